From an optimization exercise on the open Yosys and OpenROAD flow, aimed at small area, a short achievable clock period and few clock cycles per item; shortcuts taken in it are not production practice.
Where RTL was checked, it was by simulation tests only, not by an equivalence proof against the original.
The runs stand in the order in which they began. Some may have run side by side, so a run need not build on the results above it, and the first need not be the original design.
The series may have gaps, and a smaller design here may also do less where the tests do not look.
Function not checked in runs 2, 5 to 8, 13 to 21 and 24: the RTL went through the layout flow alone.

### flow/config.mk
export PLATFORM = sky130hd
export DESIGN_NAME = fb_draw
export DESIGN_NICKNAME = fb_draw
export VERILOG_FILES = /design/flow/design.v
export SDC_FILE = /design/flow/constraint.sdc
export NUM_CORES = 4
export LEC_CHECK = 0
export CAP_MARGIN = 20
export CORE_MARGIN = 2
export CORE_UTILIZATION = 40
export PLACE_DENSITY = 0.6
export SLEW_MARGIN = 20
### flow/constraint.sdc
create_clock -name core_clock -period 15.0 [get_ports {clk}]
set_input_delay 3.0000 -clock core_clock [delete_from_list [all_inputs] [get_ports {clk}]]
set_output_delay 3.0000 -clock core_clock [all_outputs]
set_load 0.01 [all_outputs]
### flow/design.v
module fb_draw (
    input  wire        clk,
    input  wire        rst,         
    input  wire        cmd_valid,
    output wire        cmd_ready,
    input  wire [2:0]  cmd_op,      
    input  wire [15:0] cmd_x,       
    input  wire [15:0] cmd_y,       
    input  wire [15:0] cmd_len,     
    input  wire [15:0] cmd_h,       
    input  wire [7:0]  cmd_c,       
    input  wire        dat_valid,
    output wire        dat_ready,
    input  wire [7:0]  dat_byte,
    output wire        px_valid,
    input  wire        px_ready,
    output wire [7:0]  px_x,
    output wire [6:0]  px_y,
    output wire [7:0]  px_c,
    output wire        ack          
);
    localparam W = 160;
    localparam H = 128;
    localparam OP_CLEAR  = 3'd0;
    localparam OP_PIXEL  = 3'd1;
    localparam OP_HLINE  = 3'd2;
    localparam OP_VLINE  = 3'd3;
    localparam OP_CIRCLE = 3'd4;
    localparam OP_BLIT   = 3'd5;
    localparam S_IDLE  = 3'd0;
    localparam S_CLEAR = 3'd1;
    localparam S_LINE  = 3'd2;    
    localparam S_CIRC  = 3'd3;
    localparam S_BLIT  = 3'd4;
    localparam S_DONE  = 3'd5;
    reg [2:0] state;
    reg        vert;               
    reg signed [17:0] ox, oy;      
    reg [15:0] len;                
    reg [15:0] bh;                 
    reg [7:0]  col;
    reg [16:0] i;                  
    reg [16:0] j;                  
    reg [16:0] cx, cy;             
    reg signed [21:0] cd;          
    reg [2:0]  oct;                
    assign cmd_ready = (state == S_IDLE);
    assign ack       = (state == S_DONE);
    reg signed [17:0] pxs, pys;
    wire signed [17:0] scx = {1'b0, cx};
    wire signed [17:0] scy = {1'b0, cy};
    always @(*) begin
        pxs = 18'sd0;
        pys = 18'sd0;
        case (state)
            S_CLEAR: begin pxs = {1'b0, i}; pys = {1'b0, j}; end
            S_LINE: begin
                if (vert) begin pxs = ox;             pys = oy + {1'b0, i}; end
                else      begin pxs = ox + {1'b0, i}; pys = oy;             end
            end
            S_CIRC: begin
                case (oct)
                    3'd0: begin pxs = ox + scx; pys = oy + scy; end
                    3'd1: begin pxs = ox + scy; pys = oy + scx; end
                    3'd2: begin pxs = ox - scy; pys = oy + scx; end
                    3'd3: begin pxs = ox - scx; pys = oy + scy; end
                    3'd4: begin pxs = ox - scx; pys = oy - scy; end
                    3'd5: begin pxs = ox - scy; pys = oy - scx; end
                    3'd6: begin pxs = ox + scy; pys = oy - scx; end
                    default: begin pxs = ox + scx; pys = oy - scy; end
                endcase
            end
            S_BLIT: begin pxs = ox + {1'b0, i}; pys = oy + {1'b0, j}; end
            default: ;
        endcase
    end
    wire in_range = (pxs >= 0) && (pxs < W) && (pys >= 0) && (pys < H);
    wire drawing  = (state == S_CLEAR) || (state == S_LINE) || (state == S_CIRC) ||
                    (state == S_BLIT && dat_valid);
    assign px_valid  = drawing && in_range;
    assign px_x      = pxs[7:0];
    assign px_y      = pys[6:0];
    assign px_c      = (state == S_BLIT) ? dat_byte : ((state == S_CLEAR) ? 8'd0 : col);
    assign dat_ready = (state == S_BLIT) && (!in_range || px_ready);
    wire step = drawing && (!in_range || px_ready);
    wire [16:0]        ny    = cy + 1;
    wire signed [21:0] sny   = {5'd0, ny};
    wire               d_neg = cd[21];
    wire [17:0]        nx18  = d_neg ? {1'b0, cx} : {1'b0, cx} - 18'd1;    
    wire [16:0]        nx    = nx18[16:0];
    wire signed [21:0] snx   = {{4{nx18[17]}}, nx18};
    wire signed [21:0] nd    = d_neg ? (cd + 2 * sny + 1) : (cd + 2 * (sny - snx) + 1);
    wire               more  = !nx18[17] && (nx >= ny);
    always @(posedge clk) begin
        if (rst) begin
            state <= S_IDLE;
            vert  <= 1'b0;
            ox    <= 18'sd0;
            oy    <= 18'sd0;
            len   <= 16'd0;
            bh    <= 16'd0;
            col   <= 8'd0;
            i     <= 17'd0;
            j     <= 17'd0;
            cx    <= 17'd0;
            cy    <= 17'd0;
            cd    <= 22'sd0;
            oct   <= 3'd0;
        end else begin
            case (state)
                S_IDLE: begin
                    if (cmd_valid) begin
                        ox  <= {{2{cmd_x[15]}}, cmd_x};
                        oy  <= {{2{cmd_y[15]}}, cmd_y};
                        col <= cmd_c;
                        bh  <= cmd_h;
                        i   <= 17'd0;
                        j   <= 17'd0;
                        case (cmd_op)
                            OP_CLEAR: state <= S_CLEAR;
                            OP_PIXEL: begin
                                vert  <= 1'b0;
                                len   <= 16'd1;
                                state <= S_LINE;
                            end
                            OP_HLINE, OP_VLINE: begin
                                vert  <= (cmd_op == OP_VLINE);
                                len   <= cmd_len;
                                state <= (cmd_len == 16'd0) ? S_DONE : S_LINE;
                            end
                            OP_CIRCLE: begin
                                cx    <= {1'b0, cmd_len};
                                cy    <= 17'd0;
                                cd    <= 22'sd1 - $signed({6'd0, cmd_len});
                                oct   <= 3'd0;
                                state <= S_CIRC;
                            end
                            OP_BLIT: begin
                                len   <= cmd_len;
                                state <= (cmd_len == 16'd0 || cmd_h == 16'd0) ? S_DONE : S_BLIT;
                            end
                            default: state <= S_DONE;
                        endcase
                    end
                end
                S_CLEAR: begin
                    if (step) begin
                        if (i == W - 1) begin
                            i <= 17'd0;
                            if (j == H - 1) state <= S_DONE;
                            else            j <= j + 1;
                        end else begin
                            i <= i + 1;
                        end
                    end
                end
                S_LINE: begin
                    if (step) begin
                        if (i == {1'b0, len} - 1) state <= S_DONE;
                        else                      i <= i + 1;
                    end
                end
                S_CIRC: begin
                    if (step) begin
                        oct <= oct + 1;
                        if (oct == 3'd7) begin
                            cx <= nx;
                            cy <= ny;
                            cd <= nd;
                            if (!more) state <= S_DONE;
                        end
                    end
                end
                S_BLIT: begin
                    if (step) begin
                        if (i == {1'b0, len} - 1) begin
                            i <= 17'd0;
                            if (j == {1'b0, bh} - 1) state <= S_DONE;
                            else                     j <= j + 1;
                        end else begin
                            i <= i + 1;
                        end
                    end
                end
                default: state <= S_IDLE;    
            endcase
        end
    end
endmodule
### flow/run.sh
#!/bin/bash
# synth_recipe.tcl (not shown) runs the flow's synth.tcl, then flattens the netlist and writes it again
# the make line also repeats each setting of config.mk as NAME=value (left out here)
make -C /OpenROAD-flow-scripts/flow DESIGN_CONFIG=/design/flow/config.mk WORK_HOME=/design/flow/orfs CLKGATE_MAP_FILE= SYNTH_SCRIPT=/design/flow/synth_recipe.tcl finish
==> metrics.yaml, run 1 <==
status:
  status: "complete, no violations"
cts:
  clk_path_buf_depth: 2
  clkTransAtPathRegs_ns: 0.08
  postCtsSetupBuffers: 0
  numCtsBuffers: 17
  cts_resized: 0
  cts_tree: "built"
  cts.sink_count: 169
  cts-root-buf: "clkbuf_16"
  postCtsHoldBufs: 0
  clock_latency_ns: 0.50
  htree_levels: 4
critical_path:
  cp_max_fo: 7
  crit_chain: "inv_1 > ha_1 > nand2_2 > or3_1 > or3_4 > or3_4 > or3_1 > or3_4 > or3_4 > and2_1 > xnor2_1 > a222oi_1 > ha_1 > nor2_1 > a2111oi_0 > o21ai_0 > a2111oi_0 > and4_1 > a31o_2 > o2111ai_2 > nor3_2 > nor2_1 > clkdlybuf4s50_1"
  cp_slowest_cell: "clkdlybuf4s50_1"
  critPathLaunchType: "flip-flop"
  cp.arrival_ns: 7.53
  criticalPathCategory: "reg -> out"
  slowest_delay_ns: 0.52
  end_kind: "primary output"
  worst_path_most_repeated_cell: "or3_4"
  required_ns: 12.00
layout:
  stdcell_count: 3382
  fillCellCount: 4933
  layout.nets: 3021
  area_delta_synth_final_pct: 11.0
  post-route-util_pct: 45.0
  drive_gt1_share_pct: 4.23
  diodes: 0
timing:
  fin_crit_sh_pct: 70.2
  whs_ns: 0.463
  slew_headroom_pct: 30.5
  grt_setup_unrepaired: "no"
  tightestPinTransition_ns: 1.04
  fin_worst_skew_ns: 0.0199
  hold_viol_final: 0
  tns_ns: 0
  setup_viol: 0
  drv_slew: 0
  fmax_ghz: 0.0950
  post-route-min-period_ns: 10.53
synthesis:
  synth-edff-count: 0
  synthArstFlopShare_pct: 0
  yosys-top-cells-area: "dfxtp_1 (17%), ha_1 (11%), a21oi_1 (6.9%)"
  syn-mean-instance-area_um2: 7.03
  synth_seq_area_share_pct: 17.5
  synthDominantCellAreaShare_pct: 17.5
  ys_types: 92
  syn_nets: 3018
  syn_inst: 2751
  yosys_warnings: 1
  syn_area_um2: 19400
  synth-seq-cells: 169
  synth_area_leader_cell: "dfxtp_1"
  ys.flop_type: "dfxtp_1"
grt:
  grt_max_degree: 104
  grt_pass1_vias: 19000
  use_met2_pct: 43.4
  grt-ovfl-total: 0
  use_met3_pct: 4.87
  grt_usage_pct: 27.6
  met1_usage_pct: 39.0
  antenna_found_initial: 0
  grt_busiest_layer: "met2"
  grt_first_pass_wirelength_um: 109000
route:
  wire_per_inst_um: 20.7
  vias_per_cell: 6.13
  num_vias: 20700
  drc: 0
  ant_nets: 0
  dr.first_iter.drc_count: 1937
  drt-total-wl_um: 70000
  dr.pass1.iters: 6
place:
  dp.cells: 3350
  hpwlAfterDp_um: 54000
  io_buffers: 114
  finalWeightedCongestion: 0.915
die:
  die_h_um: 224
  die_x_um: 224
  start_util_pct: 40.5
  core_area_um2: 47700
  ioPinCount: 115
  rows: 80
  fp.dieArea_um2: 50200
job:
  drv_cap: 0
min_path:
  hold_class: "reg -> reg"
## critical path, delay by kind of cell (launching register included)
kind                     cells  cell delay, ns
flip-flops                   1            0.38
XOR/XNOR                     1            0.12
AND/OR/NAND/NOR             12            3.52
AO/OA/AOI/OAI                6            1.88
buffers and inverters        2            0.64
adder cells (fa/ha/maj)      2            0.49
## registers in the layout, summed over array words and instances (netlist names)
| register | cells |
|---|---|
| cd | 22 |
| cx | 17 |
| cy | 17 |
| i | 17 |
| j | 17 |
| bh | 16 |
| len | 16 |
| ox | 16 |
| oy | 16 |
| col | 8 |
| oct | 3 |
| state | 3 |
| vert | 1 |
## cell families after synthesis
kind of cell	Yosys count	synth area share, %
DFF	169	17.5
AOI/OAI and AO/OA	839	28.0
adders and majority gates	179	11.9
muxes	42	2.24
xor gates and xnor gates	183	8.28
and+or+nand+nor	1071	26.7
buffers and inverters	268	5.39
## routing by layer
metal  wire length (µm)  vias to the layer above
met2              30600                      707
met1              32900                     9823
met4               1490                        0
met5                  0                        -
li1                   -                    10100
met3               4990                       84
## per-stage QoR
step | area (µm²) | setup slack, ns
3_3_place_gp | 20900 | 5.29
5_1_grt | 21500 | 3.73
2_1_floorplan | 19400 | 6.47
3_5_place_dp | 20900 | 5.11
4_1_cts | 21500 | 4.55
6_report | 21500 | 4.47
## path summary, 6_finish.rpt
path / from / endpoint / slack, ns / cells past startpoint
min reg2reg: col[4] / col[4] / 0.46 / 2
min: col[4] / col[4] / 0.46 / 2
max: cx[0] / dat_ready / 4.47 / 23
max reg2reg: cx[0] / cd[5] / 7.60 / 24
## cell usage in the layout (no fill, tap or decap), drive strengths merged, types with 22 or more instances in the layout
cell type,Yosys,final
a21oi,268,268
nand2b,31,31
nor2,243,243
o211ai,31,31
o21a,27,27
a21o,22,22
a31oi,30,30
xor2,58,58
a211oi,48,48
clkdlybuf4s50,0,113
nor4,32,32
nand2,335,335
and3,41,41
nor2b,30,30
nand3,92,92
ha,171,171
or3,46,46
inv,106,114
nor3,117,117
buf,25,31
o21ai,180,180
xnor2,125,125
mux2i,32,32
a211o,25,25
dfxtp,169,169
## layout make-up
cell class	instances	area [µm²]	share of cell area, %
clock inverter	14	151	0.705
tap	615	769	3.58
multi-input combinational	2314	15000	69.7
timing repair buffer	144	1360	6.35
sequential	169	3380	15.8
inverter	108	405	1.89
clock buffer	18	429	2.00
## synthesized netlist by cell type, types with 17 or more instances
master    number
nand2b_1      31
xor2_1        58
nor2b_1       30
a31oi_1       30
ha_1         171
o21a_1        27
a21oi_1      267
nor3_1       115
clkbuf_1     135
nand2_1      334
o211ai_1      31
inv_1        106
a21o_1        22
o31ai_1       18
nor4_1        31
nor2_1       241
nand3_1       92
or3_1         42
o21ai_0      166
a211o_1       25
and3_1        41
dfxtp_1      169
nand4_1       17
mux2i_1       32
xnor2_1      125
a211oi_1      48
Testbench counts, summed over its fixed seeds: cycles 281,131, items 2,400.
Power of run 1 is not shown: the default activity estimate is doubtful for this run.
==> run 2: changes to the inputs <==
==> flow/design.v (replaced) <==
module fb_draw (
    input  wire        clk,
    input  wire        rst,         
    input  wire        cmd_valid,
    output wire        cmd_ready,
    input  wire [2:0]  cmd_op,      
    input  wire [15:0] cmd_x,       
    input  wire [15:0] cmd_y,       
    input  wire [15:0] cmd_len,     
    input  wire [15:0] cmd_h,       
    input  wire [7:0]  cmd_c,       
    input  wire        dat_valid,
    output wire        dat_ready,
    input  wire [7:0]  dat_byte,
    output wire        px_valid,
    input  wire        px_ready,
    output wire [7:0]  px_x,
    output wire [6:0]  px_y,
    output wire [7:0]  px_c,
    output wire        ack          
);
    localparam OP_CLEAR  = 3'd0;
    localparam OP_PIXEL  = 3'd1;
    localparam OP_HLINE  = 3'd2;
    localparam OP_VLINE  = 3'd3;
    localparam OP_CIRCLE = 3'd4;
    localparam OP_BLIT   = 3'd5;
    reg rdy;           
    reg ackr;          
    reg busy;          
    reg m_setup;       
    reg m_rect;        
    reg m_circ;        
    reg m_blit;        
    reg vert;          
    reg clr;           
    reg signed [15:0] ox, oy;      
    reg [15:0] cx, cy;             
    reg signed [16:0] u;           
    reg signed [17:0] dd;          
    reg [15:0] bh;                 
    reg [2:0]  oct;                
    reg       pv;
    reg [7:0] ox_r;
    reg [6:0] oy_r;
    reg [7:0] pc;
    reg       sv;
    reg [7:0] sb;
    reg       dr;
    assign cmd_ready = rdy;
    assign ack       = ackr;
    assign px_valid  = pv;
    assign px_x      = ox_r;
    assign px_y      = oy_r;
    assign px_c      = pc;
    assign dat_ready = dr;
    wire acc = rdy & cmd_valid;
    wire ld  = !pv | px_ready;                  
    wire signed [17:0] sx  = ox;
    wire signed [17:0] sy  = oy;
    wire signed [17:0] ucx = {2'b00, cx};
    wire signed [17:0] ucy = {2'b00, cy};
    wire signed [17:0] va = sx + ucx;    
    wire signed [17:0] vb = sx - ucx;    
    wire signed [17:0] vc = sx + ucy;    
    wire signed [17:0] ve = sx - ucy;    
    wire signed [17:0] vf = sy + ucy;    
    wire signed [17:0] vg = sy - ucy;    
    wire signed [17:0] vh = sy + ucx;    
    wire signed [17:0] vk = sy - ucx;    
    function inx;   
        input [17:0] v;
        inx = (v[17:8] == 10'd0) && !(v[7] && (v[6] || v[5]));
    endfunction
    function iny;   
        input [17:0] v;
        iny = (v[17:7] == 11'd0);
    endfunction
    wire xa = inx(va), xb = inx(vb), xc = inx(vc), xe_ = inx(ve);
    wire yf = iny(vf), yg = iny(vg), yh = iny(vh), yk = iny(vk);
    wire [7:0] vis = {xa & yg, xc & yk, xe_ & yk, xb & yg,
                      xb & yf, xe_ & yh, xc & yh, xa & yf};
    wire cy0 = (cy == 16'd0);
    wire u0  = (u == 17'sd0);
    wire [7:0] dup = (cy0 ? 8'b1101_0100 : 8'd0) | (u0 ? 8'b1010_1010 : 8'd0);
    wire [7:0] rem = vis & ~dup & (8'hFF << oct);
    wire [7:0] sel = rem & (~rem + 8'd1);
    wire [7:0] rest = rem & ~sel;
    reg  [2:0] sidx;
    always @(*) begin
        casez (rem)
            8'b???????1: sidx = 3'd0;
            8'b??????10: sidx = 3'd1;
            8'b?????100: sidx = 3'd2;
            8'b????1000: sidx = 3'd3;
            8'b???10000: sidx = 3'd4;
            8'b??100000: sidx = 3'd5;
            8'b?1000000: sidx = 3'd6;
            default:     sidx = 3'd7;
        endcase
    end
    reg [7:0] cpx;
    reg [6:0] cpy;
    always @(*) begin
        case (sidx)
            3'd0: begin cpx = va[7:0]; cpy = vf[6:0]; end
            3'd1: begin cpx = vc[7:0]; cpy = vh[6:0]; end
            3'd2: begin cpx = ve[7:0]; cpy = vh[6:0]; end
            3'd3: begin cpx = vb[7:0]; cpy = vf[6:0]; end
            3'd4: begin cpx = vb[7:0]; cpy = vg[6:0]; end
            3'd5: begin cpx = ve[7:0]; cpy = vk[6:0]; end
            3'd6: begin cpx = vc[7:0]; cpy = vk[6:0]; end
            default: begin cpx = va[7:0]; cpy = vg[6:0]; end
        endcase
    end
    wire               c_live = m_circ & !u[16];
    wire               dneg   = dd[17] & ~(&dd[16:1]);           
    wire [15:0]        cy1    = cy + 16'd1;
    wire signed [17:0] nu2    = {~u, 1'b1};                     
    wire signed [17:0] dadd   = dneg ? {1'b0, cy1, 1'b1} : (nu2 + 18'sd6);
    wire signed [17:0] dd_n   = dd + dadd;
    wire signed [16:0] u_n    = u - (dneg ? 17'sd1 : 17'sd2);
    wire signed [17:0] sbase = vert ? sy : sx;
    wire signed [17:0] send  = sbase + {1'b0, u} - 18'sd1;
    wire [7:0]         slim  = vert ? 8'd127 : 8'd159;
    wire               oth   = vert ? inx(sx) : iny(sy);
    wire               s_lo  = sbase[17];                        
    wire               s_hi  = !s_lo && (sbase[16:0] > {9'd0, slim});
    wire               e_lo  = send[17];
    wire               e_hi  = !e_lo && (send[16:0] > {9'd0, slim});
    wire               s_ne  = clr | (oth & (u != 17'sd0) & !s_hi & !e_lo);
    wire [7:0]         s_s   = s_lo ? 8'd0 : sbase[7:0];
    wire [7:0]         s_e   = e_hi ? slim : send[7:0];
    wire [7:0] xe_r = bh[7:0];
    wire [6:0] ye_r = bh[14:8];
    wire at_lx = (ox_r == xe_r);
    wire at_ly = (oy_r == ye_r);
    wire at_last = at_lx & at_ly;
    wire take   = dr & dat_valid;
    wire have   = sv | take;
    wire [7:0] byte_in = sv ? sb : dat_byte;
    wire row_end = (u == 17'sd1);
    wire blk_end = (cy1 == bh);
    wire more = m_setup | (m_rect & !at_last) | c_live | m_blit;
    wire ack_n = busy & !more & ld;
    always @(posedge clk) begin
        if (rst) begin
            rdy     <= 1'b1;
            ackr    <= 1'b0;
            busy    <= 1'b0;
            m_setup <= 1'b0;
            m_rect  <= 1'b0;
            m_circ  <= 1'b0;
            m_blit  <= 1'b0;
            pv      <= 1'b0;
            sv      <= 1'b0;
            dr      <= 1'b0;
        end else begin
            ackr <= ack_n;
            rdy  <= acc ? 1'b0 : (ack_n | !busy);
            if (acc) begin
                busy    <= 1'b1;
                pv      <= 1'b0;
                sv      <= 1'b0;
                ox      <= cmd_x;
                oy      <= cmd_y;
                cy      <= 16'd0;
                oct     <= 3'd0;
                pc      <= (cmd_op == OP_CLEAR) ? 8'd0 : cmd_c;
                bh      <= cmd_h;
                vert    <= (cmd_op == OP_VLINE);
                clr     <= (cmd_op == OP_CLEAR);
                m_setup <= (cmd_op == OP_CLEAR) || (cmd_op == OP_PIXEL) ||
                           (cmd_op == OP_HLINE) || (cmd_op == OP_VLINE);
                m_rect  <= 1'b0;
                m_circ  <= (cmd_op == OP_CIRCLE);
                m_blit  <= (cmd_op == OP_BLIT) && (cmd_len != 16'd0) && (cmd_h != 16'd0);
                dr      <= (cmd_op == OP_BLIT) && (cmd_len != 16'd0) && (cmd_h != 16'd0);
                cx      <= (cmd_op == OP_CIRCLE) ? cmd_len : 16'd0;
                u       <= (cmd_op == OP_PIXEL) ? 17'sd1 : {1'b0, cmd_len};
                dd      <= (cmd_op == OP_CIRCLE) ? ~{2'b00, cmd_len} : {2'b00, cmd_len};
            end else begin
                if (ack_n) begin
                    busy   <= 1'b0;
                    m_rect <= 1'b0;
                    m_circ <= 1'b0;
                end
                if (m_setup) begin
                    m_setup <= 1'b0;
                    m_rect  <= s_ne;
                    pv      <= s_ne;
                    if (clr) begin
                        ox_r <= 8'd0;
                        oy_r <= 7'd0;
                        bh   <= {1'b0, 7'd127, 8'd159};
                    end else if (vert) begin
                        ox_r <= ox[7:0];
                        oy_r <= s_s[6:0];
                        bh   <= {1'b0, s_e[6:0], ox[7:0]};
                    end else begin
                        ox_r <= s_s;
                        oy_r <= oy[6:0];
                        bh   <= {1'b0, oy[6:0], s_e};
                    end
                end
                if (m_rect && ld) begin
                    if (at_last) begin
                        pv <= 1'b0;
                    end else if (!at_lx) begin
                        ox_r <= ox_r + 8'd1;
                    end else begin
                        if (clr) ox_r <= 8'd0;
                        oy_r <= oy_r + 7'd1;
                    end
                end
                if (m_circ && ld) begin
                    if (c_live) begin
                        pv   <= |rem;
                        ox_r <= cpx;
                        oy_r <= cpy;
                        if (rest == 8'd0) begin
                            oct <= 3'd0;
                            cy  <= cy1;
                            if (!dneg) cx <= cx - 16'd1;
                            dd  <= dd_n;
                            u   <= u_n;
                        end else begin
                            oct <= sidx + 3'd1;
                        end
                    end else begin
                        pv <= 1'b0;
                    end
                end
                if (m_blit || sv) begin
                    if (ld && have) begin
                        pv   <= xa & yf;
                        ox_r <= va[7:0];
                        oy_r <= vf[6:0];
                        pc   <= byte_in;
                        sv   <= 1'b0;
                        if (row_end) begin
                            cx <= 16'd0;
                            u  <= dd[16:0];
                            cy <= cy1;
                            if (blk_end) begin
                                m_blit <= 1'b0;
                                dr     <= 1'b0;
                            end else begin
                                dr     <= 1'b1;
                            end
                        end else begin
                            cx <= cx + 16'd1;
                            u  <= u - 17'sd1;
                            dr <= 1'b1;
                        end
                    end else begin
                        if (ld) pv <= 1'b0;
                        if (take) begin    
                            sb <= dat_byte;
                            sv <= 1'b1;
                            dr <= 1'b0;
                        end
                    end
                end else if (!m_setup && !m_rect && !m_circ && ld) begin
                    pv <= 1'b0;
                end
            end
        end
    end
endmodule
==> metrics.yaml, run 2 <==
status:
  status: "complete, no violations"  # unchanged
layout:
  largest-register: "dd"  # was cd
  area_delta_synth_final_pct: 10.4  # was 11.0%
  largest_reg_flops: 18  # was 22
  drive_gt1_share_pct: 4.58  # was 4.23%
  top_regs: "dd: 18 flops, u: 17 flops"
  final_cell_mix: "nor2_1 (251), a21oi_1 (235), ha_1 (222)"  # was nand2_1 (332), a21oi_1 (267), nor2_1 (239)
  layout.nets: 3104  # was 3021
  fillCellCount: 5397  # was 4933
  diodes: 0  # unchanged
  layout_commonest_cell: "nor2_1"  # was nand2_1
synthesis:
  yosys.area_share.simple_pct: 22.6  # was 26.7%
  synth_compound_area_share_pct: 26.2  # was 28.0%
  synth_most_common_cell: "nor2_1"  # was nand2_1
  synth_seq_area_share_pct: 21.8  # was 17.5%
  syn_inst: 2764  # was 2751
  ys_types: 104  # was 92
  synthDominantCellAreaShare_pct: 20.9  # was 17.5%
  synthArstFlopShare_pct: 0  # unchanged
  ys.flop_type: "edfxtp_1"  # was dfxtp_1
  syn_area_um2: 21700  # was 19400 µm²
  synth_area_leader_cell: "edfxtp_1"  # was dfxtp_1
  synth-edff-count: 151  # was 0
  synth-seq-cells: 161  # was 169
  synthXorXnorAreaFrac_pct: 6.61  # was 8.28%
  yosys_warnings: 1  # unchanged
  netlist_top_cells_count: "nor2_1 (255), a21oi_1 (235), ha_1 (222)"  # was nand2_1 (334), a21oi_1 (267), nor2_1 (241)
  syn-mean-instance-area_um2: 7.86  # was 7.03 µm²
  synth_mux_area_share_pct: 3.19  # was 2.24%
  yosys-top-cells-area: "edfxtp_1 (21%), ha_1 (13%), a21oi_1 (5.4%)"  # was dfxtp_1 (17%), ha_1 (11%), a21oi_1 (6.9%)
  synth_fa_ha_area_share_pct: 13.9  # was 11.9%
  syn_nets: 3085  # was 3018
  synth_comb_area_leader: "compound AO/OA/AOI/OAI gates"  # unchanged
grt:
  grt_max_degree: 63  # was 104
  grt-ovfl-total: 0  # unchanged
  grt_usage_pct: 32.8  # was 27.6%
  grt_first_pass_wirelength_um: 139000  # was 109000 µm
  grt_pass1_vias: 21700  # was 19000
  antenna_found_initial: 1  # was 0
cts:
  numCtsBuffers: 17  # unchanged
  htree_levels: 4  # unchanged
  cts_tree: "built"  # unchanged
  clk_path_buf_depth: 2  # unchanged
  cts.sink_count: 161  # was 169
  cts_resized: 0  # unchanged
  postCtsHoldBufs: 0  # unchanged
  clock_latency_ns: 0.51  # was 0.50 ns
  clkTransAtPathRegs_ns: 0.07  # was 0.08 ns
  postCtsSetupBuffers: 0  # unchanged
  cts-root-buf: "clkbuf_16"  # unchanged
die:
  core_area_um2: 53700  # was 47700 µm²
  ioPinCount: 115  # unchanged
  die_x_um: 237  # was 224 µm
  die_h_um: 237  # was 224 µm
  fp.dieArea_um2: 56200  # was 50200 µm²
  rows: 85  # was 80
  start_util_pct: 40.4  # was 40.5%
critical_path:
  cp_max_fo: 11  # was 7
  r2r_slack_ns: 8.29  # was 7.60 ns
  critPathLaunchType: "flip-flop"  # unchanged
  worstReg2RegStart: "ox[1]"  # was cx[0]
  worst_r2r_endpoint: "oy_r[1]"  # was cd[5]
  required_ns: 15.22  # was 12.00 ns
  rr_worst_depth: 19  # was 24
  cp.arrival_ns: 6.93  # was 7.53 ns
  criticalPathCategory: "reg -> reg"  # was reg -> out
  crit_end: "oy_r[1]"  # was dat_ready
  critPathLaunch: "ox[1]"  # was cx[0]
  end_kind: "flip-flop"  # was primary output
route:
  drc: 0  # unchanged
  wl_met1_um: 38600  # was 32900 µm
  num_vias: 22700  # was 20700
  dr_wl_met3_um: 7200  # was 4990 µm
  wire_per_inst_um: 26.9  # was 20.7 µm
  dr.first_iter.drc_count: 2706  # was 1937
  drt-total-wl_um: 93800  # was 70000 µm
  ant_nets: 0  # unchanged
  highest_layer: "met4"  # unchanged
  vias_per_cell: 6.51  # was 6.13
  dr.pass1.iters: 6  # unchanged
  wl_met2_um: 42700  # was 30600 µm
timing:
  whs_ns: 0.522  # was 0.463 ns
  grt_setup_unrepaired: "no"  # unchanged
  slew_headroom_pct: 30.4  # was 30.5%
  tightestPinTransition_ns: 1.03  # was 1.04 ns
  setup_viol: 0  # unchanged
  post-route-min-period_ns: 6.71  # was 10.53 ns
  fmax_ghz: 0.149  # was 0.0950 GHz
  setup_slack_ns: 8.29  # was 4.47 ns
  hold_viol_final: 0  # unchanged
  fin_worst_skew_ns: 0.0238  # was 0.0199 ns
  drv_slew: 0  # unchanged
  fin_crit_sh_pct: 44.7  # was 70.2%
  tns_ns: 0  # unchanged
min_path:
  hold_class: "reg -> reg"  # unchanged
job:
  drv_cap: 0  # unchanged
place:
  hpwlAfterDp_um: 73900  # was 54000 µm
  finalWeightedCongestion: 1.05  # was 0.915
  io_buffers: 114  # unchanged
  dpl_worst_slack_ns: 8.47  # was 5.11 ns
## run 2: cell types whose count changed after synthesis, sizes merged, moves of 30 or more
cell / previous run / this run
edfxtp: 0 / 151
o21ai: 180 / 144
ha: 171 / 222
nand2: 335 / 182
inv: 106 / 163
o22ai: 12 / 53
dfxtp: 169 / 10
a21oi: 268 / 238
## run 2: routing by layer
layer / GRT usage (%) / vias up
met5: 0 / -
met4: 18.5 / 0
met3: 5.54 / 247
met2: 53.2 / 1133
met1: 41.4 / 10900
li1: - / 10400
## run 2: worst min-delay path by stage
| stage | endpoint | from | slack (ns) | cells past startpoint |
|---|---|---|---|---|
| after floorplan | busy | busy | 0.45 | 2 |
| after global placement | busy | busy | 0.49 | 2 |
| after detailed placement | m_circ | m_circ | 0.51 | 2 |
| after CTS | m_circ | m_circ | 0.51 | 2 |
| after global routing | m_circ | m_circ | 0.54 | 2 |
| final | busy | busy | 0.52 | 2 |
## run 2: area by class of cell
| cell class | instances | area (µm²) | share of cell area [%] |
|---|---|---|---|
| Clock buffer | 17 | 425 | 1.77 |
| Tap cell | 696 | 871 | 3.63 |
| Inverter | 168 | 631 | 2.63 |
| Clock inverter | 14 | 166 | 0.694 |
| Timing Repair Buffer | 143 | 1360 | 5.69 |
| Sequential cell | 161 | 4730 | 19.7 |
| Multi-Input combinational cell | 2292 | 15800 | 65.8 |
## run 2: worst max-delay path, stage by stage (launching register included)
cell      delay (ns)
edfxtp_1        0.83
inv_1           0.33
fa_1            0.53
nor2b_1         0.24
o21ba_2         0.22
o211ai_1        0.17
a221o_1         0.36
a211oi_1        0.59
nand3_1         0.15
nor4_1          0.52
nand3_1         0.29
nand3_1         0.15
a21boi_0        0.09
o21ai_0         0.28
nand2_1         0.17
ha_1            0.26
a21oi_1         0.79
o22ai_1         0.15
nor3_1          0.19
o22ai_1         0.11
## run 2: cells by family (layout without fill, tap and decap cells)
| group | Yosys count | count (layout) |
|---|---|---|
| buf+inv | 311 | 342 |
| fa+ha+maj | 236 | 236 |
| compound gates | 850 | 850 |
| flops | 161 | 161 |
| mux | 68 | 68 |
| simple gates | 974 | 974 |
| xor+xnor | 164 | 164 |
## run 2: stage by stage
stage	cell area, µm²	cells	utilization, %
floorplan	21700	2764	-
finish	24000	3491	44.7
global placement	23400	3457	43.5
detailed placement	23400	3458	43.5
global route	24000	3491	44.7
CTS	24000	3489	44.6
Power of run 2 is not shown: the default activity estimate is doubtful for this run.
==> run 3: changes to the inputs <==
==> flow/design.v (replaced) <==
module fb_draw (
    input  wire        clk,
    input  wire        rst,         
    input  wire        cmd_valid,
    output wire        cmd_ready,
    input  wire [2:0]  cmd_op,      
    input  wire [15:0] cmd_x,       
    input  wire [15:0] cmd_y,       
    input  wire [15:0] cmd_len,     
    input  wire [15:0] cmd_h,       
    input  wire [7:0]  cmd_c,       
    input  wire        dat_valid,
    output wire        dat_ready,
    input  wire [7:0]  dat_byte,
    output wire        px_valid,
    input  wire        px_ready,
    output wire [7:0]  px_x,
    output wire [6:0]  px_y,
    output wire [7:0]  px_c,
    output wire        ack          
);
    localparam OP_CLEAR  = 3'd0;
    localparam OP_PIXEL  = 3'd1;
    localparam OP_HLINE  = 3'd2;
    localparam OP_VLINE  = 3'd3;
    localparam OP_CIRCLE = 3'd4;
    localparam OP_BLIT   = 3'd5;
    reg rdy;           
    reg ackr;          
    reg busy;          
    reg m_setup;       
    reg m_scan;        
    reg m_circ;        
    reg isblit;        
    reg cend;          
    reg g;             
    reg [1:0] ptr;     
    reg signed [15:0] ox, oy;      
    reg [15:0] cx, cy;             
    reg signed [17:0] dd;          
    reg [15:0] bh;                 
    reg       pv;
    reg [7:0] pxr;
    reg [6:0] pyr;
    reg [7:0] pc;
    reg       dr;
    reg       sv;
    reg [7:0] sb;
    assign cmd_ready = rdy;
    assign ack       = ackr;
    assign px_valid  = pv;
    assign px_x      = pxr;
    assign px_y      = pyr;
    assign px_c      = pc;
    assign dat_ready = dr;
    wire acc = rdy & cmd_valid;
    wire ld  = !pv | px_ready;                  
    wire [15:0] p = g ? cy : cx;
    wire [15:0] q = g ? cx : cy;
    wire signed [17:0] sx = ox;
    wire signed [17:0] sy = oy;
    wire signed [17:0] P1 = sx + $signed({2'b00, p});
    wire signed [17:0] P2 = sx - $signed({2'b00, p});
    wire signed [17:0] Q1 = sy + $signed({2'b00, q});
    wire signed [17:0] Q2 = sy - $signed({2'b00, q});
    function inx;   
        input [17:0] v;
        inx = (v[17:8] == 10'd0) && !(v[7] && (v[6] || v[5]));
    endfunction
    function iny;   
        input [17:0] v;
        iny = (v[17:7] == 11'd0);
    endfunction
    wire vx1 = inx(P1), vx2 = inx(P2), vy1 = iny(Q1), vy2 = iny(Q2);
    wire [3:0] vis = {vx1 & vy2, vx2 & vy2, vx2 & vy1, vx1 & vy1};
    wire cy0 = (cy == 16'd0);
    wire [3:0] dup = cy0 ? (g ? 4'b0110 : 4'b1100) : 4'b0000;
    wire [3:0] rem = m_circ ? (vis & ~dup & (4'b1111 << ptr)) : {3'b000, vis[0]};
    wire [3:0] rest = rem & (rem - 4'd1);       
    wire [1:0] sidx = rem[0] ? 2'd0 : rem[1] ? 2'd1 : rem[2] ? 2'd2 : 2'd3;
    wire [7:0] selx = (sidx == 2'd1 || sidx == 2'd2) ? P2[7:0] : P1[7:0];
    wire [6:0] sely = sidx[1] ? Q2[6:0] : Q1[6:0];
    wire               c_live = m_circ & !cend;
    wire               dneg   = dd[17] & ~(&dd[16:1]);           
    wire [15:0]        cy1    = cy + 16'd1;
    wire signed [16:0] cxm1   = $signed({1'b0, cx}) - 17'sd1;
    wire signed [17:0] w2     = $signed({2'b00, cy1}) - $signed({cxm1[16], cxm1});   
    wire [16:0]        dop    = dneg ? {1'b0, cy1} : w2[16:0];
    wire signed [17:0] dd_n   = dd + $signed({dop, 1'b1});
    wire               w2le0  = w2[17] | (w2 == 18'sd0);
    wire               w2le1  = w2[17] | (w2[17:1] == 17'd0);
    wire               c_last = dneg ? !w2le1 : !w2le0;           
    wire signed [17:0] base = g ? sy : sx;
    wire signed [17:0] lsum = g ? Q1 : P1;                         
    wire [7:0]         lim  = g ? 8'd128 : 8'd160;
    wire               oth  = g ? inx(sx) : iny(sy);
    wire               b_lo = base[17];
    wire               b_hi = !b_lo && (base[16:0] >= {9'd0, lim});
    wire               e_hi = !lsum[17] && (lsum[16:0] > {9'd0, lim});
    wire               e_gt = !lsum[17] && (lsum != 18'sd0);       
    wire               l_ne = oth & (cx != 16'd0) & !b_hi & e_gt;
    wire [7:0]         l_s  = b_lo ? 8'd0 : base[7:0];
    wire [7:0]         l_e  = e_hi ? lim : lsum[7:0];
    wire [7:0]         l_n  = l_e - l_s;
    wire take    = dr & dat_valid;
    wire have    = !isblit | sv | take;
    wire [7:0] byte_in = sv ? sb : dat_byte;
    wire [15:0] cx1 = cx + 16'd1;
    wire row_end = (cx1 == dd[15:0]);
    wire blk_end = (cy1 == bh);
    wire more  = m_setup | m_scan | c_live;
    wire ack_n = busy & !more & ld;
    always @(posedge clk) begin
        if (rst) begin
            rdy     <= 1'b1;
            ackr    <= 1'b0;
            busy    <= 1'b0;
            m_setup <= 1'b0;
            m_scan  <= 1'b0;
            m_circ  <= 1'b0;
            pv      <= 1'b0;
            sv      <= 1'b0;
            dr      <= 1'b0;
        end else begin
            ackr <= ack_n;
            rdy  <= acc ? 1'b0 : (ack_n | !busy);
            if (ack_n) begin
                busy   <= 1'b0;
                m_circ <= 1'b0;
            end
            if (acc) begin
                busy    <= 1'b1;
                pv      <= 1'b0;
                sv      <= 1'b0;
                ox      <= (cmd_op == OP_CLEAR) ? 16'sd0 : cmd_x;
                oy      <= (cmd_op == OP_CLEAR) ? 16'sd0 : cmd_y;
                cx      <= (cmd_op == OP_PIXEL) ? 16'd1 :
                           (cmd_op == OP_CLEAR || cmd_op == OP_BLIT) ? 16'd0 : cmd_len;
                cy      <= 16'd0;
                dd      <= (cmd_op == OP_CIRCLE) ? ~{2'b00, cmd_len} :
                           (cmd_op == OP_CLEAR) ? 18'sd160 : {2'b00, cmd_len};
                bh      <= (cmd_op == OP_CLEAR) ? 16'd128 : cmd_h;
                pc      <= (cmd_op == OP_CLEAR) ? 8'd0 : cmd_c;
                g       <= (cmd_op == OP_VLINE);
                ptr     <= 2'd0;
                cend    <= 1'b0;
                isblit  <= (cmd_op == OP_BLIT);
                m_setup <= (cmd_op == OP_PIXEL) || (cmd_op == OP_HLINE) || (cmd_op == OP_VLINE);
                m_circ  <= (cmd_op == OP_CIRCLE);
                m_scan  <= (cmd_op == OP_CLEAR) ||
                           ((cmd_op == OP_BLIT) && (cmd_len != 16'd0) && (cmd_h != 16'd0));
                dr      <= (cmd_op == OP_BLIT) && (cmd_len != 16'd0) && (cmd_h != 16'd0);
            end else if (m_setup) begin
                m_setup <= 1'b0;
                pv      <= l_ne;
                pxr     <= g ? ox[7:0] : l_s;
                pyr     <= g ? l_s[6:0] : oy[6:0];
                m_scan  <= l_ne && (l_n != 8'd1);
                g       <= 1'b0;
                if (g) oy <= {8'd0, l_s};
                else   ox <= {8'd0, l_s};
                cx      <= g ? 16'd0 : 16'd1;
                cy      <= g ? 16'd1 : 16'd0;
                dd      <= g ? 18'sd1 : {10'd0, l_n};
                bh      <= g ? {8'd0, l_n} : 16'd1;
            end else if (c_live) begin
                if (ld) begin
                    pv  <= |rem;
                    pxr <= selx;
                    pyr <= sely;
                    if (rest == 4'd0) begin
                        ptr <= 2'd0;
                        g   <= !g;
                        if (g) begin
                            cy   <= cy1;
                            if (!dneg) cx <= cxm1[15:0];
                            dd   <= dd_n;
                            cend <= c_last;
                        end
                    end else begin
                        ptr <= sidx + 2'd1;
                    end
                end
            end else if (m_scan) begin
                if (ld && have) begin
                    pv  <= vis[0];
                    pxr <= P1[7:0];
                    pyr <= Q1[6:0];
                    if (isblit) pc <= byte_in;
                    sv  <= 1'b0;
                    if (row_end) begin
                        cx <= 16'd0;
                        cy <= cy1;
                    end else begin
                        cx <= cx1;
                    end
                    if (row_end && blk_end) begin
                        m_scan <= 1'b0;
                        dr     <= 1'b0;
                    end else begin
                        dr     <= isblit;
                    end
                end else begin
                    if (ld) pv <= 1'b0;
                    if (take) begin    
                        sb <= dat_byte;
                        sv <= 1'b1;
                        dr <= 1'b0;
                    end
                end
            end else if (ld) begin
                pv <= 1'b0;
            end
        end
    end
endmodule
==> metrics.yaml, run 3 <==
layout:
  area_delta_synth_final_pct: 14.4  # was 10.4%
  largest_reg_flops: 18  # unchanged
  fillCellCount: 3532  # was 5397
  post-route-cell-area_um2: 16800  # was 24000 µm²
  final_cell_mix: "nor2_1 (146), nand2_1 (138), edfxtp_1 (134)"  # was nor2_1 (251), a21oi_1 (235), ha_1 (222)
  layout_commonest_cell: "nor2_1"  # unchanged
  drive_gt1_share_pct: 5.47  # was 4.58%
  layout.nets: 2007  # was 3104
  largest-register: "dd"  # unchanged
  stdcell_count: 2279  # was 3491
synthesis:
  synth-edff-count: 134  # was 151
  netlist_top_cells_count: "nor2_1 (148), nand2_1 (138), edfxtp_1 (134)"  # was nor2_1 (255), a21oi_1 (235), ha_1 (222)
  synthDominantCellAreaShare_pct: 27.4  # was 20.9%
  ys_types: 92  # was 104
  ys.flop_type: "edfxtp_1"  # unchanged
  syn-mean-instance-area_um2: 8.46  # was 7.86 µm²
  syn_area_um2: 14700  # was 21700 µm²
  yosys-top-cells-area: "edfxtp_1 (27%), ha_1 (9.7%), xnor2_1 (5.9%)"  # was edfxtp_1 (21%), ha_1 (13%), a21oi_1 (5.4%)
  syn_inst: 1736  # was 2764
  synth_most_common_cell: "nor2_1"  # unchanged
  synth_seq_area_share_pct: 28.6  # was 21.8%
  syn_nets: 1945  # was 3085
  synth-seq-cells: 143  # was 161
  yosys_warnings: 1  # unchanged
  synth_area_leader_cell: "edfxtp_1"  # unchanged
  synthArstFlopShare_pct: 0  # unchanged
timing:
  fin_crit_sh_pct: 48.3  # was 44.7%
  setup_viol: 0  # unchanged
  slew_headroom_pct: 25.6  # was 30.4%
  drv_slew: 0  # unchanged
  grt_setup_unrepaired: "no"  # unchanged
  post-route-min-period_ns: 7.24  # was 6.71 ns
  fin_worst_skew_ns: 0.0223  # was 0.0238 ns
  hold_viol_final: 0  # unchanged
  fmax_ghz: 0.138  # was 0.149 GHz
  tightestPinTransition_ns: 1.12  # was 1.03 ns
  tns_ns: 0  # unchanged
cts:
  cts_tree: "built"  # unchanged
  postCtsSetupBuffers: 0  # unchanged
  clock_latency_ns: 0.46  # was 0.51 ns
  numCtsBuffers: 17  # unchanged
  cts_resized: 0  # unchanged
  cts-root-buf: "clkbuf_16"  # unchanged
  htree_levels: 4  # unchanged
  postCtsHoldBufs: 0  # unchanged
  cts.sink_count: 143  # was 161
  clk_path_buf_depth: 2  # unchanged
  clkTransAtPathRegs_ns: 0.07  # about the same
place:
  dp.cells: 2247  # was 3458
  io_buffers: 114  # unchanged
  hpwlAfterDp_um: 39700  # was 73900 µm
  finalWeightedCongestion: 0.939  # was 1.05
  placed_area_um2: 16200  # was 23400 µm²
route:
  highest_layer: "met4"  # unchanged
  dr_wl_met3_um: 3560  # was 7200 µm
  dr.pass1.iters: 5  # was 6
  drt-total-wl_um: 50800  # was 93800 µm
  vias_per_cell: 6.02  # was 6.51
  num_vias: 13700  # was 22700
  wire_per_inst_um: 22.3  # was 26.9 µm
  ant_nets: 0  # unchanged
  dr.first_iter.drc_count: 1347  # was 2706
  wl_met2_um: 22600  # was 42700 µm
  drc: 0  # unchanged
  wl_met1_um: 22700  # was 38600 µm
die:
  fp.dieArea_um2: 38300  # was 56200 µm²
  die_h_um: 196  # was 237 µm
  rows: 70  # was 85
  core_area_um2: 36300  # was 53700 µm²
  ioPinCount: 115  # unchanged
  die_x_um: 196  # was 237 µm
  start_util_pct: 40.4  # about the same
grt:
  grt_usage_pct: 26.4  # was 32.8%
  grt_pass1_vias: 13000  # was 21700
  grt-ovfl-total: 0  # unchanged
  grt_first_pass_wirelength_um: 77200  # was 139000 µm
  grt_max_degree: 69  # was 63
  antenna_found_initial: 0  # was 1
critical_path:
  rr_worst_depth: 26  # was 19
  cp_max_fo: 68  # was 11
  criticalPathCategory: "reg -> reg"  # unchanged
  end_kind: "flip-flop"  # unchanged
  required_ns: 15.31  # was 15.22 ns
  cp.arrival_ns: 7.55  # was 6.93 ns
  critPathLaunchType: "flip-flop"  # unchanged
status:
  status: "complete, no violations"  # unchanged
min_path:
  holdPathStages: 2  # unchanged
  hold_class: "reg -> reg"  # unchanged
job:
  drv_cap: 0  # unchanged
-- run 3: cell count changes in the layout (fill, tap and decap cells not counted), sizes merged, moves of 26 or more --
cell	before	now
a21oi	238	90
o21ai	144	93
nand3	103	59
nor2	256	149
o22ai	53	14
a211oi	35	9
ha	222	114
inv	172	120
o211ai	52	6
nand2	182	138
nor3	98	53
-- run 3: cells by family after synthesis --
kind of cell	after synthesis	synth area share, %
xor+xnor	147	8.76
fa+ha+maj	121	10.7
compound gates	421	19.7
mux	70	4.86
buf+inv	203	5.51
flops	143	28.6
simple gates	631	21.8
-- run 3: worst max-delay path, cell delays in order, from the launching register on --
cell,delay (ns)
edfxtp_1,0.34
buf_4,0.69
o21ai_0,0.25
ha_1,0.28
fa_1,0.43
nor2b_1,0.18
o21a_1,0.26
nor3_1,0.47
o221a_2,0.31
nor4b_1,0.05
o31ai_1,0.55
nor2_1,0.12
and3_1,0.22
o21ai_0,0.57
nand2_1,0.24
nand3_1,0.16
ha_1,0.15
inv_1,0.05
fa_1,0.39
a21o_1,0.17
a21o_1,0.20
a21o_1,0.17
a21oi_1,0.17
xnor2_1,0.15
nor4_1,0.30
o21a_1,0.17
nor3_1,0.04
-- run 3: stage by stage --
stage	util (%)	hold WS (ns)	setup slack [ns]
2_1_floorplan	-	0.455	8.22
3_3_place_gp	44.6	0.472	8.09
3_5_place_dp	44.6	0.477	7.91
4_1_cts	46.2	0.488	7.86
5_1_grt	46.2	0.512	7.33
6_report	46.2	0.484	7.76
-- run 3: per-layer routing --
layer / vias to the layer above / global-route usage (%)
met1: 6625 / 36.0
met2: 527 / 41.1
li1: 6474 / -
met3: 87 / 4.84
met4: 0 / 11.1
met5: - / 0
-- run 3: layout make-up --
type | instances | area [µm²] | share of cell area (%)
multi-input cells | 1390 | 9720 | 57.9
well taps | 468 | 586 | 3.49
repair buffers | 131 | 1270 | 7.55
diodes | 1 | 2.50 | 0.0149
clock inverters | 14 | 154 | 0.916
clock buffers | 17 | 425 | 2.53
flip-flops and latches | 143 | 4200 | 25.0
inverters | 115 | 434 | 2.58
-- run 3: final timing paths --
check	slack, ns	end	startpoint
worst max-delay path	7.76	m_scan	g
worst min-delay path	0.48	busy	busy
worst min register to register	0.48	busy	busy
worst max register to register	7.76	m_scan	g
Testbench counts for the RTL of run 3, summed over its fixed seeds: cycles 121,668, items 2,400.
Power of run 3 is not shown: the default activity estimate is doubtful for this run.
==> run 4: changes to the inputs <==
--- a/flow/config.mk
+++ b/flow/config.mk
@@ -5,8 +5,8 @@
 export SDC_FILE = /design/flow/constraint.sdc
 export NUM_CORES = 4
 export LEC_CHECK = 0
-export CAP_MARGIN = 20
+export CAP_MARGIN = 70
 export CORE_MARGIN = 2
 export CORE_UTILIZATION = 40
 export PLACE_DENSITY = 0.6
-export SLEW_MARGIN = 20
+export SLEW_MARGIN = 70
==> metrics.yaml, run 4 <==
status:
  status: "complete, no violations"  # unchanged
synthesis:
  synth_mux_area_share_pct: 4.86  # unchanged
  synthDominantCellAreaShare_pct: 27.4  # unchanged
  yosys-top-cells-area: "edfxtp_1 (27%), ha_1 (9.7%), xnor2_1 (5.9%)"  # unchanged
  synth_compound_area_share_pct: 19.7  # unchanged
  synth-seq-cells: 143  # unchanged
  synthArstFlopShare_pct: 0  # unchanged
  synth_fa_ha_area_share_pct: 10.7  # unchanged
  synth_seq_area_share_pct: 28.6  # unchanged
  netlist_top_cells_count: "nor2_1 (148), nand2_1 (138), edfxtp_1 (134)"  # unchanged
  ys.flop_type: "edfxtp_1"  # unchanged
  syn-mean-instance-area_um2: 8.46  # unchanged
  ys_types: 92  # unchanged
  synth-edff-count: 134  # unchanged
  synth_area_leader_cell: "edfxtp_1"  # unchanged
  syn_nets: 1945  # unchanged
  yosys_warnings: 1  # unchanged
  synth_comb_area_leader: "simple AND/OR/NAND/NOR gates"  # unchanged
  synthXorXnorAreaFrac_pct: 8.76  # unchanged
  yosys.area_share.simple_pct: 21.8  # unchanged
  synth_most_common_cell: "nor2_1"  # unchanged
  syn_inst: 1736  # unchanged
  syn_area_um2: 14700  # unchanged
route:
  drc: 0  # unchanged
  dr.pass1.iters: 5  # unchanged
  num_vias: 14000  # was 13700
  wl_met1_um: 23000  # was 22700 µm
  dr.first_iter.drc_count: 1373  # was 1347
  highest_layer: "met5"  # was met4
  ant_nets: 0  # unchanged
  wl_met2_um: 23800  # was 22600 µm
  dr_wl_met3_um: 3300  # was 3560 µm
  vias_per_cell: 6.05  # was 6.02
  wire_per_inst_um: 22.3  # about the same
  drt-total-wl_um: 51700  # was 50800 µm
place:
  finalWeightedCongestion: 0.939  # unchanged
  dp.cells: 2280  # was 2247
  io_buffers: 114  # unchanged
  hpwlAfterDp_um: 40600  # was 39700 µm
grt:
  antenna_found_initial: 1  # was 0
  grt_usage_pct: 27.0  # was 26.4%
  grt_first_pass_wirelength_um: 78700  # was 77200 µm
  grt-ovfl-total: 0  # unchanged
  grt_pass1_vias: 13200  # was 13000
  grt_max_degree: 43  # was 69
critical_path:
  required_ns: 15.33  # was 15.31 ns
  criticalPathCategory: "reg -> reg"  # unchanged
  cp_max_fo: 38  # was 68
  end_kind: "flip-flop"  # unchanged
  cp.arrival_ns: 6.58  # was 7.55 ns
  critPathLaunchType: "flip-flop"  # unchanged
timing:
  fin_crit_sh_pct: 41.6  # was 48.3%
  setup_viol: 0  # unchanged
  fmax_ghz: 0.160  # was 0.138 GHz
  drv_slew: 0  # unchanged
  tightestPinTransition_ns: 0.489  # was 1.12 ns
  grt_setup_unrepaired: "no"  # unchanged
  fin_worst_skew_ns: 0.0209  # was 0.0223 ns
  tns_ns: 0  # unchanged
  slew_headroom_pct: 67.4  # was 25.6%
  post-route-min-period_ns: 6.24  # was 7.24 ns
  hold_viol_final: 0  # unchanged
layout:
  fillCellCount: 3446  # was 3532
  layout.nets: 2043  # was 2007
  final-seq-area_um2: 4210  # was 4200 µm²
  largest-register: "dd"  # unchanged
  final_cell_mix: "nor2_1 (143), nand2_1 (135), edfxtp_1 (134)"  # was nor2_1 (146), nand2_1 (138), edfxtp_1 (134)
  drive_gt1_share_pct: 11.6  # was 5.47%
  area_delta_synth_final_pct: 19.8  # was 14.4%
  post-route-util_pct: 48.4  # was 46.2%
  stdcell_count: 2316  # was 2279
  largest_reg_flops: 18  # unchanged
  layout_commonest_cell: "nor2_1"  # unchanged
  multi_input_area_um2: 10300  # was 9720 µm²
cts:
  clock_latency_ns: 0.46  # about the same
  cts_tree: "built"  # unchanged
  htree_levels: 4  # unchanged
  cts-root-buf: "clkbuf_16"  # unchanged
  clk_path_buf_depth: 2  # unchanged
  cts_resized: 0  # unchanged
  postCtsHoldBufs: 0  # unchanged
  postCtsSetupBuffers: 0  # unchanged
  cts.sink_count: 143  # unchanged
  clkTransAtPathRegs_ns: 0.07  # about the same
  numCtsBuffers: 17  # unchanged
die:
  start_util_pct: 40.4  # unchanged
  fp.dieArea_um2: 38300  # unchanged
  ioPinCount: 115  # unchanged
  die_x_um: 196  # unchanged
  core_area_um2: 36300  # unchanged
  rows: 70  # unchanged
  die_h_um: 196  # unchanged
min_path:
  hold_class: "reg -> reg"  # unchanged
job:
  drv_cap: 0  # unchanged
run 4: cell count changes in the layout (fill, tap and decap cells not counted), sizes merged:
| cell | delta |
|---|---|
| buf | +35 |
| bufinv | -1 |
| clkbuf | +1 |
| clkinv | +1 |
| clkdlybuf4s50 | -1 |
| inv | -1 |
| clkdlybuf4s18 | +1 |
| clkdlybuf4s15 | +1 |
| clkinvlp | +1 |
run 4: layout make-up:
class	count	share of cell area, %
Multi-Input combinational cell	1390	58.5
Sequential cell	143	23.9
Timing Repair Buffer	167	8.60
Tap cell	468	3.33
Inverter	115	2.48
Clock buffer	18	2.44
Clock inverter	14	0.739
Antenna cell	1	0.0142
run 4: critical path, stage by stage (launching register included):
cell and delay [ns]:
edfxtp_1 0.39, buf_8 0.29, buf_12 0.28, mux2i_1 0.33, ha_2 0.43, nor2_1 0.32, o21ai_0 0.22, a31o_2 0.30
a2111o_1 0.40, a22oi_1 0.22, nand3_1 0.16, nor3_1 0.28, o21ai_2 0.15, a21oi_1 0.26, ha_1 0.28, a21o_1 0.17
a21o_1 0.21, nand3_1 0.09, nand2_1 0.10, a21o_1 0.19, a21oi_1 0.18, xor2_1 0.19, xnor2_1 0.15, nor4_1 0.30
o21a_1 0.17, nor3_1 0.04
run 4: path summary, 6_finish.rpt:
kind,endpoint,cells after the start,startpoint,slack [ns]
worst max-delay path,m_scan,25,g,8.76
worst min-delay path,busy,2,busy,0.49
worst max register to register,m_scan,25,g,8.76
worst min register to register,busy,2,busy,0.49
run 4: cell families (layout without fill, tap and decap cells):
kind of cell,Yosys count,after routing
AND/OR/NAND/NOR,631,631
multiplexers,70,70
flip-flops,143,143
AO/OA/AOI/OAI,421,421
other,0,1
XOR/XNOR,147,147
buffers and inverters,203,314
adder cells (fa/ha/maj),121,121
run 4: layer usage:
metal  global-route usage, %  vias up
met5                       0        -
met1                    36.8     6839
met3                    4.30       82
li1                        -     6555
met2                    43.2      545
met4                    9.70        2
run 4: metrics by stage:
stage | setup WS (ns) | hold slack [ns] | cell area, µm²
CTS | 8.71 | 0.488 | 17400
global placement | 8.09 | 0.472 | 16200
detailed placement | 8.71 | 0.478 | 16900
floorplan | 8.22 | 0.455 | 14700
finish | 8.76 | 0.489 | 17600
global route | 8.30 | 0.531 | 17600
Power of run 4 is not shown: the default activity estimate is doubtful for this run.
==> run 5: changes to the inputs <==
==> flow/design.v (replaced) <==
module fb_draw (
    input  wire        clk,
    input  wire        rst,         
    input  wire        cmd_valid,
    output wire        cmd_ready,
    input  wire [2:0]  cmd_op,      
    input  wire [15:0] cmd_x,       
    input  wire [15:0] cmd_y,       
    input  wire [15:0] cmd_len,     
    input  wire [15:0] cmd_h,       
    input  wire [7:0]  cmd_c,       
    input  wire        dat_valid,
    output wire        dat_ready,
    input  wire [7:0]  dat_byte,
    output wire        px_valid,
    input  wire        px_ready,
    output wire [7:0]  px_x,
    output wire [6:0]  px_y,
    output wire [7:0]  px_c,
    output wire        ack          
);
    localparam OP_CLEAR  = 3'd0;
    localparam OP_PIXEL  = 3'd1;
    localparam OP_HLINE  = 3'd2;
    localparam OP_VLINE  = 3'd3;
    localparam OP_CIRCLE = 3'd4;
    localparam OP_BLIT   = 3'd5;
    function [17:0] fadd;
        input [17:0] a, b;
        input        ci;
        reg   [17:0] g, p, gg, pp;
        reg   [18:0] c;
        integer i, k;
        begin
            g = a & b;
            p = a ^ b;
            gg = g;
            pp = p;
            for (k = 1; k < 18; k = k * 2)
                for (i = 0; i < 18; i = i + 1)
                    if ((i / k) % 2 == 1) begin
                        gg[i] = gg[i] | (pp[i] & gg[(i / k) * k - 1]);
                        pp[i] = pp[i] & pp[(i / k) * k - 1];
                    end
            c[0] = ci;
            for (i = 0; i < 18; i = i + 1)
                c[i + 1] = gg[i] | (pp[i] & ci);
            fadd = p ^ c[17:0];
        end
    endfunction
    function [15:0] finc;
        input [15:0] a;
        integer i;
        begin
            for (i = 0; i < 16; i = i + 1)
                finc[i] = a[i] ^ (&(a | ~((16'd1 << i) - 16'd1)));
        end
    endfunction
    function [15:0] fdec;
        input [15:0] a;
        integer i;
        begin
            for (i = 0; i < 16; i = i + 1)
                fdec[i] = a[i] ^ ~(|(a & ((16'd1 << i) - 16'd1)));
        end
    endfunction
    reg rdy;           
    reg ackr;          
    reg busy;          
    reg m_setup;       
    reg m_scan;        
    reg m_circ;        
    reg isblit;        
    reg g;             
    reg first;         
    reg cinit;         
    reg [1:0] ptr;     
    reg signed [15:0] ox, oy;      
    reg [15:0] cx, cy;             
    reg signed [17:0] dd;          
    reg signed [17:0] ff;          
    reg       pv;
    reg [7:0] pxr;
    reg [6:0] pyr;
    reg [7:0] pc;
    reg       dr;
    reg       sv;
    reg [7:0] sb;
    assign cmd_ready = rdy;
    assign ack       = ackr;
    assign px_valid  = pv;
    assign px_x      = pxr;
    assign px_y      = pyr;
    assign px_c      = pc;
    assign dat_ready = dr;
    wire acc = rdy & cmd_valid;
    wire ld  = !pv | px_ready;                  
    wire [17:0] sx  = {{2{ox[15]}}, ox};
    wire [17:0] sy  = {{2{oy[15]}}, oy};
    wire [17:0] ucx = {2'b00, cx};
    wire [17:0] ucy = {2'b00, cy};
    wire [17:0] P1 = fadd(sx, ucx, 1'b0);
    wire [17:0] P2 = fadd(sx, ~ucx, 1'b1);
    wire [17:0] Q1 = fadd(sy, ucy, 1'b0);
    wire [17:0] Q2 = fadd(sy, ~ucy, 1'b1);
    function inx;   
        input [17:0] v;
        inx = (v[17:8] == 10'd0) && !(v[7] && (v[6] || v[5]));
    endfunction
    function iny;   
        input [17:0] v;
        iny = (v[17:7] == 11'd0);
    endfunction
    wire vx1 = inx(P1), vx2 = inx(P2), vy1 = iny(Q1), vy2 = iny(Q2);
    wire [3:0] vis = {vx1 & vy2, vx2 & vy2, vx2 & vy1, vx1 & vy1};
    wire [3:0] dup = first ? (g ? 4'b0110 : 4'b1100) : 4'b0000;
    wire [3:0] rem = vis & ~dup & (4'b1111 << ptr);
    wire [3:0] rest = rem & (rem - 4'd1);       
    wire [1:0] sidx = rem[0] ? 2'd0 : rem[1] ? 2'd1 : rem[2] ? 2'd2 : 2'd3;
    wire [7:0] selx = (sidx == 2'd1 || sidx == 2'd2) ? P2[7:0] : P1[7:0];
    wire [6:0] sely = sidx[1] ? Q2[6:0] : Q1[6:0];
    wire        c_live = m_circ & (cinit | ff[17] | (ff[16:3] == 14'd0 && !(ff[2] && ff[1])));   
    wire        dneg   = dd[17] & ~(&dd[16:1]);           
    wire [15:0] cx1    = finc(cx);
    wire [15:0] cy1    = finc(cy);
    wire [15:0] cym1   = fdec(cy);
    wire [17:0] dop    = dneg ? {1'b0, cx1, 1'b1} : ff;    
    wire [17:0] dd_n   = fadd(dd, dop, 1'b0);
    wire [17:0] ff_n   = ff + {15'd0, cinit | !dneg, cinit | dneg, 1'b0};
    wire [17:0] base = g ? sy : sx;
    wire [17:0] lsum = g ? Q1 : P1;                                
    wire [7:0]  lim  = g ? 8'd128 : 8'd160;
    wire        oth  = g ? inx(sx) : iny(sy);
    wire        b_lo = base[17];
    wire        b_hi = !b_lo && (base[16:0] >= {9'd0, lim});
    wire        e_hi = !lsum[17] && (lsum[16:0] > {9'd0, lim});
    wire        e_gt = !lsum[17] && (lsum != 18'd0);              
    wire        l_ne = oth & !b_hi & e_gt & (lsum != base);        
    wire [7:0]  l_s  = b_lo ? 8'd0 : base[7:0];
    wire [7:0]  l_e  = e_hi ? lim : lsum[7:0];
    wire take    = dr & dat_valid;
    wire have    = !isblit | sv | take;
    wire [7:0] byte_in = sv ? sb : dat_byte;
    wire row_end = (cx1 == dd[15:0]);
    wire blk_end = (cy1 == ff[15:0]);
    wire more  = m_setup | m_scan | c_live;
    wire ack_n = busy & !more & ld;
    always @(posedge clk) begin
        if (rst) begin
            rdy     <= 1'b1;
            ackr    <= 1'b0;
            busy    <= 1'b0;
            m_setup <= 1'b0;
            m_scan  <= 1'b0;
            m_circ  <= 1'b0;
            pv      <= 1'b0;
            sv      <= 1'b0;
            dr      <= 1'b0;
        end else begin
            ackr <= ack_n;
            rdy  <= acc ? 1'b0 : (ack_n | !busy);
            if (ack_n) begin
                busy   <= 1'b0;
                m_circ <= 1'b0;
            end
            if (acc) begin
                busy    <= 1'b1;
                pv      <= 1'b0;
                sv      <= 1'b0;
                ox      <= (cmd_op == OP_CLEAR) ? 16'sd0 : cmd_x;
                oy      <= (cmd_op == OP_CLEAR) ? 16'sd0 : cmd_y;
                cx      <= (cmd_op == OP_PIXEL) ? 16'd1 :
                           (cmd_op == OP_HLINE || cmd_op == OP_CIRCLE) ? cmd_len : 16'd0;
                cy      <= (cmd_op == OP_VLINE) ? cmd_len : 16'd0;
                dd      <= (cmd_op == OP_CIRCLE) ? ~{2'b00, cmd_len} :
                           (cmd_op == OP_CLEAR) ? 18'sd160 : {2'b00, cmd_len};
                ff      <= (cmd_op == OP_CIRCLE) ? {1'b1, ~cmd_len, 1'b1} :      
                           (cmd_op == OP_CLEAR) ? 18'sd128 : {2'b00, cmd_h};
                pc      <= (cmd_op == OP_CLEAR) ? 8'd0 : cmd_c;
                g       <= (cmd_op == OP_VLINE);
                first   <= 1'b1;
                cinit   <= 1'b1;
                ptr     <= 2'd0;
                isblit  <= (cmd_op == OP_BLIT);
                m_setup <= (cmd_op == OP_PIXEL) || (cmd_op == OP_HLINE) || (cmd_op == OP_VLINE);
                m_circ  <= (cmd_op == OP_CIRCLE);
                m_scan  <= (cmd_op == OP_CLEAR) ||
                           ((cmd_op == OP_BLIT) && (cmd_len != 16'd0) && (cmd_h != 16'd0));
                dr      <= (cmd_op == OP_BLIT) && (cmd_len != 16'd0) && (cmd_h != 16'd0);
            end else if (m_setup) begin
                m_setup <= 1'b0;
                m_scan  <= l_ne;
                g       <= 1'b0;
                if (g) begin
                    oy <= 16'sd0;
                    cx <= 16'd0;
                    cy <= {8'd0, l_s};
                    dd <= 18'sd1;
                    ff <= {10'd0, l_e};
                end else begin
                    ox <= 16'sd0;
                    cx <= {8'd0, l_s};
                    cy <= 16'd0;
                    dd <= {10'd0, l_e};
                    ff <= 18'sd1;
                end
            end else if (m_circ) begin
                if (cinit) begin
                    cinit <= 1'b0;
                    ff    <= ff_n;                      
                end
                if (c_live && ld) begin
                    pv  <= |rem;
                    pxr <= selx;
                    pyr <= sely;
                    if (rest == 4'd0) begin
                        ptr <= 2'd0;
                        g   <= !g;
                        if (!g) begin                   
                            cx <= cy;
                            cy <= cx;
                        end else begin                  
                            first <= 1'b0;
                            cx    <= dneg ? cy : cym1;
                            cy    <= cx1;
                            dd    <= dd_n;
                            ff    <= ff_n;
                        end
                    end else begin
                        ptr <= sidx + 2'd1;
                    end
                end else if (ld) begin
                    pv <= 1'b0;
                end
            end else if (m_scan) begin
                if (ld && have) begin
                    pv  <= vis[0];
                    pxr <= P1[7:0];
                    pyr <= Q1[6:0];
                    if (isblit) pc <= byte_in;
                    sv  <= 1'b0;
                    if (row_end) begin
                        cx <= 16'd0;
                        cy <= cy1;
                    end else begin
                        cx <= cx1;
                    end
                    if (row_end && blk_end) begin
                        m_scan <= 1'b0;
                        dr     <= 1'b0;
                    end else begin
                        dr     <= isblit;
                    end
                end else begin
                    if (ld) pv <= 1'b0;
                    if (take) begin    
                        sb <= dat_byte;
                        sv <= 1'b1;
                        dr <= 1'b0;
                    end
                end
            end else if (ld) begin
                pv <= 1'b0;
            end
        end
    end
endmodule
--- a/flow/config.mk
+++ b/flow/config.mk
@@ -5,8 +5,8 @@
 export SDC_FILE = /design/flow/constraint.sdc
 export NUM_CORES = 4
 export LEC_CHECK = 0
-export CAP_MARGIN = 70
+export CAP_MARGIN = 95
 export CORE_MARGIN = 2
 export CORE_UTILIZATION = 40
 export PLACE_DENSITY = 0.6
-export SLEW_MARGIN = 70
+export SLEW_MARGIN = 95
==> metrics.yaml, run 5 <==
status:
  status: "aborted with a tool error"  # was complete, no violations
  stop_stage: "detailed placement"
  firstError: "[ERROR DPL-0038] Utilization greater than 100%, impossible to legalize"
synthesis:
  syn_nets: 1719  # was 1945
  yosys_warnings: 1  # unchanged
  syn-mean-instance-area_um2: 8.69  # was 8.46 µm²
  synth-seq-cells: 146  # was 143
  synth_most_common_cell: "nand2_1"  # was nor2_1
  ys_types: 84  # was 92
  syn_inst: 1522  # was 1736
  yosys-top-cells-area: "edfxtp_1 (31%), ha_1 (9.0%), xnor2_1 (6.9%)"  # was edfxtp_1 (27%), ha_1 (9.7%), xnor2_1 (5.9%)
  synthArstFlopShare_pct: 0  # unchanged
  synth_area_leader_cell: "edfxtp_1"  # unchanged
  synthDominantCellAreaShare_pct: 31.1  # was 27.4%
  netlist_top_cells_count: "nand2_1 (149), edfxtp_1 (137), a21oi_1 (113)"  # was nor2_1 (148), nand2_1 (138), edfxtp_1 (134)
  synth_seq_area_share_pct: 32.5  # was 28.6%
  synth-edff-count: 137  # was 134
  ys.flop_type: "edfxtp_1"  # unchanged
  syn_area_um2: 13200  # was 14700 µm²
die:
  ioPinCount: 115  # unchanged
  die_h_um: 186  # was 196 µm
  rows: 66  # was 70
  die_x_um: 186  # was 196 µm
  start_util_pct: 40.7  # was 40.4%
place:
  finalWeightedCongestion: 1.02  # was 0.939
  io_buffers: 114  # unchanged
## run 5: cell count changes after synthesis, moves of 19 or more
cell | previous run | this run
nor2_1 | 148 | 106
a21o_1 | 43 | 10
inv_1 | 111 | 79
mux2i_1 | 59 | 28
a21oi_1 | 87 | 113
nand3_1 | 58 | 34
o21ai_0 | 85 | 108
ha_1 | 114 | 95
## run 5: worst max path at each step
| stage | startpoint | endpoint | slack (ns) | cells past startpoint |
|---|---|---|---|---|
| floorplan | dat_valid | pxr[0] | 9.43 | 6 |
| global placement | cy[0] | ff[13] | 9.07 | 22 |
## run 5: metrics by stage
step	setup slack (ns)	cell area, µm²
after floorplan	9.43	13200
after global placement	9.07	14800
## run 5: cell families after synthesis
family	count (synthesis)	synth area share, %
AOI/OAI and AO/OA	388	18.9
xor gates and xnor gates	155	10.3
adders and majority gates	109	11.1
buffers and inverters	156	4.56
DFF	146	32.5
muxes	37	2.88
and+or+nand+nor	531	19.8
==> run 6: changes to the inputs <==
--- a/flow/config.mk
+++ b/flow/config.mk
@@ -5,8 +5,8 @@
 export SDC_FILE = /design/flow/constraint.sdc
 export NUM_CORES = 4
 export LEC_CHECK = 0
-export CAP_MARGIN = 95
+export CAP_MARGIN = 70
 export CORE_MARGIN = 2
 export CORE_UTILIZATION = 40
 export PLACE_DENSITY = 0.6
-export SLEW_MARGIN = 95
+export SLEW_MARGIN = 70
==> metrics.yaml, run 6 <==
status:
  status: "complete, no violations"  # was aborted with a tool error
critical_path:
  cp_max_fo: 9
  cp.arrival_ns: 6.41
  criticalPathCategory: "reg -> reg"
  required_ns: 15.18
  end_kind: "flip-flop"
  critPathLaunchType: "flip-flop"
layout:
  post-route-cell-area_um2: 15900
  area_delta_synth_final_pct: 19.9
  layout.nets: 1822
  layout_commonest_cell: "nand2_1"
  top_regs: "dd: 18 flops, ff: 18 flops"
  final_cell_mix: "nand2_1 (147), edfxtp_1 (137), clkdlybuf4s50_1 (110)"
  drive_gt1_share_pct: 10.2
  diodes: 0
cts:
  clock_latency_ns: 0.46
  clk_path_buf_depth: 2
  cts-root-buf: "clkbuf_16"
  postCtsHoldBufs: 0
  cts_resized: 0
  postCtsSetupBuffers: 0
  cts.sink_count: 146
  clkTransAtPathRegs_ns: 0.07
  cts_tree: "built"
  htree_levels: 4
  numCtsBuffers: 17
timing:
  tns_ns: 0
  whs_ns: 0.505
  post-route-min-period_ns: 6.24
  fmax_ghz: 0.160
  fin_crit_sh_pct: 41.6
  setup_viol: 0
  grt_setup_unrepaired: "no"
  hold_viol_final: 0
  drv_slew: 0
  tightestPinTransition_ns: 0.502
  fin_worst_skew_ns: 0.0162
  slew_headroom_pct: 66.3
grt:
  grt-ovfl-total: 0
  met1_usage_pct: 38.7
  grt_pass1_vias: 11800
  grt_busiest_layer: "met2"
  use_met3_pct: 5.73
  grt_first_pass_wirelength_um: 71800
  grt_max_degree: 65
  grt_usage_pct: 28.2
  use_met2_pct: 42.8
  antenna_found_initial: 0
die:
  start_util_pct: 40.7  # unchanged
  core_area_um2: 32500
  die_h_um: 186  # unchanged
  fp.dieArea_um2: 34600
  rows: 66  # unchanged
  ioPinCount: 115  # unchanged
  die_x_um: 186  # unchanged
route:
  drt-total-wl_um: 48500
  vias_per_cell: 5.97
  num_vias: 12400
  ant_nets: 0
  drc: 0
  dr.first_iter.drc_count: 1479
  wire_per_inst_um: 23.3
  dr.pass1.iters: 7
synthesis:
  syn_nets: 1719  # unchanged
  yosys_warnings: 1  # unchanged
  ys.flop_type: "edfxtp_1"  # unchanged
  synthDominantCellAreaShare_pct: 31.1  # unchanged
  syn_inst: 1522  # unchanged
  synth_area_leader_cell: "edfxtp_1"  # unchanged
  synth-edff-count: 137  # unchanged
  syn-mean-instance-area_um2: 8.69  # unchanged
  netlist_top_cells_count: "nand2_1 (149), edfxtp_1 (137), a21oi_1 (113)"  # unchanged
  synth-seq-cells: 146  # unchanged
  yosys-top-cells-area: "edfxtp_1 (31%), ha_1 (9.0%), xnor2_1 (6.9%)"  # unchanged
  ys_types: 84  # unchanged
  synthArstFlopShare_pct: 0  # unchanged
  synth_most_common_cell: "nand2_1"  # unchanged
  synth_seq_area_share_pct: 32.5  # unchanged
  syn_area_um2: 13200  # unchanged
place:
  hpwlAfterDp_um: 37800
  placed_area_um2: 15200
  io_buffers: 114  # unchanged
  finalWeightedCongestion: 1.02  # unchanged
job:
  drv_cap: 0
min_path:
  hold_class: "reg -> reg"
[run 6: cell counts after synthesis]
No cell type changed its count.
[run 6: routing by layer]
metal	part of all wire, %	up-vias	routed length, µm
li1	-	5756	-
met1	43	5910	20700
met2	44	621	21400
met3	8.8	123	4290
met4	4.4	0	2120
met5	0	-	0
[run 6: area by class of cell]
class | count | area (µm²)
sequential | 146 | 4300
clock inverter | 11 | 105
inverter | 82 | 308
multi-input combinational | 1220 | 8700
timing repair buffer | 158 | 1460
fill | 3133 | 16700
clock buffer | 21 | 450
tap | 442 | 553
[run 6: through the flow]
stage	setup slack, ns	std cells	util, %
2_1_floorplan	9.43	1522	-
3_3_place_gp	9.07	2025	45.6
3_5_place_dp	8.96	2044	46.8
4_1_cts	8.88	2076	48.5
5_1_grt	8.51	2080	48.8
6_report	8.76	2080	48.8
[run 6: worst max-delay path, stage by stage (launching register included)]
cell	delay, ns
edfxtp_1	0.64
ha_1	0.25
fa_1	0.20
nor2b_1	0.29
o211ai_4	0.15
a311oi_2	0.44
a311oi_1	0.18
or3_1	0.44
nor2b_1	0.18
ha_1	0.29
inv_1	0.06
a2111o_1	0.43
a2111oi_4	0.40
buf_2	0.24
nand4_1	0.13
o31a_1	0.29
a211oi_4	0.25
buf_4	0.22
buf_2	0.22
buf_2	0.21
nand3b_1	0.14
xor2_1	0.16
o221ai_1	0.12
[run 6: cells by family after synthesis]
group / Yosys count / synth area share [%]
and+or+nand+nor: 531 / 19.8
AOI/OAI and AO/OA: 388 / 18.9
buffers and inverters: 156 / 4.56
xor gates and xnor gates: 155 / 10.3
DFF: 146 / 32.5
adders and majority gates: 109 / 11.1
muxes: 37 / 2.88
[run 6: final timing paths]
path | start | depth (start not counted) | slack [ns] | end
max | cx[0] | 22 | 8.76 | ff[13]
min | busy | 2 | 0.51 | ackr
max reg2reg | cx[0] | 22 | 8.76 | ff[13]
min reg2reg | busy | 2 | 0.51 | ackr
Power of run 6 is not shown: the default activity estimate is doubtful for this run.
==> run 7: changes to the inputs <==
--- a/flow/config.mk
+++ b/flow/config.mk
@@ -7,6 +7,7 @@
 export LEC_CHECK = 0
 export CAP_MARGIN = 70
 export CORE_MARGIN = 2
-export CORE_UTILIZATION = 40
+export CORE_UTILIZATION = 30
+export GPL_TIMING_DRIVEN = 1
 export PLACE_DENSITY = 0.6
 export SLEW_MARGIN = 70
==> metrics.yaml, run 7 <==
timing:
  drv_slew: 0  # unchanged
  fin_crit_sh_pct: 40.0  # was 41.6%
  setup_viol: 0  # unchanged
  grt_setup_unrepaired: "no"  # unchanged
  slew_headroom_pct: 69.8  # was 66.3%
  tns_ns: 0  # unchanged
  tightestPinTransition_ns: 0.450  # was 0.502 ns
  post-route-min-period_ns: 5.99  # was 6.24 ns
  fin_worst_skew_ns: 0.0218  # was 0.0162 ns
  whs_ns: 0.537  # was 0.505 ns
  hold_viol_final: 0  # unchanged
  fmax_ghz: 0.167  # was 0.160 GHz
synthesis:
  syn_area_um2: 13200  # unchanged
  ys_types: 84  # unchanged
  yosys-top-cells-area: "edfxtp_1 (31%), ha_1 (9.0%), xnor2_1 (6.9%)"  # unchanged
  yosys_warnings: 1  # unchanged
  synth_seq_area_share_pct: 32.5  # unchanged
  syn-mean-instance-area_um2: 8.69  # unchanged
  synth-seq-cells: 146  # unchanged
  ys.flop_type: "edfxtp_1"  # unchanged
  syn_inst: 1522  # unchanged
  netlist_top_cells_count: "nand2_1 (149), edfxtp_1 (137), a21oi_1 (113)"  # unchanged
  synth-edff-count: 137  # unchanged
  synth_most_common_cell: "nand2_1"  # unchanged
  syn_nets: 1719  # unchanged
  synthDominantCellAreaShare_pct: 31.1  # unchanged
  synthArstFlopShare_pct: 0  # unchanged
  synth_area_leader_cell: "edfxtp_1"  # unchanged
grt:
  use_met2_pct: 34.2  # was 42.8%
  use_met3_pct: 4.04  # was 5.73%
  grt_usage_pct: 21.0  # was 28.2%
  grt_busiest_layer: "met2"  # unchanged
  met1_usage_pct: 28.1  # was 38.7%
  grt_pass1_vias: 12000  # was 11800
  grt-ovfl-total: 0  # unchanged
  grt_first_pass_wirelength_um: 73800  # was 71800 µm
  grt_max_degree: 48  # was 65
  antenna_found_initial: 0  # unchanged
critical_path:
  r2r_slack_ns: 9.01  # was 8.76 ns
  crit_end: "ff[5]"  # was ff[13]
  required_ns: 15.18  # about the same
  worstReg2RegStart: "cx[2]"  # was cx[0]
  critPathLaunchType: "flip-flop"  # unchanged
  rr_worst_depth: 22  # unchanged
  critPathLaunch: "cx[2]"  # was cx[0]
  end_kind: "flip-flop"  # unchanged
  cp_max_fo: 7  # was 9
  worst_r2r_endpoint: "ff[5]"  # was ff[13]
  criticalPathCategory: "reg -> reg"  # unchanged
  cp.arrival_ns: 6.18  # was 6.41 ns
die:
  rows: 76  # was 66
  core_area_um2: 43300  # was 32500 µm²
  fp.dieArea_um2: 45800  # was 34600 µm²
  die_x_um: 214  # was 186 µm
  die_h_um: 214  # was 186 µm
  start_util_pct: 30.6  # was 40.7%
  ioPinCount: 115  # unchanged
route:
  ant_nets: 0  # unchanged
  drc: 0  # unchanged
  vias_per_cell: 5.50  # was 5.97
  drt-total-wl_um: 48500  # about the same
  num_vias: 12200  # was 12400
  dr.first_iter.drc_count: 1082  # was 1479
  wire_per_inst_um: 21.8  # was 23.3 µm
  dr.pass1.iters: 7  # unchanged
layout:
  fillCellCount: 4409  # was 3133
  layout.nets: 1821  # was 1822
  diodes: 0  # unchanged
  top_regs: "dd: 18 flops, ff: 18 flops"  # unchanged
  drive_gt1_share_pct: 10.4  # was 10.2%
  final_cell_mix: "nand2_1 (147), edfxtp_1 (137), clkdlybuf4s50_1 (113)"  # was nand2_1 (147), edfxtp_1 (137), clkdlybuf4s50_1 (110)
  area_delta_synth_final_pct: 22.1  # was 19.9%
  layout_commonest_cell: "nand2_1"  # unchanged
cts:
  htree_levels: 4  # unchanged
  cts_resized: 0  # unchanged
  clock_latency_ns: 0.46  # about the same
  cts_tree: "built"  # unchanged
  clk_path_buf_depth: 2  # unchanged
  postCtsHoldBufs: 0  # unchanged
  postCtsSetupBuffers: 0  # unchanged
  cts.sink_count: 146  # unchanged
  numCtsBuffers: 17  # unchanged
  cts-root-buf: "clkbuf_16"  # unchanged
  clkTransAtPathRegs_ns: 0.07  # about the same
place:
  hpwlAfterDp_um: 38600  # was 37800 µm
  finalWeightedCongestion: 0.939  # was 1.02
  io_buffers: 114  # unchanged
min_path:
  min-delay-start: "busy"  # unchanged
  hold_class: "reg -> reg"  # unchanged
job:
  drv_cap: 0  # unchanged
status:
  status: "complete, no violations"  # unchanged
## run 7: worst min path at each step
stage,end,slack (ns),cells after the start
5_1_grt,ackr,0.56,2
2_1_floorplan,ackr,0.47,2
4_1_cts,ackr,0.55,2
6_report,ackr,0.54,2
3_3_place_gp,ackr,0.54,2
3_5_place_dp,ackr,0.54,2
## run 7: stage by stage
step / util, % / instance area, µm² / instances / worst slack [ns]
floorplan: - / 13200 / 1522 / 9.43
global placement: 34.7 / 15000 / 2168 / 8.62
detailed placement: 35.6 / 15400 / 2188 / 9.02
CTS: 37.0 / 16000 / 2220 / 8.99
global route: 37.3 / 16200 / 2222 / 8.67
finish: 37.3 / 16200 / 2222 / 9.01
## run 7: cell families (layout without fill, tap and decap cells)
kind of cell / after synthesis / count (layout) / synth area share (%)
and+or+nand+nor: 531 / 531 / 19.8
AOI/OAI and AO/OA: 388 / 388 / 18.9
buffers and inverters: 156 / 271 / 4.56
xor gates and xnor gates: 155 / 155 / 10.3
DFF: 146 / 146 / 32.5
adders and majority gates: 109 / 109 / 11.1
muxes: 37 / 37 / 2.88
## run 7: cell type report
type | count | area, µm² | share of cell area (%)
Multi-Input combinational cell | 1220 | 8760 | 54.2
Sequential cell | 146 | 4300 | 26.6
Tap cell | 585 | 732 | 4.53
Clock buffer | 20 | 437 | 2.70
Timing Repair Buffer | 157 | 1470 | 9.07
Inverter | 82 | 309 | 1.91
Clock inverter | 12 | 155 | 0.960
## run 7: metal layers
| metal | up-vias | part of all wire [%] | wire (µm) |
|---|---|---|---|
| li1 | 5740 | - | - |
| met1 | 5914 | 44 | 21300 |
| met2 | 503 | 46 | 22500 |
| met3 | 72 | 7.1 | 3460 |
| met4 | 0 | 2.5 | 1210 |
| met5 | - | 0 | 0 |
## run 7: worst max-delay path, stage by stage (launching register included)
cell	delay, ns
edfxtp_1	0.48
inv_1	0.21
ha_1	0.30
nor2b_1	0.27
o211ai_4	0.16
a311oi_4	0.38
a311oi_1	0.18
or3_1	0.45
nor2b_1	0.19
ha_1	0.29
inv_1	0.05
a2111o_1	0.44
a2111oi_4	0.38
buf_2	0.23
nand4_1	0.13
o31a_1	0.29
a211oi_4	0.22
buf_2	0.24
buf_2	0.23
buf_2	0.21
nor2b_1	0.08
xnor2_1	0.15
o221ai_1	0.13
Power of run 7 is not shown: the default activity estimate is doubtful for this run.
==> run 8: changes to the inputs <==
==> flow/config.mk (replaced) <==
export PLATFORM = sky130hd
export DESIGN_NAME = fb_draw
export DESIGN_NICKNAME = fb_draw
export VERILOG_FILES = /design/flow/design.v
export SDC_FILE = /design/flow/constraint.sdc
export NUM_CORES = 4
export LEC_CHECK = 0
export CAP_MARGIN = 85
export CORE_MARGIN = 2
export CORE_UTILIZATION = 30
export PLACE_DENSITY = 0.6
export SLEW_MARGIN = 85
==> metrics.yaml, run 8 <==
timing:
  tns_ns: 0  # unchanged
  fmax_ghz: 0.0696  # was 0.167 GHz
  slew_headroom_pct: 79.3  # was 69.8%
  fin_crit_sh_pct: 95.7  # was 40.0%
  hold_viol_final: 0  # unchanged
  fin_worst_skew_ns: 0.0189  # was 0.0218 ns
  drv_slew: 0  # unchanged
  setup_viol: 0  # unchanged
  grt_setup_unrepaired: "no"  # unchanged
  tightestPinTransition_ns: 0.311  # was 0.450 ns
  post-route-min-period_ns: 14.36  # was 5.99 ns
die:
  core_area_um2: 43300  # unchanged
  die_h_um: 214  # unchanged
  fp.dieArea_um2: 45800  # unchanged
  die_x_um: 214  # unchanged
  ioPinCount: 115  # unchanged
  rows: 76  # unchanged
  start_util_pct: 30.6  # unchanged
cts:
  clkTransAtPathRegs_ns: 0.07  # about the same
  clock_latency_ns: 0.47  # was 0.46 ns
  cts-root-buf: "clkbuf_16"  # unchanged
  clk_path_buf_depth: 2  # unchanged
  numCtsBuffers: 17  # unchanged
  cts.sink_count: 146  # unchanged
  htree_levels: 4  # unchanged
  postCtsHoldBufs: 0  # unchanged
  cts_tree: "built"  # unchanged
critical_path:
  cp_slowest_cell: "clkdlybuf4s50_1"  # was edfxtp_1
  r2r_slack_ns: 0.64  # was 9.01 ns
  criticalPathCategory: "reg -> reg"  # unchanged
  crit_end: "m_scan"  # was ff[5]
  required_ns: 15.35  # was 15.18 ns
  critPathLaunchType: "flip-flop"  # unchanged
  cp_max_fo: 7  # unchanged
  rr_worst_depth: 46  # was 22
  worst_path_most_repeated_cell: "clkdlybuf4s50_1"  # was buf_2
  worst_r2r_endpoint: "m_scan"  # was ff[5]
  critPathLaunch: "cy[5]"  # was cx[2]
  end_kind: "flip-flop"  # unchanged
  worstReg2RegStart: "cy[5]"  # was cx[2]
  slowest_delay_ns: 0.55  # was 0.48 ns
  cp.arrival_ns: 14.71  # was 6.18 ns
place:
  hpwlAfterDp_um: 42000  # was 38600 µm
  finalWeightedCongestion: 0.939  # unchanged
  io_buffers: 114  # unchanged
synthesis:
  synth_seq_area_share_pct: 32.5  # unchanged
  syn-mean-instance-area_um2: 8.69  # unchanged
  syn_nets: 1719  # unchanged
  synth_most_common_cell: "nand2_1"  # unchanged
  ys_types: 84  # unchanged
  netlist_top_cells_count: "nand2_1 (149), edfxtp_1 (137), a21oi_1 (113)"  # unchanged
  synthDominantCellAreaShare_pct: 31.1  # unchanged
  ys.flop_type: "edfxtp_1"  # unchanged
  yosys-top-cells-area: "edfxtp_1 (31%), ha_1 (9.0%), xnor2_1 (6.9%)"  # unchanged
  yosys_warnings: 1  # unchanged
  syn_area_um2: 13200  # unchanged
  synthArstFlopShare_pct: 0  # unchanged
  synth-edff-count: 137  # unchanged
  syn_inst: 1522  # unchanged
  synth_area_leader_cell: "edfxtp_1"  # unchanged
  synth-seq-cells: 146  # unchanged
grt:
  grt_first_pass_wirelength_um: 80000  # was 73800 µm
  grt_usage_pct: 22.6  # was 21.0%
  grt-ovfl-total: 0  # unchanged
  antenna_found_initial: 1  # was 0
  grt_pass1_vias: 13700  # was 12000
  grt_max_degree: 26  # was 48
route:
  vias_per_cell: 5.42  # was 5.50
  drc: 0  # unchanged
  num_vias: 14000  # was 12200
  dr.first_iter.drc_count: 1480  # was 1082
  wire_per_inst_um: 21.0  # was 21.8 µm
  dr.pass1.iters: 6  # was 7
  drt-total-wl_um: 54200  # was 48500 µm
  ant_nets: 0  # unchanged
layout:
  area_delta_synth_final_pct: 58.5  # was 22.1%
  layout.nets: 2183  # was 1821
  final_cell_mix: "clkdlybuf4s50_1 (194), nand2_1 (140), edfxtp_1 (137)"  # was nand2_1 (147), edfxtp_1 (137), clkdlybuf4s50_1 (113)
  drive_gt1_share_pct: 31.1  # was 10.4%
  layout_commonest_cell: "clkdlybuf4s50_1"  # was nand2_1
  top_regs: "dd: 18 flops, ff: 18 flops"  # unchanged
job:
  drv_cap: 0  # unchanged
min_path:
  hold_class: "reg -> reg"  # unchanged
status:
  status: "complete, no violations"  # unchanged
run 8: changes by cell type in the layout (fill, tap and decap cells not counted), sizes merged, moves of 3 or more:
cell / previous run / this run
buf: 40 / 244
clkbuf: 22 / 83
clkdlybuf4s15: 0 / 5
clkdlybuf4s18: 2 / 5
clkdlybuf4s25: 0 / 6
clkdlybuf4s50: 113 / 194
clkinv: 6 / 10
inv: 83 / 79
run 8: worst min path at each step:
stage	startpoint	cells after the start	slack (ns)	to
3_5_place_dp	busy	2	0.51	ackr
5_1_grt	busy	2	0.53	ackr
2_1_floorplan	busy	2	0.47	ackr
3_3_place_gp	busy	2	0.54	ackr
6_report	busy	2	0.52	ackr
4_1_cts	busy	2	0.52	ackr
run 8: area by class of cell:
cell class / instances / area, µm²
Fill cell: 3912 / 22300
Multi-Input combinational cell: 1220 / 11100
Sequential cell: 146 / 4300
Timing Repair Buffer: 519 / 3870
Tap cell: 585 / 732
Clock buffer: 19 / 443
Inverter: 82 / 320
Clock inverter: 13 / 161
Antenna cell: 1 / 2.50
run 8: cell families (layout without fill, tap and decap cells):
family / after synthesis / in the layout / synth area share, %
mux: 37 / 37 / 2.88
xor+xnor: 155 / 155 / 10.3
compound gates: 388 / 388 / 18.9
other cells: 0 / 1 / 0
simple gates: 531 / 531 / 19.8
buf+inv: 156 / 633 / 4.56
flops: 146 / 146 / 32.5
fa+ha+maj: 109 / 109 / 11.1
run 8: layer usage:
metal | routed length, µm | global-route usage [%]
met5 | 0 | 0
met4 | 2030 | 9.44
met3 | 3770 | 3.52
met2 | 26000 | 37.1
met1 | 22400 | 29.7
run 8: critical path: cells and delay by family, from the launching register on:
kind / cells / cell delay, ns
adder cells (fa/ha/maj): 2 / 0.52
AND/OR/NAND/NOR: 8 / 1.16
buffers and inverters: 27 / 10.78
multiplexers: 1 / 0.08
flip-flops: 1 / 0.37
AO/OA/AOI/OAI: 8 / 1.35
run 8: metrics by stage:
stage | cell area [µm²] | instances | util [%] | hold WS (ns) | setup WS (ns)
after floorplan | 13200 | 1522 | - | 0.468 | 9.43
after global placement | 15000 | 2168 | 34.7 | 0.536 | 8.62
after detailed placement | 18800 | 2478 | 43.4 | 0.510 | 7.16
after CTS | 19400 | 2510 | 44.8 | 0.520 | 7.08
after global routing | 21000 | 2584 | 48.5 | 0.535 | 0.267
final | 21000 | 2585 | 48.5 | 0.516 | 0.639
run 8: repair_timing:
item                       CTS  global route
setup buffers                0             0
setup endpoints to repair    0             1
resized for setup            0             1
Power of run 8 is not shown: the default activity estimate is doubtful for this run.
==> run 9: changes to the inputs <==
--- a/flow/design.v
+++ b/flow/design.v
@@ -74,7 +74,9 @@
     reg g;             
     reg first;         
     reg cinit;         
-    reg [1:0] ptr;     
+    reg [3:0] emask;   
+    reg [7:0] ex1, ex2;    
+    reg [6:0] ey1, ey2;    
     reg signed [15:0] ox, oy;      
     reg [15:0] cx, cy;             
     reg signed [17:0] dd;          
@@ -113,12 +115,13 @@
     endfunction
     wire vx1 = inx(P1), vx2 = inx(P2), vy1 = iny(Q1), vy2 = iny(Q2);
     wire [3:0] vis = {vx1 & vy2, vx2 & vy2, vx2 & vy1, vx1 & vy1};
-    wire [3:0] dup = first ? (g ? 4'b0110 : 4'b1100) : 4'b0000;
-    wire [3:0] rem = vis & ~dup & (4'b1111 << ptr);
-    wire [3:0] rest = rem & (rem - 4'd1);       
-    wire [1:0] sidx = rem[0] ? 2'd0 : rem[1] ? 2'd1 : rem[2] ? 2'd2 : 2'd3;
-    wire [7:0] selx = (sidx == 2'd1 || sidx == 2'd2) ? P2[7:0] : P1[7:0];
-    wire [6:0] sely = sidx[1] ? Q2[6:0] : Q1[6:0];
+    wire [3:0] dup  = first ? (g ? 4'b0110 : 4'b1100) : 4'b0000;
+    wire [3:0] gvis = vis & ~dup;               
+    wire [3:0] erest = emask & (emask - 4'd1);   
+    wire [1:0] sidx  = emask[0] ? 2'd0 : emask[1] ? 2'd1 : emask[2] ? 2'd2 : 2'd3;
+    wire [7:0] selx  = (sidx == 2'd1 || sidx == 2'd2) ? ex2 : ex1;
+    wire [6:0] sely  = sidx[1] ? ey2 : ey1;
+    wire       efree = (emask == 4'd0) | (ld & (erest == 4'd0));
     wire        c_live = m_circ & (cinit | ff[17] | (ff[16:3] == 14'd0 && !(ff[2] && ff[1])));   
     wire        dneg   = dd[17] & ~(&dd[16:1]);           
     wire [15:0] cx1    = finc(cx);
@@ -143,7 +146,7 @@
     wire [7:0] byte_in = sv ? sb : dat_byte;
     wire row_end = (cx1 == dd[15:0]);
     wire blk_end = (cy1 == ff[15:0]);
-    wire more  = m_setup | m_scan | c_live;
+    wire more  = m_setup | m_scan | c_live | (emask != 4'd0);
     wire ack_n = busy & !more & ld;
     always @(posedge clk) begin
         if (rst) begin
@@ -153,6 +156,7 @@
             m_setup <= 1'b0;
             m_scan  <= 1'b0;
             m_circ  <= 1'b0;
+            emask   <= 4'd0;
             pv      <= 1'b0;
             sv      <= 1'b0;
             dr      <= 1'b0;
@@ -180,7 +184,7 @@
                 g       <= (cmd_op == OP_VLINE);
                 first   <= 1'b1;
                 cinit   <= 1'b1;
-                ptr     <= 2'd0;
+                emask   <= 4'd0;
                 isblit  <= (cmd_op == OP_BLIT);
                 m_setup <= (cmd_op == OP_PIXEL) || (cmd_op == OP_HLINE) || (cmd_op == OP_VLINE);
                 m_circ  <= (cmd_op == OP_CIRCLE);
@@ -209,28 +213,31 @@
                     cinit <= 1'b0;
                     ff    <= ff_n;                      
                 end
-                if (c_live && ld) begin
-                    pv  <= |rem;
-                    pxr <= selx;
-                    pyr <= sely;
-                    if (rest == 4'd0) begin
-                        ptr <= 2'd0;
-                        g   <= !g;
-                        if (!g) begin                   
-                            cx <= cy;
-                            cy <= cx;
-                        end else begin                  
-                            first <= 1'b0;
-                            cx    <= dneg ? cy : cym1;
-                            cy    <= cx1;
-                            dd    <= dd_n;
-                            ff    <= ff_n;
-                        end
-                    end else begin
-                        ptr <= sidx + 2'd1;
-                    end
-                end else if (ld) begin
-                    pv <= 1'b0;
+                if (ld) begin
+                    pv    <= (emask != 4'd0);
+                    pxr   <= selx;
+                    pyr   <= sely;
+                    emask <= erest;
+                end
+                if (c_live && (efree || gvis == 4'd0)) begin
+                    if (efree) begin
+                        emask <= gvis;
+                        ex1   <= P1[7:0];
+                        ex2   <= P2[7:0];
+                        ey1   <= Q1[6:0];
+                        ey2   <= Q2[6:0];
+                    end
+                    g <= !g;
+                    if (!g) begin                       
+                        cx <= cy;
+                        cy <= cx;
+                    end else begin                      
+                        first <= 1'b0;
+                        cx    <= dneg ? cy : cym1;
+                        cy    <= cx1;
+                        dd    <= dd_n;
+                        ff    <= ff_n;
+                    end
                 end
             end else if (m_scan) begin
                 if (ld && have) begin
==> flow/flow/run.sh (new file) <==
#!/bin/bash
# Standard layout flow, with timing repair aimed at a setup slack of 9.5 ns.
bash standard.sh SETUP_SLACK_MARGIN=9.5 finish > standard.log 2>&1
==> flow/standard.sh (new file) <==
#!/bin/bash
# synth_recipe.tcl (not shown) runs the flow's synth.tcl, then flattens the netlist and writes it again
# the make line also repeats each setting of config.mk as NAME=value (left out here)
make -C /OpenROAD-flow-scripts/flow DESIGN_CONFIG=/design/flow/config.mk WORK_HOME=/design/flow/orfs CLKGATE_MAP_FILE= SYNTH_SCRIPT=/design/flow/synth_recipe.tcl "${@:-finish}"
--- a/flow/config.mk
+++ b/flow/config.mk
@@ -5,8 +5,9 @@
 export SDC_FILE = /design/flow/constraint.sdc
 export NUM_CORES = 4
 export LEC_CHECK = 0
-export CAP_MARGIN = 85
+export CAP_MARGIN = 70
 export CORE_MARGIN = 2
 export CORE_UTILIZATION = 30
+export GPL_TIMING_DRIVEN = 1
 export PLACE_DENSITY = 0.6
-export SLEW_MARGIN = 85
+export SLEW_MARGIN = 70
removed: flow/run.sh
==> metrics.yaml, run 9 <==
synthesis:
  syn_inst: 1599  # was 1522
  synth-edff-count: 163  # was 137
  syn_area_um2: 14400  # was 13200 µm²
  yosys_warnings: 1  # unchanged
  synth_most_common_cell: "edfxtp_1"  # was nand2_1
  syn-mean-instance-area_um2: 9.01  # was 8.69 µm²
  syn_nets: 1796  # was 1719
  synthArstFlopShare_pct: 0  # unchanged
  synth-seq-cells: 176  # was 146
  yosys-top-cells-area: "edfxtp_1 (34%), ha_1 (8.2%), xnor2_1 (6.6%)"  # was edfxtp_1 (31%), ha_1 (9.0%), xnor2_1 (6.9%)
  synth_area_leader_cell: "edfxtp_1"  # unchanged
  synth_seq_area_share_pct: 35.8  # was 32.5%
  ys.flop_type: "edfxtp_1"  # unchanged
  netlist_top_cells_count: "edfxtp_1 (163), nor2_1 (128), a21oi_1 (124)"  # was nand2_1 (149), edfxtp_1 (137), a21oi_1 (113)
  ys_types: 81  # was 84
  synthDominantCellAreaShare_pct: 34.0  # was 31.1%
job:
  drv_cap: 0  # unchanged
route:
  drt-total-wl_um: 50600  # was 54200 µm
  dr.first_iter.drc_count: 1272  # was 1480
  drc: 0  # unchanged
  num_vias: 12700  # was 14000
  dr.pass1.iters: 6  # unchanged
  vias_per_cell: 5.47  # was 5.42
  ant_nets: 0  # unchanged
  wire_per_inst_um: 21.7  # was 21.0 µm
critical_path:
  critPathLaunchType: "input pin"  # was flip-flop
  required_ns: 15.21  # was 15.35 ns
  cp_max_fo: 6  # was 7
  crit_chain: "clkdlybuf4s50_1 > nor2b_2 > maj3_1 > o22a_1 > o32ai_2 > nand2_1 > nand2b_4 > a211o_4 > o221a_4 > nand4_1 > a311o_1"
  worstReg2RegStart: "cy[0]"  # was cy[5]
  rr_worst_depth: 18  # was 46
  cp.arrival_ns: 5.62  # was 14.71 ns
  worst_r2r_endpoint: "dd[5]"  # was m_scan
  cp_top_family: "compound AO/OA/AOI/OAI gates"  # was buffers and inverters
  crit_buf_inv: 1  # was 27
  criticalPathCategory: "in -> reg"  # was reg -> reg
  slowest_delay_ns: 0.53  # was 0.55 ns
  end_kind: "flip-flop"  # unchanged
  cp_slowest_cell: "clkdlybuf4s50_1"  # unchanged
  r2r_slack_ns: 9.82  # was 0.64 ns
timing:
  grt_setup_unrepaired: "yes"  # was no
  slew_headroom_pct: 68.5  # was 79.3%
  fin_worst_skew_ns: 0.0186  # was 0.0189 ns
  post-route-min-period_ns: 5.41  # was 14.36 ns
  setup_viol: 0  # unchanged
  setup_slack_ns: 9.59  # was 0.639 ns
  fmax_ghz: 0.185  # was 0.0696 GHz
  tightestPinTransition_ns: 0.468  # was 0.311 ns
  hold_viol_final: 0  # unchanged
  drv_slew: 0  # unchanged
  fin_crit_sh_pct: 36.1  # was 95.7%
  tns_ns: 0  # unchanged
min_path:
  holdPathStages: 2  # unchanged
  min_to: "pv"  # was ackr
  min-delay-start: "pv"  # was busy
  hold_class: "reg -> reg"  # unchanged
grt:
  grt_pass1_vias: 12300  # was 13700
  antenna_found_initial: 1  # unchanged
  grt_first_pass_wirelength_um: 75600  # was 80000 µm
  grt-ovfl-total: 0  # unchanged
  grt_max_degree: 61  # was 26
  grt_usage_pct: 20.1  # was 22.6%
place:
  finalWeightedCongestion: 0.926  # was 0.939
  dpl_worst_slack_ns: 8.96  # was 7.16 ns
  hpwlAfterDp_um: 39100  # was 42000 µm
  io_buffers: 114  # unchanged
die:
  rows: 80  # was 76
  fp.dieArea_um2: 49800  # was 45800 µm²
  die_x_um: 223  # was 214 µm
  core_area_um2: 47500  # was 43300 µm²
  start_util_pct: 30.3  # was 30.6%
  ioPinCount: 115  # unchanged
  die_h_um: 223  # was 214 µm
layout:
  diodes: 0  # was 1
  layout_commonest_cell: "edfxtp_1"  # was clkdlybuf4s50_1
  layout.nets: 1900  # was 2183
  final_cell_mix: "edfxtp_1 (163), nand2_1 (121), a21oi_1 (121)"  # was clkdlybuf4s50_1 (194), nand2_1 (140), edfxtp_1 (137)
  fillCellCount: 4814  # was 3912
  area_delta_synth_final_pct: 21.2  # was 58.5%
  drive_gt1_share_pct: 10.5  # was 31.1%
  top_regs: "dd: 18 flops, ff: 18 flops"  # unchanged
cts:
  htree_levels: 4  # unchanged
  cts.sink_count: 176  # was 146
  cts_tree: "built"  # unchanged
  clkTransAtPathRegs_ns: 0.07  # about the same
  numCtsBuffers: 17  # unchanged
  clk_path_buf_depth: 2  # unchanged
  clock_latency_ns: 0.47  # about the same
  cts-root-buf: "clkbuf_16"  # unchanged
status:
  status: "complete, no violations"  # unchanged
[run 9: cell types whose count changed in the layout (fill, tap and decap cells not counted), moves of 25 or more]
cell / change
ha_1: +37
ha_2: -25
o21ai_0: +41
inv_1: +25
xnor2_1: +31
buf_1: -112
a21oi_1: +43
o21ai_1: -25
nor2_1: +53
edfxtp_1: +26
clkdlybuf4s50_1: -81
buf_2: -77
clkbuf_2: -57
[run 9: cell type report]
| class | count | area [µm²] | area share, % |
|---|---|---|---|
| tap | 615 | 769 | 4.40 |
| multi-input combinational | 1242 | 9040 | 51.8 |
| clock buffer | 21 | 440 | 2.52 |
| timing repair buffer | 170 | 1590 | 9.09 |
| inverter | 96 | 360 | 2.06 |
| clock inverter | 11 | 115 | 0.659 |
| sequential | 176 | 5160 | 29.5 |
[run 9: worst max-delay path by stage]
stage                   start     end  slack (ns)  cells past startpoint
detailed placement   px_ready  ff[15]        8.96                     11
finish               px_ready  ff[15]        9.59                     11
global route            dd[4]  dd[17]        9.47                     20
CTS                  px_ready  ff[15]        9.57                     11
floorplan           cmd_valid   dd[0]        9.52                      6
global placement     px_ready  dd[15]        8.95                      9
[run 9: timing repair]
action                     CTS  global route
setup buffers                1            13
gates resized for setup      0            12
hold buffers                 0             0
gates cloned                 0             1
pin swaps                    0             3
setup endpoints to repair    2            29
[run 9: worst reg2reg max path: cells and delay by family, from the launching register on]
kind                       cells  cell delay, ns
AOI/OAI and AO/OA              9            2.16
adders and majority gates      3            0.97
buffers and inverters          2            0.10
DFF                            1            0.53
and+or+nand+nor                4            1.18
[run 9: logic make-up (layout without fill, tap and decap cells)]
logic type | Yosys count | in the layout | share of synthesized area (%)
multiplexers | 54 | 54 | 3.83
flip-flops | 176 | 176 | 35.8
adder cells (fa/ha/maj) | 110 | 110 | 10.3
AND/OR/NAND/NOR | 527 | 527 | 18.3
XOR/XNOR | 153 | 153 | 9.30
buffers and inverters | 182 | 298 | 4.88
AO/OA/AOI/OAI | 397 | 398 | 17.6
[run 9: through the flow]
stage          cells  area (µm²)  utilization [%]  hold slack [ns]
2_1_floorplan   1599       14400                -            0.475
3_3_place_gp    2261       16200             34.0            0.511
3_5_place_dp    2279       16600             34.9            0.510
4_1_cts         2312       17200             36.1            0.521
5_1_grt         2331       17500             36.8            0.566
6_report        2331       17500             36.8            0.520
[run 9: layer usage]
metal	vias up	wire length, µm	GRT usage, %
li1	6014	-	-
met1	6090	21300	26.2
met2	537	23800	32.7
met3	98	3290	2.94
met4	2	2230	9.31
met5	-	16	0
Testbench counts for the RTL of run 9, summed over its fixed seeds: cycles 120,140, items 2,400.
Power of run 9 is not shown: the default activity estimate is doubtful for this run.
==> run 10: changes to the inputs <==
==> flow/flow/run.sh (replaced) <==
#!/bin/bash
# Standard layout flow, with timing repair aimed at a setup slack of 10.5 ns.
bash standard.sh SETUP_SLACK_MARGIN=10.5 finish > standard.log 2>&1
==> metrics.yaml, run 10 <==
status:
  status: "complete, no violations"  # unchanged
synthesis:
  ys_types: 81  # unchanged
  syn_inst: 1599  # unchanged
  synth_area_leader_cell: "edfxtp_1"  # unchanged
  yosys-top-cells-area: "edfxtp_1 (34%), ha_1 (8.2%), xnor2_1 (6.6%)"  # unchanged
  syn_nets: 1796  # unchanged
  synth-edff-count: 163  # unchanged
  synth_seq_area_share_pct: 35.8  # unchanged
  synthDominantCellAreaShare_pct: 34.0  # unchanged
  yosys_warnings: 1  # unchanged
  synth_most_common_cell: "edfxtp_1"  # unchanged
  netlist_top_cells_count: "edfxtp_1 (163), nor2_1 (128), a21oi_1 (124)"  # unchanged
  syn_area_um2: 14400  # unchanged
  ys.flop_type: "edfxtp_1"  # unchanged
  synth-seq-cells: 176  # unchanged
  synthArstFlopShare_pct: 0  # unchanged
  syn-mean-instance-area_um2: 9.01  # unchanged
place:
  placed_area_um2: 16800  # was 16600 µm²
  dp.cells: 2293  # was 2279
  finalWeightedCongestion: 0.951  # was 0.926
  hpwlAfterDp_um: 39600  # was 39100 µm
  io_buffers: 114  # unchanged
  dpl_worst_slack_ns: 9.18  # was 8.96 ns
layout:
  fillCellCount: 4593  # was 4814
  stdcell_count: 2491  # was 2331
  diodes: 0  # unchanged
  drive_gt1_share_pct: 24.0  # was 10.5%
  multi_input_area_um2: 9740  # was 9040 µm²
  layout.nets: 2060  # was 1900
  layout_commonest_cell: "edfxtp_1"  # unchanged
  final-seq-area_um2: 5160  # about the same
  final_cell_mix: "edfxtp_1 (163), buf_4 (162), nand2_1 (113)"  # was edfxtp_1 (163), nand2_1 (121), a21oi_1 (121)
  post-route-cell-area_um2: 19600  # was 17500 µm²
  area_delta_synth_final_pct: 36.3  # was 21.2%
  top_regs: "dd: 18 flops, ff: 18 flops"  # unchanged
cts:
  cts.sink_count: 176  # unchanged
  clk_path_buf_depth: 2  # unchanged
  cts-root-buf: "clkbuf_16"  # unchanged
  cts_tree: "built"  # unchanged
  clock_latency_ns: 0.46  # was 0.47 ns
  postCtsHoldBufs: 0  # unchanged
  clkTransAtPathRegs_ns: 0.07  # about the same
  numCtsBuffers: 17  # unchanged
  htree_levels: 4  # unchanged
critical_path:
  criticalPathCategory: "in -> reg"  # unchanged
  critPathLaunchType: "input pin"  # unchanged
  crit_chain: "buf_8 > nor2b_4 > maj3_2 > o22a_1 > o32ai_2 > nand2_2 > nand2b_4 > a211o_4 > o221a_4 > nand4_1 > xnor2_1 > a221o_1"  # was clkdlybuf4s50_1 > nor2b_2 > maj3_1 > o22a_1 > o32ai_2 > nand2_1 > nand2b_4 > a211o_4 > o221a_4 > nand4_1 > a311o_1
  cp_max_fo: 6  # unchanged
  end_kind: "flip-flop"  # unchanged
  rr_worst_depth: 21  # was 18
  required_ns: 15.20  # was 15.21 ns
  worstReg2RegStart: "ox[4]"  # was cy[0]
  cp.arrival_ns: 4.89  # was 5.62 ns
  cp_slowest_cell: "a221o_1"  # was clkdlybuf4s50_1
  slowest_delay_ns: 0.30  # was 0.53 ns
  critPathLaunch: "px_ready"  # unchanged
die:
  ioPinCount: 115  # unchanged
  start_util_pct: 30.3  # unchanged
  die_x_um: 223  # unchanged
  core_area_um2: 47500  # unchanged
  die_h_um: 223  # unchanged
  rows: 80  # unchanged
  fp.dieArea_um2: 49800  # unchanged
timing:
  setup_slack_ns: 10.31  # was 9.59 ns
  hold_viol_final: 0  # unchanged
  setup_viol: 0  # unchanged
  fin_crit_sh_pct: 31.3  # was 36.1%
  grt_setup_unrepaired: "yes"  # unchanged
  fin_worst_skew_ns: 0.0182  # was 0.0186 ns
  fmax_ghz: 0.213  # was 0.185 GHz
  post-route-min-period_ns: 4.69  # was 5.41 ns
  slew_headroom_pct: 67.8  # was 68.5%
  tns_ns: 0  # unchanged
  tightestPinTransition_ns: 0.483  # was 0.468 ns
  drv_slew: 0  # unchanged
route:
  vias_per_cell: 5.58  # was 5.47
  ant_nets: 0  # unchanged
  drc: 0  # unchanged
  dr.first_iter.drc_count: 1256  # was 1272
  dr.pass1.iters: 8  # was 6
  drt-total-wl_um: 54600  # was 50600 µm
  wire_per_inst_um: 21.9  # was 21.7 µm
  num_vias: 13900  # was 12700
grt:
  grt_usage_pct: 21.2  # was 20.1%
  grt-ovfl-total: 0  # unchanged
  grt_first_pass_wirelength_um: 79800  # was 75600 µm
  grt_max_degree: 47  # was 61
  antenna_found_initial: 1  # unchanged
  grt_pass1_vias: 13000  # was 12300
min_path:
  hold_class: "reg -> reg"  # unchanged
  holdPathStages: 2  # unchanged
  min-delay-start: "ey2[0]"  # was pv
job:
  drv_cap: 0  # unchanged
## run 10: per-layer routing
metal	vias up	global-route usage [%]	routed length, µm
met2	660	34.7	25100
met3	151	3.17	3570
met4	2	12.5	3570
li1	6336	-	-
met1	6747	26.5	22300
met5	-	0	13
## run 10: critical path, delay by kind of cell
kind / cells / cell delay, ns
compound gates: 5 / 0.96
fa+ha+maj: 1 / 0.28
simple gates: 4 / 0.41
buf+inv: 1 / 0.08
xor+xnor: 1 / 0.16
## run 10: cells by family (layout without fill, tap and decap cells)
logic type / Yosys count / in the layout / synth area share [%]
XOR/XNOR: 153 / 153 / 9.30
buffers and inverters: 182 / 458 / 4.88
multiplexers: 54 / 54 / 3.83
adder cells (fa/ha/maj): 110 / 110 / 10.3
AO/OA/AOI/OAI: 397 / 398 / 17.6
AND/OR/NAND/NOR: 527 / 527 / 18.3
flip-flops: 176 / 176 / 35.8
## run 10: path summary, 6_finish.rpt
path	end	slack, ns
hold reg to reg	pyr[0]	0.54
setup reg to reg	ff[12]	10.37
hold / removal	pyr[0]	0.54
setup / recovery	ff[9]	10.31
## run 10: through the flow
stage | utilization, % | hold slack (ns)
2_1_floorplan | - | 0.475
3_3_place_gp | 34.2 | 0.509
3_5_place_dp | 35.3 | 0.507
4_1_cts | 38.6 | 0.531
5_1_grt | 41.3 | 0.570
6_report | 41.3 | 0.536
## run 10: what timing repair did
item | in CTS | in global routing
gates cloned | 4 | 1
endpoints found under the setup margin | 215 | 113
pin swaps | 30 | 57
gates resized for setup | 117 | 101
setup buffers | 67 | 89
## run 10: final cells by class
type / instances / share of cell area (%)
flip-flops and latches: 176 / 26.3
clock inverters: 9 / 0.357
well taps: 615 / 3.92
multi-input cells: 1242 / 49.6
inverters: 96 / 1.99
repair buffers: 330 / 15.3
clock buffers: 23 / 2.60
Power of run 10 is not shown: the default activity estimate is doubtful for this run.
==> run 11: changes to the inputs <==
==> flow/run.sh (new file) <==
#!/bin/bash
# synth_recipe.tcl (not shown) runs the flow's synth.tcl, then flattens the netlist and writes it again
# the make line also repeats each setting of config.mk as NAME=value (left out here)
make -C /OpenROAD-flow-scripts/flow DESIGN_CONFIG=/design/flow/config.mk WORK_HOME=/design/flow/orfs CLKGATE_MAP_FILE= SYNTH_SCRIPT=/design/flow/synth_recipe.tcl finish
removed: flow/flow/run.sh
removed: flow/standard.sh
==> metrics.yaml, run 11 <==
grt:
  grt_pass1_vias: 12500  # was 13000
  grt_max_degree: 57  # was 47
  antenna_found_initial: 2  # was 1
  grt_first_pass_wirelength_um: 76700  # was 79800 µm
  grt_usage_pct: 20.3  # was 21.2%
  grt-ovfl-total: 0  # unchanged
synthesis:
  synthDominantCellAreaShare_pct: 34.0  # unchanged
  netlist_top_cells_count: "edfxtp_1 (163), nor2_1 (128), a21oi_1 (124)"  # unchanged
  syn_nets: 1796  # unchanged
  synth_area_leader_cell: "edfxtp_1"  # unchanged
  yosys-top-cells-area: "edfxtp_1 (34%), ha_1 (8.2%), xnor2_1 (6.6%)"  # unchanged
  synth_most_common_cell: "edfxtp_1"  # unchanged
  synth-seq-cells: 176  # unchanged
  syn_area_um2: 14400  # unchanged
  syn-mean-instance-area_um2: 9.01  # unchanged
  synth-edff-count: 163  # unchanged
  synth_seq_area_share_pct: 35.8  # unchanged
  ys.flop_type: "edfxtp_1"  # unchanged
  syn_inst: 1599  # unchanged
  synthArstFlopShare_pct: 0  # unchanged
  yosys_warnings: 1  # unchanged
  ys_types: 81  # unchanged
timing:
  setup_slack_ns: 9.42  # was 10.31 ns
  slew_headroom_pct: 68.1  # was 67.8%
  hold_viol_final: 0  # unchanged
  tightestPinTransition_ns: 0.473  # was 0.483 ns
  post-route-min-period_ns: 5.58  # was 4.69 ns
  tns_ns: 0  # unchanged
  drv_slew: 0  # unchanged
  fin_crit_sh_pct: 37.2  # was 31.3%
  fmax_ghz: 0.179  # was 0.213 GHz
  grt_setup_unrepaired: "no"  # was yes
  setup_viol: 0  # unchanged
  fin_worst_skew_ns: 0.0207  # was 0.0182 ns
critical_path:
  worstReg2RegStart: "dd[14]"  # was ox[4]
  cp.arrival_ns: 5.77  # was 4.89 ns
  required_ns: 15.19  # was 15.20 ns
  criticalPathCategory: "reg -> reg"  # was in -> reg
  end_kind: "flip-flop"  # unchanged
  cp_max_fo: 25  # was 6
  critPathLaunch: "dd[14]"  # was px_ready
  critPathLaunchType: "flip-flop"  # was input pin
layout:
  drive_gt1_share_pct: 9.73  # was 24.0%
  diodes: 0  # unchanged
  area_delta_synth_final_pct: 19.7  # was 36.3%
  fillCellCount: 4735  # was 4593
  post-route-util_pct: 36.3  # was 41.3%
  final-seq-area_um2: 5160  # about the same
  post-route-cell-area_um2: 17300  # was 19600 µm²
  top_regs: "dd: 18 flops, ff: 18 flops"  # unchanged
  layout.nets: 1880  # was 2060
  multi_input_area_um2: 8960  # was 9740 µm²
  layout_commonest_cell: "edfxtp_1"  # unchanged
  final_cell_mix: "edfxtp_1 (163), nand2_1 (121), a21oi_1 (120)"  # was edfxtp_1 (163), buf_4 (162), nand2_1 (113)
die:
  core_area_um2: 47500  # unchanged
  ioPinCount: 115  # unchanged
  die_h_um: 223  # unchanged
  fp.dieArea_um2: 49800  # unchanged
  die_x_um: 223  # unchanged
  rows: 80  # unchanged
  start_util_pct: 30.3  # unchanged
min_path:
  min-delay-start: "pv"  # was ey2[0]
  hold_class: "reg -> reg"  # unchanged
route:
  wire_per_inst_um: 21.8  # was 21.9 µm
  drc: 0  # unchanged
  drt-total-wl_um: 50300  # was 54600 µm
  dr.first_iter.drc_count: 1172  # was 1256
  num_vias: 12800  # was 13900
  vias_per_cell: 5.53  # was 5.58
  ant_nets: 0  # unchanged
  dr.pass1.iters: 7  # was 8
status:
  status: "complete, no violations"  # unchanged
place:
  hpwlAfterDp_um: 39400  # was 39600 µm
  dpl_worst_slack_ns: 9.08  # was 9.18 ns
  placed_area_um2: 16500  # was 16800 µm²
  finalWeightedCongestion: 0.964  # was 0.951
  io_buffers: 114  # unchanged
job:
  drv_cap: 0  # unchanged
cts:
  clk_path_buf_depth: 2  # unchanged
  cts_resized: 0  # was 117
  clkTransAtPathRegs_ns: 0.07  # about the same
  numCtsBuffers: 17  # unchanged
  postCtsSetupBuffers: 0  # was 67
  cts_tree: "built"  # unchanged
  cts.sink_count: 176  # unchanged
  clock_latency_ns: 0.47  # was 0.46 ns
  postCtsHoldBufs: 0  # unchanged
  htree_levels: 4  # unchanged
  cts-root-buf: "clkbuf_16"  # unchanged
[run 11: cell counts after synthesis]
No cell type changed its count.
[run 11: worst paths after layout]
kind	endpoint	slack, ns	cells past startpoint
hold / removal	pv	0.54	2
setup reg to reg	dd[17]	9.42	19
hold reg to reg	pv	0.54	2
setup / recovery	dd[17]	9.42	19
[run 11: layout make-up]
class / count / share of cell area [%]
clock buffer: 20 / 2.77
clock inverter: 12 / 0.544
inverter: 96 / 2.09
multi-input combinational: 1241 / 51.9
sequential: 176 / 29.9
tap: 615 / 4.46
timing repair buffer: 151 / 8.32
[run 11: stage by stage]
stage          hold slack [ns]  std cells
2_1_floorplan            0.475       1599
3_3_place_gp             0.513       2264
3_5_place_dp             0.517       2276
4_1_cts                  0.528       2308
5_1_grt                  0.558       2311
6_report                 0.540       2311
[run 11: cell families (layout without fill, tap and decap cells)]
kind of cell,after synthesis,after routing,share of synthesized area [%]
AO/OA/AOI/OAI,397,397,17.6
XOR/XNOR,153,153,9.30
AND/OR/NAND/NOR,527,527,18.3
buffers and inverters,182,279,4.88
multiplexers,54,54,3.83
adder cells (fa/ha/maj),110,110,10.3
flip-flops,176,176,35.8
[run 11: per-layer routing]
layer | GRT usage, % | part of all wire [%]
met1 | 25.9 | 43
met2 | 32.7 | 46
met4 | 10.8 | 5.3
met5 | 0 | 0.042
met3 | 3.54 | 6.1
[run 11: worst max-delay path, cell delays in order (launching register included)]
cell and delay [ns]:
edfxtp_1 0.50, nand4_1 0.14, nor4_1 0.40, nand2b_1 0.38, buf_4 0.34, mux2_2 0.37, ha_1 0.30, a21oi_1 0.25
o21bai_1 0.11, a21oi_1 0.25, o21bai_1 0.16, a211oi_1 0.36, o21ai_0 0.23, a31oi_1 0.31, o21bai_1 0.14, a21oi_1 0.24
o21bai_1 0.16, fa_1 0.43, xor2_1 0.15, o21ai_0 0.08
Power of run 11 is not shown: the default activity estimate is doubtful for this run.
==> run 12: changes to the inputs <==
==> flow/config.mk (replaced) <==
export PLATFORM = sky130hd
export DESIGN_NAME = fb_draw
export DESIGN_NICKNAME = fb_draw
export VERILOG_FILES = /design/flow/design.v
export SDC_FILE = /design/flow/constraint.sdc
export NUM_CORES = 4
export LEC_CHECK = 0
export CAP_MARGIN = 80
export CORE_MARGIN = 2
export CORE_UTILIZATION = 25
export GPL_TIMING_DRIVEN = 1
export PLACE_DENSITY = 0.6
export SLEW_MARGIN = 80
==> metrics.yaml, run 12 <==
timing:
  drv_slew: 0  # unchanged
  post-route-min-period_ns: 5.82  # was 5.58 ns
  tns_ns: 0  # unchanged
  fin_worst_skew_ns: 0.0176  # was 0.0207 ns
  setup_viol: 0  # unchanged
  slew_headroom_pct: 81.7  # was 68.1%
  grt_setup_unrepaired: "no"  # unchanged
  hold_viol_final: 0  # unchanged
  fmax_ghz: 0.172  # was 0.179 GHz
  tightestPinTransition_ns: 0.267  # was 0.473 ns
  fin_crit_sh_pct: 38.8  # was 37.2%
die:
  die_x_um: 244  # was 223 µm
  die_h_um: 244  # was 223 µm
  fp.dieArea_um2: 59600  # was 49800 µm²
  ioPinCount: 115  # unchanged
  start_util_pct: 25.1  # was 30.3%
  core_area_um2: 57400  # was 47500 µm²
  rows: 88  # was 80
cts:
  clock_latency_ns: 0.47  # about the same
  postCtsSetupBuffers: 0  # unchanged
  cts.sink_count: 176  # unchanged
  cts_resized: 0  # unchanged
  cts-root-buf: "clkbuf_16"  # unchanged
  clk_path_buf_depth: 2  # unchanged
  htree_levels: 4  # unchanged
  clkTransAtPathRegs_ns: 0.08  # was 0.07 ns
  postCtsHoldBufs: 0  # unchanged
  cts_tree: "built"  # unchanged
  numCtsBuffers: 17  # unchanged
layout:
  post-route-cell-area_um2: 19000  # was 17300 µm²
  top_regs: "dd: 18 flops, ff: 18 flops"  # unchanged
  final_cell_mix: "edfxtp_1 (163), nand2_1 (119), nor2_1 (111), a21oi_1 (111), clkdlybuf4s50_1 (99)"  # was edfxtp_1 (163), nand2_1 (121), a21oi_1 (120)
  stdcell_count: 2565  # was 2311
  layout_commonest_cell: "edfxtp_1"  # unchanged
  drive_gt1_share_pct: 19.8  # was 9.73%
  area_delta_synth_final_pct: 31.7  # was 19.7%
  post-route-util_pct: 33.1  # was 36.3%
  layout.nets: 1984  # was 1880
synthesis:
  netlist_top_cells_count: "edfxtp_1 (163), nor2_1 (128), a21oi_1 (124)"  # unchanged
  synthArstFlopShare_pct: 0  # unchanged
  yosys-top-cells-area: "edfxtp_1 (34%), ha_1 (8.2%), xnor2_1 (6.6%)"  # unchanged
  synthDominantCellAreaShare_pct: 34.0  # unchanged
  syn_inst: 1599  # unchanged
  synth-edff-count: 163  # unchanged
  synth_area_leader_cell: "edfxtp_1"  # unchanged
  yosys_warnings: 1  # unchanged
  syn_nets: 1796  # unchanged
  ys.flop_type: "edfxtp_1"  # unchanged
  synth_seq_area_share_pct: 35.8  # unchanged
  syn-mean-instance-area_um2: 9.01  # unchanged
  ys_types: 81  # unchanged
  syn_area_um2: 14400  # unchanged
  synth-seq-cells: 176  # unchanged
  synth_most_common_cell: "edfxtp_1"  # unchanged
route:
  ant_nets: 0  # unchanged
  drt-total-wl_um: 52500  # was 50300 µm
  wire_per_inst_um: 20.5  # was 21.8 µm
  dr.pass1.iters: 5  # was 7
  num_vias: 13100  # was 12800
  dr.first_iter.drc_count: 1020  # was 1172
  drc: 0  # unchanged
  vias_per_cell: 5.12  # was 5.53
grt:
  grt_max_degree: 36  # was 57
  grt-ovfl-total: 0  # unchanged
  grt_pass1_vias: 12900  # was 12500
  grt_first_pass_wirelength_um: 79700  # was 76700 µm
  grt_usage_pct: 17.5  # was 20.3%
  antenna_found_initial: 5  # was 2
critical_path:
  criticalPathCategory: "reg -> reg"  # unchanged
  worst_r2r_endpoint: "ff[15]"  # was dd[17]
  critPathLaunchType: "flip-flop"  # unchanged
  required_ns: 15.21  # was 15.19 ns
  end_kind: "flip-flop"  # unchanged
  cp_max_fo: 12  # was 25
  rr_worst_depth: 24  # was 19
  cp.arrival_ns: 6.03  # was 5.77 ns
  r2r_slack_ns: 9.18  # was 9.42 ns
  worstReg2RegStart: "cx[5]"  # was dd[14]
place:
  placed_area_um2: 17800  # was 16500 µm²
  hpwlAfterDp_um: 41600  # was 39400 µm
  io_buffers: 114  # unchanged
  finalWeightedCongestion: 0.924  # was 0.964
  dp.cells: 2517  # was 2276
min_path:
  hold_class: "reg -> reg"  # unchanged
  min_to: "pv"  # unchanged
  holdPathStages: 2  # unchanged
  min-delay-start: "pv"  # unchanged
job:
  drv_cap: 0  # unchanged
status:
  status: "complete, no violations"  # unchanged
-- run 12: per-stage QoR --
step,worst slack (ns),hold slack (ns)
after floorplan,8.68,0.475
after global placement,8.96,0.495
after detailed placement,9.01,0.509
after CTS,9.22,0.518
after global routing,8.80,0.558
final,9.18,0.517
-- run 12: area by class of cell --
class | instances | area (µm²)
fill | 5791 | 38400
multi-input combinational | 1241 | 9750
sequential | 176 | 5160
timing repair buffer | 255 | 2130
tap | 765 | 957
clock buffer | 17 | 425
inverter | 96 | 362
clock inverter | 14 | 189
antenna | 1 | 2.50
-- run 12: logic make-up (layout without fill, tap and decap cells) --
logic type	after synthesis	count (layout)	synth area share [%]
AND/OR/NAND/NOR	527	527	18.3
adder cells (fa/ha/maj)	110	110	10.3
multiplexers	54	54	3.83
other	0	1	0
buffers and inverters	182	382	4.88
flip-flops	176	176	35.8
AO/OA/AOI/OAI	397	397	17.6
XOR/XNOR	153	153	9.30
-- run 12: worst max-delay path by stage --
stage | startpoint | end | slack, ns | cells past startpoint
after floorplan | px_ready | ex1[1] | 8.68 | 6
after global placement | cmd_valid | dd[11] | 8.96 | 10
after detailed placement | px_ready | ff[15] | 9.01 | 11
after CTS | cx[5] | ff[15] | 9.22 | 24
after global routing | cx[5] | ff[15] | 8.80 | 24
final | cx[5] | ff[15] | 9.18 | 24
-- run 12: critical path, stage by stage, from the launching register on --
cell             delay (ns)
edfxtp_1               0.44
buf_2                  0.20
inv_1                  0.06
ha_2                   0.44
inv_1                  0.17
a2111oi_4              0.34
clkdlybuf4s25_1        0.36
a211oi_4               0.08
buf_2                  0.15
a311oi_4               0.32
buf_1                  0.21
nor2_1                 0.11
nor2_1                 0.17
nor2_1                 0.06
nor2_1                 0.10
nor2_1                 0.05
nor2_1                 0.09
ha_1                   0.28
o2111a_1               0.21
nand4_1                0.19
buf_1                  0.21
a31o_1                 0.31
o221a_4                0.37
nand4_1                0.22
a311o_1                0.39
-- run 12: layer usage --
layer  GRT usage [%]  routed length (µm)  vias up
met1            21.6               21700     6331
met2            29.0               25000      507
met5               0                  43        -
met4            9.79                2800        8
li1                -                   -     6171
met3            2.75                2960      119
Power of run 12 is not shown: the default activity estimate is doubtful for this run.
==> run 13: changes to the inputs <==
--- a/flow/design.v
+++ b/flow/design.v
@@ -81,39 +81,38 @@
     reg [15:0] cx, cy;             
     reg signed [17:0] dd;          
     reg signed [17:0] ff;          
-    reg       pv;
-    reg [7:0] pxr;
-    reg [6:0] pyr;
     reg [7:0] pc;
     reg       dr;
     reg       sv;
     reg [7:0] sb;
     assign cmd_ready = rdy;
     assign ack       = ackr;
-    assign px_valid  = pv;
-    assign px_x      = pxr;
-    assign px_y      = pyr;
+    assign px_valid  = (emask != 4'd0);
     assign px_c      = pc;
     assign dat_ready = dr;
     wire acc = rdy & cmd_valid;
-    wire ld  = !pv | px_ready;                  
-    wire [17:0] sx  = {{2{ox[15]}}, ox};
-    wire [17:0] sy  = {{2{oy[15]}}, oy};
-    wire [17:0] ucx = {2'b00, cx};
-    wire [17:0] ucy = {2'b00, cy};
-    wire [17:0] P1 = fadd(sx, ucx, 1'b0);
-    wire [17:0] P2 = fadd(sx, ~ucx, 1'b1);
-    wire [17:0] Q1 = fadd(sy, ucy, 1'b0);
-    wire [17:0] Q2 = fadd(sy, ~ucy, 1'b1);
-    function inx;   
-        input [17:0] v;
-        inx = (v[17:8] == 10'd0) && !(v[7] && (v[6] || v[5]));
-    endfunction
-    function iny;   
-        input [17:0] v;
-        iny = (v[17:7] == 11'd0);
-    endfunction
-    wire vx1 = inx(P1), vx2 = inx(P2), vy1 = iny(Q1), vy2 = iny(Q2);
+    function hzero;   
+        input [10:0] a, b;
+        input        ci;
+        hzero = ((a ^ b) == {(a[9:0] | b[9:0]), ci});
+    endfunction
+    wire [8:0] xs1 = {1'b0, ox[7:0]} + {1'b0, cx[7:0]};
+    wire [8:0] xs2 = {1'b0, ox[7:0]} + {1'b0, ~cx[7:0]} + 9'd1;
+    wire [10:0] xh  = {{3{ox[15]}}, ox[15:8]};
+    wire hx1 = hzero(xh, {3'b000, cx[15:8]}, xs1[8]);
+    wire hx2 = hzero(xh, {3'b111, ~cx[15:8]}, xs2[8]);
+    wire [7:0] ys1 = {1'b0, oy[6:0]} + {1'b0, cy[6:0]};
+    wire [7:0] ys2 = {1'b0, oy[6:0]} + {1'b0, ~cy[6:0]} + 8'd1;
+    wire [10:0] yh  = {{2{oy[15]}}, oy[15:7]};
+    wire hy1 = hzero(yh, {2'b00, cy[15:7]}, ys1[7]);
+    wire hy2 = hzero(yh, {2'b11, ~cy[15:7]}, ys2[7]);
+    wire [7:0] P1 = xs1[7:0], P2 = xs2[7:0];
+    wire [6:0] Q1 = ys1[6:0], Q2 = ys2[6:0];
+    function lx;   
+        input [7:0] v;
+        lx = !(v[7] && (v[6] || v[5]));
+    endfunction
+    wire vx1 = hx1 & lx(P1), vx2 = hx2 & lx(P2), vy1 = hy1, vy2 = hy2;
     wire [3:0] vis = {vx1 & vy2, vx2 & vy2, vx2 & vy1, vx1 & vy1};
     wire [3:0] dup  = first ? (g ? 4'b0110 : 4'b1100) : 4'b0000;
     wire [3:0] gvis = vis & ~dup;               
@@ -121,24 +120,26 @@
     wire [1:0] sidx  = emask[0] ? 2'd0 : emask[1] ? 2'd1 : emask[2] ? 2'd2 : 2'd3;
     wire [7:0] selx  = (sidx == 2'd1 || sidx == 2'd2) ? ex2 : ex1;
     wire [6:0] sely  = sidx[1] ? ey2 : ey1;
-    wire       efree = (emask == 4'd0) | (ld & (erest == 4'd0));
+    assign px_x = selx;
+    assign px_y = sely;
+    wire       ld    = (emask == 4'd0) | (px_ready & (erest == 4'd0));
     wire        c_live = m_circ & (cinit | ff[17] | (ff[16:3] == 14'd0 && !(ff[2] && ff[1])));   
     wire        dneg   = dd[17] & ~(&dd[16:1]);           
     wire [15:0] cx1    = finc(cx);
     wire [15:0] cy1    = finc(cy);
     wire [15:0] cym1   = fdec(cy);
-    wire [17:0] dop    = dneg ? {1'b0, cx1, 1'b1} : ff;    
+    wire [17:0] dop    = (dneg & m_circ) ? {1'b0, cx1, 1'b1} : ff;    
     wire [17:0] dd_n   = fadd(dd, dop, 1'b0);
     wire [17:0] ff_n   = ff + {15'd0, cinit | !dneg, cinit | dneg, 1'b0};
-    wire [17:0] base = g ? sy : sx;
-    wire [17:0] lsum = g ? Q1 : P1;                                
+    wire [17:0] base = dd;
+    wire [17:0] lsum = dd_n;                                       
     wire [7:0]  lim  = g ? 8'd128 : 8'd160;
-    wire        oth  = g ? inx(sx) : iny(sy);
+    wire        oth  = g ? (ox[15:8] == 8'd0 && lx(ox[7:0])) : (oy[15:7] == 9'd0);
     wire        b_lo = base[17];
     wire        b_hi = !b_lo && (base[16:0] >= {9'd0, lim});
     wire        e_hi = !lsum[17] && (lsum[16:0] > {9'd0, lim});
     wire        e_gt = !lsum[17] && (lsum != 18'd0);              
-    wire        l_ne = oth & !b_hi & e_gt & (lsum != base);        
+    wire        l_ne = oth & !b_hi & e_gt & (ff[15:0] != 16'd0);   
     wire [7:0]  l_s  = b_lo ? 8'd0 : base[7:0];
     wire [7:0]  l_e  = e_hi ? lim : lsum[7:0];
     wire take    = dr & dat_valid;
@@ -146,7 +147,7 @@
     wire [7:0] byte_in = sv ? sb : dat_byte;
     wire row_end = (cx1 == dd[15:0]);
     wire blk_end = (cy1 == ff[15:0]);
-    wire more  = m_setup | m_scan | c_live | (emask != 4'd0);
+    wire more  = m_setup | m_scan | c_live;
     wire ack_n = busy & !more & ld;
     always @(posedge clk) begin
         if (rst) begin
@@ -157,8 +158,7 @@
             m_scan  <= 1'b0;
             m_circ  <= 1'b0;
             emask   <= 4'd0;
-            pv      <= 1'b0;
-            sv      <= 1'b0;
+                        sv      <= 1'b0;
             dr      <= 1'b0;
         end else begin
             ackr <= ack_n;
@@ -169,17 +169,19 @@
             end
             if (acc) begin
                 busy    <= 1'b1;
-                pv      <= 1'b0;
-                sv      <= 1'b0;
+                                sv      <= 1'b0;
                 ox      <= (cmd_op == OP_CLEAR) ? 16'sd0 : cmd_x;
                 oy      <= (cmd_op == OP_CLEAR) ? 16'sd0 : cmd_y;
-                cx      <= (cmd_op == OP_PIXEL) ? 16'd1 :
-                           (cmd_op == OP_HLINE || cmd_op == OP_CIRCLE) ? cmd_len : 16'd0;
-                cy      <= (cmd_op == OP_VLINE) ? cmd_len : 16'd0;
+                cx      <= (cmd_op == OP_CIRCLE) ? cmd_len : 16'd0;
+                cy      <= 16'd0;
                 dd      <= (cmd_op == OP_CIRCLE) ? ~{2'b00, cmd_len} :
-                           (cmd_op == OP_CLEAR) ? 18'sd160 : {2'b00, cmd_len};
+                           (cmd_op == OP_CLEAR) ? 18'sd160 :
+                           (cmd_op == OP_BLIT) ? {2'b00, cmd_len} :
+                           (cmd_op == OP_VLINE) ? {{2{cmd_y[15]}}, cmd_y} : {{2{cmd_x[15]}}, cmd_x};
                 ff      <= (cmd_op == OP_CIRCLE) ? {1'b1, ~cmd_len, 1'b1} :      
-                           (cmd_op == OP_CLEAR) ? 18'sd128 : {2'b00, cmd_h};
+                           (cmd_op == OP_CLEAR) ? 18'sd128 :
+                           (cmd_op == OP_BLIT) ? {2'b00, cmd_h} :
+                           (cmd_op == OP_PIXEL) ? 18'd1 : {2'b00, cmd_len};
                 pc      <= (cmd_op == OP_CLEAR) ? 8'd0 : cmd_c;
                 g       <= (cmd_op == OP_VLINE);
                 first   <= 1'b1;
@@ -213,14 +215,9 @@
                     cinit <= 1'b0;
                     ff    <= ff_n;                      
                 end
-                if (ld) begin
-                    pv    <= (emask != 4'd0);
-                    pxr   <= selx;
-                    pyr   <= sely;
-                    emask <= erest;
-                end
-                if (c_live && (efree || gvis == 4'd0)) begin
-                    if (efree) begin
+                if (px_ready) emask <= erest;
+                if (c_live && (ld || gvis == 4'd0)) begin
+                    if (ld) begin
                         emask <= gvis;
                         ex1   <= P1[7:0];
                         ex2   <= P2[7:0];
@@ -241,9 +238,9 @@
                 end
             end else if (m_scan) begin
                 if (ld && have) begin
-                    pv  <= vis[0];
-                    pxr <= P1[7:0];
-                    pyr <= Q1[6:0];
+                    emask <= {3'b000, vis[0]};
+                    ex1   <= P1;
+                    ey1   <= Q1;
                     if (isblit) pc <= byte_in;
                     sv  <= 1'b0;
                     if (row_end) begin
@@ -259,15 +256,15 @@
                         dr     <= isblit;
                     end
                 end else begin
-                    if (ld) pv <= 1'b0;
+                    if (px_ready) emask <= 4'd0;
                     if (take) begin    
                         sb <= dat_byte;
                         sv <= 1'b1;
                         dr <= 1'b0;
                     end
                 end
-            end else if (ld) begin
-                pv <= 1'b0;
+            end else if (px_ready) begin
+                emask <= 4'd0;
             end
         end
     end
==> flow/config.mk (replaced) <==
export PLATFORM = sky130hd
export DESIGN_NAME = fb_draw
export DESIGN_NICKNAME = fb_draw
export VERILOG_FILES = /design/flow/design.v
export SDC_FILE = /design/flow/constraint.sdc
export NUM_CORES = 4
export LEC_CHECK = 0
export CAP_MARGIN = 60
export CORE_MARGIN = 2
export CORE_UTILIZATION = 30
export GPL_TIMING_DRIVEN = 1
export PLACE_DENSITY = 0.6
export SLEW_MARGIN = 60
==> metrics.yaml, run 13 <==
status:
  status: "complete, no violations"  # unchanged
timing:
  tightestPinTransition_ns: 0.611  # was 0.267 ns
  post-route-min-period_ns: 6.57  # was 5.82 ns
  hold_viol_final: 0  # unchanged
  drv_slew: 0  # unchanged
  grt_setup_unrepaired: "no"  # unchanged
  setup_viol: 0  # unchanged
  tns_ns: 0  # unchanged
  fmax_ghz: 0.152  # was 0.172 GHz
  fin_crit_sh_pct: 43.8  # was 38.8%
  slew_headroom_pct: 58.9  # was 81.7%
  fin_worst_skew_ns: 0.0278  # was 0.0176 ns
route:
  ant_nets: 0  # unchanged
  wire_per_inst_um: 22.4  # was 20.5 µm
  drc: 0  # unchanged
  dr.pass1.iters: 5  # unchanged
  vias_per_cell: 5.53  # was 5.12
  num_vias: 12000  # was 13100
  dr.first_iter.drc_count: 1342  # was 1020
  drt-total-wl_um: 48400  # was 52500 µm
layout:
  diodes: 0  # was 1
  top_regs: "dd: 18 flops, ff: 18 flops"  # unchanged
  drive_gt1_share_pct: 8.09  # was 19.8%
  layout_commonest_cell: "edfxtp_1"  # unchanged
  layout.nets: 1749  # was 1984
  area_delta_synth_final_pct: 18.8  # was 31.7%
  fillCellCount: 4531  # was 5791
  final_cell_mix: "edfxtp_1 (150), nand2_1 (134), clkdlybuf4s50_1 (113)"  # was edfxtp_1 (163), nand2_1 (119), nor2_1 (111), a21oi_1 (111), clkdlybuf4s50_1 (99)
critical_path:
  cp_max_fo: 30  # was 12
  critPathLaunchType: "flip-flop"  # unchanged
  cp.arrival_ns: 6.91  # was 6.03 ns
  end_kind: "flip-flop"  # unchanged
  required_ns: 15.34  # was 15.21 ns
  criticalPathCategory: "reg -> reg"  # unchanged
die:
  ioPinCount: 115  # unchanged
  core_area_um2: 43900  # was 57400 µm²
  fp.dieArea_um2: 46000  # was 59600 µm²
  die_h_um: 214  # was 244 µm
  rows: 77  # was 88
  start_util_pct: 30.3  # was 25.1%
  die_x_um: 214  # was 244 µm
synthesis:
  synth-edff-count: 150  # was 163
  synth_area_leader_cell: "edfxtp_1"  # unchanged
  synth_seq_area_share_pct: 35.7  # was 35.8%
  syn_area_um2: 13300  # was 14400 µm²
  syn-mean-instance-area_um2: 9.02  # was 9.01 µm²
  synth-seq-cells: 162  # was 176
  yosys-top-cells-area: "edfxtp_1 (34%), ha_1 (8.9%), xnor2_1 (6.4%)"  # was edfxtp_1 (34%), ha_1 (8.2%), xnor2_1 (6.6%)
  netlist_top_cells_count: "edfxtp_1 (150), nand2_1 (135), nor2_1 (115)"  # was edfxtp_1 (163), nor2_1 (128), a21oi_1 (124)
  synthArstFlopShare_pct: 0  # unchanged
  synthDominantCellAreaShare_pct: 33.9  # was 34.0%
  yosys_warnings: 1  # unchanged
  ys_types: 85  # was 81
  syn_nets: 1666  # was 1796
  ys.flop_type: "edfxtp_1"  # unchanged
  syn_inst: 1473  # was 1599
  synth_most_common_cell: "edfxtp_1"  # unchanged
cts:
  cts_tree: "built"  # unchanged
  clk_path_buf_depth: 2  # unchanged
  cts-root-buf: "clkbuf_16"  # unchanged
  htree_levels: 4  # unchanged
  postCtsHoldBufs: 0  # unchanged
  cts.sink_count: 162  # was 176
  cts_resized: 0  # unchanged
  clock_latency_ns: 0.48  # was 0.47 ns
  numCtsBuffers: 17  # unchanged
  clkTransAtPathRegs_ns: 0.07  # was 0.08 ns
  postCtsSetupBuffers: 0  # unchanged
grt:
  antenna_found_initial: 1  # was 5
  grt_first_pass_wirelength_um: 72600  # was 79700 µm
  grt_usage_pct: 20.9  # was 17.5%
  grt_max_degree: 70  # was 36
  grt-ovfl-total: 0  # unchanged
  grt_pass1_vias: 11600  # was 12900
place:
  hpwlAfterDp_um: 38200  # was 41600 µm
  finalWeightedCongestion: 0.971  # was 0.924
  io_buffers: 114  # unchanged
job:
  drv_cap: 0  # unchanged
min_path:
  hold_class: "reg -> reg"  # unchanged
run 13: cell count changes in the layout (fill, tap and decap cells not counted), sizes merged, moves of 12 or more:
cell,change
o21ai,-24
a21oi,-54
nand2,+13
mux2i,-20
clkdlybuf4s18,-13
nor2,-13
clkbuf,-12
buf,-89
edfxtp,-13
clkdlybuf4s50,+14
run 13: kinds of logic after synthesis:
group	after synthesis	synth area share, %
compound gates	346	17.5
fa+ha+maj	107	10.6
flops	162	35.7
xor+xnor	139	9.16
mux	45	3.58
simple gates	497	18.3
buf+inv	177	5.11
run 13: worst paths after layout:
check	startpoint	end	slack [ns]	cells past startpoint
hold / removal	busy	rdy	0.51	2
hold reg to reg	busy	rdy	0.51	2
setup reg to reg	dd[4]	dd[4]	8.43	18
setup / recovery	dd[4]	dd[4]	8.43	18
run 13: final cells by class:
| type | instances | area (µm²) | share of cell area, % |
|---|---|---|---|
| clock inverter | 15 | 123 | 0.777 |
| tap | 592 | 741 | 4.69 |
| timing repair buffer | 142 | 1350 | 8.58 |
| sequential | 162 | 4750 | 30.1 |
| clock buffer | 17 | 425 | 2.69 |
| inverter | 99 | 375 | 2.38 |
| multi-input combinational | 1134 | 8020 | 50.8 |
run 13: routing by layer:
layer | share of wire [%] | vias to the layer above | GRT usage [%]
met1 | 44 | 5754 | 28.8
li1 | - | 5536 | -
met3 | 7.8 | 92 | 3.56
met4 | 4.1 | 0 | 9.28
met5 | 0 | - | 0
met2 | 44 | 573 | 32.0
run 13: critical path, cell delays in order, from the launching register on:
cell and delay, ns:
edfxtp_1 0.58, nand4_1 0.16, o41ai_2 0.43, inv_1 0.16, nand2_2 0.40, mux2_2 0.39, ha_1 0.32, a21o_1 0.22
a221o_1 0.36, or3_1 0.31, o21a_1 0.22, a21o_1 0.22, a21o_1 0.21, fa_1 0.48, or4_1 0.55, nor4_2 0.55
a21oi_2 0.22, o31ai_2 0.42, a221o_1 0.23
run 13: stage by stage:
stage	cells	util, %	setup slack [ns]	hold WS (ns)	instance area, µm²
2_1_floorplan	1473	-	9.07	0.470	13300
5_1_grt	2161	35.9	8.11	0.537	15800
6_report	2161	35.9	8.43	0.508	15800
3_3_place_gp	2123	34.3	8.23	0.509	15100
4_1_cts	2161	35.9	8.34	0.513	15800
3_5_place_dp	2129	34.6	8.39	0.496	15200
Power of run 13 is not shown: the default activity estimate is doubtful for this run.
==> run 14: changes to the inputs <==
--- a/flow/config.mk
+++ b/flow/config.mk
@@ -5,9 +5,9 @@
 export SDC_FILE = /design/flow/constraint.sdc
 export NUM_CORES = 4
 export LEC_CHECK = 0
-export CAP_MARGIN = 60
+export CAP_MARGIN = 70
 export CORE_MARGIN = 2
 export CORE_UTILIZATION = 30
 export GPL_TIMING_DRIVEN = 1
 export PLACE_DENSITY = 0.6
-export SLEW_MARGIN = 60
+export SLEW_MARGIN = 70
==> metrics.yaml, run 14 <==
status:
  status: "complete, no violations"  # unchanged
timing:
  tightestPinTransition_ns: 0.471  # was 0.611 ns
  fin_worst_skew_ns: 0.0186  # was 0.0278 ns
  fin_crit_sh_pct: 41.9  # was 43.8%
  setup_viol: 0  # unchanged
  fmax_ghz: 0.159  # was 0.152 GHz
  slew_headroom_pct: 68.4  # was 58.9%
  hold_viol_final: 0  # unchanged
  post-route-min-period_ns: 6.28  # was 6.57 ns
  drv_slew: 0  # unchanged
  grt_setup_unrepaired: "no"  # unchanged
  tns_ns: 0  # unchanged
cts:
  cts_tree: "built"  # unchanged
  postCtsHoldBufs: 0  # unchanged
  clock_latency_ns: 0.47  # was 0.48 ns
  cts.sink_count: 162  # unchanged
  postCtsSetupBuffers: 0  # unchanged
  cts-root-buf: "clkbuf_16"  # unchanged
  cts_resized: 0  # unchanged
  clk_path_buf_depth: 2  # unchanged
  htree_levels: 4  # unchanged
  numCtsBuffers: 17  # unchanged
  clkTransAtPathRegs_ns: 0.08  # was 0.07 ns
synthesis:
  ys_types: 85  # unchanged
  yosys-top-cells-area: "edfxtp_1 (34%), ha_1 (8.9%), xnor2_1 (6.4%)"  # unchanged
  yosys_warnings: 1  # unchanged
  synth_most_common_cell: "edfxtp_1"  # unchanged
  syn_inst: 1473  # unchanged
  synth_area_leader_cell: "edfxtp_1"  # unchanged
  synthArstFlopShare_pct: 0  # unchanged
  syn_nets: 1666  # unchanged
  syn_area_um2: 13300  # unchanged
  ys.flop_type: "edfxtp_1"  # unchanged
  synth-edff-count: 150  # unchanged
  netlist_top_cells_count: "edfxtp_1 (150), nand2_1 (135), nor2_1 (115)"  # unchanged
  synth_seq_area_share_pct: 35.7  # unchanged
  synth-seq-cells: 162  # unchanged
  syn-mean-instance-area_um2: 9.02  # unchanged
  synthDominantCellAreaShare_pct: 33.9  # unchanged
route:
  dr.first_iter.drc_count: 1412  # was 1342
  vias_per_cell: 5.57  # was 5.53
  dr.pass1.iters: 6  # was 5
  drt-total-wl_um: 48900  # was 48400 µm
  num_vias: 12100  # was 12000
  ant_nets: 0  # unchanged
  wire_per_inst_um: 22.5  # was 22.4 µm
  drc: 0  # unchanged
critical_path:
  end_kind: "flip-flop"  # unchanged
  critPathLaunchType: "flip-flop"  # unchanged
  criticalPathCategory: "reg -> reg"  # unchanged
  r2r_slack_ns: 8.72  # was 8.43 ns
  required_ns: 15.33  # was 15.34 ns
  cp_max_fo: 30  # unchanged
  worst_r2r_endpoint: "dd[2]"  # was dd[4]
  cp.arrival_ns: 6.61  # was 6.91 ns
  rr_worst_depth: 19  # was 18
  worstReg2RegStart: "dd[4]"  # unchanged
grt:
  grt-ovfl-total: 0  # unchanged
  grt_usage_pct: 21.0  # was 20.9%
  grt_max_degree: 70  # unchanged
  grt_pass1_vias: 11800  # was 11600
  grt_first_pass_wirelength_um: 73100  # was 72600 µm
  antenna_found_initial: 1  # unchanged
layout:
  layout_commonest_cell: "edfxtp_1"  # unchanged
  area_delta_synth_final_pct: 21.2  # was 18.8%
  drive_gt1_share_pct: 10.4  # was 8.09%
  post-route-util_pct: 36.7  # was 35.9%
  final-seq-area_um2: 4750  # unchanged
  multi_input_area_um2: 8250  # was 8020 µm²
  top_regs: "dd: 18 flops, ff: 18 flops"  # unchanged
  fillCellCount: 4494  # was 4531
  post-route-cell-area_um2: 16100  # was 15800 µm²
  layout.nets: 1761  # was 1749
  final_cell_mix: "edfxtp_1 (150), nand2_1 (134), nor2_1 (111)"  # was edfxtp_1 (150), nand2_1 (134), clkdlybuf4s50_1 (113)
die:
  ioPinCount: 115  # unchanged
  fp.dieArea_um2: 46000  # unchanged
  rows: 77  # unchanged
  die_h_um: 214  # unchanged
  start_util_pct: 30.3  # unchanged
  die_x_um: 214  # unchanged
  core_area_um2: 43900  # unchanged
min_path:
  min-delay-start: "busy"  # unchanged
  hold_class: "reg -> reg"  # unchanged
  holdPathStages: 2  # unchanged
  min_to: "rdy"  # unchanged
place:
  placed_area_um2: 15400  # was 15200 µm²
  finalWeightedCongestion: 0.971  # unchanged
  io_buffers: 114  # unchanged
  hpwlAfterDp_um: 38500  # was 38200 µm
job:
  drv_cap: 0  # unchanged
-- run 14: layout make-up --
| class | count | area share (%) |
|---|---|---|
| diodes | 1 | 0.0155 |
| flip-flops and latches | 162 | 29.5 |
| well taps | 592 | 4.60 |
| multi-input cells | 1134 | 51.2 |
| repair buffers | 154 | 9.00 |
| clock buffers | 17 | 2.64 |
| clock inverters | 15 | 0.761 |
| inverters | 99 | 2.34 |
-- run 14: worst max path at each step --
stage	to	cells past startpoint	start
after floorplan	dd[0]	7	cmd_valid
after global placement	dd[1]	19	dd[4]
after detailed placement	dd[2]	18	dd[4]
after CTS	dd[2]	18	dd[4]
after global routing	dd[2]	19	dd[4]
final	dd[2]	19	dd[4]
-- run 14: metal layers --
metal  up-vias  wire length [µm]  global-route usage (%)
met3        92              3950                    4.07
met4         0              1780                    9.05
li1       5570                 -                       -
met1      5860             21300                    28.3
met2       580             21900                    32.8
met5         -                 0                       0
-- run 14: logic make-up after synthesis --
kind of cell	count (synthesis)	synth area share [%]
AOI/OAI and AO/OA	346	17.5
adders and majority gates	107	10.6
DFF	162	35.7
buffers and inverters	177	5.11
muxes	45	3.58
and+or+nand+nor	497	18.3
xor gates and xnor gates	139	9.16
-- run 14: worst max-delay path, stage by stage, from the launching register on --
cell and delay (ns):
edfxtp_1 0.59, nand4_1 0.16, o41ai_2 0.46, inv_1 0.19, nand2_4 0.28, nand2b_1 0.10
ha_1 0.20, fa_1 0.47, a211oi_1 0.33, o211ai_1 0.24, and3_1 0.26, o21a_1 0.24
a21o_1 0.21, a21o_1 0.21, fa_1 0.48, or4_1 0.59, nor4_4 0.38, a21oi_2 0.19
o31ai_4 0.31, a221o_1 0.22
-- run 14: metrics by stage --
step / std cells / worst slack (ns) / hold slack, ns
after floorplan: 1473 / 9.07 / 0.470
after global placement: 2123 / 8.23 / 0.509
after detailed placement: 2134 / 8.79 / 0.500
after CTS: 2166 / 8.73 / 0.507
after global routing: 2173 / 8.40 / 0.535
final: 2174 / 8.72 / 0.499
Power of run 14 is not shown: the default activity estimate is doubtful for this run.
==> run 15: changes to the inputs <==
--- a/flow/design.v
+++ b/flow/design.v
@@ -74,6 +74,7 @@
     reg g;             
     reg first;         
     reg cinit;         
+    reg dneg;          
     reg [3:0] emask;   
     reg [7:0] ex1, ex2;    
     reg [6:0] ey1, ey2;    
@@ -124,11 +125,10 @@
     assign px_y = sely;
     wire       ld    = (emask == 4'd0) | (px_ready & (erest == 4'd0));
     wire        c_live = m_circ & (cinit | ff[17] | (ff[16:3] == 14'd0 && !(ff[2] && ff[1])));   
-    wire        dneg   = dd[17] & ~(&dd[16:1]);           
     wire [15:0] cx1    = finc(cx);
     wire [15:0] cy1    = finc(cy);
     wire [15:0] cym1   = fdec(cy);
-    wire [17:0] dop    = (dneg & m_circ) ? {1'b0, cx1, 1'b1} : ff;    
+    wire [17:0] dop    = dneg ? {1'b0, cx1, 1'b1} : ff;    
     wire [17:0] dd_n   = fadd(dd, dop, 1'b0);
     wire [17:0] ff_n   = ff + {15'd0, cinit | !dneg, cinit | dneg, 1'b0};
     wire [17:0] base = dd;
@@ -186,6 +186,7 @@
                 g       <= (cmd_op == OP_VLINE);
                 first   <= 1'b1;
                 cinit   <= 1'b1;
+                dneg    <= (cmd_op == OP_CIRCLE) && (cmd_len[15:1] != 15'd0);    
                 emask   <= 4'd0;
                 isblit  <= (cmd_op == OP_BLIT);
                 m_setup <= (cmd_op == OP_PIXEL) || (cmd_op == OP_HLINE) || (cmd_op == OP_VLINE);
@@ -233,6 +234,7 @@
                         cx    <= dneg ? cy : cym1;
                         cy    <= cx1;
                         dd    <= dd_n;
+                        dneg  <= dd_n[17] & ~(&dd_n[16:1]);    
                         ff    <= ff_n;
                     end
                 end
==> metrics.yaml, run 15 <==
layout:
  drive_gt1_share_pct: 11.8  # was 10.4%
  diodes: 0  # was 1
  layout_commonest_cell: "edfxtp_1"  # unchanged
  stdcell_count: 2214  # was 2174
  layout.nets: 1794  # was 1761
  area_delta_synth_final_pct: 21.1  # was 21.2%
  top_regs: "dd: 18 flops, ff: 18 flops"  # unchanged
  final_cell_mix: "edfxtp_1 (151), nor2_1 (117), nand2_1 (115)"  # was edfxtp_1 (150), nand2_1 (134), nor2_1 (111)
  fillCellCount: 4541  # was 4494
cts:
  htree_levels: 4  # unchanged
  numCtsBuffers: 17  # unchanged
  cts.sink_count: 163  # was 162
  clkTransAtPathRegs_ns: 0.07  # was 0.08 ns
  postCtsSetupBuffers: 0  # unchanged
  clock_latency_ns: 0.46  # was 0.47 ns
  cts_resized: 0  # unchanged
  cts-root-buf: "clkbuf_16"  # unchanged
  clk_path_buf_depth: 2  # unchanged
  cts_tree: "built"  # unchanged
  postCtsHoldBufs: 0  # unchanged
route:
  dr.first_iter.drc_count: 1460  # was 1412
  ant_nets: 0  # unchanged
  vias_per_cell: 5.68  # was 5.57
  drt-total-wl_um: 50800  # was 48900 µm
  wire_per_inst_um: 22.9  # was 22.5 µm
  dr.pass1.iters: 6  # unchanged
  num_vias: 12600  # was 12100
  drc: 0  # unchanged
synthesis:
  syn_area_um2: 13700  # was 13300 µm²
  synth_fa_ha_area_share_pct: 10.2  # was 10.6%
  syn-mean-instance-area_um2: 9.11  # was 9.02 µm²
  yosys.area_share.simple_pct: 19.7  # was 18.3%
  netlist_top_cells_count: "edfxtp_1 (151), nor2_1 (125), nand2_1 (117)"  # was edfxtp_1 (150), nand2_1 (135), nor2_1 (115)
  synthArstFlopShare_pct: 0  # unchanged
  syn_inst: 1502  # was 1473
  synth_mux_area_share_pct: 3.28  # was 3.58%
  synth_comb_area_leader: "simple AND/OR/NAND/NOR gates"  # unchanged
  synth_most_common_cell: "edfxtp_1"  # unchanged
  synth_compound_area_share_pct: 17.9  # was 17.5%
  synthXorXnorAreaFrac_pct: 9.04  # was 9.16%
  synthDominantCellAreaShare_pct: 33.1  # was 33.9%
  ys.flop_type: "edfxtp_1"  # unchanged
  yosys_warnings: 1  # unchanged
  yosys-top-cells-area: "edfxtp_1 (33%), ha_1 (8.7%), xnor2_1 (5.7%)"  # was edfxtp_1 (34%), ha_1 (8.9%), xnor2_1 (6.4%)
  synth_area_leader_cell: "edfxtp_1"  # unchanged
  ys_types: 87  # was 85
  synth-seq-cells: 163  # was 162
  synth_seq_area_share_pct: 34.9  # was 35.7%
  syn_nets: 1695  # was 1666
  synth-edff-count: 151  # was 150
timing:
  setup_slack_ns: 9.05  # was 8.72 ns
  fmax_ghz: 0.168  # was 0.159 GHz
  hold_viol_final: 0  # unchanged
  grt_setup_unrepaired: "no"  # unchanged
  whs_ns: 0.517  # was 0.499 ns
  tightestPinTransition_ns: 0.507  # was 0.471 ns
  slew_headroom_pct: 66.1  # was 68.4%
  setup_viol: 0  # unchanged
  fin_worst_skew_ns: 0.0205  # was 0.0186 ns
  drv_slew: 0  # unchanged
  tns_ns: 0  # unchanged
  post-route-min-period_ns: 5.95  # was 6.28 ns
  fin_crit_sh_pct: 39.6  # was 41.9%
critical_path:
  criticalPathCategory: "reg -> reg"  # unchanged
  crit_chain: "ha_1 > nand3_2 > nor3_1 > ha_1 > xnor2_1 > a21oi_1 > ha_1 > nand2_1 > a211oi_1 > a22oi_1 > o211ai_1 > a21o_1 > fa_1 > nand3b_1 > a2111oi_2 > a211oi_2 > a2111oi_4 > a31oi_2 > nor2_1 > a21oi_1 > o21ai_0"  # was nand4_1 > o41ai_2 > inv_1 > nand2_4 > nand2b_1 > ha_1 > fa_1 > a211oi_1 > o211ai_1 > and3_1 > o21a_1 > a21o_1 > a21o_1 > fa_1 > or4_1 > nor4_4 > a21oi_2 > o31ai_4 > a221o_1
  slowest_delay_ns: 0.54  # was 0.59 ns
  worst_r2r_endpoint: "ff[1]"  # was dd[2]
  cp_slowest_cell: "edfxtp_1"  # unchanged
  critPathLaunchType: "flip-flop"  # unchanged
  required_ns: 15.29  # was 15.33 ns
  worst_path_most_repeated_cell: "ha_1"
  cp_max_fo: 8  # was 30
  worstReg2RegStart: "cx[0]"  # was dd[4]
  rr_worst_depth: 21  # was 19
  r2r_slack_ns: 9.05  # was 8.72 ns
  cp.arrival_ns: 6.24  # was 6.61 ns
  end_kind: "flip-flop"  # unchanged
place:
  hpwlAfterDp_um: 40200  # was 38500 µm
  dp.cells: 2178  # was 2134
  dpl_worst_slack_ns: 8.76  # was 8.79 ns
  finalWeightedCongestion: 0.975  # was 0.971
  io_buffers: 114  # unchanged
die:
  core_area_um2: 45200  # was 43900 µm²
  rows: 78  # was 77
  die_h_um: 218  # was 214 µm
  ioPinCount: 115  # unchanged
  start_util_pct: 30.3  # about the same
  fp.dieArea_um2: 47300  # was 46000 µm²
  die_x_um: 218  # was 214 µm
status:
  status: "complete, no violations"  # unchanged
min_path:
  hold_class: "reg -> reg"  # unchanged
  min-delay-start: "busy"  # unchanged
  min_to: "rdy"  # unchanged
  holdPathStages: 2  # unchanged
job:
  drv_cap: 0  # unchanged
grt:
  grt-ovfl-total: 0  # unchanged
  antenna_found_initial: 1  # unchanged
  grt_pass1_vias: 12100  # was 11800
  grt_usage_pct: 21.2  # was 21.0%
  grt_first_pass_wirelength_um: 75600  # was 73100 µm
  grt_max_degree: 56  # was 70
==> run 15: changes by cell type after synthesis, sizes merged, moves of 6 or more <==
cell	change
a21o	+9
mux2i	-6
nor3b	+7
o21ai	-27
o211ai	+12
nand3	+13
nand2	-18
nor2	+10
a21oi	+14
clkbuf	-7
a22oi	+8
xnor2	-8
o22a	+6
==> run 15: area by class of cell <==
| class | count | area [µm²] | share of cell area [%] |
|---|---|---|---|
| clock buffers | 21 | 493 | 2.98 |
| clock inverters | 11 | 86.3 | 0.521 |
| inverters | 95 | 363 | 2.19 |
| multi-input cells | 1168 | 8680 | 52.4 |
| flip-flops and latches | 163 | 4780 | 28.8 |
| well taps | 600 | 751 | 4.53 |
| repair buffers | 156 | 1410 | 8.50 |
==> run 15: worst max-delay path by stage <==
stage | from | to | cells past startpoint
detailed placement | px_ready | ff[16] | 13
global placement | cmd_op[1] | dd[4] | 9
CTS | cx[0] | dd[1] | 19
floorplan | px_ready | dd[0] | 9
finish | cx[0] | ff[1] | 21
global route | cx[0] | ff[1] | 21
==> run 15: per-layer routing <==
layer	GRT usage, %	vias up	part of all wire (%)
met5	0	-	0
met1	28.6	6107	42
met3	3.29	103	8.8
met2	33.9	639	46
met4	8.49	0	3.9
li1	-	5720	-
==> run 15: stage by stage <==
step / utilization [%] / area (µm²)
2_1_floorplan: - / 13700
3_3_place_gp: 34.1 / 15400
3_5_place_dp: 35.1 / 15800
4_1_cts: 36.3 / 16400
5_1_grt: 36.7 / 16600
6_report: 36.7 / 16600
==> run 15: cell families after synthesis <==
| family | after synthesis |
|---|---|
| mux | 42 |
| simple gates | 524 |
| compound gates | 358 |
| flops | 163 |
| xor+xnor | 138 |
| buf+inv | 171 |
| fa+ha+maj | 106 |
==> run 15: worst max-delay path, delay by kind of cell (launching register included) <==
family | cells | cell delay [ns]
AOI/OAI and AO/OA | 11 | 2.39
adders and majority gates | 4 | 1.38
and+or+nand+nor | 5 | 1.27
DFF | 1 | 0.54
xor gates and xnor gates | 1 | 0.20
Power of run 15 is not shown: the default activity estimate is doubtful for this run.
==> run 16: changes to the inputs <==
==> flow/flow/run.sh (new file) <==
#!/bin/bash
# Standard layout flow, with timing repair aimed at a setup slack of 11.5 ns.
bash standard.sh SETUP_SLACK_MARGIN=11.5 finish > standard.log 2>&1
==> flow/standard.sh (new file) <==
#!/bin/bash
# synth_recipe.tcl (not shown) runs the flow's synth.tcl, then flattens the netlist and writes it again
# the make line also repeats each setting of config.mk as NAME=value (left out here)
make -C /OpenROAD-flow-scripts/flow DESIGN_CONFIG=/design/flow/config.mk WORK_HOME=/design/flow/orfs CLKGATE_MAP_FILE= SYNTH_SCRIPT=/design/flow/synth_recipe.tcl "${@:-finish}"
removed: flow/run.sh
==> metrics.yaml, run 16 <==
critical_path:
  cp.arrival_ns: 5.34  # was 6.24 ns
  cp_max_fo: 7  # was 8
  required_ns: 15.33  # was 15.29 ns
  slowest_delay_ns: 0.50  # was 0.54 ns
  critPathLaunchType: "flip-flop"  # unchanged
  crit_chain: "ha_4 > nand3_4 > nor3_2 > ha_2 > mux2_4 > ha_4 > a21o_4 > a21o_4 > a22oi_2 > o211ai_1 > a21o_1 > fa_1 > nand3b_1 > a2111oi_4 > a211oi_2 > a2111oi_4 > a31oi_4 > o31ai_4 > a21o_1"  # was ha_1 > nand3_2 > nor3_1 > ha_1 > xnor2_1 > a21oi_1 > ha_1 > nand2_1 > a211oi_1 > a22oi_1 > o211ai_1 > a21o_1 > fa_1 > nand3b_1 > a2111oi_2 > a211oi_2 > a2111oi_4 > a31oi_2 > nor2_1 > a21oi_1 > o21ai_0
  criticalPathCategory: "reg -> reg"  # unchanged
  end_kind: "flip-flop"  # unchanged
  cp_slowest_cell: "fa_1"  # was edfxtp_1
  r2r_slack_ns: 9.99  # was 9.05 ns
route:
  drc: 0  # unchanged
  dr.pass1.iters: 5  # was 6
  ant_nets: 0  # unchanged
  vias_per_cell: 5.64  # was 5.68
  num_vias: 13600  # was 12600
  dr.first_iter.drc_count: 1539  # was 1460
  drt-total-wl_um: 55800  # was 50800 µm
  wire_per_inst_um: 23.0  # was 22.9 µm
cts:
  clk_path_buf_depth: 2  # unchanged
  cts-root-buf: "clkbuf_16"  # unchanged
  postCtsHoldBufs: 0  # unchanged
  cts_tree: "built"  # unchanged
  cts.sink_count: 163  # unchanged
  numCtsBuffers: 17  # unchanged
  clock_latency_ns: 0.46  # about the same
  clkTransAtPathRegs_ns: 0.07  # about the same
  htree_levels: 4  # unchanged
layout:
  area_delta_synth_final_pct: 50.7  # was 21.1%
  layout.nets: 2002  # was 1794
  multi_input_area_um2: 10200  # was 8680 µm²
  diodes: 0  # unchanged
  final_cell_mix: "edfxtp_1 (151), buf_6 (115), nor2_1 (103)"  # was edfxtp_1 (151), nor2_1 (117), nand2_1 (115)
  layout_commonest_cell: "edfxtp_1"  # unchanged
  fillCellCount: 4111  # was 4541
  final-seq-area_um2: 4800  # was 4780 µm²
  post-route-util_pct: 45.6  # was 36.7%
  top_regs: "dd: 18 flops, ff: 18 flops"  # unchanged
  drive_gt1_share_pct: 35.7  # was 11.8%
timing:
  tightestPinTransition_ns: 0.542  # was 0.507 ns
  slew_headroom_pct: 63.4  # was 66.1%
  fin_crit_sh_pct: 33.4  # was 39.6%
  drv_slew: 0  # unchanged
  fmax_ghz: 0.200  # was 0.168 GHz
  grt_setup_unrepaired: "yes"  # was no
  whs_ns: 0.533  # was 0.517 ns
  post-route-min-period_ns: 5.01  # was 5.95 ns
  tns_ns: 0  # unchanged
  fin_worst_skew_ns: 0.0156  # was 0.0205 ns
  setup_viol: 0  # unchanged
  hold_viol_final: 0  # unchanged
die:
  fp.dieArea_um2: 47300  # unchanged
  core_area_um2: 45200  # unchanged
  die_h_um: 218  # unchanged
  start_util_pct: 30.3  # unchanged
  rows: 78  # unchanged
  ioPinCount: 115  # unchanged
  die_x_um: 218  # unchanged
synthesis:
  ys.flop_type: "edfxtp_1"  # unchanged
  synth-edff-count: 151  # unchanged
  yosys_warnings: 1  # unchanged
  syn-mean-instance-area_um2: 9.11  # unchanged
  syn_nets: 1695  # unchanged
  synth_seq_area_share_pct: 34.9  # unchanged
  synthDominantCellAreaShare_pct: 33.1  # unchanged
  synth_area_leader_cell: "edfxtp_1"  # unchanged
  synth-seq-cells: 163  # unchanged
  syn_area_um2: 13700  # unchanged
  yosys-top-cells-area: "edfxtp_1 (33%), ha_1 (8.7%), xnor2_1 (5.7%)"  # unchanged
  synthArstFlopShare_pct: 0  # unchanged
  syn_inst: 1502  # unchanged
  synth_most_common_cell: "edfxtp_1"  # unchanged
  ys_types: 87  # unchanged
  netlist_top_cells_count: "edfxtp_1 (151), nor2_1 (125), nand2_1 (117)"  # unchanged
grt:
  grt_usage_pct: 22.9  # was 21.2%
  grt_max_degree: 56  # unchanged
  grt_first_pass_wirelength_um: 81500  # was 75600 µm
  antenna_found_initial: 0  # was 1
  grt-ovfl-total: 0  # unchanged
  grt_pass1_vias: 13400  # was 12100
place:
  io_buffers: 114  # unchanged
  hpwlAfterDp_um: 39200  # was 40200 µm
  finalWeightedCongestion: 0.940  # was 0.975
job:
  drv_cap: 0  # unchanged
min_path:
  hold_class: "reg -> reg"  # unchanged
status:
  status: "complete, no violations"  # unchanged
run 16: worst max-delay path, delay by kind of cell (launching register included):
kind	cells	cell delay (ns)
AOI/OAI and AO/OA	11	2.32
adders and majority gates	4	1.22
DFF	1	0.41
muxes	1	0.27
and+or+nand+nor	3	0.66
run 16: area by class of cell:
cell class,instances,share of cell area [%]
clock inverters,10,0.607
flip-flops and latches,163,23.3
repair inverters,2,0.0971
inverters,95,2.02
clock buffers,22,2.20
repair buffers,359,18.7
well taps,600,3.64
multi-input cells,1171,49.5
run 16: final timing paths:
| path | from | endpoint | cells after the start |
|---|---|---|---|
| worst max register to register | cx[0] | dd[2] | 19 |
| worst min-delay path | busy | rdy | 2 |
| worst min register to register | busy | rdy | 2 |
| worst max-delay path | cx[0] | dd[2] | 19 |
run 16: repair_timing:
| item | CTS | global route |
|---|---|---|
| setup buffers | 154 | 38 |
| pin swaps | 59 | 45 |
| cloned | 12 | 0 |
| hold endpoints to repair | 0 | 0 |
| setup endpoints to repair | 303 | 287 |
| resized for setup | 447 | 120 |
run 16: layer usage:
metal,global-route usage (%),wire length (µm),vias up
met5,0,0,-
met4,10.6,2790,0
met3,4.23,4850,166
met2,37.2,26000,698
met1,29.5,22100,6627
li1,-,-,6157
run 16: per-stage QoR:
stage                     cell area (µm²)  instances  setup WS, ns
after CTS                           19600       2380         10.13
after global routing                20600       2422          9.81
after detailed placement            16400       2182          8.83
after global placement              15900       2150          8.97
after floorplan                     14600       1502         10.09
final                               20600       2422          9.99
run 16: logic make-up (layout without fill, tap and decap cells):
group | count (synthesis) | after routing | synth area share, %
buf+inv | 171 | 488 | 4.89
fa+ha+maj | 106 | 106 | 10.2
compound gates | 358 | 358 | 17.9
mux | 42 | 42 | 3.28
xor+xnor | 138 | 138 | 9.04
simple gates | 524 | 527 | 19.7
flops | 163 | 163 | 34.9
Power of run 16 is not shown: the default activity estimate is doubtful for this run.
==> run 17: changes to the inputs <==
==> flow/flow/run.sh (replaced) <==
#!/bin/bash
# Standard layout flow, with timing repair aimed at a setup slack of 10.5 ns.
bash standard.sh SETUP_SLACK_MARGIN=10.5 finish > standard.log 2>&1
==> metrics.yaml, run 17 <==
layout:
  post-route-util_pct: 41.7  # was 45.6%
  layout.nets: 1923  # was 2002
  top_regs: "dd: 18 flops, ff: 18 flops"  # unchanged
  diodes: 0  # unchanged
  layout_commonest_cell: "edfxtp_1"  # unchanged
  area_delta_synth_final_pct: 37.6  # was 50.7%
  drive_gt1_share_pct: 25.2  # was 35.7%
  final_cell_mix: "edfxtp_1 (151), nor2_1 (112), nand2_1 (108)"  # was edfxtp_1 (151), buf_6 (115), nor2_1 (103)
route:
  dr.pass1.iters: 6  # was 5
  drt-total-wl_um: 54900  # was 55800 µm
  ant_nets: 0  # unchanged
  wire_per_inst_um: 23.4  # was 23.0 µm
  num_vias: 13400  # was 13600
  drc: 0  # unchanged
  dr.first_iter.drc_count: 1254  # was 1539
  vias_per_cell: 5.70  # was 5.64
timing:
  grt_setup_unrepaired: "yes"  # unchanged
  tns_ns: 0  # unchanged
  drv_slew: 0  # unchanged
  hold_viol_final: 0  # unchanged
  fin_crit_sh_pct: 33.5  # was 33.4%
  fmax_ghz: 0.199  # was 0.200 GHz
  fin_worst_skew_ns: 0.0180  # was 0.0156 ns
  post-route-min-period_ns: 5.03  # was 5.01 ns
  slew_headroom_pct: 60.8  # was 63.4%
  setup_viol: 0  # unchanged
  tightestPinTransition_ns: 0.580  # was 0.542 ns
critical_path:
  cp_max_fo: 7  # unchanged
  required_ns: 15.34  # was 15.33 ns
  critPathLaunchType: "flip-flop"  # unchanged
  end_kind: "flip-flop"  # unchanged
  criticalPathCategory: "reg -> reg"  # unchanged
  cp.arrival_ns: 5.37  # was 5.34 ns
place:
  io_buffers: 114  # unchanged
  finalWeightedCongestion: 0.969  # was 0.940
  hpwlAfterDp_um: 40900  # was 39200 µm
cts:
  clock_latency_ns: 0.47  # was 0.46 ns
  cts-root-buf: "clkbuf_16"  # unchanged
  cts_tree: "built"  # unchanged
  numCtsBuffers: 17  # unchanged
  clkTransAtPathRegs_ns: 0.08  # was 0.07 ns
  cts.sink_count: 163  # unchanged
  clk_path_buf_depth: 2  # unchanged
  htree_levels: 4  # unchanged
grt:
  grt_first_pass_wirelength_um: 80100  # was 81500 µm
  grt_max_degree: 56  # unchanged
  antenna_found_initial: 0  # unchanged
  grt_pass1_vias: 12800  # was 13400
  grt-ovfl-total: 0  # unchanged
  grt_usage_pct: 22.6  # was 22.9%
synthesis:
  ys_types: 87  # unchanged
  synth-edff-count: 151  # unchanged
  syn_nets: 1695  # unchanged
  syn_inst: 1502  # unchanged
  netlist_top_cells_count: "edfxtp_1 (151), nor2_1 (125), nand2_1 (117)"  # unchanged
  yosys_warnings: 1  # unchanged
  synth-seq-cells: 163  # unchanged
  synthArstFlopShare_pct: 0  # unchanged
  syn-mean-instance-area_um2: 9.11  # unchanged
  synth_most_common_cell: "edfxtp_1"  # unchanged
  ys.flop_type: "edfxtp_1"  # unchanged
  synth_seq_area_share_pct: 34.9  # unchanged
  yosys-top-cells-area: "edfxtp_1 (33%), ha_1 (8.7%), xnor2_1 (5.7%)"  # unchanged
  synth_area_leader_cell: "edfxtp_1"  # unchanged
  synthDominantCellAreaShare_pct: 33.1  # unchanged
  syn_area_um2: 13700  # unchanged
job:
  drv_cap: 0  # unchanged
die:
  ioPinCount: 115  # unchanged
  core_area_um2: 45200  # unchanged
  start_util_pct: 30.3  # unchanged
  die_x_um: 218  # unchanged
  rows: 78  # unchanged
  die_h_um: 218  # unchanged
  fp.dieArea_um2: 47300  # unchanged
min_path:
  hold_class: "reg -> reg"  # unchanged
status:
  status: "complete, no violations"  # unchanged
run 17: cell counts after synthesis:
No cell type changed its count.
run 17: logic make-up (layout without fill, tap and decap cells):
| kind of cell | after synthesis | count (layout) | synth area share [%] |
|---|---|---|---|
| adder cells (fa/ha/maj) | 106 | 106 | 10.2 |
| AO/OA/AOI/OAI | 358 | 358 | 17.9 |
| multiplexers | 42 | 42 | 3.28 |
| buffers and inverters | 171 | 410 | 4.89 |
| XOR/XNOR | 138 | 138 | 9.04 |
| flip-flops | 163 | 163 | 34.9 |
| AND/OR/NAND/NOR | 524 | 526 | 19.7 |
run 17: area by class of cell:
cell class	count	area, µm²
Clock inverter	15	190
Tap cell	600	751
Fill cell	4318	26400
Multi-Input combinational cell	1170	9590
Clock buffer	17	425
Timing Repair Buffer	283	2700
Sequential cell	163	4790
Inverter	95	382
run 17: through the flow:
stage	worst slack, ns	hold slack (ns)	area [µm²]	cells
6_report	9.97	0.519	18800	2343
5_1_grt	9.76	0.565	18800	2343
4_1_cts	10.01	0.527	17900	2294
3_5_place_dp	8.96	0.511	16100	2185
3_3_place_gp	8.87	0.501	15700	2153
2_1_floorplan	10.09	0.470	14000	1502
run 17: worst max-delay path: stages, from the launching register on:
cell	delay, ns
edfxtp_1	0.44
ha_4	0.20
nand3_4	0.17
nor3_4	0.20
ha_4	0.23
mux2_4	0.27
ha_4	0.23
a21o_4	0.22
a21o_4	0.22
a22oi_2	0.17
o211ai_1	0.14
a21o_1	0.19
fa_1	0.46
nand3b_1	0.22
buf_6	0.16
a2111oi_4	0.20
a211oi_2	0.11
a2111oi_4	0.19
buf_4	0.19
a31oi_4	0.14
o31ai_4	0.40
a21o_1	0.17
run 17: timing repair:
action | in CTS | in global routing
pin swaps | 45 | 52
hold buffers | 0 | 0
endpoints found under the setup margin | 222 | 155
gates resized for setup | 215 | 89
gates cloned | 4 | 0
setup buffers | 73 | 45
run 17: layer usage:
layer	routed length (µm)	vias to the layer above	global-route usage [%]
li1	-	5967	-
met4	2430	0	9.57
met1	22400	6526	29.4
met2	25500	735	36.3
met3	4620	138	4.46
met5	0	-	0
run 17: final timing paths:
check             depth (start not counted)  slack, ns   from    end
hold / removal                            2       0.52   busy    rdy
setup / recovery                         21       9.97  cx[0]  dd[6]
hold reg to reg                           2       0.52   busy    rdy
setup reg to reg                         21       9.97  cx[0]  dd[6]
Power of run 17 is not shown: the default activity estimate is doubtful for this run.
==> run 18: changes to the inputs <==
--- a/flow/design.v
+++ b/flow/design.v
@@ -217,7 +217,7 @@
                     ff    <= ff_n;                      
                 end
                 if (px_ready) emask <= erest;
-                if (c_live && (ld || gvis == 4'd0)) begin
+                if (c_live && ld) begin
                     if (ld) begin
                         emask <= gvis;
                         ex1   <= P1[7:0];
==> flow/run.sh (new file) <==
#!/bin/bash
# synth_recipe.tcl (not shown) runs the flow's synth.tcl, then flattens the netlist and writes it again
# the make line also repeats each setting of config.mk as NAME=value (left out here)
make -C /OpenROAD-flow-scripts/flow DESIGN_CONFIG=/design/flow/config.mk WORK_HOME=/design/flow/orfs CLKGATE_MAP_FILE= SYNTH_SCRIPT=/design/flow/synth_recipe.tcl finish
removed: flow/flow/run.sh
removed: flow/standard.sh
==> metrics.yaml, run 18 <==
layout:
  stdcell_count: 2137  # was 2343
  fillCellCount: 4343  # was 4318
  final_cell_mix: "edfxtp_1 (151), nand2_1 (110), clkdlybuf4s50_1 (109)"  # was edfxtp_1 (151), nor2_1 (112), nand2_1 (108)
  layout_commonest_cell: "edfxtp_1"  # unchanged
  area_delta_synth_final_pct: 23.1  # was 37.6%
  post-route-util_pct: 37.5  # was 41.7%
  top_regs: "dd: 18 flops, ff: 18 flops"  # unchanged
  multi_input_area_um2: 8240  # was 9590 µm²
  layout.nets: 1730  # was 1923
  final-seq-area_um2: 4780  # was 4790 µm²
  drive_gt1_share_pct: 12.6  # was 25.2%
critical_path:
  worst_r2r_endpoint: "ff[4]"  # was dd[6]
  r2r_slack_ns: 8.74  # was 9.97 ns
  required_ns: 15.21  # was 15.34 ns
  worstReg2RegStart: "cx[0]"  # unchanged
  criticalPathCategory: "reg -> reg"  # unchanged
  end_kind: "flip-flop"  # unchanged
  cp_max_fo: 14  # was 7
  cp.arrival_ns: 6.46  # was 5.37 ns
  cp_slowest_cell: "edfxtp_1"  # was fa_1
  crit_chain: "ha_1 > nand3_2 > inv_1 > nand2_1 > inv_1 > ha_1 > mux2_2 > ha_1 > a211oi_1 > nor2_1 > o41a_1 > or2_2 > a21o_1 > a21o_1 > fa_1 > xor2_1 > xnor2_1 > inv_1 > a31oi_4 > nor2_1 > a221o_1"  # was ha_4 > nand3_4 > nor3_4 > ha_4 > mux2_4 > ha_4 > a21o_4 > a21o_4 > a22oi_2 > o211ai_1 > a21o_1 > fa_1 > nand3b_1 > buf_6 > a2111oi_4 > a211oi_2 > a2111oi_4 > buf_4 > a31oi_4 > o31ai_4 > a21o_1
  rr_worst_depth: 21  # unchanged
  critPathLaunchType: "flip-flop"  # unchanged
  slowest_delay_ns: 0.56  # was 0.46 ns
synthesis:
  synth_area_leader_cell: "edfxtp_1"  # unchanged
  synthArstFlopShare_pct: 0  # unchanged
  synth_most_common_cell: "edfxtp_1"  # unchanged
  syn-mean-instance-area_um2: 9.28  # was 9.11 µm²
  synth-seq-cells: 163  # unchanged
  synth_seq_area_share_pct: 36.2  # was 34.9%
  ys.flop_type: "edfxtp_1"  # unchanged
  syn_nets: 1614  # was 1695
  synthDominantCellAreaShare_pct: 34.4  # was 33.1%
  synth-edff-count: 151  # unchanged
  yosys-top-cells-area: "edfxtp_1 (34%), ha_1 (9.0%), xnor2_1 (7.1%)"  # was edfxtp_1 (33%), ha_1 (8.7%), xnor2_1 (5.7%)
  ys_types: 73  # was 87
  syn_inst: 1421  # was 1502
  syn_area_um2: 13200  # was 13700 µm²
  netlist_top_cells_count: "edfxtp_1 (151), nor2_1 (114), nand2_1 (111)"  # was edfxtp_1 (151), nor2_1 (125), nand2_1 (117)
  yosys_warnings: 1  # unchanged
timing:
  tightestPinTransition_ns: 0.473  # was 0.580 ns
  fmax_ghz: 0.160  # was 0.199 GHz
  grt_setup_unrepaired: "no"  # was yes
  post-route-min-period_ns: 6.26  # was 5.03 ns
  drv_slew: 0  # unchanged
  fin_worst_skew_ns: 0.0163  # was 0.0180 ns
  fin_crit_sh_pct: 41.7  # was 33.5%
  tns_ns: 0  # unchanged
  setup_viol: 0  # unchanged
  slew_headroom_pct: 68.3  # was 60.8%
  hold_viol_final: 0  # unchanged
  whs_ns: 0.483  # was 0.519 ns
cts:
  htree_levels: 4  # unchanged
  cts_tree: "built"  # unchanged
  cts-root-buf: "clkbuf_16"  # unchanged
  postCtsHoldBufs: 0  # unchanged
  clk_path_buf_depth: 2  # unchanged
  cts_resized: 0  # was 215
  numCtsBuffers: 17  # unchanged
  clock_latency_ns: 0.47  # about the same
  postCtsSetupBuffers: 0  # was 73
  cts.sink_count: 163  # unchanged
  clkTransAtPathRegs_ns: 0.08  # about the same
route:
  drc: 0  # unchanged
  ant_nets: 0  # unchanged
  dr.pass1.iters: 5  # was 6
  dr.first_iter.drc_count: 1496  # was 1254
  num_vias: 12000  # was 13400
  wire_per_inst_um: 24.2  # was 23.4 µm
  vias_per_cell: 5.64  # was 5.70
  drt-total-wl_um: 51800  # was 54900 µm
die:
  ioPinCount: 115  # unchanged
  fp.dieArea_um2: 45700  # was 47300 µm²
  die_x_um: 214  # was 218 µm
  core_area_um2: 43300  # was 45200 µm²
  die_h_um: 214  # was 218 µm
  rows: 76  # was 78
  start_util_pct: 30.5  # was 30.3%
place:
  dp.cells: 2094  # was 2185
  hpwlAfterDp_um: 41600  # was 40900 µm
  finalWeightedCongestion: 1.02  # was 0.969
  io_buffers: 114  # unchanged
grt:
  grt_pass1_vias: 11700  # was 12800
  grt_max_degree: 45  # was 56
  grt_first_pass_wirelength_um: 75600  # was 80100 µm
  antenna_found_initial: 0  # unchanged
  grt-ovfl-total: 0  # unchanged
  grt_usage_pct: 22.7  # was 22.6%
min_path:
  hold_class: "reg -> reg"  # unchanged
  min-delay-start: "busy"  # unchanged
  holdPathStages: 2  # unchanged
  min_to: "busy"  # was rdy
job:
  drv_cap: 0  # unchanged
status:
  status: "complete, no violations"  # unchanged
## run 18: stage by stage
stage	setup WS (ns)	cell area, µm²
floorplan	9.10	13200
global placement	8.33	14900
detailed placement	8.92	15600
CTS	8.85	16100
global route	8.34	16200
finish	8.74	16200
## run 18: layer usage
| metal | share of wire (%) | vias to the layer above | track usage, % |
|---|---|---|---|
| met4 | 5.2 | 0 | 12.0 |
| met2 | 45 | 662 | 35.4 |
| li1 | - | 5432 | - |
| met3 | 8.9 | 139 | 4.53 |
| met1 | 41 | 5811 | 29.8 |
| met5 | 0 | - | 0 |
## run 18: cells by family after synthesis
logic type,Yosys count,synth area share [%]
buf+inv,168,4.89
mux,41,3.33
flops,163,36.2
simple gates,468,18.3
compound gates,325,16.8
fa+ha+maj,106,10.6
xor+xnor,150,9.96
## run 18: worst max path at each step
stage                     slack [ns]  depth (start not counted)    end       from
after floorplan                 9.10                          6  dd[0]   px_ready
after global placement          8.33                          6  sb[0]  cmd_valid
after detailed placement        8.92                         21  ff[4]      cx[0]
after CTS                       8.85                         21  ff[4]      cx[0]
after global routing            8.34                         21  ff[6]      cx[0]
final                           8.74                         21  ff[4]      cx[0]
## run 18: final cells by class
class,count,area share [%]
antenna,2,0.0308
sequential,163,29.4
clock buffer,17,2.62
inverter,97,2.29
timing repair buffer,168,9.47
tap,585,4.51
multi-input combinational,1090,50.8
clock inverter,15,0.848
## run 18: critical path: cells and delay by family (launching register included)
family | cells | cell delay, ns
buffers and inverters | 3 | 0.51
xor gates and xnor gates | 2 | 0.52
DFF | 1 | 0.56
muxes | 1 | 0.29
adders and majority gates | 4 | 1.33
AOI/OAI and AO/OA | 6 | 1.76
and+or+nand+nor | 5 | 1.04
Power of run 18 is not shown: the default activity estimate is doubtful for this run.
==> run 19: changes to the inputs <==
==> flow/flow/run.sh (new file) <==
#!/bin/bash
# Standard layout flow, with timing repair aimed at a setup slack of 10.5 ns.
bash standard.sh SETUP_SLACK_MARGIN=10.5 finish > standard.log 2>&1
==> flow/standard.sh (new file) <==
#!/bin/bash
# synth_recipe.tcl (not shown) runs the flow's synth.tcl, then flattens the netlist and writes it again
# the make line also repeats each setting of config.mk as NAME=value (left out here)
make -C /OpenROAD-flow-scripts/flow DESIGN_CONFIG=/design/flow/config.mk WORK_HOME=/design/flow/orfs CLKGATE_MAP_FILE= SYNTH_SCRIPT=/design/flow/synth_recipe.tcl "${@:-finish}"
removed: flow/run.sh
==> metrics.yaml, run 19 <==
synthesis:
  synth_comb_area_leader: "simple AND/OR/NAND/NOR gates"  # unchanged
  yosys-top-cells-area: "edfxtp_1 (34%), ha_1 (9.0%), xnor2_1 (7.1%)"  # unchanged
  syn_area_um2: 13200  # unchanged
  synthDominantCellAreaShare_pct: 34.4  # unchanged
  syn-mean-instance-area_um2: 9.28  # unchanged
  synth_mux_area_share_pct: 3.33  # unchanged
  yosys.area_share.simple_pct: 18.3  # unchanged
  synth-edff-count: 151  # unchanged
  synth_compound_area_share_pct: 16.8  # unchanged
  synthXorXnorAreaFrac_pct: 9.96  # unchanged
  ys.flop_type: "edfxtp_1"  # unchanged
  syn_inst: 1421  # unchanged
  syn_nets: 1614  # unchanged
  synthArstFlopShare_pct: 0  # unchanged
  synth_seq_area_share_pct: 36.2  # unchanged
  netlist_top_cells_count: "edfxtp_1 (151), nor2_1 (114), nand2_1 (111)"  # unchanged
  synth_most_common_cell: "edfxtp_1"  # unchanged
  ys_types: 73  # unchanged
  synth_fa_ha_area_share_pct: 10.6  # unchanged
  yosys_warnings: 1  # unchanged
  synth_area_leader_cell: "edfxtp_1"  # unchanged
  synth-seq-cells: 163  # unchanged
cts:
  cts.sink_count: 163  # unchanged
  htree_levels: 4  # unchanged
  clkTransAtPathRegs_ns: 0.08  # about the same
  clk_path_buf_depth: 2  # unchanged
  cts_tree: "built"  # unchanged
  postCtsHoldBufs: 0  # unchanged
  clock_latency_ns: 0.46  # was 0.47 ns
  cts-root-buf: "clkbuf_16"  # unchanged
  numCtsBuffers: 17  # unchanged
critical_path:
  crit_end: "dd[4]"  # was ff[4]
  slowest_delay_ns: 0.56  # about the same
  critPathLaunchType: "flip-flop"  # unchanged
  worst_r2r_endpoint: "dd[4]"  # was ff[4]
  required_ns: 15.32  # was 15.21 ns
  crit_buf_inv: 1  # was 3
  cp.arrival_ns: 5.64  # was 6.46 ns
  rr_worst_depth: 19  # was 21
  cp.depth: 19  # was 21
  cp_slowest_cell: "edfxtp_1"  # unchanged
  r2r_slack_ns: 9.68  # was 8.74 ns
  cp_top_family: "simple AND/OR/NAND/NOR gates"  # was compound AO/OA/AOI/OAI gates
  worstReg2RegStart: "cx[5]"  # was cx[0]
  crit_chain: "and4_2 > nand2_4 > inv_4 > ha_4 > mux2_4 > ha_4 > and4_4 > or3b_4 > a21oi_4 > or2_4 > a21o_1 > a21o_1 > fa_2 > nor3b_4 > nand4b_1 > a21oi_2 > a31oi_4 > o31ai_4 > a221o_1"  # was ha_1 > nand3_2 > inv_1 > nand2_1 > inv_1 > ha_1 > mux2_2 > ha_1 > a211oi_1 > nor2_1 > o41a_1 > or2_2 > a21o_1 > a21o_1 > fa_1 > xor2_1 > xnor2_1 > inv_1 > a31oi_4 > nor2_1 > a221o_1
  cp_max_fo: 6  # was 14
  end_kind: "flip-flop"  # unchanged
  critPathLaunch: "cx[5]"  # was cx[0]
  criticalPathCategory: "reg -> reg"  # unchanged
timing:
  hold_viol_final: 0  # unchanged
  tns_ns: 0  # unchanged
  fin_crit_sh_pct: 35.5  # was 41.7%
  fin_worst_skew_ns: 0.0154  # was 0.0163 ns
  fmax_ghz: 0.188  # was 0.160 GHz
  slew_headroom_pct: 66.2  # was 68.3%
  tightestPinTransition_ns: 0.504  # was 0.473 ns
  drv_slew: 0  # unchanged
  grt_setup_unrepaired: "yes"  # was no
  post-route-min-period_ns: 5.32  # was 6.26 ns
  setup_viol: 0  # unchanged
place:
  hpwlAfterDp_um: 40400  # was 41600 µm
  io_buffers: 114  # unchanged
  finalWeightedCongestion: 1.03  # was 1.02
  placed_area_um2: 15600  # about the same
layout:
  fillCellCount: 4186  # was 4343
  post-route-cell-area_um2: 17800  # was 16200 µm²
  layout_commonest_cell: "edfxtp_1"  # unchanged
  drive_gt1_share_pct: 22.2  # was 12.6%
  area_delta_synth_final_pct: 34.9  # was 23.1%
  top_regs: "dd: 18 flops, ff: 18 flops"  # unchanged
  final-seq-area_um2: 4790  # was 4780 µm²
  layout.nets: 1817  # was 1730
  final_cell_mix: "edfxtp_1 (151), nand2_1 (107), nor2_1 (99)"  # was edfxtp_1 (151), nand2_1 (110), clkdlybuf4s50_1 (109)
  multi_input_area_um2: 8820  # was 8240 µm²
min_path:
  holdPathStages: 2  # unchanged
  hold_class: "reg -> reg"  # unchanged
grt:
  grt_max_degree: 54  # was 45
  grt_pass1_vias: 12200  # was 11700
  grt_first_pass_wirelength_um: 77500  # was 75600 µm
  antenna_found_initial: 4  # was 0
  grt-ovfl-total: 0  # unchanged
  grt_usage_pct: 23.0  # was 22.7%
route:
  wire_per_inst_um: 23.6  # was 24.2 µm
  vias_per_cell: 5.59  # was 5.64
  dr.first_iter.drc_count: 1489  # was 1496
  ant_nets: 0  # unchanged
  drt-total-wl_um: 52500  # was 51800 µm
  dr.pass1.iters: 7  # was 5
  drc: 0  # unchanged
  num_vias: 12400  # was 12000
status:
  status: "complete, no violations"  # unchanged
die:
  ioPinCount: 115  # unchanged
  core_area_um2: 43300  # unchanged
  start_util_pct: 30.5  # unchanged
  fp.dieArea_um2: 45700  # unchanged
  die_h_um: 214  # unchanged
  rows: 76  # unchanged
  die_x_um: 214  # unchanged
job:
  drv_cap: 0  # unchanged
[run 19: worst min-delay path by stage]
| stage | start | endpoint | slack [ns] |
|---|---|---|---|
| 2_1_floorplan | busy | busy | 0.45 |
| 3_3_place_gp | busy | busy | 0.47 |
| 3_5_place_dp | busy | busy | 0.49 |
| 4_1_cts | busy | busy | 0.50 |
| 5_1_grt | busy | busy | 0.51 |
| 6_report | busy | busy | 0.49 |
[run 19: stage by stage]
stage	instances	worst slack, ns	hold slack (ns)	util [%]
after CTS	2184	9.78	0.500	39.4
after global routing	2222	9.61	0.513	41.1
after global placement	2057	8.47	0.474	34.9
final	2226	9.68	0.487	41.1
after floorplan	1421	10.12	0.455	-
after detailed placement	2094	9.01	0.490	36.1
[run 19: final cells by class]
type | instances | share of cell area, %
antenna | 4 | 0.0563
sequential | 163 | 26.9
timing repair buffer | 254 | 13.6
tap | 585 | 4.12
inverter | 97 | 2.24
clock buffer | 22 | 2.55
clock inverter | 10 | 0.886
multi-input combinational | 1091 | 49.6
[run 19: cell families after synthesis]
family / count (synthesis)
adder cells (fa/ha/maj): 106
AND/OR/NAND/NOR: 468
AO/OA/AOI/OAI: 325
multiplexers: 41
XOR/XNOR: 150
buffers and inverters: 168
flip-flops: 163
[run 19: worst reg2reg max path: stages (launching register included)]
cell	delay, ns
edfxtp_1	0.56
and4_2	0.35
nand2_4	0.08
inv_4	0.06
ha_4	0.19
mux2_4	0.27
ha_4	0.31
and4_4	0.26
or3b_4	0.42
a21oi_4	0.19
or2_4	0.15
a21o_1	0.12
a21o_1	0.18
fa_2	0.50
nor3b_4	0.26
nand4b_1	0.16
a21oi_2	0.28
a31oi_4	0.17
o31ai_4	0.43
a221o_1	0.24
[run 19: routing by layer]
metal	part of all wire [%]	track usage (%)
met5	0.025	0
met4	6.2	12.7
met2	44	36.1
met1	39	29.0
met3	10	5.84
[run 19: repair_timing]
| action | 4_1_cts | 5_1_grt |
|---|---|---|
| gates resized for setup | 169 | 89 |
| setup endpoints to repair | 214 | 118 |
| gates cloned | 1 | 0 |
| pin swaps | 42 | 43 |
| setup buffers | 57 | 29 |
Power of run 19 is not shown: the default activity estimate is doubtful for this run.
==> run 20: changes to the inputs <==
--- a/flow/design.v
+++ b/flow/design.v
@@ -82,6 +82,7 @@
     reg [15:0] cx, cy;             
     reg signed [17:0] dd;          
     reg signed [17:0] ff;          
+    reg [16:0] ee;                 
     reg [7:0] pc;
     reg       dr;
     reg       sv;
@@ -128,7 +129,7 @@
     wire [15:0] cx1    = finc(cx);
     wire [15:0] cy1    = finc(cy);
     wire [15:0] cym1   = fdec(cy);
-    wire [17:0] dop    = dneg ? {1'b0, cx1, 1'b1} : ff;    
+    wire [17:0] dop    = dneg ? {1'b0, ee} : ff;           
     wire [17:0] dd_n   = fadd(dd, dop, 1'b0);
     wire [17:0] ff_n   = ff + {15'd0, cinit | !dneg, cinit | dneg, 1'b0};
     wire [17:0] base = dd;
@@ -186,6 +187,7 @@
                 g       <= (cmd_op == OP_VLINE);
                 first   <= 1'b1;
                 cinit   <= 1'b1;
+                ee      <= 17'd3;
                 dneg    <= (cmd_op == OP_CIRCLE) && (cmd_len[15:1] != 15'd0);    
                 emask   <= 4'd0;
                 isblit  <= (cmd_op == OP_BLIT);
@@ -217,7 +219,7 @@
                     ff    <= ff_n;                      
                 end
                 if (px_ready) emask <= erest;
-                if (c_live && ld) begin
+                if (c_live && (ld || gvis == 4'd0)) begin
                     if (ld) begin
                         emask <= gvis;
                         ex1   <= P1[7:0];
@@ -234,6 +236,7 @@
                         cx    <= dneg ? cy : cym1;
                         cy    <= cx1;
                         dd    <= dd_n;
+                        ee    <= ee + 17'd2;
                         dneg  <= dd_n[17] & ~(&dd_n[16:1]);    
                         ff    <= ff_n;
                     end
==> flow/run.sh (new file) <==
#!/bin/bash
# synth_recipe.tcl (not shown) runs the flow's synth.tcl, then flattens the netlist and writes it again
# the make line also repeats each setting of config.mk as NAME=value (left out here)
make -C /OpenROAD-flow-scripts/flow DESIGN_CONFIG=/design/flow/config.mk WORK_HOME=/design/flow/orfs CLKGATE_MAP_FILE= SYNTH_SCRIPT=/design/flow/synth_recipe.tcl finish
removed: flow/flow/run.sh
removed: flow/standard.sh
==> metrics.yaml, run 20 <==
status:
  status: "complete, no violations"  # unchanged
grt:
  grt_max_degree: 44  # was 54
  grt_usage_pct: 18.8  # was 23.0%
  grt-ovfl-total: 0  # unchanged
  antenna_found_initial: 0  # was 4
  grt_pass1_vias: 11800  # was 12200
  grt_first_pass_wirelength_um: 70700  # was 77500 µm
route:
  dr.pass1.iters: 6  # was 7
  num_vias: 12000  # was 12400
  vias_per_cell: 5.42  # was 5.59
  wire_per_inst_um: 21.0  # was 23.6 µm
  drc: 0  # unchanged
  drt-total-wl_um: 46500  # was 52500 µm
  ant_nets: 0  # unchanged
  dr.first_iter.drc_count: 1183  # was 1489
min_path:
  min-delay-start: "m_scan"  # was busy
  hold_class: "reg -> reg"  # unchanged
  min_to: "m_scan"  # was busy
  holdPathStages: 2  # unchanged
synthesis:
  yosys-top-cells-area: "edfxtp_1 (36%), ha_1 (8.5%), xnor2_1 (5.7%)"  # was edfxtp_1 (34%), ha_1 (9.0%), xnor2_1 (7.1%)
  synthDominantCellAreaShare_pct: 35.6  # was 34.4%
  synth-edff-count: 167  # was 151
  synth-seq-cells: 179  # was 163
  syn_inst: 1503  # was 1421
  syn-mean-instance-area_um2: 9.38  # was 9.28 µm²
  ys.flop_type: "edfxtp_1"  # unchanged
  netlist_top_cells_count: "edfxtp_1 (167), nand2_1 (124), nor2_1 (116)"  # was edfxtp_1 (151), nor2_1 (114), nand2_1 (111)
  syn_nets: 1697  # was 1614
  synth_most_common_cell: "edfxtp_1"  # unchanged
  synth_seq_area_share_pct: 37.3  # was 36.2%
  synth_area_leader_cell: "edfxtp_1"  # unchanged
  syn_area_um2: 14100  # was 13200 µm²
  synthArstFlopShare_pct: 0  # unchanged
  yosys_warnings: 1  # unchanged
  ys_types: 83  # was 73
die:
  ioPinCount: 115  # unchanged
  start_util_pct: 30.4  # was 30.5%
  fp.dieArea_um2: 48800  # was 45700 µm²
  core_area_um2: 46500  # was 43300 µm²
  rows: 79  # was 76
  die_x_um: 221  # was 214 µm
  die_h_um: 221  # was 214 µm
timing:
  tightestPinTransition_ns: 0.469  # was 0.504 ns
  setup_slack_ns: 9.30  # was 9.68 ns
  tns_ns: 0  # unchanged
  hold_viol_final: 0  # unchanged
  whs_ns: 0.503  # was 0.487 ns
  fin_worst_skew_ns: 0.0175  # was 0.0154 ns
  fmax_ghz: 0.175  # was 0.188 GHz
  drv_slew: 0  # unchanged
  post-route-min-period_ns: 5.70  # was 5.32 ns
  setup_viol: 0  # unchanged
  grt_setup_unrepaired: "no"  # was yes
  slew_headroom_pct: 68.6  # was 66.2%
  fin_crit_sh_pct: 38.0  # was 35.5%
critical_path:
  required_ns: 15.15  # was 15.32 ns
  worst_r2r_endpoint: "dd[0]"  # was dd[4]
  cp.arrival_ns: 5.85  # was 5.64 ns
  end_kind: "flip-flop"  # unchanged
  critPathLaunchType: "input pin"  # was flip-flop
  r2r_slack_ns: 9.63  # was 9.68 ns
  criticalPathCategory: "in -> reg"  # was reg -> reg
  cp_max_fo: 17  # was 6
  rr_worst_depth: 18  # was 19
  critPathLaunch: "px_ready"  # was cx[5]
  worstReg2RegStart: "dneg"  # was cx[5]
place:
  io_buffers: 114  # unchanged
  dpl_worst_slack_ns: 8.73  # was 9.01 ns
  finalWeightedCongestion: 0.933  # was 1.03
  hpwlAfterDp_um: 37400  # was 40400 µm
cts:
  postCtsSetupBuffers: 0  # was 57
  postCtsHoldBufs: 0  # unchanged
  clk_path_buf_depth: 2  # unchanged
  htree_levels: 4  # unchanged
  cts.sink_count: 179  # was 163
  cts_resized: 0  # was 169
  cts-root-buf: "clkbuf_16"  # unchanged
  numCtsBuffers: 17  # unchanged
  clkTransAtPathRegs_ns: 0.07  # was 0.08 ns
  clock_latency_ns: 0.47  # was 0.46 ns
  cts_tree: "built"  # unchanged
layout:
  area_delta_synth_final_pct: 20.2  # was 34.9%
  post-route-util_pct: 36.5  # was 41.1%
  final_cell_mix: "edfxtp_1 (167), nand2_1 (124), clkdlybuf4s50_1 (112)"  # was edfxtp_1 (151), nand2_1 (107), nor2_1 (99)
  drive_gt1_share_pct: 10.6  # was 22.2%
  top_regs: "dd: 18 flops, ff: 18 flops"  # unchanged
  layout.nets: 1790  # was 1817
  layout_commonest_cell: "edfxtp_1"  # unchanged
job:
  drv_cap: 0  # unchanged
-- run 20: changes by cell type after synthesis, sizes merged, moves of 8 or more --
cell / change
edfxtp: +16
mux2i: +15
nand2: +13
nand3: +8
nand4: +10
o21ai: +21
o31ai: -8
xnor2: -15
xor2: +26
-- run 20: worst max-delay path: stages --
cell and delay [ns]:
clkdlybuf4s50_1 0.55, inv_1 0.08, maj3_1 0.35, o22a_1 0.20, o21ai_2 0.25, and2b_1 0.29
a31oi_1 0.09, and2_1 0.20, a21oi_1 0.12, buf_4 0.26, a21boi_1 0.21, buf_4 0.26
-- run 20: cell type report --
type	instances	area (µm²)
Tap cell	607	759
Antenna cell	1	2.50
Clock buffer	17	425
Clock inverter	15	194
Timing Repair Buffer	149	1420
Inverter	98	373
Multi-Input combinational cell	1151	8510
Sequential cell	179	5260
Fill cell	4660	29500
-- run 20: kinds of logic (layout without fill, tap and decap cells) --
group | after synthesis | count (layout) | synth area share (%)
AOI/OAI and AO/OA | 320 | 320 | 15.2
muxes | 60 | 60 | 4.50
xor gates and xnor gates | 161 | 161 | 10.1
other | 0 | 1 | 0
and+or+nand+nor | 503 | 503 | 18.2
adders and majority gates | 107 | 107 | 10.0
buffers and inverters | 173 | 279 | 4.77
DFF | 179 | 179 | 37.3
-- run 20: routing by layer --
metal / track usage (%) / vias up / part of all wire [%]
met1: 25.1 / 5826 / 43
met4: 6.06 / 0 / 2.3
li1: - / 5637 / -
met3: 3.89 / 59 / 7.9
met5: 0 / - / 0
met2: 30.5 / 503 / 46
-- run 20: worst max-delay path by stage --
stage	depth (start not counted)	endpoint
global placement	11	ff[6]
detailed placement	12	cy[13]
CTS	12	cy[14]
finish	12	cy[14]
global route	12	cy[14]
floorplan	9	cy[0]
-- run 20: metrics by stage --
step	instance area (µm²)	cells
after floorplan	14100	1503
after global placement	15800	2164
after detailed placement	16300	2182
after CTS	16900	2214
after global routing	16900	2216
final	17000	2217
Power of run 20 is not shown: the default activity estimate is doubtful for this run.
==> run 21: changes to the inputs <==
--- a/flow/design.v
+++ b/flow/design.v
@@ -219,7 +219,7 @@
                     ff    <= ff_n;                      
                 end
                 if (px_ready) emask <= erest;
-                if (c_live && (ld || gvis == 4'd0)) begin
+                if (c_live && ld) begin
                     if (ld) begin
                         emask <= gvis;
                         ex1   <= P1[7:0];
==> metrics.yaml, run 21 <==
route:
  ant_nets: 0  # unchanged
  drc: 0  # unchanged
  dr.pass1.iters: 6  # unchanged
  highest_layer: "met4"  # unchanged
  dr.first_iter.drc_count: 1453  # was 1183
  num_vias: 12100  # was 12000
  drt-total-wl_um: 49500  # was 46500 µm
  vias_per_cell: 5.58  # was 5.42
  wl_met2_um: 22100  # was 21600 µm
  wire_per_inst_um: 22.9  # was 21.0 µm
  wl_met1_um: 20200  # about the same
  dr_wl_met3_um: 4610  # was 3690 µm
die:
  rows: 78  # was 79
  core_area_um2: 45400  # was 46500 µm²
  fp.dieArea_um2: 47600  # was 48800 µm²
  die_x_um: 218  # was 221 µm
  start_util_pct: 30.4  # about the same
  die_h_um: 218  # was 221 µm
  ioPinCount: 115  # unchanged
place:
  finalWeightedCongestion: 1.00  # was 0.933
  hpwlAfterDp_um: 38900  # was 37400 µm
  io_buffers: 114  # unchanged
critical_path:
  cp.arrival_ns: 5.83  # was 5.85 ns
  slowest_delay_ns: 0.50  # was 0.55 ns
  cp_top_family: "buffers and inverters"  # unchanged
  cp_max_fo: 17  # unchanged
  criticalPathCategory: "in -> reg"  # unchanged
  end_kind: "flip-flop"  # unchanged
  crit_buf_inv: 5  # was 4
  required_ns: 15.17  # was 15.15 ns
  crit_chain: "clkdlybuf4s50_1 > inv_1 > maj3_1 > nor3_2 > o211ai_1 > buf_1 > o21a_1 > a21oi_1 > buf_4 > nor2b_4 > buf_6"  # was clkdlybuf4s50_1 > inv_1 > maj3_1 > o22a_1 > o21ai_2 > and2b_1 > a31oi_1 > and2_1 > a21oi_1 > buf_4 > a21boi_1 > buf_4
  critPathLaunchType: "input pin"  # unchanged
  cp_slowest_cell: "clkdlybuf4s50_1"  # unchanged
timing:
  slew_headroom_pct: 68.0  # was 68.6%
  drv_slew: 0  # unchanged
  tightestPinTransition_ns: 0.467  # was 0.469 ns
  post-route-min-period_ns: 5.66  # was 5.70 ns
  fin_worst_skew_ns: 0.0140  # was 0.0175 ns
  fmax_ghz: 0.177  # was 0.175 GHz
  whs_ns: 0.502  # was 0.503 ns
  setup_viol: 0  # unchanged
  hold_viol_final: 0  # unchanged
  fin_crit_sh_pct: 37.7  # was 38.0%
  grt_setup_unrepaired: "no"  # unchanged
  tns_ns: 0  # unchanged
layout:
  fillCellCount: 4559  # was 4660
  layout.nets: 1739  # was 1790
  drive_gt1_share_pct: 11.2  # was 10.6%
  area_delta_synth_final_pct: 19.6  # was 20.2%
  final-seq-area_um2: 5260  # about the same
  multi_input_area_um2: 8230  # was 8510 µm²
  final_cell_mix: "edfxtp_1 (167), nor2_1 (102), nand2_1 (99), clkdlybuf4s50_1 (99), xnor2_1 (98)"  # was edfxtp_1 (167), nand2_1 (124), clkdlybuf4s50_1 (112)
  layout_commonest_cell: "edfxtp_1"  # unchanged
  top_regs: "dd: 18 flops, ff: 18 flops"  # unchanged
synthesis:
  synth_mux_area_share_pct: 4.13  # was 4.50%
  synthXorXnorAreaFrac_pct: 10.7  # was 10.1%
  synth_fa_ha_area_share_pct: 10.2  # was 10.0%
  yosys_warnings: 1  # unchanged
  syn_inst: 1443  # was 1503
  netlist_top_cells_count: "edfxtp_1 (167), nor2_1 (110), xnor2_1 (102)"  # was edfxtp_1 (167), nand2_1 (124), nor2_1 (116)
  ys.flop_type: "edfxtp_1"  # unchanged
  syn_area_um2: 13800  # was 14100 µm²
  synth_most_common_cell: "edfxtp_1"  # unchanged
  synth_seq_area_share_pct: 38.1  # was 37.3%
  synth-seq-cells: 179  # unchanged
  synth_area_leader_cell: "edfxtp_1"  # unchanged
  synth_compound_area_share_pct: 15.6  # was 15.2%
  synth_comb_area_leader: "simple AND/OR/NAND/NOR gates"  # unchanged
  synthDominantCellAreaShare_pct: 36.4  # was 35.6%
  ys_types: 70  # was 83
  yosys.area_share.simple_pct: 16.7  # was 18.2%
  synth-edff-count: 167  # unchanged
  syn_nets: 1637  # was 1697
  syn-mean-instance-area_um2: 9.55  # was 9.38 µm²
  synthArstFlopShare_pct: 0  # unchanged
  yosys-top-cells-area: "edfxtp_1 (36%), ha_1 (8.7%), xnor2_1 (6.5%)"  # was edfxtp_1 (36%), ha_1 (8.5%), xnor2_1 (5.7%)
job:
  drv_cap: 0  # unchanged
cts:
  cts.sink_count: 179  # unchanged
  postCtsHoldBufs: 0  # unchanged
  clkTransAtPathRegs_ns: 0.06  # was 0.07 ns
  clk_path_buf_depth: 2  # unchanged
  numCtsBuffers: 17  # unchanged
  htree_levels: 4  # unchanged
  postCtsSetupBuffers: 0  # unchanged
  cts_resized: 0  # unchanged
  cts-root-buf: "clkbuf_16"  # unchanged
  cts_tree: "built"  # unchanged
  clock_latency_ns: 0.46  # was 0.47 ns
grt:
  antenna_found_initial: 4  # was 0
  grt_usage_pct: 21.0  # was 18.8%
  grt_max_degree: 45  # was 44
  grt_pass1_vias: 11900  # was 11800
  grt-ovfl-total: 0  # unchanged
  grt_first_pass_wirelength_um: 74500  # was 70700 µm
min_path:
  hold_class: "reg -> reg"  # unchanged
status:
  status: "complete, no violations"  # unchanged
run 21: cell types whose count changed after synthesis, moves of 9 or more:
| cell | previous run | this run |
|---|---|---|
| or3_1 | 9 | 0 |
| nand2_1 | 124 | 101 |
| buf_2 | 10 | 1 |
| mux2i_1 | 33 | 22 |
| o21ai_0 | 82 | 57 |
| xnor2_1 | 92 | 102 |
run 21: cell type report:
class,count,area share (%)
Multi-Input combinational cell,1099,49.9
Clock buffer,19,2.63
Clock inverter,12,0.706
Antenna cell,2,0.0304
Sequential cell,179,31.9
Timing Repair Buffer,151,8.03
Tap cell,600,4.56
Inverter,97,2.23
run 21: routing by layer:
metal	vias to the layer above	track usage, %
met5	-	0
met4	0	11.1
met3	126	3.62
met2	641	33.0
met1	5797	27.6
li1	5493	-
run 21: worst paths after layout:
check	from	to	slack, ns	depth (start not counted)
setup / recovery	px_ready	cy[15]	9.34	11
hold / removal	busy	busy	0.50	2
setup reg to reg	dneg	dd[1]	9.52	19
hold reg to reg	busy	busy	0.50	2
run 21: cell families after synthesis:
logic type / count (synthesis)
AO/OA/AOI/OAI: 313
XOR/XNOR: 166
adder cells (fa/ha/maj): 107
buffers and inverters: 165
flip-flops: 179
multiplexers: 53
AND/OR/NAND/NOR: 460
run 21: per-stage QoR:
stage | std cells | area (µm²) | setup slack [ns] | util (%)
6_report | 2159 | 16500 | 9.34 | 36.3
5_1_grt | 2159 | 16500 | 9.14 | 36.3
4_1_cts | 2154 | 16400 | 9.16 | 36.2
3_5_place_dp | 2123 | 15900 | 8.68 | 35.0
3_3_place_gp | 2109 | 15600 | 8.07 | 34.3
2_1_floorplan | 1443 | 13800 | 8.56 | -
run 21: worst reg2reg max path, cell delays in order (launching register included):
cell      delay, ns
edfxtp_1       0.53
buf_4          0.23
buf_4          0.17
mux2_2         0.40
ha_1           0.40
and4_1         0.29
o211ai_1       0.11
a31oi_1        0.30
nor2_1         0.13
o21bai_1       0.23
a21oi_1        0.12
fa_1           0.61
nand2_1        0.13
a2111o_1       0.40
a31oi_1        0.20
o211ai_1       0.16
o41ai_4        0.26
buf_2          0.24
a31oi_2        0.19
o221ai_1       0.22
Power of run 21 is not shown: the default activity estimate is doubtful for this run.
==> run 22: changes to the inputs <==
--- a/flow/design.v
+++ b/flow/design.v
@@ -220,13 +220,11 @@
                 end
                 if (px_ready) emask <= erest;
                 if (c_live && ld) begin
-                    if (ld) begin
-                        emask <= gvis;
-                        ex1   <= P1[7:0];
-                        ex2   <= P2[7:0];
-                        ey1   <= Q1[6:0];
-                        ey2   <= Q2[6:0];
-                    end
+                    emask <= gvis;
+                    ex1   <= P1[7:0];
+                    ex2   <= P2[7:0];
+                    ey1   <= Q1[6:0];
+                    ey2   <= Q2[6:0];
                     g <= !g;
                     if (!g) begin                       
                         cx <= cy;
==> metrics.yaml, run 22 <==
layout:
  multi_input_area_um2: 8560  # was 8230 µm²
  fillCellCount: 4643  # was 4559
  final_cell_mix: "edfxtp_1 (167), nor2_1 (108), nand2_1 (102)"  # was edfxtp_1 (167), nor2_1 (102), nand2_1 (99), clkdlybuf4s50_1 (99), xnor2_1 (98)
  final-seq-area_um2: 5260  # unchanged
  layout.nets: 1779  # was 1739
  top_regs: "dd: 18 flops, ff: 18 flops"  # unchanged
  post-route-util_pct: 36.3  # about the same
  layout_commonest_cell: "edfxtp_1"  # unchanged
  area_delta_synth_final_pct: 19.6  # about the same
  drive_gt1_share_pct: 11.9  # was 11.2%
synthesis:
  syn-mean-instance-area_um2: 9.53  # was 9.55 µm²
  ys_types: 83  # was 70
  syn_area_um2: 14100  # was 13800 µm²
  synthArstFlopShare_pct: 0  # unchanged
  yosys_warnings: 1  # unchanged
  synth_area_leader_cell: "edfxtp_1"  # unchanged
  syn_nets: 1679  # was 1637
  synthDominantCellAreaShare_pct: 35.5  # was 36.4%
  synth-edff-count: 167  # unchanged
  syn_inst: 1485  # was 1443
  synth-seq-cells: 179  # unchanged
  netlist_top_cells_count: "edfxtp_1 (167), nor2_1 (113), nand2_1 (104)"  # was edfxtp_1 (167), nor2_1 (110), xnor2_1 (102)
  ys.flop_type: "edfxtp_1"  # unchanged
  synth_most_common_cell: "edfxtp_1"  # unchanged
  synth_seq_area_share_pct: 37.2  # was 38.1%
  yosys-top-cells-area: "edfxtp_1 (35%), ha_1 (8.5%), xnor2_1 (5.8%)"  # was edfxtp_1 (36%), ha_1 (8.7%), xnor2_1 (6.5%)
grt:
  grt_max_degree: 43  # was 45
  grt_first_pass_wirelength_um: 76600  # was 74500 µm
  grt_pass1_vias: 11800  # was 11900
  grt_usage_pct: 20.9  # was 21.0%
  antenna_found_initial: 1  # was 4
  grt-ovfl-total: 0  # unchanged
timing:
  fin_crit_sh_pct: 37.6  # was 37.7%
  fin_worst_skew_ns: 0.0139  # was 0.0140 ns
  setup_viol: 0  # unchanged
  whs_ns: 0.518  # was 0.502 ns
  post-route-min-period_ns: 5.65  # was 5.66 ns
  drv_slew: 0  # unchanged
  tightestPinTransition_ns: 0.467  # about the same
  slew_headroom_pct: 68.9  # was 68.0%
  hold_viol_final: 0  # unchanged
  grt_setup_unrepaired: "no"  # unchanged
  fmax_ghz: 0.177  # about the same
  tns_ns: 0  # unchanged
cts:
  cts.sink_count: 179  # unchanged
  clkTransAtPathRegs_ns: 0.07  # was 0.06 ns
  postCtsSetupBuffers: 0  # unchanged
  postCtsHoldBufs: 0  # unchanged
  numCtsBuffers: 17  # unchanged
  cts-root-buf: "clkbuf_16"  # unchanged
  cts_resized: 0  # unchanged
  clk_path_buf_depth: 2  # unchanged
  cts_tree: "built"  # unchanged
  htree_levels: 4  # unchanged
  clock_latency_ns: 0.49  # was 0.46 ns
route:
  wl_met1_um: 21400  # was 20200 µm
  dr_wl_met3_um: 4680  # was 4610 µm
  num_vias: 12400  # was 12100
  ant_nets: 0  # unchanged
  dr.pass1.iters: 7  # was 6
  highest_layer: "met4"  # unchanged
  wire_per_inst_um: 23.2  # was 22.9 µm
  drt-total-wl_um: 51300  # was 49500 µm
  wl_met2_um: 22700  # was 22100 µm
  vias_per_cell: 5.63  # was 5.58
  dr.first_iter.drc_count: 1272  # was 1453
  drc: 0  # unchanged
die:
  start_util_pct: 30.4  # about the same
  core_area_um2: 46600  # was 45400 µm²
  die_h_um: 221  # was 218 µm
  fp.dieArea_um2: 48900  # was 47600 µm²
  die_x_um: 221  # was 218 µm
  ioPinCount: 115  # unchanged
  rows: 79  # was 78
job:
  drv_cap: 0  # unchanged
critical_path:
  cp_max_fo: 39  # was 17
  crit_chain: "clkdlybuf4s50_1 > nand2_1 > buf_4 > clkinv_1 > buf_6 > or3_2 > nor4_4 > clkdlybuf4s18_2"  # was clkdlybuf4s50_1 > inv_1 > maj3_1 > nor3_2 > o211ai_1 > buf_1 > o21a_1 > a21oi_1 > buf_4 > nor2b_4 > buf_6
  criticalPathCategory: "in -> reg"  # unchanged
  critPathLaunchType: "input pin"  # unchanged
  required_ns: 15.19  # was 15.17 ns
  cp_slowest_cell: "or3_2"  # was clkdlybuf4s50_1
  end_kind: "flip-flop"  # unchanged
  slowest_delay_ns: 0.61  # was 0.50 ns
  cp.arrival_ns: 5.83  # about the same
min_path:
  hold_class: "reg -> reg"  # unchanged
place:
  io_buffers: 114  # unchanged
  finalWeightedCongestion: 0.984  # was 1.00
  hpwlAfterDp_um: 40900  # was 38900 µm
status:
  status: "complete, no violations"  # unchanged
## run 22: per-layer routing
layer  vias to the layer above  GRT usage [%]
li1                       5643              -
met1                      6029           28.1
met2                       645           32.0
met3                       111           3.90
met4                         0           10.3
met5                         -              0
## run 22: cell families (layout without fill, tap and decap cells)
group / after synthesis / in the layout / share of synthesized area (%)
compound gates: 322 / 322 / 15.9
xor+xnor: 162 / 162 / 10.0
fa+ha+maj: 107 / 107 / 9.98
buf+inv: 169 / 282 / 4.62
flops: 179 / 179 / 37.2
mux: 60 / 60 / 4.51
other cells: 0 / 3 / 0
simple gates: 486 / 486 / 17.9
## run 22: final cells by class
type | count | share of cell area [%]
multi-input cells | 1137 | 50.6
flip-flops and latches | 179 | 31.1
repair buffers | 154 | 8.02
well taps | 607 | 4.49
clock buffers | 24 | 2.91
inverters | 96 | 2.14
clock inverters | 8 | 0.739
diodes | 3 | 0.0444
## run 22: path summary, 6_finish.rpt
check	start	end	slack, ns	depth (start not counted)
worst max-delay path	cmd_valid	sb[0]	9.35	8
worst min-delay path	busy	rdy	0.52	2
worst max register to register	dneg	dd[7]	9.83	18
worst min register to register	busy	rdy	0.52	2
## run 22: worst max-delay path, delay by kind of cell
family / cells / cell delay (ns)
AND/OR/NAND/NOR: 3 / 1.12
buffers and inverters: 5 / 1.67
## run 22: per-stage QoR
| step | setup WS, ns | cell area [µm²] | std cells |
|---|---|---|---|
| finish | 9.35 | 16900 | 2208 |
| detailed placement | 8.88 | 16200 | 2169 |
| global placement | 8.26 | 15900 | 2153 |
| global route | 9.26 | 16900 | 2205 |
| floorplan | 8.55 | 14100 | 1485 |
| CTS | 9.39 | 16800 | 2201 |
Testbench counts for the RTL of run 22, summed over its fixed seeds: cycles 122,404, items 2,400.
Power of run 22 is not shown: the default activity estimate is doubtful for this run.
==> run 23: changes to the inputs <==
==> flow/flow/run.sh (new file) <==
#!/bin/bash
# Standard layout flow, with timing repair aimed at a setup slack of 10.5 ns.
bash standard.sh SETUP_SLACK_MARGIN=10.5 finish > standard.log 2>&1
==> flow/standard.sh (new file) <==
#!/bin/bash
# synth_recipe.tcl (not shown) runs the flow's synth.tcl, then flattens the netlist and writes it again
# the make line also repeats each setting of config.mk as NAME=value (left out here)
make -C /OpenROAD-flow-scripts/flow DESIGN_CONFIG=/design/flow/config.mk WORK_HOME=/design/flow/orfs CLKGATE_MAP_FILE= SYNTH_SCRIPT=/design/flow/synth_recipe.tcl "${@:-finish}"
removed: flow/run.sh
==> metrics.yaml, run 23 <==
timing:
  tightestPinTransition_ns: 0.490  # was 0.467 ns
  fin_crit_sh_pct: 31.3  # was 37.6%
  tns_ns: 0  # unchanged
  setup_slack_ns: 10.30  # was 9.35 ns
  hold_viol_final: 0  # unchanged
  post-route-min-period_ns: 4.70  # was 5.65 ns
  slew_headroom_pct: 67.3  # was 68.9%
  grt_setup_unrepaired: "yes"  # was no
  drv_slew: 0  # unchanged
  setup_viol: 0  # unchanged
  fmax_ghz: 0.213  # was 0.177 GHz
  fin_worst_skew_ns: 0.0139  # about the same
layout:
  fillCellCount: 4514  # was 4643
  layout_commonest_cell: "edfxtp_1"  # unchanged
  top_regs: "dd: 18 flops, ff: 18 flops"  # unchanged
  post-route-cell-area_um2: 18600  # was 16900 µm²
  area_delta_synth_final_pct: 31.6  # was 19.6%
  drive_gt1_share_pct: 21.5  # was 11.9%
  diodes: 0  # was 3
  layout.nets: 1855  # was 1779
  final_cell_mix: "edfxtp_1 (167), nor2_1 (100), nand2_1 (92)"  # was edfxtp_1 (167), nor2_1 (108), nand2_1 (102)
  stdcell_count: 2281  # was 2208
route:
  vias_per_cell: 5.69  # was 5.63
  num_vias: 13000  # was 12400
  dr.first_iter.drc_count: 1746  # was 1272
  wire_per_inst_um: 24.0  # was 23.2 µm
  drc: 0  # unchanged
  drt-total-wl_um: 54700  # was 51300 µm
  ant_nets: 0  # unchanged
  dr.pass1.iters: 8  # was 7
critical_path:
  criticalPathCategory: "in -> reg"  # unchanged
  cp.arrival_ns: 4.89  # was 5.83 ns
  worst_path_most_repeated_cell: "buf_12"
  slowest_delay_ns: 0.46  # was 0.61 ns
  worstReg2RegStart: "dneg"  # unchanged
  critPathLaunch: "px_ready"  # was cmd_valid
  required_ns: 15.20  # was 15.19 ns
  cp_max_fo: 6  # was 39
  critPathLaunchType: "input pin"  # unchanged
  crit_chain: "buf_12 > inv_12 > maj3_2 > o31ai_4 > buf_12 > a31oi_4 > or3b_4 > buf_6 > nor3_4 > xnor2_1 > o21ai_1"  # was clkdlybuf4s50_1 > nand2_1 > buf_4 > clkinv_1 > buf_6 > or3_2 > nor4_4 > clkdlybuf4s18_2
  cp_slowest_cell: "or3b_4"  # was or3_2
  end_kind: "flip-flop"  # unchanged
grt:
  grt_busiest_layer: "met2"  # unchanged
  grt_usage_pct: 21.7  # was 20.9%
  use_met3_pct: 4.81  # was 3.90%
  use_met2_pct: 33.3  # was 32.0%
  grt_pass1_vias: 12500  # was 11800
  grt-ovfl-total: 0  # unchanged
  antenna_found_initial: 0  # was 1
  met1_usage_pct: 28.5  # was 28.1%
  grt_max_degree: 43  # unchanged
  grt_first_pass_wirelength_um: 79700  # was 76600 µm
place:
  finalWeightedCongestion: 0.995  # was 0.984
  placed_area_um2: 16400  # was 16200 µm²
  dpl_worst_slack_ns: 8.75  # was 8.88 ns
  hpwlAfterDp_um: 41200  # was 40900 µm
  io_buffers: 114  # unchanged
  dp.cells: 2172  # was 2169
synthesis:
  ys_types: 83  # unchanged
  syn_inst: 1485  # unchanged
  synth-edff-count: 167  # unchanged
  yosys.area_share.simple_pct: 17.9  # unchanged
  netlist_top_cells_count: "edfxtp_1 (167), nor2_1 (113), nand2_1 (104)"  # unchanged
  synthDominantCellAreaShare_pct: 35.5  # unchanged
  syn_area_um2: 14100  # unchanged
  syn-mean-instance-area_um2: 9.53  # unchanged
  synth-seq-cells: 179  # unchanged
  synth_fa_ha_area_share_pct: 9.98  # unchanged
  synth_area_leader_cell: "edfxtp_1"  # unchanged
  synthArstFlopShare_pct: 0  # unchanged
  yosys-top-cells-area: "edfxtp_1 (35%), ha_1 (8.5%), xnor2_1 (5.8%)"  # unchanged
  synth_seq_area_share_pct: 37.2  # unchanged
  ys.flop_type: "edfxtp_1"  # unchanged
  synthXorXnorAreaFrac_pct: 10.0  # unchanged
  synth_comb_area_leader: "simple AND/OR/NAND/NOR gates"  # unchanged
  synth_mux_area_share_pct: 4.51  # unchanged
  synth_most_common_cell: "edfxtp_1"  # unchanged
  syn_nets: 1679  # unchanged
  yosys_warnings: 1  # unchanged
  synth_compound_area_share_pct: 15.9  # unchanged
die:
  ioPinCount: 115  # unchanged
  core_area_um2: 46600  # unchanged
  fp.dieArea_um2: 48900  # unchanged
  start_util_pct: 30.4  # unchanged
  die_h_um: 221  # unchanged
  rows: 79  # unchanged
  die_x_um: 221  # unchanged
cts:
  htree_levels: 4  # unchanged
  cts.sink_count: 179  # unchanged
  clock_latency_ns: 0.47  # was 0.49 ns
  cts_tree: "built"  # unchanged
  clkTransAtPathRegs_ns: 0.07  # about the same
  clk_path_buf_depth: 2  # unchanged
  numCtsBuffers: 17  # unchanged
  postCtsHoldBufs: 0  # unchanged
  cts-root-buf: "clkbuf_16"  # unchanged
min_path:
  hold_class: "reg -> reg"  # unchanged
  min-delay-start: "busy"  # unchanged
status:
  status: "complete, no violations"  # unchanged
job:
  drv_cap: 0  # unchanged
==> run 23: repair_timing <==
item | CTS | global route
setup buffers | 40 | 25
endpoints found under the setup margin | 256 | 131
gates cloned | 7 | 1
gates resized for setup | 216 | 75
pin swaps | 21 | 27
==> run 23: metal layers <==
layer  routed length [µm]  share of wire [%]  vias to the layer above
li1                     -                  -                     5800
met1                22300                 41                     6244
met2                24200                 44                      788
met3                 5450                 10                      146
met4                 2800                5.1                        0
met5                    0                  0                        -
==> run 23: worst paths after layout <==
path	endpoint	slack, ns	cells past startpoint
worst max register to register	ff[7]	10.54	17
worst min-delay path	rdy	0.55	2
worst max-delay path	ff[17]	10.30	11
worst min register to register	rdy	0.55	2
==> run 23: kinds of logic after synthesis <==
| kind of cell | after synthesis |
|---|---|
| AO/OA/AOI/OAI | 322 |
| AND/OR/NAND/NOR | 486 |
| buffers and inverters | 169 |
| multiplexers | 60 |
| adder cells (fa/ha/maj) | 107 |
| flip-flops | 179 |
| XOR/XNOR | 162 |
==> run 23: area by class of cell <==
type                       instances  area, µm²  area share [%]
clock buffer                      17        425            2.28
inverter                          96        393            2.11
timing repair buffer             228       2340            12.6
multi-input combinational       1138       9240            49.6
clock inverter                    15        189            1.01
sequential                       179       5270            28.3
timing repair inverter             1       6.26          0.0336
tap                              607        759            4.08
==> run 23: worst max-delay path, delay by kind of cell <==
family	cells	cell delay, ns
AND/OR/NAND/NOR	2	0.58
buffers and inverters	4	0.45
AO/OA/AOI/OAI	3	0.39
adder cells (fa/ha/maj)	1	0.32
XOR/XNOR	1	0.14
==> run 23: per-stage QoR <==
stage	util, %	hold WS (ns)
2_1_floorplan	-	0.459
3_3_place_gp	34.3	0.545
3_5_place_dp	35.3	0.550
4_1_cts	38.6	0.568
5_1_grt	40.0	0.587
6_report	40.0	0.549
Power of run 23 is not shown: the default activity estimate is doubtful for this run.
==> run 24: changes to the inputs <==
--- a/flow/design.v
+++ b/flow/design.v
@@ -75,6 +75,7 @@
     reg first;         
     reg cinit;         
     reg dneg;          
+    reg r0;            
     reg [3:0] emask;   
     reg [7:0] ex1, ex2;    
     reg [6:0] ey1, ey2;    
@@ -82,7 +83,6 @@
     reg [15:0] cx, cy;             
     reg signed [17:0] dd;          
     reg signed [17:0] ff;          
-    reg [16:0] ee;                 
     reg [7:0] pc;
     reg       dr;
     reg       sv;
@@ -125,11 +125,11 @@
     assign px_x = selx;
     assign px_y = sely;
     wire       ld    = (emask == 4'd0) | (px_ready & (erest == 4'd0));
-    wire        c_live = m_circ & (cinit | ff[17] | (ff[16:3] == 14'd0 && !(ff[2] && ff[1])));   
+    wire        c_live = m_circ & (g | ((cx >= cy) & !(r0 & !first)));    
     wire [15:0] cx1    = finc(cx);
     wire [15:0] cy1    = finc(cy);
     wire [15:0] cym1   = fdec(cy);
-    wire [17:0] dop    = dneg ? {1'b0, ee} : ff;           
+    wire [17:0] dop    = dneg ? {1'b0, cy, 1'b1} : ff;
     wire [17:0] dd_n   = fadd(dd, dop, 1'b0);
     wire [17:0] ff_n   = ff + {15'd0, cinit | !dneg, cinit | dneg, 1'b0};
     wire [17:0] base = dd;
@@ -187,8 +187,8 @@
                 g       <= (cmd_op == OP_VLINE);
                 first   <= 1'b1;
                 cinit   <= 1'b1;
-                ee      <= 17'd3;
                 dneg    <= (cmd_op == OP_CIRCLE) && (cmd_len[15:1] != 15'd0);    
+                r0      <= (cmd_len == 16'd0);
                 emask   <= 4'd0;
                 isblit  <= (cmd_op == OP_BLIT);
                 m_setup <= (cmd_op == OP_PIXEL) || (cmd_op == OP_HLINE) || (cmd_op == OP_VLINE);
@@ -229,14 +229,15 @@
                     if (!g) begin                       
                         cx <= cy;
                         cy <= cx;
+                        if (!first) begin               
+                            dd   <= dd_n;
+                            dneg <= dd_n[17] & ~(&dd_n[16:1]);    
+                            ff   <= ff_n;
+                        end
                     end else begin                      
                         first <= 1'b0;
                         cx    <= dneg ? cy : cym1;
                         cy    <= cx1;
-                        dd    <= dd_n;
-                        ee    <= ee + 17'd2;
-                        dneg  <= dd_n[17] & ~(&dd_n[16:1]);    
-                        ff    <= ff_n;
                     end
                 end
             end else if (m_scan) begin
==> flow/run.sh (new file) <==
#!/bin/bash
# synth_recipe.tcl (not shown) runs the flow's synth.tcl, then flattens the netlist and writes it again
# the make line also repeats each setting of config.mk as NAME=value (left out here)
make -C /OpenROAD-flow-scripts/flow DESIGN_CONFIG=/design/flow/config.mk WORK_HOME=/design/flow/orfs CLKGATE_MAP_FILE= SYNTH_SCRIPT=/design/flow/synth_recipe.tcl finish
removed: flow/flow/run.sh
removed: flow/standard.sh
==> metrics.yaml, run 24 <==
timing:
  fin_worst_skew_ns: 0.0124  # was 0.0139 ns
  fin_crit_sh_pct: 38.6  # was 31.3%
  tns_ns: 0  # unchanged
  tightestPinTransition_ns: 0.465  # was 0.490 ns
  hold_viol_final: 0  # unchanged
  setup_viol: 0  # unchanged
  grt_setup_unrepaired: "no"  # was yes
  drv_slew: 0  # unchanged
  fmax_ghz: 0.173  # was 0.213 GHz
  post-route-min-period_ns: 5.80  # was 4.70 ns
  slew_headroom_pct: 68.1  # was 67.3%
critical_path:
  critPathLaunch: "px_ready"  # unchanged
  end_kind: "flip-flop"  # unchanged
  criticalPathCategory: "in -> reg"  # unchanged
  cp.arrival_ns: 5.94  # was 4.89 ns
  required_ns: 15.14  # was 15.20 ns
  critPathLaunchType: "input pin"  # unchanged
  worstReg2RegStart: "dneg"  # unchanged
  cp_max_fo: 17  # was 6
route:
  ant_nets: 0  # unchanged
  vias_per_cell: 5.65  # was 5.69
  drc: 0  # unchanged
  num_vias: 12300  # was 13000
  dr.pass1.iters: 7  # was 8
  dr.first_iter.drc_count: 1215  # was 1746
  drt-total-wl_um: 50100  # was 54700 µm
  wire_per_inst_um: 22.9  # was 24.0 µm
cts:
  postCtsHoldBufs: 0  # unchanged
  cts.sink_count: 164  # was 179
  cts_tree: "built"  # unchanged
  cts-root-buf: "clkbuf_16"  # unchanged
  htree_levels: 4  # unchanged
  postCtsSetupBuffers: 0  # was 40
  clock_latency_ns: 0.46  # was 0.47 ns
  clk_path_buf_depth: 2  # unchanged
  clkTransAtPathRegs_ns: 0.07  # about the same
  cts_resized: 0  # was 216
  numCtsBuffers: 17  # unchanged
synthesis:
  synth_seq_area_share_pct: 35.0  # was 37.2%
  ys.flop_type: "edfxtp_1"  # unchanged
  synth_area_leader_cell: "edfxtp_1"  # unchanged
  yosys-top-cells-area: "edfxtp_1 (33%), ha_1 (10%), xnor2_1 (7.5%)"  # was edfxtp_1 (35%), ha_1 (8.5%), xnor2_1 (5.8%)
  yosys_warnings: 1  # unchanged
  syn-mean-instance-area_um2: 9.38  # was 9.53 µm²
  synthDominantCellAreaShare_pct: 33.2  # was 35.5%
  syn_inst: 1465  # was 1485
  syn_area_um2: 13700  # was 14100 µm²
  syn_nets: 1674  # was 1679
  synthArstFlopShare_pct: 0  # unchanged
  ys_types: 83  # unchanged
  synth_most_common_cell: "edfxtp_1"  # unchanged
  synth-seq-cells: 164  # was 179
  synth-edff-count: 152  # was 167
  netlist_top_cells_count: "edfxtp_1 (152), xnor2_1 (117), ha_1 (111)"  # was edfxtp_1 (167), nor2_1 (113), nand2_1 (104)
die:
  core_area_um2: 45300  # was 46600 µm²
  die_h_um: 218  # was 221 µm
  die_x_um: 218  # was 221 µm
  start_util_pct: 30.3  # was 30.4%
  fp.dieArea_um2: 47500  # was 48900 µm²
  rows: 78  # was 79
  ioPinCount: 115  # unchanged
grt:
  grt_pass1_vias: 12000  # was 12500
  antenna_found_initial: 2  # was 0
  grt_max_degree: 42  # was 43
  grt_usage_pct: 21.0  # was 21.7%
  grt_first_pass_wirelength_um: 74700  # was 79700 µm
  grt-ovfl-total: 0  # unchanged
layout:
  stdcell_count: 2182  # was 2281
  area_delta_synth_final_pct: 20.3  # was 31.6%
  multi_input_area_um2: 8600  # was 9240 µm²
  drive_gt1_share_pct: 11.4  # was 21.5%
  layout.nets: 1777  # was 1855
  post-route-util_pct: 36.5  # was 40.0%
  fillCellCount: 4617  # was 4514
  final_cell_mix: "edfxtp_1 (152), xnor2_1 (115), ha_1 (111)"  # was edfxtp_1 (167), nor2_1 (100), nand2_1 (92)
  final-seq-area_um2: 4810  # was 5270 µm²
  top_regs: "dd: 18 flops, ff: 18 flops"  # unchanged
  layout_commonest_cell: "edfxtp_1"  # unchanged
place:
  finalWeightedCongestion: 0.982  # was 0.995
  dp.cells: 2142  # was 2172
  hpwlAfterDp_um: 38600  # was 41200 µm
  io_buffers: 114  # unchanged
job:
  drv_cap: 0  # unchanged
min_path:
  hold_class: "reg -> reg"  # unchanged
  min-delay-start: "busy"  # unchanged
status:
  status: "complete, no violations"  # unchanged
run 24: worst paths after layout:
check	to	slack [ns]	cells after the start
setup / recovery	cy[5]	9.20	9
hold / removal	busy	0.49	2
setup reg to reg	dneg	9.71	16
hold reg to reg	busy	0.49	2
run 24: cells by family (layout without fill, tap and decap cells):
family,count (synthesis),after routing,synth area share [%]
AND/OR/NAND/NOR,471,471,17.9
AO/OA/AOI/OAI,325,325,16.4
buffers and inverters,177,293,5.01
flip-flops,164,164,35.0
XOR/XNOR,151,151,9.83
adder cells (fa/ha/maj),122,122,11.6
multiplexers,55,55,4.26
other,0,1,0
run 24: layout make-up:
type | instances | share of cell area (%)
Inverter | 105 | 2.40
Tap cell | 600 | 4.54
Antenna cell | 1 | 0.0151
Multi-Input combinational cell | 1124 | 52.0
Sequential cell | 164 | 29.1
Timing Repair Buffer | 156 | 8.62
Clock buffer | 17 | 2.57
Clock inverter | 15 | 0.734
run 24: through the flow:
| stage | setup slack, ns | hold slack [ns] | area [µm²] |
|---|---|---|---|
| 4_1_cts | 9.11 | 0.492 | 16400 |
| 5_1_grt | 9.07 | 0.526 | 16500 |
| 3_5_place_dp | 8.62 | 0.482 | 15900 |
| 3_3_place_gp | 7.96 | 0.473 | 15500 |
| 6_report | 9.20 | 0.487 | 16500 |
| 2_1_floorplan | 8.82 | 0.459 | 13700 |
run 24: per-layer routing:
layer,global-route usage (%),wire length (µm)
met1,28.9,21900
met4,6.55,1290
met2,32.7,22200
met5,0,13
met3,4.66,4670
run 24: critical path: stages:
cell,delay [ns]
clkdlybuf4s50_1,0.56
inv_1,0.11
maj3_1,0.36
o22ai_1,0.24
a21o_1,0.44
nand3_2,0.33
a31oi_2,0.24
buf_4,0.29
and2_4,0.36
Power of run 24 is not shown: the default activity estimate is doubtful for this run.
==> run 25: changes to the inputs <==
--- a/flow/design.v
+++ b/flow/design.v
@@ -75,21 +75,23 @@
     reg first;         
     reg cinit;         
     reg dneg;          
-    reg r0;            
     reg [3:0] emask;   
+    reg       e_none;  
+    reg       e_one;   
     reg [7:0] ex1, ex2;    
     reg [6:0] ey1, ey2;    
     reg signed [15:0] ox, oy;      
     reg [15:0] cx, cy;             
     reg signed [17:0] dd;          
     reg signed [17:0] ff;          
+    reg [16:0] ee;                 
     reg [7:0] pc;
     reg       dr;
     reg       sv;
     reg [7:0] sb;
     assign cmd_ready = rdy;
     assign ack       = ackr;
-    assign px_valid  = (emask != 4'd0);
+    assign px_valid  = !e_none;
     assign px_c      = pc;
     assign dat_ready = dr;
     wire acc = rdy & cmd_valid;
@@ -119,17 +121,21 @@
     wire [3:0] dup  = first ? (g ? 4'b0110 : 4'b1100) : 4'b0000;
     wire [3:0] gvis = vis & ~dup;               
     wire [3:0] erest = emask & (emask - 4'd1);   
+    function [1:0] eflags;   
+        input [3:0] m;
+        eflags = {m == 4'd0, (m & (m - 4'd1)) == 4'd0};
+    endfunction
     wire [1:0] sidx  = emask[0] ? 2'd0 : emask[1] ? 2'd1 : emask[2] ? 2'd2 : 2'd3;
     wire [7:0] selx  = (sidx == 2'd1 || sidx == 2'd2) ? ex2 : ex1;
     wire [6:0] sely  = sidx[1] ? ey2 : ey1;
     assign px_x = selx;
     assign px_y = sely;
-    wire       ld    = (emask == 4'd0) | (px_ready & (erest == 4'd0));
-    wire        c_live = m_circ & (g | ((cx >= cy) & !(r0 & !first)));    
+    wire       ld    = e_none | (px_ready & e_one);
+    wire        c_live = m_circ & (cinit | ff[17] | (ff[16:3] == 14'd0 && !(ff[2] && ff[1])));   
     wire [15:0] cx1    = finc(cx);
     wire [15:0] cy1    = finc(cy);
     wire [15:0] cym1   = fdec(cy);
-    wire [17:0] dop    = dneg ? {1'b0, cy, 1'b1} : ff;
+    wire [17:0] dop    = dneg ? {1'b0, ee} : ff;           
     wire [17:0] dd_n   = fadd(dd, dop, 1'b0);
     wire [17:0] ff_n   = ff + {15'd0, cinit | !dneg, cinit | dneg, 1'b0};
     wire [17:0] base = dd;
@@ -159,6 +165,7 @@
             m_scan  <= 1'b0;
             m_circ  <= 1'b0;
             emask   <= 4'd0;
+            {e_none, e_one} <= 2'b11;
                         sv      <= 1'b0;
             dr      <= 1'b0;
         end else begin
@@ -187,9 +194,10 @@
                 g       <= (cmd_op == OP_VLINE);
                 first   <= 1'b1;
                 cinit   <= 1'b1;
+                ee      <= 17'd3;
                 dneg    <= (cmd_op == OP_CIRCLE) && (cmd_len[15:1] != 15'd0);    
-                r0      <= (cmd_len == 16'd0);
                 emask   <= 4'd0;
+            {e_none, e_one} <= 2'b11;
                 isblit  <= (cmd_op == OP_BLIT);
                 m_setup <= (cmd_op == OP_PIXEL) || (cmd_op == OP_HLINE) || (cmd_op == OP_VLINE);
                 m_circ  <= (cmd_op == OP_CIRCLE);
@@ -218,9 +226,13 @@
                     cinit <= 1'b0;
                     ff    <= ff_n;                      
                 end
-                if (px_ready) emask <= erest;
+                if (px_ready) begin
+                    emask <= erest;
+                    {e_none, e_one} <= eflags(erest);
+                end
                 if (c_live && ld) begin
                     emask <= gvis;
+                    {e_none, e_one} <= eflags(gvis);
                     ex1   <= P1[7:0];
                     ex2   <= P2[7:0];
                     ey1   <= Q1[6:0];
@@ -229,20 +241,20 @@
                     if (!g) begin                       
                         cx <= cy;
                         cy <= cx;
-                        if (!first) begin               
-                            dd   <= dd_n;
-                            dneg <= dd_n[17] & ~(&dd_n[16:1]);    
-                            ff   <= ff_n;
-                        end
                     end else begin                      
                         first <= 1'b0;
                         cx    <= dneg ? cy : cym1;
                         cy    <= cx1;
+                        dd    <= dd_n;
+                        ee    <= ee + 17'd2;
+                        dneg  <= dd_n[17] & ~(&dd_n[16:1]);    
+                        ff    <= ff_n;
                     end
                 end
             end else if (m_scan) begin
                 if (ld && have) begin
                     emask <= {3'b000, vis[0]};
+                    {e_none, e_one} <= {!vis[0], 1'b1};
                     ex1   <= P1;
                     ey1   <= Q1;
                     if (isblit) pc <= byte_in;
@@ -260,7 +272,10 @@
                         dr     <= isblit;
                     end
                 end else begin
-                    if (px_ready) emask <= 4'd0;
+                    if (px_ready) begin
+                        emask <= 4'd0;
+                        {e_none, e_one} <= 2'b11;
+                    end
                     if (take) begin    
                         sb <= dat_byte;
                         sv <= 1'b1;
@@ -269,6 +284,7 @@
                 end
             end else if (px_ready) begin
                 emask <= 4'd0;
+                {e_none, e_one} <= 2'b11;
             end
         end
     end
==> flow/flow/run.sh (new file) <==
#!/bin/bash
# Standard layout flow, with timing repair aimed at a setup slack of 10.5 ns.
bash standard.sh SETUP_SLACK_MARGIN=10.5 finish > standard.log 2>&1
==> flow/standard.sh (new file) <==
#!/bin/bash
# synth_recipe.tcl (not shown) runs the flow's synth.tcl, then flattens the netlist and writes it again
# the make line also repeats each setting of config.mk as NAME=value (left out here)
make -C /OpenROAD-flow-scripts/flow DESIGN_CONFIG=/design/flow/config.mk WORK_HOME=/design/flow/orfs CLKGATE_MAP_FILE= SYNTH_SCRIPT=/design/flow/synth_recipe.tcl "${@:-finish}"
removed: flow/run.sh
==> metrics.yaml, run 25 <==
layout:
  top_regs: "dd: 18 flops, ff: 18 flops"  # unchanged
  fillCellCount: 4642  # was 4617
  area_delta_synth_final_pct: 28.8  # was 20.3%
  final_cell_mix: "edfxtp_1 (167), nand2_1 (118), nor2_1 (99)"  # was edfxtp_1 (152), xnor2_1 (115), ha_1 (111)
  post-route-util_pct: 39.2  # was 36.5%
  multi_input_area_um2: 9080  # was 8600 µm²
  post-route-cell-area_um2: 18300  # was 16500 µm²
  final-seq-area_um2: 5310  # was 4810 µm²
  layout.nets: 1881  # was 1777
  layout_commonest_cell: "edfxtp_1"  # unchanged
  stdcell_count: 2307  # was 2182
  drive_gt1_share_pct: 18.7  # was 11.4%
  diodes: 0  # was 1
synthesis:
  synthDominantCellAreaShare_pct: 35.3  # was 33.2%
  syn_nets: 1710  # was 1674
  yosys-top-cells-area: "edfxtp_1 (35%), ha_1 (8.5%), xnor2_1 (6.1%)"  # was edfxtp_1 (33%), ha_1 (10%), xnor2_1 (7.5%)
  synth-edff-count: 167  # was 152
  yosys_warnings: 1  # unchanged
  ys_types: 77  # was 83
  synth_comb_area_leader: "simple AND/OR/NAND/NOR gates"  # unchanged
  netlist_top_cells_count: "edfxtp_1 (167), nand2_1 (125), nor2_1 (109)"  # was edfxtp_1 (152), xnor2_1 (117), ha_1 (111)
  synthXorXnorAreaFrac_pct: 10.3  # was 9.83%
  synth_mux_area_share_pct: 3.76  # was 4.26%
  synth_seq_area_share_pct: 37.3  # was 35.0%
  ys.flop_type: "edfxtp_1"  # unchanged
  synth-seq-cells: 181  # was 164
  synthArstFlopShare_pct: 0  # unchanged
  syn_area_um2: 14200  # was 13700 µm²
  synth_fa_ha_area_share_pct: 9.94  # was 11.6%
  synth_most_common_cell: "edfxtp_1"  # unchanged
  synth_compound_area_share_pct: 16.3  # was 16.4%
  synth_area_leader_cell: "edfxtp_1"  # unchanged
  syn-mean-instance-area_um2: 9.37  # was 9.38 µm²
  yosys.area_share.simple_pct: 17.6  # was 17.9%
  syn_inst: 1516  # was 1465
die:
  ioPinCount: 115  # unchanged
  start_util_pct: 30.4  # was 30.3%
  fp.dieArea_um2: 49100  # was 47500 µm²
  core_area_um2: 46700  # was 45300 µm²
  die_h_um: 222  # was 218 µm
  rows: 79  # was 78
  die_x_um: 222  # was 218 µm
status:
  status: "complete, no violations"  # unchanged
critical_path:
  end_kind: "primary output"  # was flip-flop
  crit_chain: "o21bai_4 > buf_12 > buf_4 > mux2_4 > buf_6"  # was clkdlybuf4s50_1 > inv_1 > maj3_1 > o22ai_1 > a21o_1 > nand3_2 > a31oi_2 > buf_4 > and2_4
  required_ns: 12.00  # was 15.14 ns
  critPathLaunch: "emask[0]"  # was px_ready
  r2r_slack_ns: 10.33  # was 9.71 ns
  slowest_delay_ns: 0.36  # was 0.56 ns
  criticalPathCategory: "reg -> out"  # was in -> reg
  critPathLaunchType: "flip-flop"  # was input pin
  cp_slowest_cell: "dfxtp_4"  # was clkdlybuf4s50_1
  crit_end: "px_x[4]"  # was cy[5]
  worst_r2r_endpoint: "dneg"  # unchanged
  rr_worst_depth: 18  # was 16
  worstReg2RegStart: "dneg"  # unchanged
  cp.arrival_ns: 1.68  # was 5.94 ns
  cp_max_fo: 7  # was 17
route:
  num_vias: 13000  # was 12300
  ant_nets: 0  # unchanged
  dr.first_iter.drc_count: 1488  # was 1215
  vias_per_cell: 5.65  # about the same
  drc: 0  # unchanged
  wire_per_inst_um: 23.4  # was 22.9 µm
  drt-total-wl_um: 54100  # was 50100 µm
  dr.pass1.iters: 18  # was 7
place:
  finalWeightedCongestion: 0.993  # was 0.982
  dp.cells: 2205  # was 2142
  io_buffers: 114  # unchanged
  placed_area_um2: 16600  # was 15900 µm²
  hpwlAfterDp_um: 40500  # was 38600 µm
cts:
  clock_latency_ns: 0.47  # was 0.46 ns
  clk_path_buf_depth: 2  # unchanged
  cts_tree: "built"  # unchanged
  clkTransAtPathRegs_ns: 0.07  # about the same
  cts.sink_count: 181  # was 164
  htree_levels: 4  # unchanged
  postCtsHoldBufs: 0  # unchanged
  cts-root-buf: "clkbuf_16"  # unchanged
  numCtsBuffers: 17  # unchanged
grt:
  grt-ovfl-total: 0  # unchanged
  grt_max_degree: 55  # was 42
  grt_usage_pct: 21.5  # was 21.0%
  grt_first_pass_wirelength_um: 79400  # was 74700 µm
  grt_pass1_vias: 12700  # was 12000
  antenna_found_initial: 0  # was 2
timing:
  fin_crit_sh_pct: 31.2  # was 38.6%
  grt_setup_unrepaired: "yes"  # was no
  tightestPinTransition_ns: 0.486  # was 0.465 ns
  fin_worst_skew_ns: 0.0116  # was 0.0124 ns
  drv_slew: 0  # unchanged
  hold_viol_final: 0  # unchanged
  tns_ns: 0  # unchanged
  fmax_ghz: 0.213  # was 0.173 GHz
  post-route-min-period_ns: 4.68  # was 5.80 ns
  slew_headroom_pct: 67.6  # was 68.1%
  setup_viol: 0  # unchanged
job:
  drv_cap: 0  # unchanged
min_path:
  hold_class: "reg -> reg"  # unchanged
  min-delay-start: "emask[3]"  # was busy
-- run 25: changes by cell type after synthesis, sizes merged, moves of 9 or more --
| cell | before | now |
|---|---|---|
| o21ai | 77 | 67 |
| xnor2 | 117 | 99 |
| xor2 | 32 | 68 |
| a31oi | 11 | 22 |
| o22a | 14 | 3 |
| edfxtp | 152 | 167 |
| and3 | 8 | 19 |
| ha | 111 | 96 |
| clkbuf | 52 | 61 |
| o221ai | 28 | 14 |
| nor2 | 98 | 109 |
| nand2 | 109 | 125 |
| a22oi | 20 | 29 |
-- run 25: final cells by class --
type	count	share of cell area [%]
Clock buffer	19	2.37
Multi-Input combinational cell	1160	49.6
Timing Repair Buffer	226	11.8
Inverter	101	2.16
Sequential cell	181	29.1
Clock inverter	13	0.794
Tap cell	607	4.15
-- run 25: kinds of logic after synthesis --
group,count (synthesis)
AOI/OAI and AO/OA,341
xor gates and xnor gates,167
adders and majority gates,107
buffers and inverters,177
DFF,181
muxes,50
and+or+nand+nor,493
-- run 25: worst min path at each step --
stage,cells after the start,slack [ns],end
finish,2,0.54,emask[3]
global placement,2,0.49,emask[3]
floorplan,2,0.47,emask[3]
global route,2,0.56,emask[3]
detailed placement,2,0.50,emask[3]
CTS,2,0.51,emask[3]
-- run 25: through the flow --
| step | setup WS, ns | hold slack (ns) |
|---|---|---|
| 3_3_place_gp | 8.91 | 0.491 |
| 3_5_place_dp | 9.30 | 0.499 |
| 2_1_floorplan | 10.01 | 0.471 |
| 6_report | 10.32 | 0.542 |
| 4_1_cts | 10.19 | 0.510 |
| 5_1_grt | 10.26 | 0.560 |
-- run 25: metal layers --
metal | up-vias | track usage [%] | part of all wire, %
li1 | 5902 | - | -
met1 | 6348 | 27.3 | 40
met2 | 660 | 35.0 | 47
met3 | 123 | 4.41 | 9.1
met4 | 0 | 10.4 | 4.4
met5 | - | 0 | 0
-- run 25: critical path: cells and delay by family, from the launching register on --
kind	cells	cell delay, ns
AOI/OAI and AO/OA	1	0.17
buffers and inverters	3	0.39
DFF	1	0.36
muxes	1	0.29
-- run 25: repair_timing --
| action | 4_1_cts | 5_1_grt |
|---|---|---|
| pin swaps | 29 | 31 |
| setup buffers | 42 | 17 |
| gates resized for setup | 177 | 47 |
| endpoints found under the setup margin | 239 | 58 |
| cloned | 6 | 0 |
Testbench counts for the RTL of run 25, summed over its fixed seeds: cycles 122,404, items 2,400.
Power of run 25 is not shown: the default activity estimate is doubtful for this run.
==> run 26: changes to the inputs <==
==> flow/flow/run.sh (replaced) <==
#!/bin/bash
# Standard layout flow, with timing repair aimed at a setup slack of 11.5 ns.
bash standard.sh SETUP_SLACK_MARGIN=11.5 finish > standard.log 2>&1
==> metrics.yaml, run 26 <==
status:
  status: "complete, no violations"  # unchanged
critical_path:
  end_kind: "primary output"  # unchanged
  critPathLaunchType: "flip-flop"  # unchanged
  cp.arrival_ns: 1.58  # was 1.68 ns
  required_ns: 12.00  # about the same
  worstReg2RegStart: "dneg"  # unchanged
  rr_worst_depth: 18  # unchanged
  r2r_slack_ns: 10.46  # was 10.33 ns
  worst_r2r_endpoint: "dneg"  # unchanged
  cp_max_fo: 8  # was 7
  criticalPathCategory: "reg -> out"  # unchanged
timing:
  setup_viol: 0  # unchanged
  grt_setup_unrepaired: "yes"  # unchanged
  fin_crit_sh_pct: 30.5  # was 31.2%
  tightestPinTransition_ns: 0.484  # was 0.486 ns
  slew_headroom_pct: 67.8  # was 67.6%
  drv_slew: 0  # unchanged
  hold_viol_final: 0  # unchanged
  fin_worst_skew_ns: 0.0171  # was 0.0116 ns
  setup_slack_ns: 10.42  # was 10.32 ns
  post-route-min-period_ns: 4.58  # was 4.68 ns
  fmax_ghz: 0.218  # was 0.213 GHz
  tns_ns: 0  # unchanged
  whs_ns: 0.521  # was 0.542 ns
cts:
  clk_path_buf_depth: 2  # unchanged
  numCtsBuffers: 17  # unchanged
  postCtsHoldBufs: 0  # unchanged
  cts-root-buf: "clkbuf_16"  # unchanged
  htree_levels: 4  # unchanged
  cts.sink_count: 181  # unchanged
  clock_latency_ns: 0.47  # about the same
  clkTransAtPathRegs_ns: 0.07  # about the same
  cts_tree: "built"  # unchanged
synthesis:
  syn_nets: 1710  # unchanged
  yosys-top-cells-area: "edfxtp_1 (35%), ha_1 (8.5%), xnor2_1 (6.1%)"  # unchanged
  synth-edff-count: 167  # unchanged
  synthArstFlopShare_pct: 0  # unchanged
  synth_area_leader_cell: "edfxtp_1"  # unchanged
  ys_types: 77  # unchanged
  netlist_top_cells_count: "edfxtp_1 (167), nand2_1 (125), nor2_1 (109)"  # unchanged
  syn-mean-instance-area_um2: 9.37  # unchanged
  ys.flop_type: "edfxtp_1"  # unchanged
  syn_inst: 1516  # unchanged
  syn_area_um2: 14200  # unchanged
  synth-seq-cells: 181  # unchanged
  synth_seq_area_share_pct: 37.3  # unchanged
  synth_most_common_cell: "edfxtp_1"  # unchanged
  yosys_warnings: 1  # unchanged
  synthDominantCellAreaShare_pct: 35.3  # unchanged
layout:
  final_cell_mix: "edfxtp_1 (167), buf_6 (125), buf_4 (95)"  # was edfxtp_1 (167), nand2_1 (118), nor2_1 (99)
  fillCellCount: 4245  # was 4642
  layout.nets: 2034  # was 1881
  multi_input_area_um2: 10100  # was 9080 µm²
  area_delta_synth_final_pct: 50.3  # was 28.8%
  diodes: 0  # unchanged
  top_regs: "dd: 18 flops, ff: 18 flops"  # unchanged
  final-seq-area_um2: 5320  # was 5310 µm²
  layout_commonest_cell: "edfxtp_1"  # unchanged
  stdcell_count: 2460  # was 2307
  drive_gt1_share_pct: 36.3  # was 18.7%
min_path:
  min_to: "emask[3]"  # unchanged
  min-delay-start: "emask[3]"  # unchanged
  hold_class: "reg -> reg"  # unchanged
  holdPathStages: 2  # unchanged
place:
  dp.cells: 2206  # was 2205
  io_buffers: 114  # unchanged
  dpl_worst_slack_ns: 9.11  # was 9.30 ns
  finalWeightedCongestion: 0.953  # was 0.993
  hpwlAfterDp_um: 39200  # was 40500 µm
route:
  dr.first_iter.drc_count: 1603  # was 1488
  drc: 0  # unchanged
  num_vias: 14000  # was 13000
  drt-total-wl_um: 58100  # was 54100 µm
  ant_nets: 0  # unchanged
  vias_per_cell: 5.69  # was 5.65
  wire_per_inst_um: 23.6  # was 23.4 µm
  dr.pass1.iters: 18  # unchanged
grt:
  grt_pass1_vias: 13700  # was 12700
  antenna_found_initial: 0  # unchanged
  grt_usage_pct: 22.6  # was 21.5%
  grt_max_degree: 55  # unchanged
  grt_first_pass_wirelength_um: 84000  # was 79400 µm
  grt-ovfl-total: 0  # unchanged
die:
  core_area_um2: 46700  # unchanged
  die_h_um: 222  # unchanged
  ioPinCount: 115  # unchanged
  fp.dieArea_um2: 49100  # unchanged
  start_util_pct: 30.4  # unchanged
  rows: 79  # unchanged
  die_x_um: 222  # unchanged
job:
  drv_cap: 0  # unchanged
-- run 26: cell counts after synthesis --
Identical to the previous run, type by type.
-- run 26: layer usage --
layer	wire length (µm)	share of wire, %	track usage (%)	vias up
met5	0	0	0	-
met4	3750	6.4	13.0	0
met3	5910	10	5.18	219
met2	26800	46	36.7	884
met1	21600	37	27.5	6678
li1	-	-	-	6221
-- run 26: per-stage QoR --
stage          area [µm²]  util (%)
2_1_floorplan       15200         -
3_3_place_gp        16400      35.2
3_5_place_dp        17000      36.4
4_1_cts             20100      43.0
5_1_grt             21300      45.7
6_report            21300      45.7
-- run 26: how the worst max path moves through the flow --
stage | slack, ns | endpoint | startpoint | depth (start not counted)
after global placement | 8.53 | cy[13] | cmd_valid | 6
after detailed placement | 9.11 | cy[14] | cmd_valid | 8
final | 10.42 | px_x[7] | emask[2] | 4
after CTS | 10.36 | dneg | dneg | 21
after global routing | 10.30 | dneg | dneg | 18
after floorplan | 10.01 | cy[0] | px_ready | 8
-- run 26: critical path: stages (launching register included) --
cell and delay (ns):
dfxtp_4 0.37, o21bai_4 0.16, buf_12 0.15, mux2_4 0.31
buf_6 0.12
-- run 26: kinds of logic (layout without fill, tap and decap cells) --
| family | after synthesis | after routing | synth area share [%] |
|---|---|---|---|
| DFF | 181 | 181 | 37.3 |
| adders and majority gates | 107 | 107 | 9.94 |
| and+or+nand+nor | 493 | 499 | 17.6 |
| xor gates and xnor gates | 167 | 167 | 10.3 |
| muxes | 50 | 50 | 3.76 |
| AOI/OAI and AO/OA | 341 | 341 | 16.3 |
| buffers and inverters | 177 | 508 | 4.86 |
-- run 26: final cells by class --
class,instances,share of cell area [%]
Multi-Input combinational cell,1164,47.5
Clock buffer,20,2.05
Sequential cell,181,24.9
Timing Repair Buffer,369,18.7
Tap cell,607,3.56
Inverter,101,2.01
Timing Repair inverter,6,0.317
Clock inverter,12,0.956
-- run 26: repair_timing --
action                     4_1_cts  5_1_grt
resized for setup              542      151
pin swaps                       76       56
setup buffers                  143       55
gates cloned                    16        5
setup endpoints to repair      337      312
Power of run 26 is not shown: the default activity estimate is doubtful for this run.
==> run 27: changes to the inputs <==
==> flow/flow/run.sh (replaced) <==
#!/bin/bash
# Standard layout flow, with timing repair aimed at a setup slack of 10 ns.
bash standard.sh SETUP_SLACK_MARGIN=10 finish > standard.log 2>&1
==> metrics.yaml, run 27 <==
cts:
  clk_path_buf_depth: 2  # unchanged
  numCtsBuffers: 17  # unchanged
  cts-root-buf: "clkbuf_16"  # unchanged
  htree_levels: 4  # unchanged
  clkTransAtPathRegs_ns: 0.08  # was 0.07 ns
  cts_tree: "built"  # unchanged
  cts.sink_count: 181  # unchanged
  clock_latency_ns: 0.47  # about the same
grt:
  grt_pass1_vias: 12200  # was 13700
  grt_usage_pct: 20.3  # was 22.6%
  grt_first_pass_wirelength_um: 75800  # was 84000 µm
  grt-ovfl-total: 0  # unchanged
  grt_busiest_layer: "met2"  # unchanged
  use_met2_pct: 32.3  # was 36.7%
  use_met3_pct: 4.40  # was 5.18%
  grt_max_degree: 54  # was 55
  met1_usage_pct: 27.3  # was 27.5%
  antenna_found_initial: 3  # was 0
synthesis:
  netlist_top_cells_count: "edfxtp_1 (167), nand2_1 (125), nor2_1 (109)"  # unchanged
  synth_area_leader_cell: "edfxtp_1"  # unchanged
  synthDominantCellAreaShare_pct: 35.3  # unchanged
  ys.flop_type: "edfxtp_1"  # unchanged
  synth-edff-count: 167  # unchanged
  ys_types: 77  # unchanged
  syn_inst: 1516  # unchanged
  synthArstFlopShare_pct: 0  # unchanged
  synth-seq-cells: 181  # unchanged
  yosys-top-cells-area: "edfxtp_1 (35%), ha_1 (8.5%), xnor2_1 (6.1%)"  # unchanged
  syn_area_um2: 14200  # unchanged
  syn-mean-instance-area_um2: 9.37  # unchanged
  yosys_warnings: 1  # unchanged
  synth_most_common_cell: "edfxtp_1"  # unchanged
  synth_seq_area_share_pct: 37.3  # unchanged
  syn_nets: 1710  # unchanged
place:
  dpl_worst_slack_ns: 8.92  # was 9.11 ns
  io_buffers: 114  # unchanged
  finalWeightedCongestion: 0.931  # was 0.953
  hpwlAfterDp_um: 39500  # was 39200 µm
timing:
  setup_slack_ns: 10.06  # was 10.42 ns
  fin_worst_skew_ns: 0.0121  # was 0.0171 ns
  hold_viol_final: 0  # unchanged
  fin_crit_sh_pct: 32.9  # was 30.5%
  grt_setup_unrepaired: "yes"  # unchanged
  tns_ns: 0  # unchanged
  setup_viol: 0  # unchanged
  drv_slew: 0  # unchanged
  tightestPinTransition_ns: 0.477  # was 0.484 ns
  post-route-min-period_ns: 4.94  # was 4.58 ns
  fmax_ghz: 0.203  # was 0.218 GHz
  slew_headroom_pct: 67.9  # was 67.8%
critical_path:
  cp_max_fo: 16  # was 8
  critPathLaunch: "dneg"  # was emask[2]
  crit_chain: "buf_6 > or2_2 > ha_1 > inv_1 > fa_1 > nor2b_1 > o21a_1 > o211a_1 > nor2_1 > o211a_1 > fa_1 > or4_1 > nor4_2 > nand4b_1 > nor3_2 > nand4b_1 > nor4_4 > o31ai_1"  # was o21bai_4 > buf_12 > mux2_4 > buf_6
  cp.arrival_ns: 5.16  # was 1.58 ns
  worstReg2RegStart: "dneg"  # unchanged
  r2r_slack_ns: 10.06  # was 10.46 ns
  end_kind: "flip-flop"  # was primary output
  slowest_delay_ns: 0.63  # was 0.37 ns
  cp_slowest_cell: "or4_1"  # was dfxtp_4
  critPathLaunchType: "flip-flop"  # unchanged
  rr_worst_depth: 18  # unchanged
  crit_buf_inv: 2  # unchanged
  cp_top_family: "simple AND/OR/NAND/NOR gates"  # was flip-flops
  required_ns: 15.22  # was 12.00 ns
  criticalPathCategory: "reg -> reg"  # was reg -> out
  worst_r2r_endpoint: "dneg"  # unchanged
route:
  wire_per_inst_um: 22.5  # was 23.6 µm
  ant_nets: 0  # unchanged
  vias_per_cell: 5.64  # was 5.69
  num_vias: 12700  # was 14000
  dr.first_iter.drc_count: 1428  # was 1603
  drt-total-wl_um: 50700  # was 58100 µm
  drc: 0  # unchanged
  dr.pass1.iters: 16  # was 18
layout:
  top_regs: "dd: 18 flops, ff: 18 flops"  # unchanged
  final_cell_mix: "edfxtp_1 (167), nand2_1 (119), nor2_1 (99)"  # was edfxtp_1 (167), buf_6 (125), buf_4 (95)
  area_delta_synth_final_pct: 22.8  # was 50.3%
  layout.nets: 1824  # was 2034
  post-route-util_pct: 37.4  # was 45.7%
  drive_gt1_share_pct: 13.1  # was 36.3%
  layout_commonest_cell: "edfxtp_1"  # unchanged
die:
  die_x_um: 222  # unchanged
  start_util_pct: 30.4  # unchanged
  ioPinCount: 115  # unchanged
  fp.dieArea_um2: 49100  # unchanged
  core_area_um2: 46700  # unchanged
  die_h_um: 222  # unchanged
  rows: 79  # unchanged
job:
  drv_cap: 0  # unchanged
min_path:
  min_to: "emask[3]"  # unchanged
  hold_class: "reg -> reg"  # unchanged
  holdPathStages: 2  # unchanged
  min-delay-start: "emask[3]"  # unchanged
status:
  status: "complete, no violations"  # unchanged
-- run 27: cell counts after synthesis --
No cell type changed its count.
-- run 27: how the worst max path moves through the flow --
stage / endpoint / slack (ns) / depth (start not counted)
global route: dneg / 9.93 / 20
floorplan: ff[6] / 9.99 / 9
finish: dneg / 10.06 / 18
global placement: dd[12] / 8.27 / 8
CTS: ff[6] / 10.01 / 10
detailed placement: oy[11] / 8.92 / 10
-- run 27: metrics by stage --
step / instances / hold WS (ns) / cell area, µm²
final: 2252 / 0.511 / 17400
after global routing: 2251 / 0.554 / 17400
after global placement: 2178 / 0.488 / 16000
after detailed placement: 2203 / 0.505 / 16500
after floorplan: 1516 / 0.471 / 14300
after CTS: 2243 / 0.513 / 17200
-- run 27: layout make-up --
class	instances	area [µm²]
well taps	607	759
clock inverters	15	150
flip-flops and latches	181	5310
diodes	2	5.00
repair buffers	171	1650
clock buffers	17	425
fillers	4647	29200
inverters	101	389
multi-input cells	1158	8750
-- run 27: layer usage --
layer / part of all wire [%] / wire length, µm / vias to the layer above
li1: - / - / 5797
met1: 42 / 21300 / 6124
met2: 45 / 23000 / 661
met3: 9.4 / 4760 / 109
met4: 3.2 / 1650 / 2
met5: 0.022 / 11 / -
-- run 27: cells by family after synthesis --
group / count (synthesis) / synth area share (%)
and+or+nand+nor: 493 / 17.6
AOI/OAI and AO/OA: 341 / 16.3
DFF: 181 / 37.3
buffers and inverters: 177 / 4.86
xor gates and xnor gates: 167 / 10.3
adders and majority gates: 107 / 9.94
muxes: 50 / 3.76
-- run 27: worst register-to-register path: stages, from the launching register on --
cell and delay, ns:
edfxtp_1 0.44, buf_6 0.21, or2_2 0.31, ha_1 0.19
inv_1 0.08, fa_1 0.21, nor2b_1 0.06, o21a_1 0.18
o211a_1 0.28, nor2_1 0.19, o211a_1 0.20, fa_1 0.51
or4_1 0.63, nor4_2 0.27, nand4b_1 0.15, nor3_2 0.18
nand4b_1 0.19, nor4_4 0.29, o31ai_1 0.12
-- run 27: repair_timing --
action | 4_1_cts | 5_1_grt
pin swaps | 4 | 4
hold buffers | 0 | 0
setup buffers | 7 | 2
setup endpoints to repair | 74 | 33
gates resized for setup | 17 | 24
cloned | 1 | 1
endpoints found under the hold margin | 0 | 0
Power of run 27 is not shown: the default activity estimate is doubtful for this run.
==> run 28: changes to the inputs <==
--- a/flow/design.v
+++ b/flow/design.v
@@ -230,13 +230,15 @@
                     emask <= erest;
                     {e_none, e_one} <= eflags(erest);
                 end
-                if (c_live && ld) begin
-                    emask <= gvis;
-                    {e_none, e_one} <= eflags(gvis);
-                    ex1   <= P1[7:0];
-                    ex2   <= P2[7:0];
-                    ey1   <= Q1[6:0];
-                    ey2   <= Q2[6:0];
+                if (c_live && (ld || gvis == 4'd0)) begin
+                    if (ld) begin
+                        emask <= gvis;
+                        {e_none, e_one} <= eflags(gvis);
+                        ex1   <= P1[7:0];
+                        ex2   <= P2[7:0];
+                        ey1   <= Q1[6:0];
+                        ey2   <= Q2[6:0];
+                    end
                     g <= !g;
                     if (!g) begin                       
                         cx <= cy;
==> flow/flow/run.sh (replaced) <==
#!/bin/bash
# Standard layout flow, with timing repair aimed at a setup slack of 10.5 ns.
bash standard.sh SETUP_SLACK_MARGIN=10.5 finish > standard.log 2>&1
==> metrics.yaml, run 28 <==
grt:
  grt_first_pass_wirelength_um: 81800  # was 75800 µm
  grt-ovfl-total: 0  # unchanged
  antenna_found_initial: 0  # was 3
  grt_usage_pct: 21.5  # was 20.3%
  grt_max_degree: 55  # was 54
  grt_pass1_vias: 13100  # was 12200
synthesis:
  ys_types: 87  # was 77
  syn_inst: 1617  # was 1516
  yosys_warnings: 1  # unchanged
  yosys-top-cells-area: "edfxtp_1 (34%), ha_1 (8.2%), xnor2_1 (5.7%)"  # was edfxtp_1 (35%), ha_1 (8.5%), xnor2_1 (6.1%)
  syn-mean-instance-area_um2: 9.11  # was 9.37 µm²
  synth-seq-cells: 181  # unchanged
  synth_most_common_cell: "edfxtp_1"  # unchanged
  synth_area_leader_cell: "edfxtp_1"  # unchanged
  synth-edff-count: 167  # unchanged
  syn_area_um2: 14700  # was 14200 µm²
  syn_nets: 1811  # was 1710
  ys.flop_type: "edfxtp_1"  # unchanged
  netlist_top_cells_count: "edfxtp_1 (167), nor2_1 (136), nand2_1 (134)"  # was edfxtp_1 (167), nand2_1 (125), nor2_1 (109)
  synthArstFlopShare_pct: 0  # unchanged
  synth_seq_area_share_pct: 36.0  # was 37.3%
  synthDominantCellAreaShare_pct: 34.0  # was 35.3%
cts:
  cts.sink_count: 181  # unchanged
  clkTransAtPathRegs_ns: 0.08  # about the same
  numCtsBuffers: 17  # unchanged
  htree_levels: 4  # unchanged
  clock_latency_ns: 0.47  # about the same
  clk_path_buf_depth: 2  # unchanged
  postCtsHoldBufs: 0  # unchanged
  cts-root-buf: "clkbuf_16"  # unchanged
  cts_tree: "built"  # unchanged
place:
  io_buffers: 114  # unchanged
  finalWeightedCongestion: 0.966  # was 0.931
  hpwlAfterDp_um: 42500  # was 39500 µm
timing:
  fin_worst_skew_ns: 0.0136  # was 0.0121 ns
  setup_viol: 0  # unchanged
  tns_ns: 0  # unchanged
  post-route-min-period_ns: 4.64  # was 4.94 ns
  tightestPinTransition_ns: 0.454  # was 0.477 ns
  fin_crit_sh_pct: 30.9  # was 32.9%
  fmax_ghz: 0.216  # was 0.203 GHz
  grt_setup_unrepaired: "yes"  # unchanged
  slew_headroom_pct: 69.5  # was 67.9%
  drv_slew: 0  # unchanged
  hold_viol_final: 0  # unchanged
min_path:
  holdPathStages: 2  # unchanged
  min-delay-start: "busy"  # was emask[3]
  min_to: "rdy"  # was emask[3]
  hold_class: "reg -> reg"  # unchanged
layout:
  diodes: 0  # was 2
  area_delta_synth_final_pct: 26.2  # was 22.8%
  drive_gt1_share_pct: 16.7  # was 13.1%
  layout.nets: 1951  # was 1824
  final_cell_mix: "edfxtp_1 (167), nand2_1 (127), nor2_1 (119)"  # was edfxtp_1 (167), nand2_1 (119), nor2_1 (99)
  top_regs: "dd: 18 flops, ff: 18 flops"  # unchanged
  layout_commonest_cell: "edfxtp_1"  # unchanged
die:
  die_h_um: 226  # was 222 µm
  core_area_um2: 48700  # was 46700 µm²
  fp.dieArea_um2: 50900  # was 49100 µm²
  start_util_pct: 30.2  # was 30.4%
  die_x_um: 226  # was 222 µm
  rows: 81  # was 79
  ioPinCount: 115  # unchanged
route:
  dr.first_iter.drc_count: 1409  # was 1428
  vias_per_cell: 5.59  # was 5.64
  wire_per_inst_um: 22.7  # was 22.5 µm
  drc: 0  # unchanged
  drt-total-wl_um: 55200  # was 50700 µm
  ant_nets: 0  # unchanged
  num_vias: 13600  # was 12700
  dr.pass1.iters: 5  # was 16
critical_path:
  cp_max_fo: 8  # was 16
  worst_r2r_endpoint: "dneg"  # unchanged
  worstReg2RegStart: "dneg"  # unchanged
  r2r_slack_ns: 10.49  # was 10.06 ns
  rr_worst_depth: 17  # was 18
  criticalPathCategory: "reg -> out"  # was reg -> reg
  cp.arrival_ns: 1.64  # was 5.16 ns
  required_ns: 12.00  # was 15.22 ns
  critPathLaunchType: "flip-flop"  # unchanged
  end_kind: "primary output"  # was flip-flop
job:
  drv_cap: 0  # unchanged
status:
  status: "complete, no violations"  # unchanged
-- run 28: cell count changes after synthesis, moves of 16 or more --
cell,delta
mux2i_1,+17
nor2_1,+27
xor2_1,-18
o21ai_0,+16
a21oi_1,+18
-- run 28: cells by family after synthesis --
group	Yosys count	share of synthesized area (%)
adder cells (fa/ha/maj)	106	9.51
AO/OA/AOI/OAI	372	17.2
XOR/XNOR	146	8.68
flip-flops	181	36.0
AND/OR/NAND/NOR	555	18.9
multiplexers	69	4.94
buffers and inverters	188	4.88
-- run 28: worst max path at each step --
stage | end | slack [ns] | from
CTS | px_y[6] | 10.34 | emask[1]
global placement | dd[3] | 8.89 | cmd_op[2]
detailed placement | m_scan | 8.96 | cmd_valid
global route | px_y[0] | 10.31 | emask[1]
finish | px_y[6] | 10.36 | emask[1]
floorplan | ff[11] | 10.39 | px_ready
-- run 28: per-layer routing --
layer / vias up / global-route usage, % / wire (µm)
li1: 6184 / - / -
met4: 0 / 8.80 / 2240
met2: 677 / 34.5 / 25000
met5: - / 0 / 0
met1: 6613 / 28.2 / 23000
met3: 127 / 4.48 / 4910
-- run 28: layout make-up --
class,instances,area [µm²]
Sequential cell,181,5310
Tap cell,664,831
Fill cell,4855,30200
Timing Repair Buffer,208,2050
Clock buffer,17,425
Clock inverter,15,169
Inverter,100,392
Multi-Input combinational cell,1249,9410
-- run 28: what timing repair did --
action | in CTS | in global routing
setup buffers | 21 | 19
endpoints found under the setup margin | 226 | 92
resized for setup | 148 | 41
pin swaps | 14 | 20
cloned | 3 | 1
-- run 28: worst max-delay path: stages (launching register included) --
cell and delay [ns]:
dfxtp_4 0.36, buf_6 0.12, nor2_4 0.11, buf_12 0.14, mux2_4 0.31, buf_6 0.12
-- run 28: per-stage QoR --
stage	utilization, %	instance area, µm²	setup slack, ns	hold slack (ns)	std cells
3_5_place_dp	35.1	17100	8.96	0.489	2352
4_1_cts	37.3	18200	10.34	0.508	2408
3_3_place_gp	34.1	16600	8.89	0.489	2323
5_1_grt	38.1	18600	10.31	0.538	2434
2_1_floorplan	-	14900	10.39	0.470	1617
6_report	38.1	18600	10.36	0.504	2434
Testbench counts for the RTL of run 28, summed over its fixed seeds: cycles 119,715, items 2,400.
Power of run 28 is not shown: the default activity estimate is doubtful for this run.
==> run 29: changes to the inputs <==
--- a/flow/config.mk
+++ b/flow/config.mk
@@ -7,7 +7,7 @@
 export LEC_CHECK = 0
 export CAP_MARGIN = 70
 export CORE_MARGIN = 2
-export CORE_UTILIZATION = 30
+export CORE_UTILIZATION = 40
 export GPL_TIMING_DRIVEN = 1
-export PLACE_DENSITY = 0.6
+export PLACE_DENSITY = 0.7
 export SLEW_MARGIN = 70
==> metrics.yaml, run 29 <==
status:
  status: "complete, no violations"  # unchanged
die:
  ioPinCount: 115  # unchanged
  die_x_um: 196  # was 226 µm
  fp.dieArea_um2: 38400  # was 50900 µm²
  rows: 70  # was 81
  start_util_pct: 40.4  # was 30.2%
  die_h_um: 196  # was 226 µm
  core_area_um2: 36400  # was 48700 µm²
layout:
  top_regs: "dd: 18 flops, ff: 18 flops"  # unchanged
  fillCellCount: 3291  # was 4855
  drive_gt1_share_pct: 16.6  # was 16.7%
  area_delta_synth_final_pct: 24.2  # was 26.2%
  stdcell_count: 2244  # was 2434
  layout.nets: 1958  # was 1951
  diodes: 0  # unchanged
  layout_commonest_cell: "edfxtp_1"  # unchanged
  final_cell_mix: "edfxtp_1 (167), nand2_1 (128), nor2_1 (121)"  # was edfxtp_1 (167), nand2_1 (127), nor2_1 (119)
critical_path:
  criticalPathCategory: "reg -> out"  # unchanged
  cp_max_fo: 6  # was 8
  required_ns: 12.00  # about the same
  end_kind: "primary output"  # unchanged
  critPathLaunchType: "flip-flop"  # unchanged
  cp.arrival_ns: 1.58  # was 1.64 ns
cts:
  numCtsBuffers: 17  # unchanged
  clkTransAtPathRegs_ns: 0.07  # was 0.08 ns
  postCtsHoldBufs: 0  # unchanged
  clock_latency_ns: 0.46  # was 0.47 ns
  cts_tree: "built"  # unchanged
  cts.sink_count: 181  # unchanged
  htree_levels: 4  # unchanged
  clk_path_buf_depth: 2  # unchanged
  cts-root-buf: "clkbuf_16"  # unchanged
synthesis:
  synth_most_common_cell: "edfxtp_1"  # unchanged
  synthArstFlopShare_pct: 0  # unchanged
  synth-seq-cells: 181  # unchanged
  synth_seq_area_share_pct: 36.0  # unchanged
  syn_area_um2: 14700  # unchanged
  ys_types: 87  # unchanged
  yosys_warnings: 1  # unchanged
  yosys-top-cells-area: "edfxtp_1 (34%), ha_1 (8.2%), xnor2_1 (5.7%)"  # unchanged
  synth_area_leader_cell: "edfxtp_1"  # unchanged
  syn_nets: 1811  # unchanged
  syn-mean-instance-area_um2: 9.11  # unchanged
  syn_inst: 1617  # unchanged
  synthDominantCellAreaShare_pct: 34.0  # unchanged
  netlist_top_cells_count: "edfxtp_1 (167), nor2_1 (136), nand2_1 (134)"  # unchanged
  synth-edff-count: 167  # unchanged
  ys.flop_type: "edfxtp_1"  # unchanged
route:
  drt-total-wl_um: 52500  # was 55200 µm
  drc: 0  # unchanged
  ant_nets: 0  # unchanged
  dr.pass1.iters: 6  # was 5
  wire_per_inst_um: 23.4  # was 22.7 µm
  vias_per_cell: 6.14  # was 5.59
  dr.first_iter.drc_count: 1521  # was 1409
  num_vias: 13800  # was 13600
grt:
  grt_pass1_vias: 13300  # was 13100
  grt_first_pass_wirelength_um: 79300  # was 81800 µm
  antenna_found_initial: 1  # was 0
  grt_usage_pct: 26.9  # was 21.5%
  grt-ovfl-total: 0  # unchanged
  grt_max_degree: 54  # was 55
timing:
  drv_slew: 0  # unchanged
  slew_headroom_pct: 67.1  # was 69.5%
  fin_crit_sh_pct: 30.5  # was 30.9%
  post-route-min-period_ns: 4.58  # was 4.64 ns
  setup_viol: 0  # unchanged
  hold_viol_final: 0  # unchanged
  fmax_ghz: 0.218  # was 0.216 GHz
  fin_worst_skew_ns: 0.0144  # was 0.0136 ns
  tns_ns: 0  # unchanged
  tightestPinTransition_ns: 0.490  # was 0.454 ns
  grt_setup_unrepaired: "yes"  # unchanged
place:
  io_buffers: 114  # unchanged
  finalWeightedCongestion: 0.974  # was 0.966
  dp.cells: 2159  # was 2352
  hpwlAfterDp_um: 39800  # was 42500 µm
min_path:
  hold_class: "reg -> reg"  # unchanged
job:
  drv_cap: 0  # unchanged
## run 29: cell types whose count changed in the layout (fill, tap and decap cells not counted), sizes merged, moves of 2 or more
cell / previous run / this run
buf: 105 / 111
clkdlybuf4s18: 3 / 0
clkdlybuf4s50: 84 / 89
clkinvlp: 2 / 0
dlymetal6s2s: 6 / 2
## run 29: cell type report
cell class	instances	area (µm²)	share of cell area (%)
well taps	468	586	3.20
clock inverters	14	173	0.944
clock buffers	17	425	2.33
inverters	100	378	2.07
flip-flops and latches	181	5310	29.1
multi-input cells	1251	9400	51.4
repair buffers	213	2010	11.0
## run 29: kinds of logic after synthesis
kind of cell    Yosys count  synth area share [%]
simple gates            555                  18.9
xor+xnor                146                  8.68
fa+ha+maj               106                  9.51
flops                   181                  36.0
mux                      69                  4.94
buf+inv                 188                  4.88
compound gates          372                  17.2
## run 29: stage by stage
stage / setup slack [ns] / utilization, % / hold WS (ns) / instance area (µm²)
detailed placement: 9.19 / 46.2 / 0.511 / 16800
global route: 10.36 / 50.2 / 0.548 / 18300
floorplan: 10.39 / - / 0.470 / 14900
global placement: 8.76 / 44.9 / 0.495 / 16400
finish: 10.42 / 50.2 / 0.516 / 18300
CTS: 10.35 / 49.1 / 0.520 / 17900
## run 29: critical path: stages, from the launching register on
cell and delay [ns]:
dfxtp_4 0.36, nor2_4 0.20, buf_4 0.15, mux2_4 0.29, buf_6 0.12
## run 29: worst paths after layout
kind / slack (ns) / from / depth (start not counted) / end
setup reg to reg: 10.64 / dneg / 17 / dneg
setup / recovery: 10.42 / emask[0] / 4 / px_y[0]
hold / removal: 0.52 / emask[3] / 2 / emask[3]
hold reg to reg: 0.52 / emask[3] / 2 / emask[3]
## run 29: routing by layer
layer | GRT usage (%) | vias to the layer above | part of all wire (%)
met5 | 0 | - | 0
met4 | 13.8 | 0 | 5.7
met3 | 4.52 | 171 | 10
met2 | 43.1 | 878 | 45
met1 | 35.3 | 6521 | 39
li1 | - | 6205 | -
## run 29: what timing repair did
| item | CTS | global route |
|---|---|---|
| endpoints found under the setup margin | 221 | 63 |
| resized for setup | 144 | 27 |
| cloned | 4 | 2 |
| pin swaps | 10 | 12 |
| setup buffers | 20 | 22 |
Power of run 29 is not shown: the default activity estimate is doubtful for this run.
==> run 30: changes to the inputs <==
==> flow/flow/run.sh (replaced) <==
#!/bin/bash
# Standard layout flow, with timing repair aimed at a setup slack of 11 ns.
bash standard.sh SETUP_SLACK_MARGIN=11 finish > standard.log 2>&1
--- a/flow/config.mk
+++ b/flow/config.mk
@@ -7,7 +7,7 @@
 export LEC_CHECK = 0
 export CAP_MARGIN = 70
 export CORE_MARGIN = 2
-export CORE_UTILIZATION = 40
+export CORE_UTILIZATION = 30
 export GPL_TIMING_DRIVEN = 1
-export PLACE_DENSITY = 0.7
+export PLACE_DENSITY = 0.6
 export SLEW_MARGIN = 70
==> metrics.yaml, run 30 <==
synthesis:
  synth-seq-cells: 181  # unchanged
  ys.flop_type: "edfxtp_1"  # unchanged
  netlist_top_cells_count: "edfxtp_1 (167), nor2_1 (136), nand2_1 (134)"  # unchanged
  synth_area_leader_cell: "edfxtp_1"  # unchanged
  synthArstFlopShare_pct: 0  # unchanged
  synth_seq_area_share_pct: 36.0  # unchanged
  yosys-top-cells-area: "edfxtp_1 (34%), ha_1 (8.2%), xnor2_1 (5.7%)"  # unchanged
  yosys_warnings: 1  # unchanged
  syn-mean-instance-area_um2: 9.11  # unchanged
  ys_types: 87  # unchanged
  syn_inst: 1617  # unchanged
  syn_area_um2: 14700  # unchanged
  synth_most_common_cell: "edfxtp_1"  # unchanged
  synthDominantCellAreaShare_pct: 34.0  # unchanged
  syn_nets: 1811  # unchanged
  synth-edff-count: 167  # unchanged
layout:
  final-seq-area_um2: 5320  # was 5310 µm²
  area_delta_synth_final_pct: 39.1  # was 24.2%
  multi_input_area_um2: 10100  # was 9400 µm²
  final_cell_mix: "edfxtp_1 (167), buf_4 (135), nand2_1 (122)"  # was edfxtp_1 (167), nand2_1 (128), nor2_1 (121)
  layout_commonest_cell: "edfxtp_1"  # unchanged
  fillCellCount: 4719  # was 3291
  drive_gt1_share_pct: 27.7  # was 16.6%
  top_regs: "dd: 18 flops, ff: 18 flops"  # unchanged
  diodes: 0  # unchanged
  layout.nets: 2074  # was 1958
cts:
  cts_tree: "built"  # unchanged
  clk_path_buf_depth: 2  # unchanged
  cts.sink_count: 181  # unchanged
  clock_latency_ns: 0.47  # was 0.46 ns
  htree_levels: 4  # unchanged
  clkTransAtPathRegs_ns: 0.07  # about the same
  numCtsBuffers: 17  # unchanged
  postCtsHoldBufs: 0  # unchanged
  cts-root-buf: "clkbuf_16"  # unchanged
die:
  rows: 81  # was 70
  die_h_um: 226  # was 196 µm
  fp.dieArea_um2: 50900  # was 38400 µm²
  die_x_um: 226  # was 196 µm
  core_area_um2: 48700  # was 36400 µm²
  start_util_pct: 30.2  # was 40.4%
  ioPinCount: 115  # unchanged
grt:
  grt_usage_pct: 23.3  # was 26.9%
  grt_max_degree: 55  # was 54
  antenna_found_initial: 0  # was 1
  grt_first_pass_wirelength_um: 88100  # was 79300 µm
  grt_pass1_vias: 14100  # was 13300
  grt-ovfl-total: 0  # unchanged
route:
  drt-total-wl_um: 60100  # was 52500 µm
  dr.pass1.iters: 5  # was 6
  wire_per_inst_um: 23.5  # was 23.4 µm
  ant_nets: 0  # unchanged
  dr.first_iter.drc_count: 1553  # was 1521
  drc: 0  # unchanged
  num_vias: 14500  # was 13800
  vias_per_cell: 5.67  # was 6.14
place:
  hpwlAfterDp_um: 42500  # was 39800 µm
  finalWeightedCongestion: 0.967  # was 0.974
  io_buffers: 114  # unchanged
timing:
  slew_headroom_pct: 65.3  # was 67.1%
  grt_setup_unrepaired: "yes"  # unchanged
  fmax_ghz: 0.218  # about the same
  tns_ns: 0  # unchanged
  tightestPinTransition_ns: 0.521  # was 0.490 ns
  drv_slew: 0  # unchanged
  post-route-min-period_ns: 4.58  # about the same
  hold_viol_final: 0  # unchanged
  fin_worst_skew_ns: 0.0170  # was 0.0144 ns
  setup_viol: 0  # unchanged
  fin_crit_sh_pct: 30.6  # was 30.5%
min_path:
  hold_class: "reg -> reg"  # unchanged
critical_path:
  required_ns: 12.00  # about the same
  critPathLaunchType: "flip-flop"  # unchanged
  cp_max_fo: 8  # was 6
  end_kind: "primary output"  # unchanged
  criticalPathCategory: "reg -> out"  # unchanged
  cp.arrival_ns: 1.58  # about the same
job:
  drv_cap: 0  # unchanged
status:
  status: "complete, no violations"  # unchanged
run 30: path summary, 6_finish.rpt:
kind	start	to	slack, ns	cells past startpoint
max	emask[2]	px_x[0]	10.42	4
min	emask[3]	emask[3]	0.52	2
max reg2reg	dneg	dneg	10.62	20
min reg2reg	emask[3]	emask[3]	0.52	2
run 30: critical path: stages (launching register included):
cell and delay (ns):
dfxtp_4 0.36, o21ai_4 0.16, buf_12 0.15, mux2_4 0.31, buf_6 0.12
run 30: cells by family (layout without fill, tap and decap cells):
logic type / Yosys count / after routing / synth area share, %
AOI/OAI and AO/OA: 372 / 372 / 17.2
DFF: 181 / 181 / 36.0
muxes: 69 / 69 / 4.94
xor gates and xnor gates: 146 / 146 / 8.68
adders and majority gates: 106 / 106 / 9.51
buffers and inverters: 188 / 459 / 4.88
and+or+nand+nor: 555 / 560 / 18.9
run 30: metal layers:
metal / global-route usage [%] / up-vias / part of all wire [%]
met5: 0 / - / 0
met4: 11.2 / 0 / 5.2
met3: 3.36 / 183 / 8.4
met2: 37.6 / 790 / 46
met1: 30.5 / 7068 / 41
li1: - / 6452 / -
run 30: timing repair:
item	in CTS	in global routing
gates cloned	12	2
endpoints found under the setup margin	324	179
resized for setup	362	113
pin swaps	75	71
setup buffers	96	56
run 30: area by class of cell:
cell class	instances	area share [%]
clock buffers	20	2.23
clock inverters	12	0.751
inverters	100	1.96
multi-input cells	1253	49.4
flip-flops and latches	181	26.0
well taps	664	4.06
repair buffers	325	15.5
repair inverters	2	0.0855
run 30: per-stage QoR:
step / instance area [µm²] / hold slack, ns / utilization (%) / cells / setup slack, ns
after floorplan: 15400 / 0.470 / - / 1617 / 10.41
after CTS: 19500 / 0.522 / 40.1 / 2496 / 10.37
after global routing: 20500 / 0.556 / 42.0 / 2557 / 10.38
final: 20500 / 0.524 / 42.0 / 2557 / 10.42
after detailed placement: 17300 / 0.508 / 35.5 / 2356 / 9.42
after global placement: 16800 / 0.494 / 34.5 / 2317 / 9.08
Power of run 30 is not shown: the default activity estimate is doubtful for this run.
==> run 31: changes to the inputs <==
==> flow/flow/run.sh (replaced) <==
#!/bin/bash
# Standard layout flow, with timing repair aimed at a setup slack of 10.5 ns.
bash standard.sh SETUP_SLACK_MARGIN=10.5 finish > standard.log 2>&1
--- a/flow/config.mk
+++ b/flow/config.mk
@@ -7,7 +7,7 @@
 export LEC_CHECK = 0
 export CAP_MARGIN = 70
 export CORE_MARGIN = 2
-export CORE_UTILIZATION = 30
+export CORE_UTILIZATION = 50
 export GPL_TIMING_DRIVEN = 1
-export PLACE_DENSITY = 0.6
+export PLACE_DENSITY = 0.8
 export SLEW_MARGIN = 70
==> metrics.yaml, run 31 <==
timing:
  fmax_ghz: 0.218  # about the same
  fin_crit_sh_pct: 30.6  # about the same
  slew_headroom_pct: 69.5  # was 65.3%
  post-route-min-period_ns: 4.59  # was 4.58 ns
  hold_viol_final: 0  # unchanged
  grt_setup_unrepaired: "yes"  # unchanged
  setup_viol: 0  # unchanged
  fin_worst_skew_ns: 0.0152  # was 0.0170 ns
  tns_ns: 0  # unchanged
  tightestPinTransition_ns: 0.456  # was 0.521 ns
  drv_slew: 0  # unchanged
synthesis:
  synthDominantCellAreaShare_pct: 34.0  # unchanged
  syn_inst: 1617  # unchanged
  synthXorXnorAreaFrac_pct: 8.68  # unchanged
  netlist_top_cells_count: "edfxtp_1 (167), nor2_1 (136), nand2_1 (134)"  # unchanged
  syn_nets: 1811  # unchanged
  syn_area_um2: 14700  # unchanged
  yosys-top-cells-area: "edfxtp_1 (34%), ha_1 (8.2%), xnor2_1 (5.7%)"  # unchanged
  synth_comb_area_leader: "simple AND/OR/NAND/NOR gates"  # unchanged
  synthArstFlopShare_pct: 0  # unchanged
  synth_seq_area_share_pct: 36.0  # unchanged
  syn-mean-instance-area_um2: 9.11  # unchanged
  synth_area_leader_cell: "edfxtp_1"  # unchanged
  yosys_warnings: 1  # unchanged
  synth_fa_ha_area_share_pct: 9.51  # unchanged
  ys.flop_type: "edfxtp_1"  # unchanged
  synth-seq-cells: 181  # unchanged
  synth_mux_area_share_pct: 4.94  # unchanged
  ys_types: 87  # unchanged
  synth-edff-count: 167  # unchanged
  synth_most_common_cell: "edfxtp_1"  # unchanged
  yosys.area_share.simple_pct: 18.9  # unchanged
  synth_compound_area_share_pct: 17.2  # unchanged
route:
  drt-total-wl_um: 51500  # was 60100 µm
  drc: 0  # unchanged
  ant_nets: 0  # unchanged
  dr.pass1.iters: 7  # was 5
  dr.first_iter.drc_count: 1793  # was 1553
  wire_per_inst_um: 23.8  # was 23.5 µm
  num_vias: 13800  # was 14500
  vias_per_cell: 6.40  # was 5.67
grt:
  grt_pass1_vias: 13200  # was 14100
  grt-ovfl-total: 0  # unchanged
  grt_max_degree: 55  # unchanged
  grt_first_pass_wirelength_um: 76500  # was 88100 µm
  grt_usage_pct: 32.7  # was 23.3%
  antenna_found_initial: 0  # unchanged
critical_path:
  end_kind: "primary output"  # unchanged
  crit_buf_inv: 3  # was 2
  crit_chain: "nor2_4 > buf_12 > buf_6 > mux2_4 > buf_6"  # was o21ai_4 > buf_12 > mux2_4 > buf_6
  criticalPathCategory: "reg -> out"  # unchanged
  cp_top_family: "flip-flops"  # unchanged
  worst_path_most_repeated_cell: "buf_6"
  cp_slowest_cell: "dfxtp_4"  # unchanged
  critPathLaunchType: "flip-flop"  # unchanged
  cp.arrival_ns: 1.59  # was 1.58 ns
  required_ns: 12.00  # about the same
  slowest_delay_ns: 0.37  # was 0.36 ns
  cp_max_fo: 7  # was 8
cts:
  numCtsBuffers: 17  # unchanged
  htree_levels: 4  # unchanged
  clkTransAtPathRegs_ns: 0.07  # about the same
  clk_path_buf_depth: 2  # unchanged
  clock_latency_ns: 0.46  # was 0.47 ns
  cts-root-buf: "clkbuf_16"  # unchanged
  cts_tree: "built"  # unchanged
  cts.sink_count: 181  # unchanged
layout:
  final_cell_mix: "edfxtp_1 (167), nand2_1 (128), nor2_1 (119)"  # was edfxtp_1 (167), buf_4 (135), nand2_1 (122)
  drive_gt1_share_pct: 16.9  # was 27.7%
  top_regs: "dd: 18 flops, ff: 18 flops"  # unchanged
  diodes: 0  # unchanged
  multi_input_area_um2: 9450  # was 10100 µm²
  layout_commonest_cell: "edfxtp_1"  # unchanged
  final-seq-area_um2: 5310  # was 5320 µm²
  layout.nets: 1961  # was 2074
  fillCellCount: 2330  # was 4719
  area_delta_synth_final_pct: 23.9  # was 39.1%
die:
  rows: 62  # was 81
  fp.dieArea_um2: 30800  # was 50900 µm²
  start_util_pct: 51.0  # was 30.2%
  core_area_um2: 28900  # was 48700 µm²
  die_h_um: 176  # was 226 µm
  ioPinCount: 115  # unchanged
  die_x_um: 176  # was 226 µm
place:
  finalWeightedCongestion: 1.03  # was 0.967
  io_buffers: 114  # unchanged
  hpwlAfterDp_um: 38200  # was 42500 µm
job:
  drv_cap: 0  # unchanged
min_path:
  hold_class: "reg -> reg"  # unchanged
status:
  status: "complete, no violations"  # unchanged
[run 31: cell counts after synthesis]
Identical to the previous run, type by type.
[run 31: cells by family after synthesis]
family / Yosys count
fa+ha+maj: 106
xor+xnor: 146
simple gates: 555
buf+inv: 188
mux: 69
flops: 181
compound gates: 372
[run 31: stage by stage]
step / std cells / util (%) / setup slack (ns) / area, µm² / hold slack (ns)
global route: 2164 / 63.2 / 10.32 / 18200 / 0.574
floorplan: 1617 / - / 10.39 / 14900 / 0.470
finish: 2164 / 63.2 / 10.41 / 18200 / 0.527
global placement: 2038 / 56.3 / 9.05 / 16200 / 0.494
CTS: 2135 / 61.8 / 10.40 / 17800 / 0.532
detailed placement: 2070 / 57.9 / 9.27 / 16700 / 0.524
[run 31: cell type report]
| cell class | count | area share (%) |
|---|---|---|
| multi-input combinational | 1252 | 51.8 |
| sequential | 181 | 29.1 |
| timing repair buffer | 215 | 11.3 |
| tap | 384 | 2.63 |
| inverter | 100 | 2.08 |
| clock buffer | 18 | 2.41 |
| clock inverter | 14 | 0.706 |
[run 31: worst paths after layout]
kind / start / end / slack, ns / depth (start not counted)
setup reg to reg: dneg / dneg / 10.45 / 18
hold reg to reg: emask[3] / emask[3] / 0.53 / 2
hold / removal: emask[3] / emask[3] / 0.53 / 2
setup / recovery: emask[0] / px_y[0] / 10.41 / 5
[run 31: per-layer routing]
metal	vias up	share of wire, %	global-route usage, %
met1	6457	38	42.5
met5	-	0	0
met3	228	12	7.77
li1	6222	-	-
met2	934	43	49.9
met4	0	6.9	19.1
[run 31: worst reg2reg max path, stage by stage (launching register included)]
cell,delay [ns]
edfxtp_1,0.43
buf_6,0.16
buf_4,0.16
or2_2,0.30
ha_1,0.21
inv_2,0.07
fa_2,0.21
nor2b_2,0.05
o31a_1,0.26
o21ba_4,0.22
nor2_4,0.08
fa_2,0.45
or4_4,0.54
nor4_4,0.27
nand4_1,0.12
nor2_1,0.15
and3_1,0.17
nand4b_1,0.15
a22o_1,0.28
[run 31: repair_timing]
action                                  4_1_cts  5_1_grt
endpoints found under the setup margin      220       93
cloned                                        6        0
pin swaps                                    17       18
gates resized for setup                     145       41
setup buffers                                27       26
hold buffers                                  0        0
Power of run 31 is not shown: the default activity estimate is doubtful for this run.
==> run 32: changes to the inputs <==
==> flow/config.mk (replaced) <==
export PLATFORM = sky130hd
export DESIGN_NAME = fb_draw
export DESIGN_NICKNAME = fb_draw
export VERILOG_FILES = /design/flow/design.v
export SDC_FILE = /design/flow/constraint.sdc
export NUM_CORES = 4
export LEC_CHECK = 0
export CAP_MARGIN = 20
export CORE_MARGIN = 2
export CORE_UTILIZATION = 40
export GPL_TIMING_DRIVEN = 1
export PLACE_DENSITY = 0.7
export SLEW_MARGIN = 20
==> metrics.yaml, run 32 <==
timing:
  fin_crit_sh_pct: 30.8  # was 30.6%
  grt_setup_unrepaired: "yes"  # unchanged
  setup_slack_ns: 10.38  # was 10.41 ns
  hold_viol_final: 0  # unchanged
  fin_worst_skew_ns: 0.0219  # was 0.0152 ns
  post-route-min-period_ns: 4.62  # was 4.59 ns
  setup_viol: 0  # unchanged
  slew_headroom_pct: 47.8  # was 69.5%
  fmax_ghz: 0.216  # was 0.218 GHz
  tns_ns: 0  # unchanged
  drv_slew: 0  # unchanged
  tightestPinTransition_ns: 0.775  # was 0.456 ns
critical_path:
  crit_buf_inv: 3  # unchanged
  end_kind: "primary output"  # unchanged
  critPathLaunchType: "flip-flop"  # unchanged
  cp.arrival_ns: 1.62  # was 1.59 ns
  cp_slowest_cell: "dfxtp_4"  # unchanged
  rr_worst_depth: 17  # was 18
  worst_path_most_repeated_cell: "buf_6"  # unchanged
  slowest_delay_ns: 0.37  # about the same
  cp.depth: 5  # unchanged
  criticalPathCategory: "reg -> out"  # unchanged
  cp_max_fo: 3  # was 7
  required_ns: 12.00  # about the same
  crit_chain: "nor2_4 > buf_6 > buf_6 > mux2_4 > buf_6"  # was nor2_4 > buf_12 > buf_6 > mux2_4 > buf_6
  cp_top_family: "flip-flops"  # unchanged
min_path:
  holdPathStages: 2  # unchanged
  hold_class: "reg -> reg"  # unchanged
die:
  core_area_um2: 36400  # was 28900 µm²
  rows: 70  # was 62
  start_util_pct: 40.4  # was 51.0%
  die_x_um: 196  # was 176 µm
  ioPinCount: 115  # unchanged
  die_h_um: 196  # was 176 µm
  fp.dieArea_um2: 38400  # was 30800 µm²
grt:
  met1_usage_pct: 34.9  # was 42.5%
  grt_pass1_vias: 13200  # about the same
  grt_max_degree: 54  # was 55
  antenna_found_initial: 0  # unchanged
  grt-ovfl-total: 0  # unchanged
  use_met2_pct: 43.0  # was 49.9%
  grt_busiest_layer: "met2"  # unchanged
  grt_first_pass_wirelength_um: 79000  # was 76500 µm
  use_met3_pct: 5.72  # was 7.77%
  grt_usage_pct: 27.1  # was 32.7%
place:
  dpl_worst_slack_ns: 8.64  # was 9.27 ns
  io_buffers: 114  # unchanged
  dp.cells: 2126  # was 2070
  finalWeightedCongestion: 0.974  # was 1.03
  hpwlAfterDp_um: 38700  # was 38200 µm
synthesis:
  synth-edff-count: 167  # unchanged
  netlist_top_cells_count: "edfxtp_1 (167), nor2_1 (136), nand2_1 (134)"  # unchanged
  syn_inst: 1617  # unchanged
  synth_seq_area_share_pct: 36.0  # unchanged
  syn_nets: 1811  # unchanged
  ys.flop_type: "edfxtp_1"  # unchanged
  yosys_warnings: 1  # unchanged
  syn_area_um2: 14700  # unchanged
  yosys-top-cells-area: "edfxtp_1 (34%), ha_1 (8.2%), xnor2_1 (5.7%)"  # unchanged
  synthArstFlopShare_pct: 0  # unchanged
  synth_area_leader_cell: "edfxtp_1"  # unchanged
  ys_types: 87  # unchanged
  syn-mean-instance-area_um2: 9.11  # unchanged
  synthDominantCellAreaShare_pct: 34.0  # unchanged
  synth_most_common_cell: "edfxtp_1"  # unchanged
  synth-seq-cells: 181  # unchanged
status:
  status: "complete, no violations"  # unchanged
cts:
  numCtsBuffers: 17  # unchanged
  htree_levels: 4  # unchanged
  cts-root-buf: "clkbuf_16"  # unchanged
  clock_latency_ns: 0.46  # about the same
  clk_path_buf_depth: 2  # unchanged
  cts_tree: "built"  # unchanged
  cts.sink_count: 181  # unchanged
  clkTransAtPathRegs_ns: 0.08  # was 0.07 ns
layout:
  layout_commonest_cell: "edfxtp_1"  # unchanged
  drive_gt1_share_pct: 13.0  # was 16.9%
  diodes: 0  # unchanged
  final_cell_mix: "edfxtp_1 (167), nand2_1 (126), nor2_1 (122)"  # was edfxtp_1 (167), nand2_1 (128), nor2_1 (119)
  top_regs: "dd: 18 flops, ff: 18 flops"  # unchanged
  layout.nets: 1919  # was 1961
  stdcell_count: 2206  # was 2164
  area_delta_synth_final_pct: 21.8  # was 23.9%
route:
  ant_nets: 0  # unchanged
  vias_per_cell: 6.10  # was 6.40
  wire_per_inst_um: 23.8  # about the same
  drt-total-wl_um: 52500  # was 51500 µm
  drc: 0  # unchanged
  num_vias: 13500  # was 13800
  dr.first_iter.drc_count: 1733  # was 1793
  dr.pass1.iters: 7  # unchanged
job:
  drv_cap: 0  # unchanged
## run 32: worst register-to-register path: stages, from the launching register on
cell	delay [ns]
edfxtp_1	0.42
buf_12	0.16
or2_2	0.29
ha_1	0.19
inv_1	0.07
fa_1	0.21
nor2b_1	0.08
o31a_1	0.27
o21ba_4	0.27
nor2_2	0.12
fa_2	0.44
or4_1	0.58
nor4_2	0.25
nand4_1	0.12
nor2_1	0.12
and3_1	0.18
nand4b_1	0.12
a22o_1	0.26
## run 32: repair_timing
action | CTS | global route
gates resized for setup | 159 | 35
cloned | 6 | 0
hold endpoints to repair | 0 | 0
setup buffers | 26 | 15
endpoints found under the setup margin | 273 | 136
pin swaps | 14 | 11
hold buffers | 0 | 0
## run 32: path summary, 6_finish.rpt
| check | from | slack [ns] | end |
|---|---|---|---|
| worst max-delay path | emask[0] | 10.38 | px_y[1] |
| worst min-delay path | emask[3] | 0.52 | emask[3] |
| worst max register to register | dneg | 10.61 | dneg |
| worst min register to register | emask[3] | 0.52 | emask[3] |
## run 32: cells by family (layout without fill, tap and decap cells)
logic type	after synthesis	count (layout)	share of synthesized area (%)
xor+xnor	146	146	8.68
simple gates	555	558	18.9
flops	181	181	36.0
buf+inv	188	306	4.88
mux	69	69	4.94
fa+ha+maj	106	106	9.51
compound gates	372	372	17.2
## run 32: cell type report
type                    count  area (µm²)
clock buffers              18         429
flip-flops and latches    181        5310
fillers                  3300       18500
multi-input cells        1251        9190
well taps                 468         586
repair buffers            174        1860
clock inverters            14         185
inverters                 100         378
## run 32: metrics by stage
stage | hold slack [ns] | area (µm²) | util (%)
2_1_floorplan | 0.470 | 14900 | -
3_3_place_gp | 0.495 | 16400 | 44.9
3_5_place_dp | 0.512 | 16400 | 44.9
4_1_cts | 0.520 | 17700 | 48.5
5_1_grt | 0.546 | 17900 | 49.2
6_report | 0.518 | 17900 | 49.2
## run 32: routing by layer
metal | part of all wire (%) | routed length [µm] | vias up
met2 | 45 | 23700 | 799
met4 | 5.3 | 2790 | 0
met5 | 0 | 0 | -
li1 | - | - | 6108
met3 | 11 | 5610 | 158
met1 | 39 | 20400 | 6402
Power of run 32 is not shown: the default activity estimate is doubtful for this run.
==> run 33: changes to the inputs <==
--- a/flow/config.mk
+++ b/flow/config.mk
@@ -5,9 +5,9 @@
 export SDC_FILE = /design/flow/constraint.sdc
 export NUM_CORES = 4
 export LEC_CHECK = 0
-export CAP_MARGIN = 20
+export CAP_MARGIN = 40
 export CORE_MARGIN = 2
 export CORE_UTILIZATION = 40
 export GPL_TIMING_DRIVEN = 1
 export PLACE_DENSITY = 0.7
-export SLEW_MARGIN = 20
+export SLEW_MARGIN = 40
==> metrics.yaml, run 33 <==
route:
  drt-total-wl_um: 52600  # was 52500 µm
  num_vias: 13600  # was 13500
  vias_per_cell: 6.17  # was 6.10
  dr.pass1.iters: 5  # was 7
  wl_met2_um: 24000  # was 23700 µm
  dr_wl_met3_um: 5220  # was 5610 µm
  wire_per_inst_um: 23.8  # about the same
  drc: 0  # unchanged
  highest_layer: "met4"  # unchanged
  ant_nets: 0  # unchanged
  dr.first_iter.drc_count: 1702  # was 1733
  wl_met1_um: 20600  # was 20400 µm
synthesis:
  syn_area_um2: 14700  # unchanged
  ys.flop_type: "edfxtp_1"  # unchanged
  syn-mean-instance-area_um2: 9.11  # unchanged
  synthXorXnorAreaFrac_pct: 8.68  # unchanged
  netlist_top_cells_count: "edfxtp_1 (167), nor2_1 (136), nand2_1 (134)"  # unchanged
  synth_comb_area_leader: "simple AND/OR/NAND/NOR gates"  # unchanged
  synth-edff-count: 167  # unchanged
  synth_most_common_cell: "edfxtp_1"  # unchanged
  synthArstFlopShare_pct: 0  # unchanged
  yosys-top-cells-area: "edfxtp_1 (34%), ha_1 (8.2%), xnor2_1 (5.7%)"  # unchanged
  yosys_warnings: 1  # unchanged
  synthDominantCellAreaShare_pct: 34.0  # unchanged
  synth_area_leader_cell: "edfxtp_1"  # unchanged
  synth_fa_ha_area_share_pct: 9.51  # unchanged
  synth-seq-cells: 181  # unchanged
  synth_mux_area_share_pct: 4.94  # unchanged
  syn_inst: 1617  # unchanged
  ys_types: 87  # unchanged
  synth_seq_area_share_pct: 36.0  # unchanged
  yosys.area_share.simple_pct: 18.9  # unchanged
  syn_nets: 1811  # unchanged
  synth_compound_area_share_pct: 17.2  # unchanged
timing:
  setup_slack_ns: 10.44  # was 10.38 ns
  tns_ns: 0  # unchanged
  fin_worst_skew_ns: 0.0182  # was 0.0219 ns
  drv_slew: 0  # unchanged
  setup_viol: 0  # unchanged
  tightestPinTransition_ns: 0.774  # was 0.775 ns
  grt_setup_unrepaired: "yes"  # unchanged
  fmax_ghz: 0.219  # was 0.216 GHz
  slew_headroom_pct: 47.9  # was 47.8%
  fin_crit_sh_pct: 30.4  # was 30.8%
  post-route-min-period_ns: 4.56  # was 4.62 ns
  hold_viol_final: 0  # unchanged
cts:
  clkTransAtPathRegs_ns: 0.07  # was 0.08 ns
  htree_levels: 4  # unchanged
  cts.sink_count: 181  # unchanged
  cts-root-buf: "clkbuf_16"  # unchanged
  clock_latency_ns: 0.46  # about the same
  cts_tree: "built"  # unchanged
  clk_path_buf_depth: 2  # unchanged
  numCtsBuffers: 17  # unchanged
  postCtsHoldBufs: 0  # unchanged
grt:
  grt_max_degree: 54  # unchanged
  grt_usage_pct: 27.2  # was 27.1%
  grt_first_pass_wirelength_um: 79400  # was 79000 µm
  grt_pass1_vias: 13300  # was 13200
  antenna_found_initial: 0  # unchanged
  grt-ovfl-total: 0  # unchanged
die:
  rows: 70  # unchanged
  start_util_pct: 40.4  # unchanged
  die_x_um: 196  # unchanged
  die_h_um: 196  # unchanged
  ioPinCount: 115  # unchanged
  fp.dieArea_um2: 38400  # unchanged
  core_area_um2: 36400  # unchanged
critical_path:
  required_ns: 12.00  # about the same
  cp_slowest_cell: "dfxtp_4"  # unchanged
  crit_chain: "o21ai_4 > buf_12 > mux2_4 > buf_6"  # was nor2_4 > buf_6 > buf_6 > mux2_4 > buf_6
  slowest_delay_ns: 0.37  # about the same
  cp_top_family: "flip-flops"  # unchanged
  cp_max_fo: 8  # was 3
  criticalPathCategory: "reg -> out"  # unchanged
  crit_buf_inv: 2  # was 3
  r2r_slack_ns: 10.56  # was 10.61 ns
  rr_worst_depth: 18  # was 17
  worstReg2RegStart: "dneg"  # unchanged
  cp.arrival_ns: 1.56  # was 1.62 ns
  worst_r2r_endpoint: "dneg"  # unchanged
  end_kind: "primary output"  # unchanged
  critPathLaunchType: "flip-flop"  # unchanged
layout:
  final-seq-area_um2: 5310  # unchanged
  layout.nets: 1926  # was 1919
  top_regs: "dd: 18 flops, ff: 18 flops"  # unchanged
  layout_commonest_cell: "edfxtp_1"  # unchanged
  diodes: 0  # unchanged
  area_delta_synth_final_pct: 21.7  # was 21.8%
  multi_input_area_um2: 9210  # was 9190 µm²
  final_cell_mix: "edfxtp_1 (167), nand2_1 (127), nor2_1 (122)"  # was edfxtp_1 (167), nand2_1 (126), nor2_1 (122)
  drive_gt1_share_pct: 13.4  # was 13.0%
  post-route-util_pct: 49.2  # about the same
  fillCellCount: 3316  # was 3300
min_path:
  holdPathStages: 2  # unchanged
  hold_class: "reg -> reg"  # unchanged
  min_to: "emask[3]"  # unchanged
  min-delay-start: "emask[3]"  # unchanged
place:
  hpwlAfterDp_um: 38800  # was 38700 µm
  io_buffers: 114  # unchanged
  dpl_worst_slack_ns: 9.00  # was 8.64 ns
  finalWeightedCongestion: 0.974  # unchanged
job:
  drv_cap: 0  # unchanged
status:
  status: "complete, no violations"  # unchanged
run 33: logic make-up after synthesis:
kind of cell | Yosys count
xor+xnor | 146
buf+inv | 188
flops | 181
mux | 69
fa+ha+maj | 106
simple gates | 555
compound gates | 372
run 33: layout make-up:
| cell class | instances | area share, % |
|---|---|---|
| Sequential cell | 181 | 29.6 |
| Clock inverter | 14 | 0.970 |
| Multi-Input combinational cell | 1252 | 51.4 |
| Clock buffer | 17 | 2.37 |
| Timing Repair Buffer | 180 | 10.3 |
| Inverter | 100 | 2.09 |
| Tap cell | 468 | 3.27 |
run 33: worst max path at each step:
| stage | cells after the start | slack (ns) | end | startpoint |
|---|---|---|---|---|
| 2_1_floorplan | 9 | 10.39 | ff[11] | px_ready |
| 3_3_place_gp | 10 | 8.76 | ff[15] | cmd_valid |
| 5_1_grt | 4 | 10.39 | px_y[1] | emask[0] |
| 3_5_place_dp | 10 | 9.00 | ff[15] | cmd_valid |
| 4_1_cts | 4 | 10.38 | px_x[1] | emask[1] |
| 6_report | 4 | 10.44 | px_x[5] | emask[2] |
run 33: timing repair:
action,in CTS,in global routing
setup endpoints to repair,259,130
setup buffers,29,17
gates resized for setup,150,37
pin swaps,15,10
cloned,6,1
run 33: layer usage:
metal	GRT usage (%)	vias to the layer above
li1	-	6144
met1	35.0	6497
met2	44.0	843
met3	5.02	162
met4	13.6	0
met5	0	-
run 33: metrics by stage:
stage / hold WS, ns / area [µm²] / std cells
2_1_floorplan: 0.470 / 14900 / 1617
3_3_place_gp: 0.495 / 16400 / 2126
3_5_place_dp: 0.512 / 16400 / 2128
4_1_cts: 0.522 / 17600 / 2194
5_1_grt: 0.546 / 17900 / 2212
6_report: 0.520 / 17900 / 2212
run 33: worst reg2reg max path, stage by stage, from the launching register on:
cell	delay (ns)
edfxtp_1	0.46
buf_6	0.19
or2_2	0.30
ha_1	0.19
inv_1	0.08
fa_2	0.22
nor2b_1	0.07
o31a_1	0.28
o21ba_4	0.29
a31oi_4	0.24
o22ai_2	0.14
nor2_1	0.16
fa_2	0.50
nor4_2	0.29
nand4_1	0.11
nor2_1	0.14
and3_1	0.17
nand4b_1	0.13
a22o_1	0.25
Power of run 33 is not shown: the default activity estimate is doubtful for this run.
==> run 34: changes to the inputs <==
==> flow/run.sh (new file) <==
#!/bin/bash
# synth_recipe.tcl (not shown) runs the flow's synth.tcl, then flattens the netlist and writes it again
# the make line also repeats each setting of config.mk as NAME=value (left out here)
make -C /OpenROAD-flow-scripts/flow DESIGN_CONFIG=/design/flow/config.mk WORK_HOME=/design/flow/orfs CLKGATE_MAP_FILE= SYNTH_SCRIPT=/design/flow/synth_recipe.tcl finish
==> flow/config.mk (replaced) <==
export PLATFORM = sky130hd
export DESIGN_NAME = fb_draw
export DESIGN_NICKNAME = fb_draw
export VERILOG_FILES = /design/flow/design.v
export SDC_FILE = /design/flow/constraint.sdc
export NUM_CORES = 4
export LEC_CHECK = 0
export CAP_MARGIN = 70
export CORE_MARGIN = 2
export CORE_UTILIZATION = 30
export GPL_TIMING_DRIVEN = 1
export PLACE_DENSITY = 0.6
export SLEW_MARGIN = 70
removed: flow/flow/run.sh
removed: flow/standard.sh
==> metrics.yaml, run 34 <==
synthesis:
  syn_area_um2: 14700  # unchanged
  synth-edff-count: 167  # unchanged
  synthDominantCellAreaShare_pct: 34.0  # unchanged
  synthArstFlopShare_pct: 0  # unchanged
  ys_types: 87  # unchanged
  synth_area_leader_cell: "edfxtp_1"  # unchanged
  netlist_top_cells_count: "edfxtp_1 (167), nor2_1 (136), nand2_1 (134)"  # unchanged
  syn_nets: 1811  # unchanged
  syn-mean-instance-area_um2: 9.11  # unchanged
  yosys_warnings: 1  # unchanged
  synth_seq_area_share_pct: 36.0  # unchanged
  yosys-top-cells-area: "edfxtp_1 (34%), ha_1 (8.2%), xnor2_1 (5.7%)"  # unchanged
  ys.flop_type: "edfxtp_1"  # unchanged
  synth_most_common_cell: "edfxtp_1"  # unchanged
  synth-seq-cells: 181  # unchanged
  syn_inst: 1617  # unchanged
critical_path:
  crit_buf_inv: 3  # was 2
  cp_top_family: "simple AND/OR/NAND/NOR gates"  # was flip-flops
  worst_path_most_repeated_cell: "buf_2"
  criticalPathCategory: "reg -> reg"  # was reg -> out
  cp.arrival_ns: 5.89  # was 1.56 ns
  end_kind: "flip-flop"  # was primary output
  crit_chain: "buf_2 > buf_2 > buf_2 > mux2_2 > ha_1 > and3_1 > a221o_1 > a21o_1 > a31oi_4 > o22ai_1 > nor2_1 > fa_1 > nor4_1 > nand4_1 > nor2_1 > and3_1 > nand4b_1 > a22o_1"  # was o21ai_4 > buf_12 > mux2_4 > buf_6
  cp_slowest_cell: "fa_1"  # was dfxtp_4
  critPathLaunchType: "flip-flop"  # unchanged
  required_ns: 15.21  # was 12.00 ns
  slowest_delay_ns: 0.57  # was 0.37 ns
  cp_max_fo: 7  # was 8
cts:
  cts_resized: 0  # was 150
  cts_tree: "built"  # unchanged
  clkTransAtPathRegs_ns: 0.07  # about the same
  numCtsBuffers: 17  # unchanged
  postCtsSetupBuffers: 0  # was 29
  postCtsHoldBufs: 0  # unchanged
  clk_path_buf_depth: 2  # unchanged
  clock_latency_ns: 0.47  # was 0.46 ns
  cts-root-buf: "clkbuf_16"  # unchanged
  htree_levels: 4  # unchanged
  cts.sink_count: 181  # unchanged
layout:
  multi_input_area_um2: 9070  # was 9210 µm²
  area_delta_synth_final_pct: 19.7  # was 21.7%
  top_regs: "dd: 18 flops, ff: 18 flops"  # unchanged
  final_cell_mix: "edfxtp_1 (167), nand2_1 (133), nor2_1 (128)"  # was edfxtp_1 (167), nand2_1 (127), nor2_1 (122)
  final-seq-area_um2: 5300  # was 5310 µm²
  layout.nets: 1902  # was 1926
  drive_gt1_share_pct: 10.9  # was 13.4%
  layout_commonest_cell: "edfxtp_1"  # unchanged
  fillCellCount: 4894  # was 3316
  diodes: 0  # unchanged
status:
  status: "complete, no violations"  # unchanged
grt:
  grt_max_degree: 55  # was 54
  grt_first_pass_wirelength_um: 78100  # was 79400 µm
  grt-ovfl-total: 0  # unchanged
  grt_pass1_vias: 12600  # was 13300
  grt_usage_pct: 20.6  # was 27.2%
  antenna_found_initial: 2  # was 0
timing:
  setup_viol: 0  # unchanged
  fin_worst_skew_ns: 0.0166  # was 0.0182 ns
  hold_viol_final: 0  # unchanged
  fmax_ghz: 0.176  # was 0.219 GHz
  fin_crit_sh_pct: 37.9  # was 30.4%
  tns_ns: 0  # unchanged
  drv_slew: 0  # unchanged
  tightestPinTransition_ns: 0.454  # was 0.774 ns
  grt_setup_unrepaired: "no"  # was yes
  post-route-min-period_ns: 5.68  # was 4.56 ns
  slew_headroom_pct: 69.6  # was 47.9%
place:
  hpwlAfterDp_um: 41600  # was 38800 µm
  io_buffers: 114  # unchanged
  finalWeightedCongestion: 0.963  # was 0.974
die:
  core_area_um2: 48700  # was 36400 µm²
  rows: 81  # was 70
  start_util_pct: 30.2  # was 40.4%
  ioPinCount: 115  # unchanged
  die_x_um: 226  # was 196 µm
  fp.dieArea_um2: 50900  # was 38400 µm²
  die_h_um: 226  # was 196 µm
route:
  dr.pass1.iters: 5  # unchanged
  wl_met2_um: 23600  # was 24000 µm
  vias_per_cell: 5.49  # was 6.17
  dr_wl_met3_um: 5210  # was 5220 µm
  wl_met1_um: 21800  # was 20600 µm
  num_vias: 13100  # was 13600
  drt-total-wl_um: 52400  # was 52600 µm
  dr.first_iter.drc_count: 1395  # was 1702
  highest_layer: "met4"  # unchanged
  drc: 0  # unchanged
  wire_per_inst_um: 22.0  # was 23.8 µm
  ant_nets: 0  # unchanged
min_path:
  hold_class: "reg -> reg"  # unchanged
job:
  drv_cap: 0  # unchanged
-- run 34: cell type report --
| class | count | area share (%) |
|---|---|---|
| Multi-Input combinational cell | 1248 | 51.5 |
| Sequential cell | 181 | 30.1 |
| Timing Repair Buffer | 160 | 8.23 |
| Tap cell | 664 | 4.71 |
| Clock buffer | 21 | 2.92 |
| Inverter | 100 | 2.13 |
| Clock inverter | 11 | 0.490 |
-- run 34: metrics by stage --
stage	setup WS [ns]	hold slack, ns	instances	area, µm²	util [%]
2_1_floorplan	8.73	0.470	1617	14700	-
6_report	9.32	0.513	2385	17600	36.2
4_1_cts	9.42	0.512	2380	17500	35.9
3_5_place_dp	9.14	0.500	2348	16900	34.7
5_1_grt	9.14	0.538	2385	17600	36.2
3_3_place_gp	9.13	0.498	2329	16500	33.9
-- run 34: metal layers --
layer,vias up,GRT usage [%]
li1,6066,-
met4,0,8.31
met2,652,32.2
met3,92,4.91
met1,6283,27.2
met5,-,0
-- run 34: final timing paths --
check / start / to / slack [ns] / depth (start not counted)
setup / recovery: dneg / dneg / 9.32 / 18
hold / removal: emask[3] / emask[3] / 0.51 / 2
hold reg to reg: emask[3] / emask[3] / 0.51 / 2
setup reg to reg: dneg / dneg / 9.32 / 18
-- run 34: cells by family after synthesis --
kind of cell,share of synthesized area [%]
AOI/OAI and AO/OA,17.2
and+or+nand+nor,18.9
DFF,36.0
buffers and inverters,4.88
xor gates and xnor gates,8.68
adders and majority gates,9.51
muxes,4.94
-- run 34: worst min-delay path, stage by stage, from the launching register on --
cell	delay (ns)
dfxtp_1	0.35
nand2_1	0.07
a21oi_1	0.06
Power of run 34 is not shown: the default activity estimate is doubtful for this run.

## afterwards: timing with drivers on the ports
Ports are ideal in the flow. The routed layouts listed here were re-timed in OpenROAD. Step 1 (the two cells are an assumption about what drives the block):
set clk [get_ports {clk}]
set_driving_cell -lib_cell sky130_fd_sc_hd__clkbuf_16 $clk
set_driving_cell -lib_cell sky130_fd_sc_hd__buf_2 [delete_from_list [all_inputs] $clk]
Step 2 times the ports against the registers' clock, not the clock port: input delays grow and output delays shrink by t, the midpoint of the rising clock arrivals with the driver on. Three values: no drivers, after step 1, after step 2; two values: the first two.
run	shift t [ns]	setup slack, ns	worst setup path at the end
run 1	0.540	4.474 / 4.424 / 4.964	register to output
run 2	0.560	8.294 / 8.294 / 8.294	register to register
run 3	0.506	7.760 / 7.760 / 7.760	register to register
run 4	0.504	8.757 / 8.757 / 8.757	register to register
run 6	0.504	8.764 / 8.764 / 8.764	register to register
run 7	0.509	9.005 / 9.005 / 9.005	register to register
run 8	0.514	0.639 / 0.639 / 0.639	register to register
run 9	0.514	9.592 / 9.613 / 9.100	input to register
run 10	0.510	10.311 / 10.312 / 9.802	input to register
run 11	0.516	9.420 / 9.420 / 9.010	input to register
run 12	0.522	9.182 / 9.182 / 8.947	input to register
run 13	0.521	8.427 / 8.427 / 8.427	register to register
run 14	0.520	8.717 / 8.717 / 8.717	register to register
run 15	0.498	9.053 / 9.053 / 8.664	input to register
run 16	0.506	9.995 / 9.995 / 9.581	input to register
run 17	0.511	9.971 / 9.971 / 9.668	input to register
run 18	0.513	8.745 / 8.745 / 8.745	register to register
run 19	0.503	9.682 / 9.682 / 9.682	register to register
run 20	0.512	9.302 / 9.305 / 8.793	input to register
run 21	0.512	9.342 / 9.345 / 8.833	input to register
run 22	0.534	9.354 / 9.365 / 8.831	input to register
run 23	0.514	10.305 / 10.295 / 9.782	input to register
run 24	0.513	9.203 / 9.220 / 8.707	input to register
run 25	0.516	10.316 / 10.266 / 10.030	input to register
run 26	0.514	10.423 / 10.368 / 10.036	input to register
run 27	0.515	10.062 / 10.022 / 9.583	input to register
run 28	0.518	10.365 / 10.308 / 9.985	input to register
run 29	0.500	10.420 / 10.372 / 9.990	input to register
run 30	0.520	10.416 / 10.362 / 10.239	input to register
run 31	0.504	10.412 / 10.361 / 10.064	input to register
run 32	0.505	10.376 / 10.322 / 10.056	input to register
run 33	0.498	10.440 / 10.388 / 10.051	input to register
run 34	0.511	9.322 / 9.322 / 9.049	input to register
After both steps setup and hold are still met in every run listed.
